Context: an optimization exercise on an open-source flow, tuned for small area, a short achievable clock period and few clock cycles per item. The choices shown serve that exercise and are no tape-out recipe. RTL that was checked went through simulation tests only; none was proved equivalent to the original. The runs stand in the order in which they began. Some may have run side by side, so a run need not build on the results above it, and the first need not be the original design. Not every run is shown, and edits may drop behaviour that the tests do not exercise. The RTL of runs 2 to 15, 17, 23, 25 and 28 to 32 was laid out without a check of its function. Power is estimated from default activity; no workload was simulated.

==> design/flow/run.sh <==
#!/bin/bash
# synth_recipe.tcl (not shown) runs the flow's synth.tcl, then flattens the netlist and writes it again
# the make line also repeats each setting of config.mk as NAME=value (left out here)
make -C /OpenROAD-flow-scripts/flow DESIGN_CONFIG=/design/flow/config.mk WORK_HOME=/design/flow/orfs CLKGATE_MAP_FILE= SYNTH_SCRIPT=/design/flow/synth_recipe.tcl finish
==> design/flow/constraint.sdc <==
create_clock -name core_clock -period 4.0 [get_ports {clk}]
set_input_delay 0.8000 -clock core_clock [delete_from_list [all_inputs] [get_ports {clk}]]
set_output_delay 0.8000 -clock core_clock [all_outputs]
set_load 0.01 [all_outputs]
==> design/flow/config.mk <==
export PLATFORM = sky130hd
export DESIGN_NAME = sge_fec_esc
export DESIGN_NICKNAME = sge_fec_esc
export VERILOG_FILES = /design/flow/design.v
export SDC_FILE = /design/flow/constraint.sdc
export NUM_CORES = 4
export LEC_CHECK = 0
export CAP_MARGIN = 20
export CORE_MARGIN = 2
export CORE_UTILIZATION = 40
export SLEW_MARGIN = 20
==> design/flow/design.v <==
module sge_rs_encoder (
    input  wire       clk,
    input  wire       rst,
    input  wire       sym_en,
    input  wire       par_mode,
    input  wire [7:0] sym_in,
    output wire [7:0] par_out
);
    function [7:0] gf_mul;
        input [7:0] a;
        input [7:0] b;
        reg   [8:0] x;
        reg   [7:0] p;
        integer     i;
        begin
            p = 8'h00;
            x = {1'b0, a};
            for (i = 0; i < 8; i = i + 1) begin
                if (b[i])
                    p = p ^ x[7:0];
                x = x << 1;
                if (x[8])
                    x = x ^ 9'h187;
            end
            gf_mul = p;
        end
    endfunction
    function [7:0] gen_coef;
        input integer i;
        begin
            case (i)
                0:  gen_coef = 8'h3B;  1:  gen_coef = 8'hB6;  2:  gen_coef = 8'h87;  3:  gen_coef = 8'h77;
                4:  gen_coef = 8'hCD;  5:  gen_coef = 8'hDB;  6:  gen_coef = 8'hB3;  7:  gen_coef = 8'hFB;
                8:  gen_coef = 8'hC5;  9:  gen_coef = 8'hAC;  10: gen_coef = 8'hE8;  11: gen_coef = 8'h4C;
                12: gen_coef = 8'hF2;  13: gen_coef = 8'h54;  14: gen_coef = 8'h0D;  15: gen_coef = 8'h85;
                16: gen_coef = 8'h82;  17: gen_coef = 8'h0D;  18: gen_coef = 8'hFE;  19: gen_coef = 8'hB1;
                20: gen_coef = 8'h37;  21: gen_coef = 8'hAB;  22: gen_coef = 8'hB5;  23: gen_coef = 8'h99;
                24: gen_coef = 8'hE5;  25: gen_coef = 8'hB9;  26: gen_coef = 8'h3C;  27: gen_coef = 8'hF2;
                28: gen_coef = 8'h97;  29: gen_coef = 8'h9E;  30: gen_coef = 8'h3F;  31: gen_coef = 8'h95;
                default: gen_coef = 8'h00;
            endcase
        end
    endfunction
    reg  [7:0] par [0:31];
    wire [7:0] fb = par_mode ? 8'h00 : (sym_in ^ par[31]);
    assign par_out = par[31];
    integer k;
    always @(posedge clk) begin
        if (rst) begin
            for (k = 0; k < 32; k = k + 1)
                par[k] <= 8'h00;
        end else if (sym_en) begin
            par[0] <= gf_mul(fb, gen_coef(0));
            for (k = 1; k < 32; k = k + 1)
                par[k] <= par[k-1] ^ gf_mul(fb, gen_coef(k));
        end
    end
endmodule
module sge_escaper (
    input  wire       clk,
    input  wire       rst,
    input  wire       in_valid,
    output wire       in_ready,
    input  wire [7:0] in_data,
    input  wire       in_last,
    output reg        out_valid,
    input  wire       out_ready,
    output reg  [7:0] out_data,
    output reg        out_last
);
    localparam [7:0] ESC_BYTE  = 8'h54;
    localparam [7:0] SYNC_BYTE = 8'hAB;
    localparam [7:0] SYNC_SUB  = 8'h9F;
    reg       pend;        
    reg [7:0] pend_data;
    reg       pend_last;
    wire out_fire = out_valid && out_ready;
    assign in_ready = !out_valid || (out_ready && !pend);
    wire in_fire  = in_valid && in_ready;
    wire reserved = (in_data == ESC_BYTE) || (in_data == SYNC_BYTE);
    always @(posedge clk) begin
        if (rst) begin
            out_valid <= 1'b0;
            out_data  <= 8'h00;
            out_last  <= 1'b0;
            pend      <= 1'b0;
            pend_data <= 8'h00;
            pend_last <= 1'b0;
        end else if (in_fire) begin
            out_valid <= 1'b1;
            if (reserved) begin
                out_data  <= ESC_BYTE;
                out_last  <= 1'b0;
                pend      <= 1'b1;
                pend_data <= (in_data == SYNC_BYTE) ? SYNC_SUB : ESC_BYTE;
                pend_last <= in_last;
            end else begin
                out_data  <= in_data;
                out_last  <= in_last;
                pend      <= 1'b0;
            end
        end else if (out_fire) begin
            if (pend) begin
                out_data <= pend_data;
                out_last <= pend_last;
                pend     <= 1'b0;
            end else begin
                out_valid <= 1'b0;
            end
        end
    end
endmodule
module sge_fec_esc (
    input  wire       clk,
    input  wire       rst,
    input  wire       in_valid,
    output wire       in_ready,
    input  wire [7:0] in_data,
    input  wire       in_last,
    output wire       out_valid,
    input  wire       out_ready,
    output wire [7:0] out_data,
    output wire       out_last
);
    localparam [1:0] S_MSG = 2'd0;    
    localparam [1:0] S_PAD = 2'd1;    
    localparam [1:0] S_PAR = 2'd2;    
    reg  [1:0] state;
    reg  [7:0] count;       
    reg        msg_done;    
    wire [7:0] par_out;
    wire       cod_ready;
    reg        cod_valid;
    reg  [7:0] cod_data;
    reg        cod_last;
    always @(*) begin
        case (state)
            S_MSG:   begin cod_valid = in_valid; cod_data = in_data; cod_last = 1'b0; end
            S_PAD:   begin cod_valid = 1'b1;     cod_data = 8'h00;   cod_last = 1'b0; end
            default: begin cod_valid = 1'b1;     cod_data = par_out;
                           cod_last  = msg_done && (count == 8'd31); end
        endcase
    end
    wire cod_fire = cod_valid && cod_ready;
    assign in_ready = (state == S_MSG) && cod_ready;
    always @(posedge clk) begin
        if (rst) begin
            state    <= S_MSG;
            count    <= 8'd0;
            msg_done <= 1'b0;
        end else if (cod_fire) begin
            case (state)
                S_MSG: begin
                    msg_done <= in_last;
                    if (count == 8'd222) begin
                        state <= S_PAR;
                        count <= 8'd0;
                    end else begin
                        count <= count + 8'd1;
                        if (in_last)
                            state <= S_PAD;
                    end
                end
                S_PAD: begin
                    if (count == 8'd222) begin
                        state <= S_PAR;
                        count <= 8'd0;
                    end else begin
                        count <= count + 8'd1;
                    end
                end
                default: begin
                    if (count == 8'd31) begin
                        state <= S_MSG;
                        count <= 8'd0;
                    end else begin
                        count <= count + 8'd1;
                    end
                end
            endcase
        end
    end
    sge_rs_encoder u_rs (
        .clk      (clk),
        .rst      (rst),
        .sym_en   (cod_fire),
        .par_mode (state == S_PAR),
        .sym_in   (cod_data),
        .par_out  (par_out)
    );
    sge_escaper u_esc (
        .clk       (clk),
        .rst       (rst),
        .in_valid  (cod_valid),
        .in_ready  (cod_ready),
        .in_data   (cod_data),
        .in_last   (cod_last),
        .out_valid (out_valid),
        .out_ready (out_ready),
        .out_data  (out_data),
        .out_last  (out_last)
    );
endmodule
==> flow_metrics.py, run 1 <==
metrics = {
    "outcome": {
        "status": "complete, no violations",
    },
    "cts": {
        "ctsResizeCount": 0,
        "cts_root_buf": "clkbuf_16",
        "cts_setup_buffers": 0,
        "clock_latency_ns": 0.58,
        "cts_buffers": 30,
        "cts_sinks": 282,
        "cts_hold_buffers": 0,
        "h-tree-depth": 1,
        "max-clock-path-buffers": 3,
        "clkSlewWorstSetupHoldPaths_ns": 0.06,
        "cts_tree": "built",
    },
    "grt": {
        "grt_max_degree": 100,
        "grt_pass1_vias": 11881,
        "antenna_found_initial": 0,
        "overflow": 0,
        "gr-usage-all-layers": 0.2164,
        "grt_pass1_wl_mm": 70.32,
    },
    "drt": {
        "firstDrtPassIters": 5,
        "viasPerCell": 5.039,
        "drtIter0Drc": 945,
        "drc": 0,
        "ant_nets": 0,
        "vias": 12205,
        "wirelength_mm": 45.33,
        "wl_per_cell_um": 18.72,
    },
    "die": {
        "die_area_um2": 42460,
        "die-width_um": 206.1,
        "die_h_um": 206.1,
        "rows": 74,
        "core-area_um2": 40550,
        "num_io_pins": 24,
        "start_util": 0.4027,
    },
    "finish": {
        "fillers": 3934,
        "seq_area_um2": 5645,
        "layout-drive-gt1-share": 0.1254,
        "final_nets": 1883,
        "final_cell_area_um2": 18470,
        "area_delta_synth_final_pct": 13.12,
        "antenna_cells": 0,
        "multi_input_area_um2": 9942,
    },
    "placed_design": {
        "hpwl_mm": 31.74,
        "finalWeightedCongestion": 0.8455,
        "io_buffer_count": 23,
        "placed_cell_area_um2": 17520,
    },
    "logic_synthesis": {
        "avgSynthCellArea_um2": 8.875,
        "synth_cells": 1840,
        "yosysUniqueCellTypes": 61,
        "ys_seq_area_frac": 0.3457,
        "synth_ff_type": "dfxtp_1",
        "ys_warn_count": 4,
        "async_flop_share": 0,
        "netlist.area_leader.share": 0.3457,
        "synth_nets": 1855,
        "ys_seq_elements": 282,
        "synth_most_common_cell": "xnor2_1",
        "synthTopCellsByCount": "328 x xnor2_1, 282 x dfxtp_1, 271 x nand2_1",
        "synth_area_um2": 16330,
        "synth-edff-count": 0,
        "ys_top_cells_by_area": "dfxtp_1 35%, xnor2_1 18%, xor2_1 7.4%, nand2_1 6.2%, a21oi_1 5.2%",
        "yosysTopAreaCell": "dfxtp_1",
    },
    "sta": {
        "setup_viol": 0,
        "worst_pin_slew_ns": 0.8744,
        "finalHoldViolCount": 0,
        "maxSlewHeadroom": 0.4162,
        "tns_ns": 0,
        "finalCriticalPeriod_ns": 3.480,
        "rsz0062_at_grt": "false",
        "maxSlewViolCount": 0,
        "max_freq_mhz": 287.4,
        "fin_skew_ns": 0.02065,
        "post-route-period-util": 0.8699,
    },
    "critical_path": {
        "rr_endpoint": "u_rs.par[12][7]",
        "cp_max_fo": 20,
        "reg2regPathDepth": 8,
        "cp-start-kind": "flop",
        "critical_path_class": "flop to flop",
        "cp_slowest_cell": "dfxtp_1",
        "crit_path_cell_trace": "inv_1 -> o21ai_4 -> buf_4 -> xor2_1 -> xor2_2 -> xnor3_1 -> nand2_1 -> a21oi_1",
        "crit_path_max_incr_delay_ns": 0.89,
        "reg2reg_slack_ns": 0.52,
        "cp.arrival_ns": 3.92,
        "worstPathRequired_ns": 4.44,
        "end_kind": "flop",
        "r2r-start": "state[1]",
    },
    "worst_hold_path": {
        "hold_depth": 2,
        "hp-start": "u_rs.par[15][1]",
        "hold_class": "flop to flop",
        "hold_end": "u_rs.par[15][1]",
    },
    "flow_run": {
        "drv_cap": 0,
    },
}
[stage by stage]
step	cells	utilization	setup WS, ns	hold slack [ns]
3_5_place_dp	2368	0.4320	0.04897	0.4555
2_1_floorplan	1840	-	0.8668	0.4319
4_1_cts	2422	0.4555	0.5544	0.4637
5_1_grt	2422	0.4555	0.2985	0.4812
3_3_place_gp	2368	0.4320	0.08827	0.4385
6_report	2422	0.4555	0.5205	0.4607
[worst max-delay path, delay by kind of cell, from the launching register on]
| kind | cells | cell delay, ns |
|---|---|---|
| and+or+nand+nor | 1 | 0.08 |
| AOI/OAI and AO/OA | 2 | 0.39 |
| xor gates and xnor gates | 3 | 1.10 |
| DFF | 1 | 0.89 |
| buffers and inverters | 2 | 0.88 |
[cell families after synthesis]
family	Yosys count	synth area share
compound gates	308	0.1155
mux	9	0.005746
buf+inv	143	0.04635
flops	282	0.3457
fa+ha+maj	2	0.001532
xor+xnor	530	0.3360
simple gates	566	0.1492
[layout make-up]
type                            count  share of cell area
Sequential cell                   282              0.3056
Clock buffer                       48             0.04870
Clock inverter                      6            0.002980
Timing Repair Buffer              132             0.06712
Inverter                            7            0.001422
Tap cell                          532             0.03603
Multi-Input combinational cell   1415              0.5382
[how the worst max path moves through the flow]
stage,startpoint,to,cells after the start
after floorplan,in_data[1],u_rs.par[7][2],10
after global placement,in_data[6],u_rs.par[29][3],11
after detailed placement,in_data[6],u_rs.par[31][2],11
after CTS,state[1],u_rs.par[12][7],8
after global routing,state[1],u_rs.par[12][7],8
final,state[1],u_rs.par[12][7],8
[flip-flops by register name, summed over array words and instances, names as in the netlist]
signal	count
u_esc.out_last	1
count	8
state	2
u_esc.out_data	8
u_esc.out_valid	1
u_esc.pend	1
msg_done	1
u_esc.pend_data	3
u_esc.pend_last	1
u_rs.par	256
[cells in the final DEF (no fill, tap or decap), types with 6 or more instances in the layout]
| cell type | n |
|---|---|
| clkbuf_16 | 31 |
| xor3_1 | 8 |
| xor2_2 | 12 |
| nand3_1 | 31 |
| o21ai_0 | 20 |
| nor2b_1 | 10 |
| dfxtp_1 | 282 |
| xnor3_1 | 11 |
| or2_2 | 13 |
| xnor2_4 | 10 |
| xnor2_1 | 328 |
| nand2_1 | 271 |
| clkbuf_1 | 11 |
| xor2_1 | 138 |
| inv_1 | 6 |
| a21oi_1 | 168 |
| xnor2_2 | 11 |
| nor2_1 | 175 |
| clkbuf_8 | 7 |
| clkdlybuf4s50_1 | 22 |
| nand3b_1 | 7 |
| or3_1 | 10 |
| buf_4 | 94 |
| mux2i_1 | 6 |
| xor2_4 | 8 |
| a211oi_1 | 97 |
| nor3_1 | 16 |
| buf_12 | 15 |
[per-layer routing]
layer,vias to the layer above,wire [um],global-route usage
met2,261,20980,0.3552
met5,-,0,0
li1,6048,-,-
met4,0,1364,0.06964
met1,5826,20730,0.2945
met3,70,2256,0.02728
Testbench counts, summed over its fixed seeds: cycles 31,096, out bytes 31,088.
Power of run 1 is left out: the tool's default activity adds up to more than one toggle a clock period on the data nets, which glitch-free logic cannot reach.
==> run 2: changes to the inputs <==
==> design/flow/design.v (replaced) <==
module sge_rs_encoder (
    input  wire       clk,
    input  wire       en,
    input  wire [7:0] fb,
    output wire [7:0] par_out
);
    function [7:0] gf_mul;
        input [7:0] a;
        input [7:0] b;
        reg   [8:0] x;
        reg   [7:0] p;
        integer     i;
        begin
            p = 8'h00;
            x = {1'b0, a};
            for (i = 0; i < 8; i = i + 1) begin
                if (b[i])
                    p = p ^ x[7:0];
                x = x << 1;
                if (x[8])
                    x = x ^ 9'h187;
            end
            gf_mul = p;
        end
    endfunction
    function [7:0] gen_coef;
        input integer i;
        begin
            case (i)
                0:  gen_coef = 8'h3B;  1:  gen_coef = 8'hB6;  2:  gen_coef = 8'h87;  3:  gen_coef = 8'h77;
                4:  gen_coef = 8'hCD;  5:  gen_coef = 8'hDB;  6:  gen_coef = 8'hB3;  7:  gen_coef = 8'hFB;
                8:  gen_coef = 8'hC5;  9:  gen_coef = 8'hAC;  10: gen_coef = 8'hE8;  11: gen_coef = 8'h4C;
                12: gen_coef = 8'hF2;  13: gen_coef = 8'h54;  14: gen_coef = 8'h0D;  15: gen_coef = 8'h85;
                16: gen_coef = 8'h82;  17: gen_coef = 8'h0D;  18: gen_coef = 8'hFE;  19: gen_coef = 8'hB1;
                20: gen_coef = 8'h37;  21: gen_coef = 8'hAB;  22: gen_coef = 8'hB5;  23: gen_coef = 8'h99;
                24: gen_coef = 8'hE5;  25: gen_coef = 8'hB9;  26: gen_coef = 8'h3C;  27: gen_coef = 8'hF2;
                28: gen_coef = 8'h97;  29: gen_coef = 8'h9E;  30: gen_coef = 8'h3F;  31: gen_coef = 8'h95;
                default: gen_coef = 8'h00;
            endcase
        end
    endfunction
    reg [7:0] par [0:31];
    assign par_out = par[31];
    integer k;
    always @(posedge clk) begin
        if (en) begin
            par[0] <= gf_mul(fb, gen_coef(0));
            for (k = 1; k < 32; k = k + 1)
                par[k] <= par[k-1] ^ gf_mul(fb, gen_coef(k));
        end
    end
endmodule
module sge_escaper (
    input  wire       clk,
    input  wire       rst,
    input  wire       in_push,
    output wire       in_room,
    input  wire [7:0] in_data,
    input  wire       in_last,
    output reg        out_valid,
    input  wire       out_ready,
    output reg  [7:0] out_data,
    output reg        out_last
);
    localparam [7:0] ESC_BYTE  = 8'h54;
    localparam [7:0] SYNC_BYTE = 8'hAB;
    localparam [7:0] SYNC_SUB  = 8'h9F;
    reg       v0, v1;
    reg [7:0] d0, d1;
    reg       l0, l1;
    reg       r0, r1;
    reg       s0, s1;
    reg       sec;         
    wire in_res  = (in_data == ESC_BYTE) || (in_data == SYNC_BYTE);
    wire in_sync = in_data[7];    
    assign in_room = !v1;
    wire load = !out_valid || out_ready;           
    wire pop  = load && v0 && (!r0 || sec);         
    always @(posedge clk) begin
        if (rst) begin
            v0 <= 1'b0;
            v1 <= 1'b0;
            sec <= 1'b0;
            out_valid <= 1'b0;
        end else begin
            if (load) begin
                out_valid <= v0;
                if (v0) begin
                    if (r0 && !sec) begin
                        out_data <= ESC_BYTE;
                        out_last <= 1'b0;
                    end else begin
                        out_data <= r0 ? (s0 ? SYNC_SUB : ESC_BYTE) : d0;
                        out_last <= l0;
                    end
                    sec <= r0 && !sec;
                end
            end
            if (pop) begin
                if (v1 || in_push) v0 <= 1'b1; else v0 <= 1'b0;
                v1 <= v1 && in_push;
                if (v1) begin
                    d0 <= d1; l0 <= l1; r0 <= r1; s0 <= s1;
                end else begin
                    d0 <= in_data; l0 <= in_last; r0 <= in_res; s0 <= in_sync;
                end
                if (v1 && in_push) begin
                    d1 <= in_data; l1 <= in_last; r1 <= in_res; s1 <= in_sync;
                end
            end else if (in_push) begin
                if (!v0) begin
                    v0 <= 1'b1;
                    d0 <= in_data; l0 <= in_last; r0 <= in_res; s0 <= in_sync;
                end else begin
                    v1 <= 1'b1;
                    d1 <= in_data; l1 <= in_last; r1 <= in_res; s1 <= in_sync;
                end
            end
        end
    end
endmodule
module sge_fec_esc (
    input  wire       clk,
    input  wire       rst,
    input  wire       in_valid,
    output wire       in_ready,
    input  wire [7:0] in_data,
    input  wire       in_last,
    output wire       out_valid,
    input  wire       out_ready,
    output wire [7:0] out_data,
    output wire       out_last
);
    reg       mv, sv;           
    reg [7:0] md, sd;
    reg       ml, sl;
    reg       in_rdy;
    assign in_ready = in_rdy;
    wire in_fire = in_valid && in_rdy;
    wire take;                  
    always @(posedge clk) begin
        if (rst) begin
            mv     <= 1'b0;
            sv     <= 1'b0;
            in_rdy <= 1'b0;
        end else begin
            in_rdy <= !mv || take || !(sv || in_fire);
            if (!mv || take) begin
                if (sv) begin
                    mv <= 1'b1; md <= sd; ml <= sl;
                    sv <= in_fire;
                    if (in_fire) begin sd <= in_data; sl <= in_last; end
                end else begin
                    mv <= in_fire;
                    if (in_fire) begin md <= in_data; ml <= in_last; end
                end
            end else if (in_fire) begin
                sv <= 1'b1; sd <= in_data; sl <= in_last;
            end
        end
    end
    reg  [7:0] pos;
    reg        pad;         
    reg        fin;         
    reg        flush;       
    wire par_ph = pos[7] & (pos[6:0] > 7'd94);    
    wire src_ok = par_ph || pad || mv;
    wire room;
    wire step   = flush || (room && src_ok);
    assign take = step && !par_ph && !pad;
    wire [7:0] par31;
    wire [7:0] sym = pad ? 8'h00 : md;
    wire [7:0] fb  = par_ph ? 8'h00 : (sym ^ par31);
    wire [7:0] cod_data = par_ph ? par31 : sym;
    wire       cod_last = par_ph && fin && (pos == 8'd254);
    wire       cod_push = step && !flush;
    always @(posedge clk) begin
        if (rst) begin
            pos   <= 8'd223;
            flush <= 1'b1;
            pad   <= 1'b0;
            fin   <= 1'b0;
        end else if (step) begin
            if (pos == 8'd254) begin
                pos   <= 8'd0;
                flush <= 1'b0;
                pad   <= 1'b0;
            end else begin
                pos <= pos + 8'd1;
            end
            if (take) begin
                fin <= ml;
                if (ml && pos != 8'd222)
                    pad <= 1'b1;
            end
        end
    end
    sge_rs_encoder u_rs (
        .clk     (clk),
        .en      (step),
        .fb      (fb),
        .par_out (par31)
    );
    sge_escaper u_esc (
        .clk       (clk),
        .rst       (rst),
        .in_push   (cod_push),
        .in_room   (room),
        .in_data   (cod_data),
        .in_last   (cod_last),
        .out_valid (out_valid),
        .out_ready (out_ready),
        .out_data  (out_data),
        .out_last  (out_last)
    );
endmodule
--- a/design/flow/config.mk
+++ b/design/flow/config.mk
@@ -9,3 +9,4 @@
 export CORE_MARGIN = 2
 export CORE_UTILIZATION = 40
+export SETUP_SLACK_MARGIN = 1.8
 export SLEW_MARGIN = 20
==> flow_metrics.py, run 2 <==
metrics = {
    "logic_synthesis": {
        "ys_seq_elements": 321,
        "yosysUniqueCellTypes": 58,
        "synth_nets": 1220,
        "ys_seq_area_frac": 0.5792,
        "synthTopCellsByCount": "303 x edfxtp_1, 289 x xnor2_1, 174 x xor2_1",
        "async_flop_share": 0,
        "synth_most_common_cell": "edfxtp_1",
        "avgSynthCellArea_um2": 13.55,
        "synth-edff-count": 303,
        "yosysTopAreaCell": "edfxtp_1",
        "synth_cells": 1205,
        "netlist.area_leader.share": 0.5571,
        "ys_warn_count": 4,
        "synth_area_um2": 16330,
        "ys_top_cells_by_area": "edfxtp_1 56%, xnor2_1 15%, xor2_1 9.3%, nor2_1 2.5%, dfxtp_1 2.2%",
        "synth_ff_type": "edfxtp_1",
    },
    "cts": {
        "max-clock-path-buffers": 3,
        "cts_root_buf": "clkbuf_16",
        "cts_sinks": 321,
        "clkSlewWorstSetupHoldPaths_ns": 0.06,
        "cts_buffers": 38,
        "h-tree-depth": 2,
        "cts_tree": "built",
        "clock_latency_ns": 0.59,
        "cts_hold_buffers": 0,
    },
    "die": {
        "die_area_um2": 42460,
        "die_h_um": 206.1,
        "start_util": 0.4027,
        "die-width_um": 206.1,
        "core-area_um2": 40550,
        "rows": 74,
        "num_io_pins": 24,
    },
    "placed_design": {
        "finalWeightedCongestion": 0.8704,
        "placed_cell_area_um2": 17720,
        "hpwl_mm": 29.09,
        "io_buffer_count": 23,
    },
    "grt": {
        "grt_pass1_wl_mm": 87.46,
        "gr-usage-all-layers": 0.2959,
        "antenna_found_initial": 3,
        "overflow": 0,
        "grt_pass1_vias": 12347,
        "grt_max_degree": 23,
    },
    "finish": {
        "final_util": 0.7155,
        "layout-drive-gt1-share": 0.5800,
        "final_cell_area_um2": 29020,
        "area_delta_synth_final_pct": 77.66,
        "final_cell_mix": "303 x edfxtp_1, 193 x buf_6, 141 x buf_4, 129 x xnor2_1, 116 x xor2_1",
        "top_register": "u_rs.par",
        "final_nets": 1737,
        "fillers": 2149,
        "largest_reg_flops": 256,
        "layout_commonest_cell": "edfxtp_1",
    },
    "critical_path": {
        "rr_endpoint": "u_rs.par[18][1]",
        "cp-start-kind": "flop",
        "critical_path_class": "flop to flop",
        "crit_path_max_incr_delay_ns": 0.57,
        "cp.arrival_ns": 3.28,
        "cp_slowest_cell": "xnor2_1",
        "crit_path_cell_trace": "nand3_1 -> o21ai_4 -> buf_12 -> buf_6 -> buf_6 -> buf_12 -> buf_16 -> nor2_1 -> xnor2_1 -> xnor2_2",
        "cp_max_fo": 7,
        "reg2regPathDepth": 10,
        "r2r-start": "pos[2]",
        "end_kind": "flop",
        "startpoint": "pos[2]",
        "worstPathRequired_ns": 4.29,
        "reg2reg_slack_ns": 1.01,
    },
    "sta": {
        "setup_viol": 0,
        "maxSlewViolCount": 0,
        "post-route-period-util": 0.7482,
        "maxSlewHeadroom": 0.3825,
        "rsz0062_at_grt": "true",
        "finalHoldViolCount": 0,
        "fin_hold_ws_ns": 0.5129,
        "finalCriticalPeriod_ns": 2.993,
        "worst_pin_slew_ns": 0.9248,
        "fin_skew_ns": 0.03707,
        "max_freq_mhz": 334.1,
    },
    "worst_hold_path": {
        "hold_end": "u_esc.out_data[4]",
        "hold_class": "flop to flop",
        "hold_depth": 1,
        "hp-start": "u_esc.d0[4]",
    },
    "drt": {
        "viasPerCell": 5.742,
        "wl_per_cell_um": 33.57,
        "vias": 13109,
        "wirelength_mm": 76.65,
        "drc": 0,
        "firstDrtPassIters": 5,
        "ant_nets": 0,
        "drtIter0Drc": 1492,
    },
    "outcome": {
        "status": "complete, no violations",
    },
    "flow_run": {
        "drv_cap": 0,
    },
}
[run 2: changes by cell type in the layout (fill, tap and decap cells not counted), sizes merged, moves of 22 or more]
cell | previous run | this run
xor2 | 158 | 180
xnor2 | 349 | 297
dfxtp | 282 | 18
nor2 | 180 | 113
edfxtp | 0 | 303
nand2 | 271 | 58
nand3 | 31 | 8
a211oi | 98 | 1
a21oi | 174 | 13
buf | 109 | 501
[run 2: area by class of cell]
cell class / count / area, um2 / share of cell area
multi-input cells: 821 / 10560 / 0.3639
flip-flops and latches: 321 / 9470 / 0.3264
repair buffers: 529 / 7114 / 0.2452
clock buffers: 49 / 1013 / 0.03493
well taps: 532 / 665.6 / 0.02294
clock inverters: 19 / 138.9 / 0.004787
inverters: 10 / 43.79 / 0.001509
repair inverters: 1 / 7.507 / 0.0002587
diodes: 1 / 2.502 / 0.00008624
[run 2: per-layer routing]
metal / GRT usage / up-vias / share of wire
met5: 0 / - / 0.00043
met4: 0.1806 / 4 / 0.099
met3: 0.06370 / 397 / 0.10
met2: 0.4663 / 1019 / 0.46
met1: 0.3741 / 6574 / 0.34
li1: - / 5115 / -
[run 2: what timing repair did]
| item | 4_1_cts | 5_1_grt |
|---|---|---|
| cloned | 43 | 6 |
| resized for setup | 599 | 349 |
| setup buffers | 296 | 134 |
| setup endpoints to repair | 575 | 590 |
| pin swaps | 154 | 199 |
[run 2: worst max-delay path by stage]
stage                 endpoint  slack (ns)  depth (start not counted)
2_1_floorplan   u_rs.par[0][0]       -1.44                          7
3_3_place_gp   u_rs.par[18][2]        0.71                          7
3_5_place_dp   u_rs.par[18][2]        0.65                          7
4_1_cts        u_rs.par[18][1]        1.32                          8
5_1_grt        u_rs.par[10][0]        0.98                         11
6_report       u_rs.par[18][1]        1.01                         10
[run 2: stage by stage]
step | setup WS, ns | TNS (ns) | instances
global route | 0.9767 | 0 | 2282
floorplan | -1.444 | -372.85 | 1205
detailed placement | 0.6516 | 0 | 1735
finish | 1.007 | 0 | 2283
global placement | 0.7122 | 0 | 1735
CTS | 1.320 | 0 | 2142
[run 2: critical path: cells and delay by family, from the launching register on]
family	cells	cell delay [ns]
XOR/XNOR	2	0.71
buffers and inverters	5	0.64
AND/OR/NAND/NOR	2	0.55
flip-flops	1	0.46
AO/OA/AOI/OAI	1	0.33
[run 2: kinds of logic after synthesis]
family / share of synthesized area
compound gates: 0.01938
xor+xnor: 0.2910
fa+ha+maj: 0.002145
buf+inv: 0.01877
flops: 0.5792
mux: 0.02160
simple gates: 0.06788
Power of run 2 is left out for the same reason.
==> run 3: changes to the inputs <==
--- a/design/flow/config.mk
+++ b/design/flow/config.mk
@@ -9,4 +9,4 @@
 export CORE_MARGIN = 2
 export CORE_UTILIZATION = 40
-export SETUP_SLACK_MARGIN = 1.8
+export SETUP_SLACK_MARGIN = 2.3
 export SLEW_MARGIN = 20
==> flow_metrics.py, run 3 <==
metrics = {
    "outcome": {
        "status": "complete, no violations",
    },
    "sta": {
        "tns_ns": 0,
        "post-route-period-util": 0.7834,
        "worst_pin_slew_ns": 0.9688,
        "finalHoldViolCount": 0,
        "setup_viol": 0,
        "rsz0062_at_grt": "true",
        "max_freq_mhz": 319.1,
        "finalCriticalPeriod_ns": 3.134,
        "fin_skew_ns": 0.03569,
        "maxSlewHeadroom": 0.3542,
        "maxSlewViolCount": 0,
    },
    "critical_path": {
        "cp-start-kind": "flop",
        "reg2reg_slack_ns": 0.87,
        "cp.arrival_ns": 3.45,
        "critical_path_class": "flop to flop",
        "worstPathRequired_ns": 4.32,
        "reg2regPathDepth": 11,
        "cp_max_fo": 4,
        "end_kind": "flop",
    },
    "cts": {
        "cts_buffers": 37,
        "max-clock-path-buffers": 3,
        "clkSlewWorstSetupHoldPaths_ns": 0.08,
        "cts_root_buf": "clkbuf_16",
        "cts_sinks": 321,
        "h-tree-depth": 2,
        "clock_latency_ns": 0.57,
        "cts_hold_buffers": 0,
        "cts_tree": "built",
    },
    "drt": {
        "viasPerCell": 5.732,
        "drc": 0,
        "drtIter0Drc": 1561,
        "vias": 13017,
        "wirelength_mm": 72.03,
        "firstDrtPassIters": 5,
        "ant_nets": 0,
        "wl_per_cell_um": 31.72,
    },
    "finish": {
        "final_cell_mix": "303 x edfxtp_1, 197 x buf_6, 149 x buf_4, 133 x xnor2_1, 122 x xor2_1",
        "final_util": 0.6996,
        "seq_area_um2": 9473,
        "layout_commonest_cell": "edfxtp_1",
        "top_register": "u_rs.par",
        "largest_reg_flops": 256,
        "layout-drive-gt1-share": 0.5722,
        "antenna_cells": 0,
        "multi_input_area_um2": 10190,
        "final_nets": 1726,
        "fillers": 2247,
        "area_delta_synth_final_pct": 73.73,
    },
    "logic_synthesis": {
        "async_flop_share": 0,
        "ys_warn_count": 4,
        "avgSynthCellArea_um2": 13.55,
        "synth-edff-count": 303,
        "synth_ff_type": "edfxtp_1",
        "synth_cells": 1205,
        "ys_seq_area_frac": 0.5792,
        "synth_nets": 1220,
        "ys_top_cells_by_area": "edfxtp_1 56%, xnor2_1 15%, xor2_1 9.3%, nor2_1 2.5%, dfxtp_1 2.2%",
        "synth_most_common_cell": "edfxtp_1",
        "yosysUniqueCellTypes": 58,
        "ys_seq_elements": 321,
        "synth_area_um2": 16330,
        "yosysTopAreaCell": "edfxtp_1",
        "netlist.area_leader.share": 0.5571,
        "synthTopCellsByCount": "303 x edfxtp_1, 289 x xnor2_1, 174 x xor2_1",
    },
    "worst_hold_path": {
        "hold_depth": 1,
        "hold_class": "flop to flop",
    },
    "grt": {
        "overflow": 0,
        "gr-usage-all-layers": 0.2884,
        "grt_max_degree": 18,
        "grt_pass1_wl_mm": 86.31,
        "grt_pass1_vias": 12508,
        "antenna_found_initial": 2,
    },
    "die": {
        "num_io_pins": 24,
        "rows": 74,
        "start_util": 0.4027,
        "core-area_um2": 40550,
        "die-width_um": 206.1,
        "die_h_um": 206.1,
        "die_area_um2": 42460,
    },
    "placed_design": {
        "hpwl_mm": 28.25,
        "io_buffer_count": 23,
        "finalWeightedCongestion": 0.8498,
    },
    "flow_run": {
        "drv_cap": 0,
    },
}
[run 3: per-layer routing]
| layer | track usage | vias up | routed length (um) |
|---|---|---|---|
| li1 | - | 5119 | - |
| met2 | 0.4567 | 1030 | 32850 |
| met5 | 0 | - | 17 |
| met4 | 0.2000 | 2 | 7214 |
| met3 | 0.06402 | 438 | 7169 |
| met1 | 0.3514 | 6428 | 24780 |
[run 3: repair_timing]
item / CTS / global route
setup buffers: 302 / 112
pin swaps: 168 / 148
resized for setup: 696 / 239
endpoints found under the setup margin: 604 / 596
cloned: 45 / 3
[run 3: cell type report]
class	instances	area share
Clock buffer	40	0.03303
Timing Repair Buffer	519	0.2384
Sequential cell	321	0.3339
Multi-Input combinational cell	821	0.3590
Timing Repair inverter	1	0.0002646
Clock inverter	27	0.01041
Inverter	10	0.001543
Tap cell	532	0.02346
[run 3: path summary, 6_finish.rpt]
| kind | to | start |
|---|---|---|
| max reg2reg | u_rs.par[29][7] | md[2] |
| min | u_esc.out_data[4] | u_esc.d0[4] |
| min reg2reg | u_esc.out_data[4] | u_esc.d0[4] |
| max | u_rs.par[29][7] | md[2] |
[run 3: worst max-delay path, stage by stage (launching register included)]
cell      delay, ns
edfxtp_1       0.48
buf_6          0.18
xnor2_4        0.12
nor2_4         0.15
xor2_4         0.25
buf_6          0.17
xnor3_2        0.53
buf_4          0.20
xnor2_4        0.22
buf_4          0.16
mux2i_2        0.29
xnor2_1        0.14
[run 3: cells by family (layout without fill, tap and decap cells)]
kind of cell | Yosys count | after routing | synth area share
AOI/OAI and AO/OA | 49 | 49 | 0.01938
DFF | 321 | 321 | 0.5792
muxes | 30 | 30 | 0.02160
adders and majority gates | 3 | 3 | 0.002145
and+or+nand+nor | 242 | 243 | 0.06788
xor gates and xnor gates | 496 | 496 | 0.2910
buffers and inverters | 64 | 597 | 0.01877
[run 3: stage by stage]
| step | hold slack, ns | area, um2 | setup WS (ns) | cells |
|---|---|---|---|---|
| 3_3_place_gp | 0.4832 | 17650 | 0.7222 | 1742 |
| 2_1_floorplan | 0.4516 | 16770 | -1.444 | 1205 |
| 4_1_cts | 0.5071 | 25920 | 1.310 | 2156 |
| 3_5_place_dp | 0.4898 | 17650 | 0.7542 | 1742 |
| 6_report | 0.5236 | 28370 | 0.8664 | 2271 |
| 5_1_grt | 0.5425 | 28370 | 0.8674 | 2271 |
Power of run 3 is left out for the same reason.
==> run 4: changes to the inputs <==
==> design/flow/design.v (replaced) <==
module sge_rs_encoder (
    input  wire       clk,
    input  wire       en,
    input  wire [7:0] fb,
    output wire [7:0] par_out
);
    wire m01 = fb[0];
    wire m02 = fb[1];
    wire m04 = fb[2];
    wire m08 = fb[3];
    wire m10 = fb[4];
    wire m20 = fb[5];
    wire m40 = fb[6];
    wire m80 = fb[7];
    wire m03 = m01 ^ m02;
    wire m05 = m01 ^ m04;
    wire m09 = m01 ^ m08;
    wire m0a = m02 ^ m08;
    wire m11 = m01 ^ m10;
    wire m14 = m04 ^ m10;
    wire m21 = m01 ^ m20;
    wire m28 = m08 ^ m20;
    wire m41 = m01 ^ m40;
    wire m60 = m20 ^ m40;
    wire m81 = m01 ^ m80;
    wire m88 = m08 ^ m80;
    wire m90 = m10 ^ m80;
    wire mc0 = m40 ^ m80;
    wire m07 = m02 ^ m05;
    wire m0b = m01 ^ m0a;
    wire m0e = m04 ^ m0a;
    wire m0f = m05 ^ m0a;
    wire m13 = m02 ^ m11;
    wire m15 = m01 ^ m14;
    wire m16 = m02 ^ m14;
    wire m17 = m03 ^ m14;
    wire m19 = m08 ^ m11;
    wire m1a = m10 ^ m0a;
    wire m1b = m0a ^ m11;
    wire m1d = m09 ^ m14;
    wire m1e = m0a ^ m14;
    wire m23 = m02 ^ m21;
    wire m29 = m01 ^ m28;
    wire m2a = m02 ^ m28;
    wire m2b = m03 ^ m28;
    wire m2c = m04 ^ m28;
    wire m2d = m05 ^ m28;
    wire m34 = m20 ^ m14;
    wire m35 = m14 ^ m21;
    wire m43 = m02 ^ m41;
    wire m49 = m08 ^ m41;
    wire m4a = m40 ^ m0a;
    wire m4b = m0a ^ m41;
    wire m51 = m10 ^ m41;
    wire m54 = m40 ^ m14;
    wire m55 = m14 ^ m41;
    wire m64 = m04 ^ m60;
    wire m65 = m05 ^ m60;
    wire m68 = m08 ^ m60;
    wire m69 = m09 ^ m60;
    wire m6a = m0a ^ m60;
    wire m85 = m04 ^ m81;
    wire m8c = m04 ^ m88;
    wire m8d = m05 ^ m88;
    wire m93 = m03 ^ m90;
    wire m95 = m05 ^ m90;
    wire m98 = m08 ^ m90;
    wire m9a = m0a ^ m90;
    wire m9c = m14 ^ m88;
    wire ma9 = m21 ^ m88;
    wire mb0 = m20 ^ m90;
    wire mb1 = m21 ^ m90;
    wire mb8 = m28 ^ m90;
    wire mc4 = m04 ^ mc0;
    wire mc9 = m09 ^ mc0;
    wire mca = m0a ^ mc0;
    wire md0 = m10 ^ mc0;
    wire md1 = m11 ^ mc0;
    wire md4 = m14 ^ mc0;
    wire me0 = m20 ^ mc0;
    wire me8 = m28 ^ mc0;
    wire mf0 = m90 ^ m60;
    wire m1f = m01 ^ m1e;
    wire m27 = m04 ^ m23;
    wire m2e = m02 ^ m2c;
    wire m33 = m10 ^ m23;
    wire m36 = m02 ^ m34;
    wire m37 = m02 ^ m35;
    wire m3a = m10 ^ m2a;
    wire m3b = m10 ^ m2b;
    wire m3d = m08 ^ m35;
    wire m3f = m0a ^ m35;
    wire m46 = m05 ^ m43;
    wire m47 = m04 ^ m43;
    wire m4d = m04 ^ m49;
    wire m4e = m04 ^ m4a;
    wire m4f = m04 ^ m4b;
    wire m56 = m02 ^ m54;
    wire m57 = m02 ^ m55;
    wire m58 = m09 ^ m51;
    wire m59 = m08 ^ m51;
    wire m5b = m10 ^ m4b;
    wire m5c = m08 ^ m54;
    wire m5f = m0a ^ m55;
    wire m62 = m21 ^ m43;
    wire m66 = m02 ^ m64;
    wire m67 = m02 ^ m65;
    wire m6b = m01 ^ m6a;
    wire m6d = m04 ^ m69;
    wire m6e = m04 ^ m6a;
    wire m6f = m05 ^ m6a;
    wire m73 = m13 ^ m60;
    wire m76 = m13 ^ m65;
    wire m77 = m13 ^ m64;
    wire m78 = m10 ^ m68;
    wire m7a = m10 ^ m6a;
    wire m7b = m11 ^ m6a;
    wire m7e = m14 ^ m6a;
    wire m7f = m15 ^ m6a;
    wire m87 = m02 ^ m85;
    wire m96 = m80 ^ m16;
    wire m97 = m02 ^ m95;
    wire m9b = m01 ^ m9a;
    wire m9d = m01 ^ m9c;
    wire m9e = m02 ^ m9c;
    wire m9f = m03 ^ m9c;
    wire ma3 = m80 ^ m23;
    wire ma4 = m21 ^ m85;
    wire ma5 = m20 ^ m85;
    wire ma6 = m16 ^ mb0;
    wire ma7 = m0e ^ ma9;
    wire mab = m02 ^ ma9;
    wire mac = m20 ^ m8c;
    wire mae = m07 ^ ma9;
    wire maf = m23 ^ m8c;
    wire mb3 = m02 ^ mb1;
    wire mb4 = m04 ^ mb0;
    wire mb5 = m04 ^ mb1;
    wire mb7 = m07 ^ mb0;
    wire mb9 = m01 ^ mb8;
    wire mbb = m03 ^ mb8;
    wire mbd = m05 ^ mb8;
    wire mbf = m07 ^ mb8;
    wire mc6 = m02 ^ mc4;
    wire mcb = m01 ^ mca;
    wire mcc = m08 ^ mc4;
    wire mcd = m04 ^ mc9;
    wire mce = m04 ^ mca;
    wire mcf = m05 ^ mca;
    wire md2 = m02 ^ md0;
    wire md3 = m02 ^ md1;
    wire md5 = m01 ^ md4;
    wire md7 = m03 ^ md4;
    wire md8 = m08 ^ md0;
    wire md9 = m08 ^ md1;
    wire mda = m10 ^ mca;
    wire mdb = m0a ^ md1;
    wire mdc = m08 ^ md4;
    wire mdd = m09 ^ md4;
    wire mde = m0a ^ md4;
    wire mdf = m0b ^ md4;
    wire me3 = m03 ^ me0;
    wire me4 = m04 ^ me0;
    wire me5 = m80 ^ m65;
    wire me6 = m0e ^ me8;
    wire me7 = m07 ^ me0;
    wire mea = m02 ^ me8;
    wire meb = m03 ^ me8;
    wire mec = m04 ^ me8;
    wire mee = m0e ^ me0;
    wire mef = m07 ^ me8;
    wire mf1 = m01 ^ mf0;
    wire mf4 = m04 ^ mf0;
    wire mf5 = m05 ^ mf0;
    wire mf6 = m16 ^ me0;
    wire mf7 = m07 ^ mf0;
    wire mf8 = m08 ^ mf0;
    wire mfb = m0b ^ mf0;
    wire mfc = m14 ^ me8;
    wire mfd = m15 ^ me8;
    wire mfe = m0e ^ mf0;
    wire mff = m0f ^ mf0;
    wire [255:0] prod;
    assign prod[7:0] = {mb4, mee, mf7, m7b, m3d, m1e, mbb, m69};
    assign prod[15:8] = {m1b, m16, m0b, m05, m02, m81, m5b, m36};
    assign prod[23:16] = {m9f, md0, me8, mf4, m7a, mbd, m41, m3f};
    assign prod[31:24] = {mda, mb7, m5b, m2d, m16, m0b, mdf, mb5};
    assign prod[39:32] = {md1, mb9, m5c, mae, md7, m6b, me4, ma3};
    assign prod[47:40] = {m09, m8d, mc6, me3, mf1, m78, m35, m13};
    assign prod[55:48] = {m7b, m46, m23, m11, m88, mc4, m19, mf7};
    assign prod[63:56] = {mf5, m0f, m87, m43, m21, m90, m3d, meb};
    assign prod[71:64] = {m21, mb1, m58, m2c, m96, mcb, mc4, m43};
    assign prod[79:72] = {md3, m3a, m9d, mce, me7, m73, mea, ma6};
    assign prod[87:80] = {m4d, m6b, m35, m1a, m8d, mc6, mae, m9a};
    assign prod[95:88] = {m6e, m59, mac, m56, m2b, m15, m64, mdc};
    assign prod[103:96] = {m85, m47, ma3, md1, m68, m34, m1f, m0a};
    assign prod[111:104] = {m66, m55, m2a, m95, mca, m65, m54, mcc};
    assign prod[119:112] = {m90, m58, m2c, m96, mcb, me5, m62, m21};
    assign prod[127:120] = {m5f, mf0, mf8, mfc, m7e, m3f, mc0, mbf};
    assign prod[135:128] = {mff, m80, mc0, me0, mf0, mf8, m03, mfe};
    assign prod[143:136] = {m90, m58, m2c, m96, mcb, me5, m62, m21};
    assign prod[151:144] = {m95, m5f, maf, m57, mab, md5, m7f, m2a};
    assign prod[159:152] = {mbb, m66, m33, m19, m8c, m46, m98, m77};
    assign prod[167:160] = {ma4, mf6, mfb, mfd, mfe, mff, mdb, m49};
    assign prod[175:168] = {m73, m4a, ma5, md2, m69, mb4, m29, me7};
    assign prod[183:176] = {m5b, m76, m3b, m1d, m0e, m07, md8, mb7};
    assign prod[191:184] = {mb7, mec, m76, m3b, m1d, m0e, mb0, m6f};
    assign prod[199:192] = {mdd, m33, m19, m8c, m46, m23, mcc, mbb};
    assign prod[207:200] = {m4b, m6e, m37, m9b, mcd, me6, mb8, m97};
    assign prod[215:208] = {m14, m9e, mcf, m67, mb3, md9, m78, m28};
    assign prod[223:216] = {m85, m47, ma3, md1, m68, m34, m1f, m0a};
    assign prod[231:224] = {m67, md4, m6a, mb5, mda, m6d, m51, mcf};
    assign prod[239:232] = {m17, m9c, m4e, m27, m93, mc9, m73, m2e};
    assign prod[247:240] = {m54, mfe, mff, m7f, mbf, m5f, mfb, ma9};
    assign prod[255:248] = {ma7, mf4, m7a, mbd, mde, mef, md0, m4f};
    reg [255:0] par;        
    assign par_out = par[255:248];
    always @(posedge clk) begin
        if (en)
            par <= {par[247:0], 8'h00} ^ prod;
    end
endmodule
module sge_escaper (
    input  wire       clk,
    input  wire       rst,
    input  wire       in_valid,
    output wire       in_ready,
    input  wire [7:0] in_data,
    input  wire       in_last,
    output reg        out_valid,
    input  wire       out_ready,
    output reg  [7:0] out_data,
    output reg        out_last
);
    localparam [7:0] ESC_BYTE  = 8'h54;
    localparam [7:0] SYNC_BYTE = 8'hAB;
    localparam [7:0] SYNC_SUB  = 8'h9F;
    reg pend;         
    reg pend_sync;    
    reg pend_last;
    wire out_fire = out_valid && out_ready;
    assign in_ready = !out_valid || (out_ready && !pend);
    wire in_fire  = in_valid && in_ready;
    wire reserved = (in_data == ESC_BYTE) || (in_data == SYNC_BYTE);
    always @(posedge clk) begin
        if (rst) begin
            out_valid <= 1'b0;
            pend      <= 1'b0;
        end else if (in_fire) begin
            out_valid <= 1'b1;
            pend      <= reserved;
            pend_sync <= in_data[7];      
            pend_last <= in_last;
            out_data  <= reserved ? ESC_BYTE : in_data;
            out_last  <= in_last && !reserved;
        end else if (out_fire) begin
            out_valid <= pend;
            pend      <= 1'b0;
            out_data  <= pend_sync ? SYNC_SUB : ESC_BYTE;
            out_last  <= pend_last;
        end
    end
endmodule
module sge_fec_esc (
    input  wire       clk,
    input  wire       rst,
    input  wire       in_valid,
    output wire       in_ready,
    input  wire [7:0] in_data,
    input  wire       in_last,
    output wire       out_valid,
    input  wire       out_ready,
    output wire [7:0] out_data,
    output wire       out_last
);
    reg       mv;              
    reg [7:0] md;
    reg       ml;
    reg       se;              
    reg [7:0] sd;
    reg       sl;
    assign in_ready = se;
    wire in_fire = in_valid && se;
    wire take;                 
    always @(posedge clk) begin
        if (rst) begin
            mv <= 1'b0;
            se <= 1'b1;
        end else if (!mv || take) begin
            mv <= !se || in_fire;
            se <= 1'b1;
            if (!se) begin
                md <= sd; ml <= sl;
            end else if (in_fire) begin
                md <= in_data; ml <= in_last;
            end
        end else if (in_fire) begin
            se <= 1'b0;
            sd <= in_data; sl <= in_last;
        end
    end
    reg  [7:0] pos;
    reg        par_ph;      
    reg        pad;         
    reg        fin;         
    reg        flush;       
    wire cod_ready;
    wire src_ok   = par_ph || pad || mv;
    wire cod_push = !flush && src_ok;
    wire step     = flush || (cod_ready && src_ok);
    assign take   = step && !par_ph && !pad;
    wire [7:0] par31;
    wire [7:0] sym = pad ? 8'h00 : md;
    wire [7:0] fb  = par_ph ? 8'h00 : (sym ^ par31);
    wire [7:0] cod_data = par_ph ? par31 : sym;
    wire       cod_last = par_ph && fin && (pos == 8'd254);
    always @(posedge clk) begin
        if (rst) begin
            pos    <= 8'd223;
            par_ph <= 1'b1;
            flush  <= 1'b1;
            pad    <= 1'b0;
        end else if (step) begin
            if (pos == 8'd254) begin
                pos    <= 8'd0;
                par_ph <= 1'b0;
                flush  <= 1'b0;
                pad    <= 1'b0;
            end else begin
                pos <= pos + 8'd1;
                if (pos == 8'd222)
                    par_ph <= 1'b1;
            end
            if (take) begin
                fin <= ml;
                if (ml && pos != 8'd222)
                    pad <= 1'b1;
            end
        end
    end
    sge_rs_encoder u_rs (
        .clk     (clk),
        .en      (step),
        .fb      (fb),
        .par_out (par31)
    );
    sge_escaper u_esc (
        .clk       (clk),
        .rst       (rst),
        .in_valid  (cod_push),
        .in_ready  (cod_ready),
        .in_data   (cod_data),
        .in_last   (cod_last),
        .out_valid (out_valid),
        .out_ready (out_ready),
        .out_data  (out_data),
        .out_last  (out_last)
    );
endmodule
--- a/design/flow/config.mk
+++ b/design/flow/config.mk
@@ -8,5 +8,5 @@
 export CAP_MARGIN = 20
 export CORE_MARGIN = 2
-export CORE_UTILIZATION = 40
-export SETUP_SLACK_MARGIN = 2.3
+export CORE_UTILIZATION = 60
+export SETUP_SLACK_MARGIN = 1.5
 export SLEW_MARGIN = 20
==> flow_metrics.py, run 4 <==
metrics = {
    "drt": {
        "met2_length_mm": 17.02,
        "viasPerCell": 5.688,
        "ant_nets": 0,
        "drtIter0Drc": 926,
        "wirelength_mm": 35.11,
        "drc": 0,
        "wl_per_cell_um": 24.73,
        "drt-met1-wl_mm": 14.69,
        "top_layer": "met4",
        "route.met3.wl_mm": 2.455,
        "vias": 8077,
        "firstDrtPassIters": 5,
    },
    "finish": {
        "seq_area_um2": 8894,
        "top_register": "u_rs.par",
        "final_nets": 1089,
        "final_cell_mix": "286 x edfxtp_1, 201 x xnor2_1, 118 x xor2_1, 92 x buf_4, 37 x xnor3_1",
        "fillers": 1548,
        "layout-drive-gt1-share": 0.2164,
        "layout_commonest_cell": "edfxtp_1",
        "final_util": 0.7308,
        "largest_reg_flops": 256,
        "multi_input_area_um2": 6264,
        "area_delta_synth_final_pct": 18.81,
    },
    "placed_design": {
        "io_buffer_count": 23,
        "dp_slack_ns": 0.8195,
        "hpwl_mm": 22.39,
        "finalWeightedCongestion": 0.8720,
    },
    "logic_synthesis": {
        "yosys.area_share.simple": 0.03667,
        "synth_cells": 949,
        "ys_seq_elements": 301,
        "synthAdderAreaFrac": 0.001663,
        "ys_seq_area_frac": 0.5907,
        "async_flop_share": 0,
        "synth-compound-area-share": 0.02885,
        "synth_ff_type": "edfxtp_1",
        "synthTopCellsByCount": "286 x edfxtp_1, 220 x xnor2_1, 118 x xor2_1",
        "synthXorXnorAreaFrac": 0.3136,
        "ys_warn_count": 3,
        "synth_nets": 964,
        "synth_most_common_cell": "edfxtp_1",
        "ys_top_cells_by_area": "edfxtp_1 57%, xnor2_1 13%, xor2_1 6.9%, xnor3_1 6.6%, xor3_1 3.8%",
        "netlist.area_leader.share": 0.5708,
        "yosysUniqueCellTypes": 58,
        "yosysTopAreaCell": "edfxtp_1",
        "synthMuxAreaShare": 0.008731,
        "synth_area_um2": 15050,
        "avgSynthCellArea_um2": 15.86,
        "synth_comb_area_leader": "XOR/XNOR gates",
        "synth-edff-count": 286,
    },
    "sta": {
        "post-route-period-util": 0.6178,
        "finalHoldViolCount": 0,
        "finalCriticalPeriod_ns": 2.471,
        "setup_viol": 0,
        "maxSlewHeadroom": 0.4884,
        "worst_pin_slew_ns": 0.7615,
        "rsz0062_at_grt": "true",
        "timing.final.ws_setup_ns": 1.529,
        "fin_skew_ns": 0.01371,
        "maxSlewViolCount": 0,
        "fin_hold_ws_ns": 0.4560,
        "max_freq_mhz": 404.7,
    },
    "cts": {
        "max-clock-path-buffers": 3,
        "cts_buffers": 31,
        "cts_hold_buffers": 0,
        "cts_root_buf": "clkbuf_16",
        "cts_sinks": 301,
        "clock_latency_ns": 0.57,
        "clkSlewWorstSetupHoldPaths_ns": 0.06,
        "cts_tree": "built",
        "h-tree-depth": 1,
    },
    "critical_path": {
        "worstPathRequired_ns": 4.31,
        "cp.arrival_ns": 2.78,
        "cp_max_fo": 4,
        "cp-start-kind": "flop",
        "reg2regPathDepth": 6,
        "critical_path_class": "flop to flop",
        "end_kind": "flop",
    },
    "die": {
        "die_h_um": 162.4,
        "num_io_pins": 24,
        "rows": 57,
        "core-area_um2": 24460,
        "start_util": 0.6151,
        "die_area_um2": 26360,
        "die-width_um": 162.4,
    },
    "grt": {
        "overflow": 0,
        "grt_max_degree": 60,
        "grt_pass1_wl_mm": 51.56,
        "gr-usage-all-layers": 0.2725,
        "grt_pass1_vias": 8049,
        "antenna_found_initial": 1,
    },
    "flow_run": {
        "drv_cap": 0,
    },
    "worst_hold_path": {
        "hold_class": "flop to flop",
        "hold_depth": 0,
    },
    "pwr": {
        "swShare": 0.2607,
        "internal_power_w": 0.007708,
        "pwr-share-clk": 0.260,
        "ir_worst_vdd_mv": 0.3965,
        "leakage_nw": 7.743,
        "p_comb_frac": 0.218,
        "p_sw_w": 0.002719,
        "power_frac_seq": 0.522,
        "power_density_nw_per_um2": 583.3,
    },
    "outcome": {
        "status": "complete, no violations",
    },
}
[run 4: cell count changes after synthesis, sizes merged, moves of 5 or more]
cell    delta
o211a      +6
edfxtp    -17
nor2      -83
xnor3     +29
xnor2     -69
clkbuf    -15
and2      -17
nand2     -42
mux2      -13
buf        +8
xor2      -60
xor3      +20
mux2i      -5
[run 4: layout make-up]
| cell class | instances | area share |
|---|---|---|
| Clock buffer | 37 | 0.04465 |
| Tap cell | 324 | 0.02268 |
| Inverter | 7 | 0.001680 |
| Antenna cell | 1 | 0.0001400 |
| Timing Repair Buffer | 139 | 0.07566 |
| Multi-Input combinational cell | 594 | 0.3504 |
| Sequential cell | 301 | 0.4975 |
| Clock inverter | 17 | 0.007349 |
[run 4: worst paths after layout]
check             slack, ns   from             to
hold reg to reg        0.46     ml            fin
hold / removal         0.46     ml            fin
setup / recovery       1.53  md[0]  u_rs.par[182]
setup reg to reg       1.53  md[0]  u_rs.par[182]
[run 4: kinds of logic after synthesis]
logic type,after synthesis
XOR/XNOR,416
multiplexers,12
AO/OA/AOI/OAI,61
AND/OR/NAND/NOR,103
buffers and inverters,54
adder cells (fa/ha/maj),2
flip-flops,301
[run 4: power groups by stage]
| stage | registers (W) | logic [W] | clock network, W |
|---|---|---|---|
| after global placement | 0.00549 | 0.00200 | 0 |
| after CTS | 0.00546 | 0.00218 | 0.00274 |
| final | 0.00545 | 0.00227 | 0.00271 |
| after detailed placement | 0.00552 | 0.00204 | 0 |
| after floorplan | 0.00521 | 0.00176 | 0 |
| after global routing | 0.00553 | 0.00245 | 0.00285 |
[run 4: what timing repair did]
| action | in CTS | in global routing |
|---|---|---|
| cloned | 0 | 0 |
| setup buffers | 51 | 28 |
| resized for setup | 42 | 26 |
| setup endpoints to repair | 464 | 101 |
| pin swaps | 15 | 10 |
[run 4: critical path, cell delays in order (launching register included)]
cell	delay (ns)
edfxtp_1	0.43
buf_6	0.16
xnor2_2	0.14
o211a_1	0.23
or2_1	0.29
xnor2_2	0.53
xor3_1	0.44
[run 4: routing by layer]
layer	GRT usage	vias up
met2	0.4383	299
met5	0	-
met4	0.08568	0
met3	0.04482	59
met1	0.3868	4116
li1	-	3603
[run 4: stage by stage]
step	total power (W)	cells	setup TNS (ns)	area (um2)
floorplan	0.006977	949	-366.09	15090
global placement	0.007492	1286	0	15810
detailed placement	0.007555	1286	0	15820
CTS	0.01039	1391	0	17500
global route	0.01083	1419	0	17870
finish	0.01043	1420	0	17880
==> run 5: changes to the inputs <==
--- a/design/flow/config.mk
+++ b/design/flow/config.mk
@@ -9,4 +9,4 @@
 export CORE_MARGIN = 2
 export CORE_UTILIZATION = 60
-export SETUP_SLACK_MARGIN = 1.5
+export SETUP_SLACK_MARGIN = 0
 export SLEW_MARGIN = 20
==> flow_metrics.py, run 5 <==
metrics = {
    "outcome": {
        "status": "complete, no violations",
    },
    "worst_hold_path": {
        "hold_class": "flop to flop",
    },
    "logic_synthesis": {
        "ys_seq_area_frac": 0.5907,
        "ys_seq_elements": 301,
        "synthTopCellsByCount": "286 x edfxtp_1, 220 x xnor2_1, 118 x xor2_1",
        "netlist.area_leader.share": 0.5708,
        "synth_most_common_cell": "edfxtp_1",
        "synth_nets": 964,
        "ys_top_cells_by_area": "edfxtp_1 57%, xnor2_1 13%, xor2_1 6.9%, xnor3_1 6.6%, xor3_1 3.8%",
        "avgSynthCellArea_um2": 15.86,
        "synth_ff_type": "edfxtp_1",
        "synth-edff-count": 286,
        "async_flop_share": 0,
        "yosysTopAreaCell": "edfxtp_1",
        "yosysUniqueCellTypes": 58,
        "synth_area_um2": 15050,
        "ys_warn_count": 3,
        "synth_cells": 949,
    },
    "pwr": {
        "leakage_nw": 7.177,
        "ir_worst_vdd_mv": 0.3969,
        "power_density_nw_per_um2": 611.5,
    },
    "critical_path": {
        "critical_path_class": "flop to flop",
        "cp-start-kind": "flop",
        "cp.arrival_ns": 3.52,
        "worstPathRequired_ns": 4.30,
        "end_kind": "flop",
        "reg2reg_slack_ns": 0.78,
        "cp_max_fo": 21,
    },
    "finish": {
        "area_delta_synth_final_pct": 11.34,
        "seq_area_um2": 8889,
        "stdcell_count": 1341,
        "layout_commonest_cell": "edfxtp_1",
        "layout-drive-gt1-share": 0.1181,
        "final_cell_mix": "286 x edfxtp_1, 218 x xnor2_1, 118 x xor2_1, 44 x xnor3_1, 32 x buf_4",
        "multi_input_area_um2": 5927,
        "largest_reg_flops": 256,
        "fillers": 1688,
        "final_nets": 1010,
        "final_cell_area_um2": 16750,
        "top_register": "u_rs.par",
    },
    "cts": {
        "cts_sinks": 301,
        "cts_tree": "built",
        "cts_root_buf": "clkbuf_16",
        "clkSlewWorstSetupHoldPaths_ns": 0.06,
        "cts_buffers": 31,
        "cts_hold_buffers": 0,
        "ctsResizeCount": 0,
        "cts_setup_buffers": 0,
        "clock_latency_ns": 0.57,
        "h-tree-depth": 1,
        "max-clock-path-buffers": 3,
    },
    "die": {
        "die_area_um2": 26360,
        "num_io_pins": 24,
        "die-width_um": 162.4,
        "rows": 57,
        "die_h_um": 162.4,
        "core-area_um2": 24460,
        "start_util": 0.6151,
    },
    "grt": {
        "grt_pass1_wl_mm": 49.79,
        "gr-usage-all-layers": 0.2621,
        "grt_pass1_vias": 7724,
        "grt_max_degree": 60,
        "antenna_found_initial": 1,
        "overflow": 0,
    },
    "sta": {
        "post-route-period-util": 0.8056,
        "fin_skew_ns": 0.009794,
        "maxSlewViolCount": 0,
        "timing.final.ws_setup_ns": 0.7775,
        "finalHoldViolCount": 0,
        "maxSlewHeadroom": 0.2940,
        "tns_ns": 0,
        "finalCriticalPeriod_ns": 3.223,
        "worst_pin_slew_ns": 1.054,
        "max_freq_mhz": 310.3,
        "rsz0062_at_grt": "false",
        "setup_viol": 0,
    },
    "drt": {
        "drtIter0Drc": 840,
        "ant_nets": 0,
        "vias": 7653,
        "drc": 0,
        "wl_per_cell_um": 24.96,
        "viasPerCell": 5.707,
        "firstDrtPassIters": 7,
        "wirelength_mm": 33.47,
    },
    "placed_design": {
        "hpwl_mm": 22.39,
        "dp_slack_ns": 0.8195,
        "finalWeightedCongestion": 0.8720,
        "placed_cell_area_um2": 15820,
        "io_buffer_count": 23,
        "numPlacedInstances": 1286,
    },
    "flow_run": {
        "drv_cap": 0,
    },
}
run 5: power by group:
part	internal (W)	leakage, nW	switching [W]
Sequential	0.00484	3.41	0.000632
Combinational	0.00123	3.31	0.000825
Clock	0.00154	0.454	0.00118
run 5: layout make-up:
cell class | instances | area share
diodes | 1 | 0.0001494
clock buffers | 37 | 0.04765
clock inverters | 17 | 0.007842
inverters | 7 | 0.001792
multi-input cells | 594 | 0.3538
flip-flops and latches | 301 | 0.5305
well taps | 324 | 0.02420
repair buffers | 60 | 0.03406
run 5: final timing paths:
kind                       end  cells after the start  start
hold reg to reg            fin                      0     ml
setup / recovery  u_rs.par[48]                      6    pad
setup reg to reg  u_rs.par[48]                      6    pad
hold / removal             fin                      0     ml
run 5: worst max-delay path, cell delays in order, from the launching register on:
cell and delay [ns]:
dfxtp_1 0.81, buf_4 0.30, nor3_1 0.08, o21ai_2 0.77
buf_4 0.31, xnor2_2 0.34, xor3_1 0.34
run 5: layer usage:
| layer | wire (um) | vias to the layer above | share of wire | track usage |
|---|---|---|---|---|
| met5 | 0 | - | 0 | 0 |
| met4 | 811 | 0 | 0.024 | 0.07080 |
| met3 | 2126 | 48 | 0.064 | 0.04736 |
| met2 | 16270 | 247 | 0.49 | 0.4298 |
| met1 | 14260 | 3914 | 0.43 | 0.3667 |
| li1 | - | 3444 | - | - |
run 5: kinds of logic (layout without fill, tap and decap cells):
kind of cell | after synthesis | count (layout) | synth area share
XOR/XNOR | 416 | 416 | 0.3136
flip-flops | 301 | 301 | 0.5907
AND/OR/NAND/NOR | 103 | 103 | 0.03667
AO/OA/AOI/OAI | 61 | 61 | 0.02886
buffers and inverters | 54 | 121 | 0.01979
multiplexers | 12 | 12 | 0.008731
adder cells (fa/ha/maj) | 2 | 2 | 0.001663
other | 0 | 1 | 0
run 5: metrics by stage:
stage	hold slack, ns	util	power, W
3_5_place_dp	0.4469	0.6468	0.007555
3_3_place_gp	0.4386	0.6463	0.007492
2_1_floorplan	0.4260	-	0.006977
5_1_grt	0.4771	0.6848	0.01065
4_1_cts	0.4610	0.6848	0.01029
6_report	0.4526	0.6849	0.01024
==> run 6: changes to the inputs <==
--- a/design/flow/design.v
+++ b/design/flow/design.v
@@ -3,5 +3,6 @@
     input  wire       en,
     input  wire [7:0] fb,
-    output wire [7:0] par_out
+    output wire [7:0] par_out,
+    output wire [7:0] par31_d
 );
     wire m01 = fb[0];
@@ -216,4 +217,5 @@
     reg [255:0] par;        
     assign par_out = par[255:248];
+    assign par31_d = par[247:240] ^ prod[255:248];
     always @(posedge clk) begin
         if (en)
@@ -280,61 +282,59 @@
     reg [7:0] sd;
     reg       sl;
+    reg [7:0] pos;
+    reg       par_ph;          
+    reg       pad;             
+    reg       fin;             
+    reg       flush;           
+    reg [7:0] symz;            
+    reg [7:0] p31z;            
     assign in_ready = se;
     wire in_fire = in_valid && se;
-    wire take;                 
-    always @(posedge clk) begin
-        if (rst) begin
-            mv <= 1'b0;
-            se <= 1'b1;
-        end else if (!mv || take) begin
-            mv <= !se || in_fire;
-            se <= 1'b1;
-            if (!se) begin
-                md <= sd; ml <= sl;
-            end else if (in_fire) begin
-                md <= in_data; ml <= in_last;
-            end
-        end else if (in_fire) begin
-            se <= 1'b0;
-            sd <= in_data; sl <= in_last;
-        end
-    end
-    reg  [7:0] pos;
-    reg        par_ph;      
-    reg        pad;         
-    reg        fin;         
-    reg        flush;       
     wire cod_ready;
     wire src_ok   = par_ph || pad || mv;
     wire cod_push = !flush && src_ok;
     wire step     = flush || (cod_ready && src_ok);
-    assign take   = step && !par_ph && !pad;
-    wire [7:0] par31;
-    wire [7:0] sym = pad ? 8'h00 : md;
-    wire [7:0] fb  = par_ph ? 8'h00 : (sym ^ par31);
-    wire [7:0] cod_data = par_ph ? par31 : sym;
+    wire take     = step && !par_ph && !pad;
+    wire [7:0] par31, par31_d;
+    wire [7:0] fb = symz ^ p31z;
+    wire [7:0] cod_data = par_ph ? par31 : symz;
     wire       cod_last = par_ph && fin && (pos == 8'd254);
+    wire       wrap     = (pos == 8'd254);
+    wire       to_par   = (pos == 8'd222);
+    wire [7:0] pos_n    = !step ? pos    : wrap ? 8'd0 : pos + 8'd1;
+    wire       par_ph_n = !step ? par_ph : wrap ? 1'b0 : (par_ph || to_par);
+    wire       pad_n    = !step ? pad    : wrap ? 1'b0 : (pad || (take && ml && !to_par));
+    wire       m_free = !mv || take;
+    wire       mv_n   = m_free ? (!se || in_fire) : 1'b1;
+    wire [7:0] md_n   = !m_free ? md : !se ? sd : in_data;
+    wire       ml_n   = !m_free ? ml : !se ? sl : in_last;
     always @(posedge clk) begin
         if (rst) begin
+            mv     <= 1'b0;
+            se     <= 1'b1;
             pos    <= 8'd223;
             par_ph <= 1'b1;
             flush  <= 1'b1;
             pad    <= 1'b0;
-        end else if (step) begin
-            if (pos == 8'd254) begin
-                pos    <= 8'd0;
-                par_ph <= 1'b0;
-                flush  <= 1'b0;
-                pad    <= 1'b0;
-            end else begin
-                pos <= pos + 8'd1;
-                if (pos == 8'd222)
-                    par_ph <= 1'b1;
+            symz   <= 8'h00;
+            p31z   <= 8'h00;
+        end else begin
+            mv   <= mv_n;
+            md   <= md_n;
+            ml   <= ml_n;
+            se   <= m_free || (se && !in_fire);
+            if (!m_free && in_fire) begin
+                sd <= in_data; sl <= in_last;
             end
-            if (take) begin
+            pos    <= pos_n;
+            par_ph <= par_ph_n;
+            pad    <= pad_n;
+            if (step && wrap)
+                flush <= 1'b0;
+            if (take)
                 fin <= ml;
-                if (ml && pos != 8'd222)
-                    pad <= 1'b1;
-            end
+            symz <= (par_ph_n || pad_n) ? 8'h00 : md_n;
+            if (step)
+                p31z <= par_ph_n ? 8'h00 : par31_d;
         end
     end
@@ -343,5 +343,6 @@
         .en      (step),
         .fb      (fb),
-        .par_out (par31)
+        .par_out (par31),
+        .par31_d (par31_d)
     );
     sge_escaper u_esc (
--- a/design/flow/config.mk
+++ b/design/flow/config.mk
@@ -9,4 +9,4 @@
 export CORE_MARGIN = 2
 export CORE_UTILIZATION = 60
-export SETUP_SLACK_MARGIN = 0
+export SETUP_SLACK_MARGIN = 2.0
 export SLEW_MARGIN = 20
==> flow_metrics.py, run 6 <==
metrics = {
    "die": {
        "rows": 57,
        "core-area_um2": 24250,
        "die-width_um": 160.8,
        "die_area_um2": 25850,
        "die_h_um": 160.8,
        "num_io_pins": 24,
        "start_util": 0.6083,
    },
    "cts": {
        "cts_sinks": 317,
        "cts_root_buf": "clkbuf_16",
        "cts_tree": "built",
        "max-clock-path-buffers": 3,
        "clkSlewWorstSetupHoldPaths_ns": 0.06,
        "cts_buffers": 35,
        "clock_latency_ns": 0.52,
        "h-tree-depth": 2,
    },
    "sta": {
        "fin_skew_ns": 0.02021,
        "finalHoldViolCount": 0,
        "rsz0062_at_grt": "true",
        "tns_ns": 0,
        "post-route-period-util": 0.5609,
        "setup_viol": 0,
        "max_freq_mhz": 445.7,
        "fin_hold_ws_ns": 0.5231,
        "maxSlewViolCount": 0,
        "finalCriticalPeriod_ns": 2.244,
        "worst_pin_slew_ns": 0.8513,
        "maxSlewHeadroom": 0.4325,
    },
    "finish": {
        "fillers": 938,
        "antenna_cells": 0,
        "final_util": 0.8720,
        "final_cell_area_um2": 21150,
        "final_cell_mix": "286 x edfxtp_1, 270 x xnor2_1, 128 x buf_4, 66 x xnor2_4, 51 x xnor2_2",
        "largest_reg_flops": 256,
        "layout_commonest_cell": "edfxtp_1",
        "final_nets": 1245,
        "area_delta_synth_final_pct": 43.37,
        "top_register": "u_rs.par",
        "layout-drive-gt1-share": 0.3938,
    },
    "critical_path": {
        "cp.arrival_ns": 2.49,
        "rr_endpoint": "u_rs.par[54]",
        "reg2regPathDepth": 9,
        "end_kind": "flop",
        "crit_end": "u_rs.par[54]",
        "r2r-start": "p31z[1]",
        "worstPathRequired_ns": 4.25,
        "reg2reg_slack_ns": 1.76,
        "cp_max_fo": 4,
        "cp-start-kind": "flop",
        "critical_path_class": "flop to flop",
        "startpoint": "p31z[1]",
    },
    "drt": {
        "wirelength_mm": 46.04,
        "viasPerCell": 5.962,
        "vias": 9396,
        "drc": 0,
        "wl_per_cell_um": 29.21,
        "drtIter0Drc": 1248,
        "firstDrtPassIters": 6,
        "ant_nets": 0,
    },
    "worst_hold_path": {
        "hold_class": "flop to flop",
    },
    "grt": {
        "overflow": 0,
        "antenna_found_initial": 1,
        "grtUsageMet2": 0.5049,
        "gr-usage-all-layers": 0.3046,
        "grt_pass1_vias": 8769,
        "grt_use_met3": 0.05320,
        "gr-max-usage-layer": "met2",
        "met1_usage": 0.4137,
        "grt_max_degree": 51,
        "grt_pass1_wl_mm": 56.95,
    },
    "logic_synthesis": {
        "synth-edff-count": 286,
        "yosysUniqueCellTypes": 50,
        "async_flop_share": 0,
        "synth_ff_type": "edfxtp_1",
        "synthTopCellsByCount": "357 x xnor2_1, 286 x edfxtp_1, 34 x xor2_1",
        "ys_top_cells_by_area": "edfxtp_1 58%, xnor2_1 21%, dfxtp_1 4.2%, xnor2_2 2.3%, xor2_1 2.0%",
        "synth_nets": 968,
        "synth_most_common_cell": "xnor2_1",
        "synth_area_um2": 14750,
        "synthMuxAreaShare": 0.009756,
        "synth_cells": 953,
        "yosys.area_share.simple": 0.02749,
        "synth_comb_area_leader": "XOR/XNOR gates",
        "synthXorXnorAreaFrac": 0.2968,
        "netlist.area_leader.share": 0.5823,
        "avgSynthCellArea_um2": 15.48,
        "synth-compound-area-share": 0.02893,
        "ys_warn_count": 3,
        "yosysTopAreaCell": "edfxtp_1",
        "synthAdderAreaFrac": 0.001697,
        "ys_seq_elements": 317,
        "ys_seq_area_frac": 0.6244,
    },
    "pwr": {
        "leakage_nw": 8.249,
        "power_density_nw_per_um2": 726.5,
        "ir_worst_vdd_mv": 0.4815,
    },
    "placed_design": {
        "finalWeightedCongestion": 0.8352,
        "placed_cell_area_um2": 15890,
        "io_buffer_count": 23,
        "hpwl_mm": 21.96,
    },
    "flow_run": {
        "drv_cap": 0,
    },
    "outcome": {
        "status": "complete, no violations",
    },
}
run 6: cell count changes after synthesis, moves of 15 or more:
cell	change
xnor2_1	+137
xor2_1	-84
xnor3_1	-33
xor3_1	-23
buf_2	-18
dfxtp_1	+16
xnor2_2	+15
run 6: cell type report:
class / instances / area, um2 / area share
Clock buffer: 42 / 922.1 / 0.04361
Clock inverter: 17 / 136.4 / 0.006450
Inverter: 8 / 37.54 / 0.001775
Multi-Input combinational cell: 602 / 7259 / 0.3433
Sequential cell: 317 / 9274 / 0.4386
Tap cell: 324 / 405.4 / 0.01917
Timing Repair Buffer: 266 / 3110 / 0.1471
run 6: logic make-up after synthesis:
group | count (synthesis)
and+or+nand+nor | 82
AOI/OAI and AO/OA | 64
adders and majority gates | 2
muxes | 14
DFF | 317
buffers and inverters | 36
xor gates and xnor gates | 438
run 6: worst min path at each step:
| stage | from | endpoint | slack [ns] | cells after the start |
|---|---|---|---|---|
| global route | p31z[0] | p31z[0] | 0.56 | 2 |
| detailed placement | ml | fin | 0.48 | 0 |
| CTS | p31z[0] | p31z[0] | 0.50 | 2 |
| global placement | ml | fin | 0.46 | 0 |
| floorplan | ml | fin | 0.43 | 0 |
| finish | pos[0] | pos[0] | 0.52 | 1 |
run 6: power by group:
group	internal [W]	switching, W	total [W]
Combinational	0.00310	0.00262	0.00573
Sequential	0.00561	0.000928	0.00654
Clock	0.00177	0.00133	0.00310
Total	0.0105	0.00488	0.0154
run 6: worst max-delay path: stages (launching register included):
cell,delay (ns)
dfxtp_4,0.39
xnor2_4,0.32
buf_4,0.19
buf_6,0.09
buf_6,0.10
buf_12,0.10
buf_4,0.13
xnor2_1,0.12
xnor2_2,0.42
xnor2_1,0.12
run 6: repair_timing:
item	in CTS	in global routing
hold buffers	0	0
setup buffers	132	76
setup endpoints to repair	566	388
gates cloned	5	4
gates resized for setup	209	152
pin swaps	64	75
run 6: routing by layer:
layer | vias up | part of all wire
met3 | 181 | 0.080
met2 | 593 | 0.51
li1 | 3913 | -
met1 | 4709 | 0.36
met4 | 0 | 0.055
met5 | - | 0
run 6: stage by stage:
step / cells / power [W] / setup slack [ns]
after CTS: 1496 / 0.01414 / 1.803
after floorplan: 953 / 0.009083 / -2.103
after detailed placement: 1300 / 0.01020 / 0.7085
after global placement: 1299 / 0.01011 / 0.6537
final: 1576 / 0.01536 / 1.756
after global routing: 1576 / 0.01583 / 1.723
==> run 7: changes to the inputs <==
--- a/design/flow/config.mk
+++ b/design/flow/config.mk
@@ -9,4 +9,4 @@
 export CORE_MARGIN = 2
 export CORE_UTILIZATION = 60
-export SETUP_SLACK_MARGIN = 2.0
+export SETUP_SLACK_MARGIN = 2.4
 export SLEW_MARGIN = 20
==> flow_metrics.py, run 7 <==
metrics = {
    "die": {
        "die-width_um": 160.8,
        "start_util": 0.6083,
        "die_h_um": 160.8,
        "rows": 57,
        "num_io_pins": 24,
    },
    "logic_synthesis": {
        "synth_area_um2": 14750,
        "ys_warn_count": 3,
        "avgSynthCellArea_um2": 15.48,
        "synth_most_common_cell": "xnor2_1",
        "synthTopCellsByCount": "357 x xnor2_1, 286 x edfxtp_1, 34 x xor2_1",
        "netlist.area_leader.share": 0.5823,
        "ys_top_cells_by_area": "edfxtp_1 58%, xnor2_1 21%, dfxtp_1 4.2%, xnor2_2 2.3%, xor2_1 2.0%",
        "synth-edff-count": 286,
        "synth_ff_type": "edfxtp_1",
        "yosysTopAreaCell": "edfxtp_1",
        "ys_seq_elements": 317,
        "synth_nets": 968,
        "yosysUniqueCellTypes": 50,
        "synth_cells": 953,
        "async_flop_share": 0,
        "ys_seq_area_frac": 0.6244,
    },
    "placed_design": {
        "io_buffer_count": 23,
        "hpwl_mm": 21.79,
        "placed_cell_area_um2": 15990,
        "finalWeightedCongestion": 0.8203,
    },
    "outcome": {
        "firstError": "[ERROR DPL-0033] detailed placement checks failed during check placement.",
        "haltStage": "4_1_cts",
        "status": "aborted with a tool error",
    },
    "cts": {
        "max-clock-path-buffers": 3,
        "ctsResizeCount": 586,
        "cts_hold_buffers": 0,
        "cts_root_buf": "clkbuf_16",
        "cts_buffers": 35,
        "h-tree-depth": 2,
        "cts_sinks": 317,
        "cts_setup_buffers": 254,
    },
}
-- run 7: cell counts after synthesis --
No cell type changed its count.
-- run 7: cells by family after synthesis --
group	share of synthesized area
compound gates	0.02893
simple gates	0.02749
fa+ha+maj	0.001696
xor+xnor	0.2968
mux	0.009756
buf+inv	0.01094
flops	0.6244
-- run 7: per-stage QoR --
step / hold slack (ns) / TNS [ns] / instances / worst slack (ns) / util
detailed placement: 0.4801 / 0 / 1296 / 0.4106 / 0.6593
floorplan: 0.4276 / -380.68 / 953 / -2.103 / -
global placement: 0.4831 / 0 / 1296 / 0.6873 / 0.6593
-- run 7: worst max path at each step --
stage | from | to | slack, ns | cells after the start
after floorplan | out_ready | symz[1] | -2.10 | 6
after global placement | out_ready | symz[3] | 0.69 | 7
after detailed placement | out_ready | symz[2] | 0.41 | 7
==> run 8: changes to the inputs <==
--- a/design/flow/config.mk
+++ b/design/flow/config.mk
@@ -8,5 +8,5 @@
 export CAP_MARGIN = 20
 export CORE_MARGIN = 2
-export CORE_UTILIZATION = 60
-export SETUP_SLACK_MARGIN = 2.4
+export CORE_UTILIZATION = 70
+export SETUP_SLACK_MARGIN = 1.8
 export SLEW_MARGIN = 20
==> flow_metrics.py, run 8 <==
metrics = {
    "critical_path": {
        "cp_max_fo": 16,
        "cp-start-kind": "flop",
        "end_kind": "flop",
        "worstPathRequired_ns": 4.31,
        "cp.arrival_ns": 2.71,
        "critical_path_class": "flop to flop",
    },
    "logic_synthesis": {
        "avgSynthCellArea_um2": 15.48,
        "async_flop_share": 0,
        "ys_seq_area_frac": 0.6244,
        "yosysUniqueCellTypes": 50,
        "ys_seq_elements": 317,
        "synth-edff-count": 286,
        "synthTopCellsByCount": "357 x xnor2_1, 286 x edfxtp_1, 34 x xor2_1",
        "ys_top_cells_by_area": "edfxtp_1 58%, xnor2_1 21%, dfxtp_1 4.2%, xnor2_2 2.3%, xor2_1 2.0%",
        "netlist.area_leader.share": 0.5823,
        "synth_cells": 953,
        "yosysTopAreaCell": "edfxtp_1",
        "ys_warn_count": 3,
        "synth_nets": 968,
        "synth_most_common_cell": "xnor2_1",
        "synth_ff_type": "edfxtp_1",
        "synth_area_um2": 14750,
    },
    "pwr": {
        "swShare": 0.3217,
        "p_sw_w": 0.004598,
        "p_comb_frac": 0.329,
        "internal_power_w": 0.009695,
        "power_density_nw_per_um2": 772.3,
        "power_frac_seq": 0.457,
        "pwr-share-clk": 0.215,
        "power_w": 0.01429,
        "ir_worst_vdd_mv": 0.5731,
        "leakage_nw": 7.007,
    },
    "sta": {
        "setup_viol": 0,
        "rsz0062_at_grt": "true",
        "finalHoldViolCount": 0,
        "max_freq_mhz": 416.2,
        "maxSlewViolCount": 0,
        "fin_skew_ns": 0.02990,
        "worst_pin_slew_ns": 0.8772,
        "timing.final.ws_setup_ns": 1.597,
        "maxSlewHeadroom": 0.4123,
        "finalCriticalPeriod_ns": 2.403,
        "post-route-period-util": 0.6007,
    },
    "grt": {
        "grt_max_degree": 175,
        "gr-usage-all-layers": 0.3525,
        "antenna_found_initial": 1,
        "overflow": 0,
        "grt_pass1_vias": 8875,
        "grt_pass1_wl_mm": 55.96,
    },
    "drt": {
        "wl_per_cell_um": 30.99,
        "vias": 9281,
        "drtIter0Drc": 1294,
        "viasPerCell": 6.564,
        "ant_nets": 0,
        "wirelength_mm": 43.82,
        "firstDrtPassIters": 7,
        "drc": 0,
    },
    "placed_design": {
        "io_buffer_count": 23,
        "hpwl_mm": 20.92,
        "dp_slack_ns": 0.5305,
        "finalWeightedCongestion": 0.8425,
        "numPlacedInstances": 1247,
    },
    "die": {
        "die_h_um": 149.2,
        "core-area_um2": 20820,
        "num_io_pins": 24,
        "die-width_um": 149.2,
        "die_area_um2": 22250,
        "start_util": 0.7083,
        "rows": 53,
    },
    "finish": {
        "top_register": "u_rs.par",
        "fillers": 736,
        "final_nets": 1130,
        "seq_area_um2": 9244,
        "final_util": 0.8888,
        "multi_input_area_um2": 6335,
        "stdcell_count": 1414,
        "layout-drive-gt1-share": 0.2575,
        "area_delta_synth_final_pct": 25.48,
        "final_cell_mix": "326 x xnor2_1, 286 x edfxtp_1, 100 x buf_4, 38 x clkbuf_16, 36 x xnor2_4",
        "largest_reg_flops": 256,
        "layout_commonest_cell": "xnor2_1",
    },
    "cts": {
        "max-clock-path-buffers": 3,
        "clkSlewWorstSetupHoldPaths_ns": 0.07,
        "cts_sinks": 317,
        "cts_buffers": 35,
        "cts_tree": "built",
        "cts_root_buf": "clkbuf_16",
        "cts_hold_buffers": 0,
        "clock_latency_ns": 0.54,
        "h-tree-depth": 2,
    },
    "worst_hold_path": {
        "hold_class": "flop to flop",
    },
    "flow_run": {
        "drv_cap": 0,
    },
    "outcome": {
        "status": "complete, no violations",
    },
}
[run 8: cell families after synthesis]
logic type,Yosys count,synth area share
xor gates and xnor gates,438,0.2968
DFF,317,0.6244
and+or+nand+nor,82,0.02749
AOI/OAI and AO/OA,64,0.02893
buffers and inverters,36,0.01094
muxes,14,0.009756
adders and majority gates,2,0.001696
[run 8: layer usage]
metal	part of all wire	wire length (um)	GRT usage
met2	0.47	20750	0.5666
met4	0.070	3057	0.1614
met1	0.34	14820	0.4726
met3	0.12	5196	0.06850
met5	0	0	0
[run 8: power groups by stage]
stage | clock network (W) | logic [W] | registers, W
after floorplan | 0 | 0.00284 | 0.00611
after global placement | 0 | 0.00356 | 0.00636
after detailed placement | 0 | 0.00366 | 0.00639
after CTS | 0.00300 | 0.00418 | 0.00637
after global routing | 0.00319 | 0.00489 | 0.00658
final | 0.00307 | 0.00470 | 0.00653
[run 8: worst max-delay path: stages, from the launching register on]
cell and delay [ns]:
dfxtp_2 0.39, xnor2_4 0.28, buf_12 0.24, xnor2_4 0.11
buf_12 0.16, buf_12 0.14, xnor2_4 0.26, xnor2_1 0.16
xnor2_1 0.35
[run 8: layout make-up]
cell class | instances | share of cell area
diodes | 1 | 0.0001352
clock buffers | 46 | 0.05185
clock inverters | 14 | 0.004597
inverters | 8 | 0.001825
multi-input cells | 603 | 0.3423
flip-flops and latches | 317 | 0.4995
well taps | 275 | 0.01859
repair buffers | 150 | 0.08126
[run 8: what timing repair did]
action / 4_1_cts / 5_1_grt
pin swaps: 26 / 19
setup endpoints to repair: 534 / 398
gates resized for setup: 114 / 49
cloned: 3 / 1
setup buffers: 81 / 21
[run 8: stage by stage]
stage | setup TNS [ns] | hold WS (ns) | area [um2]
detailed placement | 0 | 0.4767 | 15480
finish | 0 | 0.5447 | 18510
CTS | 0 | 0.4891 | 18010
global route | 0 | 0.5614 | 18510
global placement | 0 | 0.4783 | 15480
floorplan | -380.70 | 0.4276 | 14830
[run 8: final timing paths]
check | slack (ns) | startpoint | end | depth (start not counted)
max | 1.60 | symz[3] | u_rs.par[164] | 8
min | 0.54 | u_rs.par[54] | u_rs.par[62] | 1
max reg2reg | 1.60 | symz[3] | u_rs.par[164] | 8
min reg2reg | 0.54 | u_rs.par[54] | u_rs.par[62] | 1
==> run 9: changes to the inputs <==
--- a/design/flow/config.mk
+++ b/design/flow/config.mk
@@ -6,4 +6,5 @@
 export NUM_CORES = 4
 export LEC_CHECK = 0
+export ABC_CLOCK_PERIOD_IN_PS = 1800
 export CAP_MARGIN = 20
 export CORE_MARGIN = 2
==> flow_metrics.py, run 9 <==
metrics = {
    "grt": {
        "antenna_found_initial": 1,
        "gr-usage-all-layers": 0.3525,
        "overflow": 0,
        "grt_pass1_vias": 8875,
        "grt_max_degree": 175,
        "grt_pass1_wl_mm": 55.96,
    },
    "critical_path": {
        "reg2reg_slack_ns": 1.60,
        "reg2regPathDepth": 8,
        "critPathTopFamily": "XOR/XNOR gates",
        "cp.arrival_ns": 2.71,
        "cp_max_fo": 16,
        "crit_path_cell_trace": "xnor2_4 -> buf_12 -> xnor2_4 -> buf_12 -> buf_12 -> xnor2_4 -> xnor2_1 -> xnor2_1",
        "crit_path_max_incr_delay_ns": 0.39,
        "end_kind": "flop",
        "path_buf_inv": 3,
        "cp-start-kind": "flop",
        "r2r-start": "symz[3]",
        "rr_endpoint": "u_rs.par[164]",
        "cp_slowest_cell": "dfxtp_2",
        "critical_path_class": "flop to flop",
        "worstPathRequired_ns": 4.31,
    },
    "cts": {
        "clkSlewWorstSetupHoldPaths_ns": 0.07,
        "h-tree-depth": 2,
        "cts_tree": "built",
        "cts_hold_buffers": 0,
        "cts_sinks": 317,
        "max-clock-path-buffers": 3,
        "clock_latency_ns": 0.54,
        "cts_buffers": 35,
        "cts_root_buf": "clkbuf_16",
    },
    "worst_hold_path": {
        "hp-start": "u_rs.par[54]",
        "hold_end": "u_rs.par[62]",
        "hold_depth": 1,
        "hold_class": "flop to flop",
    },
    "die": {
        "start_util": 0.7083,
        "die_area_um2": 22250,
        "num_io_pins": 24,
        "die-width_um": 149.2,
        "die_h_um": 149.2,
        "rows": 53,
        "core-area_um2": 20820,
    },
    "finish": {
        "layout-drive-gt1-share": 0.2575,
        "seq_area_um2": 9244,
        "top_register": "u_rs.par",
        "multi_input_area_um2": 6335,
        "final_util": 0.8888,
        "fillers": 736,
        "final_cell_mix": "326 x xnor2_1, 286 x edfxtp_1, 100 x buf_4, 38 x clkbuf_16, 36 x xnor2_4",
        "final_nets": 1130,
        "area_delta_synth_final_pct": 25.48,
        "largest_reg_flops": 256,
        "layout_commonest_cell": "xnor2_1",
        "final_cell_area_um2": 18510,
    },
    "logic_synthesis": {
        "ys_warn_count": 3,
        "ys_top_cells_by_area": "edfxtp_1 58%, xnor2_1 21%, dfxtp_1 4.2%, xnor2_2 2.3%, xor2_1 2.0%",
        "synth-edff-count": 286,
        "synth_ff_type": "edfxtp_1",
        "synthTopCellsByCount": "357 x xnor2_1, 286 x edfxtp_1, 34 x xor2_1",
        "synth_area_um2": 14750,
        "synth_most_common_cell": "xnor2_1",
        "ys_seq_elements": 317,
        "yosysTopAreaCell": "edfxtp_1",
        "avgSynthCellArea_um2": 15.48,
        "synth_cells": 953,
        "netlist.area_leader.share": 0.5823,
        "yosysUniqueCellTypes": 50,
        "ys_seq_area_frac": 0.6244,
        "async_flop_share": 0,
        "synth_nets": 968,
    },
    "sta": {
        "post-route-period-util": 0.6007,
        "worst_pin_slew_ns": 0.8772,
        "rsz0062_at_grt": "true",
        "fin_skew_ns": 0.02990,
        "maxSlewViolCount": 0,
        "tns_ns": 0,
        "finalCriticalPeriod_ns": 2.403,
        "max_freq_mhz": 416.2,
        "finalHoldViolCount": 0,
        "setup_viol": 0,
        "maxSlewHeadroom": 0.4123,
    },
    "pwr": {
        "leakage_nw": 7.007,
        "ir_worst_vdd_mv": 0.5731,
        "power_density_nw_per_um2": 772.3,
        "power_w": 0.01429,
    },
    "drt": {
        "wirelength_mm": 43.82,
        "firstDrtPassIters": 7,
        "viasPerCell": 6.564,
        "ant_nets": 0,
        "drc": 0,
        "vias": 9281,
        "drtIter0Drc": 1294,
        "wl_per_cell_um": 30.99,
    },
    "flow_run": {
        "drv_cap": 0,
    },
    "placed_design": {
        "io_buffer_count": 23,
        "placed_cell_area_um2": 15480,
        "finalWeightedCongestion": 0.8425,
        "hpwl_mm": 20.92,
    },
    "outcome": {
        "status": "complete, no violations",
    },
}
run 9: area by class of cell:
cell class                      instances  area share
Multi-Input combinational cell        603      0.3423
Tap cell                              275     0.01859
Antenna cell                            1   0.0001352
Clock inverter                         14    0.004597
Timing Repair Buffer                  150     0.08126
Clock buffer                           46     0.05185
Sequential cell                       317      0.4995
Inverter                                8    0.001825
run 9: cells by family after synthesis:
group	share of synthesized area
XOR/XNOR	0.2968
AND/OR/NAND/NOR	0.02749
flip-flops	0.6244
adder cells (fa/ha/maj)	0.001696
buffers and inverters	0.01094
multiplexers	0.009756
AO/OA/AOI/OAI	0.02893
run 9: power by group:
group          leakage [nW]  switching, W  internal, W  total, W
Clock                 0.513       0.00133      0.00175   0.00307
Combinational          3.13       0.00236      0.00234   0.00470
Sequential             3.36      0.000916      0.00561   0.00653
run 9: how the worst max path moves through the flow:
stage                     to  startpoint  cells past startpoint
2_1_floorplan        symz[1]   out_ready                      6
6_report       u_rs.par[164]     symz[3]                      8
5_1_grt        u_rs.par[183]     symz[0]                      5
4_1_cts        u_rs.par[141]   out_ready                      5
3_5_place_dp         symz[4]   out_ready                      7
3_3_place_gp         symz[1]   out_ready                      7
run 9: per-stage QoR:
| stage | instances | hold slack, ns | setup slack (ns) |
|---|---|---|---|
| 6_report | 1414 | 0.5447 | 1.597 |
| 3_5_place_dp | 1247 | 0.4767 | 0.5305 |
| 4_1_cts | 1391 | 0.4891 | 1.673 |
| 2_1_floorplan | 953 | 0.4276 | -2.103 |
| 5_1_grt | 1414 | 0.5614 | 1.613 |
| 3_3_place_gp | 1247 | 0.4783 | 0.7151 |
run 9: per-layer routing:
layer / GRT usage / wire length [um] / vias up
met5: 0 / 0 / -
met4: 0.1614 / 3057 / 0
met3: 0.06850 / 5196 / 238
met2: 0.5666 / 20750 / 823
met1: 0.4726 / 14820 / 4545
li1: - / - / 3675
run 9: repair_timing:
| item | CTS | global route |
|---|---|---|
| pin swaps | 26 | 19 |
| hold endpoints to repair | 0 | 0 |
| setup buffers | 81 | 21 |
| gates cloned | 3 | 1 |
| gates resized for setup | 114 | 49 |
| endpoints found under the setup margin | 534 | 398 |
run 9: worst reg2reg max path: cells and delay by family, from the launching register on:
family | cells | cell delay (ns)
xor+xnor | 5 | 1.22
flops | 1 | 0.39
buf+inv | 3 | 0.56
==> run 10: changes to the inputs <==
--- a/design/flow/design.v
+++ b/design/flow/design.v
@@ -2,16 +2,20 @@
     input  wire       clk,
     input  wire       en,
-    input  wire [7:0] fb,
-    output wire [7:0] par_out,
-    output wire [7:0] par31_d
+    input  wire       zero,
+    input  wire [7:0] sym,
+    output wire [7:0] par_out
 );
-    wire m01 = fb[0];
-    wire m02 = fb[1];
-    wire m04 = fb[2];
-    wire m08 = fb[3];
-    wire m10 = fb[4];
-    wire m20 = fb[5];
-    wire m40 = fb[6];
-    wire m80 = fb[7];
+    reg  [255:8] q;           
+    reg  [7:0]   fbd;
+    reg  [7:0]   fbdl_n;      
+    wire [7:0]   fbdl = ~fbdl_n;
+    wire m01 = fbd[0];
+    wire m02 = fbd[1];
+    wire m04 = fbd[2];
+    wire m08 = fbd[3];
+    wire m10 = fbd[4];
+    wire m20 = fbd[5];
+    wire m40 = fbd[6];
+    wire m80 = fbd[7];
     wire m03 = m01 ^ m02;
     wire m05 = m01 ^ m04;
@@ -96,5 +100,4 @@
     wire m4d = m04 ^ m49;
     wire m4e = m04 ^ m4a;
-    wire m4f = m04 ^ m4b;
     wire m56 = m02 ^ m54;
     wire m57 = m02 ^ m55;
@@ -130,5 +133,4 @@
     wire ma5 = m20 ^ m85;
     wire ma6 = m16 ^ mb0;
-    wire ma7 = m0e ^ ma9;
     wire mab = m02 ^ ma9;
     wire mac = m20 ^ m8c;
@@ -159,5 +161,4 @@
     wire mdc = m08 ^ md4;
     wire mdd = m09 ^ md4;
-    wire mde = m0a ^ md4;
     wire mdf = m0b ^ md4;
     wire me3 = m03 ^ me0;
@@ -170,5 +171,4 @@
     wire mec = m04 ^ me8;
     wire mee = m0e ^ me0;
-    wire mef = m07 ^ me8;
     wire mf1 = m01 ^ mf0;
     wire mf4 = m04 ^ mf0;
@@ -182,5 +182,36 @@
     wire mfe = m0e ^ mf0;
     wire mff = m0f ^ mf0;
-    wire [255:0] prod;
+    wire l01 = fbdl[0];
+    wire l02 = fbdl[1];
+    wire l04 = fbdl[2];
+    wire l08 = fbdl[3];
+    wire l10 = fbdl[4];
+    wire l20 = fbdl[5];
+    wire l40 = fbdl[6];
+    wire l80 = fbdl[7];
+    wire l03 = l01 ^ l02;
+    wire l0a = l02 ^ l08;
+    wire l0c = l04 ^ l08;
+    wire l24 = l04 ^ l20;
+    wire l48 = l08 ^ l40;
+    wire l60 = l20 ^ l40;
+    wire la0 = l20 ^ l80;
+    wire lc0 = l40 ^ l80;
+    wire l0d = l01 ^ l0c;
+    wire l0e = l02 ^ l0c;
+    wire l4b = l03 ^ l48;
+    wire l4c = l04 ^ l48;
+    wire l70 = l10 ^ l60;
+    wire la4 = l04 ^ la0;
+    wire lb0 = l10 ^ la0;
+    wire ld0 = l10 ^ lc0;
+    wire l4f = l03 ^ l4c;
+    wire l7a = l0a ^ l70;
+    wire la7 = l03 ^ la4;
+    wire lbd = l0d ^ lb0;
+    wire lde = ld0 ^ l0e;
+    wire lef = la4 ^ l4b;
+    wire lf4 = ld0 ^ l24;
+    wire [247:0] prod;
     assign prod[7:0] = {mb4, mee, mf7, m7b, m3d, m1e, mbb, m69};
     assign prod[15:8] = {m1b, m16, m0b, m05, m02, m81, m5b, m36};
@@ -214,11 +245,13 @@
     assign prod[239:232] = {m17, m9c, m4e, m27, m93, mc9, m73, m2e};
     assign prod[247:240] = {m54, mfe, mff, m7f, mbf, m5f, mfb, ma9};
-    assign prod[255:248] = {ma7, mf4, m7a, mbd, mde, mef, md0, m4f};
-    reg [255:0] par;        
-    assign par_out = par[255:248];
-    assign par31_d = par[247:240] ^ prod[255:248];
+    wire [7:0] prod31 = {la7, lf4, l7a, lbd, lde, lef, ld0, l4f};
+    assign par_out = q[255:248] ^ prod31;
+    wire [7:0] fb  = zero ? 8'h00 : (sym ^ q[255:248] ^ prod31);
     always @(posedge clk) begin
-        if (en)
-            par <= {par[247:0], 8'h00} ^ prod;
+        if (en) begin
+            q      <= {q[247:8], 8'h00} ^ prod;
+            fbd    <= fb;
+            fbdl_n <= ~fb;
+        end
     end
 endmodule
@@ -279,5 +312,7 @@
     reg [7:0] md;
     reg       ml;
-    reg       se;              
+    reg       sf;              
+    reg       in_rdy;          
+    wire      se = !sf;
     reg [7:0] sd;
     reg       sl;
@@ -288,14 +323,15 @@
     reg       flush;           
     reg [7:0] symz;            
-    reg [7:0] p31z;            
-    assign in_ready = se;
+    reg       cv;              
+    reg [7:0] cd;
+    reg       cl;
+    assign in_ready = in_rdy;
     wire in_fire = in_valid && se;
-    wire cod_ready;
+    wire esc_ready;
+    wire c_free   = !cv || esc_ready;
     wire src_ok   = par_ph || pad || mv;
-    wire cod_push = !flush && src_ok;
-    wire step     = flush || (cod_ready && src_ok);
+    wire step     = flush || (c_free && src_ok);
     wire take     = step && !par_ph && !pad;
-    wire [7:0] par31, par31_d;
-    wire [7:0] fb = symz ^ p31z;
+    wire [7:0] par31;
     wire [7:0] cod_data = par_ph ? par31 : symz;
     wire       cod_last = par_ph && fin && (pos == 8'd254);
@@ -309,8 +345,10 @@
     wire [7:0] md_n   = !m_free ? md : !se ? sd : in_data;
     wire       ml_n   = !m_free ? ml : !se ? sl : in_last;
+    wire       se_n   = m_free || (se && !in_fire);
     always @(posedge clk) begin
         if (rst) begin
             mv     <= 1'b0;
-            se     <= 1'b1;
+            sf     <= 1'b0;
+            in_rdy <= 1'b1;
             pos    <= 8'd223;
             par_ph <= 1'b1;
@@ -318,10 +356,11 @@
             pad    <= 1'b0;
             symz   <= 8'h00;
-            p31z   <= 8'h00;
+            cv     <= 1'b0;
         end else begin
             mv   <= mv_n;
             md   <= md_n;
             ml   <= ml_n;
-            se   <= m_free || (se && !in_fire);
+            sf     <= !se_n;
+            in_rdy <= se_n;
             if (!m_free && in_fire) begin
                 sd <= in_data; sl <= in_last;
@@ -335,6 +374,9 @@
                 fin <= ml;
             symz <= (par_ph_n || pad_n) ? 8'h00 : md_n;
-            if (step)
-                p31z <= par_ph_n ? 8'h00 : par31_d;
+            if (c_free) begin
+                cv <= step && !flush;
+                cd <= cod_data;
+                cl <= cod_last;
+            end
         end
     end
@@ -342,15 +384,15 @@
         .clk     (clk),
         .en      (step),
-        .fb      (fb),
-        .par_out (par31),
-        .par31_d (par31_d)
+        .zero    (par_ph),
+        .sym     (symz),
+        .par_out (par31)
     );
     sge_escaper u_esc (
         .clk       (clk),
         .rst       (rst),
-        .in_valid  (cod_push),
-        .in_ready  (cod_ready),
-        .in_data   (cod_data),
-        .in_last   (cod_last),
+        .in_valid  (cv),
+        .in_ready  (esc_ready),
+        .in_data   (cd),
+        .in_last   (cl),
         .out_valid (out_valid),
         .out_ready (out_ready),
--- a/design/flow/config.mk
+++ b/design/flow/config.mk
@@ -6,5 +6,4 @@
 export NUM_CORES = 4
 export LEC_CHECK = 0
-export ABC_CLOCK_PERIOD_IN_PS = 1800
 export CAP_MARGIN = 20
 export CORE_MARGIN = 2
==> flow_metrics.py, run 10 <==
metrics = {
    "outcome": {
        "status": "complete, no violations",
    },
    "logic_synthesis": {
        "synthMuxAreaShare": 0.01242,
        "synth_ff_type": "edfxtp_1",
        "synth-compound-area-share": 0.02418,
        "yosysTopAreaCell": "edfxtp_1",
        "synth_most_common_cell": "xnor2_1",
        "synthAdderAreaFrac": 0.001668,
        "netlist.area_leader.share": 0.6064,
        "synth-edff-count": 303,
        "synth_area_um2": 15010,
        "yosys.area_share.simple": 0.02810,
        "synth_cells": 968,
        "ys_top_cells_by_area": "edfxtp_1 61%, xnor2_1 18%, xor2_1 6.1%, dfxtp_1 3.3%, xnor2_2 0.98%",
        "ys_warn_count": 3,
        "synthXorXnorAreaFrac": 0.2785,
        "async_flop_share": 0,
        "avgSynthCellArea_um2": 15.50,
        "synth_nets": 983,
        "synthTopCellsByCount": "310 x xnor2_1, 303 x edfxtp_1, 105 x xor2_1",
        "yosysUniqueCellTypes": 52,
        "synth_comb_area_leader": "XOR/XNOR gates",
        "ys_seq_area_frac": 0.6397,
        "ys_seq_elements": 328,
    },
    "critical_path": {
        "critical_path_class": "flop to flop",
        "crit_cells": 5,
        "cp_max_fo": 9,
        "path_buf_inv": 2,
        "end_kind": "flop",
        "startpoint": "u_rs.fbd[1]",
        "rr_endpoint": "u_rs.q[206]",
        "crit_end": "u_rs.q[206]",
        "reg2regPathDepth": 5,
        "critPathTopFamily": "XOR/XNOR gates",
        "crit_path_max_incr_delay_ns": 0.49,
        "reg2reg_slack_ns": 1.70,
        "crit_path_cell_trace": "buf_12 -> xor2_4 -> buf_4 -> xor2_2 -> xnor2_1",
        "cp_slowest_cell": "xnor2_1",
        "worstPathRequired_ns": 4.24,
        "cp.arrival_ns": 2.54,
        "r2r-start": "u_rs.fbd[1]",
        "cp-start-kind": "flop",
    },
    "drt": {
        "wl_per_cell_um": 26.62,
        "drtIter0Drc": 1112,
        "ant_nets": 0,
        "firstDrtPassIters": 5,
        "viasPerCell": 6.052,
        "wirelength_mm": 36.58,
        "vias": 8316,
        "drc": 0,
    },
    "sta": {
        "max_freq_mhz": 434.9,
        "setup_viol": 0,
        "fin_skew_ns": 0.02154,
        "finalCriticalPeriod_ns": 2.299,
        "finalHoldViolCount": 0,
        "maxSlewHeadroom": 0.4843,
        "maxSlewViolCount": 0,
        "worst_pin_slew_ns": 0.7680,
        "timing.final.ws_setup_ns": 1.701,
        "rsz0062_at_grt": "true",
        "post-route-period-util": 0.5748,
        "fin_hold_ws_ns": 0.4750,
        "tns_ns": 0,
    },
    "placed_design": {
        "finalWeightedCongestion": 0.8605,
        "hpwl_mm": 21.71,
        "io_buffer_count": 23,
        "numPlacedInstances": 1258,
        "dp_slack_ns": 0.7346,
    },
    "worst_hold_path": {
        "hold_class": "flop to flop",
        "hp-start": "cl",
    },
    "grt": {
        "overflow": 0,
        "gr-usage-all-layers": 0.3212,
        "grt_pass1_vias": 8312,
        "antenna_found_initial": 0,
        "grt_pass1_wl_mm": 51.39,
        "grt_max_degree": 57,
    },
    "finish": {
        "top_register": "u_rs.q",
        "final_cell_mix": "303 x edfxtp_1, 291 x xnor2_1, 86 x xor2_1, 68 x buf_4, 37 x clkbuf_16",
        "final_nets": 1094,
        "antenna_cells": 0,
        "largest_reg_flops": 248,
        "stdcell_count": 1374,
        "fillers": 917,
        "layout-drive-gt1-share": 0.1947,
        "layout_commonest_cell": "edfxtp_1",
        "area_delta_synth_final_pct": 19.06,
    },
    "die": {
        "die_h_um": 150.4,
        "rows": 53,
        "start_util": 0.7138,
        "core-area_um2": 21020,
        "die_area_um2": 22620,
        "die-width_um": 150.4,
        "num_io_pins": 24,
    },
    "cts": {
        "clock_latency_ns": 0.52,
        "h-tree-depth": 2,
        "cts_root_buf": "clkbuf_16",
        "max-clock-path-buffers": 3,
        "clkSlewWorstSetupHoldPaths_ns": 0.06,
        "cts_tree": "built",
        "cts_sinks": 328,
        "cts_buffers": 35,
    },
    "pwr": {
        "power_density_nw_per_um2": 626.2,
        "leakage_nw": 6.710,
        "ir_worst_vdd_mv": 0.4336,
    },
    "flow_run": {
        "drv_cap": 0,
    },
}
-- run 10: cell type report --
cell class | count | area (um2) | area share
clock buffers | 45 | 955.9 | 0.05351
multi-input cells | 593 | 5736 | 0.3210
repair inverters | 2 | 46.29 | 0.002591
clock inverters | 12 | 77.57 | 0.004342
inverters | 12 | 75.07 | 0.004202
flip-flops and latches | 328 | 9600 | 0.5374
repair buffers | 107 | 1031 | 0.05771
well taps | 275 | 344.1 | 0.01926
-- run 10: timing repair --
item,in CTS,in global routing
hold buffers,0,0
pin swaps,9,2
resized for setup,51,37
setup buffers,46,10
setup endpoints to repair,414,170
cloned,3,0
-- run 10: kinds of logic (layout without fill, tap and decap cells) --
family | Yosys count | in the layout
adder cells (fa/ha/maj) | 2 | 2
multiplexers | 18 | 18
AND/OR/NAND/NOR | 80 | 80
flip-flops | 328 | 328
buffers and inverters | 47 | 178
AO/OA/AOI/OAI | 52 | 52
XOR/XNOR | 441 | 441
-- run 10: layer usage --
| metal | up-vias | wire length [um] | share of wire | track usage |
|---|---|---|---|---|
| li1 | 3571 | - | - | - |
| met5 | - | 0 | 0 | 0 |
| met2 | 483 | 17700 | 0.48 | 0.5082 |
| met3 | 78 | 3431 | 0.094 | 0.06970 |
| met4 | 0 | 1263 | 0.035 | 0.1264 |
| met1 | 4184 | 14190 | 0.39 | 0.4410 |
-- run 10: through the flow --
stage	power, W	cell area, um2	util
finish	0.01119	17870	0.8499
global route	0.01155	17870	0.8499
CTS	0.01103	17550	0.8351
detailed placement	0.007941	15690	0.7462
global placement	0.007814	15690	0.7462
floorplan	0.007278	15100	-
-- run 10: worst min path at each step --
stage                                  to  slack (ns)  depth (start not counted)
after floorplan           u_esc.pend_last        0.43                          0
after global placement    u_esc.pend_last        0.44                          0
after detailed placement  u_esc.pend_last        0.46                          0
after CTS                 u_esc.pend_last        0.47                          0
after global routing      u_esc.pend_last        0.51                          0
final                     u_esc.pend_last        0.48                          0
-- run 10: where the power goes --
part / internal [W] / leakage [nW] / switching (W)
combinational: 0.00114 / 2.61 / 0.00105
clock: 0.00174 / 0.500 / 0.00128
sequential: 0.00528 / 3.60 / 0.000691
-- run 10: worst reg2reg max path, cell delays in order, from the launching register on --
cell and delay [ns]:
edfxtp_1 0.43, buf_12 0.17, xor2_4 0.36, buf_4 0.38
xor2_2 0.19, xnor2_1 0.49
==> run 11: changes to the inputs <==
--- a/design/flow/config.mk
+++ b/design/flow/config.mk
@@ -9,4 +9,4 @@
 export CORE_MARGIN = 2
 export CORE_UTILIZATION = 70
-export SETUP_SLACK_MARGIN = 1.8
+export SETUP_SLACK_MARGIN = 1.4
 export SLEW_MARGIN = 20
==> flow_metrics.py, run 11 <==
metrics = {
    "logic_synthesis": {
        "avgSynthCellArea_um2": 15.50,
        "ys_seq_area_frac": 0.6397,
        "yosysUniqueCellTypes": 52,
        "ys_warn_count": 3,
        "synth_ff_type": "edfxtp_1",
        "yosysTopAreaCell": "edfxtp_1",
        "synth_cells": 968,
        "synth_area_um2": 15010,
        "synth_most_common_cell": "xnor2_1",
        "ys_seq_elements": 328,
        "ys_top_cells_by_area": "edfxtp_1 61%, xnor2_1 18%, xor2_1 6.1%, dfxtp_1 3.3%, xnor2_2 0.98%",
        "synth_nets": 983,
        "async_flop_share": 0,
        "netlist.area_leader.share": 0.6064,
        "synth-edff-count": 303,
        "synthTopCellsByCount": "310 x xnor2_1, 303 x edfxtp_1, 105 x xor2_1",
    },
    "critical_path": {
        "reg2reg_slack_ns": 1.48,
        "reg2regPathDepth": 5,
        "cp_slowest_cell": "clkdlybuf4s50_1",
        "rr_endpoint": "u_rs.q[24]",
        "worstPathRequired_ns": 4.35,
        "crit_path_max_incr_delay_ns": 0.49,
        "end_kind": "flop",
        "critical_path_class": "input pin to flop",
        "cp.arrival_ns": 2.92,
        "path_buf_inv": 3,
        "critPathTopFamily": "compound AO/OA/AOI/OAI gates",
        "cp-start-kind": "input pin",
        "cp_max_fo": 57,
        "crit_path_cell_trace": "clkdlybuf4s50_1 -> nand2b_1 -> and3_1 -> o21ba_4 -> clkinv_16 -> a22oi_2 -> buf_4 -> a2111oi_0",
        "r2r-start": "u_rs.fbd[2]",
    },
    "sta": {
        "fin_hold_ws_ns": 0.4606,
        "finalCriticalPeriod_ns": 2.574,
        "finalHoldViolCount": 0,
        "maxSlewViolCount": 0,
        "timing.final.ws_setup_ns": 1.426,
        "rsz0062_at_grt": "true",
        "maxSlewHeadroom": 0.3412,
        "worst_pin_slew_ns": 0.9812,
        "max_freq_mhz": 388.5,
        "tns_ns": 0,
        "post-route-period-util": 0.6436,
        "fin_skew_ns": 0.01258,
        "setup_viol": 0,
    },
    "drt": {
        "wirelength_mm": 32.09,
        "drtIter0Drc": 707,
        "vias": 7893,
        "wl_per_cell_um": 23.74,
        "drc": 0,
        "firstDrtPassIters": 5,
        "viasPerCell": 5.838,
        "ant_nets": 0,
    },
    "worst_hold_path": {
        "hp-start": "cl",
        "hold_end": "u_esc.pend_last",
        "hold_class": "flop to flop",
        "hold_depth": 0,
    },
    "finish": {
        "layout-drive-gt1-share": 0.1374,
        "antenna_cells": 0,
        "top_register": "u_rs.q",
        "fillers": 1076,
        "final_nets": 1066,
        "area_delta_synth_final_pct": 14.21,
        "largest_reg_flops": 248,
        "final_cell_mix": "308 x xnor2_1, 303 x edfxtp_1, 105 x xor2_1, 49 x buf_4, 37 x clkbuf_16",
        "layout_commonest_cell": "xnor2_1",
    },
    "cts": {
        "clkSlewWorstSetupHoldPaths_ns": 0.06,
        "cts_root_buf": "clkbuf_16",
        "cts_buffers": 36,
        "clock_latency_ns": 0.51,
        "cts_sinks": 328,
        "h-tree-depth": 2,
        "max-clock-path-buffers": 3,
        "cts_tree": "built",
    },
    "pwr": {
        "p_comb_frac": 0.186,
        "swShare": 0.2580,
        "leakage_nw": 6.421,
        "internal_power_w": 0.008239,
        "power_density_nw_per_um2": 647.9,
        "pwr-share-clk": 0.285,
        "p_sw_w": 0.002865,
        "power_w": 0.01110,
        "power_frac_seq": 0.529,
        "ir_worst_vdd_mv": 0.4600,
    },
    "flow_run": {
        "drv_cap": 0,
    },
    "die": {
        "die_area_um2": 22620,
        "rows": 53,
        "die_h_um": 150.4,
        "start_util": 0.7138,
        "core-area_um2": 21020,
        "die-width_um": 150.4,
        "num_io_pins": 24,
    },
    "grt": {
        "grt_pass1_vias": 7828,
        "antenna_found_initial": 0,
        "grt_max_degree": 114,
        "grt_pass1_wl_mm": 47.86,
        "gr-usage-all-layers": 0.2930,
        "overflow": 0,
    },
    "placed_design": {
        "finalWeightedCongestion": 0.8573,
        "io_buffer_count": 23,
        "dp_slack_ns": 0.6518,
        "hpwl_mm": 20.82,
    },
    "outcome": {
        "status": "complete, no violations",
    },
}
==> run 11: cell count changes in the layout (fill, tap and decap cells not counted), moves of 6 or more <==
| cell | delta |
|---|---|
| xnor2_2 | -15 |
| xor2_4 | -10 |
| xnor2_1 | +17 |
| xor2_1 | +19 |
| buf_4 | -19 |
| clkinv_2 | +6 |
| xor2_2 | -9 |
==> run 11: cell families (layout without fill, tap and decap cells) <==
kind of cell,Yosys count,count (layout),share of synthesized area
compound gates,52,52,0.02418
buf+inv,47,156,0.01542
mux,18,18,0.01242
simple gates,80,80,0.02810
xor+xnor,441,441,0.2785
fa+ha+maj,2,2,0.001667
flops,328,328,0.6397
==> run 11: how the worst max path moves through the flow <==
stage / from / end / slack (ns) / cells past startpoint
floorplan: out_ready / pos[6] / 1.37 / 6
global placement: out_ready / symz[1] / 0.89 / 7
detailed placement: out_ready / symz[5] / 0.65 / 7
CTS: u_rs.fbd[7] / u_rs.q[123] / 1.36 / 4
global route: out_ready / symz[4] / 1.36 / 8
finish: out_ready / symz[5] / 1.43 / 8
==> run 11: final cells by class <==
cell class / count / area (um2) / area share
timing repair buffer: 79 / 729.5 / 0.04256
clock buffer: 47 / 993.5 / 0.05797
inverter: 12 / 71.32 / 0.004161
multi-input combinational: 593 / 5259 / 0.3069
clock inverter: 17 / 130.1 / 0.007593
sequential: 328 / 9599 / 0.5601
tap: 275 / 344.1 / 0.02008
timing repair inverter: 1 / 11.26 / 0.0006571
==> run 11: what timing repair did <==
action	CTS	global route
setup endpoints to repair	66	73
hold buffers	0	0
gates cloned	0	1
pin swaps	1	3
gates resized for setup	6	4
setup buffers	15	13
==> run 11: power groups by stage <==
stage / clock (W) / combinational [W] / sequential (W)
after global routing: 0.00333 / 0.00224 / 0.00597
after detailed placement: 0 / 0.00199 / 0.00591
after CTS: 0.00320 / 0.00206 / 0.00587
after floorplan: 0 / 0.00156 / 0.00571
after global placement: 0 / 0.00193 / 0.00587
final: 0.00317 / 0.00207 / 0.00587
==> run 11: worst reg2reg max path: stages, from the launching register on <==
cell      delay (ns)
edfxtp_1        0.57
xnor2_4         0.73
xor2_2          0.22
buf_4           0.20
xor2_1          0.41
xnor2_1         0.12
==> run 11: per-stage QoR <==
stage	cell area [um2]	utilization	instances
final	17140	0.8152	1352
after floorplan	15060	-	968
after CTS	16970	0.8075	1338
after detailed placement	15670	0.7454	1259
after global placement	15670	0.7454	1259
after global routing	17140	0.8152	1352
==> run 11: routing by layer <==
metal | routed length, um | track usage
met5 | 0 | 0
met4 | 558 | 0.07028
met3 | 2619 | 0.05303
met2 | 15000 | 0.4436
met1 | 13920 | 0.4485
==> run 12: changes to the inputs <==
--- a/design/flow/config.mk
+++ b/design/flow/config.mk
@@ -9,4 +9,4 @@
 export CORE_MARGIN = 2
 export CORE_UTILIZATION = 70
-export SETUP_SLACK_MARGIN = 1.4
+export SETUP_SLACK_MARGIN = 2.2
 export SLEW_MARGIN = 20
==> flow_metrics.py, run 12 <==
metrics = {
    "logic_synthesis": {
        "avgSynthCellArea_um2": 15.50,
        "ys_top_cells_by_area": "edfxtp_1 61%, xnor2_1 18%, xor2_1 6.1%, dfxtp_1 3.3%, xnor2_2 0.98%",
        "synth-edff-count": 303,
        "synth_nets": 983,
        "ys_warn_count": 3,
        "ys_seq_area_frac": 0.6397,
        "synth_area_um2": 15010,
        "ys_seq_elements": 328,
        "yosysTopAreaCell": "edfxtp_1",
        "yosysUniqueCellTypes": 52,
        "async_flop_share": 0,
        "synth_most_common_cell": "xnor2_1",
        "synth_ff_type": "edfxtp_1",
        "synth_cells": 968,
        "synthTopCellsByCount": "310 x xnor2_1, 303 x edfxtp_1, 105 x xor2_1",
        "netlist.area_leader.share": 0.6064,
    },
    "cts": {
        "cts_buffers": 35,
        "cts_root_buf": "clkbuf_16",
        "h-tree-depth": 2,
        "max-clock-path-buffers": 3,
        "cts_hold_buffers": 0,
        "ctsResizeCount": 343,
        "cts_sinks": 328,
        "cts_setup_buffers": 163,
    },
    "die": {
        "num_io_pins": 24,
        "start_util": 0.7138,
        "die-width_um": 150.4,
        "rows": 53,
        "die_h_um": 150.4,
    },
    "placed_design": {
        "io_buffer_count": 23,
        "hpwl_mm": 21.62,
        "dp_slack_ns": 0.8201,
        "numPlacedInstances": 1257,
        "finalWeightedCongestion": 0.8705,
        "placed_cell_area_um2": 16090,
    },
    "outcome": {
        "haltStage": "4_1_cts",
        "firstError": "[ERROR DPL-0033] detailed placement checks failed during check placement.",
        "status": "aborted with a tool error",
    },
}
-- run 12: worst max-delay path by stage --
stage / from / end / cells after the start
floorplan: out_ready / pos[6] / 6
global placement: out_ready / u_rs.q[158] / 6
detailed placement: out_ready / u_rs.q[69] / 6
-- run 12: through the flow --
stage,hold slack [ns],util
3_3_place_gp,0.4384,0.7654
3_5_place_dp,0.4678,0.7654
2_1_floorplan,0.4273,-
-- run 12: kinds of logic after synthesis --
family | after synthesis | synth area share
muxes | 18 | 0.01242
xor gates and xnor gates | 441 | 0.2785
and+or+nand+nor | 80 | 0.02810
buffers and inverters | 47 | 0.01542
AOI/OAI and AO/OA | 52 | 0.02418
DFF | 328 | 0.6397
adders and majority gates | 2 | 0.001667
==> run 13: changes to the inputs <==
--- a/design/flow/config.mk
+++ b/design/flow/config.mk
@@ -9,4 +9,4 @@
 export CORE_MARGIN = 2
 export CORE_UTILIZATION = 70
-export SETUP_SLACK_MARGIN = 2.2
+export SETUP_SLACK_MARGIN = 2.0
 export SLEW_MARGIN = 20
==> flow_metrics.py, run 13 <==
metrics = {
    "critical_path": {
        "cp_slowest_cell": "edfxtp_1",
        "end_kind": "flop",
        "critical_path_class": "flop to flop",
        "critPathTopFamily": "buffers and inverters",
        "reg2reg_slack_ns": 1.72,
        "cp_max_fo": 4,
        "path_buf_inv": 6,
        "cp.arrival_ns": 2.54,
        "crit_path_cell_trace": "buf_12 -> xnor2_4 -> buf_6 -> xor2_4 -> buf_4 -> buf_6 -> buf_8 -> buf_4 -> xnor2_1",
        "worstPathRequired_ns": 4.26,
        "crit_path_max_incr_delay_ns": 0.48,
        "cp-start-kind": "flop",
    },
    "logic_synthesis": {
        "netlist.area_leader.share": 0.6064,
        "synth-edff-count": 303,
        "synth_ff_type": "edfxtp_1",
        "yosysTopAreaCell": "edfxtp_1",
        "synth_most_common_cell": "xnor2_1",
        "avgSynthCellArea_um2": 15.50,
        "synth_nets": 983,
        "async_flop_share": 0,
        "synth_cells": 968,
        "synthTopCellsByCount": "310 x xnor2_1, 303 x edfxtp_1, 105 x xor2_1",
        "yosysUniqueCellTypes": 52,
        "ys_warn_count": 3,
        "ys_seq_elements": 328,
        "ys_top_cells_by_area": "edfxtp_1 61%, xnor2_1 18%, xor2_1 6.1%, dfxtp_1 3.3%, xnor2_2 0.98%",
        "synth_area_um2": 15010,
        "ys_seq_area_frac": 0.6397,
    },
    "drt": {
        "ant_nets": 0,
        "firstDrtPassIters": 6,
        "drc": 0,
        "drtIter0Drc": 1429,
        "viasPerCell": 6.793,
        "wirelength_mm": 52.77,
        "vias": 10067,
        "wl_per_cell_um": 35.61,
    },
    "finish": {
        "layout-drive-gt1-share": 0.3231,
        "final_nets": 1197,
        "final_cell_area_um2": 19840,
        "seq_area_um2": 9604,
        "antenna_cells": 0,
        "final_cell_mix": "303 x edfxtp_1, 255 x xnor2_1, 127 x buf_4, 63 x xor2_1, 39 x xnor2_2",
        "multi_input_area_um2": 6621,
        "top_register": "u_rs.q",
        "stdcell_count": 1482,
        "fillers": 427,
        "area_delta_synth_final_pct": 32.24,
        "largest_reg_flops": 248,
        "layout_commonest_cell": "edfxtp_1",
    },
    "die": {
        "die-width_um": 150.4,
        "core-area_um2": 21020,
        "start_util": 0.7138,
        "die_area_um2": 22620,
        "num_io_pins": 24,
        "die_h_um": 150.4,
        "rows": 53,
    },
    "grt": {
        "antenna_found_initial": 2,
        "gr-usage-all-layers": 0.3618,
        "grt_pass1_wl_mm": 57.22,
        "grt_max_degree": 74,
        "grt_pass1_vias": 8890,
        "overflow": 0,
    },
    "sta": {
        "maxSlewHeadroom": 0.4456,
        "max_freq_mhz": 438.9,
        "maxSlewViolCount": 0,
        "fin_skew_ns": 0.02796,
        "setup_viol": 0,
        "worst_pin_slew_ns": 0.8285,
        "rsz0062_at_grt": "true",
        "finalCriticalPeriod_ns": 2.278,
        "tns_ns": 0,
        "post-route-period-util": 0.5696,
        "finalHoldViolCount": 0,
    },
    "pwr": {
        "ir_worst_vdd_mv": 0.6648,
        "power_density_nw_per_um2": 617.8,
        "leakage_nw": 7.597,
    },
    "cts": {
        "max-clock-path-buffers": 3,
        "cts_sinks": 328,
        "clock_latency_ns": 0.54,
        "cts_tree": "built",
        "h-tree-depth": 2,
        "cts_root_buf": "clkbuf_16",
        "cts_buffers": 35,
        "clkSlewWorstSetupHoldPaths_ns": 0.07,
    },
    "placed_design": {
        "placed_cell_area_um2": 15730,
        "io_buffer_count": 23,
        "finalWeightedCongestion": 0.8605,
        "numPlacedInstances": 1261,
        "hpwl_mm": 21.89,
    },
    "worst_hold_path": {
        "hold_class": "flop to flop",
    },
    "outcome": {
        "status": "complete, no violations",
    },
    "flow_run": {
        "drv_cap": 0,
    },
}
==> run 13: cell counts after synthesis <==
Identical to the previous run, type by type.
==> run 13: cell type report <==
cell class	instances	share of cell area
Clock inverter	13	0.005486
Timing Repair Buffer	210	0.1046
Multi-Input combinational cell	593	0.3337
Timing Repair inverter	2	0.001639
Clock buffer	49	0.04944
Inverter	12	0.003783
Sequential cell	328	0.4840
Tap cell	275	0.01734
==> run 13: cells by family (layout without fill, tap and decap cells) <==
family,Yosys count,count (layout),share of synthesized area
DFF,328,328,0.6397
and+or+nand+nor,80,80,0.02810
adders and majority gates,2,2,0.001667
buffers and inverters,47,286,0.01542
xor gates and xnor gates,441,441,0.2785
muxes,18,18,0.01242
AOI/OAI and AO/OA,52,52,0.02418
==> run 13: worst register-to-register path: cells and delay by family (launching register included) <==
family | cells | cell delay, ns
DFF | 1 | 0.48
xor gates and xnor gates | 3 | 0.64
buffers and inverters | 6 | 0.89
==> run 13: report_power, final <==
group	switching (W)	internal, W
registers	0.000881	0.00529
clock network	0.00143	0.00184
logic	0.00144	0.00138
==> run 13: repair_timing <==
| item | CTS | global route |
|---|---|---|
| hold buffers | 0 | 0 |
| setup buffers | 100 | 57 |
| pin swaps | 32 | 43 |
| resized for setup | 124 | 130 |
| gates cloned | 2 | 0 |
| setup endpoints to repair | 581 | 300 |
==> run 13: path summary, 6_finish.rpt <==
| check | depth (start not counted) | to | from |
|---|---|---|---|
| worst max-delay path | 9 | u_rs.q[81] | u_rs.fbd[1] |
| worst min-delay path | 0 | u_esc.pend_last | cl |
| worst max register to register | 9 | u_rs.q[81] | u_rs.fbd[1] |
| worst min register to register | 0 | u_esc.pend_last | cl |
==> run 13: per-stage QoR <==
step,util,worst slack (ns),power [W],hold WS [ns]
floorplan,-,1.477,0.007282,0.4273
global placement,0.7482,0.9129,0.007840,0.4437
detailed placement,0.7482,0.8348,0.007932,0.4538
CTS,0.8807,1.904,0.01125,0.4707
global route,0.9439,1.702,0.01244,0.4934
finish,0.9439,1.722,0.01226,0.4895
==> run 13: metal layers <==
layer,vias up,track usage,part of all wire
li1,3768,-,-
met1,4894,0.4892,0.32
met2,1065,0.5511,0.46
met3,336,0.1197,0.14
met4,4,0.1410,0.076
met5,-,0,0.00049
==> run 14: changes to the inputs <==
--- a/design/flow/config.mk
+++ b/design/flow/config.mk
@@ -9,4 +9,5 @@
 export CORE_MARGIN = 2
 export CORE_UTILIZATION = 70
-export SETUP_SLACK_MARGIN = 2.0
+export PLACE_DENSITY = 0.85
+export SETUP_SLACK_MARGIN = 1.8
 export SLEW_MARGIN = 20
==> flow_metrics.py, run 14 <==
metrics = {
    "outcome": {
        "status": "complete, no violations",
    },
    "worst_hold_path": {
        "hold_class": "flop to flop",
        "hp-start": "cl",
        "hold_depth": 0,
        "hold_end": "u_esc.pend_last",
    },
    "placed_design": {
        "finalWeightedCongestion": 0.8550,
        "placed_cell_area_um2": 15710,
        "io_buffer_count": 23,
        "hpwl_mm": 20.82,
        "numPlacedInstances": 1261,
    },
    "logic_synthesis": {
        "synth_nets": 983,
        "avgSynthCellArea_um2": 15.50,
        "netlist.area_leader.share": 0.6064,
        "yosysTopAreaCell": "edfxtp_1",
        "synthTopCellsByCount": "310 x xnor2_1, 303 x edfxtp_1, 105 x xor2_1",
        "synth-edff-count": 303,
        "ys_top_cells_by_area": "edfxtp_1 61%, xnor2_1 18%, xor2_1 6.1%, dfxtp_1 3.3%, xnor2_2 0.98%",
        "async_flop_share": 0,
        "ys_warn_count": 3,
        "synth_most_common_cell": "xnor2_1",
        "ys_seq_elements": 328,
        "ys_seq_area_frac": 0.6397,
        "yosysUniqueCellTypes": 52,
        "synth_ff_type": "edfxtp_1",
        "synth_area_um2": 15010,
        "synth_cells": 968,
    },
    "sta": {
        "worst_pin_slew_ns": 0.9581,
        "setup_viol": 0,
        "tns_ns": 0,
        "post-route-period-util": 0.5843,
        "finalCriticalPeriod_ns": 2.337,
        "maxSlewHeadroom": 0.3612,
        "maxSlewViolCount": 0,
        "max_freq_mhz": 427.9,
        "fin_skew_ns": 0.02587,
        "finalHoldViolCount": 0,
        "rsz0062_at_grt": "true",
        "fin_hold_ws_ns": 0.4912,
    },
    "finish": {
        "area_delta_synth_final_pct": 21.55,
        "layout-drive-gt1-share": 0.2147,
        "largest_reg_flops": 248,
        "seq_area_um2": 9600,
        "final_cell_area_um2": 18240,
        "top_register": "u_rs.q",
        "stdcell_count": 1407,
        "final_nets": 1121,
        "antenna_cells": 0,
        "fillers": 792,
        "layout_commonest_cell": "edfxtp_1",
        "final_cell_mix": "303 x edfxtp_1, 294 x xnor2_1, 90 x buf_4, 83 x xor2_1, 37 x clkbuf_16",
        "multi_input_area_um2": 5791,
    },
    "cts": {
        "cts_sinks": 328,
        "cts_buffers": 35,
        "max-clock-path-buffers": 3,
        "cts_tree": "built",
        "h-tree-depth": 2,
        "cts_root_buf": "clkbuf_16",
        "clock_latency_ns": 0.53,
        "clkSlewWorstSetupHoldPaths_ns": 0.07,
        "cts_hold_buffers": 0,
    },
    "grt": {
        "antenna_found_initial": 0,
        "overflow": 0,
        "gr-usage-all-layers": 0.3435,
        "grt_pass1_wl_mm": 54.47,
        "grt_pass1_vias": 8462,
        "grt_max_degree": 69,
    },
    "drt": {
        "route.met3.wl_mm": 4.711,
        "wirelength_mm": 41.33,
        "wl_per_cell_um": 29.37,
        "viasPerCell": 6.435,
        "vias": 9054,
        "top_layer": "met4",
        "ant_nets": 0,
        "met2_length_mm": 19.27,
        "firstDrtPassIters": 8,
        "drtIter0Drc": 1255,
        "drc": 0,
        "drt-met1-wl_mm": 15.27,
    },
    "pwr": {
        "power_density_nw_per_um2": 638.3,
        "ir_worst_vdd_mv": 0.4653,
        "leakage_nw": 6.889,
    },
    "critical_path": {
        "cp.arrival_ns": 2.58,
        "crit_path_cell_trace": "buf_4 -> xnor2_4 -> buf_4 -> buf_4 -> xor2_1 -> xnor2_1",
        "cp_common_cell": "buf_4",
        "end_kind": "flop",
        "r2r-start": "u_rs.fbd[6]",
        "cp_slowest_cell": "edfxtp_1",
        "cp_max_fo": 8,
        "critical_path_class": "flop to flop",
        "reg2regPathDepth": 6,
        "rr_endpoint": "u_rs.q[119]",
        "cp-start-kind": "flop",
        "worstPathRequired_ns": 4.24,
        "crit_path_max_incr_delay_ns": 0.49,
        "reg2reg_slack_ns": 1.66,
    },
    "die": {
        "core-area_um2": 21020,
        "die_h_um": 150.4,
        "num_io_pins": 24,
        "rows": 53,
        "start_util": 0.7138,
        "die_area_um2": 22620,
        "die-width_um": 150.4,
    },
    "flow_run": {
        "drv_cap": 0,
    },
}
## run 14: cell counts after synthesis
No cell type changed its count.
## run 14: per-layer routing
layer  up-vias  GRT usage
met1      4477     0.4718
met2       780     0.5239
met5         -          0
met4         0     0.1524
li1       3635          -
met3       162    0.08939
## run 14: how the worst max path moves through the flow
stage                startpoint     endpoint  slack, ns  cells past startpoint
floorplan             out_ready       pos[6]       1.48                      6
global placement      out_ready  u_rs.q[118]       0.84                      6
finish              u_rs.fbd[6]  u_rs.q[119]       1.66                      6
detailed placement    out_ready        sd[1]       0.80                      5
global route        u_rs.fbd[3]  u_rs.q[157]       1.65                      6
CTS                 u_rs.fbd[0]  u_rs.q[252]       1.69                      5
## run 14: cells by family after synthesis
logic type                 after synthesis  share of synthesized area
and+or+nand+nor                         80                    0.02810
xor gates and xnor gates               441                     0.2785
adders and majority gates                2                   0.001667
AOI/OAI and AO/OA                       52                    0.02418
muxes                                   18                    0.01242
buffers and inverters                   47                    0.01542
DFF                                    328                     0.6397
## run 14: where the power goes
group | leakage [nW] | switching (W) | total [W] | internal, W
registers | 3.60 | 0.000719 | 0.00600 | 0.00528
logic | 2.74 | 0.00118 | 0.00236 | 0.00118
clock network | 0.548 | 0.00136 | 0.00328 | 0.00193
## run 14: what timing repair did
action | in CTS | in global routing
gates cloned | 4 | 0
setup endpoints to repair | 404 | 99
setup buffers | 44 | 35
endpoints found under the hold margin | 0 | 0
resized for setup | 55 | 28
pin swaps | 14 | 11
## run 14: through the flow
step                      utilization  worst slack [ns]  power (W)
final                          0.8676             1.663    0.01164
after detailed placement       0.7473            0.8003   0.007899
after floorplan                     -             1.477   0.007278
after global placement         0.7473            0.8447   0.007793
after CTS                      0.8440             1.693    0.01122
after global routing           0.8676             1.647    0.01193
## run 14: final cells by class
| class | instances | area share |
|---|---|---|
| tap | 275 | 0.01887 |
| timing repair buffer | 132 | 0.06826 |
| inverter | 12 | 0.004116 |
| clock buffer | 50 | 0.05454 |
| sequential | 328 | 0.5264 |
| timing repair inverter | 3 | 0.002675 |
| multi-input combinational | 594 | 0.3175 |
| clock inverter | 13 | 0.007683 |
## run 14: worst max-delay path, delay by kind of cell (launching register included)
family / cells / cell delay, ns
buffers and inverters: 3 / 0.70
xor gates and xnor gates: 3 / 0.85
DFF: 1 / 0.49
==> run 15: changes to the inputs <==
--- a/design/flow/config.mk
+++ b/design/flow/config.mk
@@ -8,6 +8,6 @@
 export CAP_MARGIN = 20
 export CORE_MARGIN = 2
-export CORE_UTILIZATION = 70
-export PLACE_DENSITY = 0.85
+export CORE_UTILIZATION = 60
+export PLACE_DENSITY = 0.9
 export SETUP_SLACK_MARGIN = 1.8
 export SLEW_MARGIN = 20
==> flow_metrics.py, run 15 <==
metrics = {
    "logic_synthesis": {
        "synth_cells": 968,
        "yosysUniqueCellTypes": 52,
        "synth-edff-count": 303,
        "avgSynthCellArea_um2": 15.50,
        "ys_warn_count": 3,
        "synth_area_um2": 15010,
        "ys_seq_area_frac": 0.6397,
        "synth_most_common_cell": "xnor2_1",
        "synthTopCellsByCount": "310 x xnor2_1, 303 x edfxtp_1, 105 x xor2_1",
        "netlist.area_leader.share": 0.6064,
        "async_flop_share": 0,
        "ys_seq_elements": 328,
        "yosysTopAreaCell": "edfxtp_1",
        "synth_ff_type": "edfxtp_1",
        "ys_top_cells_by_area": "edfxtp_1 61%, xnor2_1 18%, xor2_1 6.1%, dfxtp_1 3.3%, xnor2_2 0.98%",
        "synth_nets": 983,
    },
    "sta": {
        "rsz0062_at_grt": "true",
        "setup_viol": 0,
        "maxSlewHeadroom": 0.4944,
        "finalHoldViolCount": 0,
        "fin_skew_ns": 0.01974,
        "timing.final.ws_setup_ns": 1.694,
        "finalCriticalPeriod_ns": 2.306,
        "post-route-period-util": 0.5764,
        "maxSlewViolCount": 0,
        "tns_ns": 0,
        "worst_pin_slew_ns": 0.7558,
        "max_freq_mhz": 433.7,
    },
    "critical_path": {
        "cp_max_fo": 3,
        "cp_slowest_cell": "edfxtp_1",
        "cp.arrival_ns": 2.55,
        "worstPathRequired_ns": 4.24,
        "cp-start-kind": "flop",
        "end_kind": "flop",
        "crit_path_cell_trace": "buf_4 -> xnor3_2 -> xor2_4 -> xor2_4 -> buf_4 -> xnor2_1",
        "startpoint": "u_rs.fbd[3]",
        "crit_path_max_incr_delay_ns": 0.48,
        "r2r-start": "u_rs.fbd[3]",
        "critical_path_class": "flop to flop",
    },
    "outcome": {
        "status": "complete, no violations",
    },
    "grt": {
        "gr-usage-all-layers": 0.2756,
        "antenna_found_initial": 0,
        "grt_max_degree": 77,
        "overflow": 0,
        "grt_pass1_vias": 8406,
        "grt_pass1_wl_mm": 52.81,
    },
    "placed_design": {
        "finalWeightedCongestion": 0.8795,
        "hpwl_mm": 20.09,
        "io_buffer_count": 23,
        "dp_slack_ns": 0.8489,
    },
    "die": {
        "core-area_um2": 24460,
        "num_io_pins": 24,
        "die_h_um": 162.1,
        "rows": 57,
        "die_area_um2": 26290,
        "die-width_um": 162.1,
        "start_util": 0.6134,
    },
    "drt": {
        "drtIter0Drc": 1059,
        "firstDrtPassIters": 5,
        "vias": 8511,
        "wirelength_mm": 36.88,
        "viasPerCell": 5.902,
        "drc": 0,
        "wl_per_cell_um": 25.57,
        "ant_nets": 0,
    },
    "pwr": {
        "p_sw_w": 0.003079,
        "pwr-share-clk": 0.283,
        "swShare": 0.2707,
        "power_density_nw_per_um2": 628.4,
        "power_frac_seq": 0.524,
        "p_comb_frac": 0.194,
        "ir_worst_vdd_mv": 0.6450,
        "internal_power_w": 0.008297,
        "leakage_nw": 6.783,
    },
    "finish": {
        "layout-drive-gt1-share": 0.2048,
        "final_nets": 1111,
        "top_register": "u_rs.q",
        "final_cell_mix": "303 x edfxtp_1, 299 x xnor2_1, 85 x xor2_1, 82 x buf_4, 37 x clkbuf_16",
        "final_util": 0.7400,
        "largest_reg_flops": 248,
        "fillers": 1310,
        "layout_commonest_cell": "edfxtp_1",
        "antenna_cells": 0,
        "area_delta_synth_final_pct": 20.64,
    },
    "worst_hold_path": {
        "hold_class": "flop to flop",
        "hp-start": "cl",
    },
    "cts": {
        "cts_root_buf": "clkbuf_16",
        "clkSlewWorstSetupHoldPaths_ns": 0.06,
        "clock_latency_ns": 0.52,
        "cts_hold_buffers": 0,
        "cts_sinks": 328,
        "max-clock-path-buffers": 3,
        "h-tree-depth": 2,
        "cts_tree": "built",
        "cts_buffers": 35,
    },
    "flow_run": {
        "drv_cap": 0,
    },
}
==> run 15: changes by cell type in the layout (fill, tap and decap cells not counted), moves of 3 or more <==
cell	before	now
buf_4	90	82
a2111oi_0	7	0
a2111oi_2	0	7
buf_12	14	7
buf_6	4	10
clkbuf_1	11	5
xnor2_1	294	299
clkdlybuf4s50_1	16	20
clkinv_1	4	8
dlygate4sd2_1	5	1
xnor2_4	17	14
==> run 15: worst paths after layout <==
| kind | end | slack [ns] | cells past startpoint |
|---|---|---|---|
| setup / recovery | u_rs.q[103] | 1.69 | 6 |
| hold / removal | u_esc.pend_last | 0.46 | 0 |
| setup reg to reg | u_rs.q[103] | 1.69 | 6 |
| hold reg to reg | u_esc.pend_last | 0.46 | 0 |
==> run 15: worst max-delay path: cells and delay by family, from the launching register on <==
| kind | cells | cell delay, ns |
|---|---|---|
| flip-flops | 1 | 0.48 |
| XOR/XNOR | 4 | 1.12 |
| buffers and inverters | 2 | 0.42 |
==> run 15: logic make-up (layout without fill, tap and decap cells) <==
logic type,count (synthesis),after routing,share of synthesized area
mux,18,18,0.01242
xor+xnor,441,441,0.2785
buf+inv,47,197,0.01542
simple gates,80,80,0.02810
flops,328,328,0.6397
compound gates,52,52,0.02418
fa+ha+maj,2,2,0.001667
==> run 15: through the flow <==
step	hold WS [ns]	std cells	instance area (um2)	power (W)
global route	0.4841	1442	18100	0.01174
detailed placement	0.4455	1309	15780	0.007891
finish	0.4580	1442	18100	0.01138
floorplan	0.4273	968	15100	0.007278
global placement	0.4428	1309	15780	0.007763
CTS	0.4592	1421	17720	0.01114
==> run 15: area by class of cell <==
type,instances,area (um2),area share
tap,324,405.4,0.02239
clock buffer,42,944.7,0.05218
timing repair buffer,123,1130,0.06241
inverter,12,71.32,0.003940
multi-input combinational,593,5725,0.3163
timing repair inverter,3,62.56,0.003456
clock inverter,17,162.7,0.008985
sequential,328,9600,0.5303
==> run 15: power by group through the flow <==
| stage | logic, W | clock network [W] | registers [W] |
|---|---|---|---|
| 6_report | 0.00221 | 0.00321 | 0.00596 |
| 5_1_grt | 0.00235 | 0.00337 | 0.00603 |
| 4_1_cts | 0.00207 | 0.00318 | 0.00589 |
| 3_5_place_dp | 0.00196 | 0 | 0.00594 |
| 3_3_place_gp | 0.00187 | 0 | 0.00589 |
| 2_1_floorplan | 0.00157 | 0 | 0.00571 |
==> run 15: routing by layer <==
| layer | vias up | share of wire | track usage |
|---|---|---|---|
| met5 | - | 0 | 0 |
| met4 | 0 | 0.048 | 0.1050 |
| met1 | 4272 | 0.37 | 0.3682 |
| met2 | 507 | 0.50 | 0.4598 |
| li1 | 3601 | - | - |
| met3 | 131 | 0.084 | 0.04443 |
==> run 15: repair_timing <==
| action | CTS | global route |
|---|---|---|
| setup buffers | 50 | 21 |
| pin swaps | 12 | 10 |
| setup endpoints to repair | 473 | 210 |
| resized for setup | 56 | 30 |
| gates cloned | 3 | 0 |
==> run 16: changes to the inputs <==
--- a/design/flow/design.v
+++ b/design/flow/design.v
@@ -322,5 +322,4 @@
     reg       fin;             
     reg       flush;           
-    reg [7:0] symz;            
     reg       cv;              
     reg [7:0] cd;
@@ -334,5 +333,6 @@
     wire take     = step && !par_ph && !pad;
     wire [7:0] par31;
-    wire [7:0] cod_data = par_ph ? par31 : symz;
+    wire [7:0] sym      = pad ? 8'h00 : md;
+    wire [7:0] cod_data = par_ph ? par31 : sym;
     wire       cod_last = par_ph && fin && (pos == 8'd254);
     wire       wrap     = (pos == 8'd254);
@@ -355,5 +355,4 @@
             flush  <= 1'b1;
             pad    <= 1'b0;
-            symz   <= 8'h00;
             cv     <= 1'b0;
         end else begin
@@ -373,5 +372,4 @@
             if (take)
                 fin <= ml;
-            symz <= (par_ph_n || pad_n) ? 8'h00 : md_n;
             if (c_free) begin
                 cv <= step && !flush;
@@ -385,5 +383,5 @@
         .en      (step),
         .zero    (par_ph),
-        .sym     (symz),
+        .sym     (sym),
         .par_out (par31)
     );
--- a/design/flow/config.mk
+++ b/design/flow/config.mk
@@ -8,6 +8,5 @@
 export CAP_MARGIN = 20
 export CORE_MARGIN = 2
-export CORE_UTILIZATION = 60
-export PLACE_DENSITY = 0.9
+export CORE_UTILIZATION = 70
 export SETUP_SLACK_MARGIN = 1.8
 export SLEW_MARGIN = 20
==> flow_metrics.py, run 16 <==
metrics = {
    "sta": {
        "finalCriticalPeriod_ns": 2.266,
        "post-route-period-util": 0.5666,
        "timing.final.ws_setup_ns": 1.734,
        "maxSlewViolCount": 0,
        "max_freq_mhz": 441.2,
        "tns_ns": 0,
        "rsz0062_at_grt": "true",
        "setup_viol": 0,
        "maxSlewHeadroom": 0.4483,
        "fin_skew_ns": 0.01509,
        "worst_pin_slew_ns": 0.8250,
        "finalHoldViolCount": 0,
    },
    "logic_synthesis": {
        "synth_area_um2": 14630,
        "ys_top_cells_by_area": "edfxtp_1 62%, xnor2_1 19%, xor2_1 6.4%, dfxtp_1 2.3%, mux2_2 1.0%",
        "async_flop_share": 0,
        "synth_most_common_cell": "xnor2_1",
        "synth_ff_type": "edfxtp_1",
        "ys_seq_area_frac": 0.6452,
        "synth-edff-count": 303,
        "yosysTopAreaCell": "edfxtp_1",
        "avgSynthCellArea_um2": 15.65,
        "synthTopCellsByCount": "314 x xnor2_1, 303 x edfxtp_1, 107 x xor2_1",
        "synth_cells": 935,
        "ys_seq_elements": 320,
        "ys_warn_count": 3,
        "synth_nets": 950,
        "netlist.area_leader.share": 0.6220,
        "yosysUniqueCellTypes": 48,
    },
    "cts": {
        "max-clock-path-buffers": 3,
        "h-tree-depth": 2,
        "cts_sinks": 320,
        "clkSlewWorstSetupHoldPaths_ns": 0.07,
        "cts_buffers": 34,
        "clock_latency_ns": 0.52,
        "cts_root_buf": "clkbuf_16",
        "cts_tree": "built",
    },
    "drt": {
        "drt-met1-wl_mm": 13.95,
        "route.met3.wl_mm": 3.318,
        "met2_length_mm": 18.67,
        "wirelength_mm": 37.19,
        "vias": 8228,
        "drtIter0Drc": 891,
        "ant_nets": 0,
        "wl_per_cell_um": 27.50,
        "viasPerCell": 6.086,
        "firstDrtPassIters": 7,
        "drc": 0,
        "top_layer": "met4",
    },
    "placed_design": {
        "dp_slack_ns": 0.9559,
        "finalWeightedCongestion": 0.8906,
        "hpwl_mm": 21.09,
        "io_buffer_count": 23,
    },
    "critical_path": {
        "reg2reg_slack_ns": 1.73,
        "critical_path_class": "flop to flop",
        "end_kind": "flop",
        "crit_path_cell_trace": "buf_4 -> xnor3_2 -> xor2_4 -> xor2_4 -> buf_4 -> xnor2_1",
        "cp_slowest_cell": "xnor3_2",
        "cp-start-kind": "flop",
        "cp.arrival_ns": 2.54,
        "rr_endpoint": "u_rs.q[14]",
        "crit_end": "u_rs.q[14]",
        "r2r-start": "u_rs.fbd[1]",
        "worstPathRequired_ns": 4.27,
        "cp_max_fo": 3,
        "startpoint": "u_rs.fbd[1]",
        "crit_path_max_incr_delay_ns": 0.47,
        "reg2regPathDepth": 6,
    },
    "die": {
        "core-area_um2": 20360,
        "rows": 52,
        "start_util": 0.7184,
        "die-width_um": 148.6,
        "num_io_pins": 24,
        "die_area_um2": 22070,
        "die_h_um": 148.6,
    },
    "finish": {
        "antenna_cells": 0,
        "final_nets": 1074,
        "final_util": 0.8646,
        "top_register": "u_rs.q",
        "layout-drive-gt1-share": 0.2089,
        "final_cell_mix": "303 x edfxtp_1, 300 x xnor2_1, 90 x xor2_1, 78 x buf_4, 40 x clkbuf_16",
        "largest_reg_flops": 248,
        "area_delta_synth_final_pct": 20.36,
        "layout_commonest_cell": "edfxtp_1",
    },
    "flow_run": {
        "drv_cap": 0,
    },
    "grt": {
        "gr-usage-all-layers": 0.3351,
        "overflow": 0,
        "grt_max_degree": 44,
        "grt_pass1_vias": 8162,
        "grt_pass1_wl_mm": 52.44,
        "antenna_found_initial": 0,
    },
    "pwr": {
        "power_density_nw_per_um2": 652.5,
        "ir_worst_vdd_mv": 0.4865,
        "leakage_nw": 6.600,
    },
    "outcome": {
        "status": "complete, no violations",
    },
    "worst_hold_path": {
        "hold_class": "flop to flop",
    },
}
## run 16: changes by cell type in the layout (fill, tap and decap cells not counted), moves of 5 or more
cell       previous run  this run
nor2_1               24        10
inv_1                11         6
a21oi_1              13         6
a2111oi_2             7         0
mux2i_1              13         2
nand2_1              10        17
mux2_2                5        13
buf_6                10         3
xor2_1               85        90
dfxtp_1              24        16
and2_1                3         9
## run 16: final cells by class
| type | count | area [um2] |
|---|---|---|
| clock buffers | 45 | 1020 |
| clock inverters | 14 | 116.4 |
| fillers | 858 | 2758 |
| inverters | 7 | 52.55 |
| multi-input cells | 578 | 5505 |
| flip-flops and latches | 320 | 9443 |
| well taps | 270 | 337.8 |
| repair buffers | 115 | 1070 |
| repair inverters | 3 | 62.56 |
## run 16: what timing repair did
item	in CTS	in global routing
resized for setup	40	24
cloned	3	0
hold buffers	0	0
pin swaps	12	9
setup endpoints to repair	490	192
setup buffers	44	21
## run 16: kinds of logic after synthesis
kind of cell    after synthesis  share of synthesized area
compound gates               37                    0.01668
mux                          15                    0.01138
simple gates                 81                    0.02976
buf+inv                      37                    0.01240
fa+ha+maj                     2                   0.001710
xor+xnor                    443                     0.2828
flops                       320                     0.6452
## run 16: layer usage
layer  vias to the layer above  track usage
met3                        92      0.09080
met4                         0       0.1114
met1                      4176       0.4365
li1                       3465            -
met5                         -            0
met2                       495       0.5544
## run 16: power by group
group	internal, W	switching (W)
combinational	0.00118	0.00114
sequential	0.00523	0.000707
clock	0.00192	0.00131
total	0.00833	0.00315
## run 16: worst min path at each step
stage               slack (ns)  cells after the start         endpoint  start
floorplan                 0.43                      0              fin     ml
global placement          0.43                      0  u_esc.pend_last     cl
detailed placement        0.44                      0  u_esc.pend_last     cl
CTS                       0.46                      0  u_esc.pend_last     cl
global route              0.48                      0  u_esc.pend_last     cl
finish                    0.47                      0  u_esc.pend_last     cl
## run 16: critical path: cells and delay by family (launching register included)
family    cells  cell delay [ns]
xor+xnor      4             1.23
buf+inv       2             0.35
flops         1             0.44
## run 16: metrics by stage
| stage | total power [W] | area, um2 | hold WS, ns | cells |
|---|---|---|---|---|
| detailed placement | 0.007982 | 15350 | 0.4391 | 1225 |
| global route | 0.01183 | 17610 | 0.4819 | 1352 |
| global placement | 0.007886 | 15340 | 0.4346 | 1224 |
| finish | 0.01149 | 17610 | 0.4657 | 1352 |
| CTS | 0.01125 | 17250 | 0.4589 | 1331 |
| floorplan | 0.007285 | 14700 | 0.4262 | 935 |
Testbench counts for the RTL of run 16, summed over its fixed seeds: cycles 31,336, out bytes 31,088.
==> run 17: changes to the inputs <==
--- a/design/flow/design.v
+++ b/design/flow/design.v
@@ -322,4 +322,5 @@
     reg       fin;             
     reg       flush;           
+    reg [7:0] symz;            
     reg       cv;              
     reg [7:0] cd;
@@ -333,6 +334,5 @@
     wire take     = step && !par_ph && !pad;
     wire [7:0] par31;
-    wire [7:0] sym      = pad ? 8'h00 : md;
-    wire [7:0] cod_data = par_ph ? par31 : sym;
+    wire [7:0] cod_data = par_ph ? par31 : symz;
     wire       cod_last = par_ph && fin && (pos == 8'd254);
     wire       wrap     = (pos == 8'd254);
@@ -355,4 +355,5 @@
             flush  <= 1'b1;
             pad    <= 1'b0;
+            symz   <= 8'h00;
             cv     <= 1'b0;
         end else begin
@@ -372,4 +373,5 @@
             if (take)
                 fin <= ml;
+            symz <= (par_ph_n || pad_n) ? 8'h00 : md_n;
             if (c_free) begin
                 cv <= step && !flush;
@@ -383,5 +385,5 @@
         .en      (step),
         .zero    (par_ph),
-        .sym     (sym),
+        .sym     (symz),
         .par_out (par31)
     );
--- a/design/flow/config.mk
+++ b/design/flow/config.mk
@@ -9,4 +9,7 @@
 export CORE_MARGIN = 2
 export CORE_UTILIZATION = 70
+export CTS_BUF_LIST = sky130_fd_sc_hd__clkbuf_8
+export CTS_CLUSTER_DIAMETER = 50
+export CTS_CLUSTER_SIZE = 20
 export SETUP_SLACK_MARGIN = 1.8
 export SLEW_MARGIN = 20
==> flow_metrics.py, run 17 <==
metrics = {
    "cts": {
        "clkSlewWorstSetupHoldPaths_ns": 0.10,
        "cts_hold_buffers": 0,
        "clock_latency_ns": 0.56,
        "cts_tree": "built",
        "h-tree-depth": 2,
        "cts_sinks": 328,
        "cts_root_buf": "clkbuf_8",
        "max-clock-path-buffers": 3,
        "cts_buffers": 35,
    },
    "die": {
        "num_io_pins": 24,
        "start_util": 0.7138,
        "die-width_um": 150.4,
        "core-area_um2": 21020,
        "rows": 53,
        "die_h_um": 150.4,
        "die_area_um2": 22620,
    },
    "pwr": {
        "power_density_nw_per_um2": 600.5,
        "p_comb_frac": 0.208,
        "ir_worst_vdd_mv": 0.4392,
        "pwr-share-clk": 0.227,
        "internal_power_w": 0.007474,
        "power_frac_seq": 0.565,
        "swShare": 0.2897,
        "p_sw_w": 0.003048,
        "leakage_nw": 6.596,
    },
    "logic_synthesis": {
        "synth_most_common_cell": "xnor2_1",
        "yosysUniqueCellTypes": 52,
        "ys_top_cells_by_area": "edfxtp_1 61%, xnor2_1 18%, xor2_1 6.1%, dfxtp_1 3.3%, xnor2_2 0.98%",
        "synth-edff-count": 303,
        "async_flop_share": 0,
        "synth_nets": 983,
        "avgSynthCellArea_um2": 15.50,
        "ys_warn_count": 3,
        "yosysTopAreaCell": "edfxtp_1",
        "synth_cells": 968,
        "ys_seq_area_frac": 0.6397,
        "synth_ff_type": "edfxtp_1",
        "ys_seq_elements": 328,
        "synthTopCellsByCount": "310 x xnor2_1, 303 x edfxtp_1, 105 x xor2_1",
        "netlist.area_leader.share": 0.6064,
        "synth_area_um2": 15010,
    },
    "critical_path": {
        "critical_path_class": "flop to flop",
        "cp-start-kind": "flop",
        "end_kind": "flop",
        "cp_max_fo": 5,
        "worstPathRequired_ns": 4.29,
        "cp.arrival_ns": 2.56,
    },
    "finish": {
        "layout_commonest_cell": "edfxtp_1",
        "multi_input_area_um2": 5714,
        "fillers": 1001,
        "antenna_cells": 0,
        "top_register": "u_rs.q",
        "largest_reg_flops": 248,
        "final_nets": 1099,
        "layout-drive-gt1-share": 0.2108,
        "seq_area_um2": 9600,
        "final_cell_mix": "303 x edfxtp_1, 291 x xnor2_1, 86 x xor2_1, 74 x buf_4, 37 x clkbuf_8",
        "area_delta_synth_final_pct": 16.77,
    },
    "sta": {
        "rsz0062_at_grt": "true",
        "maxSlewHeadroom": 0.4651,
        "tns_ns": 0,
        "fin_hold_ws_ns": 0.4941,
        "timing.final.ws_setup_ns": 1.730,
        "post-route-period-util": 0.5676,
        "setup_viol": 0,
        "fin_skew_ns": 0.03308,
        "max_freq_mhz": 440.5,
        "finalHoldViolCount": 0,
        "worst_pin_slew_ns": 0.7967,
        "maxSlewViolCount": 0,
        "finalCriticalPeriod_ns": 2.270,
    },
    "drt": {
        "drc": 0,
        "ant_nets": 0,
        "vias": 8446,
        "drtIter0Drc": 1034,
        "firstDrtPassIters": 5,
        "wl_per_cell_um": 26.53,
        "wirelength_mm": 36.74,
        "viasPerCell": 6.098,
    },
    "grt": {
        "grt_pass1_vias": 8287,
        "grt_max_degree": 58,
        "overflow": 0,
        "grt_pass1_wl_mm": 51.20,
        "gr-usage-all-layers": 0.3180,
        "antenna_found_initial": 1,
    },
    "flow_run": {
        "drv_cap": 0,
    },
    "worst_hold_path": {
        "hold_class": "flop to flop",
    },
    "placed_design": {
        "io_buffer_count": 23,
        "hpwl_mm": 21.71,
        "dp_slack_ns": 0.7346,
        "finalWeightedCongestion": 0.8605,
    },
    "outcome": {
        "status": "complete, no violations",
    },
}
## run 17: cell type report
type / count / share of cell area
timing repair buffer: 110 / 0.05670
clock buffer: 37 / 0.02906
multi-input combinational: 594 / 0.3261
timing repair inverter: 3 / 0.002428
inverter: 12 / 0.004070
sequential: 328 / 0.5479
clock inverter: 26 / 0.01407
tap: 275 / 0.01964
## run 17: cell families after synthesis
kind of cell | count (synthesis) | share of synthesized area
muxes | 18 | 0.01242
and+or+nand+nor | 80 | 0.02810
adders and majority gates | 2 | 0.001667
DFF | 328 | 0.6397
xor gates and xnor gates | 441 | 0.2785
buffers and inverters | 47 | 0.01542
AOI/OAI and AO/OA | 52 | 0.02418
## run 17: routing by layer
layer,vias up,track usage,part of all wire
met3,108,0.04758,0.092
met4,2,0.09292,0.040
met5,-,0,0.00035
met1,4273,0.4470,0.38
li1,3579,-,-
met2,484,0.5236,0.48
## run 17: critical path: stages, from the launching register on
cell and delay (ns):
edfxtp_1 0.51, buf_4 0.25, xnor2_4 0.31, buf_4 0.28, xor2_2 0.49, xnor2_1 0.18
## run 17: path summary, 6_finish.rpt
kind               start           to  slack, ns  cells after the start
min                   ml          fin       0.49                      0
max reg2reg  u_rs.fbd[2]  u_rs.q[156]       1.73                      5
max          u_rs.fbd[2]  u_rs.q[156]       1.73                      5
min reg2reg           ml          fin       0.49                      0
## run 17: power groups by stage
stage	Sequential, W	Clock, W	Combinational, W
3_3_place_gp	0.00592	0	0.00190
3_5_place_dp	0.00596	0	0.00198
5_1_grt	0.00602	0.00251	0.00235
4_1_cts	0.00590	0.00238	0.00208
6_report	0.00594	0.00239	0.00219
2_1_floorplan	0.00571	0	0.00157
## run 17: timing repair
action	4_1_cts	5_1_grt
gates cloned	2	3
pin swaps	8	5
endpoints found under the setup margin	396	161
gates resized for setup	62	32
setup buffers	44	15
## run 17: stage by stage
| step | cell area [um2] | power (W) | std cells | utilization |
|---|---|---|---|---|
| floorplan | 15100 | 0.007278 | 968 | - |
| global placement | 15690 | 0.007814 | 1258 | 0.7462 |
| detailed placement | 15690 | 0.007941 | 1258 | 0.7462 |
| CTS | 17170 | 0.01036 | 1367 | 0.8166 |
| global route | 17520 | 0.01088 | 1385 | 0.8335 |
| finish | 17520 | 0.01052 | 1385 | 0.8335 |
==> run 18: changes to the inputs <==
--- a/design/flow/design.v
+++ b/design/flow/design.v
@@ -322,5 +322,4 @@
     reg       fin;             
     reg       flush;           
-    reg [7:0] symz;            
     reg       cv;              
     reg [7:0] cd;
@@ -334,5 +333,6 @@
     wire take     = step && !par_ph && !pad;
     wire [7:0] par31;
-    wire [7:0] cod_data = par_ph ? par31 : symz;
+    wire [7:0] sym      = pad ? 8'h00 : md;
+    wire [7:0] cod_data = par_ph ? par31 : sym;
     wire       cod_last = par_ph && fin && (pos == 8'd254);
     wire       wrap     = (pos == 8'd254);
@@ -355,5 +355,4 @@
             flush  <= 1'b1;
             pad    <= 1'b0;
-            symz   <= 8'h00;
             cv     <= 1'b0;
         end else begin
@@ -373,5 +372,4 @@
             if (take)
                 fin <= ml;
-            symz <= (par_ph_n || pad_n) ? 8'h00 : md_n;
             if (c_free) begin
                 cv <= step && !flush;
@@ -385,5 +383,5 @@
         .en      (step),
         .zero    (par_ph),
-        .sym     (symz),
+        .sym     (sym),
         .par_out (par31)
     );
==> flow_metrics.py, run 18 <==
metrics = {
    "logic_synthesis": {
        "synth_comb_area_leader": "XOR/XNOR gates",
        "async_flop_share": 0,
        "synth-compound-area-share": 0.01668,
        "ys_top_cells_by_area": "edfxtp_1 62%, xnor2_1 19%, xor2_1 6.4%, dfxtp_1 2.3%, mux2_2 1.0%",
        "ys_seq_area_frac": 0.6452,
        "avgSynthCellArea_um2": 15.65,
        "yosysUniqueCellTypes": 48,
        "synthMuxAreaShare": 0.01138,
        "synth_ff_type": "edfxtp_1",
        "synthTopCellsByCount": "314 x xnor2_1, 303 x edfxtp_1, 107 x xor2_1",
        "synth_most_common_cell": "xnor2_1",
        "netlist.area_leader.share": 0.6220,
        "synth-edff-count": 303,
        "ys_warn_count": 3,
        "synthAdderAreaFrac": 0.001711,
        "synthXorXnorAreaFrac": 0.2828,
        "yosys.area_share.simple": 0.02976,
        "synth_area_um2": 14630,
        "synth_cells": 935,
        "synth_nets": 950,
        "yosysTopAreaCell": "edfxtp_1",
        "ys_seq_elements": 320,
    },
    "flow_run": {
        "drv_cap": 0,
    },
    "critical_path": {
        "r2r-start": "u_rs.fbd[3]",
        "crit_path_max_incr_delay_ns": 0.43,
        "reg2regPathDepth": 7,
        "cp_max_fo": 5,
        "startpoint": "u_rs.fbd[3]",
        "rr_endpoint": "u_rs.q[246]",
        "end_kind": "flop",
        "cp.arrival_ns": 2.56,
        "critical_path_class": "flop to flop",
        "crit_path_cell_trace": "buf_12 -> buf_4 -> xnor2_4 -> xor2_4 -> buf_6 -> xor2_2 -> xnor2_1",
        "reg2reg_slack_ns": 1.75,
        "cp_slowest_cell": "edfxtp_1",
        "worstPathRequired_ns": 4.31,
        "cp-start-kind": "flop",
    },
    "drt": {
        "vias": 8052,
        "wl_per_cell_um": 25.93,
        "firstDrtPassIters": 6,
        "viasPerCell": 5.921,
        "drc": 0,
        "wirelength_mm": 35.26,
        "ant_nets": 0,
        "drtIter0Drc": 952,
    },
    "cts": {
        "cts_buffers": 35,
        "max-clock-path-buffers": 3,
        "cts_tree": "built",
        "clkSlewWorstSetupHoldPaths_ns": 0.10,
        "cts_sinks": 320,
        "cts_root_buf": "clkbuf_8",
        "cts_hold_buffers": 0,
        "h-tree-depth": 2,
        "clock_latency_ns": 0.56,
    },
    "pwr": {
        "swShare": 0.2950,
        "leakage_nw": 6.486,
        "p_sw_w": 0.003078,
        "pwr-share-clk": 0.217,
        "internal_power_w": 0.007355,
        "power_frac_seq": 0.564,
        "power_density_nw_per_um2": 601.0,
        "p_comb_frac": 0.218,
        "ir_worst_vdd_mv": 0.4338,
    },
    "finish": {
        "layout-drive-gt1-share": 0.2284,
        "antenna_cells": 0,
        "largest_reg_flops": 248,
        "final_cell_mix": "303 x edfxtp_1, 297 x xnor2_1, 83 x xor2_1, 77 x buf_4, 37 x clkbuf_8",
        "layout_commonest_cell": "edfxtp_1",
        "final_nets": 1079,
        "top_register": "u_rs.q",
        "area_delta_synth_final_pct": 18.65,
    },
    "placed_design": {
        "hpwl_mm": 21.09,
        "io_buffer_count": 23,
        "finalWeightedCongestion": 0.8906,
    },
    "sta": {
        "max_freq_mhz": 444.3,
        "rsz0062_at_grt": "true",
        "worst_pin_slew_ns": 0.8059,
        "fin_skew_ns": 0.03818,
        "setup_viol": 0,
        "post-route-period-util": 0.5627,
        "finalHoldViolCount": 0,
        "tns_ns": 0,
        "maxSlewHeadroom": 0.4611,
        "maxSlewViolCount": 0,
        "fin_hold_ws_ns": 0.4651,
        "finalCriticalPeriod_ns": 2.251,
    },
    "grt": {
        "gr-usage-all-layers": 0.3166,
        "grt_max_degree": 85,
        "grt_pass1_wl_mm": 50.03,
        "overflow": 0,
        "antenna_found_initial": 0,
        "grt_pass1_vias": 7960,
    },
    "die": {
        "die-width_um": 148.6,
        "rows": 52,
        "start_util": 0.7184,
        "die_area_um2": 22070,
        "num_io_pins": 24,
        "core-area_um2": 20360,
        "die_h_um": 148.6,
    },
    "outcome": {
        "status": "complete, no violations",
    },
    "worst_hold_path": {
        "hold_end": "u_esc.pend_last",
        "hp-start": "cl",
        "hold_class": "flop to flop",
        "hold_depth": 0,
    },
}
[run 18: cell count changes after synthesis, sizes merged, moves of 5 or more]
| cell | before | now |
|---|---|---|
| a2111oi | 8 | 0 |
| a21oi | 13 | 7 |
| and2 | 3 | 9 |
| dfxtp | 25 | 17 |
| inv | 11 | 6 |
| mux2 | 5 | 13 |
| mux2i | 13 | 2 |
| nand2 | 10 | 18 |
| nor2 | 25 | 13 |
[run 18: worst max path at each step]
stage | end | slack, ns | cells after the start
floorplan | pos[4] | 1.81 | 6
global placement | u_rs.q[63] | 1.05 | 6
detailed placement | u_rs.q[216] | 0.96 | 6
CTS | u_rs.q[24] | 1.79 | 6
global route | u_rs.q[108] | 1.70 | 6
finish | u_rs.q[246] | 1.75 | 7
[run 18: timing repair]
| item | 4_1_cts | 5_1_grt |
|---|---|---|
| setup buffers | 50 | 17 |
| setup endpoints to repair | 472 | 141 |
| pin swaps | 12 | 12 |
| cloned | 2 | 3 |
| gates resized for setup | 51 | 41 |
[run 18: critical path: cells and delay by family (launching register included)]
family	cells	cell delay [ns]
flip-flops	1	0.43
XOR/XNOR	4	1.01
buffers and inverters	3	0.56
[run 18: cell type report]
class	count	area, um2
clock buffer	37	509.2
clock inverter	26	220.2
fill	945	3007
inverter	7	52.55
multi-input combinational	578	5603
sequential	320	9443
tap	270	337.8
timing repair buffer	119	1135
timing repair inverter	3	57.56
[run 18: metrics by stage]
stage | utilization | std cells | setup WS [ns] | total power [W] | instance area [um2]
after floorplan | - | 935 | 1.813 | 0.007285 | 14700
after CTS | 0.8298 | 1340 | 1.790 | 0.01029 | 16900
after global routing | 0.8524 | 1360 | 1.696 | 0.01082 | 17360
final | 0.8524 | 1360 | 1.749 | 0.01043 | 17360
after global placement | 0.7532 | 1224 | 1.048 | 0.007886 | 15340
after detailed placement | 0.7537 | 1225 | 0.9559 | 0.007982 | 15350
[run 18: routing by layer]
layer | share of wire | global-route usage
met1 | 0.39 | 0.4478
met2 | 0.50 | 0.5162
met3 | 0.095 | 0.06380
met4 | 0.024 | 0.07810
met5 | 0 | 0
[run 18: logic make-up (layout without fill, tap and decap cells)]
logic type	after synthesis	in the layout
flip-flops	320	320
AND/OR/NAND/NOR	81	81
AO/OA/AOI/OAI	37	37
adder cells (fa/ha/maj)	2	2
XOR/XNOR	443	443
buffers and inverters	37	192
multiplexers	15	15
[run 18: power by group through the flow]
| stage | sequential, W | clock (W) | combinational, W |
|---|---|---|---|
| 2_1_floorplan | 0.00567 | 0 | 0.00162 |
| 3_3_place_gp | 0.00588 | 0 | 0.00200 |
| 3_5_place_dp | 0.00592 | 0 | 0.00207 |
| 4_1_cts | 0.00585 | 0.00226 | 0.00218 |
| 5_1_grt | 0.00596 | 0.00241 | 0.00245 |
| 6_report | 0.00589 | 0.00227 | 0.00228 |
Testbench counts for the RTL of run 18, summed over its fixed seeds: cycles 31,336, out bytes 31,088.
==> run 19: changes to the inputs <==
--- a/design/flow/design.v
+++ b/design/flow/design.v
@@ -1,6 +1,8 @@
 module sge_rs_encoder (
     input  wire       clk,
+    input  wire       rst,
     input  wire       en,
     input  wire       zero,
+    input  wire       zero_n,
     input  wire [7:0] sym,
     output wire [7:0] par_out
@@ -8,6 +10,52 @@
     reg  [255:8] q;           
     reg  [7:0]   fbd;
-    reg  [7:0]   fbdl_n;      
-    wire [7:0]   fbdl = ~fbdl_n;
+    reg  [7:0]   fbdl;
+    reg  e03;
+    reg  e05;
+    reg  e09;
+    reg  e0a;
+    reg  e11;
+    reg  e14;
+    reg  e21;
+    reg  e28;
+    reg  e41;
+    reg  e60;
+    reg  e81;
+    reg  e88;
+    reg  e90;
+    reg  ec0;
+    wire l01 = fbdl[0];
+    wire l02 = fbdl[1];
+    wire l04 = fbdl[2];
+    wire l08 = fbdl[3];
+    wire l10 = fbdl[4];
+    wire l20 = fbdl[5];
+    wire l40 = fbdl[6];
+    wire l80 = fbdl[7];
+    wire l03 = l01 ^ l02;
+    wire l0a = l02 ^ l08;
+    wire l0c = l04 ^ l08;
+    wire l24 = l04 ^ l20;
+    wire l48 = l08 ^ l40;
+    wire l60 = l20 ^ l40;
+    wire la0 = l20 ^ l80;
+    wire lc0 = l40 ^ l80;
+    wire l0d = l01 ^ l0c;
+    wire l0e = l02 ^ l0c;
+    wire l4b = l03 ^ l48;
+    wire l4c = l04 ^ l48;
+    wire l70 = l10 ^ l60;
+    wire la4 = l04 ^ la0;
+    wire lb0 = l10 ^ la0;
+    wire ld0 = l10 ^ lc0;
+    wire l4f = l03 ^ l4c;
+    wire l7a = l0a ^ l70;
+    wire la7 = l03 ^ la4;
+    wire lbd = l0d ^ lb0;
+    wire lde = ld0 ^ l0e;
+    wire lef = la4 ^ l4b;
+    wire lf4 = ld0 ^ l24;
+    wire [7:0] loop31 = {la7, lf4, l7a, lbd, lde, lef, ld0, l4f};
+    wire [7:0] fb = (zero ? 8'h00 : (sym ^ q[255:248])) ^ loop31;
     wire m01 = fbd[0];
     wire m02 = fbd[1];
@@ -18,18 +66,18 @@
     wire m40 = fbd[6];
     wire m80 = fbd[7];
-    wire m03 = m01 ^ m02;
-    wire m05 = m01 ^ m04;
-    wire m09 = m01 ^ m08;
-    wire m0a = m02 ^ m08;
-    wire m11 = m01 ^ m10;
-    wire m14 = m04 ^ m10;
-    wire m21 = m01 ^ m20;
-    wire m28 = m08 ^ m20;
-    wire m41 = m01 ^ m40;
-    wire m60 = m20 ^ m40;
-    wire m81 = m01 ^ m80;
-    wire m88 = m08 ^ m80;
-    wire m90 = m10 ^ m80;
-    wire mc0 = m40 ^ m80;
+    wire m03 = e03;
+    wire m05 = e05;
+    wire m09 = e09;
+    wire m0a = e0a;
+    wire m11 = e11;
+    wire m14 = e14;
+    wire m21 = e21;
+    wire m28 = e28;
+    wire m41 = e41;
+    wire m60 = e60;
+    wire m81 = e81;
+    wire m88 = e88;
+    wire m90 = e90;
+    wire mc0 = ec0;
     wire m07 = m02 ^ m05;
     wire m0b = m01 ^ m0a;
@@ -100,4 +148,5 @@
     wire m4d = m04 ^ m49;
     wire m4e = m04 ^ m4a;
+    wire m4f = m04 ^ m4b;
     wire m56 = m02 ^ m54;
     wire m57 = m02 ^ m55;
@@ -133,4 +182,5 @@
     wire ma5 = m20 ^ m85;
     wire ma6 = m16 ^ mb0;
+    wire ma7 = m0e ^ ma9;
     wire mab = m02 ^ ma9;
     wire mac = m20 ^ m8c;
@@ -161,4 +211,5 @@
     wire mdc = m08 ^ md4;
     wire mdd = m09 ^ md4;
+    wire mde = m0a ^ md4;
     wire mdf = m0b ^ md4;
     wire me3 = m03 ^ me0;
@@ -171,4 +222,5 @@
     wire mec = m04 ^ me8;
     wire mee = m0e ^ me0;
+    wire mef = m07 ^ me8;
     wire mf1 = m01 ^ mf0;
     wire mf4 = m04 ^ mf0;
@@ -182,36 +234,5 @@
     wire mfe = m0e ^ mf0;
     wire mff = m0f ^ mf0;
-    wire l01 = fbdl[0];
-    wire l02 = fbdl[1];
-    wire l04 = fbdl[2];
-    wire l08 = fbdl[3];
-    wire l10 = fbdl[4];
-    wire l20 = fbdl[5];
-    wire l40 = fbdl[6];
-    wire l80 = fbdl[7];
-    wire l03 = l01 ^ l02;
-    wire l0a = l02 ^ l08;
-    wire l0c = l04 ^ l08;
-    wire l24 = l04 ^ l20;
-    wire l48 = l08 ^ l40;
-    wire l60 = l20 ^ l40;
-    wire la0 = l20 ^ l80;
-    wire lc0 = l40 ^ l80;
-    wire l0d = l01 ^ l0c;
-    wire l0e = l02 ^ l0c;
-    wire l4b = l03 ^ l48;
-    wire l4c = l04 ^ l48;
-    wire l70 = l10 ^ l60;
-    wire la4 = l04 ^ la0;
-    wire lb0 = l10 ^ la0;
-    wire ld0 = l10 ^ lc0;
-    wire l4f = l03 ^ l4c;
-    wire l7a = l0a ^ l70;
-    wire la7 = l03 ^ la4;
-    wire lbd = l0d ^ lb0;
-    wire lde = ld0 ^ l0e;
-    wire lef = la4 ^ l4b;
-    wire lf4 = ld0 ^ l24;
-    wire [247:0] prod;
+    wire [255:0] prod;
     assign prod[7:0] = {mb4, mee, mf7, m7b, m3d, m1e, mbb, m69};
     assign prod[15:8] = {m1b, m16, m0b, m05, m02, m81, m5b, m36};
@@ -245,12 +266,28 @@
     assign prod[239:232] = {m17, m9c, m4e, m27, m93, mc9, m73, m2e};
     assign prod[247:240] = {m54, mfe, mff, m7f, mbf, m5f, mfb, ma9};
-    wire [7:0] prod31 = {la7, lf4, l7a, lbd, lde, lef, ld0, l4f};
-    assign par_out = q[255:248] ^ prod31;
-    wire [7:0] fb  = zero ? 8'h00 : (sym ^ q[255:248] ^ prod31);
+    assign prod[255:248] = {ma7, mf4, m7a, mbd, mde, mef, md0, m4f};
+    assign par_out = q[255:248] ^ prod[255:248];
     always @(posedge clk) begin
+        if (rst)
+            fbdl <= 8'h00;
+        else if (en)
+            fbdl <= zero_n ? 8'h00 : fb;
         if (en) begin
-            q      <= {q[247:8], 8'h00} ^ prod;
-            fbd    <= fb;
-            fbdl_n <= ~fb;
+            q   <= {q[247:8], 8'h00} ^ prod[247:0];
+            fbd <= fb;
+            e03 <= fb[0] ^ fb[1];
+            e05 <= fb[0] ^ fb[2];
+            e09 <= fb[0] ^ fb[3];
+            e0a <= fb[1] ^ fb[3];
+            e11 <= fb[0] ^ fb[4];
+            e14 <= fb[2] ^ fb[4];
+            e21 <= fb[0] ^ fb[5];
+            e28 <= fb[3] ^ fb[5];
+            e41 <= fb[0] ^ fb[6];
+            e60 <= fb[5] ^ fb[6];
+            e81 <= fb[0] ^ fb[7];
+            e88 <= fb[3] ^ fb[7];
+            e90 <= fb[4] ^ fb[7];
+            ec0 <= fb[6] ^ fb[7];
         end
     end
@@ -381,6 +418,8 @@
     sge_rs_encoder u_rs (
         .clk     (clk),
+        .rst     (rst),
         .en      (step),
         .zero    (par_ph),
+        .zero_n  (par_ph_n),
         .sym     (sym),
         .par_out (par31)
--- a/design/flow/config.mk
+++ b/design/flow/config.mk
@@ -12,4 +12,4 @@
 export CTS_CLUSTER_DIAMETER = 50
 export CTS_CLUSTER_SIZE = 20
-export SETUP_SLACK_MARGIN = 1.8
+export SETUP_SLACK_MARGIN = 2.2
 export SLEW_MARGIN = 20
==> flow_metrics.py, run 19 <==
metrics = {
    "cts": {
        "cts_sinks": 334,
        "cts_tree": "built",
        "cts_buffers": 29,
        "cts_hold_buffers": 0,
        "clock_latency_ns": 0.63,
        "max-clock-path-buffers": 3,
        "cts_root_buf": "clkbuf_8",
        "clkSlewWorstSetupHoldPaths_ns": 0.12,
        "h-tree-depth": 1,
    },
    "logic_synthesis": {
        "synth_area_um2": 15060,
        "ys_top_cells_by_area": "edfxtp_1 62%, xnor2_1 20%, xor2_1 6.0%, dfxtp_1 3.3%, mux2_2 0.82%",
        "synth_most_common_cell": "xnor2_1",
        "avgSynthCellArea_um2": 15.26,
        "synth_ff_type": "edfxtp_1",
        "synth_nets": 1002,
        "synth-edff-count": 309,
        "ys_warn_count": 3,
        "async_flop_share": 0,
        "netlist.area_leader.share": 0.6159,
        "synth_cells": 987,
        "ys_seq_area_frac": 0.6492,
        "yosysUniqueCellTypes": 50,
        "synthTopCellsByCount": "338 x xnor2_1, 309 x edfxtp_1, 104 x xor2_1",
        "yosysTopAreaCell": "edfxtp_1",
        "ys_seq_elements": 334,
    },
    "sta": {
        "fin_hold_ws_ns": 0.4836,
        "maxSlewHeadroom": 0.3873,
        "rsz0062_at_grt": "true",
        "finalHoldViolCount": 0,
        "timing.final.ws_setup_ns": 1.872,
        "worst_pin_slew_ns": 0.9190,
        "tns_ns": 0,
        "setup_viol": 0,
        "max_freq_mhz": 470.0,
        "post-route-period-util": 0.5319,
        "fin_skew_ns": 0.03915,
        "finalCriticalPeriod_ns": 2.128,
        "maxSlewViolCount": 0,
    },
    "placed_design": {
        "finalWeightedCongestion": 0.8841,
        "dp_slack_ns": 0.6925,
        "hpwl_mm": 21.62,
        "io_buffer_count": 23,
        "placed_cell_area_um2": 15800,
    },
    "finish": {
        "final_cell_area_um2": 18080,
        "final_nets": 1132,
        "antenna_cells": 0,
        "fillers": 919,
        "final_cell_mix": "309 x edfxtp_1, 296 x xnor2_1, 84 x xor2_1, 84 x buf_4, 35 x xnor2_2",
        "seq_area_um2": 9801,
        "layout-drive-gt1-share": 0.2658,
        "layout_commonest_cell": "edfxtp_1",
        "top_register": "u_rs.q",
        "largest_reg_flops": 248,
        "multi_input_area_um2": 5922,
        "area_delta_synth_final_pct": 20.03,
    },
    "drt": {
        "drc": 0,
        "drtIter0Drc": 1122,
        "viasPerCell": 6.194,
        "wl_per_cell_um": 27.24,
        "firstDrtPassIters": 5,
        "wirelength_mm": 38.55,
        "vias": 8764,
        "ant_nets": 0,
    },
    "grt": {
        "antenna_found_initial": 0,
        "gr-usage-all-layers": 0.3232,
        "grt_pass1_wl_mm": 52.35,
        "grt_pass1_vias": 8387,
        "overflow": 0,
        "grt_max_degree": 67,
    },
    "critical_path": {
        "reg2regPathDepth": 6,
        "reg2reg_slack_ns": 1.87,
        "cp.arrival_ns": 2.51,
        "r2r-start": "u_rs.fbdl[5]",
        "end_kind": "flop",
        "rr_endpoint": "u_rs.e81",
        "cp_max_fo": 5,
        "critical_path_class": "flop to flop",
        "worstPathRequired_ns": 4.38,
        "cp-start-kind": "flop",
    },
    "die": {
        "start_util": 0.7144,
        "rows": 53,
        "die_h_um": 150.7,
        "num_io_pins": 24,
        "die_area_um2": 22710,
        "die-width_um": 150.7,
        "core-area_um2": 21090,
    },
    "pwr": {
        "power_w": 0.01102,
        "power_density_nw_per_um2": 609.3,
        "ir_worst_vdd_mv": 0.4580,
        "leakage_nw": 6.819,
    },
    "worst_hold_path": {
        "hold_end": "u_esc.pend_last",
        "hold_depth": 0,
        "hp-start": "cl",
        "hold_class": "flop to flop",
    },
    "flow_run": {
        "drv_cap": 0,
    },
    "outcome": {
        "status": "complete, no violations",
    },
}
[run 19: changes by cell type in the layout (fill, tap and decap cells not counted), moves of 6 or more]
cell	previous run	this run
xnor2_2	16	35
nor2_1	10	23
dlygate4sd2_1	11	0
buf_2	0	10
buf_6	6	16
clkbuf_8	37	29
dfxtp_2	0	8
buf_4	77	84
edfxtp_1	303	309
xor2_4	15	9
[run 19: metal layers]
layer | part of all wire | GRT usage
met4 | 0.041 | 0.07804
met2 | 0.48 | 0.5164
met1 | 0.39 | 0.4816
met3 | 0.089 | 0.04303
met5 | 0 | 0
[run 19: metrics by stage]
| step | util | std cells |
|---|---|---|
| after floorplan | - | 987 |
| after global placement | 0.7493 | 1272 |
| after detailed placement | 0.7493 | 1272 |
| after CTS | 0.8288 | 1384 |
| after global routing | 0.8575 | 1415 |
| final | 0.8575 | 1415 |
[run 19: what timing repair did]
item | 4_1_cts | 5_1_grt
gates cloned | 2 | 2
resized for setup | 137 | 51
pin swaps | 17 | 21
setup endpoints to repair | 511 | 342
setup buffers | 56 | 29
[run 19: where the power goes]
part           total (W)  internal [W]  switching, W
clock            0.00218      0.000838       0.00134
combinational    0.00260       0.00136       0.00124
sequential       0.00623       0.00548      0.000751
total             0.0110       0.00768       0.00334
[run 19: critical path: stages (launching register included)]
cell and delay [ns]:
dfxtp_1 0.39, xnor2_2 0.33, xnor2_2 0.19, xnor2_1 0.36, xnor2_1 0.22, clkinv_2 0.21, xnor2_2 0.20
[run 19: cell families after synthesis]
kind of cell / Yosys count / share of synthesized area
xor gates and xnor gates: 455 / 0.2743
DFF: 334 / 0.6492
and+or+nand+nor: 85 / 0.02949
buffers and inverters: 51 / 0.01479
AOI/OAI and AO/OA: 48 / 0.02176
muxes: 12 / 0.008887
adders and majority gates: 2 / 0.001661
[run 19: worst max path at each step]
stage | from | end | slack, ns | cells after the start
final | u_rs.fbdl[5] | u_rs.e81 | 1.87 | 6
after global routing | u_rs.fbdl[5] | u_rs.ec0 | 1.85 | 6
after CTS | u_esc.out_data[4] | out_data[4] | 2.04 | 1
after detailed placement | out_ready | u_rs.q[213] | 0.69 | 6
after global placement | out_ready | u_rs.q[9] | 0.80 | 6
after floorplan | out_ready | pos[5] | 1.67 | 6
[run 19: cell type report]
type	count	area share
Tap cell	275	0.01903
Clock inverter	25	0.01405
Inverter	13	0.004567
Clock buffer	29	0.02207
Timing Repair inverter	2	0.002283
Multi-Input combinational cell	603	0.3275
Sequential cell	334	0.5420
Timing Repair Buffer	134	0.06850
Testbench counts for the RTL of run 19, summed over its fixed seeds: cycles 31,336, out bytes 31,088.
==> run 20: changes to the inputs <==
--- a/design/flow/config.mk
+++ b/design/flow/config.mk
@@ -12,4 +12,4 @@
 export CTS_CLUSTER_DIAMETER = 50
 export CTS_CLUSTER_SIZE = 20
-export SETUP_SLACK_MARGIN = 2.2
+export SETUP_SLACK_MARGIN = 1.8
 export SLEW_MARGIN = 20
==> flow_metrics.py, run 20 <==
metrics = {
    "sta": {
        "maxSlewViolCount": 0,
        "setup_viol": 0,
        "fin_skew_ns": 0.02803,
        "finalCriticalPeriod_ns": 2.192,
        "rsz0062_at_grt": "false",
        "finalHoldViolCount": 0,
        "worst_pin_slew_ns": 1.022,
        "post-route-period-util": 0.5480,
        "max_freq_mhz": 456.2,
        "tns_ns": 0,
        "maxSlewHeadroom": 0.3137,
    },
    "logic_synthesis": {
        "ys_seq_elements": 334,
        "ys_warn_count": 3,
        "avgSynthCellArea_um2": 15.26,
        "synthAdderAreaFrac": 0.001661,
        "yosysUniqueCellTypes": 50,
        "synthTopCellsByCount": "338 x xnor2_1, 309 x edfxtp_1, 104 x xor2_1",
        "synth-edff-count": 309,
        "ys_top_cells_by_area": "edfxtp_1 62%, xnor2_1 20%, xor2_1 6.0%, dfxtp_1 3.3%, mux2_2 0.82%",
        "ys_seq_area_frac": 0.6492,
        "synth_nets": 1002,
        "synth_area_um2": 15060,
        "synth_ff_type": "edfxtp_1",
        "synth_cells": 987,
        "synthMuxAreaShare": 0.008887,
        "synth_comb_area_leader": "XOR/XNOR gates",
        "netlist.area_leader.share": 0.6159,
        "synthXorXnorAreaFrac": 0.2743,
        "yosys.area_share.simple": 0.02949,
        "yosysTopAreaCell": "edfxtp_1",
        "synth_most_common_cell": "xnor2_1",
        "async_flop_share": 0,
        "synth-compound-area-share": 0.02176,
    },
    "cts": {
        "max-clock-path-buffers": 3,
        "cts_tree": "built",
        "cts_root_buf": "clkbuf_8",
        "h-tree-depth": 1,
        "cts_buffers": 29,
        "cts_hold_buffers": 0,
        "clkSlewWorstSetupHoldPaths_ns": 0.10,
        "cts_sinks": 334,
        "clock_latency_ns": 0.61,
    },
    "grt": {
        "antenna_found_initial": 1,
        "overflow": 0,
        "gr-usage-all-layers": 0.2959,
        "grt_pass1_wl_mm": 48.28,
        "grt_pass1_vias": 7924,
        "grt_max_degree": 77,
    },
    "worst_hold_path": {
        "hold_class": "flop to flop",
        "hp-start": "cl",
        "hold_depth": 0,
        "hold_end": "u_esc.pend_last",
    },
    "critical_path": {
        "worstPathRequired_ns": 4.36,
        "cp_max_fo": 9,
        "critical_path_class": "flop to flop",
        "end_kind": "flop",
        "reg2regPathDepth": 5,
        "cp.arrival_ns": 2.55,
        "reg2reg_slack_ns": 1.81,
        "crit_path_max_incr_delay_ns": 0.79,
        "cp_slowest_cell": "edfxtp_1",
        "cp_common_cell": "xnor2_1",
        "r2r-start": "u_rs.ec0",
        "rr_endpoint": "cd[2]",
        "crit_path_cell_trace": "buf_4 -> xnor2_1 -> xnor2_1 -> xnor2_1 -> mux2_2",
        "cp-start-kind": "flop",
    },
    "die": {
        "start_util": 0.7144,
        "core-area_um2": 21090,
        "die_h_um": 150.7,
        "die_area_um2": 22710,
        "rows": 53,
        "die-width_um": 150.7,
        "num_io_pins": 24,
    },
    "placed_design": {
        "finalWeightedCongestion": 0.8241,
        "io_buffer_count": 23,
        "hpwl_mm": 21.43,
        "numPlacedInstances": 1268,
    },
    "finish": {
        "seq_area_um2": 9784,
        "layout_commonest_cell": "xnor2_1",
        "final_util": 0.7957,
        "antenna_cells": 0,
        "top_register": "u_rs.q",
        "final_cell_mix": "333 x xnor2_1, 309 x edfxtp_1, 102 x xor2_1, 52 x buf_4, 29 x clkbuf_8",
        "layout-drive-gt1-share": 0.1386,
        "multi_input_area_um2": 5200,
        "fillers": 1145,
        "largest_reg_flops": 248,
        "final_nets": 1075,
        "area_delta_synth_final_pct": 11.39,
        "stdcell_count": 1357,
    },
    "drt": {
        "firstDrtPassIters": 5,
        "vias": 7904,
        "viasPerCell": 5.825,
        "wirelength_mm": 32.40,
        "met2_length_mm": 15.18,
        "ant_nets": 0,
        "drc": 0,
        "route.met3.wl_mm": 2.411,
        "wl_per_cell_um": 23.87,
        "drtIter0Drc": 778,
        "top_layer": "met4",
        "drt-met1-wl_mm": 13.77,
    },
    "pwr": {
        "power_density_nw_per_um2": 638.2,
        "ir_worst_vdd_mv": 0.5561,
        "leakage_nw": 6.366,
    },
    "flow_run": {
        "drv_cap": 0,
    },
    "outcome": {
        "status": "complete, no violations",
    },
}
==> run 20: cell type report <==
class                      instances  area share
tap                              275     0.02051
clock buffer                      29     0.02379
multi-input combinational        603      0.3099
sequential                       334      0.5831
inverter                          13    0.004623
clock inverter                    24     0.01611
timing repair buffer              79     0.04198
==> run 20: logic make-up after synthesis <==
| family | Yosys count |
|---|---|
| AO/OA/AOI/OAI | 48 |
| XOR/XNOR | 455 |
| adder cells (fa/ha/maj) | 2 |
| buffers and inverters | 51 |
| flip-flops | 334 |
| multiplexers | 12 |
| AND/OR/NAND/NOR | 85 |
==> run 20: worst max path at each step <==
stage	startpoint	endpoint	slack (ns)	cells after the start
4_1_cts	out_ready	pos[7]	1.79	7
3_5_place_dp	out_ready	u_rs.q[185]	0.87	6
2_1_floorplan	out_ready	pos[5]	1.67	6
3_3_place_gp	out_ready	u_rs.q[193]	0.93	6
5_1_grt	u_rs.fbdl[3]	u_rs.e05	1.80	6
6_report	u_rs.ec0	cd[2]	1.81	5
==> run 20: report_power, final <==
part	switching [W]	total [W]	internal, W
clock	0.00127	0.00222	0.000950
sequential	0.000737	0.00622	0.00548
combinational	0.00104	0.00227	0.00123
==> run 20: through the flow <==
step	total power [W]	worst slack [ns]	hold slack [ns]	instance area, um2
floorplan	0.007731	1.665	0.4269	15140
CTS	0.01071	1.792	0.4758	16660
global route	0.01114	1.798	0.4879	16780
finish	0.01071	1.808	0.4764	16780
global placement	0.008364	0.9255	0.4404	15720
detailed placement	0.008466	0.8750	0.4489	15720
==> run 20: critical path: cells and delay by family (launching register included) <==
family    cells  cell delay (ns)
buf+inv       1             0.34
xor+xnor      3             0.53
flops         1             0.79
mux           1             0.29
==> run 20: what timing repair did <==
action / CTS / global route
resized for setup: 24 / 8
endpoints found under the setup margin: 309 / 130
setup buffers: 22 / 12
pin swaps: 1 / 2
cloned: 2 / 0
==> run 20: routing by layer <==
metal | global-route usage | vias up
li1 | - | 3555
met1 | 0.4351 | 3969
met2 | 0.4707 | 315
met3 | 0.04212 | 65
met4 | 0.08271 | 0
met5 | 0 | -
==> run 21: changes to the inputs <==
--- a/design/flow/config.mk
+++ b/design/flow/config.mk
@@ -10,6 +10,6 @@
 export CORE_UTILIZATION = 70
 export CTS_BUF_LIST = sky130_fd_sc_hd__clkbuf_8
-export CTS_CLUSTER_DIAMETER = 50
-export CTS_CLUSTER_SIZE = 20
-export SETUP_SLACK_MARGIN = 1.8
+export CTS_CLUSTER_DIAMETER = 40
+export CTS_CLUSTER_SIZE = 16
+export SETUP_SLACK_MARGIN = 2.2
 export SLEW_MARGIN = 20
==> flow_metrics.py, run 21 <==
metrics = {
    "pwr": {
        "leakage_nw": 7.053,
        "power_density_nw_per_um2": 629.6,
        "ir_worst_vdd_mv": 0.5906,
        "power_w": 0.01171,
    },
    "grt": {
        "overflow": 0,
        "grt_pass1_vias": 8677,
        "antenna_found_initial": 0,
        "gr-usage-all-layers": 0.3430,
        "grt_pass1_wl_mm": 54.87,
        "grt_max_degree": 67,
    },
    "die": {
        "num_io_pins": 24,
        "die-width_um": 150.7,
        "rows": 53,
        "start_util": 0.7144,
        "core-area_um2": 21090,
        "die_h_um": 150.7,
        "die_area_um2": 22710,
    },
    "critical_path": {
        "cp-start-kind": "flop",
        "cp_max_fo": 6,
        "crit_path_cell_trace": "xnor3_2 -> xnor2_4 -> buf_12 -> xnor2_4 -> xnor2_4 -> xnor2_1",
        "critical_path_class": "flop to flop",
        "reg2reg_slack_ns": 1.90,
        "cp.arrival_ns": 2.43,
        "worstPathRequired_ns": 4.32,
        "end_kind": "flop",
        "cp_common_cell": "xnor2_4",
        "crit_path_max_incr_delay_ns": 0.50,
        "cp_slowest_cell": "xnor3_2",
    },
    "finish": {
        "layout_commonest_cell": "edfxtp_1",
        "fillers": 789,
        "final_nets": 1154,
        "largest_reg_flops": 248,
        "seq_area_um2": 9802,
        "multi_input_area_um2": 6066,
        "antenna_cells": 0,
        "area_delta_synth_final_pct": 23.41,
        "stdcell_count": 1447,
        "top_register": "u_rs.q",
        "layout-drive-gt1-share": 0.2961,
        "final_util": 0.8816,
        "final_cell_mix": "309 x edfxtp_1, 290 x xnor2_1, 89 x buf_4, 78 x xor2_1, 43 x clkbuf_8",
    },
    "placed_design": {
        "finalWeightedCongestion": 0.8841,
        "io_buffer_count": 23,
        "hpwl_mm": 21.62,
        "numPlacedInstances": 1272,
    },
    "logic_synthesis": {
        "synth_comb_area_leader": "XOR/XNOR gates",
        "avgSynthCellArea_um2": 15.26,
        "async_flop_share": 0,
        "synth-edff-count": 309,
        "ys_seq_area_frac": 0.6492,
        "ys_warn_count": 3,
        "yosys.area_share.simple": 0.02949,
        "synth_ff_type": "edfxtp_1",
        "synth-compound-area-share": 0.02176,
        "synthMuxAreaShare": 0.008887,
        "synthXorXnorAreaFrac": 0.2743,
        "synthAdderAreaFrac": 0.001661,
        "synth_cells": 987,
        "ys_top_cells_by_area": "edfxtp_1 62%, xnor2_1 20%, xor2_1 6.0%, dfxtp_1 3.3%, mux2_2 0.82%",
        "synth_nets": 1002,
        "synthTopCellsByCount": "338 x xnor2_1, 309 x edfxtp_1, 104 x xor2_1",
        "yosysUniqueCellTypes": 50,
        "yosysTopAreaCell": "edfxtp_1",
        "synth_area_um2": 15060,
        "synth_most_common_cell": "xnor2_1",
        "ys_seq_elements": 334,
        "netlist.area_leader.share": 0.6159,
    },
    "sta": {
        "worst_pin_slew_ns": 0.9467,
        "post-route-period-util": 0.5257,
        "tns_ns": 0,
        "rsz0062_at_grt": "true",
        "finalHoldViolCount": 0,
        "setup_viol": 0,
        "finalCriticalPeriod_ns": 2.103,
        "maxSlewHeadroom": 0.3689,
        "maxSlewViolCount": 0,
        "fin_hold_ws_ns": 0.4721,
        "fin_skew_ns": 0.03596,
        "max_freq_mhz": 475.6,
    },
    "drt": {
        "drc": 0,
        "viasPerCell": 6.216,
        "firstDrtPassIters": 5,
        "wirelength_mm": 41.80,
        "drtIter0Drc": 1023,
        "wl_per_cell_um": 28.89,
        "vias": 8994,
        "ant_nets": 0,
    },
    "cts": {
        "cts_tree": "built",
        "clkSlewWorstSetupHoldPaths_ns": 0.09,
        "cts_hold_buffers": 0,
        "h-tree-depth": 2,
        "cts_root_buf": "clkbuf_8",
        "clock_latency_ns": 0.59,
        "cts_sinks": 334,
        "max-clock-path-buffers": 3,
        "cts_buffers": 41,
    },
    "worst_hold_path": {
        "hold_class": "flop to flop",
    },
    "outcome": {
        "status": "complete, no violations",
    },
    "flow_run": {
        "drv_cap": 0,
    },
}
run 21: through the flow:
step | area, um2 | setup slack (ns)
2_1_floorplan | 15190 | 1.665
3_3_place_gp | 15800 | 0.8022
3_5_place_dp | 15800 | 0.6925
4_1_cts | 17860 | 2.037
5_1_grt | 18590 | 1.861
6_report | 18590 | 1.897
run 21: kinds of logic (layout without fill, tap and decap cells):
logic type,Yosys count,count (layout)
multiplexers,12,12
XOR/XNOR,455,455
flip-flops,334,334
AO/OA/AOI/OAI,48,48
adder cells (fa/ha/maj),2,2
AND/OR/NAND/NOR,85,86
buffers and inverters,51,235
run 21: critical path, delay by kind of cell (launching register included):
family | cells | cell delay [ns]
buf+inv | 1 | 0.15
flops | 1 | 0.35
xor+xnor | 5 | 1.34
run 21: layer usage:
layer,vias to the layer above,wire [um],global-route usage
li1,3722,-,-
met1,4533,15420,0.4927
met2,607,20060,0.5375
met3,132,4316,0.06030
met4,0,2001,0.1220
met5,-,0,0
run 21: worst paths after layout:
path | from | endpoint | depth (start not counted)
worst max-delay path | u_rs.fbdl[1] | u_rs.e88 | 6
worst min-delay path | cl | u_esc.pend_last | 0
worst max register to register | u_rs.fbdl[1] | u_rs.e88 | 6
worst min register to register | cl | u_esc.pend_last | 0
run 21: power by group:
group,switching [W],internal (W)
Clock,0.00146,0.00127
Sequential,0.000789,0.00549
Combinational,0.00131,0.00138
Total,0.00356,0.00814
run 21: layout make-up:
type / count / area share
clock buffer: 43 / 0.03183
clock inverter: 33 / 0.01689
inverter: 13 / 0.005115
multi-input combinational: 603 / 0.3263
sequential: 334 / 0.5272
tap: 275 / 0.01851
timing repair buffer: 143 / 0.07154
timing repair inverter: 3 / 0.002625
run 21: timing repair:
| action | CTS | global route |
|---|---|---|
| setup buffers | 62 | 33 |
| pin swaps | 18 | 27 |
| endpoints found under the setup margin | 510 | 259 |
| gates resized for setup | 136 | 71 |
| cloned | 4 | 0 |
==> run 22: changes to the inputs <==
--- a/design/flow/config.mk
+++ b/design/flow/config.mk
@@ -12,4 +12,4 @@
 export CTS_CLUSTER_DIAMETER = 40
 export CTS_CLUSTER_SIZE = 16
-export SETUP_SLACK_MARGIN = 2.2
+export SETUP_SLACK_MARGIN = 2.0
 export SLEW_MARGIN = 20
==> flow_metrics.py, run 22 <==
metrics = {
    "sta": {
        "maxSlewViolCount": 0,
        "fin_skew_ns": 0.02822,
        "timing.final.ws_setup_ns": 2.013,
        "fin_hold_ws_ns": 0.4834,
        "worst_pin_slew_ns": 0.9783,
        "maxSlewHeadroom": 0.3478,
        "max_freq_mhz": 503.2,
        "setup_viol": 0,
        "finalHoldViolCount": 0,
        "rsz0062_at_grt": "true",
        "finalCriticalPeriod_ns": 1.987,
        "tns_ns": 0,
        "post-route-period-util": 0.4968,
    },
    "logic_synthesis": {
        "netlist.area_leader.share": 0.6159,
        "async_flop_share": 0,
        "ys_top_cells_by_area": "edfxtp_1 62%, xnor2_1 20%, xor2_1 6.0%, dfxtp_1 3.3%, mux2_2 0.82%",
        "synth_ff_type": "edfxtp_1",
        "synth_area_um2": 15060,
        "ys_seq_elements": 334,
        "yosysTopAreaCell": "edfxtp_1",
        "synth_most_common_cell": "xnor2_1",
        "ys_seq_area_frac": 0.6492,
        "avgSynthCellArea_um2": 15.26,
        "synth_cells": 987,
        "synth_nets": 1002,
        "ys_warn_count": 3,
        "synthTopCellsByCount": "338 x xnor2_1, 309 x edfxtp_1, 104 x xor2_1",
        "synth-edff-count": 309,
        "yosysUniqueCellTypes": 50,
    },
    "die": {
        "die-width_um": 150.7,
        "start_util": 0.7144,
        "die_h_um": 150.7,
        "core-area_um2": 21090,
        "die_area_um2": 22710,
        "rows": 53,
        "num_io_pins": 24,
    },
    "finish": {
        "final_nets": 1117,
        "top_register": "u_rs.q",
        "fillers": 1033,
        "layout-drive-gt1-share": 0.2087,
        "largest_reg_flops": 248,
        "antenna_cells": 0,
        "final_cell_mix": "317 x xnor2_1, 309 x edfxtp_1, 93 x xor2_1, 74 x buf_4, 42 x clkbuf_8",
        "area_delta_synth_final_pct": 16.99,
        "layout_commonest_cell": "xnor2_1",
        "final_cell_area_um2": 17620,
    },
    "grt": {
        "antenna_found_initial": 0,
        "grt_pass1_vias": 8556,
        "overflow": 0,
        "grt_pass1_wl_mm": 53.12,
        "grt_max_degree": 51,
        "gr-usage-all-layers": 0.3307,
    },
    "drt": {
        "firstDrtPassIters": 7,
        "viasPerCell": 5.947,
        "vias": 8361,
        "wirelength_mm": 35.95,
        "drc": 0,
        "ant_nets": 0,
        "drtIter0Drc": 943,
        "wl_per_cell_um": 25.57,
    },
    "critical_path": {
        "cp_max_fo": 9,
        "rr_endpoint": "u_rs.q[145]",
        "reg2regPathDepth": 5,
        "end_kind": "flop",
        "cp-start-kind": "flop",
        "r2r-start": "u_rs.fbd[1]",
        "reg2reg_slack_ns": 2.01,
        "critical_path_class": "flop to flop",
        "cp.arrival_ns": 2.29,
        "worstPathRequired_ns": 4.30,
    },
    "pwr": {
        "power_density_nw_per_um2": 641.3,
        "leakage_nw": 6.701,
        "ir_worst_vdd_mv": 0.4540,
        "power_w": 0.01130,
    },
    "worst_hold_path": {
        "hp-start": "cl",
        "hold_depth": 0,
        "hold_end": "u_esc.pend_last",
        "hold_class": "flop to flop",
    },
    "placed_design": {
        "hpwl_mm": 21.66,
        "io_buffer_count": 23,
        "dp_slack_ns": 0.8077,
        "finalWeightedCongestion": 0.8617,
        "placed_cell_area_um2": 15730,
    },
    "cts": {
        "cts_sinks": 334,
        "h-tree-depth": 2,
        "max-clock-path-buffers": 3,
        "cts_buffers": 40,
        "clock_latency_ns": 0.58,
        "cts_root_buf": "clkbuf_8",
        "clkSlewWorstSetupHoldPaths_ns": 0.08,
        "cts_tree": "built",
    },
    "flow_run": {
        "drv_cap": 0,
    },
    "outcome": {
        "status": "complete, no violations",
    },
}
[run 22: repair_timing]
item,in CTS,in global routing
setup endpoints to repair,452,67
setup buffers,50,10
resized for setup,70,26
hold buffers,0,0
pin swaps,7,5
gates cloned,8,0
[run 22: cells by family after synthesis]
| logic type | synth area share |
|---|---|
| xor+xnor | 0.2743 |
| flops | 0.6492 |
| simple gates | 0.02949 |
| buf+inv | 0.01479 |
| compound gates | 0.02176 |
| mux | 0.008887 |
| fa+ha+maj | 0.001661 |
[run 22: metrics by stage]
step,util,instances
finish,0.8357,1406
global route,0.8357,1406
CTS,0.8267,1396
detailed placement,0.7459,1267
global placement,0.7459,1267
floorplan,-,987
[run 22: critical path, cell delays in order, from the launching register on]
cell and delay [ns]:
edfxtp_1 0.42, buf_12 0.18, buf_4 0.20, xnor2_2 0.45, xor2_1 0.33, xnor2_1 0.13
[run 22: how the worst max path moves through the flow]
stage	startpoint	to	slack, ns	depth (start not counted)
after floorplan	out_ready	pos[5]	1.67	6
after global placement	out_ready	u_rs.fbdl[2]	0.90	7
after detailed placement	out_ready	u_rs.fbdl[6]	0.81	7
after CTS	u_rs.e14	u_rs.q[75]	2.00	4
after global routing	u_rs.fbd[1]	u_rs.q[145]	1.99	5
final	u_rs.fbd[1]	u_rs.q[145]	2.01	5
[run 22: layout make-up]
type,instances,area [um2],share of cell area
Inverter,13,77.57,0.004402
Sequential cell,334,9787,0.5553
Clock buffer,42,578.1,0.03280
Timing Repair inverter,3,48.80,0.002769
Timing Repair Buffer,107,988.4,0.05609
Tap cell,275,344.1,0.01952
Multi-Input combinational cell,603,5507,0.3125
Clock inverter,29,292.8,0.01661
[run 22: power breakdown]
part	internal [W]	switching, W
clock network	0.00133	0.00132
logic	0.00127	0.00113
registers	0.00549	0.000754
total	0.00809	0.00321
[run 22: metal layers]
metal | wire (um) | part of all wire | GRT usage | up-vias
met5 | 0 | 0 | 0.02273 | -
met4 | 1136 | 0.032 | 0.1121 | 0
met3 | 3999 | 0.11 | 0.09636 | 80
met2 | 16920 | 0.47 | 0.5102 | 466
met1 | 13900 | 0.39 | 0.4560 | 4176
li1 | - | - | - | 3639
==> run 23: changes to the inputs <==
--- a/design/flow/design.v
+++ b/design/flow/design.v
@@ -297,5 +297,6 @@
     input  wire       rst,
     input  wire       in_valid,
-    output wire       in_ready,
+    output wire       in_free,
+    output wire       in_pend,
     input  wire [7:0] in_data,
     input  wire       in_last,
@@ -312,5 +313,7 @@
     reg pend_last;
     wire out_fire = out_valid && out_ready;
-    assign in_ready = !out_valid || (out_ready && !pend);
+    assign in_free  = !out_valid;
+    assign in_pend  = pend;
+    wire   in_ready = !out_valid || (out_ready && !pend);
     wire in_fire  = in_valid && in_ready;
     wire reserved = (in_data == ESC_BYTE) || (in_data == SYNC_BYTE);
@@ -346,12 +349,9 @@
     output wire       out_last
 );
-    reg       mv;              
-    reg [7:0] md;
-    reg       ml;
-    reg       sf;              
+    reg [7:0] q0d, q1d;        
+    reg       q0l, q1l;
+    reg       wp, rp;          
+    reg [1:0] qn;              
     reg       in_rdy;          
-    wire      se = !sf;
-    reg [7:0] sd;
-    reg       sl;
     reg [7:0] pos;
     reg       par_ph;          
@@ -363,9 +363,14 @@
     reg       cl;
     assign in_ready = in_rdy;
-    wire in_fire = in_valid && se;
-    wire esc_ready;
-    wire c_free   = !cv || esc_ready;
+    wire in_fire = in_valid && in_rdy;
+    wire       mv = (qn != 2'd0);
+    wire [7:0] md = rp ? q1d : q0d;
+    wire       ml = rp ? q1l : q0l;
+    wire esc_free;             
+    wire esc_pend;             
     wire src_ok   = par_ph || pad || mv;
-    wire step     = flush || (c_free && src_ok);
+    wire step_a   = flush || (src_ok && (!cv || esc_free));
+    wire step_b   = src_ok && !esc_pend;
+    wire step     = step_a || (step_b && out_ready);
     wire take     = step && !par_ph && !pad;
     wire [7:0] par31;
@@ -378,13 +383,10 @@
     wire       par_ph_n = !step ? par_ph : wrap ? 1'b0 : (par_ph || to_par);
     wire       pad_n    = !step ? pad    : wrap ? 1'b0 : (pad || (take && ml && !to_par));
-    wire       m_free = !mv || take;
-    wire       mv_n   = m_free ? (!se || in_fire) : 1'b1;
-    wire [7:0] md_n   = !m_free ? md : !se ? sd : in_data;
-    wire       ml_n   = !m_free ? ml : !se ? sl : in_last;
-    wire       se_n   = m_free || (se && !in_fire);
+    wire [1:0] qn_n = qn + {1'b0, in_fire} - {1'b0, take};
     always @(posedge clk) begin
         if (rst) begin
-            mv     <= 1'b0;
-            sf     <= 1'b0;
+            wp     <= 1'b0;
+            rp     <= 1'b0;
+            qn     <= 2'd0;
             in_rdy <= 1'b1;
             pos    <= 8'd223;
@@ -394,12 +396,16 @@
             cv     <= 1'b0;
         end else begin
-            mv   <= mv_n;
-            md   <= md_n;
-            ml   <= ml_n;
-            sf     <= !se_n;
-            in_rdy <= se_n;
-            if (!m_free && in_fire) begin
-                sd <= in_data; sl <= in_last;
+            if (in_fire) begin
+                wp <= !wp;
+                if (wp) begin
+                    q1d <= in_data; q1l <= in_last;
+                end else begin
+                    q0d <= in_data; q0l <= in_last;
+                end
             end
+            if (take)
+                rp <= !rp;
+            qn     <= qn_n;
+            in_rdy <= !qn_n[1];
             pos    <= pos_n;
             par_ph <= par_ph_n;
@@ -409,5 +415,5 @@
             if (take)
                 fin <= ml;
-            if (c_free) begin
+            if (!cv || esc_free || (!esc_pend && out_ready)) begin
                 cv <= step && !flush;
                 cd <= cod_data;
@@ -429,5 +435,6 @@
         .rst       (rst),
         .in_valid  (cv),
-        .in_ready  (esc_ready),
+        .in_free   (esc_free),
+        .in_pend   (esc_pend),
         .in_data   (cd),
         .in_last   (cl),
==> flow_metrics.py, run 23 <==
metrics = {
    "outcome": {
        "status": "complete, no violations",
    },
    "die": {
        "start_util": 0.7161,
        "num_io_pins": 24,
        "die-width_um": 151.1,
        "die_h_um": 151.1,
        "core-area_um2": 21150,
        "rows": 53,
        "die_area_um2": 22830,
    },
    "worst_hold_path": {
        "hp-start": "cl",
        "hold_end": "u_esc.pend_last",
        "hold_depth": 0,
        "hold_class": "flop to flop",
    },
    "drt": {
        "drc": 0,
        "viasPerCell": 5.971,
        "drtIter0Drc": 935,
        "wirelength_mm": 35.31,
        "vias": 8539,
        "firstDrtPassIters": 5,
        "ant_nets": 0,
        "wl_per_cell_um": 24.69,
    },
    "logic_synthesis": {
        "synth_area_um2": 15150,
        "ys_warn_count": 3,
        "yosysUniqueCellTypes": 52,
        "netlist.area_leader.share": 0.6125,
        "yosysTopAreaCell": "edfxtp_1",
        "synthTopCellsByCount": "337 x xnor2_1, 309 x edfxtp_1, 105 x xor2_1",
        "synth-edff-count": 309,
        "synth_most_common_cell": "xnor2_1",
        "synth_nets": 1014,
        "synth_cells": 997,
        "async_flop_share": 0,
        "ys_top_cells_by_area": "edfxtp_1 61%, xnor2_1 19%, xor2_1 6.1%, dfxtp_1 3.6%, or3_1 0.83%",
        "synth_ff_type": "edfxtp_1",
        "avgSynthCellArea_um2": 15.19,
        "ys_seq_area_frac": 0.6482,
        "ys_seq_elements": 336,
    },
    "cts": {
        "cts_hold_buffers": 0,
        "max-clock-path-buffers": 3,
        "h-tree-depth": 2,
        "cts_sinks": 336,
        "clock_latency_ns": 0.58,
        "clkSlewWorstSetupHoldPaths_ns": 0.08,
        "cts_root_buf": "clkbuf_8",
        "cts_tree": "built",
        "cts_buffers": 41,
    },
    "finish": {
        "antenna_cells": 0,
        "area_delta_synth_final_pct": 18.14,
        "layout-drive-gt1-share": 0.2251,
        "seq_area_um2": 9841,
        "fillers": 978,
        "top_register": "u_rs.q",
        "largest_reg_flops": 248,
        "final_cell_mix": "315 x xnor2_1, 309 x edfxtp_1, 93 x xor2_1, 80 x buf_4, 43 x clkbuf_8",
        "final_nets": 1139,
        "layout_commonest_cell": "xnor2_1",
        "multi_input_area_um2": 5657,
        "final_cell_area_um2": 17900,
    },
    "placed_design": {
        "finalWeightedCongestion": 0.8625,
        "io_buffer_count": 23,
        "placed_cell_area_um2": 15840,
        "hpwl_mm": 21.33,
    },
    "sta": {
        "finalCriticalPeriod_ns": 2.056,
        "worst_pin_slew_ns": 0.9875,
        "setup_viol": 0,
        "tns_ns": 0,
        "maxSlewHeadroom": 0.3417,
        "post-route-period-util": 0.5140,
        "max_freq_mhz": 486.4,
        "maxSlewViolCount": 0,
        "fin_skew_ns": 0.02950,
        "finalHoldViolCount": 0,
        "rsz0062_at_grt": "true",
    },
    "pwr": {
        "power_density_nw_per_um2": 664.0,
        "ir_worst_vdd_mv": 0.5136,
        "leakage_nw": 6.696,
    },
    "grt": {
        "antenna_found_initial": 0,
        "grt_pass1_wl_mm": 51.46,
        "gr-usage-all-layers": 0.3189,
        "overflow": 0,
        "grt_max_degree": 87,
        "grt_pass1_vias": 8202,
    },
    "critical_path": {
        "end_kind": "flop",
        "critical_path_class": "flop to flop",
        "cp_max_fo": 4,
        "worstPathRequired_ns": 4.46,
        "rr_endpoint": "qn[1]",
        "cp.arrival_ns": 2.51,
        "r2r-start": "par_ph",
        "cp-start-kind": "flop",
        "reg2regPathDepth": 12,
        "reg2reg_slack_ns": 1.94,
    },
    "flow_run": {
        "drv_cap": 0,
    },
}
run 23: cell types whose count changed in the layout (fill, tap and decap cells not counted), sizes merged, moves of 8 or more:
cell,before,now
o21ai,10,25
mux2i,1,9
or3,5,20
nor2,28,18
buf,86,96
mux2,11,1
run 23: cell families after synthesis:
logic type | after synthesis | share of synthesized area
AO/OA/AOI/OAI | 65 | 0.02759
XOR/XNOR | 457 | 0.2736
adder cells (fa/ha/maj) | 4 | 0.003304
buffers and inverters | 48 | 0.01338
flip-flops | 336 | 0.6482
multiplexers | 10 | 0.006691
AND/OR/NAND/NOR | 77 | 0.02726
run 23: final cells by class:
type | count | share of cell area
sequential | 336 | 0.5499
multi-input combinational | 613 | 0.3161
timing repair buffer | 116 | 0.05712
clock buffer | 43 | 0.03307
clock inverter | 33 | 0.02007
tap | 275 | 0.01923
inverter | 12 | 0.003426
timing repair inverter | 2 | 0.001119
run 23: where the power goes:
group	switching (W)	total (W)	internal (W)
Clock	0.00141	0.00276	0.00135
Sequential	0.000792	0.00640	0.00561
Combinational	0.00129	0.00273	0.00144
run 23: worst max-delay path by stage:
stage	start	end	slack, ns	cells after the start
finish	par_ph	qn[1]	1.94	12
global route	par_ph	qn[1]	1.88	12
CTS	qn[0]	qn[1]	1.95	12
detailed placement	out_ready	in_rdy	0.91	11
global placement	out_ready	u_rs.q[43]	0.96	6
floorplan	out_ready	in_rdy	1.55	11
run 23: critical path, cell delays in order, from the launching register on:
cell and delay (ns):
dfxtp_4 0.36, nor4_4 0.40, a31oi_4 0.06, nor2_4 0.11
buf_12 0.13, nor3_4 0.04, ha_4 0.27, inv_2 0.04
ha_4 0.15, xnor2_2 0.12, xnor2_1 0.12, nand2_1 0.10
inv_1 0.05
run 23: stage by stage:
stage	total power, W	setup slack, ns	hold WS [ns]	instances	util
floorplan	0.008092	1.555	0.4273	997	-
finish	0.01188	1.944	0.4727	1430	0.8460
CTS	0.01177	1.947	0.4742	1407	0.8307
global route	0.01237	1.879	0.4981	1430	0.8460
global placement	0.008775	0.9629	0.4419	1279	0.7486
detailed placement	0.008895	0.9056	0.4530	1279	0.7486
run 23: per-layer routing:
layer / track usage / routed length, um
met1: 0.4665 / 14370
met2: 0.4859 / 16630
met3: 0.07018 / 3402
met4: 0.1005 / 905
met5: 0 / 0
run 23: repair_timing:
action                     in CTS  in global routing
setup endpoints to repair     460                124
gates resized for setup        77                 36
cloned                          3                  0
setup buffers                  49                 23
pin swaps                      11                  6
==> run 24: changes to the inputs <==
==> design/flow/design.v: back to that of run 19 <==
--- a/design/flow/config.mk
+++ b/design/flow/config.mk
@@ -9,5 +9,5 @@
 export CORE_MARGIN = 2
 export CORE_UTILIZATION = 70
-export CTS_BUF_LIST = sky130_fd_sc_hd__clkbuf_8
+export CTS_BUF_LIST = sky130_fd_sc_hd__clkbuf_16
 export CTS_CLUSTER_DIAMETER = 40
 export CTS_CLUSTER_SIZE = 16
==> flow_metrics.py, run 24 <==
metrics = {
    "logic_synthesis": {
        "synth_most_common_cell": "xnor2_1",
        "async_flop_share": 0,
        "synth-compound-area-share": 0.02176,
        "synthMuxAreaShare": 0.008887,
        "synthXorXnorAreaFrac": 0.2743,
        "yosysTopAreaCell": "edfxtp_1",
        "ys_seq_area_frac": 0.6492,
        "synthAdderAreaFrac": 0.001661,
        "ys_seq_elements": 334,
        "yosysUniqueCellTypes": 50,
        "yosys.area_share.simple": 0.02949,
        "synth-edff-count": 309,
        "avgSynthCellArea_um2": 15.26,
        "synth_ff_type": "edfxtp_1",
        "netlist.area_leader.share": 0.6159,
        "synthTopCellsByCount": "338 x xnor2_1, 309 x edfxtp_1, 104 x xor2_1",
        "ys_warn_count": 3,
        "synth_nets": 1002,
        "ys_top_cells_by_area": "edfxtp_1 62%, xnor2_1 20%, xor2_1 6.0%, dfxtp_1 3.3%, mux2_2 0.82%",
        "synth_area_um2": 15060,
        "synth_cells": 987,
        "synth_comb_area_leader": "XOR/XNOR gates",
    },
    "critical_path": {
        "cp_max_fo": 6,
        "crit_path_cell_trace": "xnor3_2 -> xnor2_4 -> buf_12 -> xnor2_4 -> xnor2_4 -> xor2_1",
        "cp_slowest_cell": "xnor3_2",
        "cp_common_cell": "xnor2_4",
        "cp-start-kind": "flop",
        "critPathTopFamily": "XOR/XNOR gates",
        "end_kind": "flop",
        "path_buf_inv": 1,
        "worstPathRequired_ns": 4.27,
        "critical_path_class": "flop to flop",
        "crit_path_max_incr_delay_ns": 0.50,
        "cp.arrival_ns": 2.36,
    },
    "sta": {
        "rsz0062_at_grt": "true",
        "max_freq_mhz": 477.1,
        "tns_ns": 0,
        "timing.final.ws_setup_ns": 1.904,
        "maxSlewHeadroom": 0.3561,
        "worst_pin_slew_ns": 0.9659,
        "finalHoldViolCount": 0,
        "finalCriticalPeriod_ns": 2.096,
        "setup_viol": 0,
        "fin_skew_ns": 0.02781,
        "maxSlewViolCount": 0,
        "fin_hold_ws_ns": 0.4704,
        "post-route-period-util": 0.5240,
    },
    "drt": {
        "drtIter0Drc": 973,
        "vias": 8555,
        "drc": 0,
        "viasPerCell": 6.085,
        "wl_per_cell_um": 26.72,
        "firstDrtPassIters": 6,
        "ant_nets": 0,
        "wirelength_mm": 37.57,
    },
    "die": {
        "start_util": 0.7144,
        "rows": 53,
        "num_io_pins": 24,
        "die_h_um": 150.7,
        "die-width_um": 150.7,
        "core-area_um2": 21090,
        "die_area_um2": 22710,
    },
    "finish": {
        "final_cell_mix": "313 x xnor2_1, 309 x edfxtp_1, 96 x xor2_1, 73 x buf_4, 42 x clkbuf_16",
        "antenna_cells": 0,
        "area_delta_synth_final_pct": 20.66,
        "layout-drive-gt1-share": 0.2087,
        "final_util": 0.8620,
        "top_register": "u_rs.q",
        "layout_commonest_cell": "xnor2_1",
        "largest_reg_flops": 248,
        "final_cell_area_um2": 18180,
        "fillers": 917,
        "final_nets": 1117,
    },
    "cts": {
        "clkSlewWorstSetupHoldPaths_ns": 0.07,
        "cts_buffers": 40,
        "cts_tree": "built",
        "cts_root_buf": "clkbuf_16",
        "max-clock-path-buffers": 3,
        "cts_hold_buffers": 0,
        "h-tree-depth": 2,
        "clock_latency_ns": 0.56,
        "cts_sinks": 334,
    },
    "grt": {
        "grt_pass1_wl_mm": 53.15,
        "gr-usage-all-layers": 0.3335,
        "antenna_found_initial": 0,
        "grt_max_degree": 58,
        "grt_pass1_vias": 8432,
        "overflow": 0,
    },
    "pwr": {
        "ir_worst_vdd_mv": 0.5283,
        "power_density_nw_per_um2": 684.5,
        "leakage_nw": 6.960,
    },
    "flow_run": {
        "drv_cap": 0,
    },
    "worst_hold_path": {
        "hold_class": "flop to flop",
    },
    "placed_design": {
        "hpwl_mm": 21.66,
        "io_buffer_count": 23,
        "placed_cell_area_um2": 15730,
        "dp_slack_ns": 0.8077,
        "finalWeightedCongestion": 0.8617,
    },
    "outcome": {
        "status": "complete, no violations",
    },
}
==> run 24: cell types whose count changed after synthesis, moves of 6 or more <==
cell	previous run	this run
mux2_2	1	11
mux2i_1	9	1
nor2_1	16	27
o21ai_0	24	10
nor2b_1	1	7
or3_1	20	5
==> run 24: layout make-up <==
| class | count | area, um2 | share of cell area |
|---|---|---|---|
| sequential | 334 | 9792 | 0.5387 |
| multi-input combinational | 603 | 5563 | 0.3060 |
| clock buffer | 42 | 1051 | 0.05782 |
| timing repair buffer | 108 | 1021 | 0.05617 |
| tap | 275 | 344.1 | 0.01893 |
| clock inverter | 29 | 300.3 | 0.01652 |
| inverter | 13 | 78.83 | 0.004336 |
| timing repair inverter | 2 | 27.53 | 0.001514 |
==> run 24: logic make-up after synthesis <==
group                    count (synthesis)
AND/OR/NAND/NOR                         85
buffers and inverters                   51
flip-flops                             334
adder cells (fa/ha/maj)                  2
AO/OA/AOI/OAI                           48
multiplexers                            12
XOR/XNOR                               455
==> run 24: repair_timing <==
item | CTS | global route
setup buffers | 48 | 15
setup endpoints to repair | 455 | 112
gates cloned | 4 | 1
pin swaps | 8 | 8
resized for setup | 60 | 38
==> run 24: per-stage QoR <==
step / power [W] / std cells
detailed placement: 0.008492 / 1267
global placement: 0.008379 / 1267
global route: 0.01285 / 1406
finish: 0.01244 / 1406
floorplan: 0.007732 / 987
CTS: 0.01230 / 1390
==> run 24: final timing paths <==
kind                 from              end  slack (ns)  depth (start not counted)
max          u_rs.fbdl[6]         u_rs.e28        1.90                          6
min                    cl  u_esc.pend_last        0.47                          0
max reg2reg  u_rs.fbdl[6]         u_rs.e28        1.90                          6
min reg2reg            cl  u_esc.pend_last        0.47                          0
==> run 24: layer usage <==
layer | global-route usage | vias up | share of wire
li1 | - | 3656 | -
met1 | 0.4599 | 4320 | 0.38
met2 | 0.5082 | 473 | 0.48
met3 | 0.08455 | 106 | 0.097
met4 | 0.1505 | 0 | 0.046
met5 | 0 | - | 0
==> run 24: where the power goes <==
group          leakage (nW)  internal [W]  switching, W
combinational          2.63       0.00128       0.00118
clock                 0.669       0.00224       0.00147
sequential             3.66       0.00550      0.000773
Testbench counts for the RTL of run 24, summed over its fixed seeds: cycles 31,336, out bytes 31,088.
==> run 25: changes to the inputs <==
--- a/design/flow/design.v
+++ b/design/flow/design.v
@@ -297,5 +297,6 @@
     input  wire       rst,
     input  wire       in_valid,
-    output wire       in_ready,
+    output wire       in_free,
+    output wire       in_pend,
     input  wire [7:0] in_data,
     input  wire       in_last,
@@ -312,5 +313,7 @@
     reg pend_last;
     wire out_fire = out_valid && out_ready;
-    assign in_ready = !out_valid || (out_ready && !pend);
+    assign in_free  = !out_valid;
+    assign in_pend  = pend;
+    wire   in_ready = !out_valid || (out_ready && !pend);
     wire in_fire  = in_valid && in_ready;
     wire reserved = (in_data == ESC_BYTE) || (in_data == SYNC_BYTE);
@@ -346,12 +349,10 @@
     output wire       out_last
 );
-    reg       mv;              
-    reg [7:0] md;
-    reg       ml;
-    reg       sf;              
+    reg [7:0] q0d, q1d;        
+    reg       q0l, q1l;
+    reg       wp, rp;          
+    reg       qe1;             
+    reg       qf;              
     reg       in_rdy;          
-    wire      se = !sf;
-    reg [7:0] sd;
-    reg       sl;
     reg [7:0] pos;
     reg       par_ph;          
@@ -363,9 +364,14 @@
     reg       cl;
     assign in_ready = in_rdy;
-    wire in_fire = in_valid && se;
-    wire esc_ready;
-    wire c_free   = !cv || esc_ready;
+    wire in_fire = in_valid && in_rdy;
+    wire       mv = qe1;
+    wire [7:0] md = rp ? q1d : q0d;
+    wire       ml = rp ? q1l : q0l;
+    wire esc_free;             
+    wire esc_pend;             
     wire src_ok   = par_ph || pad || mv;
-    wire step     = flush || (c_free && src_ok);
+    wire step_a   = flush || (src_ok && (!cv || esc_free));
+    wire step_b   = src_ok && !esc_pend;
+    wire step     = step_a || (step_b && out_ready);
     wire take     = step && !par_ph && !pad;
     wire [7:0] par31;
@@ -378,13 +384,12 @@
     wire       par_ph_n = !step ? par_ph : wrap ? 1'b0 : (par_ph || to_par);
     wire       pad_n    = !step ? pad    : wrap ? 1'b0 : (pad || (take && ml && !to_par));
-    wire       m_free = !mv || take;
-    wire       mv_n   = m_free ? (!se || in_fire) : 1'b1;
-    wire [7:0] md_n   = !m_free ? md : !se ? sd : in_data;
-    wire       ml_n   = !m_free ? ml : !se ? sl : in_last;
-    wire       se_n   = m_free || (se && !in_fire);
+    wire       qf_n  = !take && (qf || (qe1 && in_fire));
+    wire       qe1_n = qf || in_fire || (qe1 && !take);
     always @(posedge clk) begin
         if (rst) begin
-            mv     <= 1'b0;
-            sf     <= 1'b0;
+            wp     <= 1'b0;
+            rp     <= 1'b0;
+            qe1    <= 1'b0;
+            qf     <= 1'b0;
             in_rdy <= 1'b1;
             pos    <= 8'd223;
@@ -394,12 +399,17 @@
             cv     <= 1'b0;
         end else begin
-            mv   <= mv_n;
-            md   <= md_n;
-            ml   <= ml_n;
-            sf     <= !se_n;
-            in_rdy <= se_n;
-            if (!m_free && in_fire) begin
-                sd <= in_data; sl <= in_last;
+            if (in_fire) begin
+                wp <= !wp;
+                if (wp) begin
+                    q1d <= in_data; q1l <= in_last;
+                end else begin
+                    q0d <= in_data; q0l <= in_last;
+                end
             end
+            if (take)
+                rp <= !rp;
+            qe1    <= qe1_n;
+            qf     <= qf_n;
+            in_rdy <= !qf_n;
             pos    <= pos_n;
             par_ph <= par_ph_n;
@@ -409,5 +419,5 @@
             if (take)
                 fin <= ml;
-            if (c_free) begin
+            if (!cv || esc_free || (!esc_pend && out_ready)) begin
                 cv <= step && !flush;
                 cd <= cod_data;
@@ -429,5 +439,6 @@
         .rst       (rst),
         .in_valid  (cv),
-        .in_ready  (esc_ready),
+        .in_free   (esc_free),
+        .in_pend   (esc_pend),
         .in_data   (cd),
         .in_last   (cl),
--- a/design/flow/config.mk
+++ b/design/flow/config.mk
@@ -9,5 +9,5 @@
 export CORE_MARGIN = 2
 export CORE_UTILIZATION = 70
-export CTS_BUF_LIST = sky130_fd_sc_hd__clkbuf_16
+export CTS_BUF_LIST = sky130_fd_sc_hd__clkbuf_8
 export CTS_CLUSTER_DIAMETER = 40
 export CTS_CLUSTER_SIZE = 16
==> flow_metrics.py, run 25 <==
metrics = {
    "logic_synthesis": {
        "ys_seq_area_frac": 0.6481,
        "synth_area_um2": 15150,
        "synth_most_common_cell": "xnor2_1",
        "synth_cells": 995,
        "ys_warn_count": 3,
        "avgSynthCellArea_um2": 15.23,
        "synth_ff_type": "edfxtp_1",
        "synthTopCellsByCount": "333 x xnor2_1, 309 x edfxtp_1, 106 x xor2_1",
        "ys_seq_elements": 336,
        "ys_top_cells_by_area": "edfxtp_1 61%, xnor2_1 19%, xor2_1 6.1%, dfxtp_1 3.6%, xnor2_2 0.86%",
        "synth-edff-count": 309,
        "netlist.area_leader.share": 0.6124,
        "async_flop_share": 0,
        "yosysUniqueCellTypes": 53,
        "yosysTopAreaCell": "edfxtp_1",
        "synth_nets": 1010,
    },
    "placed_design": {
        "placed_cell_area_um2": 15800,
        "io_buffer_count": 23,
        "hpwl_mm": 21.23,
        "numPlacedInstances": 1276,
        "finalWeightedCongestion": 0.8516,
    },
    "finish": {
        "top_register": "u_rs.q",
        "final_cell_area_um2": 17920,
        "fillers": 962,
        "area_delta_synth_final_pct": 18.30,
        "largest_reg_flops": 248,
        "multi_input_area_um2": 5584,
        "layout-drive-gt1-share": 0.2183,
        "antenna_cells": 0,
        "seq_area_um2": 9837,
        "stdcell_count": 1425,
        "layout_commonest_cell": "xnor2_1",
        "final_cell_mix": "320 x xnor2_1, 309 x edfxtp_1, 93 x xor2_1, 80 x buf_4, 41 x clkbuf_8",
        "final_nets": 1138,
    },
    "cts": {
        "cts_tree": "built",
        "clkSlewWorstSetupHoldPaths_ns": 0.08,
        "cts_root_buf": "clkbuf_8",
        "cts_sinks": 336,
        "clock_latency_ns": 0.56,
        "h-tree-depth": 2,
        "cts_hold_buffers": 0,
        "cts_buffers": 39,
        "max-clock-path-buffers": 3,
    },
    "sta": {
        "max_freq_mhz": 483.9,
        "maxSlewHeadroom": 0.3674,
        "setup_viol": 0,
        "fin_hold_ws_ns": 0.4895,
        "worst_pin_slew_ns": 0.9489,
        "finalCriticalPeriod_ns": 2.067,
        "fin_skew_ns": 0.01982,
        "post-route-period-util": 0.5167,
        "maxSlewViolCount": 0,
        "tns_ns": 0,
        "finalHoldViolCount": 0,
        "rsz0062_at_grt": "true",
    },
    "die": {
        "die_h_um": 151.1,
        "rows": 53,
        "start_util": 0.7163,
        "num_io_pins": 24,
        "die_area_um2": 22840,
        "core-area_um2": 21150,
        "die-width_um": 151.1,
    },
    "pwr": {
        "leakage_nw": 6.808,
        "power_density_nw_per_um2": 670.4,
        "ir_worst_vdd_mv": 0.4170,
    },
    "critical_path": {
        "reg2reg_slack_ns": 1.93,
        "worstPathRequired_ns": 4.27,
        "rr_endpoint": "cd[3]",
        "critical_path_class": "flop to flop",
        "crit_path_cell_trace": "buf_4 -> xor2_1 -> buf_4 -> xnor2_1 -> nand2_1 -> o31ai_1",
        "cp_slowest_cell": "edfxtp_1",
        "end_kind": "flop",
        "cp.arrival_ns": 2.34,
        "reg2regPathDepth": 6,
        "crit_path_max_incr_delay_ns": 0.48,
        "r2r-start": "u_rs.ec0",
        "cp_max_fo": 4,
        "cp-start-kind": "flop",
        "cp_common_cell": "buf_4",
    },
    "drt": {
        "drc": 0,
        "wl_per_cell_um": 26.31,
        "ant_nets": 0,
        "drtIter0Drc": 1104,
        "vias": 8809,
        "wirelength_mm": 37.49,
        "viasPerCell": 6.182,
        "firstDrtPassIters": 6,
    },
    "grt": {
        "grt_use_met3": 0.06928,
        "gr-usage-all-layers": 0.3368,
        "grt_max_degree": 89,
        "grt_pass1_vias": 8747,
        "grt_pass1_wl_mm": 54.39,
        "met1_usage": 0.4767,
        "antenna_found_initial": 0,
        "gr-max-usage-layer": "met2",
        "grtUsageMet2": 0.5309,
        "overflow": 0,
    },
    "worst_hold_path": {
        "hold_class": "flop to flop",
        "hp-start": "cl",
        "hold_depth": 0,
        "hold_end": "u_esc.pend_last",
    },
    "outcome": {
        "status": "complete, no violations",
    },
    "flow_run": {
        "drv_cap": 0,
    },
}
run 25: cell types whose count changed in the layout (fill, tap and decap cells not counted), moves of 7 or more:
cell and delta:
xnor2_2 -8, xor2_2 +7, buf_4 +7, o31ai_1 +7, clkbuf_8 +41, xnor2_1 +7
mux2_2 -9, clkbuf_16 -42
run 25: kinds of logic after synthesis:
group | after synthesis | synth area share
and+or+nand+nor | 77 | 0.02543
AOI/OAI and AO/OA | 66 | 0.02940
buffers and inverters | 47 | 0.01329
muxes | 12 | 0.008093
adders and majority gates | 2 | 0.001651
xor gates and xnor gates | 455 | 0.2741
DFF | 336 | 0.6481
run 25: what timing repair did:
| item | 4_1_cts | 5_1_grt |
|---|---|---|
| gates resized for setup | 78 | 35 |
| setup endpoints to repair | 472 | 222 |
| pin swaps | 10 | 11 |
| gates cloned | 6 | 0 |
| setup buffers | 62 | 13 |
run 25: worst max path at each step:
stage,from,endpoint,slack [ns],cells past startpoint
after floorplan,out_ready,u_rs.fbdl[7],1.81,6
after global placement,out_ready,u_rs.q[229],0.95,6
after detailed placement,out_ready,u_rs.q[213],0.89,6
after CTS,rst,q0d[2],1.90,2
after global routing,u_rs.e05,u_rs.q[62],1.94,4
final,u_rs.ec0,cd[3],1.93,6
run 25: critical path, delay by kind of cell, from the launching register on:
family	cells	cell delay (ns)
flops	1	0.48
buf+inv	2	0.48
compound gates	1	0.16
simple gates	1	0.08
xor+xnor	2	0.60
run 25: final cells by class:
type,instances,area share
Timing Repair inverter,4,0.002094
Multi-Input combinational cell,612,0.3115
Clock buffer,41,0.03148
Clock inverter,27,0.01989
Timing Repair Buffer,120,0.06401
Sequential cell,336,0.5488
Inverter,10,0.003002
Tap cell,275,0.01920
run 25: stage by stage:
stage	worst slack [ns]	utilization	power [W]
global placement	0.9505	0.7467	0.008824
global route	1.936	0.8473	0.01246
detailed placement	0.8949	0.7467	0.008921
floorplan	1.807	-	0.008125
finish	1.933	0.8473	0.01202
CTS	1.899	0.8368	0.01185
run 25: metal layers:
metal | vias to the layer above | part of all wire
met5 | - | 0
met2 | 532 | 0.47
met1 | 4440 | 0.38
li1 | 3714 | -
met3 | 123 | 0.11
met4 | 0 | 0.040
run 25: power by group:
part | switching (W) | internal, W
sequential | 0.000808 | 0.00561
combinational | 0.00136 | 0.00145
clock | 0.00134 | 0.00145
total | 0.00351 | 0.00851
==> run 26: changes to the inputs <==
==> design/flow/design.v: back to that of run 19 <==
--- a/design/flow/config.mk
+++ b/design/flow/config.mk
@@ -12,4 +12,5 @@
 export CTS_CLUSTER_DIAMETER = 40
 export CTS_CLUSTER_SIZE = 16
+export PLACE_DENSITY = 0.75
 export SETUP_SLACK_MARGIN = 2.0
 export SLEW_MARGIN = 20
==> flow_metrics.py, run 26 <==
metrics = {
    "finish": {
        "largest_reg_flops": 248,
        "final_nets": 1117,
        "final_util": 0.8357,
        "stdcell_count": 1406,
        "seq_area_um2": 9787,
        "layout-drive-gt1-share": 0.2087,
        "layout_commonest_cell": "xnor2_1",
        "top_register": "u_rs.q",
        "fillers": 1033,
        "area_delta_synth_final_pct": 16.99,
        "multi_input_area_um2": 5507,
        "final_cell_mix": "317 x xnor2_1, 309 x edfxtp_1, 93 x xor2_1, 74 x buf_4, 42 x clkbuf_8",
        "antenna_cells": 0,
    },
    "drt": {
        "wl_per_cell_um": 25.57,
        "viasPerCell": 5.947,
        "drc": 0,
        "met2_length_mm": 16.92,
        "wirelength_mm": 35.95,
        "ant_nets": 0,
        "drtIter0Drc": 943,
        "vias": 8361,
        "top_layer": "met4",
        "firstDrtPassIters": 7,
        "route.met3.wl_mm": 3.999,
        "drt-met1-wl_mm": 13.90,
    },
    "cts": {
        "h-tree-depth": 2,
        "cts_buffers": 40,
        "max-clock-path-buffers": 3,
        "cts_tree": "built",
        "cts_sinks": 334,
        "cts_hold_buffers": 0,
        "cts_root_buf": "clkbuf_8",
        "clkSlewWorstSetupHoldPaths_ns": 0.08,
        "clock_latency_ns": 0.58,
    },
    "die": {
        "core-area_um2": 21090,
        "start_util": 0.7144,
        "die_area_um2": 22710,
        "num_io_pins": 24,
        "die-width_um": 150.7,
        "die_h_um": 150.7,
        "rows": 53,
    },
    "sta": {
        "fin_skew_ns": 0.02822,
        "worst_pin_slew_ns": 0.9783,
        "post-route-period-util": 0.4968,
        "finalCriticalPeriod_ns": 1.987,
        "timing.final.ws_setup_ns": 2.013,
        "max_freq_mhz": 503.2,
        "finalHoldViolCount": 0,
        "maxSlewHeadroom": 0.3478,
        "rsz0062_at_grt": "true",
        "tns_ns": 0,
        "maxSlewViolCount": 0,
        "setup_viol": 0,
    },
    "critical_path": {
        "cp-start-kind": "flop",
        "cp.arrival_ns": 2.29,
        "rr_endpoint": "u_rs.q[145]",
        "end_kind": "flop",
        "critical_path_class": "flop to flop",
        "cp_max_fo": 9,
        "reg2reg_slack_ns": 2.01,
        "r2r-start": "u_rs.fbd[1]",
        "reg2regPathDepth": 5,
        "worstPathRequired_ns": 4.30,
    },
    "worst_hold_path": {
        "hp-start": "cl",
        "hold_end": "u_esc.pend_last",
        "hold_depth": 0,
        "hold_class": "flop to flop",
    },
    "pwr": {
        "ir_worst_vdd_mv": 0.4540,
        "p_comb_frac": 0.213,
        "internal_power_w": 0.008094,
        "p_sw_w": 0.003208,
        "swShare": 0.2838,
        "power_density_nw_per_um2": 641.3,
        "leakage_nw": 6.701,
        "power_frac_seq": 0.552,
        "pwr-share-clk": 0.235,
    },
    "grt": {
        "gr-usage-all-layers": 0.3307,
        "antenna_found_initial": 0,
        "grt_pass1_wl_mm": 53.12,
        "grt_pass1_vias": 8556,
        "overflow": 0,
        "grt_max_degree": 51,
    },
    "logic_synthesis": {
        "async_flop_share": 0,
        "ys_warn_count": 3,
        "ys_seq_elements": 334,
        "synth-edff-count": 309,
        "synth_nets": 1002,
        "yosysTopAreaCell": "edfxtp_1",
        "synthTopCellsByCount": "338 x xnor2_1, 309 x edfxtp_1, 104 x xor2_1",
        "ys_seq_area_frac": 0.6492,
        "ys_top_cells_by_area": "edfxtp_1 62%, xnor2_1 20%, xor2_1 6.0%, dfxtp_1 3.3%, mux2_2 0.82%",
        "synth_most_common_cell": "xnor2_1",
        "netlist.area_leader.share": 0.6159,
        "synth_cells": 987,
        "avgSynthCellArea_um2": 15.26,
        "yosysUniqueCellTypes": 50,
        "synth_ff_type": "edfxtp_1",
        "synth_area_um2": 15060,
    },
    "placed_design": {
        "dp_slack_ns": 0.8077,
        "numPlacedInstances": 1267,
        "io_buffer_count": 23,
        "hpwl_mm": 21.66,
        "finalWeightedCongestion": 0.8617,
    },
    "outcome": {
        "status": "complete, no violations",
    },
    "flow_run": {
        "drv_cap": 0,
    },
}
[run 26: cell type report]
cell class / instances / share of cell area
inverters: 13 / 0.004402
flip-flops and latches: 334 / 0.5553
multi-input cells: 603 / 0.3125
clock buffers: 42 / 0.03280
well taps: 275 / 0.01952
clock inverters: 29 / 0.01661
repair inverters: 3 / 0.002769
repair buffers: 107 / 0.05609
[run 26: cell families after synthesis]
logic type / count (synthesis) / synth area share
xor gates and xnor gates: 455 / 0.2743
adders and majority gates: 2 / 0.001661
muxes: 12 / 0.008887
and+or+nand+nor: 85 / 0.02949
buffers and inverters: 51 / 0.01479
DFF: 334 / 0.6492
AOI/OAI and AO/OA: 48 / 0.02176
[run 26: power by group through the flow]
stage	Clock, W	Combinational (W)	Sequential [W]
finish	0.00266	0.00240	0.00624
detailed placement	0	0.00220	0.00629
global route	0.00280	0.00259	0.00634
global placement	0	0.00213	0.00625
CTS	0.00265	0.00235	0.00621
floorplan	0	0.00175	0.00598
[run 26: critical path: stages, from the launching register on]
cell      delay (ns)
edfxtp_1        0.42
buf_12          0.18
buf_4           0.20
xnor2_2         0.45
xor2_1          0.33
xnor2_1         0.13
[run 26: metrics by stage]
step	total power (W)	cell area [um2]	hold slack [ns]
floorplan	0.007732	15150	0.4269
global placement	0.008379	15730	0.4368
detailed placement	0.008492	15730	0.4529
CTS	0.01121	17430	0.4701
global route	0.01172	17620	0.4779
finish	0.01130	17620	0.4834
[run 26: how the worst max path moves through the flow]
stage	from	to	slack [ns]	cells after the start
after detailed placement	out_ready	u_rs.fbdl[6]	0.81	7
final	u_rs.fbd[1]	u_rs.q[145]	2.01	5
after floorplan	out_ready	pos[5]	1.67	6
after global placement	out_ready	u_rs.fbdl[2]	0.90	7
after global routing	u_rs.fbd[1]	u_rs.q[145]	1.99	5
after CTS	u_rs.e14	u_rs.q[75]	2.00	4
[run 26: routing by layer]
metal / track usage / vias up
met1: 0.4560 / 4176
met4: 0.1121 / 0
met2: 0.5102 / 466
li1: - / 3639
met3: 0.09636 / 80
met5: 0.02273 / -
[run 26: repair_timing]
action / in CTS / in global routing
resized for setup: 70 / 26
cloned: 8 / 0
setup buffers: 50 / 10
setup endpoints to repair: 452 / 67
pin swaps: 7 / 5
hold endpoints to repair: 0 / 0
Testbench counts for the RTL of run 26, summed over its fixed seeds: cycles 31,336, out bytes 31,088.
==> run 27: changes to the inputs <==
--- a/design/flow/config.mk
+++ b/design/flow/config.mk
@@ -12,5 +12,4 @@
 export CTS_CLUSTER_DIAMETER = 40
 export CTS_CLUSTER_SIZE = 16
-export PLACE_DENSITY = 0.75
-export SETUP_SLACK_MARGIN = 2.0
+export SETUP_SLACK_MARGIN = 2.1
 export SLEW_MARGIN = 20
==> flow_metrics.py, run 27 <==
metrics = {
    "logic_synthesis": {
        "synthTopCellsByCount": "338 x xnor2_1, 309 x edfxtp_1, 104 x xor2_1",
        "synthAdderAreaFrac": 0.001661,
        "ys_top_cells_by_area": "edfxtp_1 62%, xnor2_1 20%, xor2_1 6.0%, dfxtp_1 3.3%, mux2_2 0.82%",
        "synth_most_common_cell": "xnor2_1",
        "yosysTopAreaCell": "edfxtp_1",
        "ys_seq_elements": 334,
        "ys_warn_count": 3,
        "synthMuxAreaShare": 0.008887,
        "yosys.area_share.simple": 0.02949,
        "synth_comb_area_leader": "XOR/XNOR gates",
        "netlist.area_leader.share": 0.6159,
        "synth-edff-count": 309,
        "synth_area_um2": 15060,
        "synth_cells": 987,
        "async_flop_share": 0,
        "synth-compound-area-share": 0.02176,
        "synthXorXnorAreaFrac": 0.2743,
        "synth_nets": 1002,
        "avgSynthCellArea_um2": 15.26,
        "synth_ff_type": "edfxtp_1",
        "ys_seq_area_frac": 0.6492,
        "yosysUniqueCellTypes": 50,
    },
    "pwr": {
        "swShare": 0.2980,
        "ir_worst_vdd_mv": 0.4493,
        "p_sw_w": 0.003317,
        "power_density_nw_per_um2": 621.9,
        "p_comb_frac": 0.220,
        "pwr-share-clk": 0.217,
        "power_frac_seq": 0.563,
        "power_w": 0.01113,
        "internal_power_w": 0.007812,
        "leakage_nw": 6.813,
    },
    "drt": {
        "drc": 0,
        "wirelength_mm": 37.09,
        "firstDrtPassIters": 5,
        "ant_nets": 0,
        "wl_per_cell_um": 26.18,
        "viasPerCell": 6.020,
        "vias": 8531,
        "drtIter0Drc": 968,
    },
    "sta": {
        "finalCriticalPeriod_ns": 2.015,
        "fin_skew_ns": 0.02749,
        "post-route-period-util": 0.5039,
        "maxSlewHeadroom": 0.4914,
        "tns_ns": 0,
        "timing.final.ws_setup_ns": 1.985,
        "rsz0062_at_grt": "true",
        "worst_pin_slew_ns": 0.7629,
        "maxSlewViolCount": 0,
        "setup_viol": 0,
        "finalHoldViolCount": 0,
        "max_freq_mhz": 496.2,
    },
    "die": {
        "die-width_um": 150.7,
        "die_area_um2": 22710,
        "rows": 53,
        "die_h_um": 150.7,
        "core-area_um2": 21090,
        "start_util": 0.7144,
        "num_io_pins": 24,
    },
    "finish": {
        "layout-drive-gt1-share": 0.2364,
        "top_register": "u_rs.q",
        "largest_reg_flops": 248,
        "area_delta_synth_final_pct": 18.79,
        "antenna_cells": 0,
        "final_cell_mix": "312 x xnor2_1, 309 x edfxtp_1, 89 x xor2_1, 80 x buf_4, 41 x clkbuf_8",
        "layout_commonest_cell": "xnor2_1",
        "final_nets": 1127,
        "fillers": 958,
    },
    "cts": {
        "max-clock-path-buffers": 3,
        "cts_sinks": 334,
        "cts_tree": "built",
        "h-tree-depth": 2,
        "cts_hold_buffers": 0,
        "clock_latency_ns": 0.58,
        "cts_root_buf": "clkbuf_8",
        "cts_buffers": 38,
        "clkSlewWorstSetupHoldPaths_ns": 0.10,
    },
    "placed_design": {
        "dp_slack_ns": 0.7660,
        "io_buffer_count": 23,
        "hpwl_mm": 21.69,
        "finalWeightedCongestion": 0.8442,
    },
    "grt": {
        "grt_max_degree": 80,
        "grt_pass1_wl_mm": 52.86,
        "overflow": 0,
        "grt_pass1_vias": 8504,
        "gr-usage-all-layers": 0.3268,
        "antenna_found_initial": 0,
    },
    "flow_run": {
        "drv_cap": 0,
    },
    "critical_path": {
        "cp.arrival_ns": 2.31,
        "end_kind": "flop",
        "critical_path_class": "flop to flop",
        "worstPathRequired_ns": 4.30,
        "cp_max_fo": 4,
        "reg2regPathDepth": 6,
        "cp-start-kind": "flop",
    },
    "outcome": {
        "status": "complete, no violations",
    },
    "worst_hold_path": {
        "hold_depth": 0,
        "hold_class": "flop to flop",
    },
}
run 27: cell count changes in the layout (fill, tap and decap cells not counted), moves of 4 or more:
| cell | previous run | this run |
|---|---|---|
| buf_2 | 2 | 10 |
| clkinvlp_4 | 4 | 11 |
| buf_4 | 74 | 80 |
| clkbuf_2 | 6 | 0 |
| xnor2_4 | 9 | 15 |
| bufinv_16 | 5 | 0 |
| clkinv_4 | 0 | 5 |
| inv_6 | 3 | 8 |
| xnor2_1 | 317 | 312 |
| clkinv_1 | 5 | 1 |
| clkinv_2 | 6 | 2 |
| xor2_1 | 93 | 89 |
run 27: logic make-up (layout without fill, tap and decap cells):
kind of cell / after synthesis / after routing
muxes: 12 / 12
adders and majority gates: 2 / 2
AOI/OAI and AO/OA: 48 / 48
DFF: 334 / 334
xor gates and xnor gates: 455 / 455
buffers and inverters: 51 / 205
and+or+nand+nor: 85 / 86
run 27: layout make-up:
| cell class | count | area [um2] | area share |
|---|---|---|---|
| Timing Repair inverter | 2 | 32.53 | 0.001818 |
| Clock buffer | 41 | 564.3 | 0.03153 |
| Tap cell | 275 | 344.1 | 0.01923 |
| Timing Repair Buffer | 120 | 1194 | 0.06670 |
| Multi-Input combinational cell | 603 | 5644 | 0.3154 |
| Clock inverter | 29 | 229.0 | 0.01280 |
| Sequential cell | 334 | 9792 | 0.5472 |
| Inverter | 13 | 95.09 | 0.005314 |
run 27: worst max-delay path: stages (launching register included):
cell	delay (ns)
dfxtp_2	0.35
xnor3_2	0.48
xnor2_4	0.25
xnor2_4	0.12
xnor2_4	0.29
buf_4	0.18
xnor2_1	0.06
run 27: final timing paths:
path / startpoint / to / slack [ns]
setup / recovery: u_rs.fbdl[1] / u_rs.e09 / 1.98
hold reg to reg: cl / u_esc.pend_last / 0.48
hold / removal: cl / u_esc.pend_last / 0.48
setup reg to reg: u_rs.fbdl[1] / u_rs.e09 / 1.98
run 27: layer usage:
layer  track usage  share of wire
met5             0              0
met4        0.1150          0.034
met3       0.06394          0.091
met1        0.4470           0.38
met2        0.5316           0.49
run 27: through the flow:
step | hold slack, ns | utilization | instance area (um2) | instances
3_5_place_dp | 0.4517 | 0.7469 | 15750 | 1268
2_1_floorplan | 0.4269 | - | 15160 | 987
3_3_place_gp | 0.4460 | 0.7469 | 15750 | 1268
6_report | 0.4773 | 0.8486 | 17890 | 1417
5_1_grt | 0.4898 | 0.8486 | 17890 | 1417
4_1_cts | 0.4737 | 0.8339 | 17580 | 1400
run 27: power groups by stage:
stage	clock (W)	combinational [W]	sequential, W
floorplan	0	0.00175	0.00598
global route	0.00257	0.00262	0.00635
detailed placement	0	0.00218	0.00630
global placement	0	0.00211	0.00628
CTS	0.00242	0.00234	0.00622
finish	0.00242	0.00244	0.00627
run 27: what timing repair did:
action	4_1_cts	5_1_grt
gates resized for setup	116	23
endpoints found under the setup margin	485	151
setup buffers	53	16
cloned	9	1
pin swaps	13	9
==> run 28: changes to the inputs <==
--- a/design/flow/design.v
+++ b/design/flow/design.v
@@ -298,4 +298,6 @@
     input  wire       in_valid,
     output wire       in_ready,
+    output wire       in_free,     
+    output wire       in_pend,     
     input  wire [7:0] in_data,
     input  wire       in_last,
@@ -313,4 +315,6 @@
     wire out_fire = out_valid && out_ready;
     assign in_ready = !out_valid || (out_ready && !pend);
+    assign in_free  = !out_valid;
+    assign in_pend  = pend;
     wire in_fire  = in_valid && in_ready;
     wire reserved = (in_data == ESC_BYTE) || (in_data == SYNC_BYTE);
@@ -349,9 +353,4 @@
     reg [7:0] md;
     reg       ml;
-    reg       sf;              
-    reg       in_rdy;          
-    wire      se = !sf;
-    reg [7:0] sd;
-    reg       sl;
     reg [7:0] pos;
     reg       par_ph;          
@@ -362,11 +361,14 @@
     reg [7:0] cd;
     reg       cl;
-    assign in_ready = in_rdy;
-    wire in_fire = in_valid && se;
-    wire esc_ready;
+    wire esc_ready, esc_free, esc_pend;
     wire c_free   = !cv || esc_ready;
     wire src_ok   = par_ph || pad || mv;
     wire step     = flush || (c_free && src_ok);
     wire take     = step && !par_ph && !pad;
+    wire msg_ph   = !par_ph && !pad;
+    wire rdy_a    = !mv || (msg_ph && (!cv || esc_free));
+    wire rdy_b    = msg_ph && !esc_pend;
+    assign in_ready = rdy_a || (rdy_b && out_ready);
+    wire in_fire  = in_valid && in_ready;
     wire [7:0] par31;
     wire [7:0] sym      = pad ? 8'h00 : md;
@@ -378,14 +380,8 @@
     wire       par_ph_n = !step ? par_ph : wrap ? 1'b0 : (par_ph || to_par);
     wire       pad_n    = !step ? pad    : wrap ? 1'b0 : (pad || (take && ml && !to_par));
-    wire       m_free = !mv || take;
-    wire       mv_n   = m_free ? (!se || in_fire) : 1'b1;
-    wire [7:0] md_n   = !m_free ? md : !se ? sd : in_data;
-    wire       ml_n   = !m_free ? ml : !se ? sl : in_last;
-    wire       se_n   = m_free || (se && !in_fire);
+    wire       mv_n   = in_fire || (mv && !take);
     always @(posedge clk) begin
         if (rst) begin
             mv     <= 1'b0;
-            sf     <= 1'b0;
-            in_rdy <= 1'b1;
             pos    <= 8'd223;
             par_ph <= 1'b1;
@@ -394,11 +390,7 @@
             cv     <= 1'b0;
         end else begin
-            mv   <= mv_n;
-            md   <= md_n;
-            ml   <= ml_n;
-            sf     <= !se_n;
-            in_rdy <= se_n;
-            if (!m_free && in_fire) begin
-                sd <= in_data; sl <= in_last;
+            mv <= mv_n;
+            if (in_fire) begin
+                md <= in_data; ml <= in_last;
             end
             pos    <= pos_n;
@@ -430,4 +422,6 @@
         .in_valid  (cv),
         .in_ready  (esc_ready),
+        .in_free   (esc_free),
+        .in_pend   (esc_pend),
         .in_data   (cd),
         .in_last   (cl),
--- a/design/flow/config.mk
+++ b/design/flow/config.mk
@@ -12,4 +12,4 @@
 export CTS_CLUSTER_DIAMETER = 40
 export CTS_CLUSTER_SIZE = 16
-export SETUP_SLACK_MARGIN = 2.1
+export SETUP_SLACK_MARGIN = 2.0
 export SLEW_MARGIN = 20
==> flow_metrics.py, run 28 <==
metrics = {
    "outcome": {
        "status": "complete, no violations",
    },
    "grt": {
        "grt_pass1_vias": 8068,
        "gr-max-usage-layer": "met2",
        "overflow": 0,
        "grt_max_degree": 80,
        "met1_usage": 0.4581,
        "antenna_found_initial": 0,
        "grt_use_met3": 0.06626,
        "grtUsageMet2": 0.4683,
        "grt_pass1_wl_mm": 49.11,
        "gr-usage-all-layers": 0.3104,
    },
    "sta": {
        "max_freq_mhz": 427.5,
        "post-route-period-util": 0.5849,
        "rsz0062_at_grt": "true",
        "tns_ns": 0,
        "finalHoldViolCount": 0,
        "maxSlewHeadroom": 0.3777,
        "fin_skew_ns": 0.02980,
        "setup_viol": 0,
        "finalCriticalPeriod_ns": 2.339,
        "maxSlewViolCount": 0,
        "worst_pin_slew_ns": 0.9335,
        "fin_hold_ws_ns": 0.4803,
    },
    "logic_synthesis": {
        "ys_seq_area_frac": 0.6493,
        "synth-edff-count": 300,
        "synth_nets": 987,
        "async_flop_share": 0,
        "synth_most_common_cell": "xnor2_1",
        "synth_cells": 972,
        "synthTopCellsByCount": "338 x xnor2_1, 300 x edfxtp_1, 109 x xor2_1",
        "ys_top_cells_by_area": "edfxtp_1 62%, xnor2_1 20%, xor2_1 6.5%, dfxtp_1 3.2%, xnor2_2 0.89%",
        "ys_warn_count": 3,
        "ys_seq_elements": 323,
        "synth_area_um2": 14580,
        "synth_ff_type": "edfxtp_1",
        "avgSynthCellArea_um2": 15.00,
        "netlist.area_leader.share": 0.6178,
        "yosysUniqueCellTypes": 45,
        "yosysTopAreaCell": "edfxtp_1",
    },
    "cts": {
        "h-tree-depth": 2,
        "cts_sinks": 323,
        "clkSlewWorstSetupHoldPaths_ns": 0.07,
        "max-clock-path-buffers": 3,
        "clock_latency_ns": 0.57,
        "cts_root_buf": "clkbuf_8",
        "cts_buffers": 37,
        "cts_tree": "built",
    },
    "pwr": {
        "ir_worst_vdd_mv": 0.4163,
        "power_w": 0.01081,
        "leakage_nw": 6.490,
        "power_density_nw_per_um2": 633.8,
    },
    "finish": {
        "top_register": "u_rs.q",
        "final_cell_mix": "317 x xnor2_1, 300 x edfxtp_1, 96 x xor2_1, 82 x buf_4, 39 x clkbuf_8",
        "largest_reg_flops": 248,
        "layout-drive-gt1-share": 0.2061,
        "final_nets": 1107,
        "layout_commonest_cell": "xnor2_1",
        "area_delta_synth_final_pct": 17.00,
        "antenna_cells": 0,
        "fillers": 963,
        "final_util": 0.8378,
    },
    "drt": {
        "drtIter0Drc": 975,
        "firstDrtPassIters": 5,
        "wl_per_cell_um": 24.96,
        "viasPerCell": 5.919,
        "vias": 8233,
        "wirelength_mm": 34.72,
        "drc": 0,
        "ant_nets": 0,
    },
    "critical_path": {
        "critical_path_class": "flop to output port",
        "cp_max_fo": 2,
        "cp.arrival_ns": 1.54,
        "cp-start-kind": "flop",
        "end_kind": "output port",
        "worstPathRequired_ns": 3.20,
    },
    "die": {
        "rows": 52,
        "start_util": 0.7161,
        "die_area_um2": 22000,
        "core-area_um2": 20360,
        "die-width_um": 148.3,
        "num_io_pins": 24,
        "die_h_um": 148.3,
    },
    "worst_hold_path": {
        "hold_class": "flop to flop",
    },
    "placed_design": {
        "hpwl_mm": 20.92,
        "finalWeightedCongestion": 0.8267,
        "io_buffer_count": 23,
    },
    "flow_run": {
        "drv_cap": 0,
    },
}
[run 28: cell types whose count changed after synthesis, sizes merged, moves of 3 or more]
cell	change
a21o	-4
a21oi	+6
a32o	-4
and2	-6
edfxtp	-9
mux2	-8
nand2	+12
nand3	+3
o21ai	+4
xor2	+7
[run 28: area by class of cell]
type	instances	area [um2]	area share
sequential	323	9485	0.5560
multi-input combinational	603	5364	0.3144
timing repair buffer	112	957.2	0.05610
clock buffer	39	536.8	0.03146
tap	270	337.8	0.01980
clock inverter	29	267.8	0.01569
inverter	11	67.56	0.003960
timing repair inverter	4	45.04	0.002640
[run 28: metal layers]
metal / vias up / share of wire / routed length, um
li1: 3574 / - / -
met1: 4107 / 0.40 / 13950
met2: 456 / 0.46 / 15950
met3: 96 / 0.099 / 3429
met4: 0 / 0.040 / 1388
met5: - / 0 / 0
[run 28: cell families (layout without fill, tap and decap cells)]
logic type	count (synthesis)	after routing	share of synthesized area
buffers and inverters	47	195	0.01424
XOR/XNOR	459	459	0.2819
multiplexers	4	4	0.003003
flip-flops	323	323	0.6493
AO/OA/AOI/OAI	47	48	0.01965
AND/OR/NAND/NOR	90	90	0.03020
adder cells (fa/ha/maj)	2	2	0.001716
[run 28: power breakdown]
group	leakage (nW)	internal, W	switching (W)
logic	2.51	0.00125	0.00106
clock network	0.417	0.00116	0.00128
registers	3.56	0.00534	0.000727
total	6.49	0.00775	0.00306
[run 28: worst paths after layout]
check / start / end / slack, ns / depth (start not counted)
hold reg to reg: cl / u_esc.pend_last / 0.48 / 0
hold / removal: cl / u_esc.pend_last / 0.48 / 0
setup / recovery: u_esc.pend / in_ready / 1.66 / 4
setup reg to reg: u_rs.e0a / cd[7] / 1.97 / 6
[run 28: critical path, stage by stage, from the launching register on]
cell,delay [ns]
dfxtp_2,0.32
nand2b_4,0.13
and3_4,0.19
o31ai_4,0.18
buf_2,0.17
[run 28: what timing repair did]
action	in CTS	in global routing
cloned	0	5
hold buffers	0	0
gates resized for setup	67	34
setup endpoints to repair	427	297
setup buffers	42	23
pin swaps	3	7
[run 28: per-stage QoR]
stage          std cells  worst slack [ns]  area (um2)
6_report            1391             1.661       17060
5_1_grt             1391             1.601       17060
4_1_cts             1363             1.583       16650
3_5_place_dp        1253            0.6999       15220
3_3_place_gp        1253            0.7334       15220
2_1_floorplan        972             1.362       14630
==> run 29: changes to the inputs <==
--- a/design/flow/design.v
+++ b/design/flow/design.v
@@ -1,8 +1,6 @@
 module sge_rs_encoder (
     input  wire       clk,
-    input  wire       rst,
     input  wire       en,
     input  wire       zero,
-    input  wire       zero_n,
     input  wire [7:0] sym,
     output wire [7:0] par_out
@@ -10,5 +8,4 @@
     reg  [255:8] q;           
     reg  [7:0]   fbd;
-    reg  [7:0]   fbdl;
     reg  e03;
     reg  e05;
@@ -25,37 +22,4 @@
     reg  e90;
     reg  ec0;
-    wire l01 = fbdl[0];
-    wire l02 = fbdl[1];
-    wire l04 = fbdl[2];
-    wire l08 = fbdl[3];
-    wire l10 = fbdl[4];
-    wire l20 = fbdl[5];
-    wire l40 = fbdl[6];
-    wire l80 = fbdl[7];
-    wire l03 = l01 ^ l02;
-    wire l0a = l02 ^ l08;
-    wire l0c = l04 ^ l08;
-    wire l24 = l04 ^ l20;
-    wire l48 = l08 ^ l40;
-    wire l60 = l20 ^ l40;
-    wire la0 = l20 ^ l80;
-    wire lc0 = l40 ^ l80;
-    wire l0d = l01 ^ l0c;
-    wire l0e = l02 ^ l0c;
-    wire l4b = l03 ^ l48;
-    wire l4c = l04 ^ l48;
-    wire l70 = l10 ^ l60;
-    wire la4 = l04 ^ la0;
-    wire lb0 = l10 ^ la0;
-    wire ld0 = l10 ^ lc0;
-    wire l4f = l03 ^ l4c;
-    wire l7a = l0a ^ l70;
-    wire la7 = l03 ^ la4;
-    wire lbd = l0d ^ lb0;
-    wire lde = ld0 ^ l0e;
-    wire lef = la4 ^ l4b;
-    wire lf4 = ld0 ^ l24;
-    wire [7:0] loop31 = {la7, lf4, l7a, lbd, lde, lef, ld0, l4f};
-    wire [7:0] fb = (zero ? 8'h00 : (sym ^ q[255:248])) ^ loop31;
     wire m01 = fbd[0];
     wire m02 = fbd[1];
@@ -268,9 +232,6 @@
     assign prod[255:248] = {ma7, mf4, m7a, mbd, mde, mef, md0, m4f};
     assign par_out = q[255:248] ^ prod[255:248];
+    wire [7:0] fb  = zero ? 8'h00 : (sym ^ par_out);
     always @(posedge clk) begin
-        if (rst)
-            fbdl <= 8'h00;
-        else if (en)
-            fbdl <= zero_n ? 8'h00 : fb;
         if (en) begin
             q   <= {q[247:8], 8'h00} ^ prod[247:0];
@@ -298,6 +259,4 @@
     input  wire       in_valid,
     output wire       in_ready,
-    output wire       in_free,     
-    output wire       in_pend,     
     input  wire [7:0] in_data,
     input  wire       in_last,
@@ -315,6 +274,4 @@
     wire out_fire = out_valid && out_ready;
     assign in_ready = !out_valid || (out_ready && !pend);
-    assign in_free  = !out_valid;
-    assign in_pend  = pend;
     wire in_fire  = in_valid && in_ready;
     wire reserved = (in_data == ESC_BYTE) || (in_data == SYNC_BYTE);
@@ -353,4 +310,9 @@
     reg [7:0] md;
     reg       ml;
+    reg       sf;              
+    reg       in_rdy;          
+    wire      se = !sf;
+    reg [7:0] sd;
+    reg       sl;
     reg [7:0] pos;
     reg       par_ph;          
@@ -361,14 +323,11 @@
     reg [7:0] cd;
     reg       cl;
-    wire esc_ready, esc_free, esc_pend;
+    assign in_ready = in_rdy;
+    wire in_fire = in_valid && se;
+    wire esc_ready;
     wire c_free   = !cv || esc_ready;
     wire src_ok   = par_ph || pad || mv;
     wire step     = flush || (c_free && src_ok);
     wire take     = step && !par_ph && !pad;
-    wire msg_ph   = !par_ph && !pad;
-    wire rdy_a    = !mv || (msg_ph && (!cv || esc_free));
-    wire rdy_b    = msg_ph && !esc_pend;
-    assign in_ready = rdy_a || (rdy_b && out_ready);
-    wire in_fire  = in_valid && in_ready;
     wire [7:0] par31;
     wire [7:0] sym      = pad ? 8'h00 : md;
@@ -380,8 +339,14 @@
     wire       par_ph_n = !step ? par_ph : wrap ? 1'b0 : (par_ph || to_par);
     wire       pad_n    = !step ? pad    : wrap ? 1'b0 : (pad || (take && ml && !to_par));
-    wire       mv_n   = in_fire || (mv && !take);
+    wire       m_free = !mv || take;
+    wire       mv_n   = m_free ? (!se || in_fire) : 1'b1;
+    wire [7:0] md_n   = !m_free ? md : !se ? sd : in_data;
+    wire       ml_n   = !m_free ? ml : !se ? sl : in_last;
+    wire       se_n   = m_free || (se && !in_fire);
     always @(posedge clk) begin
         if (rst) begin
             mv     <= 1'b0;
+            sf     <= 1'b0;
+            in_rdy <= 1'b1;
             pos    <= 8'd223;
             par_ph <= 1'b1;
@@ -390,7 +355,11 @@
             cv     <= 1'b0;
         end else begin
-            mv <= mv_n;
-            if (in_fire) begin
-                md <= in_data; ml <= in_last;
+            mv   <= mv_n;
+            md   <= md_n;
+            ml   <= ml_n;
+            sf     <= !se_n;
+            in_rdy <= se_n;
+            if (!m_free && in_fire) begin
+                sd <= in_data; sl <= in_last;
             end
             pos    <= pos_n;
@@ -410,8 +379,6 @@
     sge_rs_encoder u_rs (
         .clk     (clk),
-        .rst     (rst),
         .en      (step),
         .zero    (par_ph),
-        .zero_n  (par_ph_n),
         .sym     (sym),
         .par_out (par31)
@@ -422,6 +389,4 @@
         .in_valid  (cv),
         .in_ready  (esc_ready),
-        .in_free   (esc_free),
-        .in_pend   (esc_pend),
         .in_data   (cd),
         .in_last   (cl),
==> flow_metrics.py, run 29 <==
metrics = {
    "outcome": {
        "status": "complete, no violations",
    },
    "logic_synthesis": {
        "synthMuxAreaShare": 0.01414,
        "synth_most_common_cell": "xnor2_1",
        "avgSynthCellArea_um2": 15.58,
        "synth_cells": 937,
        "ys_top_cells_by_area": "edfxtp_1 64%, xnor2_1 19%, xor2_1 5.9%, dfxtp_1 2.3%, mux2_2 1.0%",
        "synth_nets": 952,
        "synth-edff-count": 309,
        "synth-compound-area-share": 0.01765,
        "synth_comb_area_leader": "XOR/XNOR gates",
        "ys_warn_count": 3,
        "synthTopCellsByCount": "318 x xnor2_1, 309 x edfxtp_1, 99 x xor2_1",
        "async_flop_share": 0,
        "ys_seq_elements": 326,
        "synth_area_um2": 14600,
        "synthAdderAreaFrac": 0.001714,
        "netlist.area_leader.share": 0.6355,
        "ys_seq_area_frac": 0.6588,
        "synth_ff_type": "edfxtp_1",
        "yosys.area_share.simple": 0.02742,
        "synthXorXnorAreaFrac": 0.2662,
        "yosysTopAreaCell": "edfxtp_1",
        "yosysUniqueCellTypes": 47,
    },
    "sta": {
        "rsz0062_at_grt": "true",
        "finalHoldViolCount": 0,
        "finalCriticalPeriod_ns": 2.212,
        "maxSlewViolCount": 0,
        "post-route-period-util": 0.5531,
        "fin_skew_ns": 0.01961,
        "setup_viol": 0,
        "fin_hold_ws_ns": 0.4633,
        "tns_ns": 0,
        "maxSlewHeadroom": 0.4230,
        "max_freq_mhz": 452.0,
        "worst_pin_slew_ns": 0.8594,
    },
    "grt": {
        "grt_pass1_wl_mm": 49.79,
        "grt_max_degree": 70,
        "antenna_found_initial": 3,
        "grt_pass1_vias": 7964,
        "gr-usage-all-layers": 0.3184,
        "overflow": 0,
    },
    "drt": {
        "wl_per_cell_um": 25.75,
        "drc": 0,
        "vias": 8069,
        "wirelength_mm": 35.04,
        "drtIter0Drc": 902,
        "ant_nets": 0,
        "viasPerCell": 5.929,
        "firstDrtPassIters": 5,
    },
    "cts": {
        "max-clock-path-buffers": 3,
        "cts_buffers": 40,
        "clock_latency_ns": 0.57,
        "clkSlewWorstSetupHoldPaths_ns": 0.08,
        "cts_tree": "built",
        "cts_sinks": 326,
        "cts_root_buf": "clkbuf_8",
        "h-tree-depth": 2,
    },
    "die": {
        "rows": 52,
        "die-width_um": 148.4,
        "num_io_pins": 24,
        "die_h_um": 148.4,
        "core-area_um2": 20360,
        "start_util": 0.7170,
        "die_area_um2": 22030,
    },
    "placed_design": {
        "io_buffer_count": 23,
        "hpwl_mm": 20.87,
        "placed_cell_area_um2": 15250,
        "finalWeightedCongestion": 0.8685,
    },
    "critical_path": {
        "worstPathRequired_ns": 4.32,
        "cp.arrival_ns": 2.54,
        "end_kind": "flop",
        "cp_max_fo": 10,
        "critical_path_class": "flop to flop",
        "reg2reg_slack_ns": 1.79,
        "cp-start-kind": "flop",
    },
    "pwr": {
        "internal_power_w": 0.007728,
        "ir_worst_vdd_mv": 0.4064,
        "p_comb_frac": 0.225,
        "power_w": 0.01090,
        "leakage_nw": 6.723,
        "swShare": 0.2907,
        "power_density_nw_per_um2": 634.7,
        "power_frac_seq": 0.542,
        "p_sw_w": 0.003167,
        "pwr-share-clk": 0.233,
    },
    "finish": {
        "antenna_cells": 0,
        "layout-drive-gt1-share": 0.2200,
        "area_delta_synth_final_pct": 17.57,
        "top_register": "u_rs.q",
        "fillers": 948,
        "seq_area_um2": 9623,
        "layout_commonest_cell": "edfxtp_1",
        "final_util": 0.8430,
        "final_nets": 1076,
        "final_cell_mix": "309 x edfxtp_1, 297 x xnor2_1, 88 x xor2_1, 80 x buf_4, 41 x clkbuf_8",
        "largest_reg_flops": 248,
        "final_cell_area_um2": 17170,
        "multi_input_area_um2": 5206,
    },
    "flow_run": {
        "drv_cap": 0,
    },
    "worst_hold_path": {
        "hold_class": "flop to flop",
    },
}
run 29: cell types whose count changed after synthesis, sizes merged, moves of 9 or more:
cell | previous run | this run
edfxtp | 300 | 309
mux2 | 3 | 13
xnor2 | 346 | 321
xor2 | 113 | 104
run 29: final cells by class:
type / count / share of cell area
Multi-Input combinational cell: 565 / 0.3033
Sequential cell: 326 / 0.5606
Inverter: 10 / 0.002405
Clock inverter: 31 / 0.01625
Timing Repair Buffer: 118 / 0.06494
Clock buffer: 41 / 0.03287
Tap cell: 270 / 0.01968
run 29: logic make-up (layout without fill, tap and decap cells):
group,count (synthesis),after routing
buffers and inverters,46,200
xor gates and xnor gates,427,427
adders and majority gates,2,2
DFF,326,326
muxes,19,19
and+or+nand+nor,77,77
AOI/OAI and AO/OA,40,40
run 29: worst paths after layout:
path / start / to / cells after the start
worst max-delay path: u_rs.fbd[1] / u_rs.e14 / 6
worst max register to register: u_rs.fbd[1] / u_rs.e14 / 6
worst min register to register: cl / u_esc.pend_last / 0
worst min-delay path: cl / u_esc.pend_last / 0
run 29: routing by layer:
layer	wire, um	track usage	up-vias
met4	1247	0.1243	2
met1	13700	0.4379	4080
met5	13	0	-
li1	-	-	3496
met3	2908	0.07669	81
met2	17180	0.5012	410
run 29: power by group through the flow:
| stage | combinational, W | clock [W] | sequential (W) |
|---|---|---|---|
| after global routing | 0.00261 | 0.00271 | 0.00598 |
| after global placement | 0.00204 | 0 | 0.00592 |
| after CTS | 0.00224 | 0.00253 | 0.00587 |
| after detailed placement | 0.00210 | 0 | 0.00594 |
| final | 0.00245 | 0.00254 | 0.00590 |
| after floorplan | 0.00168 | 0 | 0.00567 |
run 29: metrics by stage:
step | setup slack (ns) | cells
floorplan | -1.667 | 937
global placement | 1.086 | 1213
detailed placement | 1.031 | 1213
CTS | 1.869 | 1328
global route | 1.788 | 1361
finish | 1.788 | 1361
run 29: repair_timing:
action | in CTS | in global routing
setup endpoints to repair | 440 | 284
pin swaps | 7 | 11
setup buffers | 41 | 33
gates resized for setup | 65 | 37
gates cloned | 2 | 0
hold buffers | 0 | 0
run 29: critical path, stage by stage, from the launching register on:
cell      delay (ns)
edfxtp_1        0.47
buf_12          0.21
xnor2_4         0.24
xnor3_2         0.38
xnor2_4         0.26
nor2_1          0.12
mux2_2          0.28
==> run 30: changes to the inputs <==
--- a/design/flow/config.mk
+++ b/design/flow/config.mk
@@ -12,4 +12,4 @@
 export CTS_CLUSTER_DIAMETER = 40
 export CTS_CLUSTER_SIZE = 16
-export SETUP_SLACK_MARGIN = 2.0
+export SETUP_SLACK_MARGIN = 1.8
 export SLEW_MARGIN = 20
==> flow_metrics.py, run 30 <==
metrics = {
    "finish": {
        "layout_commonest_cell": "edfxtp_1",
        "fillers": 1016,
        "stdcell_count": 1337,
        "top_register": "u_rs.q",
        "area_delta_synth_final_pct": 15.70,
        "largest_reg_flops": 248,
        "final_cell_mix": "309 x edfxtp_1, 305 x xnor2_1, 96 x xor2_1, 55 x buf_4, 41 x clkbuf_8",
        "seq_area_um2": 9620,
        "final_nets": 1052,
        "layout-drive-gt1-share": 0.1735,
        "multi_input_area_um2": 4960,
    },
    "critical_path": {
        "end_kind": "flop",
        "crit_path_cell_trace": "buf_4 -> xnor2_2 -> buf_4 -> xnor2_1 -> xnor2_1",
        "reg2regPathDepth": 5,
        "cp.arrival_ns": 2.46,
        "worstPathRequired_ns": 4.26,
        "cp-start-kind": "flop",
        "critical_path_class": "flop to flop",
        "crit_path_max_incr_delay_ns": 0.59,
        "cp_max_fo": 13,
        "cp_slowest_cell": "xnor2_1",
    },
    "logic_synthesis": {
        "ys_warn_count": 3,
        "synth_comb_area_leader": "XOR/XNOR gates",
        "async_flop_share": 0,
        "ys_seq_area_frac": 0.6588,
        "synth-edff-count": 309,
        "ys_top_cells_by_area": "edfxtp_1 64%, xnor2_1 19%, xor2_1 5.9%, dfxtp_1 2.3%, mux2_2 1.0%",
        "synth_nets": 952,
        "netlist.area_leader.share": 0.6355,
        "synth_area_um2": 14600,
        "ys_seq_elements": 326,
        "synth_ff_type": "edfxtp_1",
        "yosys.area_share.simple": 0.02742,
        "yosysUniqueCellTypes": 47,
        "synthMuxAreaShare": 0.01414,
        "synth_most_common_cell": "xnor2_1",
        "synthAdderAreaFrac": 0.001714,
        "synth_cells": 937,
        "avgSynthCellArea_um2": 15.58,
        "synth-compound-area-share": 0.01765,
        "synthXorXnorAreaFrac": 0.2662,
        "synthTopCellsByCount": "318 x xnor2_1, 309 x edfxtp_1, 99 x xor2_1",
        "yosysTopAreaCell": "edfxtp_1",
    },
    "die": {
        "die-width_um": 148.4,
        "die_area_um2": 22030,
        "core-area_um2": 20360,
        "num_io_pins": 24,
        "die_h_um": 148.4,
        "start_util": 0.7170,
        "rows": 52,
    },
    "grt": {
        "antenna_found_initial": 1,
        "gr-usage-all-layers": 0.3070,
        "grt_pass1_wl_mm": 48.67,
        "grt_pass1_vias": 7979,
        "overflow": 0,
        "grt_max_degree": 46,
    },
    "drt": {
        "wirelength_mm": 33.40,
        "ant_nets": 0,
        "vias": 7915,
        "drc": 0,
        "drtIter0Drc": 875,
        "wl_per_cell_um": 24.98,
        "viasPerCell": 5.920,
        "firstDrtPassIters": 5,
    },
    "pwr": {
        "swShare": 0.2744,
        "p_comb_frac": 0.205,
        "pwr-share-clk": 0.245,
        "p_sw_w": 0.002940,
        "leakage_nw": 6.603,
        "internal_power_w": 0.007776,
        "power_w": 0.01072,
        "ir_worst_vdd_mv": 0.4630,
        "power_frac_seq": 0.550,
        "power_density_nw_per_um2": 634.3,
    },
    "worst_hold_path": {
        "hold_class": "flop to flop",
        "hold_depth": 0,
    },
    "cts": {
        "cts_root_buf": "clkbuf_8",
        "h-tree-depth": 2,
        "cts_buffers": 38,
        "cts_tree": "built",
        "clkSlewWorstSetupHoldPaths_ns": 0.08,
        "max-clock-path-buffers": 3,
        "cts_hold_buffers": 0,
        "clock_latency_ns": 0.55,
        "cts_sinks": 326,
    },
    "sta": {
        "finalCriticalPeriod_ns": 2.202,
        "max_freq_mhz": 454.1,
        "finalHoldViolCount": 0,
        "maxSlewViolCount": 0,
        "maxSlewHeadroom": 0.2899,
        "fin_skew_ns": 0.01911,
        "rsz0062_at_grt": "true",
        "worst_pin_slew_ns": 1.062,
        "setup_viol": 0,
        "post-route-period-util": 0.5506,
    },
    "placed_design": {
        "numPlacedInstances": 1214,
        "finalWeightedCongestion": 0.8635,
        "hpwl_mm": 20.79,
        "io_buffer_count": 23,
    },
    "outcome": {
        "status": "complete, no violations",
    },
    "flow_run": {
        "drv_cap": 0,
    },
}
run 30: cell counts after synthesis:
Identical to the previous run, type by type.
run 30: worst paths after layout:
path	startpoint	end	slack (ns)
setup / recovery	u_rs.e90	u_rs.q[143]	1.80
hold / removal	cl	u_esc.pend_last	0.46
setup reg to reg	u_rs.e90	u_rs.q[143]	1.80
hold reg to reg	cl	u_esc.pend_last	0.46
run 30: metal layers:
layer,global-route usage,part of all wire,vias up
met5,0,0,-
met4,0.09333,0.026,0
met3,0.05276,0.083,69
met2,0.5088,0.50,400
met1,0.4253,0.39,3996
li1,-,-,3450
run 30: area by class of cell:
type | count | share of cell area
multi-input combinational | 565 | 0.2936
clock buffer | 41 | 0.03340
timing repair buffer | 96 | 0.06199
sequential | 326 | 0.5695
antenna | 1 | 0.0001481
inverter | 10 | 0.002444
clock inverter | 28 | 0.01896
tap | 270 | 0.02000
run 30: repair_timing:
item	4_1_cts	5_1_grt
pin swaps	3	2
gates cloned	3	4
endpoints found under the setup margin	399	157
gates resized for setup	33	10
setup buffers	35	11
run 30: critical path: cells and delay by family, from the launching register on:
family | cells | cell delay [ns]
xor+xnor | 3 | 0.97
buf+inv | 2 | 0.54
flops | 1 | 0.39
run 30: logic make-up after synthesis:
| kind of cell | after synthesis |
|---|---|
| adder cells (fa/ha/maj) | 2 |
| buffers and inverters | 46 |
| multiplexers | 19 |
| XOR/XNOR | 427 |
| flip-flops | 326 |
| AO/OA/AOI/OAI | 40 |
| AND/OR/NAND/NOR | 77 |
run 30: stage by stage:
stage / hold WS (ns) / utilization / setup slack [ns] / TNS (ns) / instance area [um2]
after global routing: 0.4782 / 0.8294 / 1.763 / 0 / 16890
after floorplan: 0.4195 / - / -1.667 / -457.38 / 14640
after detailed placement: 0.4406 / 0.7486 / 0.9586 / 0 / 15250
after CTS: 0.4610 / 0.8156 / 1.798 / 0 / 16610
final: 0.4615 / 0.8296 / 1.798 / 0 / 16890
after global placement: 0.4430 / 0.7486 / 1.015 / 0 / 15250
run 30: power groups by stage:
stage          combinational, W  sequential (W)  clock, W
6_report                0.00220         0.00589   0.00262
5_1_grt                 0.00237         0.00597   0.00280
4_1_cts                 0.00214         0.00587   0.00265
3_5_place_dp            0.00207         0.00594         0
3_3_place_gp            0.00200         0.00592         0
2_1_floorplan           0.00168         0.00567         0
==> run 31: changes to the inputs <==
--- a/design/flow/design.v
+++ b/design/flow/design.v
@@ -44,4 +44,5 @@
     wire m90 = e90;
     wire mc0 = ec0;
+    wire ma0 = m20 ^ m80;
     wire m07 = m02 ^ m05;
     wire m0b = m01 ^ m0a;
@@ -80,4 +81,5 @@
     wire m8c = m04 ^ m88;
     wire m8d = m05 ^ m88;
+    wire m91 = m01 ^ m90;
     wire m93 = m03 ^ m90;
     wire m95 = m05 ^ m90;
@@ -113,4 +115,6 @@
     wire m4e = m04 ^ m4a;
     wire m4f = m04 ^ m4b;
+    wire m52 = m03 ^ m51;
+    wire m53 = m02 ^ m51;
     wire m56 = m02 ^ m54;
     wire m57 = m02 ^ m55;
@@ -131,4 +135,5 @@
     wire m77 = m13 ^ m64;
     wire m78 = m10 ^ m68;
+    wire m79 = m10 ^ m69;
     wire m7a = m10 ^ m6a;
     wire m7b = m11 ^ m6a;
@@ -136,4 +141,5 @@
     wire m7f = m15 ^ m6a;
     wire m87 = m02 ^ m85;
+    wire m8e = m02 ^ m8c;
     wire m96 = m80 ^ m16;
     wire m97 = m02 ^ m95;
@@ -188,4 +194,5 @@
     wire mef = m07 ^ me8;
     wire mf1 = m01 ^ mf0;
+    wire mf2 = m02 ^ mf0;
     wire mf4 = m04 ^ mf0;
     wire mf5 = m05 ^ mf0;
@@ -231,24 +238,39 @@
     assign prod[247:240] = {m54, mfe, mff, m7f, mbf, m5f, mfb, ma9};
     assign prod[255:248] = {ma7, mf4, m7a, mbd, mde, mef, md0, m4f};
+    wire [7:0] early = sym ^ q[255:248];
     assign par_out = q[255:248] ^ prod[255:248];
-    wire [7:0] fb  = zero ? 8'h00 : (sym ^ par_out);
+    wire [7:0] fb  = zero ? 8'h00 : (early ^ prod[255:248]);
+    wire e03_n = zero ? 1'b0 : (early[0] ^ early[1] ^ m9f);
+    wire e05_n = zero ? 1'b0 : (early[0] ^ early[2] ^ ma0);
+    wire e09_n = zero ? 1'b0 : (early[0] ^ early[3] ^ m91);
+    wire e0a_n = zero ? 1'b0 : (early[1] ^ early[3] ^ m0e);
+    wire e11_n = zero ? 1'b0 : (early[0] ^ early[4] ^ mf2);
+    wire e14_n = zero ? 1'b0 : (early[2] ^ early[4] ^ m52);
+    wire e21_n = zero ? 1'b0 : (early[0] ^ early[5] ^ m35);
+    wire e28_n = zero ? 1'b0 : (early[3] ^ early[5] ^ ma4);
+    wire e41_n = zero ? 1'b0 : (early[0] ^ early[6] ^ mbb);
+    wire e60_n = zero ? 1'b0 : (early[5] ^ early[6] ^ m8e);
+    wire e81_n = zero ? 1'b0 : (early[0] ^ early[7] ^ me8);
+    wire e88_n = zero ? 1'b0 : (early[3] ^ early[7] ^ m79);
+    wire e90_n = zero ? 1'b0 : (early[4] ^ early[7] ^ m1a);
+    wire ec0_n = zero ? 1'b0 : (early[6] ^ early[7] ^ m53);
     always @(posedge clk) begin
         if (en) begin
             q   <= {q[247:8], 8'h00} ^ prod[247:0];
             fbd <= fb;
-            e03 <= fb[0] ^ fb[1];
-            e05 <= fb[0] ^ fb[2];
-            e09 <= fb[0] ^ fb[3];
-            e0a <= fb[1] ^ fb[3];
-            e11 <= fb[0] ^ fb[4];
-            e14 <= fb[2] ^ fb[4];
-            e21 <= fb[0] ^ fb[5];
-            e28 <= fb[3] ^ fb[5];
-            e41 <= fb[0] ^ fb[6];
-            e60 <= fb[5] ^ fb[6];
-            e81 <= fb[0] ^ fb[7];
-            e88 <= fb[3] ^ fb[7];
-            e90 <= fb[4] ^ fb[7];
-            ec0 <= fb[6] ^ fb[7];
+            e03 <= e03_n;
+            e05 <= e05_n;
+            e09 <= e09_n;
+            e0a <= e0a_n;
+            e11 <= e11_n;
+            e14 <= e14_n;
+            e21 <= e21_n;
+            e28 <= e28_n;
+            e41 <= e41_n;
+            e60 <= e60_n;
+            e81 <= e81_n;
+            e88 <= e88_n;
+            e90 <= e90_n;
+            ec0 <= ec0_n;
         end
     end
--- a/design/flow/config.mk
+++ b/design/flow/config.mk
@@ -12,4 +12,4 @@
 export CTS_CLUSTER_DIAMETER = 40
 export CTS_CLUSTER_SIZE = 16
-export SETUP_SLACK_MARGIN = 1.8
+export SETUP_SLACK_MARGIN = 1.9
 export SLEW_MARGIN = 20
==> flow_metrics.py, run 31 <==
metrics = {
    "finish": {
        "top_register": "u_rs.q",
        "final_nets": 1083,
        "seq_area_um2": 9622,
        "layout_commonest_cell": "xnor2_1",
        "multi_input_area_um2": 5446,
        "final_cell_mix": "313 x xnor2_1, 309 x edfxtp_1, 99 x xor2_1, 60 x buf_4, 41 x clkbuf_8",
        "fillers": 1063,
        "antenna_cells": 0,
        "largest_reg_flops": 248,
        "layout-drive-gt1-share": 0.1903,
        "area_delta_synth_final_pct": 13.87,
    },
    "cts": {
        "clkSlewWorstSetupHoldPaths_ns": 0.09,
        "h-tree-depth": 2,
        "cts_tree": "built",
        "max-clock-path-buffers": 3,
        "cts_sinks": 326,
        "clock_latency_ns": 0.56,
        "cts_buffers": 38,
        "cts_root_buf": "clkbuf_8",
        "cts_hold_buffers": 0,
    },
    "drt": {
        "viasPerCell": 5.838,
        "ant_nets": 0,
        "vias": 8016,
        "firstDrtPassIters": 5,
        "wirelength_mm": 33.59,
        "drc": 0,
        "wl_per_cell_um": 24.46,
        "drtIter0Drc": 743,
    },
    "critical_path": {
        "cp_common_cell": "xnor2_1",
        "crit_path_max_incr_delay_ns": 0.79,
        "cp.arrival_ns": 2.35,
        "crit_path_cell_trace": "buf_4 -> xnor2_1 -> xnor2_1",
        "reg2reg_slack_ns": 1.91,
        "cp-start-kind": "flop",
        "reg2regPathDepth": 3,
        "cp_slowest_cell": "xnor2_1",
        "path_buf_inv": 1,
        "cp_max_fo": 7,
        "crit_cells": 3,
        "r2r-start": "u_rs.fbd[2]",
        "critical_path_class": "flop to flop",
        "worstPathRequired_ns": 4.26,
        "rr_endpoint": "u_rs.q[240]",
        "end_kind": "flop",
        "critPathTopFamily": "XOR/XNOR gates",
    },
    "logic_synthesis": {
        "ys_seq_area_frac": 0.6366,
        "avgSynthCellArea_um2": 15.55,
        "netlist.area_leader.share": 0.6141,
        "synthXorXnorAreaFrac": 0.2766,
        "synth-edff-count": 309,
        "yosysUniqueCellTypes": 60,
        "ys_top_cells_by_area": "edfxtp_1 61%, xnor2_1 19%, xor2_1 5.8%, dfxtp_1 2.3%, mux2_2 1.3%",
        "async_flop_share": 0,
        "ys_seq_elements": 326,
        "synth-compound-area-share": 0.01789,
        "synth_area_um2": 15110,
        "yosysTopAreaCell": "edfxtp_1",
        "synthMuxAreaShare": 0.01532,
        "ys_warn_count": 3,
        "yosys.area_share.simple": 0.03403,
        "synth_ff_type": "edfxtp_1",
        "synthTopCellsByCount": "324 x xnor2_1, 309 x edfxtp_1, 100 x xor2_1",
        "synth_nets": 987,
        "synth_comb_area_leader": "XOR/XNOR gates",
        "synthAdderAreaFrac": 0.001656,
        "synth_most_common_cell": "xnor2_1",
        "synth_cells": 972,
    },
    "placed_design": {
        "finalWeightedCongestion": 0.8937,
        "io_buffer_count": 23,
        "dp_slack_ns": 0.8538,
        "hpwl_mm": 21.07,
    },
    "sta": {
        "max_freq_mhz": 478.3,
        "maxSlewViolCount": 0,
        "worst_pin_slew_ns": 1.004,
        "setup_viol": 0,
        "finalHoldViolCount": 0,
        "post-route-period-util": 0.5227,
        "tns_ns": 0,
        "fin_skew_ns": 0.03310,
        "finalCriticalPeriod_ns": 2.091,
        "timing.final.ws_setup_ns": 1.909,
        "maxSlewHeadroom": 0.3261,
        "rsz0062_at_grt": "true",
    },
    "worst_hold_path": {
        "hold_end": "u_esc.pend_last",
        "hp-start": "cl",
        "hold_class": "flop to flop",
        "hold_depth": 0,
    },
    "flow_run": {
        "drv_cap": 0,
    },
    "pwr": {
        "leakage_nw": 6.714,
        "power_density_nw_per_um2": 619.5,
        "ir_worst_vdd_mv": 0.3808,
    },
    "grt": {
        "grt_max_degree": 76,
        "gr-usage-all-layers": 0.3077,
        "grt_pass1_vias": 8014,
        "antenna_found_initial": 0,
        "grt_pass1_wl_mm": 49.44,
        "overflow": 0,
    },
    "die": {
        "die_area_um2": 22780,
        "core-area_um2": 21090,
        "start_util": 0.7166,
        "die-width_um": 150.9,
        "num_io_pins": 24,
        "rows": 53,
        "die_h_um": 150.9,
    },
    "outcome": {
        "status": "complete, no violations",
    },
}
## run 31: changes by cell type after synthesis, moves of 5 or more
cell,delta
xnor2_1,+6
buf_4,+6
nand2_1,-12
nor2b_1,+12
a221o_1,+5
buf_6,+5
nor2_1,+15
o21ai_0,-9
xnor3_1,+6
## run 31: worst reg2reg max path: cells and delay by family (launching register included)
family,cells,cell delay [ns]
XOR/XNOR,2,0.96
buffers and inverters,1,0.28
flip-flops,1,0.56
## run 31: worst max path at each step
stage                           start  slack, ns          end
after global routing      u_rs.fbd[2]       1.89  u_rs.q[240]
after detailed placement    out_ready       0.85  u_rs.q[170]
after CTS                         rst       1.73        cd[2]
final                     u_rs.fbd[2]       1.91  u_rs.q[240]
after global placement      out_ready       0.96   u_rs.q[62]
after floorplan             out_ready       1.77     u_rs.e03
## run 31: power by group
part	total (W)	leakage, nW	internal (W)	switching [W]
logic	0.00224	2.60	0.00126	0.000978
registers	0.00584	3.68	0.00518	0.000660
clock network	0.00258	0.432	0.00123	0.00135
total	0.0107	6.71	0.00767	0.00299
## run 31: logic make-up after synthesis
family                     after synthesis
AOI/OAI and AO/OA                       37
xor gates and xnor gates               446
adders and majority gates                2
buffers and inverters                   48
DFF                                    326
muxes                                   21
and+or+nand+nor                         92
## run 31: metrics by stage
stage	hold WS, ns	utilization	area, um2	instances	power, W
6_report	0.4794	0.8159	17210	1373	0.01066
5_1_grt	0.4963	0.8159	17210	1373	0.01106
3_3_place_gp	0.4523	0.7427	15660	1249	0.007960
3_5_place_dp	0.4563	0.7433	15670	1249	0.008042
2_1_floorplan	0.4264	-	15170	972	0.007400
4_1_cts	0.4773	0.8079	17040	1368	0.01066
## run 31: final cells by class
type | count | share of cell area
Timing Repair Buffer | 93 | 0.04901
Clock buffer | 41 | 0.03280
Clock inverter | 29 | 0.01752
Timing Repair inverter | 3 | 0.001672
Tap cell | 275 | 0.02000
Inverter | 8 | 0.003272
Sequential cell | 326 | 0.5592
Multi-Input combinational cell | 598 | 0.3165
## run 31: per-layer routing
metal | GRT usage | wire length [um]
met5 | 0 | 0
met4 | 0.1112 | 980
met2 | 0.4805 | 16040
met1 | 0.4333 | 13430
met3 | 0.06807 | 3127
## run 31: what timing repair did
action	in CTS	in global routing
setup endpoints to repair	430	235
setup buffers	45	5
pin swaps	6	2
resized for setup	36	22
gates cloned	4	0
==> run 32: changes to the inputs <==
--- a/design/flow/config.mk
+++ b/design/flow/config.mk
@@ -12,4 +12,4 @@
 export CTS_CLUSTER_DIAMETER = 40
 export CTS_CLUSTER_SIZE = 16
-export SETUP_SLACK_MARGIN = 1.9
+export SETUP_SLACK_MARGIN = 2.0
 export SLEW_MARGIN = 20
==> flow_metrics.py, run 32 <==
metrics = {
    "logic_synthesis": {
        "yosysTopAreaCell": "edfxtp_1",
        "ys_seq_area_frac": 0.6366,
        "synthMuxAreaShare": 0.01532,
        "yosysUniqueCellTypes": 60,
        "synthAdderAreaFrac": 0.001656,
        "synth-edff-count": 309,
        "synth_comb_area_leader": "XOR/XNOR gates",
        "avgSynthCellArea_um2": 15.55,
        "synth-compound-area-share": 0.01789,
        "synth_nets": 987,
        "yosys.area_share.simple": 0.03403,
        "synthXorXnorAreaFrac": 0.2766,
        "synth_ff_type": "edfxtp_1",
        "synthTopCellsByCount": "324 x xnor2_1, 309 x edfxtp_1, 100 x xor2_1",
        "async_flop_share": 0,
        "ys_seq_elements": 326,
        "synth_area_um2": 15110,
        "synth_most_common_cell": "xnor2_1",
        "synth_cells": 972,
        "ys_warn_count": 3,
        "netlist.area_leader.share": 0.6141,
        "ys_top_cells_by_area": "edfxtp_1 61%, xnor2_1 19%, xor2_1 5.8%, dfxtp_1 2.3%, mux2_2 1.3%",
    },
    "sta": {
        "fin_skew_ns": 0.02625,
        "worst_pin_slew_ns": 1.122,
        "maxSlewViolCount": 0,
        "rsz0062_at_grt": "true",
        "max_freq_mhz": 481.6,
        "tns_ns": 0,
        "post-route-period-util": 0.5191,
        "maxSlewHeadroom": 0.2505,
        "finalCriticalPeriod_ns": 2.076,
        "finalHoldViolCount": 0,
        "setup_viol": 0,
    },
    "pwr": {
        "power_density_nw_per_um2": 608.5,
        "internal_power_w": 0.007652,
        "ir_worst_vdd_mv": 0.4324,
        "swShare": 0.2880,
        "p_sw_w": 0.003095,
        "power_w": 0.01075,
        "power_frac_seq": 0.544,
        "leakage_nw": 6.896,
        "p_comb_frac": 0.220,
        "pwr-share-clk": 0.236,
    },
    "drt": {
        "ant_nets": 0,
        "firstDrtPassIters": 5,
        "drc": 0,
        "viasPerCell": 5.954,
        "wirelength_mm": 35.88,
        "vias": 8288,
        "drtIter0Drc": 959,
        "wl_per_cell_um": 25.78,
    },
    "finish": {
        "layout_commonest_cell": "edfxtp_1",
        "largest_reg_flops": 248,
        "layout-drive-gt1-share": 0.2238,
        "final_nets": 1102,
        "area_delta_synth_final_pct": 16.89,
        "final_cell_mix": "309 x edfxtp_1, 305 x xnor2_1, 94 x xor2_1, 64 x buf_4, 41 x clkbuf_8",
        "antenna_cells": 0,
        "top_register": "u_rs.q",
    },
    "grt": {
        "met1_usage": 0.4364,
        "grt_pass1_wl_mm": 51.27,
        "grt_max_degree": 62,
        "gr-max-usage-layer": "met2",
        "antenna_found_initial": 0,
        "grt_pass1_vias": 8308,
        "gr-usage-all-layers": 0.3188,
        "grtUsageMet2": 0.5034,
        "overflow": 0,
        "grt_use_met3": 0.08193,
    },
    "die": {
        "start_util": 0.7166,
        "die_h_um": 150.9,
        "core-area_um2": 21090,
        "die_area_um2": 22780,
        "die-width_um": 150.9,
        "num_io_pins": 24,
        "rows": 53,
    },
    "cts": {
        "h-tree-depth": 2,
        "clkSlewWorstSetupHoldPaths_ns": 0.09,
        "clock_latency_ns": 0.57,
        "cts_tree": "built",
        "cts_sinks": 326,
        "cts_buffers": 39,
        "cts_hold_buffers": 0,
        "cts_root_buf": "clkbuf_8",
        "max-clock-path-buffers": 3,
    },
    "worst_hold_path": {
        "hold_class": "flop to flop",
    },
    "critical_path": {
        "worstPathRequired_ns": 4.32,
        "cp.arrival_ns": 2.40,
        "critical_path_class": "flop to flop",
        "end_kind": "flop",
        "cp_max_fo": 9,
        "cp-start-kind": "flop",
    },
    "placed_design": {
        "hpwl_mm": 21.59,
        "io_buffer_count": 23,
        "finalWeightedCongestion": 0.8385,
    },
    "flow_run": {
        "drv_cap": 0,
    },
    "outcome": {
        "status": "complete, no violations",
    },
}
[run 32: cell types whose count changed in the layout (fill, tap and decap cells not counted), sizes merged, moves of 3 or more]
| cell | previous run | this run |
|---|---|---|
| clkinv | 11 | 14 |
| buf | 70 | 86 |
| inv | 22 | 26 |
| clkinvlp | 4 | 1 |
| clkdlybuf4s15 | 0 | 5 |
| dlygate4sd2 | 11 | 1 |
| clkbuf | 41 | 46 |
[run 32: final timing paths]
kind              slack (ns)     start     to  depth (start not counted)
setup / recovery        1.92  u_rs.e14  cd[3]                          5
hold / removal          0.47        ml    fin                          0
setup reg to reg        1.92  u_rs.e14  cd[3]                          5
hold reg to reg         0.47        ml    fin                          0
[run 32: cell families (layout without fill, tap and decap cells)]
logic type,count (synthesis),after routing
xor gates and xnor gates,446,446
DFF,326,326
and+or+nand+nor,92,92
buffers and inverters,48,193
AOI/OAI and AO/OA,37,37
muxes,21,21
adders and majority gates,2,2
[run 32: what timing repair did]
action,CTS,global route
pin swaps,6,2
gates cloned,6,6
setup endpoints to repair,444,261
setup buffers,50,8
resized for setup,77,29
[run 32: power groups by stage]
stage	Sequential, W	Clock (W)	Combinational (W)
2_1_floorplan	0.00564	0	0.00176
3_3_place_gp	0.00587	0	0.00210
3_5_place_dp	0.00589	0	0.00216
4_1_cts	0.00582	0.00254	0.00229
5_1_grt	0.00593	0.00268	0.00252
6_report	0.00585	0.00254	0.00236
[run 32: final cells by class]
type	instances	area, um2
sequential	326	9629
multi-input combinational	598	5579
fill	1026	3425
timing repair buffer	109	1164
clock buffer	41	564.3
tap	275	344.1
clock inverter	30	277.8
inverter	8	56.30
timing repair inverter	5	48.80
[run 32: worst max-delay path: stages, from the launching register on]
cell      delay, ns
edfxtp_1       0.55
buf_4          0.30
xor2_4         0.23
xnor2_1        0.37
xor2_1         0.26
a21oi_1        0.11
[run 32: through the flow]
stage	cell area [um2]	utilization	setup WS [ns]	std cells	hold slack, ns
2_1_floorplan	15170	-	1.769	972	0.4264
3_3_place_gp	15680	0.7434	1.015	1251	0.4546
3_5_place_dp	15690	0.7440	0.9295	1251	0.4552
4_1_cts	17340	0.8224	1.864	1378	0.4762
5_1_grt	17660	0.8376	1.954	1392	0.4920
6_report	17660	0.8376	1.924	1392	0.4730
[run 32: metal layers]
layer,vias up,wire [um]
li1,3602,-
met1,4165,14000
met2,436,17320
met3,85,3336
met4,0,1222
met5,-,0
==> run 33: changes to the inputs <==
==> design/flow/design.v: back to that of run 19 <==
--- a/design/flow/config.mk
+++ b/design/flow/config.mk
@@ -10,6 +10,6 @@
 export CORE_UTILIZATION = 70
 export CTS_BUF_LIST = sky130_fd_sc_hd__clkbuf_8
-export CTS_CLUSTER_DIAMETER = 40
-export CTS_CLUSTER_SIZE = 16
+export CTS_CLUSTER_DIAMETER = 35
+export CTS_CLUSTER_SIZE = 12
 export SETUP_SLACK_MARGIN = 2.0
 export SLEW_MARGIN = 20
==> flow_metrics.py, run 33 <==
metrics = {
    "outcome": {
        "status": "complete, no violations",
    },
    "placed_design": {
        "finalWeightedCongestion": 0.8617,
        "hpwl_mm": 21.66,
        "numPlacedInstances": 1267,
        "io_buffer_count": 23,
    },
    "drt": {
        "top_layer": "met4",
        "drt-met1-wl_mm": 14.48,
        "met2_length_mm": 17.35,
        "vias": 8458,
        "wl_per_cell_um": 26.17,
        "firstDrtPassIters": 5,
        "drtIter0Drc": 917,
        "viasPerCell": 6.007,
        "wirelength_mm": 36.84,
        "route.met3.wl_mm": 3.613,
        "ant_nets": 0,
        "drc": 0,
    },
    "die": {
        "die_area_um2": 22710,
        "die-width_um": 150.7,
        "core-area_um2": 21090,
        "die_h_um": 150.7,
        "num_io_pins": 24,
        "start_util": 0.7144,
        "rows": 53,
    },
    "sta": {
        "finalHoldViolCount": 0,
        "tns_ns": 0,
        "worst_pin_slew_ns": 0.9559,
        "rsz0062_at_grt": "true",
        "setup_viol": 0,
        "max_freq_mhz": 481.2,
        "maxSlewViolCount": 0,
        "fin_skew_ns": 0.03521,
        "maxSlewHeadroom": 0.3627,
        "post-route-period-util": 0.5196,
        "finalCriticalPeriod_ns": 2.078,
    },
    "grt": {
        "grt_max_degree": 58,
        "grt_pass1_wl_mm": 52.68,
        "overflow": 0,
        "antenna_found_initial": 0,
        "gr-usage-all-layers": 0.3281,
        "grt_pass1_vias": 8485,
    },
    "worst_hold_path": {
        "hold_class": "flop to flop",
    },
    "finish": {
        "area_delta_synth_final_pct": 18.10,
        "layout-drive-gt1-share": 0.2136,
        "largest_reg_flops": 248,
        "top_register": "u_rs.q",
        "fillers": 1011,
        "final_nets": 1112,
        "layout_commonest_cell": "xnor2_1",
        "final_cell_mix": "314 x xnor2_1, 309 x edfxtp_1, 95 x xor2_1, 64 x buf_4, 48 x clkbuf_8",
        "antenna_cells": 0,
        "stdcell_count": 1408,
    },
    "logic_synthesis": {
        "synth-edff-count": 309,
        "synth_area_um2": 15060,
        "yosysUniqueCellTypes": 50,
        "ys_warn_count": 3,
        "synth_ff_type": "edfxtp_1",
        "synth_cells": 987,
        "yosysTopAreaCell": "edfxtp_1",
        "synthTopCellsByCount": "338 x xnor2_1, 309 x edfxtp_1, 104 x xor2_1",
        "synth_nets": 1002,
        "netlist.area_leader.share": 0.6159,
        "async_flop_share": 0,
        "ys_top_cells_by_area": "edfxtp_1 62%, xnor2_1 20%, xor2_1 6.0%, dfxtp_1 3.3%, mux2_2 0.82%",
        "avgSynthCellArea_um2": 15.26,
        "synth_most_common_cell": "xnor2_1",
        "ys_seq_elements": 334,
        "ys_seq_area_frac": 0.6492,
    },
    "cts": {
        "cts_tree": "built",
        "clock_latency_ns": 0.59,
        "h-tree-depth": 2,
        "max-clock-path-buffers": 3,
        "cts_hold_buffers": 0,
        "cts_buffers": 45,
        "clkSlewWorstSetupHoldPaths_ns": 0.07,
        "cts_root_buf": "clkbuf_8",
        "cts_sinks": 334,
    },
    "critical_path": {
        "cp_common_cell": "xnor2_4",
        "cp.arrival_ns": 2.40,
        "critical_path_class": "flop to flop",
        "cp_max_fo": 4,
        "cp_slowest_cell": "xnor3_2",
        "crit_path_cell_trace": "xnor3_2 -> xnor2_4 -> xnor2_2 -> xnor2_4 -> buf_4 -> xnor2_1",
        "end_kind": "flop",
        "cp-start-kind": "flop",
        "worstPathRequired_ns": 4.32,
        "crit_path_max_incr_delay_ns": 0.53,
    },
    "pwr": {
        "ir_worst_vdd_mv": 0.4462,
        "leakage_nw": 6.747,
        "power_density_nw_per_um2": 657.2,
    },
    "flow_run": {
        "drv_cap": 0,
    },
}
## run 33: stage by stage
stage          utilization  setup slack (ns)  hold slack, ns  total power, W  instance area, um2
5_1_grt             0.8437             1.875          0.4776         0.01213               17790
3_3_place_gp        0.7459            0.9035          0.4368        0.008379               15730
2_1_floorplan            -             1.665          0.4269        0.007732               15150
4_1_cts             0.8305             1.996          0.4698         0.01162               17510
6_report            0.8437             1.922          0.4805         0.01169               17790
3_5_place_dp        0.7459            0.8077          0.4529        0.008492               15730
## run 33: path summary, 6_finish.rpt
kind                                   start               to  slack, ns  cells after the start
worst max-delay path            u_rs.fbdl[6]         u_rs.e09       1.92                      6
worst min-delay path                      cl  u_esc.pend_last       0.48                      0
worst max register to register  u_rs.fbdl[6]         u_rs.e09       1.92                      6
worst min register to register            cl  u_esc.pend_last       0.48                      0
## run 33: power breakdown
group          internal [W]  switching [W]  total, W
logic               0.00127        0.00114   0.00240
registers           0.00549       0.000758   0.00625
clock network       0.00166        0.00138   0.00304
## run 33: repair_timing
item | CTS | global route
resized for setup | 70 | 35
pin swaps | 7 | 6
setup endpoints to repair | 449 | 161
setup buffers | 42 | 11
gates cloned | 5 | 0
## run 33: cell type report
type                            instances  area, um2  area share
Inverter                               13      82.58    0.004642
Multi-Input combinational cell        603       5549      0.3119
Timing Repair inverter                  2      32.53    0.001829
Tap cell                              275      344.1     0.01934
Timing Repair Buffer                   98      929.6     0.05225
Clock inverter                         35      397.9     0.02236
Sequential cell                       334       9794      0.5505
Clock buffer                           48      660.6     0.03713
## run 33: cell families (layout without fill, tap and decap cells)
kind of cell / count (synthesis) / after routing / synth area share
and+or+nand+nor: 85 / 86 / 0.02949
adders and majority gates: 2 / 2 / 0.001661
xor gates and xnor gates: 455 / 455 / 0.2743
buffers and inverters: 51 / 196 / 0.01479
AOI/OAI and AO/OA: 48 / 48 / 0.02176
muxes: 12 / 12 / 0.008887
DFF: 334 / 334 / 0.6492
## run 33: routing by layer
metal,up-vias,global-route usage
met5,-,0
met4,0,0.1210
met3,110,0.08000
met2,484,0.4995
met1,4226,0.4669
li1,3638,-
## run 33: critical path: cells and delay by family, from the launching register on
family | cells | cell delay [ns]
buf+inv | 1 | 0.18
flops | 1 | 0.37
xor+xnor | 5 | 1.26
Testbench counts for the RTL of run 33, summed over its fixed seeds: cycles 31,336, out bytes 31,088.
==> run 34: changes to the inputs <==
--- a/design/flow/config.mk
+++ b/design/flow/config.mk
@@ -8,8 +8,8 @@
 export CAP_MARGIN = 20
 export CORE_MARGIN = 2
-export CORE_UTILIZATION = 70
+export CORE_UTILIZATION = 65
 export CTS_BUF_LIST = sky130_fd_sc_hd__clkbuf_8
-export CTS_CLUSTER_DIAMETER = 35
-export CTS_CLUSTER_SIZE = 12
+export CTS_CLUSTER_DIAMETER = 40
+export CTS_CLUSTER_SIZE = 16
 export SETUP_SLACK_MARGIN = 2.0
 export SLEW_MARGIN = 20
==> flow_metrics.py, run 34 <==
metrics = {
    "drt": {
        "vias": 8058,
        "firstDrtPassIters": 6,
        "wirelength_mm": 33.84,
        "wl_per_cell_um": 23.88,
        "drtIter0Drc": 1069,
        "drc": 0,
        "viasPerCell": 5.687,
        "ant_nets": 0,
    },
    "finish": {
        "final_cell_area_um2": 17770,
        "multi_input_area_um2": 5494,
        "final_nets": 1114,
        "largest_reg_flops": 248,
        "fillers": 1360,
        "layout-drive-gt1-share": 0.2094,
        "area_delta_synth_final_pct": 17.99,
        "stdcell_count": 1417,
        "antenna_cells": 0,
        "seq_area_um2": 9791,
        "final_cell_mix": "316 x xnor2_1, 309 x edfxtp_1, 95 x xor2_1, 66 x buf_4, 43 x clkbuf_8",
        "top_register": "u_rs.q",
        "layout_commonest_cell": "xnor2_1",
    },
    "cts": {
        "cts_buffers": 41,
        "h-tree-depth": 2,
        "clkSlewWorstSetupHoldPaths_ns": 0.09,
        "max-clock-path-buffers": 3,
        "cts_tree": "built",
        "cts_hold_buffers": 0,
        "clock_latency_ns": 0.59,
        "cts_sinks": 334,
        "cts_root_buf": "clkbuf_8",
    },
    "logic_synthesis": {
        "synth_ff_type": "edfxtp_1",
        "async_flop_share": 0,
        "yosysUniqueCellTypes": 50,
        "synthTopCellsByCount": "338 x xnor2_1, 309 x edfxtp_1, 104 x xor2_1",
        "ys_top_cells_by_area": "edfxtp_1 62%, xnor2_1 20%, xor2_1 6.0%, dfxtp_1 3.3%, mux2_2 0.82%",
        "synth_nets": 1002,
        "ys_warn_count": 3,
        "synth_most_common_cell": "xnor2_1",
        "synth-edff-count": 309,
        "ys_seq_area_frac": 0.6492,
        "synth_cells": 987,
        "avgSynthCellArea_um2": 15.26,
        "ys_seq_elements": 334,
        "netlist.area_leader.share": 0.6159,
        "synth_area_um2": 15060,
        "yosysTopAreaCell": "edfxtp_1",
    },
    "critical_path": {
        "worstPathRequired_ns": 4.32,
        "crit_path_cell_trace": "xnor3_2 -> xnor2_4 -> xnor2_2 -> xnor2_4 -> buf_4 -> xor2_1",
        "cp_common_cell": "xnor2_4",
        "critical_path_class": "flop to flop",
        "cp-start-kind": "flop",
        "startpoint": "u_rs.fbdl[1]",
        "r2r-start": "u_rs.fbdl[1]",
        "path_buf_inv": 1,
        "reg2reg_slack_ns": 1.97,
        "end_kind": "flop",
        "cp_slowest_cell": "xnor3_2",
        "cp.arrival_ns": 2.35,
        "crit_path_max_incr_delay_ns": 0.50,
        "cp_max_fo": 4,
        "critPathTopFamily": "XOR/XNOR gates",
    },
    "sta": {
        "worst_pin_slew_ns": 0.8968,
        "post-route-period-util": 0.5074,
        "fin_hold_ws_ns": 0.4790,
        "tns_ns": 0,
        "rsz0062_at_grt": "true",
        "maxSlewHeadroom": 0.3994,
        "maxSlewViolCount": 0,
        "finalHoldViolCount": 0,
        "fin_skew_ns": 0.02341,
        "max_freq_mhz": 492.7,
        "finalCriticalPeriod_ns": 2.030,
        "setup_viol": 0,
    },
    "grt": {
        "grt_pass1_wl_mm": 49.84,
        "antenna_found_initial": 1,
        "overflow": 0,
        "grt_max_degree": 47,
        "gr-usage-all-layers": 0.2876,
        "grt_pass1_vias": 8130,
    },
    "worst_hold_path": {
        "hp-start": "cl",
        "hold_class": "flop to flop",
    },
    "pwr": {
        "power_density_nw_per_um2": 651.6,
        "leakage_nw": 6.745,
        "ir_worst_vdd_mv": 0.5320,
    },
    "flow_run": {
        "drv_cap": 0,
    },
    "die": {
        "num_io_pins": 24,
        "die-width_um": 156.2,
        "rows": 55,
        "core-area_um2": 22710,
        "die_area_um2": 24410,
        "die_h_um": 156.2,
        "start_util": 0.6634,
    },
    "placed_design": {
        "hpwl_mm": 21.92,
        "placed_cell_area_um2": 15760,
        "numPlacedInstances": 1279,
        "finalWeightedCongestion": 0.8566,
        "io_buffer_count": 23,
    },
    "outcome": {
        "status": "complete, no violations",
    },
}
run 34: cell type report:
type,count,share of cell area
Clock buffer,43,0.03330
Clock inverter,33,0.02520
Inverter,13,0.004646
Multi-Input combinational cell,603,0.3091
Sequential cell,334,0.5508
Tap cell,285,0.02006
Timing Repair Buffer,105,0.05596
Timing Repair inverter,1,0.0009151
run 34: report_power, final:
group / switching (W) / total, W / internal, W
clock network: 0.00136 / 0.00300 / 0.00164
logic: 0.00107 / 0.00235 / 0.00128
registers: 0.000736 / 0.00622 / 0.00549
total: 0.00317 / 0.0116 / 0.00841
run 34: cell families (layout without fill, tap and decap cells):
group | count (synthesis) | in the layout | synth area share
xor gates and xnor gates | 455 | 455 | 0.2743
DFF | 334 | 334 | 0.6492
and+or+nand+nor | 85 | 86 | 0.02949
buffers and inverters | 51 | 195 | 0.01479
AOI/OAI and AO/OA | 48 | 48 | 0.02176
muxes | 12 | 12 | 0.008887
adders and majority gates | 2 | 2 | 0.001661
run 34: worst paths after layout:
| path | endpoint | depth (start not counted) |
|---|---|---|
| worst max-delay path | u_rs.e0a | 6 |
| worst min-delay path | u_esc.pend_last | 0 |
| worst max register to register | u_rs.e0a | 6 |
| worst min register to register | u_esc.pend_last | 0 |
run 34: layer usage:
| layer | up-vias | wire length [um] | global-route usage |
|---|---|---|---|
| met4 | 0 | 1172 | 0.1118 |
| met3 | 74 | 2669 | 0.06314 |
| met2 | 307 | 15860 | 0.4402 |
| met1 | 4035 | 14150 | 0.4091 |
| li1 | 3642 | - | - |
| met5 | - | 0 | 0 |
run 34: metrics by stage:
step           setup WS, ns  power [W]  utilization
2_1_floorplan         1.665   0.007732            -
3_3_place_gp         0.8798   0.008414       0.6939
3_5_place_dp         0.7999   0.008494       0.6939
4_1_cts               1.994    0.01158       0.7708
5_1_grt               1.932    0.01203       0.7827
6_report              1.970    0.01158       0.7827
run 34: timing repair:
item / in CTS / in global routing
pin swaps: 5 / 7
gates cloned: 4 / 0
endpoints found under the setup margin: 459 / 229
gates resized for setup: 78 / 27
setup buffers: 44 / 14

re-timing with driven ports:
How much do the figures lean on ideal ports? The routed layouts below were timed once more, with nothing changed but the port constraints.
Step 1 (the two cells are an assumption about what drives the block):
set clk [get_ports {clk}]
set_driving_cell -lib_cell sky130_fd_sc_hd__clkbuf_16 $clk
set_driving_cell -lib_cell sky130_fd_sc_hd__buf_2 [delete_from_list [all_inputs] $clk]
Step 2 also shifts input and output timing later by t, the mid clock arrival at the registers, as if the neighbouring blocks saw the same clock.
a / b / c = ideal ports / drivers / drivers and shift; a / b = the first two.
| run | t, ns | slack for setup (ns) | hold slack, ns | worst setup path at the end | worst register clock-pin slew, ns |
|---|---|---|---|---|---|
| run 1 | 0.624 | 0.520 / 0.520 / 0.053 | 0.461 / 0.461 / 0.461 | input to register | 0.07 / 0.07 |
| run 2 | 0.635 | 1.007 / 1.007 / 1.007 | 0.513 / 0.513 / 0.513 | register to register | 0.07 / 0.07 |
| run 3 | 0.623 | 0.866 / 0.866 / 0.866 | 0.524 / 0.524 / 0.524 | register to register | 0.08 / 0.08 |
| run 4 | 0.609 | 1.529 / 1.529 / 1.104 | 0.456 / 0.456 / 0.456 | input to register | 0.06 / 0.06 |
| run 5 | 0.609 | 0.777 / 0.777 / 0.777 | 0.453 / 0.453 / 0.453 | register to register | 0.07 / 0.07 |
| run 6 | 0.561 | 1.756 / 1.756 / 1.431 | 0.523 / 0.523 / 0.523 | input to register | 0.07 / 0.07 |
| run 8 | 0.575 | 1.597 / 1.597 / 1.352 | 0.545 / 0.545 / 0.545 | input to register | 0.07 / 0.07 |
| run 9 | 0.575 | 1.597 / 1.597 / 1.352 | 0.545 / 0.545 / 0.545 | input to register | 0.07 / 0.07 |
| run 10 | 0.554 | 1.701 / 1.701 / 1.498 | 0.475 / 0.475 / 0.475 | input to register | 0.07 / 0.07 |
| run 11 | 0.552 | 1.426 / 1.439 / 0.888 | 0.461 / 0.461 / 0.461 | input to register | 0.06 / 0.06 |
| run 13 | 0.583 | 1.722 / 1.722 / 1.326 | 0.489 / 0.489 / 0.489 | input to register | 0.07 / 0.07 |
| run 14 | 0.566 | 1.663 / 1.663 / 1.261 | 0.491 / 0.491 / 0.491 | input to register | 0.07 / 0.07 |
| run 15 | 0.556 | 1.694 / 1.694 / 1.456 | 0.458 / 0.458 / 0.458 | input to register | 0.07 / 0.07 |
| run 16 | 0.555 | 1.734 / 1.734 / 1.292 | 0.466 / 0.466 / 0.466 | input to register | 0.07 / 0.07 |
| run 17 | 0.587 | 1.730 / 1.730 / 1.220 | 0.494 / 0.494 / 0.494 | input to register | 0.11 / 0.11 |
| run 18 | 0.589 | 1.749 / 1.749 / 1.228 | 0.465 / 0.465 / 0.465 | input to register | 0.11 / 0.11 |
| run 19 | 0.658 | 1.872 / 1.872 / 1.585 | 0.484 / 0.484 / 0.484 | input to register | 0.12 / 0.12 |
| run 20 | 0.636 | 1.808 / 1.808 / 1.388 | 0.476 / 0.476 / 0.476 | input to register | 0.12 / 0.12 |
| run 21 | 0.625 | 1.897 / 1.897 / 1.611 | 0.472 / 0.472 / 0.472 | input to register | 0.10 / 0.10 |
| run 22 | 0.607 | 2.013 / 2.008 / 1.459 | 0.483 / 0.483 / 0.483 | input to register | 0.09 / 0.09 |
| run 23 | 0.604 | 1.944 / 1.944 / 1.435 | 0.473 / 0.473 / 0.473 | input to register | 0.10 / 0.10 |
| run 24 | 0.592 | 1.904 / 1.904 / 1.505 | 0.470 / 0.470 / 0.470 | input to register | 0.07 / 0.07 |
| run 25 | 0.594 | 1.933 / 1.933 / 1.454 | 0.490 / 0.490 / 0.490 | input to register | 0.09 / 0.09 |
| run 26 | 0.607 | 2.013 / 2.008 / 1.459 | 0.483 / 0.483 / 0.483 | input to register | 0.09 / 0.09 |
| run 27 | 0.610 | 1.985 / 1.985 / 1.565 | 0.477 / 0.477 / 0.477 | input to register | 0.10 / 0.10 |
| run 28 | 0.593 | 1.661 / 1.619 / 1.448 | 0.480 / 0.480 / 0.480 | input to register | 0.10 / 0.10 |
| run 29 | 0.609 | 1.788 / 1.788 / 1.423 | 0.463 / 0.463 / 0.463 | input to register | 0.09 / 0.09 |
| run 30 | 0.585 | 1.798 / 1.798 / 1.400 | 0.462 / 0.462 / 0.462 | input to register | 0.09 / 0.09 |
| run 31 | 0.593 | 1.909 / 1.909 / 1.627 | 0.479 / 0.479 / 0.479 | input to register | 0.10 / 0.10 |
| run 32 | 0.599 | 1.924 / 1.924 / 1.504 | 0.473 / 0.473 / 0.473 | input to register | 0.10 / 0.10 |
| run 33 | 0.619 | 1.922 / 1.922 / 1.355 | 0.480 / 0.480 / 0.480 | input to register | 0.08 / 0.08 |
| run 34 | 0.621 | 1.970 / 1.970 / 1.528 | 0.479 / 0.479 / 0.479 | input to register | 0.09 / 0.09 |
After both steps setup and hold are still met in every run listed. For run 33, which loses most, drivers alone change the setup slack by 0.000 ns; drivers and shift together by -0.567 ns.
